This is an optimization exercise on Yosys and OpenROAD, whose aim is small area, a short achievable clock period and few clock cycles per item, not a production implementation.
RTL that was checked went through simulation tests only; none was proved equivalent to the original.
Order is by start time. A run may have started before the one above it ended, and the first run may already hold edits.
Some runs may be left out. An edit can pass the tests and still lose a function that they never use.
No functional check of the RTL was part of runs 10, 11, 14, 20 to 23 and 28.
The flow treats the clock pin as an ideal source, which a real chip does not have.
Power and IR drop assume default switching activity.

==> flow/design.v <==
module ebus_crc8_table (
    input  wire [7:0] index,
    output reg  [7:0] entry
);
  integer k;
  always @(*) begin
    entry = index;
    for (k = 0; k < 8; k = k + 1)
      entry = entry[7] ? ((entry << 1) ^ 8'h9B) : (entry << 1);
  end
endmodule
module ebus_deframer (
    input  wire       clk,
    input  wire       rst,
    input  wire       raw_valid,     
    input  wire [7:0] raw_byte,
    output reg        log_valid,     
    output reg  [7:0] byte_q,        
    output reg        evt_valid,     
    output reg        evt_frm,       
    output reg        evt_sts,       
    output reg  [5:0] evt_a_lo       
);
  reg       pend_valid;
  reg [5:0] pend;
  wire       b7   = raw_byte[7];
  wire       b6   = raw_byte[6];
  wire       cmd1 = (pend[5:2] == 4'd1);
  always @(posedge clk) begin
    if (rst) begin
      pend_valid <= 1'b0;
      log_valid  <= 1'b0;
      evt_valid  <= 1'b0;
    end else begin
      if (raw_valid) pend_valid <= ~pend_valid & b7 & b6;
      log_valid <= raw_valid & (pend_valid ? (~b7 | cmd1) : ~(b7 & b6));
      evt_valid <= raw_valid & pend_valid & (~b7 | ~cmd1);
    end
  end
  always @(posedge clk) begin
    if (!pend_valid) pend <= raw_byte[5:0];
    byte_q[5:0] <= raw_byte[5:0];
    byte_q[7:6] <= (pend_valid & b7) ? {pend[1] ^ (pend[0] & b6), pend[0] ^ b6}
                                     : raw_byte[7:6];
    evt_frm     <= ~b7;
    evt_sts     <= b7;
    evt_a_lo    <= b7 ? {2'b00, pend[5:2]} : pend;
  end
endmodule
module ebus_telegram_fsm (
    input  wire         clk,
    input  wire         rst,
    input  wire         in_valid,      
    input  wire [7:0]   in_byte,
    output reg          emit,
    output reg  [7:0]   req_src,
    output reg  [7:0]   req_dest,
    output reg  [7:0]   req_cmd_hi,
    output reg  [7:0]   req_cmd_lo,
    output reg  [4:0]   req_len,
    output wire [127:0] req_payload,
    output reg  [7:0]   req_crc,       
    output reg          has_rsp,
    output reg  [4:0]   rsp_len,
    output wire [127:0] rsp_payload,
    output reg  [7:0]   rsp_crc,       
    output reg          evt_valid,
    output reg  [2:0]   evt_code,
    output reg          evt_rsp,
    output reg  [7:0]   evt_a,
    output reg  [7:0]   evt_b
);
  localparam [7:0] SYN       = 8'hAA;
  localparam [7:0] ACK       = 8'h00;
  localparam [7:0] NACK      = 8'hFF;
  localparam [7:0] BROADCAST = 8'hFE;
  localparam [3:0] S_WAIT_SYN  = 4'd0,
                   S_WAIT_SRC  = 4'd1,
                   S_WAIT_DEST = 4'd2,
                   S_WAIT_CMDH = 4'd3,
                   S_WAIT_CMDL = 4'd4,
                   S_WAIT_LEN  = 4'd5,
                   S_WAIT_DATA = 4'd6,
                   S_WAIT_CRC  = 4'd7,
                   S_WAIT_ACK  = 4'd8,
                   S_WAIT_RSP  = 4'd9;
  reg [3:0] st;
  reg [7:0] r_pl [0:15];
  reg [7:0] p_pl [0:15];
  reg [3:0] idx;
  reg       bcast;
  genvar gi;
  generate
    for (gi = 0; gi < 16; gi = gi + 1) begin : g_pl
      assign req_payload[8*gi +: 8] = r_pl[gi];
      assign rsp_payload[8*gi +: 8] = p_pl[gi];
    end
  endgenerate
  wire [7:0] crc_act = has_rsp ? rsp_crc : req_crc;
  wire [7:0] crc_tab;
  ebus_crc8_table u_crc_table (.index(crc_act), .entry(crc_tab));
  wire [7:0] crc_next = crc_tab ^ in_byte;
  wire       b_syn  = (in_byte == SYN);
  wire       b_ack  = (in_byte == ACK);
  wire       b_nack = (in_byte == NACK);
  wire       b_gt16 = (in_byte[7:5] != 3'd0) | (in_byte[4] & (in_byte[3:0] != 4'd0));
  wire       b_zero = b_ack;
  wire       b_crc  = (in_byte == crc_act);
  wire [4:0] act_len = has_rsp ? rsp_len : req_len;
  wire [4:0] idx_inc = {1'b0, idx} + 5'd1;
  wire       last    = (idx_inc == act_len);
  wire       in_data = in_valid & (st == S_WAIT_DATA);
  always @(posedge clk) begin
    evt_b       <= in_byte;
    evt_a       <= (st == S_WAIT_CRC) ? crc_act : in_byte;
    evt_rsp     <= (st == S_WAIT_RSP) | has_rsp;
    evt_code[2] <= (st == S_WAIT_CRC) | (st == S_WAIT_ACK);
    evt_code[1] <= (st == S_WAIT_LEN) | (st == S_WAIT_RSP);
    evt_code[0] <= (st != S_WAIT_CRC);
  end
  integer i;
  always @(posedge clk) begin
    for (i = 0; i < 16; i = i + 1) begin
      if (in_data && idx == i[3:0]) begin
        if (has_rsp) p_pl[i] <= in_byte;
        else         r_pl[i] <= in_byte;
      end
    end
  end
  always @(posedge clk) begin
    if (in_valid) begin
      case (st)
        S_WAIT_SRC: if (!b_syn) begin
          req_src <= in_byte;
          req_crc <= in_byte;
          has_rsp <= 1'b0;
        end
        S_WAIT_DEST: begin
          req_dest <= in_byte;
          req_crc  <= crc_next;
          bcast    <= (in_byte == BROADCAST);
        end
        S_WAIT_CMDH: begin
          req_cmd_hi <= in_byte;
          req_crc    <= crc_next;
        end
        S_WAIT_CMDL: begin
          req_cmd_lo <= in_byte;
          req_crc    <= crc_next;
        end
        S_WAIT_LEN: if (!b_gt16) begin
          req_len <= in_byte[4:0];
          req_crc <= crc_next;
          idx     <= 4'd0;
        end
        S_WAIT_DATA: begin
          if (has_rsp) rsp_crc <= crc_next;
          else         req_crc <= crc_next;
          idx <= idx_inc[3:0];
        end
        S_WAIT_RSP: if (!b_syn && !b_gt16) begin
          rsp_len <= in_byte[4:0];
          rsp_crc <= in_byte;
          has_rsp <= 1'b1;
          idx     <= 4'd0;
        end
        default: ;
      endcase
    end
  end
  always @(posedge clk) begin
    if (rst) begin
      st        <= S_WAIT_SYN;
      emit      <= 1'b0;
      evt_valid <= 1'b0;
    end else begin
      emit      <= 1'b0;
      evt_valid <= 1'b0;
      if (in_valid) begin
        case (st)
          S_WAIT_SYN:  if (b_syn) st <= S_WAIT_SRC;
          S_WAIT_SRC:  if (!b_syn) st <= S_WAIT_DEST;
          S_WAIT_DEST: st <= S_WAIT_CMDH;
          S_WAIT_CMDH: st <= S_WAIT_CMDL;
          S_WAIT_CMDL: st <= S_WAIT_LEN;
          S_WAIT_LEN: begin
            if (b_gt16) begin
              evt_valid <= 1'b1;
              st        <= S_WAIT_SYN;
            end else begin
              st <= b_zero ? S_WAIT_CRC : S_WAIT_DATA;
            end
          end
          S_WAIT_DATA: if (last) st <= S_WAIT_CRC;
          S_WAIT_CRC: begin
            if (b_crc) begin
              st <= S_WAIT_ACK;
            end else begin
              evt_valid <= 1'b1;
              st        <= S_WAIT_SYN;
            end
          end
          S_WAIT_ACK: begin
            if (b_ack) begin
              emit <= has_rsp;
              st   <= has_rsp ? S_WAIT_SYN : S_WAIT_RSP;
            end else if (b_nack) begin
              st <= S_WAIT_SYN;
            end else if (b_syn) begin
              emit <= bcast;
              st   <= S_WAIT_SRC;
            end else begin
              evt_valid <= 1'b1;
              st        <= S_WAIT_SYN;
            end
          end
          S_WAIT_RSP: begin
            if (b_syn) begin
              emit <= 1'b1;
              st   <= S_WAIT_SYN;
            end else if (b_gt16) begin
              evt_valid <= 1'b1;
              st        <= S_WAIT_SYN;
            end else begin
              st <= b_zero ? S_WAIT_CRC : S_WAIT_DATA;
            end
          end
          default: st <= S_WAIT_SYN;
        endcase
      end
    end
  end
endmodule
module ebus_decoder (
    input  wire         clk,
    input  wire         rst,
    input  wire         in_valid,
    input  wire [7:0]   in_data,
    output wire         in_ready,
    output wire         tel_valid,
    output wire [7:0]   tel_src,
    output wire [7:0]   tel_dest,
    output wire [7:0]   tel_cmd_hi,
    output wire [7:0]   tel_cmd_lo,
    output wire [4:0]   tel_len,
    output wire [127:0] tel_payload,
    output wire [7:0]   tel_crc,
    output wire         tel_has_rsp,
    output wire [4:0]   tel_rsp_len,
    output wire [127:0] tel_rsp_payload,
    output wire [7:0]   tel_rsp_crc,
    output wire         dfr_evt_valid,
    output wire [3:0]   dfr_evt_code,
    output wire [7:0]   dfr_evt_a,
    output wire [7:0]   dfr_evt_b,
    output wire         fsm_evt_valid,
    output wire [3:0]   fsm_evt_code,
    output wire         fsm_evt_rsp,
    output wire [7:0]   fsm_evt_a,
    output wire [7:0]   fsm_evt_b
);
  assign in_ready = 1'b1;
  wire       log_valid;
  wire [7:0] log_byte;
  wire       dfr_frm, dfr_sts;
  wire [5:0] dfr_a_lo;
  ebus_deframer u_deframer (
      .clk      (clk),
      .rst      (rst),
      .raw_valid(in_valid),
      .raw_byte (in_data),
      .log_valid(log_valid),
      .byte_q   (log_byte),
      .evt_valid(dfr_evt_valid),
      .evt_frm  (dfr_frm),
      .evt_sts  (dfr_sts),
      .evt_a_lo (dfr_a_lo)
  );
  assign dfr_evt_code = {2'b00, dfr_sts, dfr_frm};
  assign dfr_evt_a    = {dfr_frm, dfr_frm, dfr_a_lo};
  assign dfr_evt_b    = log_byte;
  wire [2:0] evt_code;
  ebus_telegram_fsm u_fsm (
      .clk        (clk),
      .rst        (rst),
      .in_valid   (log_valid),
      .in_byte    (log_byte),
      .emit       (tel_valid),
      .req_src    (tel_src),
      .req_dest   (tel_dest),
      .req_cmd_hi (tel_cmd_hi),
      .req_cmd_lo (tel_cmd_lo),
      .req_len    (tel_len),
      .req_payload(tel_payload),
      .req_crc    (tel_crc),
      .has_rsp    (tel_has_rsp),
      .rsp_len    (tel_rsp_len),
      .rsp_payload(tel_rsp_payload),
      .rsp_crc    (tel_rsp_crc),
      .evt_valid  (fsm_evt_valid),
      .evt_code   (evt_code),
      .evt_rsp    (fsm_evt_rsp),
      .evt_a      (fsm_evt_a),
      .evt_b      (fsm_evt_b)
  );
  assign fsm_evt_code = {1'b0, evt_code};
endmodule
==> flow/run.sh <==
#!/bin/bash
# synth_recipe.tcl (not shown) runs the flow's synth.tcl, then flattens the netlist and writes it again
# the make line also repeats each setting of config.mk as NAME=value (left out here)
make -C /OpenROAD-flow-scripts/flow DESIGN_CONFIG=/design/flow/config.mk WORK_HOME=/design/flow/orfs CLKGATE_MAP_FILE= SYNTH_SCRIPT=/design/flow/synth_recipe.tcl finish
==> flow/config.mk <==
export PLATFORM = sky130hd
export DESIGN_NAME = ebus_decoder
export DESIGN_NICKNAME = ebus_decoder
export VERILOG_FILES = /design/flow/design.v
export SDC_FILE = /design/flow/constraint.sdc
export NUM_CORES = 4
export LEC_CHECK = 0
export CAP_MARGIN = 20
export CORE_MARGIN = 2
export CORE_UTILIZATION = 40
export SLEW_MARGIN = 20
==> flow/constraint.sdc <==
create_clock -name core_clock -period 5.0 [get_ports {clk}]
set_input_delay 1.0000 -clock core_clock [delete_from_list [all_inputs] [get_ports {clk}]]
set_output_delay 1.0000 -clock core_clock [all_outputs]
set_load 0.01 [all_outputs]
==> results of run 1 <==
layer usage:
layer | vias up | routed length [um]
met5 | - | 0
met4 | 0 | 658
met3 | 46 | 2540
met2 | 325 | 19500
met1 | 3732 | 14300
li1 | 3288 | -
metrics by stage:
stage                     worst slack (ns)  hold WS (ns)  total power (uW)  cells
final                                 1.87         0.523              6300   1495
after global routing                  1.76         0.558              6490   1494
after CTS                             1.84         0.527              6350   1494
after detailed placement              2.21         0.512              3630   1424
after global placement                2.25         0.508              3620   1424
after floorplan                       2.45         0.459              3530    678
cell usage in the layout, fill, tap and decap left out, types with 7 or more instances in the layout:
master / netlist / layout
sky130_fd_sc_hd__a21oi_1: 10 / 10
sky130_fd_sc_hd__buf_4: 12 / 10
sky130_fd_sc_hd__clkbuf_1: 9 / 11
sky130_fd_sc_hd__clkbuf_16: 0 / 39
sky130_fd_sc_hd__clkdlybuf4s50_1: 0 / 366
sky130_fd_sc_hd__clkinv_1: 1 / 7
sky130_fd_sc_hd__dfxtp_1: 45 / 37
sky130_fd_sc_hd__dfxtp_2: 0 / 8
sky130_fd_sc_hd__edfxtp_1: 326 / 326
sky130_fd_sc_hd__inv_1: 7 / 7
sky130_fd_sc_hd__mux2i_1: 17 / 17
sky130_fd_sc_hd__nand2_1: 22 / 22
sky130_fd_sc_hd__nand3_1: 9 / 9
sky130_fd_sc_hd__nor2_1: 59 / 59
sky130_fd_sc_hd__nor2b_1: 9 / 9
sky130_fd_sc_hd__nor3_1: 9 / 7
sky130_fd_sc_hd__o21ai_0: 12 / 12
sky130_fd_sc_hd__xnor2_1: 25 / 25
sky130_fd_sc_hd__xor2_1: 24 / 24
cells in the mapped netlist (9+ instances only):
| cell | n | area (um^2) |
|---|---|---|
| sky130_fd_sc_hd__edfxtp_1 | 326 | 9790 |
| sky130_fd_sc_hd__nor3_1 | 9 | 45.0 |
| sky130_fd_sc_hd__a21oi_1 | 10 | 50.1 |
| sky130_fd_sc_hd__nor2_1 | 59 | 221 |
| sky130_fd_sc_hd__buf_4 | 12 | 90.1 |
| sky130_fd_sc_hd__nand3_1 | 9 | 45.0 |
| sky130_fd_sc_hd__xor2_1 | 24 | 210 |
| sky130_fd_sc_hd__mux2i_1 | 17 | 170 |
| sky130_fd_sc_hd__xnor2_1 | 25 | 219 |
| sky130_fd_sc_hd__dfxtp_1 | 45 | 901 |
| sky130_fd_sc_hd__clkbuf_1 | 9 | 33.8 |
| sky130_fd_sc_hd__nor2b_1 | 9 | 56.3 |
| sky130_fd_sc_hd__nand2_1 | 22 | 82.6 |
| sky130_fd_sc_hd__o21ai_0 | 12 | 60.1 |
cells by family after synthesis:
logic type               after synthesis  share of synthesized area (%)
flip-flops                           371                           84.1
AND/OR/NAND/NOR                      145                           5.76
XOR/XNOR                              50                           3.51
buffers and inverters                 40                           1.99
AO/OA/AOI/OAI                         39                           2.11
multiplexers                          23                           1.87
adder cells (fa/ha/maj)                6                          0.571
other                                  2                         0.0591
flip-flops by register name, summed over array words and instances, names as in the netlist, 3 cells and up:
signal / flops
u_deframer.evt_a_lo: 6
u_fsm.r_pl: 128
u_fsm.req_len: 5
u_deframer.byte_q: 8
u_fsm.req_cmd_lo: 8
u_fsm.st: 4
u_fsm.rsp_crc: 8
u_fsm.rsp_len: 5
u_fsm.req_dest: 8
u_fsm.req_src: 8
u_fsm.evt_b: 8
u_fsm.req_crc: 8
u_fsm.idx: 4
u_fsm.p_pl: 128
u_fsm.evt_code: 3
u_fsm.evt_a: 8
u_deframer.pend: 6
u_fsm.req_cmd_hi: 8
worst max path at each step:
stage,from,end,slack (ns)
after global placement,u_fsm.st[3]$_SDFFE_PP0P_,u_fsm.r_pl[4][4]$_DFFE_PP_,2.25
final,u_deframer.byte_q[5]$_DFF_P_,dfr_evt_b[5],1.87
after CTS,u_deframer.byte_q[5]$_DFF_P_,dfr_evt_b[5],1.84
after floorplan,u_deframer.byte_q[0]$_DFF_P_,u_fsm.req_crc[0]$_DFFE_PP_,2.45
after detailed placement,u_fsm.st[3]$_SDFFE_PP0P_,u_fsm.r_pl[12][4]$_DFFE_PP_,2.21
after global routing,u_deframer.byte_q[5]$_DFF_P_,dfr_evt_b[5],1.76
power groups by stage:
| stage | Clock [uW] | Combinational [uW] | Sequential [uW] |
|---|---|---|---|
| after floorplan | 0 | 43.1 | 3490 |
| after detailed placement | 0 | 135 | 3490 |
| after global placement | 0 | 135 | 3490 |
| after CTS | 2790 | 135 | 3430 |
| final | 2740 | 132 | 3420 |
| after global routing | 2920 | 141 | 3430 |
area by class of cell:
class | instances | share of cell area [%]
Clock buffer | 50 | 5.66
Multi-Input combinational cell | 267 | 9.91
Sequential cell | 371 | 59.6
Tap cell | 402 | 2.80
Timing Repair Buffer | 376 | 20.8
Clock inverter | 20 | 1.08
Inverter | 8 | 0.167
Antenna cell | 1 | 0.0139
==> reports/results.md, run 1 <==
| Metric | Reported | Unit |
|:---|:---|:---|
| Number of cells traversed by the worst register-to-register path | 5 | - |
| Cell count after synthesis | 676 | - |
| Element type at the critical path end | output pin | - |
| Final hold viol count | 0 | - |
| Leakage Power | 0.00615 | uW |
| Share of synthesized area occupied by flip-flops and latches | 84.1 | % |
| Delay of the slowest cell on the worst path | 0.62 | ns |
| Worst hold path class | flip-flop to flip-flop | - |
| Clock latency on the worst-skew pair | 0.54 | ns |
| Async set or reset register ratio after synthesis | 0 | % |
| Crit path arrival time | 2.13 | ns |
| Result of the run | finished clean | - |
| Worst Path Max Fanout | 32 | - |
| Highest Clock Rate | 320 | MHz |
| Setup-violating endpoint count in the final report | 0 | - |
| Total of cells resized after clock tree synthesis | 0 | - |
| H-Tree Depth | 2 | - |
| Combined flip-flop and latch cell area | 0.0107 | mm^2 |
| Combinational fraction of design power | 2.1 | % |
| Clk sinks | 371 | - |
| Post-DP Area | 0.0167 | mm^2 |
| Post-route antenna net violation count | 0 | - |
| Pin slew with the least headroom to its limit | 0.827 | ns |
| Primary flip-flop cell chosen by synthesis mapping | sky130_fd_sc_hd__edfxtp_1 | - |
| CTS root buffer | sky130_fd_sc_hd__clkbuf_16 | - |
| Number of filler instances in the final layout | 2441 | - |
| Hold Path Stages | 1 | - |
| Final RePlAce weighted congestion | 0.856 | - |
| Die outline height | 182 | um |
| IO buf count | 366 | - |
| Share of cells above drive strength 1 | 8.15 | % |
| Total of max-cap violations | 0 | - |
| Initial Utilization | 40.5 | % |
| Clock network fraction of total power | 43.5 | % |
| Core Box Area | 0.0314 | mm^2 |
| Time the final worst path needs with I/O delays and setup | 3.13 | ns |
| Critical path depth | 2 | - |
| Syn Area/Cell | 18.8 | um^2 |
| Grt met1 use | 25.8 | % |
| Standard-cell rows | 65 | - |
| Internal Dissipation | 5040 | uW |
| CP Cell Sequence | buf_4 > clkdlybuf4s50_1 | - |
| Aggregate negative setup slack | 0 | ns |
| Initial antenna violation count | 0 | - |
| Critical Setup Path Class | flip-flop to output pin | - |
| Overall global routing resource usage | 21.5 | % |
| Post-synthesis cell type count | 52 | - |
| Maximum number of pins on one net before global-route repair | 35 | - |
| Synth Cell Area | 0.0127 | mm^2 |
| Synth-to-layout area growth | 41.4 | % |
| Global routing's busiest layer | met2 | - |
| Global route total overflow | 0 | - |
| Count of flip-flops with a built-in enable after synthesis | 326 | - |
| Wirelength per Cell | 24.7 | um |
| Clk pin slew, worst setup/hold paths | 0.06 | ns |
| Detailed-route DRC error count | 0 | - |
| Max VDD drop | 201 | uV |
| Crit path buffers/inverters | 2 | - |
| Boundary Pins | 371 | - |
| Final period utilization | 62.5 | % |
| Utilization after layout | 57.2 | % |
| Design area | 0.0180 | mm^2 |
| Largest buffer count on any clock path | 3 | - |
| Fraction of power consumed by sequential logic | 54.4 | % |
| Cell family contributing the most delay on the critical path | buffers and inverters | - |
| Worst Hold Path EP | u_deframer.evt_a_lo[4]$_SDFF_PP0_ | - |
| First-pass GRT wire length | 51200 | um |
| Via count of the first global-routing pass | 7042 | - |
| Buffers inserted during post-CTS setup optimization | 0 | - |
| Flops & latches, synth | 371 | - |
| Clock tree from TritonCTS | done | - |
| Number of detailed-route iterations in the first pass | 7 | - |
| Detailed Route Iter0 Violations | 704 | - |
| R2r startpoint | u_fsm.st[3]$_SDFFE_PP0P_ | - |
| Switching power of the nets | 1260 | uW |
| GR Util met3 | 5.25 | % |
| Data required time at the worst endpoint | 4.00 | ns |
| Post-Route Skew | 0.0272 | ns |
| Reg2Reg Setup Slack | 2.21 | ns |
| Cell at the slowest stage of the critical path | sky130_fd_sc_hd__clkdlybuf4s50_1 | - |
| Number of pins exceeding their max-slew limit in the final report | 0 | - |
| Average via count per standard cell | 4.94 | - |
| Switch share | 19.9 | % |
| YS warnings | 5 | - |
| Setup repair after global routing missed its margin | no | - |
| Area used by multi-input combinational logic | 0.00178 | mm^2 |
| Die W | 182 | um |
| Max_slew headroom | 44.4 | % |
| Total wirelength of the detailed-routed design | 37000 | um |
| Total CTS buffers | 39 | - |
| Floorplan die area | 0.0332 | mm^2 |
| Hold wc startpoint | u_deframer.pend[4]$_DFFE_PN_ | - |
| Count of hold-fix buffers inserted at cts | 0 | - |
| Detail Placement HPWL | 25700 | um |
| CP Launch Type | flip-flop | - |
| Power per cell area | 351 | mW/mm^2 |
| Net count, final | 1079 | - |
| Total number of vias | 7391 | - |
| Grt met2 use | 39.3 | % |
| Capturing point of the worst reg2reg path | u_fsm.r_pl[12][4]$_DFFE_PP_ | - |
Testbench counts, summed over its fixed seeds: cycles 13,828, bytes 13,812.
==> run 2, diff against run 1 <==
--- a/flow/config.mk
+++ b/flow/config.mk
@@ -9,3 +9,4 @@
 export CORE_MARGIN = 2
-export CORE_UTILIZATION = 40
+export CORE_UTILIZATION = 65
+export PLACE_DENSITY = 0.75
 export SLEW_MARGIN = 20
==> reports/results.md, run 2 <==
| Metric | Reported | Unit | Delta |
|:---|:---|:---|:---|
| First-pass GRT wire length | 54300 | um | +6.0% |
| Fraction of synthesized cell area taken by the top area cell type | 77.0 | % | unchanged |
| Number of pins exceeding their max-slew limit in the final report | 0 | - | unchanged |
| Max VDD drop | 333 | uV | +65% |
| Internal Dissipation | 4890 | uW | -3.0% |
| CP Cell Sequence | buf_4 > clkdlybuf4s50_1 | - |  |
| Synth-to-layout area growth | 39.1 | % |  |
| Critical Setup Path Class | flip-flop to output pin | - |  |
| # diodes | 0 | - | -1 |
| Syn Area/Cell | 18.8 | um^2 | unchanged |
| R2r startpoint | u_fsm.st[3]$_SDFFE_PP0P_ | - |  |
| Cell accounting for the most synthesized area | sky130_fd_sc_hd__edfxtp_1 | - |  |
| Clk sinks | 371 | - | unchanged |
| Hold wc startpoint | u_deframer.pend[5]$_DFFE_PN_ | - |  |
| H-Tree Depth | 2 | - | unchanged |
| Total number of vias | 7989 | - | +8.1% |
| Initial Utilization | 65.7 | % | +25 points |
| Average via count per standard cell | 5.92 | - | +20% |
| Startpoint of the worst setup timing path | u_deframer.byte_q[3]$_DFF_P_ | - |  |
| Number of detailed-route iterations in the first pass | 5 | - | -2 |
| Element type at the critical path end | output pin | - |  |
| Highest Clock Rate | 303 | MHz | -5.3% |
| Cell count after synthesis | 676 | - | unchanged |
| Largest buffer count on any clock path | 3 | - | unchanged |
| Final RePlAce weighted congestion | 0.902 | - | +5.4% |
| Post-synthesis cell type count | 52 | - | unchanged |
| Result of the run | finished clean | - |  |
| CTS root buffer | sky130_fd_sc_hd__clkbuf_16 | - |  |
| Setup repair after global routing missed its margin | no | - |  |
| Post-layout worst setup margin | 1.70 | ns | -0.176 ns |
| Total wirelength of the detailed-routed design | 38800 | um | +4.8% |
| Detailed-route DRC error count | 0 | - | unchanged |
| Data required time at the worst endpoint | 4.00 | ns | about the same |
| Aggregate negative setup slack | 0 | ns | unchanged |
| Overall global routing resource usage | 37.2 | % | +16 points |
| Cell at the slowest stage of the critical path | sky130_fd_sc_hd__dfxtp_2 | - |  |
| Count of placed standard cells including taps | 1288 | - | -9.6% |
| Combinational fraction of design power | 2.1 | % | about the same |
| Crit path buffers/inverters | 2 | - | unchanged |
| Pin slew with the least headroom to its limit | 0.907 | ns | +0.0801 ns |
| Cell family contributing the most delay on the critical path | buffers and inverters | - |  |
| Number of filler instances in the final layout | 641 | - | -74% |
| Total CTS buffers | 35 | - | -10% |
| Detailed Route Iter0 Violations | 932 | - | +32% |
| Library cell with the highest instance count after synthesis | sky130_fd_sc_hd__edfxtp_1 | - |  |
| CP Launch Type | flip-flop | - |  |
| Top post-synthesis cells by count | 326 x sky130_fd_sc_hd__edfxtp_1, 59 x sky130_fd_sc_hd__nor2_1, 45 x sky130_fd_sc_hd__dfxtp_1 | - |  |
| Global route total overflow | 0 | - | unchanged |
| Buffers inserted during post-CTS setup optimization | 0 | - | unchanged |
| Floorplan die area | 0.0207 | mm^2 | -38% |
| Post-route antenna net violation count | 0 | - | unchanged |
| Clock latency on the worst-skew pair | 0.53 | ns | about the same |
| Most frequent cells in the layout | 366 x sky130_fd_sc_hd__clkdlybuf4s50_1, 326 x sky130_fd_sc_hd__edfxtp_1, 59 x sky130_fd_sc_hd__nor2_1 | - |  |
| Cell Count, Final, Fillers Out | 1349 | - | -9.8% |
| Count of flip-flops with a built-in enable after synthesis | 326 | - | unchanged |
| Switching power of the nets | 1250 | uW | -0.19% |
| Via count of the first global-routing pass | 7909 | - | +12% |
| YS warnings | 5 | - | unchanged |
| Initial antenna violation count | 0 | - | unchanged |
| Worst Path Max Fanout | 27 | - | -16% |
| Post-DP Area | 0.0166 | mm^2 | -1.0% |
| Share of synthesized area occupied by flip-flops and latches | 84.1 | % | unchanged |
| Top area cells in the synthesized netlist | sky130_fd_sc_hd__edfxtp_1 77%, sky130_fd_sc_hd__dfxtp_1 7.1%, sky130_fd_sc_hd__nor2_1 1.7%, sky130_fd_sc_hd__xnor2_1 1.7%, sky130_fd_sc_hd__xor2_1 1.7% | - |  |
| Wirelength per Cell | 28.7 | um | +16% |
| Switch share | 20.4 | % | +0.46 points |
| Leakage Power | 0.00610 | uW | -0.95% |
| Maximum number of pins on one net before global-route repair | 36 | - | +2.9% |
| Clk pin slew, worst setup/hold paths | 0.06 | ns | about the same |
| Share of cells above drive strength 1 | 8.03 | % | -0.12 points |
| IO buf count | 366 | - | unchanged |
| Post-Route Skew | 0.0308 | ns | +0.00362 ns |
| Worst hold path class | flip-flop to flip-flop | - |  |
| Design area | 0.0177 | mm^2 | -1.6% |
| Die W | 144 | um | -21% |
| Delay of the slowest cell on the worst path | 0.68 | ns | +0.06 ns |
| Core Box Area | 0.0193 | mm^2 | -38% |
| Net count, final | 1076 | - | -0.28% |
| Power per cell area | 348 | mW/mm^2 | -0.82% |
| Async set or reset register ratio after synthesis | 0 | % | unchanged |
| Total of max-cap violations | 0 | - | unchanged |
| Detail Placement HPWL | 22700 | um | -12% |
| Max_slew headroom | 39.1 | % | -5.4 points |
| Synth Cell Area | 0.0127 | mm^2 | unchanged |
| Setup-violating endpoint count in the final report | 0 | - | unchanged |
| Time the final worst path needs with I/O delays and setup | 3.30 | ns | +0.176 ns |
| Pre-CTS setup slack | 2.23 | ns | +0.0171 ns |
| Final hold viol count | 0 | - | unchanged |
| Total of cells resized after clock tree synthesis | 0 | - | unchanged |
| Final period utilization | 66.1 | % | +3.5 points |
| Primary flip-flop cell chosen by synthesis mapping | sky130_fd_sc_hd__edfxtp_1 | - |  |
| Flops & latches, synth | 371 | - | unchanged |
| Die outline height | 144 | um | -21% |
| Fraction of power consumed by sequential logic | 55.7 | % | +1.3 points |
| Standard-cell rows | 51 | - | -22% |
| Count of hold-fix buffers inserted at cts | 0 | - | unchanged |
| Clock tree from TritonCTS | done | - |  |
| Clock network fraction of total power | 42.2 | % | -1.3 points |
| Most common cell after layout, fill and taps aside | sky130_fd_sc_hd__clkdlybuf4s50_1 | - |  |
| Largest registers | u_fsm.p_pl: 128 flops, u_fsm.r_pl: 128 flops | - |  |
| Boundary Pins | 371 | - | unchanged |
| Crit path arrival time | 2.30 | ns | +0.17 ns |
run 2: cell counts after synthesis:
No cell type changed its count.
run 2: power groups by stage:
stage	clock network, uW	logic, uW	registers [uW]
after floorplan	0	43.1	3490
after global placement	0	121	3490
after detailed placement	0	123	3490
after CTS	2590	126	3420
after global routing	2700	133	3430
final	2590	128	3430
run 2: logic make-up after synthesis:
group	count (synthesis)	share of synthesized area [%]
flip-flops	371	84.1
AND/OR/NAND/NOR	145	5.76
XOR/XNOR	50	3.51
buffers and inverters	40	1.99
AO/OA/AOI/OAI	39	2.11
multiplexers	23	1.87
adder cells (fa/ha/maj)	6	0.571
other	2	0.0591
run 2: path summary, 6_finish.rpt:
check                              endpoint  slack (ns)  cells past startpoint
max                            dfr_evt_b[3]        1.70                      2
min reg2reg  u_deframer.evt_a_lo[3]$_DFF_P_        0.55                      1
min          u_deframer.evt_a_lo[3]$_DFF_P_        0.55                      1
max reg2reg      u_fsm.p_pl[8][0]$_DFFE_PP_        1.98                      5
run 2: layout make-up:
| type | instances | area [um^2] | area share [%] |
|---|---|---|---|
| Inverter | 8 | 30.0 | 0.170 |
| Multi-Input combinational cell | 267 | 1780 | 10.0 |
| Clock inverter | 23 | 196 | 1.11 |
| Timing Repair Buffer | 377 | 3750 | 21.2 |
| Sequential cell | 371 | 10700 | 60.5 |
| Tap cell | 265 | 332 | 1.88 |
| Clock buffer | 38 | 897 | 5.08 |
run 2: metrics by stage:
| step | hold WS (ns) | util [%] | total power, uW |
|---|---|---|---|
| 2_1_floorplan | 0.459 | - | 3530 |
| 3_3_place_gp | 0.495 | 85.7 | 3610 |
| 3_5_place_dp | 0.516 | 85.7 | 3610 |
| 4_1_cts | 0.551 | 91.4 | 6140 |
| 5_1_grt | 0.581 | 91.4 | 6260 |
| 6_report | 0.554 | 91.4 | 6150 |
run 2: layer usage:
layer  vias to the layer above  global-route usage (%)  share of wire, %
met5                         -                       0                 0
met4                         0                    16.8               5.4
met3                       138                    8.76                10
met2                       638                    64.2                52
met1                      3954                    44.8                33
li1                       3259                       -                 -
==> run 3, diff against run 2 <==
==> flow/flow/run.sh (new file) <==
#!/bin/bash
# Standard ORFS layout (standard.sh, standard synthesis unchanged),
# except that the port buffers are the smallest buffer, buf_1, instead of
# the cell buffer_ports picks by default.
set -euo pipefail
export BUFFER_PORTS_ARGS="-buffer_cell sky130_fd_sc_hd__buf_1"
bash standard.sh finish > standard_flow.log 2>&1
==> flow/standard.sh (new file) <==
#!/bin/bash
# synth_recipe.tcl (not shown) runs the flow's synth.tcl, then flattens the netlist and writes it again
# the make line also repeats each setting of config.mk as NAME=value (left out here)
make -C /OpenROAD-flow-scripts/flow DESIGN_CONFIG=/design/flow/config.mk WORK_HOME=/design/flow/orfs CLKGATE_MAP_FILE= SYNTH_SCRIPT=/design/flow/synth_recipe.tcl "${@:-finish}"
--- a/flow/config.mk
+++ b/flow/config.mk
@@ -9,4 +9,3 @@
 export CORE_MARGIN = 2
-export CORE_UTILIZATION = 65
-export PLACE_DENSITY = 0.75
+export CORE_UTILIZATION = 40
 export SLEW_MARGIN = 20
removed: flow/run.sh
==> reports/results.md, run 3 <==
| Metric | Reported | Unit | Delta |
|:---|:---|:---|:---|
| Via count of the first global-routing pass | 6971 | - | -12% |
| Clk sinks | 371 | - | unchanged |
| Share of cells above drive strength 1 | 8.72 | % | +0.69 points |
| Max_slew headroom | 44.5 | % | +5.5 points |
| Fraction of synthesized cell area taken by the top area cell type | 77.0 | % | unchanged |
| Total wirelength of the detailed-routed design | 33500 | um | -14% |
| Number of pins exceeding their max-slew limit in the final report | 0 | - | unchanged |
| Number of filler instances in the final layout | 2665 | - | +320% |
| Worst Path Max Fanout | 27 | - | unchanged |
| Result of the run | finished clean | - |  |
| Final RePlAce weighted congestion | 0.843 | - | -6.6% |
| Post-route antenna net violation count | 0 | - | unchanged |
| Clk pin slew, worst setup/hold paths | 0.06 | ns | about the same |
| Leakage Power | 0.00521 | uW | -15% |
| Die outline height | 182 | um | +27% |
| Net count, final | 1078 | - | +0.19% |
| Share of synthesized area occupied by flip-flops and latches | 84.1 | % | unchanged |
| Most frequent cells in the layout | 366 x sky130_fd_sc_hd__buf_1, 326 x sky130_fd_sc_hd__edfxtp_1, 59 x sky130_fd_sc_hd__nor2_1 | - |  |
| Number of detailed-route iterations in the first pass | 5 | - | unchanged |
| Total CTS buffers | 38 | - | +8.6% |
| Aggregate negative setup slack | 0 | ns | unchanged |
| Highest Clock Rate | 341 | MHz | +13% |
| Synth Cell Area | 0.0127 | mm^2 | unchanged |
| Count of flip-flops with a built-in enable after synthesis | 326 | - | unchanged |
| Area used by multi-input combinational logic | 0.00178 | mm^2 | +0.28% |
| Post-layout worst setup margin | 2.07 | ns | +0.372 ns |
| Crit path arrival time | 1.93 | ns | -0.37 ns |
| Buffers inserted during post-CTS setup optimization | 0 | - | unchanged |
| Data required time at the worst endpoint | 4.00 | ns | about the same |
| Switch share | 19.5 | % | -0.90 points |
| CP Launch Type | flip-flop | - |  |
| Floorplan die area | 0.0332 | mm^2 | +61% |
| Async set or reset register ratio after synthesis | 0 | % | unchanged |
| Element type at the critical path end | output pin | - |  |
| Combined flip-flop and latch cell area | 0.0107 | mm^2 | unchanged |
| Cell count after synthesis | 676 | - | unchanged |
| Cell accounting for the most synthesized area | sky130_fd_sc_hd__edfxtp_1 | - |  |
| Maximum number of pins on one net before global-route repair | 47 | - | +31% |
| Switching power of the nets | 1250 | uW | -0.48% |
| Max VDD drop | 194 | uV | -42% |
| YS warnings | 5 | - | unchanged |
| H-Tree Depth | 2 | - | unchanged |
| Most common cell after layout, fill and taps aside | sky130_fd_sc_hd__buf_1 | - |  |
| Largest buffer count on any clock path | 3 | - | unchanged |
| Primary flip-flop cell chosen by synthesis mapping | sky130_fd_sc_hd__edfxtp_1 | - |  |
| Standard-cell rows | 65 | - | +27% |
| Internal Dissipation | 5150 | uW | +5.3% |
| Power per cell area | 406 | mW/mm^2 | +17% |
| Final period utilization | 58.6 | % | -7.4 points |
| Pre-CTS setup slack | 2.18 | ns | -0.0548 ns |
| Final hold viol count | 0 | - | unchanged |
| Total of cells resized after clock tree synthesis | 0 | - | unchanged |
| Critical Setup Path Class | flip-flop to output pin | - |  |
| Count of hold-fix buffers inserted at cts | 0 | - | unchanged |
| CTS root buffer | sky130_fd_sc_hd__clkbuf_16 | - |  |
| Post-Route Skew | 0.0143 | ns | -0.0165 ns |
| Setup-violating endpoint count in the final report | 0 | - | unchanged |
| Library cell with the highest instance count after synthesis | sky130_fd_sc_hd__edfxtp_1 | - |  |
| Largest registers | u_fsm.p_pl: 128 flops, u_fsm.r_pl: 128 flops | - |  |
| Setup repair after global routing missed its margin | no | - |  |
| Total number of vias | 7321 | - | -8.4% |
| Detailed Route Iter0 Violations | 516 | - | -45% |
| Average via count per standard cell | 4.90 | - | -17% |
| Detailed-route DRC error count | 0 | - | unchanged |
| Pin slew with the least headroom to its limit | 0.826 | ns | -0.0816 ns |
| Clock network fraction of total power | 44.9 | % | +2.7 points |
| Wirelength per Cell | 22.4 | um | -22% |
| Total of max-cap violations | 0 | - | unchanged |
| Die W | 182 | um | +27% |
| Syn Area/Cell | 18.8 | um^2 | unchanged |
| Combinational fraction of design power | 1.9 | % | -0.2 points |
| Time the final worst path needs with I/O delays and setup | 2.93 | ns | -0.372 ns |
| Fraction of power consumed by sequential logic | 53.2 | % | -2.5 points |
| Core Box Area | 0.0314 | mm^2 | +62% |
| Initial antenna violation count | 1 | - | +1 |
| Flops & latches, synth | 371 | - | unchanged |
| Synth-to-layout area growth | 23.9 | % |  |
| First-pass GRT wire length | 46800 | um | -14% |
| Initial Utilization | 40.5 | % | -25 points |
| Clock latency on the worst-skew pair | 0.52 | ns | about the same |
| Post-synthesis cell type count | 52 | - | unchanged |
| Clock tree from TritonCTS | done | - |  |
| Top post-synthesis cells by count | 326 x sky130_fd_sc_hd__edfxtp_1, 59 x sky130_fd_sc_hd__nor2_1, 45 x sky130_fd_sc_hd__dfxtp_1 | - |  |
| Detail Placement HPWL | 22000 | um | -3.1% |
| Boundary Pins | 371 | - | unchanged |
| Worst hold path class | flip-flop to flip-flop | - |  |
| Top area cells in the synthesized netlist | sky130_fd_sc_hd__edfxtp_1 77%, sky130_fd_sc_hd__dfxtp_1 7.1%, sky130_fd_sc_hd__nor2_1 1.7%, sky130_fd_sc_hd__xnor2_1 1.7%, sky130_fd_sc_hd__xor2_1 1.7% | - |  |
| Overall global routing resource usage | 19.4 | % | -18 points |
| Global route total overflow | 0 | - | unchanged |
| IO buf count | 366 | - | unchanged |
[run 3: cell counts after synthesis]
No cell type changed its count.
[run 3: area by class of cell]
class                      count  share of cell area [%]
antenna                        1                  0.0159
clock buffer                  46                    6.29
clock inverter                22                    1.84
inverter                       8                   0.191
multi-input combinational    267                    11.3
sequential                   371                    68.0
tap                          402                    3.19
timing repair buffer         376                    9.20
[run 3: stage by stage]
| stage | util (%) | hold slack (ns) | total power [uW] | std cells | cell area (um^2) |
|---|---|---|---|---|---|
| finish | 50.2 | 0.517 | 6400 | 1493 | 15700 |
| global route | 50.2 | 0.554 | 6590 | 1492 | 15700 |
| CTS | 50.1 | 0.514 | 6460 | 1492 | 15700 |
| detailed placement | 46.0 | 0.495 | 3600 | 1424 | 14500 |
| global placement | 46.0 | 0.490 | 3600 | 1424 | 14500 |
| floorplan | - | 0.459 | 3530 | 678 | 12700 |
[run 3: layer usage]
| layer | track usage (%) | part of all wire (%) | vias to the layer above |
|---|---|---|---|
| met5 | 0 | 0 | - |
| met4 | 5.13 | 2.1 | 0 |
| met3 | 4.91 | 7.1 | 46 |
| met2 | 35.4 | 53 | 336 |
| met1 | 22.9 | 38 | 3654 |
| li1 | - | - | 3285 |
[run 3: cell families after synthesis]
| group | after synthesis | share of synthesized area [%] |
|---|---|---|
| AO/OA/AOI/OAI | 39 | 2.11 |
| XOR/XNOR | 50 | 3.51 |
| adder cells (fa/ha/maj) | 6 | 0.571 |
| buffers and inverters | 40 | 1.99 |
| flip-flops | 371 | 84.1 |
| multiplexers | 23 | 1.87 |
| other | 2 | 0.0591 |
| AND/OR/NAND/NOR | 145 | 5.76 |
[run 3: final timing paths]
kind / start / to / slack [ns] / depth (start not counted)
worst max-delay path: u_deframer.byte_q[4]$_DFF_P_ / dfr_evt_b[4] / 2.07 / 2
worst min-delay path: u_deframer.pend_valid$_SDFFE_PP0P_ / u_deframer.byte_q[7]$_DFF_P_ / 0.52 / 1
worst max register to register: u_fsm.st[3]$_SDFFE_PP0P_ / u_fsm.r_pl[4][3]$_DFFE_PP_ / 2.18 / 5
worst min register to register: u_deframer.pend_valid$_SDFFE_PP0P_ / u_deframer.byte_q[7]$_DFF_P_ / 0.52 / 1
[run 3: worst max-delay path: stages, from the launching register on]
cell	delay, ns
sky130_fd_sc_hd__dfxtp_2	0.74
sky130_fd_sc_hd__buf_4	0.45
sky130_fd_sc_hd__buf_1	0.20
[run 3: power groups by stage]
stage | Clock [uW] | Sequential, uW | Combinational [uW]
floorplan | 0 | 3490 | 43.1
global placement | 0 | 3470 | 124
detailed placement | 0 | 3470 | 124
CTS | 2930 | 3400 | 125
global route | 3050 | 3410 | 134
finish | 2880 | 3400 | 120
==> run 4, diff against run 3 <==
--- a/flow/config.mk
+++ b/flow/config.mk
@@ -10,2 +10,3 @@
 export CORE_UTILIZATION = 40
+export SETUP_SLACK_MARGIN = 2.5
 export SLEW_MARGIN = 20
==> reports/results.md, run 4 <==
| Metric | Reported | Unit | Delta |
|:---|:---|:---|:---|
| Result of the run | finished clean | - |  |
| Max_slew headroom | 36.3 | % | -8.2 points |
| Synth-to-layout area growth | 26.5 | % |  |
| Initial antenna violation count | 0 | - | -1 |
| Number of cells traversed by the worst register-to-register path | 6 | - | +1 |
| Total wirelength of the detailed-routed design | 33500 | um | -0.20% |
| Total number of vias | 7390 | - | +0.94% |
| Initial Utilization | 40.5 | % | unchanged |
| Reg2Reg Setup Slack | 2.56 | ns | +0.38 ns |
| Boundary Pins | 371 | - | unchanged |
| Delay of the slowest cell on the worst path | 0.35 | ns | -0.39 ns |
| Synth Cell Area | 0.0127 | mm^2 | unchanged |
| Max VDD drop | 227 | uV | +17% |
| Via count of the first global-routing pass | 7145 | - | +2.5% |
| Setup-violating endpoint count in the final report | 0 | - | unchanged |
| Post-Route Skew | 0.0147 | ns | +0.000416 ns |
| IO buf count | 366 | - | unchanged |
| Setup repair after global routing missed its margin | yes | - |  |
| Worst hold path class | flip-flop to flip-flop | - |  |
| Post-synthesis cell type count | 52 | - | unchanged |
| Pre-CTS setup slack | 2.15 | ns | -0.0247 ns |
| CP Cell Sequence | buf_8 > buf_1 | - |  |
| Total CTS buffers | 39 | - | +2.6% |
| Wirelength per Cell | 22.3 | um | -0.53% |
| H-Tree Depth | 2 | - | unchanged |
| Detailed Route Iter0 Violations | 588 | - | +14% |
| Leakage Power | 0.00526 | uW | +1.1% |
| Overall global routing resource usage | 19.6 | % | +0.11 points |
| Post-route antenna net violation count | 0 | - | unchanged |
| Element type at the critical path end | output pin | - |  |
| Detailed-route DRC error count | 0 | - | unchanged |
| Share of synthesized area occupied by flip-flops and latches | 84.1 | % | unchanged |
| Total of max-cap violations | 0 | - | unchanged |
| Largest registers | u_fsm.p_pl: 128 flops, u_fsm.r_pl: 128 flops | - |  |
| Cell accounting for the most synthesized area | sky130_fd_sc_hd__edfxtp_1 | - |  |
| Count of flip-flops with a built-in enable after synthesis | 326 | - | unchanged |
| Clk sinks | 371 | - | unchanged |
| Crit path arrival time | 1.44 | ns | -0.49 ns |
| Floorplan die area | 0.0332 | mm^2 | unchanged |
| Post-layout worst setup margin | 2.56 | ns | +0.493 ns |
| Count of hold-fix buffers inserted at cts | 0 | - | unchanged |
| R2r startpoint | u_fsm.st[0]$_SDFFE_PP0P_ | - |  |
| Time the final worst path needs with I/O delays and setup | 2.44 | ns | -0.493 ns |
| Final RePlAce weighted congestion | 0.840 | - | -0.30% |
| Fraction of synthesized cell area taken by the top area cell type | 77.0 | % | unchanged |
| Hold Path Stages | 1 | - | unchanged |
| Data required time at the worst endpoint | 4.00 | ns | about the same |
| Number of filler instances in the final layout | 2611 | - | -2.0% |
| Aggregate negative setup slack | 0 | ns | unchanged |
| Maximum number of pins on one net before global-route repair | 48 | - | +2.1% |
| Detail Placement HPWL | 21400 | um | -2.6% |
| Final hold viol count | 0 | - | unchanged |
| First-pass GRT wire length | 47500 | um | +1.6% |
| Primary flip-flop cell chosen by synthesis mapping | sky130_fd_sc_hd__edfxtp_1 | - |  |
| Critical Setup Path Class | flip-flop to output pin | - |  |
| Core Box Area | 0.0314 | mm^2 | unchanged |
| Capturing point of the worst reg2reg path | u_fsm.evt_valid$_SDFF_PP0_ | - |  |
| Cell count after synthesis | 676 | - | unchanged |
| Top area cells in the synthesized netlist | sky130_fd_sc_hd__edfxtp_1 77%, sky130_fd_sc_hd__dfxtp_1 7.1%, sky130_fd_sc_hd__nor2_1 1.7%, sky130_fd_sc_hd__xnor2_1 1.7%, sky130_fd_sc_hd__xor2_1 1.7% | - |  |
| Power per cell area | 388 | mW/mm^2 | -4.6% |
| Number of pins exceeding their max-slew limit in the final report | 0 | - | unchanged |
| Global route total overflow | 0 | - | unchanged |
| Share of cells above drive strength 1 | 12.6 | % | +3.9 points |
| Cell at the slowest stage of the critical path | sky130_fd_sc_hd__buf_8 | - |  |
| Clock latency on the worst-skew pair | 0.52 | ns | about the same |
| CTS root buffer | sky130_fd_sc_hd__clkbuf_16 | - |  |
| Most frequent cells in the layout | 366 x sky130_fd_sc_hd__buf_1, 326 x sky130_fd_sc_hd__edfxtp_1, 40 x sky130_fd_sc_hd__clkbuf_16 | - |  |
| Average via count per standard cell | 4.93 | - | +0.61% |
| # diodes | 0 | - | -1 |
| Async set or reset register ratio after synthesis | 0 | % | unchanged |
| Utilization after layout | 51.2 | % | +1.1 points |
| CP Launch Type | flip-flop | - |  |
| Clock tree from TritonCTS | done | - |  |
| Die W | 182 | um | unchanged |
| Syn Area/Cell | 18.8 | um^2 | unchanged |
| Most common cell after layout, fill and taps aside | sky130_fd_sc_hd__buf_1 | - |  |
| Standard-cell rows | 65 | - | unchanged |
| Worst Path Max Fanout | 45 | - | +67% |
| Clk pin slew, worst setup/hold paths | 0.06 | ns | about the same |
| YS warnings | 5 | - | unchanged |
| Flops & latches, synth | 371 | - | unchanged |
| Die outline height | 182 | um | unchanged |
| Worst Hold Path EP | u_deframer.byte_q[7]$_DFF_P_ | - |  |
| Highest Clock Rate | 410 | MHz | +20% |
| Number of detailed-route iterations in the first pass | 9 | - | +4 |
| Top post-synthesis cells by count | 326 x sky130_fd_sc_hd__edfxtp_1, 59 x sky130_fd_sc_hd__nor2_1, 45 x sky130_fd_sc_hd__dfxtp_1 | - |  |
| Library cell with the highest instance count after synthesis | sky130_fd_sc_hd__edfxtp_1 | - |  |
| Net count, final | 1081 | - | +0.28% |
| Final period utilization | 48.8 | % | -9.9 points |
| Pin slew with the least headroom to its limit | 0.950 | ns | +0.125 ns |
| Largest buffer count on any clock path | 3 | - | unchanged |
| Hold wc startpoint | u_deframer.pend_valid$_SDFFE_PP0P_ | - |  |
-- run 4: changes by cell type in the layout (fill, tap and decap cells not counted), moves of 6 or more --
cell                        before  now
sky130_fd_sc_hd__buf_4          10    2
sky130_fd_sc_hd__bufinv_16       6    0
sky130_fd_sc_hd__nor2_1         59   27
sky130_fd_sc_hd__nor2_4          0   32
-- run 4: worst max-delay path, delay by kind of cell (launching register included) --
kind                   cells  cell delay, ns
DFF                        1            0.34
buffers and inverters      2            0.55
-- run 4: repair_timing --
| action | 4_1_cts | 5_1_grt |
|---|---|---|
| gates cloned | 0 | 0 |
| endpoints found under the setup margin | 305 | 274 |
| setup buffers | 3 | 0 |
| resized for setup | 31 | 69 |
-- run 4: how the worst max path moves through the flow --
stage                                      start                          end  slack [ns]
finish              u_deframer.byte_q[1]$_DFF_P_                 dfr_evt_b[1]        2.56
global route            u_fsm.st[3]$_SDFFE_PP0P_   u_fsm.p_pl[3][5]$_DFFE_PP_        2.48
CTS                     u_fsm.st[3]$_SDFFE_PP0P_   u_fsm.r_pl[9][7]$_DFFE_PP_        2.16
detailed placement      u_fsm.st[3]$_SDFFE_PP0P_   u_fsm.r_pl[5][5]$_DFFE_PP_        2.15
global placement        u_fsm.st[3]$_SDFFE_PP0P_  u_fsm.r_pl[10][6]$_DFFE_PP_        2.25
floorplan           u_deframer.byte_q[6]$_DFF_P_   u_fsm.req_crc[0]$_DFFE_PP_        2.53
-- run 4: final cells by class --
type                            count  area [um^2]  area share, %
Sequential cell                   371        10700           66.6
Timing Repair Buffer              378         1550           9.61
Multi-Input combinational cell    267         2080           12.9
Tap cell                          402          503           3.13
Clock buffer                       52         1080           6.69
Clock inverter                     20          136          0.848
Inverter                            8         33.8          0.210
-- run 4: power by group --
group	internal [uW]	leakage, uW	switching [uW]
Combinational	35.7	0.00136	99.8
Sequential	3390	0.00331	15.2
Clock	1530	0.000592	1160
-- run 4: logic make-up (layout without fill, tap and decap cells) --
logic type / after synthesis / in the layout / synth area share, %
AO/OA/AOI/OAI: 39 / 39 / 2.11
XOR/XNOR: 50 / 50 / 3.51
adder cells (fa/ha/maj): 6 / 6 / 0.571
buffers and inverters: 40 / 458 / 1.99
flip-flops: 371 / 371 / 84.1
multiplexers: 23 / 23 / 1.87
other: 2 / 4 / 0.0591
AND/OR/NAND/NOR: 145 / 145 / 5.76
-- run 4: layer usage --
layer | part of all wire, % | global-route usage [%] | vias up | routed length, um
li1 | - | - | 3294 | -
met1 | 39 | 23.9 | 3692 | 13000
met2 | 51 | 34.1 | 337 | 17000
met3 | 7.1 | 4.83 | 67 | 2380
met4 | 3.0 | 6.52 | 0 | 1020
met5 | 0 | 0 | - | 0
-- run 4: through the flow --
stage          hold slack (ns)  instance area (um^2)  total power, uW  cells
2_1_floorplan            0.459                 12700             3530    678
4_1_cts                  0.512                 15800             6290   1498
6_report                 0.516                 16100             6230   1498
3_5_place_dp             0.486                 14500             3600   1423
5_1_grt                  0.532                 16100             6420   1498
3_3_place_gp             0.488                 14500             3600   1423
==> run 5, diff against run 4 <==
==> flow/design.v (replaced) <==
module ebus_crc8_table (
    input  wire [7:0] index,
    output reg  [7:0] entry
);
  integer k;
  always @(*) begin
    entry = index;
    for (k = 0; k < 8; k = k + 1)
      entry = entry[7] ? ((entry << 1) ^ 8'h9B) : (entry << 1);
  end
endmodule
module ebus_deframer (
    input  wire       clk,
    input  wire       rst,
    input  wire       raw_valid,     
    input  wire [7:0] raw_byte,
    output reg        log_valid,     
    output reg  [7:0] log_byte,
    output reg        log_syn,       
    output reg        log_zero,      
    output reg        log_nack,      
    output reg        log_gt16,      
    output reg        evt_valid,     
    output reg        evt_frm,       
    output reg        evt_sts,       
    output reg  [5:0] evt_a_lo,      
    output reg  [7:0] evt_b
);
  reg       pend_valid;
  reg [5:0] pend;
  wire       b7   = raw_byte[7];
  wire       b6   = raw_byte[6];
  wire       cmd1 = (pend[5:2] == 4'd1);
  wire [7:0] x;
  assign x[5:0] = raw_byte[5:0];
  assign x[7:6] = (pend_valid & b7) ? {pend[1] ^ (pend[0] & b6), pend[0] ^ b6}
                                    : raw_byte[7:6];
  always @(posedge clk) begin
    if (rst) begin
      pend_valid <= 1'b0;
      log_valid  <= 1'b0;
      evt_valid  <= 1'b0;
      evt_b      <= 8'h00;
    end else begin
      if (raw_valid) pend_valid <= ~pend_valid & b7 & b6;
      log_valid <= raw_valid & (pend_valid ? (~b7 | cmd1) : ~(b7 & b6));
      evt_valid <= raw_valid & pend_valid & (~b7 | ~cmd1);
      evt_b     <= x;
    end
  end
  always @(posedge clk) begin
    if (!pend_valid) pend <= raw_byte[5:0];
    log_byte <= x;
    log_syn  <= (x == 8'hAA);
    log_zero <= (x == 8'h00);
    log_nack <= (x == 8'hFF);
    log_gt16 <= (x > 8'h10);
    evt_frm  <= ~b7;
    evt_sts  <= b7;
    evt_a_lo <= b7 ? {2'b00, pend[5:2]} : pend;
  end
endmodule
module ebus_telegram_fsm (
    input  wire         clk,
    input  wire         rst,
    input  wire         in_valid,      
    input  wire [7:0]   in_byte,
    input  wire         in_syn,        
    input  wire         in_zero,       
    input  wire         in_nack,       
    input  wire         in_gt16,       
    output reg          emit,
    output reg  [7:0]   req_src,
    output reg  [7:0]   req_dest,
    output reg  [7:0]   req_cmd_hi,
    output reg  [7:0]   req_cmd_lo,
    output reg  [4:0]   req_len,
    output wire [127:0] req_payload,
    output reg  [7:0]   req_crc,       
    output reg          has_rsp_o,     
    output reg  [4:0]   rsp_len,
    output wire [127:0] rsp_payload,
    output reg  [7:0]   rsp_crc,       
    output reg          evt_valid,
    output reg  [2:0]   evt_code,
    output reg          evt_rsp,
    output reg  [7:0]   evt_a,
    output reg  [7:0]   evt_b
);
  localparam [7:0] BROADCAST = 8'hFE;
  reg s_syn, s_src, s_dest, s_cmdh, s_cmdl, s_len, s_data, s_crc, s_ack, s_rsp;
  reg [7:0] r_pl [0:15];
  reg [7:0] p_pl [0:15];
  reg [3:0] idx;           
  reg       last;          
  reg       has_rsp;       
  reg       bcast;
  genvar gi;
  generate
    for (gi = 0; gi < 16; gi = gi + 1) begin : g_pl
      assign req_payload[8*gi +: 8] = r_pl[gi];
      assign rsp_payload[8*gi +: 8] = p_pl[gi];
    end
  endgenerate
  wire [7:0] crc_act = has_rsp ? rsp_crc : req_crc;
  wire [7:0] crc_tab;
  ebus_crc8_table u_crc_table (.index(crc_act), .entry(crc_tab));
  wire [7:0] crc_next = crc_tab ^ in_byte;
  wire       crc_eq   = (in_byte == crc_act);
  wire [4:0] act_len  = has_rsp ? rsp_len : req_len;
  wire [4:0] idx_inc  = {1'b0, idx} + 5'd1;
  wire [4:0] idx_inc2 = {1'b0, idx} + 5'd2;
  wire       len_one  = (in_byte[4:0] == 5'd1);
  always @(posedge clk) begin
    evt_b       <= in_byte;
    evt_a       <= s_crc ? crc_act : in_byte;
    evt_rsp     <= s_rsp | has_rsp;
    evt_code[2] <= s_crc | s_ack;
    evt_code[1] <= s_len | s_rsp;
    evt_code[0] <= ~s_crc;
  end
  integer i;
  always @(posedge clk) begin
    for (i = 0; i < 16; i = i + 1) begin
      if (in_valid && s_data && idx == i[3:0]) begin
        if (has_rsp) p_pl[i] <= in_byte;
        else         r_pl[i] <= in_byte;
      end
    end
  end
  always @(posedge clk) begin
    if (in_valid) begin
      if (s_src && !in_syn) begin
        req_src <= in_byte;
        req_crc <= in_byte;
        has_rsp <= 1'b0;
      end
      if (s_dest) begin
        req_dest <= in_byte;
        req_crc  <= crc_next;
        bcast    <= (in_byte == BROADCAST);
      end
      if (s_cmdh) begin
        req_cmd_hi <= in_byte;
        req_crc    <= crc_next;
      end
      if (s_cmdl) begin
        req_cmd_lo <= in_byte;
        req_crc    <= crc_next;
      end
      if (s_len && !in_gt16) begin
        req_len   <= in_byte[4:0];
        req_crc   <= crc_next;
        idx       <= 4'd0;
        last      <= len_one;
        has_rsp_o <= 1'b0;
      end
      if (s_data) begin
        if (has_rsp) rsp_crc <= crc_next;
        else         req_crc <= crc_next;
        idx  <= idx_inc[3:0];
        last <= (idx_inc2 == act_len);
      end
      if (s_rsp && !in_syn && !in_gt16) begin
        rsp_len   <= in_byte[4:0];
        rsp_crc   <= in_byte;
        has_rsp   <= 1'b1;
        has_rsp_o <= 1'b1;
        idx       <= 4'd0;
        last      <= len_one;
      end
    end
  end
  always @(posedge clk) begin
    if (rst) begin
      s_syn     <= 1'b1;
      s_src     <= 1'b0;
      s_dest    <= 1'b0;
      s_cmdh    <= 1'b0;
      s_cmdl    <= 1'b0;
      s_len     <= 1'b0;
      s_data    <= 1'b0;
      s_crc     <= 1'b0;
      s_ack     <= 1'b0;
      s_rsp     <= 1'b0;
      emit      <= 1'b0;
      evt_valid <= 1'b0;
    end else begin
      emit      <= in_valid & ((s_ack & in_zero & has_rsp) |
                               (s_ack & in_syn & bcast) |
                               (s_rsp & in_syn));
      evt_valid <= in_valid & ((s_len & in_gt16) |
                               (s_crc & ~crc_eq) |
                               (s_ack & ~in_zero & ~in_nack & ~in_syn) |
                               (s_rsp & ~in_syn & in_gt16));
      if (in_valid) begin
        s_syn  <= (s_syn & ~in_syn) |
                  (s_len & in_gt16) |
                  (s_crc & ~crc_eq) |
                  (s_ack & ~in_syn & ~(in_zero & ~has_rsp)) |
                  (s_rsp & (in_syn | in_gt16));
        s_src  <= ((s_syn | s_src | s_ack) & in_syn);
        s_dest <= s_src & ~in_syn;
        s_cmdh <= s_dest;
        s_cmdl <= s_cmdh;
        s_len  <= s_cmdl;
        s_data <= ((s_len | s_rsp) & ~in_syn & ~in_gt16 & ~in_zero) |
                  (s_data & ~last);
        s_crc  <= ((s_len | s_rsp) & in_zero) |
                  (s_data & last);
        s_ack  <= s_crc & crc_eq;
        s_rsp  <= s_ack & in_zero & ~has_rsp;
      end
    end
  end
endmodule
module ebus_decoder (
    input  wire         clk,
    input  wire         rst,
    input  wire         in_valid,
    input  wire [7:0]   in_data,
    output wire         in_ready,
    output wire         tel_valid,
    output wire [7:0]   tel_src,
    output wire [7:0]   tel_dest,
    output wire [7:0]   tel_cmd_hi,
    output wire [7:0]   tel_cmd_lo,
    output wire [4:0]   tel_len,
    output wire [127:0] tel_payload,
    output wire [7:0]   tel_crc,
    output wire         tel_has_rsp,
    output wire [4:0]   tel_rsp_len,
    output wire [127:0] tel_rsp_payload,
    output wire [7:0]   tel_rsp_crc,
    output wire         dfr_evt_valid,
    output wire [3:0]   dfr_evt_code,
    output wire [7:0]   dfr_evt_a,
    output wire [7:0]   dfr_evt_b,
    output wire         fsm_evt_valid,
    output wire [3:0]   fsm_evt_code,
    output wire         fsm_evt_rsp,
    output wire [7:0]   fsm_evt_a,
    output wire [7:0]   fsm_evt_b
);
  assign in_ready = 1'b1;
  wire       log_valid;
  wire [7:0] log_byte;
  wire       log_syn, log_zero, log_nack, log_gt16;
  wire       dfr_frm, dfr_sts;
  wire [5:0] dfr_a_lo;
  ebus_deframer u_deframer (
      .clk      (clk),
      .rst      (rst),
      .raw_valid(in_valid),
      .raw_byte (in_data),
      .log_valid(log_valid),
      .log_byte (log_byte),
      .log_syn  (log_syn),
      .log_zero (log_zero),
      .log_nack (log_nack),
      .log_gt16 (log_gt16),
      .evt_valid(dfr_evt_valid),
      .evt_frm  (dfr_frm),
      .evt_sts  (dfr_sts),
      .evt_a_lo (dfr_a_lo),
      .evt_b    (dfr_evt_b)
  );
  assign dfr_evt_code = {2'b00, dfr_sts, dfr_frm};
  assign dfr_evt_a    = {dfr_frm, dfr_frm, dfr_a_lo};
  wire [2:0] evt_code;
  ebus_telegram_fsm u_fsm (
      .clk        (clk),
      .rst        (rst),
      .in_valid   (log_valid),
      .in_byte    (log_byte),
      .in_syn     (log_syn),
      .in_zero    (log_zero),
      .in_nack    (log_nack),
      .in_gt16    (log_gt16),
      .emit       (tel_valid),
      .req_src    (tel_src),
      .req_dest   (tel_dest),
      .req_cmd_hi (tel_cmd_hi),
      .req_cmd_lo (tel_cmd_lo),
      .req_len    (tel_len),
      .req_payload(tel_payload),
      .req_crc    (tel_crc),
      .has_rsp_o  (tel_has_rsp),
      .rsp_len    (tel_rsp_len),
      .rsp_payload(tel_rsp_payload),
      .rsp_crc    (tel_rsp_crc),
      .evt_valid  (fsm_evt_valid),
      .evt_code   (evt_code),
      .evt_rsp    (fsm_evt_rsp),
      .evt_a      (fsm_evt_a),
      .evt_b      (fsm_evt_b)
  );
  assign fsm_evt_code = {1'b0, evt_code};
endmodule
--- a/flow/config.mk
+++ b/flow/config.mk
@@ -10,3 +10,3 @@
 export CORE_UTILIZATION = 40
-export SETUP_SLACK_MARGIN = 2.5
+export SETUP_SLACK_MARGIN = 3.0
 export SLEW_MARGIN = 20
==> reports/results.md, run 5 <==
| Metric | Reported | Unit | Delta |
|:---|:---|:---|:---|
| Net count, final | 1178 | - | +9.0% |
| Top routing layer in use | met4 | - |  |
| Time the final worst path needs with I/O delays and setup | 2.20 | ns | -0.236 ns |
| Crit path buffers/inverters | 1 | - | -1 |
| Pin slew with the least headroom to its limit | 0.995 | ns | +0.0441 ns |
| Total of max-cap violations | 0 | - | unchanged |
| Flops & latches, synth | 391 | - | +5.4% |
| Die outline height | 186 | um | +1.9% |
| Amount of wire on met2 after detailed routing | 17700 | um | +4.1% |
| Pre-CTS setup slack | 2.52 | ns | +0.373 ns |
| Detailed-route DRC error count | 0 | - | unchanged |
| Detail Placement HPWL | 21700 | um | +1.3% |
| YS warnings | 5 | - | unchanged |
| Largest registers | u_fsm.p_pl: 128 flops, u_fsm.r_pl: 128 flops | - |  |
| Via count of the first global-routing pass | 7569 | - | +5.9% |
| Largest buffer count on any clock path | 3 | - | unchanged |
| Floorplan die area | 0.0345 | mm^2 | +3.9% |
| Wire length on met3 | 2380 | um | about the same |
| Number of pins exceeding their max-slew limit in the final report | 0 | - | unchanged |
| Clk sinks | 391 | - | +5.4% |
| Critical Setup Path Class | flip-flop to output pin | - |  |
| Global route total overflow | 0 | - | unchanged |
| Utilization after layout | 54.7 | % | +3.4 points |
| Syn Area/Cell | 18.0 | um^2 | -4.4% |
| CP Cell Sequence | buf_1 | - |  |
| Fraction of synthesized cell area taken by the top area cell type | 74.6 | % | -2.5 points |
| Core Box Area | 0.0325 | mm^2 | +3.6% |
| Initial Utilization | 40.6 | % | +0.12 points |
| First-pass GRT wire length | 48900 | um | +3.0% |
| # diodes | 0 | - | unchanged |
| Die W | 186 | um | +1.9% |
| Maximum number of pins on one net before global-route repair | 47 | - | -2.1% |
| Top post-synthesis cells by count | 328 x sky130_fd_sc_hd__edfxtp_1, 74 x sky130_fd_sc_hd__nor2_1, 63 x sky130_fd_sc_hd__dfxtp_1 | - |  |
| Delay of the slowest cell on the worst path | 0.50 | ns | +0.15 ns |
| Setup repair after global routing missed its margin | yes | - |  |
| Post-layout worst setup margin | 2.80 | ns | +0.236 ns |
| Final hold viol count | 0 | - | unchanged |
| Clk pin slew, worst setup/hold paths | 0.06 | ns | about the same |
| Count of flip-flops with a built-in enable after synthesis | 328 | - | +0.61% |
| Crit path arrival time | 1.20 | ns | -0.24 ns |
| Overall global routing resource usage | 19.5 | % | -0.044 points |
| Total wirelength of the detailed-routed design | 35300 | um | +5.5% |
| Synth-to-layout area growth | 34.7 | % |  |
| Wirelength per Cell | 21.6 | um | -3.3% |
| Setup-violating endpoint count in the final report | 0 | - | unchanged |
| Cell family contributing the most delay on the critical path | flip-flops | - |  |
| Post-synthesis cell type count | 51 | - | -1.9% |
| IO buf count | 366 | - | unchanged |
| Max VDD drop | 247 | uV | +8.8% |
| Async set or reset register ratio after synthesis | 0 | % | unchanged |
| Boundary Pins | 371 | - | unchanged |
| Share of synthesized area occupied by flip-flops and latches | 84.1 | % | about the same |
| CP Launch Type | flip-flop | - |  |
| Highest Clock Rate | 454 | MHz | +11% |
| Detailed-route wire length on metal 1 | 14300 | um | +9.6% |
| Final period utilization | 44.0 | % | -4.7 points |
| Total number of vias | 7873 | - | +6.5% |
| Detailed Route Iter0 Violations | 575 | - | -2.2% |
| Primary flip-flop cell chosen by synthesis mapping | sky130_fd_sc_hd__edfxtp_1 | - |  |
| Post-Route Skew | 0.0265 | ns | +0.0118 ns |
| Final RePlAce weighted congestion | 0.806 | - | -4.0% |
| Average via count per standard cell | 4.82 | - | -2.4% |
| Leakage Power | 0.00661 | uW | +26% |
| Top area cells in the synthesized netlist | sky130_fd_sc_hd__edfxtp_1 75%, sky130_fd_sc_hd__dfxtp_1 9.5%, sky130_fd_sc_hd__nor2_1 2.1%, sky130_fd_sc_hd__a21oi_1 1.4%, sky130_fd_sc_hd__xnor2_1 1.3% | - |  |
| Standard-cell rows | 66 | - | +1.5% |
| H-Tree Depth | 2 | - | unchanged |
| Share of cells above drive strength 1 | 46.1 | % | +34 points |
| Library cell with the highest instance count after synthesis | sky130_fd_sc_hd__edfxtp_1 | - |  |
| Cell accounting for the most synthesized area | sky130_fd_sc_hd__edfxtp_1 | - |  |
| Worst Path Max Fanout | 4 | - | -91% |
| Result of the run | finished clean | - |  |
| Element type at the critical path end | output pin | - |  |
| Clock latency on the worst-skew pair | 0.54 | ns | +0.02 ns |
| Cell at the slowest stage of the critical path | sky130_fd_sc_hd__edfxtp_1 | - |  |
| Synth Cell Area | 0.0132 | mm^2 | +3.9% |
| Data required time at the worst endpoint | 4.00 | ns | about the same |
| Initial antenna violation count | 0 | - | unchanged |
| Total CTS buffers | 40 | - | +2.6% |
| Most frequent cells in the layout | 328 x sky130_fd_sc_hd__edfxtp_1, 228 x sky130_fd_sc_hd__clkbuf_2, 93 x sky130_fd_sc_hd__buf_2 | - |  |
| Post-route antenna net violation count | 0 | - | unchanged |
| Power per cell area | 385 | mW/mm^2 | -0.61% |
| Aggregate negative setup slack | 0 | ns | unchanged |
| Clock tree from TritonCTS | done | - |  |
| Worst Hold Slack | 0.482 | ns | -0.0344 ns |
| Number of detailed-route iterations in the first pass | 5 | - | -4 |
| Worst hold path class | flip-flop to flip-flop | - |  |
| Cell count after synthesis | 735 | - | +8.7% |
| CTS root buffer | sky130_fd_sc_hd__clkbuf_16 | - |  |
| Max_slew headroom | 33.7 | % | -2.6 points |
| Most common cell after layout, fill and taps aside | sky130_fd_sc_hd__edfxtp_1 | - |  |
[run 5: cells by family (layout without fill, tap and decap cells)]
group,count (synthesis),in the layout,synth area share [%]
AO/OA/AOI/OAI,63,63,2.86
other,2,4,0.0569
buffers and inverters,46,502,1.71
adder cells (fa/ha/maj),6,6,0.568
multiplexers,22,22,1.90
XOR/XNOR,42,42,3.11
AND/OR/NAND/NOR,163,163,5.66
flip-flops,391,391,84.1
[run 5: layer usage]
metal | vias to the layer above | global-route usage [%]
li1 | 3566 | -
met1 | 3885 | 25.1
met4 | 0 | 6.14
met3 | 56 | 3.60
met2 | 366 | 33.6
met5 | - | 0
[run 5: repair_timing]
action	CTS	global route
endpoints found under the setup margin	634	607
resized for setup	206	286
hold buffers	0	0
pin swaps	2	13
setup buffers	27	10
[run 5: stage by stage]
stage / instances / total power (uW) / cell area (um^2)
4_1_cts: 1625 / 6900 / 17100
5_1_grt: 1635 / 7060 / 17800
3_3_place_gp: 1524 / 3860 / 15100
3_5_place_dp: 1524 / 3860 / 15100
2_1_floorplan: 737 / 3770 / 13200
6_report: 1635 / 6850 / 17800
[run 5: power by group]
group,internal (uW),total (uW),switching (uW)
clock network,1790,3040,1250
logic,76.1,231,155
registers,3570,3590,19.3
total,5430,6850,1430
[run 5: worst paths after layout]
kind                                   start                     endpoint  slack [ns]  cells past startpoint
hold reg to reg    u_fsm.s_dest$_SDFFE_PP0P_    u_fsm.s_dest$_SDFFE_PP0P_        0.48                      2
setup / recovery  u_fsm.req_crc[2]$_DFFE_PP_                   tel_crc[2]        2.80                      1
hold / removal     u_fsm.s_dest$_SDFFE_PP0P_    u_fsm.s_dest$_SDFFE_PP0P_        0.48                      2
setup reg to reg   u_fsm.s_data$_SDFFE_PP0P_  u_fsm.r_pl[14][6]$_DFFE_PP_        2.91                      2
[run 5: area by class of cell]
| class | instances | area, um^2 |
|---|---|---|
| clock buffers | 52 | 1100 |
| inverters | 15 | 65.1 |
| well taps | 442 | 553 |
| fillers | 2675 | 14800 |
| flip-flops and latches | 391 | 11100 |
| repair buffers | 413 | 2360 |
| multi-input cells | 300 | 2300 |
| clock inverters | 22 | 267 |
Testbench counts for the RTL of run 5, summed over its fixed seeds: cycles 13,828, bytes 13,812.
==> run 6, diff against run 5 <==
--- a/flow/config.mk
+++ b/flow/config.mk
@@ -9,4 +9,4 @@
 export CORE_MARGIN = 2
-export CORE_UTILIZATION = 40
-export SETUP_SLACK_MARGIN = 3.0
+export CORE_UTILIZATION = 70
+export SETUP_SLACK_MARGIN = 2.9
 export SLEW_MARGIN = 20
==> reports/results.md, run 6 <==
| Metric | Reported | Unit | Delta |
|:---|:---|:---|:---|
| Result of the run | finished clean | - |  |
| Syn Area/Cell | 18.0 | um^2 | unchanged |
| Count of placed standard cells including taps | 1315 | - | -14% |
| Flops & latches, synth | 391 | - | unchanged |
| Total wirelength of the detailed-routed design | 38400 | um | +8.8% |
| Area used by multi-input combinational logic | 0.00213 | mm^2 | -7.4% |
| Combined flip-flop and latch cell area | 0.0111 | mm^2 | -0.12% |
| Critical Setup Path Class | flip-flop to output pin | - |  |
| Max_slew headroom | 36.7 | % | +3.0 points |
| Worst Path Max Fanout | 1 | - | -3 |
| Setup-violating endpoint count in the final report | 0 | - | unchanged |
| Utilization after layout | 89.9 | % | +35 points |
| Synth Cell Area | 0.0132 | mm^2 | unchanged |
| Detailed Route Iter0 Violations | 918 | - | +60% |
| Post-DP Area | 0.0148 | mm^2 | -1.9% |
| Number of detailed-route iterations in the first pass | 5 | - | unchanged |
| Most frequent cells in the layout | 328 x sky130_fd_sc_hd__edfxtp_1, 305 x sky130_fd_sc_hd__buf_1, 55 x sky130_fd_sc_hd__dfxtp_1 | - |  |
| IO buf count | 366 | - | unchanged |
| Net count, final | 1172 | - | -0.51% |
| Final hold viol count | 0 | - | unchanged |
| Initial Utilization | 71.1 | % | +30 points |
| Cell count after synthesis | 735 | - | unchanged |
| Setup repair after global routing missed its margin | yes | - |  |
| Maximum number of pins on one net before global-route repair | 47 | - | unchanged |
| Post-Route Skew | 0.0346 | ns | +0.00803 ns |
| Largest buffer count on any clock path | 3 | - | unchanged |
| Share of cells above drive strength 1 | 19.0 | % | -27 points |
| Share of synthesized area occupied by flip-flops and latches | 84.1 | % | unchanged |
| Die W | 141 | um | -24% |
| Library cell with the highest instance count after synthesis | sky130_fd_sc_hd__edfxtp_1 | - |  |
| Time the final worst path needs with I/O delays and setup | 2.36 | ns | +0.155 ns |
| Highest Clock Rate | 424 | MHz | -6.6% |
| Share of synthesized cell area in full adder, half adder and majority cells | 0.568 | % | unchanged |
| Cell Count, Final, Fillers Out | 1418 | - | -13% |
| Total CTS buffers | 37 | - | -7.5% |
| Detail Placement HPWL | 20700 | um | -4.4% |
| Max VDD drop | 325 | uV | +32% |
| Cell family contributing the most delay on the critical path | flip-flops | - |  |
| Total of max-cap violations | 0 | - | unchanged |
| Aggregate negative setup slack | 0 | ns | unchanged |
| H-Tree Depth | 2 | - | unchanged |
| Count of flip-flops with a built-in enable after synthesis | 328 | - | unchanged |
| Standard-cell rows | 50 | - | -24% |
| Number of filler instances in the final layout | 703 | - | -74% |
| Proportion of synthesized area in mux cells | 1.90 | % | unchanged |
| Crit path buffers/inverters | 1 | - | unchanged |
| Leakage Power | 0.00567 | uW | -14% |
| Final period utilization | 47.1 | % | +3.1 points |
| Number of pins exceeding their max-slew limit in the final report | 0 | - | unchanged |
| Data required time at the worst endpoint | 4.00 | ns | about the same |
| YS warnings | 5 | - | unchanged |
| Average via count per standard cell | 6.11 | - | +27% |
| Top post-synthesis cells by count | 328 x sky130_fd_sc_hd__edfxtp_1, 74 x sky130_fd_sc_hd__nor2_1, 63 x sky130_fd_sc_hd__dfxtp_1 | - |  |
| Wirelength per Cell | 27.1 | um | +25% |
| Async set or reset register ratio after synthesis | 0 | % | unchanged |
| Post-synthesis simple-gate area fraction | 5.66 | % | unchanged |
| Boundary Pins | 371 | - | unchanged |
| Combinational family with the most area after synthesis | simple AND/OR/NAND/NOR gates | - |  |
| Initial antenna violation count | 1 | - | +1 |
| Area fraction in compound gates after synthesis | 2.86 | % | unchanged |
| Largest registers | u_fsm.p_pl: 128 flops, u_fsm.r_pl: 128 flops | - |  |
| Final RePlAce weighted congestion | 0.878 | - | +8.9% |
| Global route total overflow | 0 | - | unchanged |
| Detailed-route DRC error count | 0 | - | unchanged |
| Clock tree from TritonCTS | done | - |  |
| Crit path arrival time | 1.36 | ns | +0.16 ns |
| CTS root buffer | sky130_fd_sc_hd__clkbuf_16 | - |  |
| Clock latency on the worst-skew pair | 0.55 | ns | about the same |
| Via count of the first global-routing pass | 7965 | - | +5.2% |
| Clk sinks | 391 | - | unchanged |
| Post-synthesis cell type count | 51 | - | unchanged |
| Post-synthesis xor/xnor area fraction | 3.11 | % | unchanged |
| Most common cell after layout, fill and taps aside | sky130_fd_sc_hd__edfxtp_1 | - |  |
| # diodes | 0 | - | unchanged |
| Design area | 0.0167 | mm^2 | -6.0% |
| Overall global routing resource usage | 35.5 | % | +16 points |
| Cell at the slowest stage of the critical path | sky130_fd_sc_hd__edfxtp_1 | - |  |
| Top area cells in the synthesized netlist | sky130_fd_sc_hd__edfxtp_1 75%, sky130_fd_sc_hd__dfxtp_1 9.5%, sky130_fd_sc_hd__nor2_1 2.1%, sky130_fd_sc_hd__a21oi_1 1.4%, sky130_fd_sc_hd__xnor2_1 1.3% | - |  |
| Synth-to-layout area growth | 26.5 | % |  |
| Cell accounting for the most synthesized area | sky130_fd_sc_hd__edfxtp_1 | - |  |
| Primary flip-flop cell chosen by synthesis mapping | sky130_fd_sc_hd__edfxtp_1 | - |  |
| CP Launch Type | flip-flop | - |  |
| Clk pin slew, worst setup/hold paths | 0.09 | ns | +0.03 ns |
| Fraction of synthesized cell area taken by the top area cell type | 74.6 | % | unchanged |
| Die outline height | 141 | um | -24% |
| Post-layout worst setup margin | 2.64 | ns | -0.155 ns |
| CP Cell Sequence | buf_1 | - |  |
| Reg2Reg Setup Slack | 2.77 | ns | -0.14 ns |
| Worst hold path class | flip-flop to flip-flop | - |  |
| Total number of vias | 8661 | - | +10% |
| Element type at the critical path end | output pin | - |  |
| First-pass GRT wire length | 50700 | um | +3.5% |
| Delay of the slowest cell on the worst path | 0.59 | ns | +0.09 ns |
| Pre-CTS setup slack | 2.28 | ns | -0.246 ns |
| Floorplan die area | 0.0200 | mm^2 | -42% |
| Core Box Area | 0.0186 | mm^2 | -43% |
| Pin slew with the least headroom to its limit | 0.949 | ns | -0.0453 ns |
| Post-route antenna net violation count | 0 | - | unchanged |
| Power per cell area | 396 | mW/mm^2 | +2.7% |
run 6: final cells by class:
| type | instances | share of cell area (%) |
|---|---|---|
| tap | 234 | 1.75 |
| timing repair buffer | 410 | 11.2 |
| clock inverter | 12 | 0.734 |
| inverter | 15 | 0.494 |
| clock buffer | 56 | 6.46 |
| multi-input combinational | 300 | 12.8 |
| sequential | 391 | 66.6 |
run 6: worst min-delay path: stages (launching register included):
cell and delay [ns]:
sky130_fd_sc_hd__dfxtp_1 0.32, sky130_fd_sc_hd__nand2_1 0.06, sky130_fd_sc_hd__a21oi_1 0.06
run 6: path summary, 6_finish.rpt:
kind                          startpoint                         end  cells past startpoint
max reg2reg   u_fsm.rsp_crc[6]$_DFFE_PP_  u_fsm.req_crc[0]$_DFFE_PP_                      7
max          u_fsm.r_pl[15][0]$_DFFE_PP_            tel_payload[120]                      1
min            u_fsm.s_dest$_SDFFE_PP0P_   u_fsm.s_dest$_SDFFE_PP0P_                      2
min reg2reg    u_fsm.s_dest$_SDFFE_PP0P_   u_fsm.s_dest$_SDFFE_PP0P_                      2
run 6: per-layer routing:
layer | routed length, um | vias to the layer above | track usage [%]
met5 | 13 | - | 0
met4 | 2170 | 2 | 17.8
met3 | 4210 | 132 | 8.30
met2 | 19700 | 729 | 61.4
met1 | 12300 | 4255 | 42.4
li1 | - | 3543 | -
run 6: stage by stage:
stage | hold WS (ns) | total power [uW]
after detailed placement | 0.471 | 3840
after CTS | 0.479 | 6560
after global placement | 0.456 | 3840
after floorplan | 0.444 | 3770
after global routing | 0.494 | 6720
final | 0.484 | 6610
run 6: repair_timing:
item	CTS	global route
hold buffers	0	0
cloned	0	2
pin swaps	0	3
resized for setup	64	84
endpoints found under the setup margin	327	228
setup buffers	23	10
run 6: report_power, final:
part           internal (uW)  leakage (uW)  switching [uW]
clock network           1610      0.000585            1200
logic                   61.7       0.00160             148
registers               3560       0.00348            22.4
total                   5240       0.00567            1370
run 6: logic make-up (layout without fill, tap and decap cells):
| family | after synthesis | in the layout |
|---|---|---|
| mux | 22 | 22 |
| simple gates | 163 | 163 |
| flops | 391 | 391 |
| fa+ha+maj | 6 | 6 |
| other cells | 2 | 4 |
| xor+xnor | 42 | 42 |
| compound gates | 63 | 63 |
| buf+inv | 46 | 493 |
==> run 7, diff against run 6 <==
--- a/flow/config.mk
+++ b/flow/config.mk
@@ -9,3 +9,5 @@
 export CORE_MARGIN = 2
-export CORE_UTILIZATION = 70
+export CORE_UTILIZATION = 40
+export CTS_CLUSTER_DIAMETER = 80
+export CTS_CLUSTER_SIZE = 30
 export SETUP_SLACK_MARGIN = 2.9
==> reports/results.md, run 7 <==
| Metric | Reported | Unit | Delta |
|:---|:---|:---|:---|
| Startpoint of the worst setup timing path | u_fsm.p_pl[2][3]$_DFFE_PP_ | - |  |
| Count of placed standard cells including taps | 1523 | - | +16% |
| Total of max-cap violations | 0 | - | unchanged |
| Total CTS buffers | 18 | - | -51% |
| Detail Placement HPWL | 22200 | um | +7.3% |
| Primary flip-flop cell chosen by synthesis mapping | sky130_fd_sc_hd__edfxtp_1 | - |  |
| Post-synthesis xor/xnor area fraction | 3.11 | % | unchanged |
| Detailed Route Iter0 Violations | 512 | - | -44% |
| Worst Hold Slack | 0.466 | ns | -0.0184 ns |
| Library cell with the highest instance count after synthesis | sky130_fd_sc_hd__edfxtp_1 | - |  |
| Via count of the first global-routing pass | 7297 | - | -8.4% |
| CP Launch Type | flip-flop | - |  |
| Time the final worst path needs with I/O delays and setup | 2.19 | ns | -0.166 ns |
| Flops & latches, synth | 391 | - | unchanged |
| Synth-to-layout area growth | 24.5 | % |  |
| Max_slew headroom | 32.5 | % | -4.3 points |
| First-pass GRT wire length | 48800 | um | -3.8% |
| Net count, final | 1148 | - | -2.0% |
| Die outline height | 186 | um | +31% |
| Global route total overflow | 0 | - | unchanged |
| Pin slew with the least headroom to its limit | 1.01 | ns | +0.0638 ns |
| Post-Route Skew | 0.0197 | ns | -0.0149 ns |
| Die W | 186 | um | +31% |
| Final RePlAce weighted congestion | 0.793 | - | -9.7% |
| Area fraction in compound gates after synthesis | 2.86 | % | unchanged |
| Reg2Reg Setup Slack | 2.87 | ns | +0.10 ns |
| Post-synthesis simple-gate area fraction | 5.66 | % | unchanged |
| Utilization after layout | 50.5 | % | -39 points |
| Clk sinks | 391 | - | unchanged |
| Cell at the slowest stage of the critical path | sky130_fd_sc_hd__edfxtp_1 | - |  |
| Most frequent cells in the layout | 328 x sky130_fd_sc_hd__edfxtp_1, 217 x sky130_fd_sc_hd__buf_1, 113 x sky130_fd_sc_hd__clkbuf_2 | - |  |
| Post-route antenna net violation count | 0 | - | unchanged |
| Crit path arrival time | 1.19 | ns | -0.17 ns |
| Tot Pwr | 5560 | uW | -16% |
| Crit path buffers/inverters | 1 | - | unchanged |
| Boundary Pins | 371 | - | unchanged |
| IO buf count | 366 | - | unchanged |
| Aggregate negative setup slack | 0 | ns | unchanged |
| Count of hold-fix buffers inserted at cts | 0 | - | unchanged |
| Core Box Area | 0.0325 | mm^2 | +75% |
| Total wirelength of the detailed-routed design | 35200 | um | -8.2% |
| Number of filler instances in the final layout | 2858 | - | +310% |
| Proportion of synthesized area in mux cells | 1.90 | % | unchanged |
| Initial Utilization | 40.6 | % | -30 points |
| Async set or reset register ratio after synthesis | 0 | % | unchanged |
| Standard-cell rows | 66 | - | +32% |
| Clock latency on the worst-skew pair | 0.53 | ns | -0.02 ns |
| Count of flip-flops with a built-in enable after synthesis | 328 | - | unchanged |
| Fraction of synthesized cell area taken by the top area cell type | 74.6 | % | unchanged |
| Final hold viol count | 0 | - | unchanged |
| Combinational family with the most area after synthesis | simple AND/OR/NAND/NOR gates | - |  |
| Most common cell after layout, fill and taps aside | sky130_fd_sc_hd__edfxtp_1 | - |  |
| Largest buffer count on any clock path | 3 | - | unchanged |
| Top area cells in the synthesized netlist | sky130_fd_sc_hd__edfxtp_1 75%, sky130_fd_sc_hd__dfxtp_1 9.5%, sky130_fd_sc_hd__nor2_1 2.1%, sky130_fd_sc_hd__a21oi_1 1.4%, sky130_fd_sc_hd__xnor2_1 1.3% | - |  |
| Hold Path Stages | 0 | - | -2 |
| Share of synthesized area occupied by flip-flops and latches | 84.1 | % | unchanged |
| R2r startpoint | u_fsm.req_crc[0]$_DFFE_PP_ | - |  |
| Power per cell area | 338 | mW/mm^2 | -15% |
| Synth Cell Area | 0.0132 | mm^2 | unchanged |
| Share of synthesized cell area in full adder, half adder and majority cells | 0.568 | % | unchanged |
| Overall global routing resource usage | 19.5 | % | -16 points |
| CTS root buffer | sky130_fd_sc_hd__clkbuf_16 | - |  |
| Worst hold path class | flip-flop to flip-flop | - |  |
| Delay of the slowest cell on the worst path | 0.49 | ns | -0.10 ns |
| Data required time at the worst endpoint | 4.00 | ns | about the same |
| Initial antenna violation count | 0 | - | -1 |
| Setup-violating endpoint count in the final report | 0 | - | unchanged |
| Final period utilization | 43.8 | % | -3.3 points |
| Cell family contributing the most delay on the critical path | flip-flops | - |  |
| Clock tree from TritonCTS | done | - |  |
| Wirelength per Cell | 22.2 | um | -18% |
| Largest registers | u_fsm.p_pl: 128 flops, u_fsm.r_pl: 128 flops | - |  |
| Setup repair after global routing missed its margin | yes | - |  |
| Post-synthesis cell type count | 51 | - | unchanged |
| Result of the run | finished clean | - |  |
| Average via count per standard cell | 4.86 | - | -20% |
| Top post-synthesis cells by count | 328 x sky130_fd_sc_hd__edfxtp_1, 74 x sky130_fd_sc_hd__nor2_1, 63 x sky130_fd_sc_hd__dfxtp_1 | - |  |
| Worst Hold Path EP | u_fsm.evt_b[4]$_DFF_P_ | - |  |
| Clk pin slew, worst setup/hold paths | 0.11 | ns | +0.02 ns |
| Element type at the critical path end | output pin | - |  |
| Cell count after synthesis | 735 | - | unchanged |
| Cell accounting for the most synthesized area | sky130_fd_sc_hd__edfxtp_1 | - |  |
| Number of cells traversed by the worst register-to-register path | 8 | - | +1 |
| # diodes | 0 | - | unchanged |
| Share of cells above drive strength 1 | 25.0 | % | +6.0 points |
| H-Tree Depth | 1 | - | -1 |
| Leakage Power | 0.00558 | uW | -1.6% |
| Cell Count, Final, Fillers Out | 1585 | - | +12% |
| Hold wc startpoint | u_deframer.log_byte[4]$_DFF_P_ | - |  |
| Total number of vias | 7703 | - | -11% |
| Worst Path Max Fanout | 1 | - | unchanged |
| Number of pins exceeding their max-slew limit in the final report | 0 | - | unchanged |
| Critical Setup Path Class | flip-flop to output pin | - |  |
| Floorplan die area | 0.0345 | mm^2 | +73% |
| CP Cell Sequence | buf_6 | - |  |
| Highest Clock Rate | 456 | MHz | +7.6% |
| Syn Area/Cell | 18.0 | um^2 | unchanged |
| Number of detailed-route iterations in the first pass | 5 | - | unchanged |
| YS warnings | 5 | - | unchanged |
| Detailed-route DRC error count | 0 | - | unchanged |
| Max VDD drop | 177 | uV | -46% |
| Maximum number of pins on one net before global-route repair | 47 | - | unchanged |
| Capturing point of the worst reg2reg path | u_fsm.req_crc[0]$_DFFE_PP_ | - |  |
==> run 7: worst max-delay path by stage <==
stage | slack [ns] | cells after the start | endpoint
4_1_cts | 2.76 | 1 | tel_rsp_payload[19]
5_1_grt | 2.76 | 1 | tel_rsp_payload[19]
3_5_place_dp | 2.04 | 3 | u_fsm.p_pl[2][5]$_DFFE_PP_
3_3_place_gp | 2.17 | 3 | u_fsm.p_pl[0][2]$_DFFE_PP_
2_1_floorplan | 2.91 | 5 | u_deframer.log_gt16$_DFF_P_
6_report | 2.81 | 1 | tel_rsp_payload[19]
==> run 7: kinds of logic (layout without fill, tap and decap cells) <==
group / Yosys count / count (layout)
simple gates: 163 / 163
other cells: 2 / 4
fa+ha+maj: 6 / 6
flops: 391 / 391
compound gates: 63 / 63
xor+xnor: 42 / 42
mux: 22 / 22
buf+inv: 46 / 452
==> run 7: where the power goes <==
group	total (uW)	switching [uW]	internal (uW)
registers	3580	17.7	3560
clock network	1760	1010	748
logic	216	153	62.7
==> run 7: per-stage QoR <==
| stage | cell area [um^2] | worst slack (ns) |
|---|---|---|
| CTS | 16100 | 2.76 |
| global placement | 15100 | 2.17 |
| global route | 16400 | 2.76 |
| detailed placement | 15100 | 2.04 |
| finish | 16400 | 2.81 |
| floorplan | 13200 | 2.91 |
==> run 7: what timing repair did <==
item,CTS,global route
pin swaps,0,4
gates cloned,0,0
resized for setup,104,144
setup endpoints to repair,364,181
setup buffers,26,4
==> run 7: cell type report <==
class                      count  area (um^2)  share of cell area [%]
sequential                   391        11100                    67.6
multi-input combinational    300         2180                    13.2
clock inverter                 4         78.8                   0.479
timing repair buffer         405         1940                    11.8
tap                          442          553                    3.36
clock buffer                  28          509                    3.10
inverter                      15         61.3                   0.373
==> run 7: layer usage <==
layer	wire, um	vias to the layer above	global-route usage (%)
met5	0	-	0
met3	2540	42	3.44
met1	14100	3850	25.4
met2	18000	339	34.0
met4	630	0	4.54
li1	-	3472	-
==> run 8, diff against run 7 <==
--- a/flow/config.mk
+++ b/flow/config.mk
@@ -12,3 +12,3 @@
 export CTS_CLUSTER_SIZE = 30
-export SETUP_SLACK_MARGIN = 2.9
+export SETUP_SLACK_MARGIN = 2.8
 export SLEW_MARGIN = 20
==> reports/results.md, run 8 <==
| Metric | Reported | Unit | Delta |
|:---|:---|:---|:---|
| Result of the run | finished clean | - |  |
| Boundary Pins | 371 | - | unchanged |
| Die outline height | 186 | um | unchanged |
| Primary flip-flop cell chosen by synthesis mapping | sky130_fd_sc_hd__edfxtp_1 | - |  |
| Clk pin slew, worst setup/hold paths | 0.11 | ns | about the same |
| # diodes | 0 | - | unchanged |
| Synth Cell Area | 0.0132 | mm^2 | unchanged |
| Hold wc startpoint | u_deframer.log_byte[4]$_DFF_P_ | - |  |
| Aggregate negative setup slack | 0 | ns | unchanged |
| Critical path depth | 1 | - | unchanged |
| Post-Route Skew | 0.0201 | ns | +0.000446 ns |
| Max VDD drop | 171 | uV | -3.5% |
| Top area cells in the synthesized netlist | sky130_fd_sc_hd__edfxtp_1 75%, sky130_fd_sc_hd__dfxtp_1 9.5%, sky130_fd_sc_hd__nor2_1 2.1%, sky130_fd_sc_hd__a21oi_1 1.4%, sky130_fd_sc_hd__xnor2_1 1.3% | - |  |
| Initial antenna violation count | 0 | - | unchanged |
| Final hold viol count | 0 | - | unchanged |
| Total wirelength of the detailed-routed design | 35000 | um | -0.74% |
| Post-route antenna net violation count | 0 | - | unchanged |
| Total CTS buffers | 18 | - | unchanged |
| Crit path capture | tel_rsp_payload[19] | - |  |
| Combined flip-flop and latch cell area | 0.0111 | mm^2 | about the same |
| Detail Placement HPWL | 22200 | um | unchanged |
| Element type at the critical path end | output pin | - |  |
| Number of detailed-route iterations in the first pass | 5 | - | unchanged |
| Net count, final | 1142 | - | -0.52% |
| Detailed Route Iter0 Violations | 556 | - | +8.6% |
| Clk sinks | 391 | - | unchanged |
| Cell count after synthesis | 735 | - | unchanged |
| H-Tree Depth | 1 | - | unchanged |
| Initial Utilization | 40.6 | % | unchanged |
| Pin slew with the least headroom to its limit | 1.02 | ns | +0.0119 ns |
| Share of cells above drive strength 1 | 11.5 | % | -14 points |
| Final period utilization | 43.9 | % | +0.053 points |
| Cell accounting for the most synthesized area | sky130_fd_sc_hd__edfxtp_1 | - |  |
| CP Cell Sequence | buf_6 | - |  |
| Worst hold path class | flip-flop to flip-flop | - |  |
| Worst Path Max Fanout | 1 | - | unchanged |
| Area used by multi-input combinational logic | 0.00206 | mm^2 | -5.3% |
| Setup-violating endpoint count in the final report | 0 | - | unchanged |
| Synth-to-layout area growth | 21.4 | % |  |
| Capturing point of the worst reg2reg path | u_fsm.r_pl[9][6]$_DFFE_PP_ | - |  |
| Number of filler instances in the final layout | 2871 | - | +0.45% |
| Floorplan die area | 0.0345 | mm^2 | unchanged |
| Overall global routing resource usage | 19.4 | % | -0.12 points |
| Most common cell after layout, fill and taps aside | sky130_fd_sc_hd__buf_1 | - |  |
| Crit path arrival time | 1.19 | ns | about the same |
| Final RePlAce weighted congestion | 0.793 | - | unchanged |
| Wirelength per Cell | 22.1 | um | -0.36% |
| Time the final worst path needs with I/O delays and setup | 2.19 | ns | +0.00267 ns |
| Crit path buffers/inverters | 1 | - | unchanged |
| Leakage Power | 0.00510 | uW | -8.6% |
| Cell at the slowest stage of the critical path | sky130_fd_sc_hd__edfxtp_1 | - |  |
| Average via count per standard cell | 4.88 | - | +0.38% |
| Max_slew headroom | 31.7 | % | -0.79 points |
| Share of synthesized area occupied by flip-flops and latches | 84.1 | % | unchanged |
| Largest buffer count on any clock path | 3 | - | unchanged |
| First-pass GRT wire length | 48400 | um | -0.66% |
| Flops & latches, synth | 391 | - | unchanged |
| CP Launch Type | flip-flop | - |  |
| Highest Clock Rate | 456 | MHz | -0.12% |
| Syn Area/Cell | 18.0 | um^2 | unchanged |
| Clock latency on the worst-skew pair | 0.53 | ns | about the same |
| Core Box Area | 0.0325 | mm^2 | unchanged |
| Most frequent cells in the layout | 357 x sky130_fd_sc_hd__buf_1, 328 x sky130_fd_sc_hd__edfxtp_1, 55 x sky130_fd_sc_hd__dfxtp_1 | - |  |
| Library cell with the highest instance count after synthesis | sky130_fd_sc_hd__edfxtp_1 | - |  |
| Count of flip-flops with a built-in enable after synthesis | 328 | - | unchanged |
| Largest registers | u_fsm.p_pl: 128 flops, u_fsm.r_pl: 128 flops | - |  |
| Power per cell area | 346 | mW/mm^2 | +2.5% |
| Utilization after layout | 49.3 | % | -1.3 points |
| IO buf count | 366 | - | unchanged |
| Via count of the first global-routing pass | 7235 | - | -0.85% |
| Total number of vias | 7703 | - | unchanged |
| Post-synthesis cell type count | 51 | - | unchanged |
| Die W | 186 | um | unchanged |
| Hold Path Stages | 0 | - | unchanged |
| YS warnings | 5 | - | unchanged |
| Data required time at the worst endpoint | 4.00 | ns | about the same |
| Reg2Reg Setup Slack | 2.86 | ns | about the same |
| Critical Setup Path Class | flip-flop to output pin | - |  |
| Startpoint of the worst setup timing path | u_fsm.p_pl[2][3]$_DFFE_PP_ | - |  |
| Delay of the slowest cell on the worst path | 0.49 | ns | about the same |
| R2r startpoint | u_fsm.has_rsp$_SDFFCE_PP1P_ | - |  |
| Number of cells traversed by the worst register-to-register path | 4 | - | -4 |
| Fraction of synthesized cell area taken by the top area cell type | 74.6 | % | unchanged |
| Cell family contributing the most delay on the critical path | flip-flops | - |  |
| Top post-synthesis cells by count | 328 x sky130_fd_sc_hd__edfxtp_1, 74 x sky130_fd_sc_hd__nor2_1, 63 x sky130_fd_sc_hd__dfxtp_1 | - |  |
| Standard-cell rows | 66 | - | unchanged |
| CTS root buffer | sky130_fd_sc_hd__clkbuf_16 | - |  |
| Maximum number of pins on one net before global-route repair | 47 | - | unchanged |
| Total of max-cap violations | 0 | - | unchanged |
| Async set or reset register ratio after synthesis | 0 | % | unchanged |
| Detailed-route DRC error count | 0 | - | unchanged |
| Number of pins exceeding their max-slew limit in the final report | 0 | - | unchanged |
| Clock tree from TritonCTS | done | - |  |
| Global route total overflow | 0 | - | unchanged |
| Setup repair after global routing missed its margin | yes | - |  |
-- run 8: cell types whose count changed in the layout (fill, tap and decap cells not counted), sizes merged --
| cell | change |
|---|---|
| buf | +101 |
| clkbuf | -107 |
-- run 8: what timing repair did --
item,CTS,global route
endpoints found under the setup margin,299,183
setup buffers,14,10
gates resized for setup,32,33
hold buffers,0,0
-- run 8: worst min path at each step --
stage	end	slack, ns
detailed placement	u_fsm.evt_b[4]$_DFF_P_	0.45
finish	u_fsm.evt_b[4]$_DFF_P_	0.47
global route	u_fsm.evt_b[4]$_DFF_P_	0.48
CTS	u_fsm.evt_b[4]$_DFF_P_	0.48
floorplan	u_fsm.s_dest$_SDFFE_PP0P_	0.44
global placement	u_fsm.evt_b[4]$_DFF_P_	0.45
-- run 8: cell families after synthesis --
logic type | count (synthesis) | synth area share [%]
simple gates | 163 | 5.66
compound gates | 63 | 2.86
buf+inv | 46 | 1.71
fa+ha+maj | 6 | 0.568
mux | 22 | 1.90
xor+xnor | 42 | 3.11
other cells | 2 | 0.0569
flops | 391 | 84.1
-- run 8: power by group --
group / switching, uW / internal [uW] / total, uW
clock network: 1020 / 748 / 1770
logic: 150 / 58.4 / 208
registers: 17.8 / 3560 / 3580
-- run 8: area by class of cell --
type / count / area share (%)
timing repair buffer: 399 / 10.2
clock inverter: 4 / 0.492
multi-input combinational: 300 / 12.9
inverter: 15 / 0.382
tap: 442 / 3.45
clock buffer: 28 / 3.18
sequential: 391 / 69.4
-- run 8: routing by layer --
layer  global-route usage, %  up-vias  wire length (um)
li1                        -     3462                 -
met3                    3.40       35              2630
met5                       0        -                 0
met1                    25.3     3867             13900
met4                    4.28        0               531
met2                    33.8      339             17900
-- run 8: worst reg2reg max path, cell delays in order, from the launching register on --
cell	delay, ns
sky130_fd_sc_hd__edfxtp_1	0.52
sky130_fd_sc_hd__buf_4	0.19
sky130_fd_sc_hd__buf_6	0.15
sky130_fd_sc_hd__or3_1	0.54
sky130_fd_sc_hd__nor2_2	0.40
-- run 8: through the flow --
step	hold WS (ns)	area (um^2)	std cells	total power, uW	worst slack (ns)
finish	0.472	16000	1579	5550	2.81
global route	0.481	16000	1579	5720	2.74
CTS	0.476	15800	1569	5600	2.51
detailed placement	0.454	15100	1523	3860	2.04
global placement	0.448	15100	1523	3850	2.17
floorplan	0.444	13200	737	3770	2.91
==> run 9, diff against run 8 <==
==> flow/flow/run.sh (replaced) <==
#!/bin/bash
# Standard ORFS layout (standard.sh, standard synthesis unchanged),
# except that:
#  - the port buffers are buf_1 instead of the cell buffer_ports picks;
#  - after CTS the clock tree's root buffer is removed, so the clock port
#    drives the tree's first-level buffers (2 to 4 of them) directly.
set -euo pipefail
export BUFFER_PORTS_ARGS="-buffer_cell sky130_fd_sc_hd__buf_1"
export PRE_CTS_TCL="$PWD/flow/prects.tcl"
bash standard.sh finish > standard_flow.log 2>&1
==> flow/flow/prects.tcl (new file) <==
# Run before CTS: after clock_tree_synthesis, drop the tree's root buffer
# so that the clock port drives the first-level tree buffers directly.
source [file join [file dirname [info script]] rmroot.tcl]
rename clock_tree_synthesis my_orig_clock_tree_synthesis
proc clock_tree_synthesis {args} {
  my_orig_clock_tree_synthesis {*}$args
  my_remove_clock_root
}
==> flow/flow/rmroot.tcl (new file) <==
proc my_remove_clock_root {} {
  set blk [ord::get_db_block]
  foreach inst [$blk getInsts] {
    set m [[$inst getMaster] getName]
    if {![string match "sky130_fd_sc_hd__clkbuf_*" $m]} continue
    set a [$inst findITerm A]
    set inet [$a getNet]
    if {$inet eq "NULL" || [$inet getName] ne "clk"} continue
    set onet [[$inst findITerm X] getNet]
    set loads {}
    foreach it [$onet getITerms] {
      if {[$it getInst] ne $inst} { lappend loads $it }
    }
    if {[llength $loads] > 4 || [llength [$inet getITerms]] != 1} {
      puts "my_remove_clock_root: keeping [$inst getName] ([llength $loads] loads)"
      continue
    }
    foreach it $loads { $it disconnect; $it connect $inet }
    puts "my_remove_clock_root: removed [$inst getName], port now drives [llength $loads] buffers"
    odb::dbInst_destroy $inst
    odb::dbNet_destroy $onet
  }
}
--- a/flow/config.mk
+++ b/flow/config.mk
@@ -12,3 +12,3 @@
 export CTS_CLUSTER_SIZE = 30
-export SETUP_SLACK_MARGIN = 2.8
+export SETUP_SLACK_MARGIN = 2.9
 export SLEW_MARGIN = 20
==> reports/results.md, run 9 <==
| Metric | Reported | Unit | Delta |
|:---|:---|:---|:---|
| Number of pins exceeding their max-slew limit in the final report | 0 | - | unchanged |
| Combinational family with the most area after synthesis | simple AND/OR/NAND/NOR gates | - |  |
| Synth Cell Area | 0.0132 | mm^2 | unchanged |
| Synth-to-layout area growth | 21.2 | % |  |
| Tot Pwr | 5500 | uW | -0.91% |
| Worst Hold Slack | 0.468 | ns | -0.00449 ns |
| Final period utilization | 42.7 | % | -1.1 points |
| R2r startpoint | u_fsm.s_data$_SDFFE_PP0P_ | - |  |
| Total of max-cap violations | 0 | - | unchanged |
| Worst Hold Path EP | u_fsm.evt_b[4]$_DFF_P_ | - |  |
| Worst Path Max Fanout | 11 | - | +10 |
| Library cell with the highest instance count after synthesis | sky130_fd_sc_hd__edfxtp_1 | - |  |
| Primary flip-flop cell chosen by synthesis mapping | sky130_fd_sc_hd__edfxtp_1 | - |  |
| Share of synthesized area occupied by flip-flops and latches | 84.1 | % | unchanged |
| CP Cell Sequence | nand3_2 > nor2_2 | - |  |
| Standard-cell rows | 66 | - | unchanged |
| Async set or reset register ratio after synthesis | 0 | % | unchanged |
| Proportion of synthesized area in mux cells | 1.90 | % | unchanged |
| Most frequent cells in the layout | 359 x sky130_fd_sc_hd__buf_1, 328 x sky130_fd_sc_hd__edfxtp_1, 55 x sky130_fd_sc_hd__dfxtp_1 | - |  |
| Share of cells above drive strength 1 | 10.9 | % | -0.59 points |
| Initial antenna violation count | 0 | - | unchanged |
| Power per cell area | 344 | mW/mm^2 | -0.79% |
| Result of the run | finished clean | - |  |
| Highest Clock Rate | 468 | MHz | +2.7% |
| Data required time at the worst endpoint | 5.05 | ns | +1.05 ns |
| Post-Route Skew | 0.0180 | ns | -0.00209 ns |
| Via count of the first global-routing pass | 7202 | - | -0.46% |
| Average via count per standard cell | 4.87 | - | -0.23% |
| Delay of the slowest cell on the worst path | 0.67 | ns | +0.18 ns |
| Worst hold path class | flip-flop to flip-flop | - |  |
| Post-synthesis simple-gate area fraction | 5.66 | % | unchanged |
| Crit path buffers/inverters | 0 | - | -1 |
| Top area cells in the synthesized netlist | sky130_fd_sc_hd__edfxtp_1 75%, sky130_fd_sc_hd__dfxtp_1 9.5%, sky130_fd_sc_hd__nor2_1 2.1%, sky130_fd_sc_hd__a21oi_1 1.4%, sky130_fd_sc_hd__xnor2_1 1.3% | - |  |
| Maximum number of pins on one net before global-route repair | 47 | - | unchanged |
| Boundary Pins | 371 | - | unchanged |
| Startpoint of the worst setup timing path | u_fsm.s_data$_SDFFE_PP0P_ | - |  |
| Clock latency on the worst-skew pair | 0.40 | ns | -0.13 ns |
| IO buf count | 366 | - | unchanged |
| Post-synthesis xor/xnor area fraction | 3.11 | % | unchanged |
| Most common cell after layout, fill and taps aside | sky130_fd_sc_hd__buf_1 | - |  |
| Total wirelength of the detailed-routed design | 34700 | um | -0.70% |
| Cell family contributing the most delay on the critical path | simple AND/OR/NAND/NOR gates | - |  |
| Pin slew with the least headroom to its limit | 0.667 | ns | -0.358 ns |
| Max_slew headroom | 55.6 | % | +24 points |
| Number of cells traversed by the worst register-to-register path | 2 | - | -2 |
| Syn Area/Cell | 18.0 | um^2 | unchanged |
| Final RePlAce weighted congestion | 0.793 | - | unchanged |
| Clk sinks | 391 | - | unchanged |
| Die W | 186 | um | unchanged |
| Total number of vias | 7627 | - | -0.99% |
| Number of detailed-route iterations in the first pass | 5 | - | unchanged |
| Leakage Power | 0.00505 | uW | -1.1% |
| Largest registers | u_fsm.p_pl: 128 flops, u_fsm.r_pl: 128 flops | - |  |
| Wirelength per Cell | 22.2 | um | about the same |
| Capturing point of the worst reg2reg path | u_fsm.r_pl[5][0]$_DFFE_PP_ | - |  |
| CP Launch Type | flip-flop | - |  |
| Core Box Area | 0.0325 | mm^2 | unchanged |
| Element type at the critical path end | flip-flop | - |  |
| Area fraction in compound gates after synthesis | 2.86 | % | unchanged |
| Critical Setup Path Class | flip-flop to flip-flop | - |  |
| Floorplan die area | 0.0345 | mm^2 | unchanged |
| Global route total overflow | 0 | - | unchanged |
| Hold Path Stages | 0 | - | unchanged |
| Total CTS buffers | 18 | - | unchanged |
| First-pass GRT wire length | 48200 | um | -0.41% |
| Reg2Reg Setup Slack | 2.86 | ns | about the same |
| Post-synthesis cell type count | 51 | - | unchanged |
| Clock tree from TritonCTS | done | - |  |
| # diodes | 0 | - | unchanged |
| Setup-violating endpoint count in the final report | 0 | - | unchanged |
| Cell count after synthesis | 735 | - | unchanged |
| Cell at the slowest stage of the critical path | sky130_fd_sc_hd__dfxtp_1 | - |  |
| Top post-synthesis cells by count | 328 x sky130_fd_sc_hd__edfxtp_1, 74 x sky130_fd_sc_hd__nor2_1, 63 x sky130_fd_sc_hd__dfxtp_1 | - |  |
| Aggregate negative setup slack | 0 | ns | unchanged |
| Overall global routing resource usage | 19.2 | % | -0.14 points |
| Clk pin slew, worst setup/hold paths | 0.11 | ns | about the same |
| Crit path arrival time | 2.19 | ns | +1.00 ns |
| Detailed Route Iter0 Violations | 532 | - | -4.3% |
| Detail Placement HPWL | 22200 | um | unchanged |
| Hold wc startpoint | u_deframer.log_byte[4]$_DFF_P_ | - |  |
| Post-route antenna net violation count | 0 | - | unchanged |
| Cell accounting for the most synthesized area | sky130_fd_sc_hd__edfxtp_1 | - |  |
| Max VDD drop | 176 | uV | +3.0% |
| Share of synthesized cell area in full adder, half adder and majority cells | 0.568 | % | unchanged |
| Net count, final | 1130 | - | -1.1% |
| Flops & latches, synth | 391 | - | unchanged |
| Time the final worst path needs with I/O delays and setup | 2.14 | ns | -0.0567 ns |
| Final hold viol count | 0 | - | unchanged |
| Die outline height | 186 | um | unchanged |
| Detailed-route DRC error count | 0 | - | unchanged |
| Fraction of synthesized cell area taken by the top area cell type | 74.6 | % | unchanged |
| Initial Utilization | 40.6 | % | unchanged |
| YS warnings | 5 | - | unchanged |
| Setup repair after global routing missed its margin | yes | - |  |
| Count of flip-flops with a built-in enable after synthesis | 328 | - | unchanged |
==> run 9: kinds of logic after synthesis <==
| group | count (synthesis) |
|---|---|
| adder cells (fa/ha/maj) | 6 |
| buffers and inverters | 46 |
| XOR/XNOR | 42 |
| flip-flops | 391 |
| other | 2 |
| AO/OA/AOI/OAI | 63 |
| multiplexers | 22 |
| AND/OR/NAND/NOR | 163 |
==> run 9: area by class of cell <==
class,count,area [um^2]
fill,2879,16500
tap,442,553
timing repair buffer,388,1560
clock buffer,27,484
sequential,391,11100
inverter,15,63.8
multi-input combinational,300,2150
clock inverter,4,78.8
==> run 9: worst max path at each step <==
stage	slack (ns)	end	depth (start not counted)
floorplan	2.91	u_deframer.log_gt16$_DFF_P_	5
global placement	2.17	u_fsm.p_pl[0][2]$_DFFE_PP_	3
detailed placement	2.04	u_fsm.p_pl[2][5]$_DFFE_PP_	3
CTS	2.81	u_fsm.p_pl[12][7]$_DFFE_PP_	4
global route	2.72	u_fsm.r_pl[9][6]$_DFFE_PP_	2
finish	2.86	u_fsm.r_pl[5][0]$_DFFE_PP_	2
==> run 9: repair_timing <==
item                                    in CTS  in global routing
gates resized for setup                     50                 29
endpoints found under the setup margin     288                257
setup buffers                                6                  7
pin swaps                                    0                  1
hold buffers                                 0                  0
==> run 9: metal layers <==
layer / GRT usage (%) / up-vias / part of all wire [%]
li1: - / 3441 / -
met1: 25.0 / 3832 / 40
met2: 34.1 / 321 / 51
met3: 3.33 / 33 / 7.3
met4: 3.75 / 0 / 1.6
met5: 0 / - / 0
==> run 9: power breakdown <==
part	internal [uW]	switching (uW)	total (uW)
logic	59.7	149	208
clock network	713	999	1710
registers	3560	20.1	3580
total	4330	1170	5500
==> run 9: metrics by stage <==
stage	setup slack [ns]	instance area [um^2]	cells	utilization (%)
floorplan	2.91	13200	737	-
global placement	2.17	15100	1523	46.3
detailed placement	2.04	15100	1523	46.3
CTS	2.81	15800	1560	48.6
global route	2.72	16000	1567	49.2
finish	2.86	16000	1567	49.2
==> run 10, diff against run 9 <==
--- a/flow/design.v
+++ b/flow/design.v
@@ -105,6 +105,8 @@
   wire [7:0] crc_act = has_rsp ? rsp_crc : req_crc;
-  wire [7:0] crc_tab;
-  ebus_crc8_table u_crc_table (.index(crc_act), .entry(crc_tab));
-  wire [7:0] crc_next = crc_tab ^ in_byte;
-  wire       crc_eq   = (in_byte == crc_act);
+  wire [7:0] req_tab, rsp_tab;
+  ebus_crc8_table u_req_table (.index(req_crc), .entry(req_tab));
+  ebus_crc8_table u_rsp_table (.index(rsp_crc), .entry(rsp_tab));
+  wire [7:0] req_next = req_tab ^ in_byte;
+  wire [7:0] rsp_next = rsp_tab ^ in_byte;
+  wire       crc_eq   = has_rsp ? (in_byte == rsp_crc) : (in_byte == req_crc);
   wire [4:0] act_len  = has_rsp ? rsp_len : req_len;
@@ -139,3 +141,3 @@
         req_dest <= in_byte;
-        req_crc  <= crc_next;
+        req_crc  <= req_next;
         bcast    <= (in_byte == BROADCAST);
@@ -144,3 +146,3 @@
         req_cmd_hi <= in_byte;
-        req_crc    <= crc_next;
+        req_crc    <= req_next;
       end
@@ -148,3 +150,3 @@
         req_cmd_lo <= in_byte;
-        req_crc    <= crc_next;
+        req_crc    <= req_next;
       end
@@ -152,3 +154,3 @@
         req_len   <= in_byte[4:0];
-        req_crc   <= crc_next;
+        req_crc   <= req_next;
         idx       <= 4'd0;
@@ -158,4 +160,4 @@
       if (s_data) begin
-        if (has_rsp) rsp_crc <= crc_next;
-        else         req_crc <= crc_next;
+        if (has_rsp) rsp_crc <= rsp_next;
+        else         req_crc <= req_next;
         idx  <= idx_inc[3:0];
==> reports/results.md, run 10 <==
| Metric | Reported | Unit | Delta |
|:---|:---|:---|:---|
| Standard-cell rows | 66 | - | unchanged |
| Detail Placement HPWL | 21900 | um | -1.4% |
| Number of detailed-route iterations in the first pass | 5 | - | unchanged |
| Aggregate negative setup slack | 0 | ns | unchanged |
| Switch share | 21.9 | % | +0.63 points |
| Post-DP Area | 0.0151 | mm^2 | +0.22% |
| Count of flip-flops with a built-in enable after synthesis | 328 | - | unchanged |
| Die W | 186 | um | +0.18% |
| Total wirelength of the detailed-routed design | 34600 | um | -0.42% |
| Synth-to-layout area growth | 21.9 | % |  |
| Number of pins exceeding their max-slew limit in the final report | 0 | - | unchanged |
| Post-synthesis cell type count | 49 | - | -3.9% |
| Fraction of power consumed by sequential logic | 63.3 | % | -1.8 points |
| Initial Utilization | 40.6 | % | +0.047 points |
| Pin slew with the least headroom to its limit | 0.687 | ns | +0.0202 ns |
| Top area cells in the synthesized netlist | sky130_fd_sc_hd__edfxtp_1 74%, sky130_fd_sc_hd__dfxtp_1 9.5%, sky130_fd_sc_hd__xnor2_1 2.2%, sky130_fd_sc_hd__nor2_1 2.1%, sky130_fd_sc_hd__xor2_1 1.1% | - |  |
| Wirelength per Cell | 21.8 | um | -1.5% |
| Die outline height | 186 | um | +0.18% |
| Via count of the first global-routing pass | 7363 | - | +2.2% |
| Syn Area/Cell | 17.9 | um^2 | -0.17% |
| Total CTS buffers | 20 | - | +2 |
| CP Cell Sequence | buf_2 | - |  |
| Worst Path Max Fanout | 4 | - | -7 |
| Largest registers | u_fsm.p_pl: 128 flops, u_fsm.r_pl: 128 flops | - |  |
| Cell at the slowest stage of the critical path | sky130_fd_sc_hd__edfxtp_1 | - |  |
| Clock tree from TritonCTS | done | - |  |
| Clk pin slew, worst setup/hold paths | 0.11 | ns | about the same |
| Detailed-route DRC error count | 0 | - | unchanged |
| Combinational fraction of design power | 3.8 | % | about the same |
| Share of synthesized area occupied by flip-flops and latches | 83.8 | % | -0.31 points |
| Async set or reset register ratio after synthesis | 0 | % | unchanged |
| Share of cells above drive strength 1 | 12.0 | % | +1.1 points |
| Most frequent cells in the layout | 362 x sky130_fd_sc_hd__buf_1, 328 x sky130_fd_sc_hd__edfxtp_1, 53 x sky130_fd_sc_hd__dfxtp_1 | - |  |
| Net count, final | 1145 | - | +1.3% |
| IO buf count | 366 | - | unchanged |
| Library cell with the highest instance count after synthesis | sky130_fd_sc_hd__edfxtp_1 | - |  |
| Delay of the slowest cell on the worst path | 0.51 | ns | -0.16 ns |
| Total number of vias | 7647 | - | +0.26% |
| Power per cell area | 351 | mW/mm^2 | +2.0% |
| Cell family contributing the most delay on the critical path | flip-flops | - |  |
| Switching power of the nets | 1240 | uW | +6.0% |
| Detailed Route Iter0 Violations | 570 | - | +7.1% |
| Setup-violating endpoint count in the final report | 0 | - | unchanged |
| Primary flip-flop cell chosen by synthesis mapping | sky130_fd_sc_hd__edfxtp_1 | - |  |
| Clock latency on the worst-skew pair | 0.41 | ns | about the same |
| Max_slew headroom | 54.2 | % | -1.3 points |
| Leakage Power | 0.00522 | uW | +3.3% |
| Element type at the critical path end | output pin | - |  |
| Clk sinks | 391 | - | unchanged |
| Final RePlAce weighted congestion | 0.785 | - | -0.90% |
| Core Box Area | 0.0326 | mm^2 | +0.25% |
| Synth Cell Area | 0.0133 | mm^2 | +0.37% |
| Final period utilization | 42.3 | % | -0.42 points |
| Pre-CTS setup slack | 2.08 | ns | +0.0402 ns |
| Clock network fraction of total power | 33.0 | % | +1.9 points |
| Data required time at the worst endpoint | 4.00 | ns | -1.05 ns |
| Post-Route Skew | 0.0329 | ns | +0.0149 ns |
| Setup repair after global routing missed its margin | yes | - |  |
| Overall global routing resource usage | 19.0 | % | -0.20 points |
| First-pass GRT wire length | 47700 | um | -1.0% |
| Cell accounting for the most synthesized area | sky130_fd_sc_hd__edfxtp_1 | - |  |
| Design area | 0.0162 | mm^2 | +0.92% |
| Result of the run | finished clean | - |  |
| Highest Clock Rate | 473 | MHz | +0.99% |
| Boundary Pins | 371 | - | unchanged |
| Global route total overflow | 0 | - | unchanged |
| Initial antenna violation count | 1 | - | +1 |
| CP Launch Type | flip-flop | - |  |
| Maximum number of pins on one net before global-route repair | 47 | - | unchanged |
| Internal Dissipation | 4430 | uW | +2.2% |
| Most common cell after layout, fill and taps aside | sky130_fd_sc_hd__buf_1 | - |  |
| Worst hold path class | flip-flop to flip-flop | - |  |
| Cell count after synthesis | 739 | - | +0.54% |
| Critical Setup Path Class | flip-flop to output pin | - |  |
| Crit path buffers/inverters | 1 | - | +1 |
| Total of max-cap violations | 0 | - | unchanged |
| Fraction of synthesized cell area taken by the top area cell type | 74.3 | % | -0.27 points |
| Post-layout worst setup margin | 2.88 | ns | +0.0209 ns |
| Average via count per standard cell | 4.83 | - | -0.81% |
| Floorplan die area | 0.0346 | mm^2 | +0.36% |
| Final hold viol count | 0 | - | unchanged |
| Crit path arrival time | 1.12 | ns | -1.07 ns |
| YS warnings | 5 | - | unchanged |
| Max VDD drop | 209 | uV | +19% |
| Flops & latches, synth | 391 | - | unchanged |
| Time the final worst path needs with I/O delays and setup | 2.12 | ns | -0.0209 ns |
| Post-route antenna net violation count | 0 | - | unchanged |
| Top post-synthesis cells by count | 328 x sky130_fd_sc_hd__edfxtp_1, 75 x sky130_fd_sc_hd__nor2_1, 63 x sky130_fd_sc_hd__dfxtp_1 | - |  |
## run 10: final cells by class
type                            count  area [um^2]
Sequential cell                   391        11100
Tap cell                          442          553
Clock inverter                     10          145
Fill cell                        2838        16500
Timing Repair Buffer              401         1670
Inverter                            9         33.8
Clock buffer                       24          515
Multi-Input combinational cell    306         2110
Antenna cell                        1         2.50
## run 10: cells by family after synthesis
| kind of cell | share of synthesized area (%) |
|---|---|
| fa+ha+maj | 0.566 |
| flops | 83.8 |
| compound gates | 2.79 |
| buf+inv | 1.63 |
| xor+xnor | 3.62 |
| mux | 1.48 |
| simple gates | 6.03 |
| other cells | 0.0567 |
## run 10: final timing paths
path                              startpoint                          to  slack [ns]  cells past startpoint
setup reg to reg  u_fsm.idx[1]$_SDFFCE_PP0P_  u_fsm.r_pl[5][6]$_DFFE_PP_        2.90                      4
setup / recovery  u_fsm.req_crc[0]$_DFFE_PP_                  tel_crc[0]        2.88                      1
hold / removal     u_fsm.s_dest$_SDFFE_PP0P_   u_fsm.s_dest$_SDFFE_PP0P_        0.47                      2
hold reg to reg    u_fsm.s_dest$_SDFFE_PP0P_   u_fsm.s_dest$_SDFFE_PP0P_        0.47                      2
## run 10: per-stage QoR
step | cells | total power, uW | hold WS [ns] | util, %
2_1_floorplan | 741 | 3780 | 0.440 | -
3_3_place_gp | 1523 | 3860 | 0.453 | 46.2
3_5_place_dp | 1523 | 3860 | 0.460 | 46.2
4_1_cts | 1570 | 5710 | 0.476 | 48.9
5_1_grt | 1583 | 5840 | 0.531 | 49.5
6_report | 1584 | 5670 | 0.475 | 49.5
## run 10: power groups by stage
| stage | registers, uW | logic (uW) | clock network (uW) |
|---|---|---|---|
| finish | 3590 | 213 | 1870 |
| detailed placement | 3660 | 200 | 0 |
| global route | 3590 | 234 | 2010 |
| floorplan | 3680 | 97.6 | 0 |
| global placement | 3660 | 200 | 0 |
| CTS | 3590 | 212 | 1910 |
## run 10: what timing repair did
| item | in CTS | in global routing |
|---|---|---|
| endpoints found under the setup margin | 304 | 244 |
| resized for setup | 31 | 30 |
| hold buffers | 0 | 0 |
| cloned | 0 | 1 |
| setup buffers | 13 | 12 |
| pin swaps | 0 | 2 |
| hold endpoints to repair | 0 | 0 |
## run 10: metal layers
| layer | share of wire (%) | track usage [%] | vias up |
|---|---|---|---|
| li1 | - | - | 3471 |
| met3 | 6.4 | 2.80 | 42 |
| met5 | 0 | 0 | - |
| met2 | 51 | 34.2 | 346 |
| met1 | 40 | 24.1 | 3788 |
| met4 | 2.3 | 4.98 | 0 |
==> run 11, diff against run 10 <==
--- a/flow/design.v
+++ b/flow/design.v
@@ -24,5 +24,3 @@
     output reg        evt_frm,       
-    output reg        evt_sts,       
-    output reg  [5:0] evt_a_lo,      
-    output reg  [7:0] evt_b
+    output reg  [5:0] evt_a_lo       
 );
@@ -42,3 +40,2 @@
       evt_valid  <= 1'b0;
-      evt_b      <= 8'h00;
     end else begin
@@ -47,3 +44,2 @@
       evt_valid <= raw_valid & pend_valid & (~b7 | ~cmd1);
-      evt_b     <= x;
     end
@@ -58,3 +54,2 @@
     evt_frm  <= ~b7;
-    evt_sts  <= b7;
     evt_a_lo <= b7 ? {2'b00, pend[5:2]} : pend;
@@ -79,3 +74,3 @@
     output reg  [7:0]   req_crc,       
-    output reg          has_rsp_o,     
+    output reg          has_rsp,       
     output reg  [4:0]   rsp_len,
@@ -84,3 +79,3 @@
     output reg          evt_valid,
-    output reg  [2:0]   evt_code,
+    output reg  [1:0]   evt_code,      
     output reg          evt_rsp,
@@ -90,3 +85,4 @@
   localparam [7:0] BROADCAST = 8'hFE;
-  reg s_syn, s_src, s_dest, s_cmdh, s_cmdl, s_len, s_data, s_crc, s_ack, s_rsp;
+  reg s_syn, s_src, s_dest, s_cmdh, s_cmdl, s_len, s_dreq, s_drsp, s_crc, s_ack, s_rsp;
+  wire s_data = s_dreq | s_drsp;
   reg [7:0] r_pl [0:15];
@@ -95,3 +91,2 @@
   reg       last;          
-  reg       has_rsp;       
   reg       bcast;
@@ -111,3 +106,3 @@
   wire       crc_eq   = has_rsp ? (in_byte == rsp_crc) : (in_byte == req_crc);
-  wire [4:0] act_len  = has_rsp ? rsp_len : req_len;
+  wire [4:0] act_len  = s_drsp ? rsp_len : req_len;
   wire [4:0] idx_inc  = {1'b0, idx} + 5'd1;
@@ -119,4 +114,3 @@
     evt_rsp     <= s_rsp | has_rsp;
-    evt_code[2] <= s_crc | s_ack;
-    evt_code[1] <= s_len | s_rsp;
+    evt_code[1] <= s_crc | s_ack;
     evt_code[0] <= ~s_crc;
@@ -126,6 +120,4 @@
     for (i = 0; i < 16; i = i + 1) begin
-      if (in_valid && s_data && idx == i[3:0]) begin
-        if (has_rsp) p_pl[i] <= in_byte;
-        else         r_pl[i] <= in_byte;
-      end
+      if (s_dreq && idx == i[3:0]) r_pl[i] <= in_byte;
+      if (s_drsp && idx == i[3:0]) p_pl[i] <= in_byte;
     end
@@ -157,7 +149,6 @@
         last      <= len_one;
-        has_rsp_o <= 1'b0;
-      end
+      end
+      if (s_dreq) req_crc <= req_next;
+      if (s_drsp) rsp_crc <= rsp_next;
       if (s_data) begin
-        if (has_rsp) rsp_crc <= rsp_next;
-        else         req_crc <= req_next;
         idx  <= idx_inc[3:0];
@@ -169,3 +160,2 @@
         has_rsp   <= 1'b1;
-        has_rsp_o <= 1'b1;
         idx       <= 4'd0;
@@ -183,3 +173,4 @@
       s_len     <= 1'b0;
-      s_data    <= 1'b0;
+      s_dreq    <= 1'b0;
+      s_drsp    <= 1'b0;
       s_crc     <= 1'b0;
@@ -208,4 +199,6 @@
         s_len  <= s_cmdl;
-        s_data <= ((s_len | s_rsp) & ~in_syn & ~in_gt16 & ~in_zero) |
-                  (s_data & ~last);
+        s_dreq <= (s_len & ~in_gt16 & ~in_zero) |
+                  (s_dreq & ~last);
+        s_drsp <= (s_rsp & ~in_syn & ~in_gt16 & ~in_zero) |
+                  (s_drsp & ~last);
         s_crc  <= ((s_len | s_rsp) & in_zero) |
@@ -250,3 +243,3 @@
   wire       log_syn, log_zero, log_nack, log_gt16;
-  wire       dfr_frm, dfr_sts;
+  wire       dfr_frm;
   wire [5:0] dfr_a_lo;
@@ -265,9 +258,8 @@
       .evt_frm  (dfr_frm),
-      .evt_sts  (dfr_sts),
-      .evt_a_lo (dfr_a_lo),
-      .evt_b    (dfr_evt_b)
+      .evt_a_lo (dfr_a_lo)
   );
-  assign dfr_evt_code = {2'b00, dfr_sts, dfr_frm};
+  assign dfr_evt_code = {2'b00, ~dfr_frm, dfr_frm};
+  assign dfr_evt_b    = log_byte;
   assign dfr_evt_a    = {dfr_frm, dfr_frm, dfr_a_lo};
-  wire [2:0] evt_code;
+  wire [1:0] evt_code;
   ebus_telegram_fsm u_fsm (
@@ -289,3 +281,3 @@
       .req_crc    (tel_crc),
-      .has_rsp_o  (tel_has_rsp),
+      .has_rsp    (tel_has_rsp),
       .rsp_len    (tel_rsp_len),
@@ -299,3 +291,3 @@
   );
-  assign fsm_evt_code = {1'b0, evt_code};
-endmodule
+  assign fsm_evt_code = {1'b0, evt_code[1], ~evt_code[1], evt_code[0]};
+endmodule
==> reports/results.md, run 11 <==
| Metric | Reported | Unit | Delta |
|:---|:---|:---|:---|
| Floorplan die area | 0.0333 | mm^2 | -3.7% |
| Overall global routing resource usage | 19.8 | % | +0.75 points |
| IO buf count | 366 | - | unchanged |
| Synth Cell Area | 0.0127 | mm^2 | -3.8% |
| Share of cells above drive strength 1 | 9.30 | % | -2.7 points |
| Detailed Route Iter0 Violations | 525 | - | -7.9% |
| Worst Path Max Fanout | 14 | - | +10 |
| Post-Route Skew | 0.0205 | ns | -0.0125 ns |
| Result of the run | finished clean | - |  |
| Total of max-cap violations | 0 | - | unchanged |
| Cell family contributing the most delay on the critical path | flip-flops | - |  |
| Maximum number of pins on one net before global-route repair | 43 | - | -8.5% |
| Top post-synthesis cells by count | 327 x sky130_fd_sc_hd__edfxtp_1, 70 x sky130_fd_sc_hd__nor2_1, 54 x sky130_fd_sc_hd__dfxtp_1 | - |  |
| Reg2Reg Setup Slack | 3.01 | ns | +0.11 ns |
| Flops & latches, synth | 381 | - | -2.6% |
| Count of placed standard cells including taps | 1436 | - | -5.7% |
| Initial Utilization | 40.5 | % | -0.13 points |
| # diodes | 0 | - | -1 |
| Most frequent cells in the layout | 365 x sky130_fd_sc_hd__buf_1, 327 x sky130_fd_sc_hd__edfxtp_1, 58 x sky130_fd_sc_hd__nor2_1 | - |  |
| Count of flip-flops with a built-in enable after synthesis | 327 | - | -0.30% |
| Total wirelength of the detailed-routed design | 34600 | um | about the same |
| CP Launch Type | flip-flop | - |  |
| Primary flip-flop cell chosen by synthesis mapping | sky130_fd_sc_hd__edfxtp_1 | - |  |
| Highest Clock Rate | 465 | MHz | -1.7% |
| Final RePlAce weighted congestion | 0.802 | - | +2.1% |
| Clk sinks | 381 | - | -2.6% |
| Cell accounting for the most synthesized area | sky130_fd_sc_hd__edfxtp_1 | - |  |
| Share of synthesized area occupied by flip-flops and latches | 85.5 | % | +1.7 points |
| Count of hold-fix buffers inserted at cts | 0 | - | unchanged |
| Max_slew headroom | 48.5 | % | -5.7 points |
| Cell at the slowest stage of the critical path | sky130_fd_sc_hd__dfxtp_4 | - |  |
| Cell Count, Final, Fillers Out | 1499 | - | -5.4% |
| CP Cell Sequence | buf_12 > buf_1 | - |  |
| Top area cells in the synthesized netlist | sky130_fd_sc_hd__edfxtp_1 77%, sky130_fd_sc_hd__dfxtp_1 8.5%, sky130_fd_sc_hd__xnor2_1 2.7%, sky130_fd_sc_hd__nor2_1 2.1%, sky130_fd_sc_hd__xor2_1 1.3% | - |  |
| Clock tree from TritonCTS | done | - |  |
| Final hold viol count | 0 | - | unchanged |
| Die outline height | 183 | um | -1.9% |
| Post-route antenna net violation count | 0 | - | unchanged |
| Leakage Power | 0.00497 | uW | -4.8% |
| First-pass GRT wire length | 47600 | um | -0.33% |
| Setup repair after global routing missed its margin | yes | - |  |
| Crit path buffers/inverters | 2 | - | +1 |
| Library cell with the highest instance count after synthesis | sky130_fd_sc_hd__edfxtp_1 | - |  |
| Time the final worst path needs with I/O delays and setup | 2.15 | ns | +0.0356 ns |
| Number of detailed-route iterations in the first pass | 5 | - | unchanged |
| Number of pins exceeding their max-slew limit in the final report | 0 | - | unchanged |
| Global route total overflow | 0 | - | unchanged |
| Cell count after synthesis | 684 | - | -7.4% |
| Power per cell area | 347 | mW/mm^2 | -1.0% |
| Largest registers | u_fsm.p_pl: 128 flops, u_fsm.r_pl: 128 flops | - |  |
| Standard-cell rows | 65 | - | -1.5% |
| Most common cell after layout, fill and taps aside | sky130_fd_sc_hd__buf_1 | - |  |
| Worst hold path class | flip-flop to flip-flop | - |  |
| Crit path arrival time | 1.15 | ns | +0.03 ns |
| Total CTS buffers | 18 | - | -10% |
| Average via count per standard cell | 4.82 | - | -0.20% |
| Data required time at the worst endpoint | 4.00 | ns | about the same |
| Aggregate negative setup slack | 0 | ns | unchanged |
| Die W | 183 | um | -1.9% |
| Via count of the first global-routing pass | 6733 | - | -8.6% |
| Initial antenna violation count | 2 | - | +1 |
| Wirelength per Cell | 23.1 | um | +5.6% |
| Critical Setup Path Class | flip-flop to output pin | - |  |
| Element type at the critical path end | output pin | - |  |
| Core Box Area | 0.0315 | mm^2 | -3.5% |
| Net count, final | 1102 | - | -3.8% |
| Clock latency on the worst-skew pair | 0.40 | ns | about the same |
| Detail Placement HPWL | 22000 | um | +0.22% |
| Total number of vias | 7222 | - | -5.6% |
| Clk pin slew, worst setup/hold paths | 0.11 | ns | about the same |
| Synth-to-layout area growth | 21.7 | % |  |
| Syn Area/Cell | 18.6 | um^2 | +3.9% |
| Delay of the slowest cell on the worst path | 0.42 | ns | -0.09 ns |
| Setup-violating endpoint count in the final report | 0 | - | unchanged |
| Tot Pwr | 5380 | uW | -5.0% |
| Max VDD drop | 182 | uV | -13% |
| Fraction of synthesized cell area taken by the top area cell type | 77.0 | % | +2.7 points |
| Final period utilization | 43.0 | % | +0.71 points |
| Boundary Pins | 371 | - | unchanged |
| Post-synthesis cell type count | 45 | - | -8.2% |
| Pin slew with the least headroom to its limit | 0.770 | ns | +0.0827 ns |
| Detailed-route DRC error count | 0 | - | unchanged |
| Async set or reset register ratio after synthesis | 0 | % | unchanged |
| YS warnings | 5 | - | unchanged |
## run 11: cell count changes in the layout (fill, tap and decap cells not counted), sizes merged, moves of 3 or more
cell / delta
a21oi: -9
buf: +8
nand3: -6
nor2b: -8
nand2: +8
dfxtp: -9
xnor2: +5
a211oi: -4
nor2: -5
or2: -5
a211o: -3
## run 11: final cells by class
class                           count  area (um^2)
Fill cell                        2759        16000
Tap cell                          402          503
Sequential cell                   381        10900
Clock inverter                      6         98.8
Clock buffer                       25          477
Multi-Input combinational cell    266         1730
Timing Repair Buffer              406         1730
Inverter                           13         48.8
## run 11: worst register-to-register path, stage by stage, from the launching register on
cell and delay (ns):
sky130_fd_sc_hd__edfxtp_1 0.51, sky130_fd_sc_hd__inv_1 0.13, sky130_fd_sc_hd__ha_1 0.17, sky130_fd_sc_hd__nand2_1 0.23
sky130_fd_sc_hd__nor2_1 0.62
## run 11: power breakdown
part	internal (uW)	switching [uW]	total [uW]
Clock	738	979	1720
Combinational	51.9	123	175
Sequential	3470	23.7	3490
Total	4260	1130	5380
## run 11: through the flow
| stage | hold slack [ns] | setup slack [ns] | instance area, um^2 | util, % |
|---|---|---|---|---|
| after global routing | 0.499 | 2.80 | 15500 | 49.3 |
| after CTS | 0.468 | 2.77 | 15400 | 48.8 |
| after detailed placement | 0.451 | 2.71 | 14600 | 46.3 |
| after floorplan | 0.434 | 2.94 | 12800 | - |
| final | 0.466 | 2.85 | 15500 | 49.3 |
| after global placement | 0.448 | 2.75 | 14600 | 46.3 |
## run 11: path summary, 6_finish.rpt
| path | from | to | cells after the start |
|---|---|---|---|
| max | u_deframer.log_byte[0]$_DFF_P_ | dfr_evt_b[0] | 2 |
| min reg2reg | u_fsm.s_src$_SDFFE_PP0P_ | u_fsm.s_src$_SDFFE_PP0P_ | 2 |
| min | u_fsm.s_src$_SDFFE_PP0P_ | u_fsm.s_src$_SDFFE_PP0P_ | 2 |
| max reg2reg | u_fsm.idx[0]$_SDFFCE_PP0P_ | u_fsm.p_pl[12][1]$_DFFE_PP_ | 4 |
## run 11: cells by family after synthesis
logic type,after synthesis,share of synthesized area (%)
DFF,381,85.5
xor gates and xnor gates,58,3.98
adders and majority gates,6,0.589
and+or+nand+nor,139,4.96
AOI/OAI and AO/OA,39,1.85
buffers and inverters,39,1.42
other,2,0.0589
muxes,20,1.64
## run 11: timing repair
item	in CTS	in global routing
pin swaps	0	1
cloned	0	1
gates resized for setup	14	16
setup endpoints to repair	47	94
hold endpoints to repair	0	0
setup buffers	20	11
## run 11: per-layer routing
| metal | up-vias | track usage (%) | wire length [um] |
|---|---|---|---|
| met1 | 3616 | 26.6 | 14500 |
| met2 | 298 | 33.5 | 17000 |
| met5 | - | 0 | 0 |
| li1 | 3280 | - | - |
| met4 | 0 | 4.06 | 629 |
| met3 | 28 | 4.03 | 2480 |
==> run 12, diff against run 11 <==
--- a/flow/design.v
+++ b/flow/design.v
@@ -24,3 +24,5 @@
     output reg        evt_frm,       
-    output reg  [5:0] evt_a_lo       
+    output reg        evt_sts,       
+    output reg  [5:0] evt_a_lo,      
+    output reg  [7:0] evt_b
 );
@@ -40,2 +42,3 @@
       evt_valid  <= 1'b0;
+      evt_b      <= 8'h00;
     end else begin
@@ -44,2 +47,3 @@
       evt_valid <= raw_valid & pend_valid & (~b7 | ~cmd1);
+      evt_b     <= x;
     end
@@ -54,2 +58,3 @@
     evt_frm  <= ~b7;
+    evt_sts  <= b7;
     evt_a_lo <= b7 ? {2'b00, pend[5:2]} : pend;
@@ -74,3 +79,3 @@
     output reg  [7:0]   req_crc,       
-    output reg          has_rsp,       
+    output reg          has_rsp_o,     
     output reg  [4:0]   rsp_len,
@@ -79,3 +84,3 @@
     output reg          evt_valid,
-    output reg  [1:0]   evt_code,      
+    output reg  [2:0]   evt_code,
     output reg          evt_rsp,
@@ -91,2 +96,3 @@
   reg       last;          
+  reg       has_rsp;       
   reg       bcast;
@@ -114,3 +120,4 @@
     evt_rsp     <= s_rsp | has_rsp;
-    evt_code[1] <= s_crc | s_ack;
+    evt_code[2] <= s_crc | s_ack;
+    evt_code[1] <= s_len | s_rsp;
     evt_code[0] <= ~s_crc;
@@ -149,2 +156,3 @@
         last      <= len_one;
+        has_rsp_o <= 1'b0;
       end
@@ -160,2 +168,3 @@
         has_rsp   <= 1'b1;
+        has_rsp_o <= 1'b1;
         idx       <= 4'd0;
@@ -243,3 +252,3 @@
   wire       log_syn, log_zero, log_nack, log_gt16;
-  wire       dfr_frm;
+  wire       dfr_frm, dfr_sts;
   wire [5:0] dfr_a_lo;
@@ -258,8 +267,9 @@
       .evt_frm  (dfr_frm),
-      .evt_a_lo (dfr_a_lo)
+      .evt_sts  (dfr_sts),
+      .evt_a_lo (dfr_a_lo),
+      .evt_b    (dfr_evt_b)
   );
-  assign dfr_evt_code = {2'b00, ~dfr_frm, dfr_frm};
-  assign dfr_evt_b    = log_byte;
+  assign dfr_evt_code = {2'b00, dfr_sts, dfr_frm};
   assign dfr_evt_a    = {dfr_frm, dfr_frm, dfr_a_lo};
-  wire [1:0] evt_code;
+  wire [2:0] evt_code;
   ebus_telegram_fsm u_fsm (
@@ -281,3 +291,3 @@
       .req_crc    (tel_crc),
-      .has_rsp    (tel_has_rsp),
+      .has_rsp_o  (tel_has_rsp),
       .rsp_len    (tel_rsp_len),
@@ -291,3 +301,3 @@
   );
-  assign fsm_evt_code = {1'b0, evt_code[1], ~evt_code[1], evt_code[0]};
+  assign fsm_evt_code = {1'b0, evt_code};
 endmodule
==> reports/results.md, run 12 <==
| Metric | Reported | Unit | Delta |
|:---|:---|:---|:---|
| Worst hold path class | flip-flop to flip-flop | - |  |
| Most frequent cells in the layout | 363 x sky130_fd_sc_hd__buf_1, 328 x sky130_fd_sc_hd__edfxtp_1, 67 x sky130_fd_sc_hd__nor2_1 | - |  |
| First-pass GRT wire length | 44300 | um | -6.8% |
| Maximum number of pins on one net before global-route repair | 46 | - | +7.0% |
| Die W | 185 | um | +1.1% |
| Synth-to-layout area growth | 19.6 | % |  |
| Total of max-cap violations | 0 | - | unchanged |
| Via count of the first global-routing pass | 6585 | - | -2.2% |
| Standard-cell rows | 66 | - | +1.5% |
| Clk sinks | 392 | - | +2.9% |
| Largest registers | u_fsm.p_pl: 128 flops, u_fsm.r_pl: 128 flops | - |  |
| Result of the run | finished clean | - |  |
| Final RePlAce weighted congestion | 0.781 | - | -2.7% |
| Detailed-route DRC error count | 0 | - | unchanged |
| Clock network fraction of total power | 31.4 | % | -0.5 points |
| Number of cells traversed by the worst register-to-register path | 2 | - | -2 |
| Worst Path Max Fanout | 4 | - | -10 |
| Reg2Reg Setup Slack | 2.98 | ns | -0.03 ns |
| Detail Placement HPWL | 21000 | um | -4.7% |
| Max VDD drop | 241 | uV | +32% |
| Total number of vias | 7139 | - | -1.1% |
| Final period utilization | 41.5 | % | -1.5 points |
| Critical Setup Path Class | flip-flop to output pin | - |  |
| Post-route antenna net violation count | 0 | - | unchanged |
| Time the final worst path needs with I/O delays and setup | 2.08 | ns | -0.0762 ns |
| Combinational fraction of design power | 2.3 | % | -1.0 points |
| Clock tree from TritonCTS | done | - |  |
| CP Launch Type | flip-flop | - |  |
| Clk pin slew, worst setup/hold paths | 0.12 | ns | about the same |
| Net count, final | 1106 | - | +0.36% |
| Wirelength per Cell | 20.7 | um | -10% |
| Number of detailed-route iterations in the first pass | 5 | - | unchanged |
| Library cell with the highest instance count after synthesis | sky130_fd_sc_hd__edfxtp_1 | - |  |
| Core Box Area | 0.0323 | mm^2 | +2.6% |
| Max_slew headroom | 33.0 | % | -16 points |
| Async set or reset register ratio after synthesis | 0 | % | unchanged |
| Clock latency on the worst-skew pair | 0.41 | ns | about the same |
| Switching power of the nets | 1130 | uW | +0.65% |
| Setup-violating endpoint count in the final report | 0 | - | unchanged |
| # diodes | 0 | - | unchanged |
| Top post-synthesis cells by count | 328 x sky130_fd_sc_hd__edfxtp_1, 74 x sky130_fd_sc_hd__nor2_1, 64 x sky130_fd_sc_hd__dfxtp_1 | - |  |
| Floorplan die area | 0.0341 | mm^2 | +2.3% |
| Hold wc startpoint | u_fsm.s_dest$_SDFFE_PP0P_ | - |  |
| YS warnings | 5 | - | unchanged |
| Design area | 0.0156 | mm^2 | +0.60% |
| Top area cells in the synthesized netlist | sky130_fd_sc_hd__edfxtp_1 76%, sky130_fd_sc_hd__dfxtp_1 9.8%, sky130_fd_sc_hd__xnor2_1 2.6%, sky130_fd_sc_hd__nor2_1 2.1%, sky130_fd_sc_hd__xor2_1 1.3% | - |  |
| Flops & latches, synth | 392 | - | +2.9% |
| Delay of the slowest cell on the worst path | 0.49 | ns | +0.07 ns |
| Final hold viol count | 0 | - | unchanged |
| Pin slew with the least headroom to its limit | 1.01 | ns | +0.236 ns |
| Boundary Pins | 371 | - | unchanged |
| Power per cell area | 349 | mW/mm^2 | +0.53% |
| Hold Path Stages | 2 | - | unchanged |
| Switch share | 20.8 | % | -0.10 points |
| Cell accounting for the most synthesized area | sky130_fd_sc_hd__edfxtp_1 | - |  |
| Syn Area/Cell | 18.4 | um^2 | -1.2% |
| Setup repair after global routing missed its margin | yes | - |  |
| Global route total overflow | 0 | - | unchanged |
| Share of synthesized area occupied by flip-flops and latches | 85.3 | % | -0.17 points |
| Count of flip-flops with a built-in enable after synthesis | 328 | - | +0.31% |
| Data required time at the worst endpoint | 4.00 | ns | about the same |
| Highest Clock Rate | 482 | MHz | +3.7% |
| Most common cell after layout, fill and taps aside | sky130_fd_sc_hd__buf_1 | - |  |
| Primary flip-flop cell chosen by synthesis mapping | sky130_fd_sc_hd__edfxtp_1 | - |  |
| Number of pins exceeding their max-slew limit in the final report | 0 | - | unchanged |
| Overall global routing resource usage | 17.8 | % | -2.0 points |
| Aggregate negative setup slack | 0 | ns | unchanged |
| Post-Route Skew | 0.0324 | ns | +0.0119 ns |
| Crit path buffers/inverters | 1 | - | -1 |
| Initial antenna violation count | 0 | - | -2 |
| Internal Dissipation | 4310 | uW | +1.3% |
| Cell at the slowest stage of the critical path | sky130_fd_sc_hd__edfxtp_1 | - |  |
| Total wirelength of the detailed-routed design | 31900 | um | -7.7% |
| Share of cells above drive strength 1 | 7.08 | % | -2.2 points |
| Element type at the critical path end | output pin | - |  |
| Average via count per standard cell | 4.63 | - | -4.0% |
| R2r startpoint | u_fsm.idx[3]$_SDFFCE_PP0P_ | - |  |
| Cell family contributing the most delay on the critical path | flip-flops | - |  |
| Initial Utilization | 40.4 | % | -0.11 points |
| Fraction of synthesized cell area taken by the top area cell type | 75.5 | % | -1.5 points |
| Die outline height | 185 | um | +1.1% |
| Post-DP Area | 0.0149 | mm^2 | +2.3% |
| Capturing point of the worst reg2reg path | u_fsm.p_pl[5][0]$_DFFE_PP_ | - |  |
| Fraction of power consumed by sequential logic | 66.2 | % | +1.3 points |
| IO buf count | 366 | - | unchanged |
| Post-synthesis cell type count | 44 | - | -2.2% |
| Synth Cell Area | 0.0130 | mm^2 | +2.3% |
| Cell count after synthesis | 708 | - | +3.5% |
| Worst Hold Path EP | u_fsm.s_dest$_SDFFE_PP0P_ | - |  |
| Critical path depth | 1 | - | -1 |
| Detailed Route Iter0 Violations | 481 | - | -8.4% |
| Leakage Power | 0.00500 | uW | +0.58% |
| Total CTS buffers | 18 | - | unchanged |
| Crit path arrival time | 1.08 | ns | -0.07 ns |
| CP Cell Sequence | buf_1 | - |  |
## run 12: cell count changes in the layout (fill, tap and decap cells not counted), sizes merged, moves of 2 or more
cell,delta
nor4,+2
or2,+2
nor2,+4
inv,-2
clkbuf,+3
nand2,+3
dfxtp,+10
buf,-19
nor2b,+6
## run 12: worst max path at each step
stage,start,end,slack [ns]
6_report,u_fsm.rsp_crc[6]$_DFFE_PP_,tel_rsp_crc[6],2.92
5_1_grt,u_fsm.idx[2]$_SDFFCE_PP0P_,u_fsm.p_pl[8][6]$_DFFE_PP_,2.87
4_1_cts,u_fsm.rsp_crc[6]$_DFFE_PP_,tel_rsp_crc[6],2.88
3_5_place_dp,rst,u_fsm.s_syn$_SDFFE_PP1P_,2.59
3_3_place_gp,rst,u_fsm.s_syn$_SDFFE_PP1P_,2.59
2_1_floorplan,in_data[6],u_deframer.log_gt16$_DFF_P_,2.95
## run 12: final cells by class
type,instances,area (um^2)
Clock buffer,26,480
Clock inverter,5,75.1
Fill cell,2805,16700
Inverter,11,41.3
Multi-Input combinational cell,278,1750
Sequential cell,392,11100
Tap cell,442,553
Timing Repair Buffer,389,1550
## run 12: per-layer routing
metal  share of wire [%]  track usage, %  vias to the layer above
li1                    -               -                     3314
met1                  41            23.0                     3519
met2                  49            30.4                      273
met3                 8.3            4.82                       33
met4                 1.4            3.01                        0
met5                   0               0                        -
## run 12: metrics by stage
step	hold slack (ns)	setup WS [ns]	instances	utilization (%)	power (uW)
floorplan	0.445	2.95	710	-	3740
global placement	0.455	2.59	1497	46.1	3810
detailed placement	0.461	2.59	1497	46.1	3810
CTS	0.476	2.88	1534	48.0	5490
global route	0.530	2.87	1543	48.3	5610
finish	0.472	2.92	1543	48.3	5440
## run 12: power groups by stage
| stage | combinational (uW) | sequential (uW) | clock (uW) |
|---|---|---|---|
| 4_1_cts | 129 | 3610 | 1750 |
| 3_5_place_dp | 129 | 3680 | 0 |
| 5_1_grt | 140 | 3610 | 1850 |
| 2_1_floorplan | 59.9 | 3680 | 0 |
| 6_report | 127 | 3610 | 1710 |
| 3_3_place_gp | 128 | 3680 | 0 |
## run 12: timing repair
action,in CTS,in global routing
hold buffers,0,0
pin swaps,0,0
gates resized for setup,3,13
hold endpoints to repair,0,0
setup buffers,6,9
setup endpoints to repair,25,60
## run 12: kinds of logic (layout without fill, tap and decap cells)
| logic type | count (synthesis) | in the layout | share of synthesized area, % |
|---|---|---|---|
| fa+ha+maj | 6 | 6 | 0.576 |
| simple gates | 154 | 154 | 5.42 |
| mux | 20 | 20 | 1.60 |
| other cells | 2 | 4 | 0.0576 |
| compound gates | 36 | 36 | 1.66 |
| flops | 392 | 392 | 85.3 |
| xor+xnor | 58 | 58 | 3.89 |
| buf+inv | 40 | 431 | 1.46 |
Testbench counts for the RTL of run 12, summed over its fixed seeds: cycles 13,828, bytes 13,812.
==> run 13, diff against run 12 <==
--- a/flow/design.v
+++ b/flow/design.v
@@ -24,3 +24,2 @@
     output reg        evt_frm,       
-    output reg        evt_sts,       
     output reg  [5:0] evt_a_lo,      
@@ -58,3 +57,2 @@
     evt_frm  <= ~b7;
-    evt_sts  <= b7;
     evt_a_lo <= b7 ? {2'b00, pend[5:2]} : pend;
@@ -79,3 +77,3 @@
     output reg  [7:0]   req_crc,       
-    output reg          has_rsp_o,     
+    output reg          has_rsp,       
     output reg  [4:0]   rsp_len,
@@ -84,3 +82,3 @@
     output reg          evt_valid,
-    output reg  [2:0]   evt_code,
+    output reg  [1:0]   evt_code,      
     output reg          evt_rsp,
@@ -96,3 +94,2 @@
   reg       last;          
-  reg       has_rsp;       
   reg       bcast;
@@ -120,4 +117,3 @@
     evt_rsp     <= s_rsp | has_rsp;
-    evt_code[2] <= s_crc | s_ack;
-    evt_code[1] <= s_len | s_rsp;
+    evt_code[1] <= s_crc | s_ack;
     evt_code[0] <= ~s_crc;
@@ -156,3 +152,2 @@
         last      <= len_one;
-        has_rsp_o <= 1'b0;
       end
@@ -168,3 +163,2 @@
         has_rsp   <= 1'b1;
-        has_rsp_o <= 1'b1;
         idx       <= 4'd0;
@@ -252,3 +246,3 @@
   wire       log_syn, log_zero, log_nack, log_gt16;
-  wire       dfr_frm, dfr_sts;
+  wire       dfr_frm;
   wire [5:0] dfr_a_lo;
@@ -267,3 +261,2 @@
       .evt_frm  (dfr_frm),
-      .evt_sts  (dfr_sts),
       .evt_a_lo (dfr_a_lo),
@@ -271,5 +264,5 @@
   );
-  assign dfr_evt_code = {2'b00, dfr_sts, dfr_frm};
+  assign dfr_evt_code = {2'b00, ~dfr_frm, dfr_frm};
   assign dfr_evt_a    = {dfr_frm, dfr_frm, dfr_a_lo};
-  wire [2:0] evt_code;
+  wire [1:0] evt_code;
   ebus_telegram_fsm u_fsm (
@@ -291,3 +284,3 @@
       .req_crc    (tel_crc),
-      .has_rsp_o  (tel_has_rsp),
+      .has_rsp    (tel_has_rsp),
       .rsp_len    (tel_rsp_len),
@@ -301,3 +294,3 @@
   );
-  assign fsm_evt_code = {1'b0, evt_code};
-endmodule
+  assign fsm_evt_code = {1'b0, evt_code[1], ~evt_code[1], evt_code[0]};
+endmodule
==> reports/results.md, run 13 <==
| Metric | Reported | Unit | Delta |
|:---|:---|:---|:---|
| Switching power of the nets | 1120 | uW | -0.81% |
| Share of cells above drive strength 1 | 7.71 | % | +0.62 points |
| Post-Route Skew | 0.0225 | ns | -0.00990 ns |
| Combinational fraction of design power | 2.8 | % | +0.5 points |
| Count of flip-flops with a built-in enable after synthesis | 327 | - | -0.30% |
| Clk pin slew, worst setup/hold paths | 0.11 | ns | about the same |
| Boundary Pins | 371 | - | unchanged |
| Total number of vias | 7263 | - | +1.7% |
| # diodes | 0 | - | unchanged |
| Standard-cell rows | 65 | - | -1.5% |
| Switch share | 20.8 | % | about the same |
| Delay of the slowest cell on the worst path | 0.50 | ns | about the same |
| Largest registers | u_fsm.p_pl: 128 flops, u_fsm.r_pl: 128 flops | - |  |
| Synth Cell Area | 0.0130 | mm^2 | -0.55% |
| CP Launch Type | flip-flop | - |  |
| Average via count per standard cell | 4.83 | - | +4.3% |
| Clock network fraction of total power | 31.1 | % | -0.3 points |
| Count of hold-fix buffers inserted at cts | 0 | - | unchanged |
| Number of filler instances in the final layout | 2767 | - | -1.4% |
| Floorplan die area | 0.0339 | mm^2 | -0.54% |
| Element type at the critical path end | output pin | - |  |
| Async set or reset register ratio after synthesis | 0 | % | unchanged |
| Cell at the slowest stage of the critical path | sky130_fd_sc_hd__edfxtp_1 | - |  |
| Worst hold path class | flip-flop to flip-flop | - |  |
| Detailed-route DRC error count | 0 | - | unchanged |
| Detailed Route Iter0 Violations | 494 | - | +2.7% |
| Tot Pwr | 5400 | uW | -0.89% |
| Flops & latches, synth | 389 | - | -0.77% |
| Total of max-cap violations | 0 | - | unchanged |
| Cell family contributing the most delay on the critical path | flip-flops | - |  |
| Final period utilization | 41.4 | % | -0.098 points |
| Setup repair after global routing missed its margin | yes | - |  |
| Initial Utilization | 40.9 | % | +0.50 points |
| Crit path arrival time | 1.07 | ns | about the same |
| Total CTS buffers | 18 | - | unchanged |
| Top area cells in the synthesized netlist | sky130_fd_sc_hd__edfxtp_1 76%, sky130_fd_sc_hd__dfxtp_1 9.6%, sky130_fd_sc_hd__xnor2_1 2.8%, sky130_fd_sc_hd__nor2_1 2.1%, sky130_fd_sc_hd__xor2_1 1.1% | - |  |
| Library cell with the highest instance count after synthesis | sky130_fd_sc_hd__edfxtp_1 | - |  |
| Synth-to-layout area growth | 19.7 | % | about the same |
| Total wirelength of the detailed-routed design | 33100 | um | +3.7% |
| Die W | 184 | um | -0.27% |
| Clock latency on the worst-skew pair | 0.40 | ns | about the same |
| Final hold viol count | 0 | - | unchanged |
| Maximum number of pins on one net before global-route repair | 46 | - | unchanged |
| Leakage Power | 0.00499 | uW | -0.18% |
| Result of the run | finished clean | - |  |
| Internal Dissipation | 4270 | uW | -0.91% |
| Fraction of power consumed by sequential logic | 66.0 | % | -0.2 points |
| YS warnings | 5 | - | unchanged |
| CP Cell Sequence | buf_1 | - |  |
| Area used by multi-input combinational logic | 0.00175 | mm^2 | about the same |
| Wirelength per Cell | 22.0 | um | +6.3% |
| Data required time at the worst endpoint | 4.00 | ns | about the same |
| Most frequent cells in the layout | 365 x sky130_fd_sc_hd__buf_1, 327 x sky130_fd_sc_hd__edfxtp_1, 64 x sky130_fd_sc_hd__nor2_1 | - |  |
| Overall global routing resource usage | 18.7 | % | +0.96 points |
| Max VDD drop | 230 | uV | -4.5% |
| Cell count after synthesis | 702 | - | -0.85% |
| Final RePlAce weighted congestion | 0.796 | - | +1.9% |
| Number of pins exceeding their max-slew limit in the final report | 0 | - | unchanged |
| Number of detailed-route iterations in the first pass | 5 | - | unchanged |
| Crit path buffers/inverters | 1 | - | unchanged |
| Critical Setup Path Class | flip-flop to output pin | - |  |
| Setup-violating endpoint count in the final report | 0 | - | unchanged |
| Primary flip-flop cell chosen by synthesis mapping | sky130_fd_sc_hd__edfxtp_1 | - |  |
| Post-route antenna net violation count | 0 | - | unchanged |
| Combined flip-flop and latch cell area | 0.0111 | mm^2 | -0.67% |
| Post-synthesis cell type count | 44 | - | unchanged |
| Clk sinks | 389 | - | -0.77% |
| Initial antenna violation count | 0 | - | unchanged |
| Core Box Area | 0.0317 | mm^2 | -1.8% |
| Power per cell area | 347 | mW/mm^2 | -0.41% |
| Worst Path Max Fanout | 4 | - | unchanged |
| Max_slew headroom | 33.5 | % | +0.59 points |
| First-pass GRT wire length | 46500 | um | +5.0% |
| Die outline height | 184 | um | -0.27% |
| Global route total overflow | 0 | - | unchanged |
| Fraction of synthesized cell area taken by the top area cell type | 75.7 | % | +0.18 points |
| Clock tree from TritonCTS | done | - |  |
| Cell accounting for the most synthesized area | sky130_fd_sc_hd__edfxtp_1 | - |  |
| Top post-synthesis cells by count | 327 x sky130_fd_sc_hd__edfxtp_1, 72 x sky130_fd_sc_hd__nor2_1, 62 x sky130_fd_sc_hd__dfxtp_1 | - |  |
| IO buf count | 366 | - | unchanged |
| Highest Clock Rate | 483 | MHz | +0.24% |
| Detail Placement HPWL | 21200 | um | +1.3% |
| Most common cell after layout, fill and taps aside | sky130_fd_sc_hd__buf_1 | - |  |
| Aggregate negative setup slack | 0 | ns | unchanged |
| Net count, final | 1110 | - | +0.36% |
| Pin slew with the least headroom to its limit | 0.997 | ns | -0.00883 ns |
| Syn Area/Cell | 18.5 | um^2 | +0.30% |
| Share of synthesized area occupied by flip-flops and latches | 85.3 | % | about the same |
| Time the final worst path needs with I/O delays and setup | 2.07 | ns | -0.00490 ns |
| Via count of the first global-routing pass | 6915 | - | +5.0% |
==> run 13: path summary, 6_finish.rpt <==
| path | start | to | slack, ns | cells after the start |
|---|---|---|---|---|
| max | u_fsm.rsp_crc[2]$_DFFE_PP_ | tel_rsp_crc[2] | 2.93 | 1 |
| min | u_fsm.s_src$_SDFFE_PP0P_ | u_fsm.s_src$_SDFFE_PP0P_ | 0.48 | 2 |
| max reg2reg | u_fsm.rsp_crc[6]$_DFFE_PP_ | u_fsm.rsp_crc[0]$_DFFE_PP_ | 3.01 | 6 |
| min reg2reg | u_fsm.s_src$_SDFFE_PP0P_ | u_fsm.s_src$_SDFFE_PP0P_ | 0.48 | 2 |
==> run 13: cells by family (layout without fill, tap and decap cells) <==
logic type | count (synthesis) | in the layout | share of synthesized area [%]
and+or+nand+nor | 146 | 146 | 5.15
AOI/OAI and AO/OA | 39 | 39 | 1.79
DFF | 389 | 389 | 85.3
xor gates and xnor gates | 59 | 59 | 4.09
buffers and inverters | 41 | 440 | 1.46
muxes | 20 | 20 | 1.61
adders and majority gates | 6 | 6 | 0.579
other | 2 | 4 | 0.0579
==> run 13: layout make-up <==
cell class | instances | share of cell area (%)
clock buffer | 21 | 2.97
clock inverter | 8 | 0.475
inverter | 14 | 0.338
multi-input combinational | 274 | 11.3
sequential | 389 | 71.3
tap | 402 | 3.24
timing repair buffer | 397 | 10.4
==> run 13: metrics by stage <==
| stage | cells | setup WS [ns] | utilization [%] | instance area [um^2] | hold slack [ns] |
|---|---|---|---|---|---|
| 6_report | 1505 | 2.93 | 49.0 | 15500 | 0.484 |
| 5_1_grt | 1505 | 2.88 | 49.0 | 15500 | 0.512 |
| 4_1_cts | 1489 | 2.90 | 48.5 | 15400 | 0.499 |
| 3_5_place_dp | 1453 | 2.65 | 46.6 | 14800 | 0.484 |
| 3_3_place_gp | 1453 | 2.66 | 46.6 | 14800 | 0.445 |
| 2_1_floorplan | 704 | 2.95 | - | 13000 | 0.371 |
==> run 13: layer usage <==
layer / vias up / track usage (%) / routed length (um)
li1: 3310 / - / -
met1: 3604 / 24.3 / 13600
met2: 313 / 32.7 / 16500
met3: 36 / 3.92 / 2460
met4: 0 / 3.46 / 526
met5: - / 0 / 0
==> run 13: repair_timing <==
item / CTS / global route
endpoints found under the setup margin: 48 / 82
gates resized for setup: 2 / 11
setup buffers: 7 / 16
==> run 13: power groups by stage <==
stage | sequential, uW | clock, uW | combinational (uW)
3_3_place_gp | 3640 | 0 | 152
5_1_grt | 3570 | 1830 | 168
3_5_place_dp | 3640 | 0 | 153
2_1_floorplan | 3650 | 0 | 58.8
6_report | 3560 | 1680 | 153
4_1_cts | 3560 | 1720 | 155
Testbench counts for the RTL of run 13, summed over its fixed seeds: cycles 13,828, bytes 13,812.
==> run 14, diff against run 13 <==
--- a/flow/design.v
+++ b/flow/design.v
@@ -18,6 +18,2 @@
     output reg  [7:0] log_byte,
-    output reg        log_syn,       
-    output reg        log_zero,      
-    output reg        log_nack,      
-    output reg        log_gt16,      
     output reg        evt_valid,     
@@ -52,6 +48,2 @@
     log_byte <= x;
-    log_syn  <= (x == 8'hAA);
-    log_zero <= (x == 8'h00);
-    log_nack <= (x == 8'hFF);
-    log_gt16 <= (x > 8'h10);
     evt_frm  <= ~b7;
@@ -65,6 +57,2 @@
     input  wire [7:0]   in_byte,
-    input  wire         in_syn,        
-    input  wire         in_zero,       
-    input  wire         in_nack,       
-    input  wire         in_gt16,       
     output reg          emit,
@@ -87,3 +75,10 @@
 );
+  localparam [7:0] SYN       = 8'hAA;
+  localparam [7:0] NACK      = 8'hFF;
   localparam [7:0] BROADCAST = 8'hFE;
+  localparam [7:0] MAX_LEN   = 8'h10;
+  wire in_syn  = (in_byte == SYN);
+  wire in_zero = (in_byte == 8'h00);
+  wire in_nack = (in_byte == NACK);
+  wire in_gt16 = (in_byte > MAX_LEN);
   reg s_syn, s_src, s_dest, s_cmdh, s_cmdl, s_len, s_dreq, s_drsp, s_crc, s_ack, s_rsp;
@@ -108,3 +103,3 @@
   wire [7:0] rsp_next = rsp_tab ^ in_byte;
-  wire       crc_eq   = has_rsp ? (in_byte == rsp_crc) : (in_byte == req_crc);
+  wire       crc_eq   = (in_byte == crc_act);
   wire [4:0] act_len  = s_drsp ? rsp_len : req_len;
@@ -245,3 +240,2 @@
   wire [7:0] log_byte;
-  wire       log_syn, log_zero, log_nack, log_gt16;
   wire       dfr_frm;
@@ -255,6 +249,2 @@
       .log_byte (log_byte),
-      .log_syn  (log_syn),
-      .log_zero (log_zero),
-      .log_nack (log_nack),
-      .log_gt16 (log_gt16),
       .evt_valid(dfr_evt_valid),
@@ -272,6 +262,2 @@
       .in_byte    (log_byte),
-      .in_syn     (log_syn),
-      .in_zero    (log_zero),
-      .in_nack    (log_nack),
-      .in_gt16    (log_gt16),
       .emit       (tel_valid),
--- a/flow/config.mk
+++ b/flow/config.mk
@@ -12,2 +12,3 @@
 export CTS_CLUSTER_SIZE = 30
+export PLACE_DENSITY = 0.45
 export SETUP_SLACK_MARGIN = 2.9
==> reports/results.md, run 14 <==
| Metric | Reported | Unit | Delta |
|:---|:---|:---|:---|
| Result of the run | finished clean | - |  |
| Count of hold-fix buffers inserted at cts | 0 | - | unchanged |
| Maximum number of pins on one net before global-route repair | 49 | - | +6.5% |
| Fraction of power consumed by sequential logic | 65.1 | % | -0.9 points |
| Detailed-route DRC error count | 0 | - | unchanged |
| Crit path arrival time | 1.08 | ns | about the same |
| Max VDD drop | 242 | uV | +5.3% |
| Setup repair after global routing missed its margin | yes | - |  |
| Reg2Reg Setup Slack | 2.95 | ns | -0.06 ns |
| CP Launch Type | flip-flop | - |  |
| Initial Utilization | 40.7 | % | -0.16 points |
| Synth-to-layout area growth | 23.2 | % |  |
| Final period utilization | 41.5 | % | +0.11 points |
| Critical Setup Path Class | flip-flop to output pin | - |  |
| Detailed Route Iter0 Violations | 573 | - | +16% |
| Internal Dissipation | 4280 | uW | about the same |
| Hold wc startpoint | u_fsm.s_dest$_SDFFE_PP0P_ | - |  |
| Grt met1 use | 27.5 | % | +3.2 points |
| CP Cell Sequence | clkbuf_2 | - |  |
| Top post-synthesis cells by count | 327 x sky130_fd_sc_hd__edfxtp_1, 64 x sky130_fd_sc_hd__nor2_1, 58 x sky130_fd_sc_hd__dfxtp_1 | - |  |
| Time the final worst path needs with I/O delays and setup | 2.08 | ns | +0.00569 ns |
| Clock latency on the worst-skew pair | 0.41 | ns | about the same |
| Average via count per standard cell | 4.88 | - | +1.1% |
| Total CTS buffers | 18 | - | unchanged |
| Share of synthesized area occupied by flip-flops and latches | 85.2 | % | about the same |
| Final RePlAce weighted congestion | 0.767 | - | -3.7% |
| Total wirelength of the detailed-routed design | 36400 | um | +10% |
| Share of cells above drive strength 1 | 11.3 | % | +3.6 points |
| Global routing's busiest layer | met2 | - |  |
| # diodes | 0 | - | unchanged |
| Data required time at the worst endpoint | 4.00 | ns | about the same |
| Clk pin slew, worst setup/hold paths | 0.11 | ns | about the same |
| Net count, final | 1124 | - | +1.3% |
| Boundary Pins | 371 | - | unchanged |
| Combinational fraction of design power | 3.5 | % | +0.7 points |
| Count of flip-flops with a built-in enable after synthesis | 327 | - | unchanged |
| Clk sinks | 385 | - | -1.0% |
| Cell at the slowest stage of the critical path | sky130_fd_sc_hd__edfxtp_1 | - |  |
| Leakage Power | 0.00516 | uW | +3.4% |
| Cell family contributing the most delay on the critical path | flip-flops | - |  |
| Pin slew with the least headroom to its limit | 0.842 | ns | -0.155 ns |
| Initial antenna violation count | 1 | - | +1 |
| Number of detailed-route iterations in the first pass | 5 | - | unchanged |
| Via count of the first global-routing pass | 7033 | - | +1.7% |
| Number of pins exceeding their max-slew limit in the final report | 0 | - | unchanged |
| Largest registers | u_fsm.p_pl: 128 flops, u_fsm.r_pl: 128 flops | - |  |
| Synth Cell Area | 0.0129 | mm^2 | -0.64% |
| Crit path buffers/inverters | 1 | - | unchanged |
| Final hold viol count | 0 | - | unchanged |
| Total number of vias | 7408 | - | +2.0% |
| Element type at the critical path end | output pin | - |  |
| YS warnings | 5 | - | unchanged |
| Die W | 184 | um | -0.31% |
| GR Util met3 | 4.30 | % | +0.38 points |
| Flops & latches, synth | 385 | - | -1.0% |
| Grt met2 use | 35.8 | % | +3.0 points |
| IO buf count | 366 | - | unchanged |
| Async set or reset register ratio after synthesis | 0 | % | unchanged |
| Worst hold path class | flip-flop to flip-flop | - |  |
| Wirelength per Cell | 24.0 | um | +9.1% |
| Utilization after layout | 50.2 | % | +1.3 points |
| Switch share | 21.3 | % | +0.50 points |
| Pre-CTS setup slack | 2.09 | ns | -0.556 ns |
| Most common cell after layout, fill and taps aside | sky130_fd_sc_hd__buf_1 | - |  |
| Cell accounting for the most synthesized area | sky130_fd_sc_hd__edfxtp_1 | - |  |
| Delay of the slowest cell on the worst path | 0.49 | ns | about the same |
| Highest Clock Rate | 482 | MHz | -0.27% |
| Post-layout worst setup margin | 2.92 | ns | -0.00569 ns |
| Core Box Area | 0.0316 | mm^2 | -0.26% |
| Number of filler instances in the final layout | 2761 | - | -0.22% |
| Global route total overflow | 0 | - | unchanged |
| Die outline height | 184 | um | -0.31% |
| Fraction of synthesized cell area taken by the top area cell type | 76.2 | % | +0.48 points |
| Post-Route Skew | 0.0252 | ns | +0.00274 ns |
| Switching power of the nets | 1160 | uW | +3.1% |
| Clock tree from TritonCTS | done | - |  |
| R2r startpoint | u_deframer.log_byte[4]$_DFF_P_ | - |  |
| Syn Area/Cell | 18.5 | um^2 | about the same |
| First-pass GRT wire length | 50200 | um | +7.9% |
| Aggregate negative setup slack | 0 | ns | unchanged |
| Library cell with the highest instance count after synthesis | sky130_fd_sc_hd__edfxtp_1 | - |  |
| Setup-violating endpoint count in the final report | 0 | - | unchanged |
| Top area cells in the synthesized netlist | sky130_fd_sc_hd__edfxtp_1 76%, sky130_fd_sc_hd__dfxtp_1 9.0%, sky130_fd_sc_hd__xnor2_1 2.1%, sky130_fd_sc_hd__nor2_1 1.9%, sky130_fd_sc_hd__xor2_1 1.8% | - |  |
| Overall global routing resource usage | 20.7 | % | +2.0 points |
| Floorplan die area | 0.0337 | mm^2 | -0.62% |
| Total of max-cap violations | 0 | - | unchanged |
| Standard-cell rows | 65 | - | unchanged |
| Clock network fraction of total power | 31.5 | % | +0.4 points |
| Startpoint of the worst setup timing path | u_fsm.has_rsp$_SDFFCE_PP1P_ | - |  |
| Max_slew headroom | 43.7 | % | +10 points |
| Power per cell area | 342 | mW/mm^2 | -1.6% |
| Cell count after synthesis | 698 | - | -0.57% |
| Detail Placement HPWL | 22800 | um | +7.5% |
| Post-synthesis cell type count | 45 | - | +2.3% |
| Worst Path Max Fanout | 2 | - | -2 |
| Primary flip-flop cell chosen by synthesis mapping | sky130_fd_sc_hd__edfxtp_1 | - |  |
| Most frequent cells in the layout | 364 x sky130_fd_sc_hd__buf_1, 327 x sky130_fd_sc_hd__edfxtp_1, 50 x sky130_fd_sc_hd__nor2_1 | - |  |
| Post-route antenna net violation count | 0 | - | unchanged |
[run 14: power by group through the flow]
stage	Combinational, uW	Clock (uW)	Sequential, uW
after floorplan	61.1	0	3620
after global routing	204	1870	3540
after global placement	115	0	3630
final	188	1710	3530
after detailed placement	115	0	3630
after CTS	179	1750	3540
[run 14: metal layers]
layer  up-vias  share of wire, %
met2       311                50
met1      3716                42
li1       3352                 -
met5         -                 0
met4         0               1.2
met3        29               7.0
[run 14: layout make-up]
| cell class | instances | area (um^2) | area share (%) |
|---|---|---|---|
| flip-flops and latches | 385 | 11000 | 69.3 |
| repair buffers | 419 | 1950 | 12.3 |
| multi-input cells | 270 | 1810 | 11.4 |
| well taps | 402 | 503 | 3.17 |
| clock buffers | 23 | 469 | 2.95 |
| clock inverters | 6 | 81.3 | 0.512 |
| inverters | 14 | 56.3 | 0.354 |
[run 14: logic make-up (layout without fill, tap and decap cells)]
family | count (synthesis) | in the layout | share of synthesized area [%]
mux | 20 | 20 | 1.62
other cells | 2 | 4 | 0.0583
xor+xnor | 57 | 57 | 3.87
compound gates | 43 | 43 | 2.08
buf+inv | 45 | 462 | 1.61
fa+ha+maj | 6 | 6 | 0.582
flops | 385 | 385 | 85.2
simple gates | 140 | 140 | 4.99
[run 14: repair_timing]
action / in CTS / in global routing
setup buffers: 25 / 22
setup endpoints to repair: 95 / 109
pin swaps: 3 / 4
resized for setup: 28 / 15
cloned: 2 / 0
[run 14: metrics by stage]
stage          power [uW]  cells  hold WS [ns]  instance area, um^2
2_1_floorplan        3680    700         0.440                12900
3_3_place_gp         3750   1441         0.456                14700
3_5_place_dp         3750   1441         0.456                14700
4_1_cts              5470   1497         0.472                15700
5_1_grt              5610   1519         0.520                15900
6_report             5430   1519         0.479                15900
[run 14: worst paths after layout]
| path | to | depth (start not counted) |
|---|---|---|
| setup / recovery | tel_has_rsp | 1 |
| hold / removal | u_fsm.s_dest$_SDFFE_PP0P_ | 2 |
| setup reg to reg | u_fsm.s_rsp$_SDFFE_PP0P_ | 5 |
| hold reg to reg | u_fsm.s_dest$_SDFFE_PP0P_ | 2 |
==> run 15, diff against run 14 <==
--- a/flow/design.v
+++ b/flow/design.v
@@ -18,2 +18,6 @@
     output reg  [7:0] log_byte,
+    output reg        log_syn,       
+    output reg        log_zero,      
+    output reg        log_nack,      
+    output reg        log_gt16,      
     output reg        evt_valid,     
@@ -48,2 +52,6 @@
     log_byte <= x;
+    log_syn  <= (x == 8'hAA);
+    log_zero <= (x == 8'h00);
+    log_nack <= (x == 8'hFF);
+    log_gt16 <= (x > 8'h10);
     evt_frm  <= ~b7;
@@ -57,2 +65,6 @@
     input  wire [7:0]   in_byte,
+    input  wire         in_syn,        
+    input  wire         in_zero,       
+    input  wire         in_nack,       
+    input  wire         in_gt16,       
     output reg          emit,
@@ -75,10 +87,3 @@
 );
-  localparam [7:0] SYN       = 8'hAA;
-  localparam [7:0] NACK      = 8'hFF;
   localparam [7:0] BROADCAST = 8'hFE;
-  localparam [7:0] MAX_LEN   = 8'h10;
-  wire in_syn  = (in_byte == SYN);
-  wire in_zero = (in_byte == 8'h00);
-  wire in_nack = (in_byte == NACK);
-  wire in_gt16 = (in_byte > MAX_LEN);
   reg s_syn, s_src, s_dest, s_cmdh, s_cmdl, s_len, s_dreq, s_drsp, s_crc, s_ack, s_rsp;
@@ -103,3 +108,3 @@
   wire [7:0] rsp_next = rsp_tab ^ in_byte;
-  wire       crc_eq   = (in_byte == crc_act);
+  wire       crc_eq   = has_rsp ? (in_byte == rsp_crc) : (in_byte == req_crc);
   wire [4:0] act_len  = s_drsp ? rsp_len : req_len;
@@ -240,2 +245,3 @@
   wire [7:0] log_byte;
+  wire       log_syn, log_zero, log_nack, log_gt16;
   wire       dfr_frm;
@@ -249,2 +255,6 @@
       .log_byte (log_byte),
+      .log_syn  (log_syn),
+      .log_zero (log_zero),
+      .log_nack (log_nack),
+      .log_gt16 (log_gt16),
       .evt_valid(dfr_evt_valid),
@@ -262,2 +272,6 @@
       .in_byte    (log_byte),
+      .in_syn     (log_syn),
+      .in_zero    (log_zero),
+      .in_nack    (log_nack),
+      .in_gt16    (log_gt16),
       .emit       (tel_valid),
--- a/flow/config.mk
+++ b/flow/config.mk
@@ -10,6 +10,7 @@
 export CORE_UTILIZATION = 40
-export CTS_CLUSTER_DIAMETER = 80
-export CTS_CLUSTER_SIZE = 30
+export CTS_BUF_LIST = sky130_fd_sc_hd__clkbuf_8
+export CTS_CLUSTER_DIAMETER = 50
+export CTS_CLUSTER_SIZE = 18
 export PLACE_DENSITY = 0.45
-export SETUP_SLACK_MARGIN = 2.9
+export SETUP_SLACK_MARGIN = 2.95
 export SLEW_MARGIN = 20
==> reports/results.md, run 15 <==
| Metric | Reported | Unit | Delta |
|:---|:---|:---|:---|
| Top area cells in the synthesized netlist | sky130_fd_sc_hd__edfxtp_1 76%, sky130_fd_sc_hd__dfxtp_1 9.6%, sky130_fd_sc_hd__xnor2_1 2.8%, sky130_fd_sc_hd__nor2_1 2.1%, sky130_fd_sc_hd__xor2_1 1.1% | - |  |
| Async set or reset register ratio after synthesis | 0 | % | unchanged |
| First-pass GRT wire length | 50300 | um | +0.27% |
| Global route total overflow | 0 | - | unchanged |
| Syn Area/Cell | 18.5 | um^2 | about the same |
| Wirelength per Cell | 23.4 | um | -2.3% |
| Reg2Reg Setup Slack | 2.98 | ns | +0.03 ns |
| Element type at the critical path end | output pin | - |  |
| Number of detailed-route iterations in the first pass | 5 | - | unchanged |
| Cell count after synthesis | 702 | - | +0.57% |
| Final hold viol count | 0 | - | unchanged |
| Pin slew with the least headroom to its limit | 0.813 | ns | -0.0289 ns |
| Maximum number of pins on one net before global-route repair | 45 | - | -8.2% |
| Primary flip-flop cell chosen by synthesis mapping | sky130_fd_sc_hd__edfxtp_1 | - |  |
| Delay of the slowest cell on the worst path | 0.48 | ns | about the same |
| CP Cell Sequence | clkbuf_2 | - |  |
| Highest Clock Rate | 490 | MHz | +1.8% |
| YS warnings | 5 | - | unchanged |
| Synth-to-layout area growth | 21.7 | % |  |
| Share of synthesized cell area in full adder, half adder and majority cells | 0.579 | % | -0.0037 points |
| Floorplan die area | 0.0339 | mm^2 | +0.63% |
| Boundary Pins | 371 | - | unchanged |
| CP Launch Type | flip-flop | - |  |
| Total number of vias | 7473 | - | +0.88% |
| Clk pin slew, worst setup/hold paths | 0.10 | ns | about the same |
| Die outline height | 184 | um | +0.31% |
| Most common cell after layout, fill and taps aside | sky130_fd_sc_hd__buf_1 | - |  |
| Combinational family with the most area after synthesis | simple AND/OR/NAND/NOR gates | - |  |
| Standard-cell rows | 65 | - | unchanged |
| Power per cell area | 364 | mW/mm^2 | +6.5% |
| Initial antenna violation count | 0 | - | -1 |
| Crit path buffers/inverters | 1 | - | unchanged |
| Via count of the first global-routing pass | 7312 | - | +4.0% |
| Clk sinks | 389 | - | +1.0% |
| Final RePlAce weighted congestion | 0.771 | - | +0.57% |
| Die W | 184 | um | +0.31% |
| Clock latency on the worst-skew pair | 0.39 | ns | -0.02 ns |
| Leakage Power | 0.00513 | uW | -0.43% |
| Initial Utilization | 40.9 | % | +0.16 points |
| Count of hold-fix buffers inserted at cts | 0 | - | unchanged |
| Data required time at the worst endpoint | 4.00 | ns | about the same |
| Worst Hold Path EP | u_fsm.s_src$_SDFFE_PP0P_ | - |  |
| Post-layout worst setup margin | 2.96 | ns | +0.0375 ns |
| Library cell with the highest instance count after synthesis | sky130_fd_sc_hd__edfxtp_1 | - |  |
| Cell at the slowest stage of the critical path | sky130_fd_sc_hd__edfxtp_1 | - |  |
| Final period utilization | 40.8 | % | -0.75 points |
| Count of flip-flops with a built-in enable after synthesis | 327 | - | unchanged |
| Post-synthesis cell type count | 44 | - | -2.2% |
| Post-synthesis xor/xnor area fraction | 4.09 | % | +0.22 points |
| # diodes | 0 | - | unchanged |
| Average via count per standard cell | 4.86 | - | -0.37% |
| Post-route antenna net violation count | 0 | - | unchanged |
| Worst hold path class | flip-flop to flip-flop | - |  |
| Number of cells traversed by the worst register-to-register path | 4 | - | -1 |
| Worst Path Max Fanout | 2 | - | unchanged |
| Capturing point of the worst reg2reg path | u_fsm.r_pl[14][1]$_DFFE_PP_ | - |  |
| Area fraction in compound gates after synthesis | 1.79 | % | -0.28 points |
| Synth Cell Area | 0.0130 | mm^2 | +0.64% |
| Max VDD drop | 205 | uV | -15% |
| Detailed-route DRC error count | 0 | - | unchanged |
| Net count, final | 1125 | - | +0.089% |
| Fraction of synthesized cell area taken by the top area cell type | 75.7 | % | -0.48 points |
| Share of cells above drive strength 1 | 10.7 | % | -0.63 points |
| Max_slew headroom | 45.6 | % | +1.9 points |
| Critical Setup Path Class | flip-flop to output pin | - |  |
| Number of filler instances in the final layout | 2791 | - | +1.1% |
| Setup-violating endpoint count in the final report | 0 | - | unchanged |
| Cell family contributing the most delay on the critical path | flip-flops | - |  |
| Most frequent cells in the layout | 361 x sky130_fd_sc_hd__buf_1, 327 x sky130_fd_sc_hd__edfxtp_1, 68 x sky130_fd_sc_hd__nor2_1 | - |  |
| Detailed Route Iter0 Violations | 520 | - | -9.2% |
| Crit path arrival time | 1.04 | ns | -0.04 ns |
| Hold wc startpoint | u_fsm.s_src$_SDFFE_PP0P_ | - |  |
| Post-Route Skew | 0.0334 | ns | +0.00820 ns |
| Clock tree from TritonCTS | done | - |  |
| Total wirelength of the detailed-routed design | 36000 | um | -1.1% |
| Flops & latches, synth | 389 | - | +1.0% |
| Cell accounting for the most synthesized area | sky130_fd_sc_hd__edfxtp_1 | - |  |
| Result of the run | finished clean | - |  |
| Aggregate negative setup slack | 0 | ns | unchanged |
| Share of synthesized area occupied by flip-flops and latches | 85.3 | % | about the same |
| Setup repair after global routing missed its margin | yes | - |  |
| R2r startpoint | u_fsm.idx[0]$_SDFFCE_PP0P_ | - |  |
| Core Box Area | 0.0317 | mm^2 | +0.26% |
| Post-synthesis simple-gate area fraction | 5.15 | % | +0.16 points |
| Pre-CTS setup slack | 2.56 | ns | +0.465 ns |
| IO buf count | 366 | - | unchanged |
| Detail Placement HPWL | 23000 | um | +0.75% |
| Total CTS buffers | 36 | - | +18 |
| Number of pins exceeding their max-slew limit in the final report | 0 | - | unchanged |
| Overall global routing resource usage | 20.7 | % | -0.079 points |
| Largest registers | u_fsm.p_pl: 128 flops, u_fsm.r_pl: 128 flops | - |  |
| Critical path depth | 1 | - | unchanged |
| Hold Path Stages | 2 | - | unchanged |
| Proportion of synthesized area in mux cells | 1.61 | % | -0.010 points |
| Total of max-cap violations | 0 | - | unchanged |
| Top post-synthesis cells by count | 327 x sky130_fd_sc_hd__edfxtp_1, 72 x sky130_fd_sc_hd__nor2_1, 62 x sky130_fd_sc_hd__dfxtp_1 | - |  |
| Time the final worst path needs with I/O delays and setup | 2.04 | ns | -0.0375 ns |
## run 15: cell count changes after synthesis, sizes merged, moves of 3 or more
| cell | delta |
|---|---|
| xnor2 | +10 |
| nand2 | -3 |
| nand4 | -3 |
| nor4 | +6 |
| or4 | -3 |
| nor2 | +8 |
| dfxtp | +4 |
| a31oi | -3 |
| xor2 | -9 |
| a22oi | +3 |
| clkbuf | -3 |
## run 15: logic make-up after synthesis
logic type | count (synthesis)
fa+ha+maj | 6
mux | 20
flops | 389
compound gates | 39
xor+xnor | 59
simple gates | 146
buf+inv | 41
other cells | 2
## run 15: metrics by stage
stage	area [um^2]	std cells	utilization (%)	power [uW]	hold slack [ns]
4_1_cts	15700	1537	49.6	5810	0.468
3_5_place_dp	14800	1454	46.7	3800	0.454
3_3_place_gp	14800	1454	46.7	3800	0.449
5_1_grt	15800	1538	49.8	5960	0.489
2_1_floorplan	13000	704	-	3710	0.371
6_report	15800	1538	49.8	5750	0.474
## run 15: final cells by class
cell class | instances | area, um^2 | area share [%]
clock buffers | 37 | 509 | 3.23
multi-input cells | 274 | 1770 | 11.2
repair buffers | 394 | 1590 | 10.1
inverters | 14 | 52.6 | 0.333
well taps | 402 | 503 | 3.19
clock inverters | 28 | 283 | 1.79
flip-flops and latches | 389 | 11100 | 70.2
## run 15: worst max path at each step
stage / endpoint / from
after floorplan: u_deframer.log_gt16$_DFF_P_ / in_data[6]
after global placement: u_fsm.s_syn$_SDFFE_PP1P_ / rst
after detailed placement: u_fsm.s_syn$_SDFFE_PP1P_ / rst
after CTS: tel_len[3] / u_fsm.req_len[3]$_DFFE_PP_
after global routing: u_fsm.r_pl[14][3]$_DFFE_PP_ / u_fsm.idx[0]$_SDFFCE_PP0P_
final: tel_len[3] / u_fsm.req_len[3]$_DFFE_PP_
## run 15: what timing repair did
item / in CTS / in global routing
resized for setup: 1 / 17
setup buffers: 18 / 1
setup endpoints to repair: 20 / 80
hold endpoints to repair: 0 / 0
pin swaps: 0 / 1
## run 15: layer usage
metal / wire length [um] / GRT usage, %
met1: 14900 / 26.3
met2: 17800 / 35.7
met3: 2470 / 4.64
met4: 839 / 5.47
met5: 0 / 0
## run 15: where the power goes
group	switching (uW)	internal, uW	total (uW)
sequential	23.6	3540	3560
combinational	119	40.0	159
clock	1130	903	2030
total	1270	4480	5750
Testbench counts for the RTL of run 15, summed over its fixed seeds: cycles 13,828, bytes 13,812.
==> run 16, diff against run 15 <==
--- a/flow/flow/run.sh
+++ b/flow/flow/run.sh
@@ -5,3 +5,5 @@
 #  - after CTS the clock tree's root buffer is removed, so the clock port
-#    drives the tree's first-level buffers (2 to 4 of them) directly.
+#    drives the tree's first-level buffers (2 to 4 of them) directly;
+#  - after global placement each register that drives an output port's
+#    buffer is moved onto that buffer (detailed placement legalizes it).
 set -euo pipefail
@@ -9,2 +11,3 @@
 export PRE_CTS_TCL="$PWD/flow/prects.tcl"
+export POST_GLOBAL_PLACE_TCL="$PWD/flow/pullff.tcl"
 bash standard.sh finish > standard_flow.log 2>&1
==> flow/flow/pullff.tcl (new file) <==
# After global placement: move each register that drives an output port's
# buffer onto that buffer, so the register-to-buffer wire is short.
# Detailed placement then legalizes the moved registers.
proc my_pull_output_regs {} {
  set blk [ord::get_db_block]
  set moved 0
  foreach bt [$blk getBTerms] {
    if {[$bt getIoType] ne "OUTPUT"} continue
    set net [$bt getNet]
    if {$net eq "NULL"} continue
    set buf ""
    foreach it [$net getITerms] {
      if {[$it getIoType] eq "OUTPUT"} { set buf [$it getInst] }
    }
    if {$buf eq ""} continue
    set a [$buf findITerm A]
    if {$a eq "NULL"} continue
    set inet [$a getNet]
    if {$inet eq "NULL"} continue
    set drv ""
    foreach it [$inet getITerms] {
      if {[$it getIoType] eq "OUTPUT"} { set drv [$it getInst] }
    }
    if {$drv eq ""} continue
    if {![string match "*dfxtp*" [[$drv getMaster] getName]]} continue
    set loc [$buf getLocation]
    $drv setLocation [lindex $loc 0] [lindex $loc 1]
    incr moved
  }
  puts "my_pull_output_regs: moved $moved registers"
}
my_pull_output_regs
--- a/flow/config.mk
+++ b/flow/config.mk
@@ -10,7 +10,6 @@
 export CORE_UTILIZATION = 40
-export CTS_BUF_LIST = sky130_fd_sc_hd__clkbuf_8
-export CTS_CLUSTER_DIAMETER = 50
-export CTS_CLUSTER_SIZE = 18
+export CTS_CLUSTER_DIAMETER = 80
+export CTS_CLUSTER_SIZE = 30
 export PLACE_DENSITY = 0.45
-export SETUP_SLACK_MARGIN = 2.95
+export SETUP_SLACK_MARGIN = 2.9
 export SLEW_MARGIN = 20
==> reports/results.md, run 16 <==
| Metric | Reported | Unit | Delta |
|:---|:---|:---|:---|
| Result of the run | finished clean | - |  |
| Primary flip-flop cell chosen by synthesis mapping | sky130_fd_sc_hd__edfxtp_1 | - |  |
| YS warnings | 5 | - | unchanged |
| Overall global routing resource usage | 20.2 | % | -0.44 points |
| Detailed-route DRC error count | 0 | - | unchanged |
| Pre-CTS setup slack | 2.57 | ns | +0.0124 ns |
| Post-synthesis xor/xnor area fraction | 4.09 | % | unchanged |
| Count of hold-fix buffers inserted at cts | 0 | - | unchanged |
| Worst hold path class | flip-flop to flip-flop | - |  |
| Total of max-cap violations | 0 | - | unchanged |
| Cell count after synthesis | 702 | - | unchanged |
| Post-synthesis simple-gate area fraction | 5.15 | % | unchanged |
| Combinational fraction of design power | 3.0 | % | +0.2 points |
| Clk pin slew, worst setup/hold paths | 0.12 | ns | +0.02 ns |
| First-pass GRT wire length | 49300 | um | -2.0% |
| Crit path buffers/inverters | 1 | - | unchanged |
| Net count, final | 1111 | - | -1.2% |
| Max_slew headroom | 30.0 | % | -16 points |
| Synth-to-layout area growth | 19.9 | % |  |
| Post-route antenna net violation count | 0 | - | unchanged |
| Power per cell area | 347 | mW/mm^2 | -4.6% |
| Area fraction in compound gates after synthesis | 1.79 | % | unchanged |
| Data required time at the worst endpoint | 4.00 | ns | about the same |
| Switching power of the nets | 1150 | uW | -9.4% |
| Cell family contributing the most delay on the critical path | flip-flops | - |  |
| Largest registers | u_fsm.p_pl: 128 flops, u_fsm.r_pl: 128 flops | - |  |
| Cell accounting for the most synthesized area | sky130_fd_sc_hd__edfxtp_1 | - |  |
| Setup-violating endpoint count in the final report | 0 | - | unchanged |
| Worst Hold Slack | 0.467 | ns | -0.00645 ns |
| Post-layout worst setup margin | 2.94 | ns | -0.0214 ns |
| Top post-synthesis cells by count | 327 x sky130_fd_sc_hd__edfxtp_1, 72 x sky130_fd_sc_hd__nor2_1, 62 x sky130_fd_sc_hd__dfxtp_1 | - |  |
| Share of synthesized area occupied by flip-flops and latches | 85.3 | % | unchanged |
| Clock network fraction of total power | 31.0 | % | -4.3 points |
| Via count of the first global-routing pass | 7010 | - | -4.1% |
| Tot Pwr | 5400 | uW | -6.1% |
| Utilization after layout | 49.0 | % | -0.74 points |
| Cell at the slowest stage of the critical path | sky130_fd_sc_hd__edfxtp_1 | - |  |
| Detail Placement HPWL | 22900 | um | -0.55% |
| Count of flip-flops with a built-in enable after synthesis | 327 | - | unchanged |
| Initial Utilization | 40.9 | % | unchanged |
| Delay of the slowest cell on the worst path | 0.50 | ns | +0.02 ns |
| Clk sinks | 389 | - | unchanged |
| Fraction of synthesized cell area taken by the top area cell type | 75.7 | % | unchanged |
| Proportion of synthesized area in mux cells | 1.61 | % | unchanged |
| Clock latency on the worst-skew pair | 0.42 | ns | +0.03 ns |
| Initial antenna violation count | 0 | - | unchanged |
| Global route total overflow | 0 | - | unchanged |
| Switch share | 21.3 | % | -0.77 points |
| Die outline height | 184 | um | unchanged |
| Combinational family with the most area after synthesis | simple AND/OR/NAND/NOR gates | - |  |
| Internal Dissipation | 4250 | uW | -5.1% |
| R2r startpoint | u_fsm.rsp_crc[1]$_DFFE_PP_ | - |  |
| Crit path arrival time | 1.06 | ns | +0.02 ns |
| Library cell with the highest instance count after synthesis | sky130_fd_sc_hd__edfxtp_1 | - |  |
| # diodes | 0 | - | unchanged |
| Aggregate negative setup slack | 0 | ns | unchanged |
| Setup repair after global routing missed its margin | yes | - |  |
| Maximum number of pins on one net before global-route repair | 45 | - | unchanged |
| Fraction of power consumed by sequential logic | 65.9 | % | +4.0 points |
| Wirelength per Cell | 23.8 | um | +1.4% |
| Number of pins exceeding their max-slew limit in the final report | 0 | - | unchanged |
| Syn Area/Cell | 18.5 | um^2 | unchanged |
| Synth Cell Area | 0.0130 | mm^2 | unchanged |
| Top area cells in the synthesized netlist | sky130_fd_sc_hd__edfxtp_1 76%, sky130_fd_sc_hd__dfxtp_1 9.6%, sky130_fd_sc_hd__xnor2_1 2.8%, sky130_fd_sc_hd__nor2_1 2.1%, sky130_fd_sc_hd__xor2_1 1.1% | - |  |
| CP Cell Sequence | buf_1 | - |  |
| Clock tree from TritonCTS | done | - |  |
| Hold wc startpoint | u_fsm.s_src$_SDFFE_PP0P_ | - |  |
| Max VDD drop | 222 | uV | +8.5% |
| Number of detailed-route iterations in the first pass | 5 | - | unchanged |
| Startpoint of the worst setup timing path | u_fsm.rsp_crc[6]$_DFFE_PP_ | - |  |
| Detailed Route Iter0 Violations | 484 | - | -6.9% |
| IO buf count | 366 | - | unchanged |
| Flops & latches, synth | 389 | - | unchanged |
| Pin slew with the least headroom to its limit | 1.05 | ns | +0.237 ns |
| Critical Setup Path Class | flip-flop to output pin | - |  |
| Leakage Power | 0.00499 | uW | -2.9% |
| Share of synthesized cell area in full adder, half adder and majority cells | 0.579 | % | unchanged |
| Die W | 184 | um | unchanged |
| Time the final worst path needs with I/O delays and setup | 2.06 | ns | +0.0214 ns |
| Core Box Area | 0.0317 | mm^2 | unchanged |
| Element type at the critical path end | output pin | - |  |
| Worst Path Max Fanout | 4 | - | +2 |
| Highest Clock Rate | 485 | MHz | -1.0% |
| Total CTS buffers | 18 | - | -50% |
| Final hold viol count | 0 | - | unchanged |
| Boundary Pins | 371 | - | unchanged |
| Total number of vias | 7359 | - | -1.5% |
| Most frequent cells in the layout | 366 x sky130_fd_sc_hd__buf_1, 327 x sky130_fd_sc_hd__edfxtp_1, 68 x sky130_fd_sc_hd__nor2_1 | - |  |
| Standard-cell rows | 65 | - | unchanged |
| Floorplan die area | 0.0339 | mm^2 | unchanged |
| Post-synthesis cell type count | 44 | - | unchanged |
| Total wirelength of the detailed-routed design | 35800 | um | -0.53% |
| Average via count per standard cell | 4.88 | - | +0.43% |
| Async set or reset register ratio after synthesis | 0 | % | unchanged |
| CP Launch Type | flip-flop | - |  |
| Post-Route Skew | 0.0319 | ns | -0.00149 ns |
| Share of cells above drive strength 1 | 7.69 | % | -3.0 points |
| Most common cell after layout, fill and taps aside | sky130_fd_sc_hd__buf_1 | - |  |
| Final period utilization | 41.2 | % | +0.43 points |
run 16: cell counts after synthesis:
Identical to the previous run, type by type.
run 16: cells by family (layout without fill, tap and decap cells):
| logic type | Yosys count | after routing |
|---|---|---|
| AOI/OAI and AO/OA | 39 | 39 |
| xor gates and xnor gates | 59 | 59 |
| adders and majority gates | 6 | 6 |
| buffers and inverters | 41 | 443 |
| DFF | 389 | 389 |
| muxes | 20 | 20 |
| other | 2 | 4 |
| and+or+nand+nor | 146 | 146 |
run 16: metrics by stage:
step / std cells / cell area (um^2)
finish: 1508 / 15500
global route: 1508 / 15500
CTS: 1489 / 15400
detailed placement: 1454 / 14800
global placement: 1454 / 14800
floorplan: 704 / 13000
run 16: area by class of cell:
class / count / area, um^2
clock inverters: 9 / 92.6
flip-flops and latches: 389 / 11100
fillers: 2691 / 16200
multi-input cells: 274 / 1760
clock buffers: 22 / 444
inverters: 14 / 56.3
well taps: 402 / 503
repair buffers: 398 / 1610
run 16: worst paths after layout:
kind / to / slack [ns] / cells past startpoint
hold / removal: u_fsm.s_src$_SDFFE_PP0P_ / 0.47 / 2
setup reg to reg: u_fsm.rsp_crc[0]$_DFFE_PP_ / 2.99 / 5
setup / recovery: tel_rsp_crc[6] / 2.94 / 1
hold reg to reg: u_fsm.s_src$_SDFFE_PP0P_ / 0.47 / 2
run 16: per-layer routing:
| metal | GRT usage [%] | up-vias | share of wire, % |
|---|---|---|---|
| li1 | - | 3324 | - |
| met5 | 0 | - | 0 |
| met2 | 34.9 | 311 | 49 |
| met1 | 26.5 | 3674 | 42 |
| met4 | 4.83 | 0 | 2.6 |
| met3 | 3.76 | 50 | 6.7 |
run 16: power by group through the flow:
stage          logic, uW  registers [uW]  clock network (uW)
2_1_floorplan       58.8            3650                   0
3_3_place_gp         160            3640                   0
3_5_place_dp         163            3640                   0
4_1_cts              166            3560                1710
5_1_grt              179            3570                1830
6_report             164            3560                1670
run 16: timing repair:
item | in CTS | in global routing
setup buffers | 4 | 19
gates resized for setup | 3 | 10
cloned | 0 | 0
pin swaps | 0 | 0
setup endpoints to repair | 83 | 84
==> run 17, diff against run 16 <==
==> flow/flow/run.sh (replaced) <==
#!/bin/bash
# Standard ORFS layout (standard.sh, standard synthesis unchanged),
# except that:
#  - the port buffers are buf_1 instead of the cell buffer_ports picks;
#  - after CTS the clock tree's root buffer is removed, so the clock port
#    drives the tree's first-level buffers (2 to 4 of them) directly.
set -euo pipefail
export BUFFER_PORTS_ARGS="-buffer_cell sky130_fd_sc_hd__buf_1"
export PRE_CTS_TCL="$PWD/flow/prects.tcl"
bash standard.sh finish > standard_flow.log 2>&1
removed: flow/flow/pullff.tcl
==> reports/results.md, run 17 <==
| Metric | Reported | Unit | Delta |
|:---|:---|:---|:---|
| Area fraction in compound gates after synthesis | 1.79 | % | unchanged |
| Overall global routing resource usage | 20.0 | % | -0.18 points |
| Crit path arrival time | 1.07 | ns | about the same |
| Most frequent cells in the layout | 364 x sky130_fd_sc_hd__buf_1, 327 x sky130_fd_sc_hd__edfxtp_1, 67 x sky130_fd_sc_hd__nor2_1 | - |  |
| Switching power of the nets | 1100 | uW | -4.1% |
| R2r startpoint | u_fsm.idx[0]$_SDFFCE_PP0P_ | - |  |
| Internal Dissipation | 4270 | uW | +0.50% |
| Standard-cell rows | 65 | - | unchanged |
| Synth-to-layout area growth | 19.4 | % |  |
| Die outline height | 184 | um | unchanged |
| Library cell with the highest instance count after synthesis | sky130_fd_sc_hd__edfxtp_1 | - |  |
| Highest Clock Rate | 483 | MHz | -0.58% |
| Leakage Power | 0.00496 | uW | -0.65% |
| Global routing's busiest layer | met2 | - |  |
| Clk sinks | 389 | - | unchanged |
| Max VDD drop | 272 | uV | +22% |
| Setup-violating endpoint count in the final report | 0 | - | unchanged |
| Share of cells above drive strength 1 | 7.27 | % | -0.41 points |
| Cell at the slowest stage of the critical path | sky130_fd_sc_hd__edfxtp_1 | - |  |
| Time the final worst path needs with I/O delays and setup | 2.07 | ns | +0.0120 ns |
| Wirelength per Cell | 23.3 | um | -1.8% |
| Max_slew headroom | 48.1 | % | +18 points |
| Maximum number of pins on one net before global-route repair | 45 | - | unchanged |
| Worst Hold Slack | 0.467 | ns | -0.000491 ns |
| Initial antenna violation count | 0 | - | unchanged |
| Data required time at the worst endpoint | 4.00 | ns | about the same |
| Share of synthesized area occupied by flip-flops and latches | 85.3 | % | unchanged |
| Switch share | 20.5 | % | -0.78 points |
| Crit path buffers/inverters | 1 | - | unchanged |
| Cell accounting for the most synthesized area | sky130_fd_sc_hd__edfxtp_1 | - |  |
| Total of max-cap violations | 0 | - | unchanged |
| Post-synthesis xor/xnor area fraction | 4.09 | % | unchanged |
| Detail Placement HPWL | 23000 | um | +0.65% |
| Hold wc startpoint | u_fsm.s_src$_SDFFE_PP0P_ | - |  |
| CP Cell Sequence | clkbuf_2 | - |  |
| Initial Utilization | 40.9 | % | unchanged |
| Combinational fraction of design power | 2.9 | % | about the same |
| Total wirelength of the detailed-routed design | 35000 | um | -2.2% |
| Total number of vias | 7199 | - | -2.2% |
| Primary flip-flop cell chosen by synthesis mapping | sky130_fd_sc_hd__edfxtp_1 | - |  |
| Global route total overflow | 0 | - | unchanged |
| Largest registers | u_fsm.p_pl: 128 flops, u_fsm.r_pl: 128 flops | - |  |
| Number of filler instances in the final layout | 2821 | - | +4.8% |
| CP Launch Type | flip-flop | - |  |
| Fraction of power consumed by sequential logic | 66.3 | % | +0.4 points |
| Syn Area/Cell | 18.5 | um^2 | unchanged |
| Delay of the slowest cell on the worst path | 0.50 | ns | about the same |
| Final RePlAce weighted congestion | 0.795 | - |  |
| Clk pin slew, worst setup/hold paths | 0.11 | ns | about the same |
| Fraction of synthesized cell area taken by the top area cell type | 75.7 | % | unchanged |
| YS warnings | 5 | - | unchanged |
| Flops & latches, synth | 389 | - | unchanged |
| Power per cell area | 347 | mW/mm^2 | about the same |
| Share of synthesized cell area in full adder, half adder and majority cells | 0.579 | % | unchanged |
| Final hold viol count | 0 | - | unchanged |
| Most common cell after layout, fill and taps aside | sky130_fd_sc_hd__buf_1 | - |  |
| IO buf count | 366 | - | unchanged |
| Combinational family with the most area after synthesis | simple AND/OR/NAND/NOR gates | - |  |
| Pin slew with the least headroom to its limit | 0.775 | ns | -0.275 ns |
| Average via count per standard cell | 4.79 | - | -1.8% |
| Critical path depth | 1 | - | unchanged |
| Critical Setup Path Class | flip-flop to output pin | - |  |
| Worst Path Max Fanout | 2 | - | -2 |
| First-pass GRT wire length | 48800 | um | -1.1% |
| Detailed Route Iter0 Violations | 514 | - | +6.2% |
| Grt met1 use | 27.1 | % | +0.52 points |
| Post-synthesis simple-gate area fraction | 5.15 | % | unchanged |
| GR Util met3 | 3.63 | % | -0.14 points |
| Worst hold path class | flip-flop to flip-flop | - |  |
| Number of cells traversed by the worst register-to-register path | 4 | - | -1 |
| Post-route antenna net violation count | 0 | - | unchanged |
| Setup repair after global routing missed its margin | yes | - |  |
| Grt met2 use | 34.1 | % | -0.80 points |
| Hold Path Stages | 2 | - | unchanged |
| Worst Hold Path EP | u_fsm.s_src$_SDFFE_PP0P_ | - |  |
| Core Box Area | 0.0317 | mm^2 | unchanged |
| Boundary Pins | 371 | - | unchanged |
| Async set or reset register ratio after synthesis | 0 | % | unchanged |
| Reg2Reg Setup Slack | 2.99 | ns | about the same |
| Detailed-route DRC error count | 0 | - | unchanged |
| Element type at the critical path end | output pin | - |  |
| Cell family contributing the most delay on the critical path | flip-flops | - |  |
| Net count, final | 1106 | - | -0.45% |
| Clock tree from TritonCTS | done | - |  |
| Synth Cell Area | 0.0130 | mm^2 | unchanged |
| Post-Route Skew | 0.0260 | ns | -0.00589 ns |
| Capturing point of the worst reg2reg path | u_fsm.p_pl[2][4]$_DFFE_PP_ | - |  |
| Post-synthesis cell type count | 44 | - | unchanged |
| Proportion of synthesized area in mux cells | 1.61 | % | unchanged |
| Number of detailed-route iterations in the first pass | 6 | - | +1 |
| Cell count after synthesis | 702 | - | unchanged |
| Top area cells in the synthesized netlist | sky130_fd_sc_hd__edfxtp_1 76%, sky130_fd_sc_hd__dfxtp_1 9.6%, sky130_fd_sc_hd__xnor2_1 2.8%, sky130_fd_sc_hd__nor2_1 2.1%, sky130_fd_sc_hd__xor2_1 1.1% | - |  |
| Result of the run | finished clean | - |  |
| Floorplan die area | 0.0339 | mm^2 | unchanged |
| Final period utilization | 41.4 | % | +0.24 points |
| Via count of the first global-routing pass | 6782 | - | -3.3% |
| Total CTS buffers | 17 | - | -1 |
| Count of flip-flops with a built-in enable after synthesis | 327 | - | unchanged |
| Aggregate negative setup slack | 0 | ns | unchanged |
| Top post-synthesis cells by count | 327 x sky130_fd_sc_hd__edfxtp_1, 72 x sky130_fd_sc_hd__nor2_1, 62 x sky130_fd_sc_hd__dfxtp_1 | - |  |
| # diodes | 0 | - | unchanged |
| Die W | 184 | um | unchanged |
| Number of pins exceeding their max-slew limit in the final report | 0 | - | unchanged |
| Clock network fraction of total power | 30.8 | % | -0.2 points |
| Count of hold-fix buffers inserted at cts | 0 | - | unchanged |
| Clock latency on the worst-skew pair | 0.40 | ns | -0.02 ns |
[run 17: cell count changes in the layout (fill, tap and decap cells not counted), moves of 2 or more]
cell	delta
sky130_fd_sc_hd__nor2_2	+2
sky130_fd_sc_hd__buf_4	-4
sky130_fd_sc_hd__clkbuf_2	+2
sky130_fd_sc_hd__clkbuf_1	+2
sky130_fd_sc_hd__clkinv_8	-3
sky130_fd_sc_hd__inv_6	-3
sky130_fd_sc_hd__buf_1	-2
[run 17: kinds of logic after synthesis]
family,count (synthesis)
DFF,389
xor gates and xnor gates,59
and+or+nand+nor,146
muxes,20
other,2
AOI/OAI and AO/OA,39
adders and majority gates,6
buffers and inverters,41
[run 17: area by class of cell]
| class | instances | area [um^2] | share of cell area, % |
|---|---|---|---|
| Clock buffer | 24 | 440 | 2.84 |
| Clock inverter | 5 | 67.6 | 0.436 |
| Inverter | 14 | 60.1 | 0.388 |
| Multi-Input combinational cell | 274 | 1750 | 11.3 |
| Sequential cell | 389 | 11100 | 71.5 |
| Tap cell | 402 | 503 | 3.25 |
| Timing Repair Buffer | 394 | 1590 | 10.2 |
[run 17: worst max-delay path by stage]
stage	endpoint	startpoint
floorplan	u_deframer.log_gt16$_DFF_P_	in_data[6]
global placement	u_fsm.s_syn$_SDFFE_PP1P_	rst
detailed placement	u_fsm.s_syn$_SDFFE_PP1P_	rst
CTS	tel_rsp_crc[7]	u_fsm.rsp_crc[7]$_DFFE_PP_
global route	u_fsm.p_pl[6][1]$_DFFE_PP_	u_fsm.idx[0]$_SDFFCE_PP0P_
finish	tel_crc[3]	u_fsm.req_crc[3]$_DFFE_PP_
[run 17: power groups by stage]
stage          clock network (uW)  logic [uW]  registers, uW
6_report                     1650         158           3560
3_5_place_dp                    0         159           3640
3_3_place_gp                    0         160           3640
5_1_grt                      1810         174           3570
4_1_cts                      1690         162           3560
2_1_floorplan                   0        58.8           3650
[run 17: what timing repair did]
item,in CTS,in global routing
resized for setup,3,12
setup buffers,9,10
endpoints found under the hold margin,0,0
endpoints found under the setup margin,48,69
[run 17: metal layers]
| layer | share of wire [%] | vias up | wire length (um) |
|---|---|---|---|
| met3 | 6.5 | 32 | 2270 |
| met2 | 49 | 261 | 17300 |
| met1 | 42 | 3607 | 14800 |
| li1 | - | 3299 | - |
| met4 | 1.9 | 0 | 660 |
| met5 | 0 | - | 0 |
[run 17: stage by stage]
stage / worst slack [ns] / total power (uW) / cells / util, % / cell area, um^2
after floorplan: 2.95 / 3710 / 704 / - / 13000
after global routing: 2.85 / 5550 / 1502 / 48.8 / 15500
after global placement: 2.56 / 3800 / 1454 / 46.7 / 14800
after CTS: 2.90 / 5420 / 1492 / 48.5 / 15400
final: 2.93 / 5370 / 1502 / 48.8 / 15500
after detailed placement: 2.50 / 3800 / 1454 / 46.7 / 14800
==> run 18, diff against run 17 <==
--- a/flow/flow/run.sh
+++ b/flow/flow/run.sh
@@ -5,3 +5,6 @@
 #  - after CTS the clock tree's root buffer is removed, so the clock port
-#    drives the tree's first-level buffers (2 to 4 of them) directly.
+#    drives the tree's first-level buffers (2 to 4 of them) directly;
+#  - after global placement each output port's buffer, and the register
+#    driving it, are moved next to the port's pin (detailed placement
+#    legalizes them).
 set -euo pipefail
@@ -9,2 +12,3 @@
 export PRE_CTS_TCL="$PWD/flow/prects.tcl"
+export POST_GLOBAL_PLACE_TCL="$PWD/flow/pullff.tcl"
 bash standard.sh finish > standard_flow.log 2>&1
==> flow/flow/pullff.tcl (new file) <==
# After global placement: move each output port's buffer, and the register
# that drives it, to the core edge next to the port's pin, so that both the
# register-to-buffer and the buffer-to-pin wires are short. Detailed
# placement then legalizes the moved cells.
proc my_pull_output_regs {} {
  set blk [ord::get_db_block]
  set core [$blk getCoreArea]
  set cx0 [$core xMin]; set cy0 [$core yMin]
  set cx1 [$core xMax]; set cy1 [$core yMax]
  set moved 0
  foreach bt [$blk getBTerms] {
    if {[$bt getIoType] ne "OUTPUT"} continue
    set net [$bt getNet]
    if {$net eq "NULL"} continue
    set buf ""
    foreach it [$net getITerms] {
      if {[$it getIoType] eq "OUTPUT"} { set buf [$it getInst] }
    }
    if {$buf eq ""} continue
    set bb [$bt getBBox]
    set px [expr {([$bb xMin] + [$bb xMax]) / 2}]
    set py [expr {([$bb yMin] + [$bb yMax]) / 2}]
    set px [expr {min(max($px, $cx0), $cx1 - 2000)}]
    set py [expr {min(max($py, $cy0), $cy1 - 2720)}]
    $buf setLocation $px $py
    set a [$buf findITerm A]
    if {$a eq "NULL"} continue
    set inet [$a getNet]
    if {$inet eq "NULL"} continue
    set drv ""
    foreach it [$inet getITerms] {
      if {[$it getIoType] eq "OUTPUT"} { set drv [$it getInst] }
    }
    if {$drv eq ""} continue
    if {![string match "*dfxtp*" [[$drv getMaster] getName]]} continue
    $drv setLocation $px $py
    incr moved
  }
  puts "my_pull_output_regs: moved $moved registers"
}
my_pull_output_regs
--- a/flow/config.mk
+++ b/flow/config.mk
@@ -13,3 +13,3 @@
 export PLACE_DENSITY = 0.45
-export SETUP_SLACK_MARGIN = 2.9
+export SETUP_SLACK_MARGIN = 3.1
 export SLEW_MARGIN = 20
==> reports/results.md, run 18 <==
| Metric | Reported | Unit | Delta |
|:---|:---|:---|:---|
| Floorplan die area | 0.0339 | mm^2 | unchanged |
| Count of flip-flops with a built-in enable after synthesis | 327 | - | unchanged |
| Post-Route Skew | 0.0202 | ns | -0.00584 ns |
| Most frequent cells in the layout | 327 x sky130_fd_sc_hd__edfxtp_1, 295 x sky130_fd_sc_hd__clkbuf_2, 56 x sky130_fd_sc_hd__buf_4 | - |  |
| Top area cells in the synthesized netlist | sky130_fd_sc_hd__edfxtp_1 76%, sky130_fd_sc_hd__dfxtp_1 9.6%, sky130_fd_sc_hd__xnor2_1 2.8%, sky130_fd_sc_hd__nor2_1 2.1%, sky130_fd_sc_hd__xor2_1 1.1% | - |  |
| Post-route antenna net violation count | 0 | - | unchanged |
| Core Box Area | 0.0317 | mm^2 | unchanged |
| Syn Area/Cell | 18.5 | um^2 | unchanged |
| Cell family contributing the most delay on the critical path | flip-flops | - |  |
| Time the final worst path needs with I/O delays and setup | 2.05 | ns | -0.0228 ns |
| Critical Setup Path Class | flip-flop to output pin | - |  |
| Internal Dissipation | 4290 | uW | +0.42% |
| Clock network fraction of total power | 30.6 | % | -0.2 points |
| Boundary Pins | 371 | - | unchanged |
| Async set or reset register ratio after synthesis | 0 | % | unchanged |
| IO buf count | 366 | - | unchanged |
| Cell accounting for the most synthesized area | sky130_fd_sc_hd__edfxtp_1 | - |  |
| Fraction of power consumed by sequential logic | 66.2 | % | about the same |
| Synth Cell Area | 0.0130 | mm^2 | unchanged |
| Detailed-route DRC error count | 0 | - | unchanged |
| Tot Pwr | 5380 | uW | +0.21% |
| Capturing point of the worst reg2reg path | u_fsm.last$_DFFE_PP_ | - |  |
| Clock latency on the worst-skew pair | 0.40 | ns | about the same |
| Switching power of the nets | 1090 | uW | -0.64% |
| Worst Path Max Fanout | 4 | - | +2 |
| Die outline height | 184 | um | unchanged |
| Reg2Reg Setup Slack | 3.05 | ns | +0.06 ns |
| CP Cell Sequence | clkbuf_2 | - |  |
| Via count of the first global-routing pass | 7515 | - | +11% |
| Final period utilization | 41.0 | % | -0.46 points |
| Max VDD drop | 231 | uV | -15% |
| Wirelength per Cell | 22.2 | um | -4.8% |
| Average via count per standard cell | 4.93 | - | +2.8% |
| Critical path depth | 1 | - | unchanged |
| Total CTS buffers | 18 | - | +1 |
| Share of synthesized area occupied by flip-flops and latches | 85.3 | % | unchanged |
| Flops & latches, synth | 389 | - | unchanged |
| Initial antenna violation count | 0 | - | unchanged |
| R2r startpoint | u_fsm.rsp_len[1]$_DFFE_PP_ | - |  |
| Total of max-cap violations | 0 | - | unchanged |
| CP Launch Type | flip-flop | - |  |
| Final hold viol count | 0 | - | unchanged |
| Clk pin slew, worst setup/hold paths | 0.09 | ns | -0.02 ns |
| Switch share | 20.3 | % | -0.17 points |
| Cell count after synthesis | 702 | - | unchanged |
| Delay of the slowest cell on the worst path | 0.49 | ns | about the same |
| First-pass GRT wire length | 47700 | um | -2.2% |
| Cell at the slowest stage of the critical path | sky130_fd_sc_hd__edfxtp_1 | - |  |
| Detail Placement HPWL | 21800 | um | -5.3% |
| Number of pins exceeding their max-slew limit in the final report | 0 | - | unchanged |
| Top post-synthesis cells by count | 327 x sky130_fd_sc_hd__edfxtp_1, 72 x sky130_fd_sc_hd__nor2_1, 62 x sky130_fd_sc_hd__dfxtp_1 | - |  |
| Count of hold-fix buffers inserted at cts | 0 | - | unchanged |
| Data required time at the worst endpoint | 4.00 | ns | about the same |
| YS warnings | 5 | - | unchanged |
| Detailed Route Iter0 Violations | 406 | - | -21% |
| Standard-cell rows | 65 | - | unchanged |
| Largest registers | u_fsm.p_pl: 128 flops, u_fsm.r_pl: 128 flops | - |  |
| Synth-to-layout area growth | 27.4 | % |  |
| Leakage Power | 0.00613 | uW | +24% |
| Result of the run | finished clean | - |  |
| Setup repair after global routing missed its margin | yes | - |  |
| Worst hold path class | flip-flop to flip-flop | - |  |
| Die W | 184 | um | unchanged |
| Number of filler instances in the final layout | 2533 | - | -10% |
| Pin slew with the least headroom to its limit | 0.718 | ns | -0.0566 ns |
| Number of detailed-route iterations in the first pass | 4 | - | -2 |
| Total number of vias | 7551 | - | +4.9% |
| Initial Utilization | 40.9 | % | unchanged |
| Primary flip-flop cell chosen by synthesis mapping | sky130_fd_sc_hd__edfxtp_1 | - |  |
| # diodes | 0 | - | unchanged |
| Highest Clock Rate | 488 | MHz | +1.1% |
| Overall global routing resource usage | 19.1 | % | -0.98 points |
| Number of cells traversed by the worst register-to-register path | 6 | - | +2 |
| Crit path capture | tel_rsp_crc[5] | - |  |
| Total wirelength of the detailed-routed design | 34100 | um | -2.8% |
| Crit path buffers/inverters | 1 | - | unchanged |
| Library cell with the highest instance count after synthesis | sky130_fd_sc_hd__edfxtp_1 | - |  |
| Combinational fraction of design power | 3.2 | % | +0.3 points |
| Maximum number of pins on one net before global-route repair | 46 | - | +2.2% |
| Global route total overflow | 0 | - | unchanged |
| Fraction of synthesized cell area taken by the top area cell type | 75.7 | % | unchanged |
| Setup-violating endpoint count in the final report | 0 | - | unchanged |
| Startpoint of the worst setup timing path | u_fsm.rsp_crc[5]$_DFFE_PP_ | - |  |
| Crit path arrival time | 1.05 | ns | -0.02 ns |
| Aggregate negative setup slack | 0 | ns | unchanged |
| Most common cell after layout, fill and taps aside | sky130_fd_sc_hd__edfxtp_1 | - |  |
| Post-synthesis cell type count | 44 | - | unchanged |
| Net count, final | 1139 | - | +3.0% |
| Element type at the critical path end | output pin | - |  |
| Share of cells above drive strength 1 | 44.1 | % | +37 points |
| Clk sinks | 389 | - | unchanged |
| Max_slew headroom | 52.0 | % | +3.9 points |
| Power per cell area | 326 | mW/mm^2 | -6.1% |
| Clock tree from TritonCTS | done | - |  |
-- run 18: layer usage --
layer | vias to the layer above | track usage, % | routed length [um]
met5 | - | 0 | 0
li1 | 3378 | - | -
met4 | 0 | 4.90 | 752
met1 | 3742 | 24.3 | 13600
met3 | 57 | 2.99 | 2190
met2 | 374 | 34.0 | 17500
-- run 18: worst min-delay path by stage --
stage / startpoint / endpoint / slack [ns] / cells after the start
after global placement: u_fsm.s_src$_SDFFE_PP0P_ / u_fsm.s_src$_SDFFE_PP0P_ / 0.45 / 2
after detailed placement: u_fsm.s_src$_SDFFE_PP0P_ / u_fsm.s_src$_SDFFE_PP0P_ / 0.46 / 2
final: u_fsm.s_src$_SDFFE_PP0P_ / u_fsm.s_src$_SDFFE_PP0P_ / 0.49 / 2
after floorplan: u_fsm.s_crc$_SDFFE_PP0P_ / u_fsm.evt_code[0]$_DFF_P_ / 0.37 / 1
after global routing: u_fsm.s_src$_SDFFE_PP0P_ / u_fsm.s_src$_SDFFE_PP0P_ / 0.51 / 2
after CTS: u_fsm.s_src$_SDFFE_PP0P_ / u_fsm.s_src$_SDFFE_PP0P_ / 0.50 / 2
-- run 18: final cells by class --
class / instances / area [um^2] / share of cell area (%)
Clock buffer: 22 / 465 / 2.82
Inverter: 14 / 60.1 / 0.363
Timing Repair Buffer: 426 / 2290 / 13.8
Clock inverter: 6 / 73.8 / 0.447
Sequential cell: 389 / 11100 / 67.1
Multi-Input combinational cell: 274 / 2050 / 12.4
Tap cell: 402 / 503 / 3.04
-- run 18: cells by family after synthesis --
family / share of synthesized area (%)
mux: 1.61
compound gates: 1.79
flops: 85.3
xor+xnor: 4.09
buf+inv: 1.46
simple gates: 5.15
fa+ha+maj: 0.579
other cells: 0.0579
-- run 18: power by group through the flow --
stage                     clock (uW)  sequential (uW)  combinational, uW
final                           1650             3560                174
after global routing            1800             3570                189
after CTS                       1680             3560                170
after detailed placement           0             3640                156
after global placement             0             3640                159
after floorplan                    0             3650               59.8
-- run 18: metrics by stage --
step                      instances  cell area (um^2)  util, %  setup slack, ns  hold WS, ns
after detailed placement       1453             14800     46.7             2.59        0.455
after CTS                      1523             15900     50.0             2.92        0.497
final                          1533             16500     52.1             2.95        0.486
after global routing           1533             16500     52.1             2.92        0.514
after global placement         1453             14800     46.7             2.58        0.453
after floorplan                 704             13000        -             3.08        0.371
-- run 18: timing repair --
item | 4_1_cts | 5_1_grt
setup endpoints to repair | 609 | 548
pin swaps | 1 | 5
resized for setup | 85 | 345
setup buffers | 42 | 10
==> run 19, diff against run 18 <==
--- a/flow/config.mk
+++ b/flow/config.mk
@@ -13,3 +13,3 @@
 export PLACE_DENSITY = 0.45
-export SETUP_SLACK_MARGIN = 3.1
+export SETUP_SLACK_MARGIN = 3.2
 export SLEW_MARGIN = 20
==> reports/results.md, run 19 <==
| Metric | Reported | Unit | Delta |
|:---|:---|:---|:---|
| Result of the run | finished clean | - |  |
| Area fraction in compound gates after synthesis | 1.79 | % | unchanged |
| Highest Clock Rate | 496 | MHz | +1.6% |
| Critical path depth | 1 | - | unchanged |
| Share of synthesized cell area in full adder, half adder and majority cells | 0.579 | % | unchanged |
| Delay of the slowest cell on the worst path | 0.46 | ns | -0.03 ns |
| Number of pins exceeding their max-slew limit in the final report | 0 | - | unchanged |
| Reg2Reg Setup Slack | 3.00 | ns | -0.05 ns |
| Detailed-route DRC error count | 0 | - | unchanged |
| Floorplan die area | 0.0339 | mm^2 | unchanged |
| Combinational family with the most area after synthesis | simple AND/OR/NAND/NOR gates | - |  |
| Synth Cell Area | 0.0130 | mm^2 | unchanged |
| Max_slew headroom | 46.0 | % | -6.1 points |
| Cell at the slowest stage of the critical path | sky130_fd_sc_hd__edfxtp_1 | - |  |
| Worst hold path class | flip-flop to flip-flop | - |  |
| Power per cell area | 325 | mW/mm^2 | -0.37% |
| Switching power of the nets | 1090 | uW | -0.39% |
| Final hold viol count | 0 | - | unchanged |
| Clock network fraction of total power | 32.3 | % | +1.7 points |
| Data required time at the worst endpoint | 4.00 | ns | about the same |
| Clock tree from TritonCTS | done | - |  |
| Post-synthesis cell type count | 44 | - | unchanged |
| Worst Path Max Fanout | 3 | - | -1 |
| Die outline height | 184 | um | unchanged |
| Leakage Power | 0.00632 | uW | +3.0% |
| Most frequent cells in the layout | 327 x sky130_fd_sc_hd__edfxtp_1, 264 x sky130_fd_sc_hd__clkbuf_2, 63 x sky130_fd_sc_hd__buf_4 | - |  |
| Library cell with the highest instance count after synthesis | sky130_fd_sc_hd__edfxtp_1 | - |  |
| Clk pin slew, worst setup/hold paths | 0.11 | ns | +0.02 ns |
| Net count, final | 1154 | - | +1.3% |
| Boundary Pins | 371 | - | unchanged |
| Detailed Route Iter0 Violations | 422 | - | +3.9% |
| Final period utilization | 40.3 | % | -0.65 points |
| CP Launch Type | flip-flop | - |  |
| Total of max-cap violations | 0 | - | unchanged |
| Post-Route Skew | 0.0423 | ns | +0.0222 ns |
| Standard-cell rows | 65 | - | unchanged |
| Cell count after synthesis | 702 | - | unchanged |
| Die W | 184 | um | unchanged |
| Detail Placement HPWL | 21100 | um | -3.3% |
| Clk sinks | 389 | - | unchanged |
| Share of cells above drive strength 1 | 46.3 | % | +2.1 points |
| Post-route antenna net violation count | 0 | - | unchanged |
| Setup-violating endpoint count in the final report | 0 | - | unchanged |
| Time the final worst path needs with I/O delays and setup | 2.02 | ns | -0.0325 ns |
| Total CTS buffers | 18 | - | unchanged |
| Largest registers | u_fsm.p_pl: 128 flops, u_fsm.r_pl: 128 flops | - |  |
| Switch share | 19.7 | % | -0.65 points |
| IO buf count | 366 | - | unchanged |
| Top area cells in the synthesized netlist | sky130_fd_sc_hd__edfxtp_1 76%, sky130_fd_sc_hd__dfxtp_1 9.6%, sky130_fd_sc_hd__xnor2_1 2.8%, sky130_fd_sc_hd__nor2_1 2.1%, sky130_fd_sc_hd__xor2_1 1.1% | - |  |
| Cell accounting for the most synthesized area | sky130_fd_sc_hd__edfxtp_1 | - |  |
| Post-synthesis xor/xnor area fraction | 4.09 | % | unchanged |
| Flops & latches, synth | 389 | - | unchanged |
| Overall global routing resource usage | 18.9 | % | -0.19 points |
| Global route total overflow | 0 | - | unchanged |
| Fraction of power consumed by sequential logic | 64.2 | % | -2.0 points |
| Number of cells traversed by the worst register-to-register path | 8 | - | +2 |
| Syn Area/Cell | 18.5 | um^2 | unchanged |
| Total wirelength of the detailed-routed design | 33900 | um | -0.31% |
| Fraction of synthesized cell area taken by the top area cell type | 75.7 | % | unchanged |
| Count of hold-fix buffers inserted at cts | 0 | - | unchanged |
| Pin slew with the least headroom to its limit | 0.802 | ns | +0.0835 ns |
| Initial Utilization | 40.9 | % | unchanged |
| Combinational fraction of design power | 3.5 | % | +0.3 points |
| Aggregate negative setup slack | 0 | ns | unchanged |
| Core Box Area | 0.0317 | mm^2 | unchanged |
| Element type at the critical path end | output pin | - |  |
| Crit path arrival time | 1.02 | ns | -0.03 ns |
| Worst Hold Slack | 0.469 | ns | -0.0167 ns |
| YS warnings | 5 | - | unchanged |
| Wirelength per Cell | 21.9 | um | -1.4% |
| Crit path capture | tel_has_rsp | - |  |
| Clock latency on the worst-skew pair | 0.40 | ns | about the same |
| Crit path buffers/inverters | 1 | - | unchanged |
| Startpoint of the worst setup timing path | u_fsm.has_rsp$_SDFFCE_PP1P_ | - |  |
| Internal Dissipation | 4450 | uW | +3.8% |
| Proportion of synthesized area in mux cells | 1.61 | % | unchanged |
| Maximum number of pins on one net before global-route repair | 46 | - | unchanged |
| Most common cell after layout, fill and taps aside | sky130_fd_sc_hd__edfxtp_1 | - |  |
| Average via count per standard cell | 4.92 | - | about the same |
| # diodes | 0 | - | unchanged |
| Setup repair after global routing missed its margin | yes | - |  |
| Via count of the first global-routing pass | 7448 | - | -0.89% |
| Synth-to-layout area growth | 31.6 | % |  |
| Cell family contributing the most delay on the critical path | flip-flops | - |  |
| Post-synthesis simple-gate area fraction | 5.15 | % | unchanged |
| CP Cell Sequence | clkbuf_2 | - |  |
| Share of synthesized area occupied by flip-flops and latches | 85.3 | % | unchanged |
| Capturing point of the worst reg2reg path | u_fsm.s_ack$_SDFFE_PP0P_ | - |  |
| Number of detailed-route iterations in the first pass | 5 | - | +1 |
| Critical Setup Path Class | flip-flop to output pin | - |  |
| Primary flip-flop cell chosen by synthesis mapping | sky130_fd_sc_hd__edfxtp_1 | - |  |
| Max VDD drop | 298 | uV | +29% |
| R2r startpoint | u_fsm.has_rsp$_SDFFCE_PP1P_ | - |  |
| Count of flip-flops with a built-in enable after synthesis | 327 | - | unchanged |
| Top post-synthesis cells by count | 327 x sky130_fd_sc_hd__edfxtp_1, 72 x sky130_fd_sc_hd__nor2_1, 62 x sky130_fd_sc_hd__dfxtp_1 | - |  |
| Async set or reset register ratio after synthesis | 0 | % | unchanged |
| Total number of vias | 7628 | - | +1.0% |
| Initial antenna violation count | 0 | - | unchanged |
| First-pass GRT wire length | 47100 | um | -1.2% |
run 19: cell type report:
class / count / area (um^2)
Timing Repair Buffer: 441 / 2590
Clock inverter: 7 / 149
Multi-Input combinational cell: 274 / 2200
Fill cell: 2509 / 14600
Sequential cell: 389 / 11100
Inverter: 14 / 56.3
Tap cell: 402 / 503
Clock buffer: 23 / 469
run 19: timing repair:
action / CTS / global route
setup buffers: 43 / 24
pin swaps: 5 / 18
gates cloned: 0 / 0
resized for setup: 141 / 339
setup endpoints to repair: 652 / 611
run 19: how the worst min path moves through the flow:
| stage | cells past startpoint | to | start |
|---|---|---|---|
| 3_5_place_dp | 2 | u_fsm.s_src$_SDFFE_PP0P_ | u_fsm.s_src$_SDFFE_PP0P_ |
| 6_report | 2 | u_fsm.s_src$_SDFFE_PP0P_ | u_fsm.s_src$_SDFFE_PP0P_ |
| 3_3_place_gp | 2 | u_fsm.s_src$_SDFFE_PP0P_ | u_fsm.s_src$_SDFFE_PP0P_ |
| 2_1_floorplan | 1 | u_fsm.evt_code[0]$_DFF_P_ | u_fsm.s_crc$_SDFFE_PP0P_ |
| 4_1_cts | 2 | u_fsm.s_src$_SDFFE_PP0P_ | u_fsm.s_src$_SDFFE_PP0P_ |
| 5_1_grt | 2 | u_fsm.s_src$_SDFFE_PP0P_ | u_fsm.s_src$_SDFFE_PP0P_ |
run 19: cells by family after synthesis:
group	Yosys count
AO/OA/AOI/OAI	39
XOR/XNOR	59
adder cells (fa/ha/maj)	6
buffers and inverters	41
flip-flops	389
multiplexers	20
other	2
AND/OR/NAND/NOR	146
run 19: per-layer routing:
metal / wire length [um] / global-route usage, %
met3: 1850 / 2.97
met2: 17600 / 33.1
met1: 13800 / 24.4
met4: 701 / 4.96
met5: 0 / 0
run 19: stage by stage:
step                      instances  worst slack (ns)  util [%]  total power [uW]  instance area (um^2)
after floorplan                 704              3.08         -              3710                 13000
after global placement         1453              2.62      46.8              3800                 14800
after detailed placement       1453              2.64      46.8              3800                 14800
after CTS                      1526              2.94      51.0              5560                 16200
after global routing           1550              2.93      53.8              5700                 17100
final                          1550              2.98      53.8              5540                 17100
run 19: power groups by stage:
stage	Sequential (uW)	Combinational, uW	Clock [uW]
after CTS	3560	184	1820
after global routing	3560	207	1930
after global placement	3630	165	0
final	3560	192	1790
after detailed placement	3630	163	0
after floorplan	3650	61.7	0
==> run 20, diff against run 19 <==
--- a/flow/design.v
+++ b/flow/design.v
@@ -92,3 +92,4 @@
   reg [7:0] p_pl [0:15];
-  reg [3:0] idx;           
+  reg [3:0] lo, hreq, hrsp;
+  reg [4:0] rem;           
   reg       last;          
@@ -109,5 +110,2 @@
   wire       crc_eq   = has_rsp ? (in_byte == rsp_crc) : (in_byte == req_crc);
-  wire [4:0] act_len  = s_drsp ? rsp_len : req_len;
-  wire [4:0] idx_inc  = {1'b0, idx} + 5'd1;
-  wire [4:0] idx_inc2 = {1'b0, idx} + 5'd2;
   wire       len_one  = (in_byte[4:0] == 5'd1);
@@ -123,4 +121,30 @@
     for (i = 0; i < 16; i = i + 1) begin
-      if (s_dreq && idx == i[3:0]) r_pl[i] <= in_byte;
-      if (s_drsp && idx == i[3:0]) p_pl[i] <= in_byte;
+      if (hreq[i / 4] && lo[i % 4]) r_pl[i] <= in_byte;
+      if (hrsp[i / 4] && lo[i % 4]) p_pl[i] <= in_byte;
+    end
+  end
+  always @(posedge clk) begin
+    if (rst) begin
+      hreq <= 4'd0;
+      hrsp <= 4'd0;
+    end else if (in_valid) begin
+      if (s_len && !in_gt16) begin
+        hreq <= {3'd0, ~in_zero};
+        lo   <= 4'b0001;
+        rem  <= in_byte[4:0];
+        last <= len_one;
+      end
+      if (s_rsp && !in_syn && !in_gt16) begin
+        hrsp <= {3'd0, ~in_zero};
+        lo   <= 4'b0001;
+        rem  <= in_byte[4:0];
+        last <= len_one;
+      end
+      if (s_data) begin
+        lo   <= {lo[2:0], lo[3]};
+        rem  <= rem - 5'd1;
+        last <= (rem == 5'd2);
+      end
+      if (s_dreq) hreq <= last ? 4'd0 : (lo[3] ? {hreq[2:0], 1'b0} : hreq);
+      if (s_drsp) hrsp <= last ? 4'd0 : (lo[3] ? {hrsp[2:0], 1'b0} : hrsp);
     end
@@ -150,4 +174,2 @@
         req_crc   <= req_next;
-        idx       <= 4'd0;
-        last      <= len_one;
       end
@@ -155,6 +177,2 @@
       if (s_drsp) rsp_crc <= rsp_next;
-      if (s_data) begin
-        idx  <= idx_inc[3:0];
-        last <= (idx_inc2 == act_len);
-      end
       if (s_rsp && !in_syn && !in_gt16) begin
@@ -163,4 +181,2 @@
         has_rsp   <= 1'b1;
-        idx       <= 4'd0;
-        last      <= len_one;
       end
--- a/flow/config.mk
+++ b/flow/config.mk
@@ -13,3 +13,3 @@
 export PLACE_DENSITY = 0.45
-export SETUP_SLACK_MARGIN = 3.2
+export SETUP_SLACK_MARGIN = 2.9
 export SLEW_MARGIN = 20
==> reports/results.md, run 20 <==
| Metric | Reported | Unit | Delta |
|:---|:---|:---|:---|
| Proportion of synthesized area in mux cells | 1.12 | % | -0.49 points |
| Via count of the first global-routing pass | 7335 | - | -1.5% |
| Most common cell after layout, fill and taps aside | sky130_fd_sc_hd__buf_1 | - |  |
| Final hold viol count | 0 | - | unchanged |
| Time the final worst path needs with I/O delays and setup | 2.07 | ns | +0.0501 ns |
| Initial antenna violation count | 0 | - | unchanged |
| Number of pins exceeding their max-slew limit in the final report | 0 | - | unchanged |
| Setup repair after global routing missed its margin | no | - |  |
| Total of max-cap violations | 0 | - | unchanged |
| Clock latency on the worst-skew pair | 0.41 | ns | about the same |
| Aggregate negative setup slack | 0 | ns | unchanged |
| Clock tree from TritonCTS | done | - |  |
| Standard-cell rows | 67 | - | +3.1% |
| Fraction of synthesized cell area taken by the top area cell type | 74.4 | % | -1.3 points |
| Die outline height | 187 | um | +1.6% |
| Clk pin slew, worst setup/hold paths | 0.10 | ns | about the same |
| Total CTS buffers | 18 | - | unchanged |
| Clk sinks | 402 | - | +3.3% |
| Setup-violating endpoint count in the final report | 0 | - | unchanged |
| Flops & latches, synth | 402 | - | +3.3% |
| Die W | 187 | um | +1.6% |
| Maximum number of pins on one net before global-route repair | 47 | - | +2.2% |
| Synth-to-layout area growth | 19.3 | % |  |
| Total wirelength of the detailed-routed design | 33200 | um | -2.1% |
| Post-route antenna net violation count | 0 | - | unchanged |
| Capturing point of the worst reg2reg path | u_fsm.s_ack$_SDFFE_PP0P_ | - |  |
| YS warnings | 5 | - | unchanged |
| Detail Placement HPWL | 21200 | um | +0.79% |
| Tot Pwr | 5550 | uW | +0.22% |
| Most frequent cells in the layout | 365 x sky130_fd_sc_hd__buf_1, 332 x sky130_fd_sc_hd__edfxtp_1, 61 x sky130_fd_sc_hd__dfxtp_1 | - |  |
| Reg2Reg Setup Slack | 3.03 | ns | +0.03 ns |
| Share of synthesized cell area in full adder, half adder and majority cells | 0.280 | % | -0.30 points |
| Worst Path Max Fanout | 4 | - | +1 |
| IO buf count | 366 | - | unchanged |
| Cell accounting for the most synthesized area | sky130_fd_sc_hd__edfxtp_1 | - |  |
| Number of detailed-route iterations in the first pass | 5 | - | unchanged |
| Leakage Power | 0.00516 | uW | -18% |
| Worst hold path class | flip-flop to flip-flop | - |  |
| CP Launch Type | flip-flop | - |  |
| R2r startpoint | u_deframer.log_byte[0]$_DFF_P_ | - |  |
| Crit path buffers/inverters | 1 | - | unchanged |
| Synth Cell Area | 0.0134 | mm^2 | +3.4% |
| Power per cell area | 347 | mW/mm^2 | +6.9% |
| Overall global routing resource usage | 18.3 | % | -0.60 points |
| Total number of vias | 7545 | - | -1.1% |
| Count of hold-fix buffers inserted at cts | 0 | - | unchanged |
| Hold wc startpoint | u_fsm.s_src$_SDFFE_PP0P_ | - |  |
| Final period utilization | 41.3 | % | +1.0 points |
| Floorplan die area | 0.0350 | mm^2 | +3.3% |
| Delay of the slowest cell on the worst path | 0.50 | ns | +0.04 ns |
| Max VDD drop | 292 | uV | -2.0% |
| Max_slew headroom | 48.8 | % | +2.9 points |
| Global route total overflow | 0 | - | unchanged |
| Result of the run | finished clean | - |  |
| First-pass GRT wire length | 47600 | um | +1.0% |
| Wirelength per Cell | 21.0 | um | -4.1% |
| Critical path depth | 1 | - | unchanged |
| Startpoint of the worst setup timing path | u_fsm.req_crc[1]$_DFFE_PP_ | - |  |
| Largest registers | u_fsm.p_pl: 128 flops, u_fsm.r_pl: 128 flops | - |  |
| Post-synthesis xor/xnor area fraction | 3.53 | % | -0.56 points |
| Combinational family with the most area after synthesis | simple AND/OR/NAND/NOR gates | - |  |
| Boundary Pins | 371 | - | unchanged |
| Share of synthesized area occupied by flip-flops and latches | 84.8 | % | -0.45 points |
| Number of filler instances in the final layout | 2772 | - | +10% |
| Element type at the critical path end | output pin | - |  |
| Average via count per standard cell | 4.77 | - | -3.1% |
| Async set or reset register ratio after synthesis | 0 | % | unchanged |
| Post-synthesis simple-gate area fraction | 6.42 | % | +1.3 points |
| Primary flip-flop cell chosen by synthesis mapping | sky130_fd_sc_hd__edfxtp_1 | - |  |
| Share of cells above drive strength 1 | 6.79 | % | -39 points |
| CP Cell Sequence | buf_1 | - |  |
| Pin slew with the least headroom to its limit | 0.767 | ns | -0.0345 ns |
| Cell family contributing the most delay on the critical path | flip-flops | - |  |
| Post-Route Skew | 0.0254 | ns | -0.0169 ns |
| Post-synthesis cell type count | 42 | - | -4.5% |
| Cell count after synthesis | 735 | - | +4.7% |
| Area fraction in compound gates after synthesis | 2.39 | % | +0.59 points |
| Highest Clock Rate | 484 | MHz | -2.4% |
| Data required time at the worst endpoint | 4.00 | ns | about the same |
| Crit path capture | tel_crc[1] | - |  |
| Post-DP Area | 0.0153 | mm^2 | +3.1% |
| Syn Area/Cell | 18.2 | um^2 | -1.3% |
| Count of flip-flops with a built-in enable after synthesis | 332 | - | +1.5% |
| Library cell with the highest instance count after synthesis | sky130_fd_sc_hd__edfxtp_1 | - |  |
| Cell at the slowest stage of the critical path | sky130_fd_sc_hd__edfxtp_1 | - |  |
| Detailed-route DRC error count | 0 | - | unchanged |
| Design area | 0.0160 | mm^2 | -6.3% |
| Net count, final | 1136 | - | -1.6% |
| Detailed Route Iter0 Violations | 443 | - | +5.0% |
| Top area cells in the synthesized netlist | sky130_fd_sc_hd__edfxtp_1 74%, sky130_fd_sc_hd__dfxtp_1 10%, sky130_fd_sc_hd__xnor2_1 2.4%, sky130_fd_sc_hd__and2_1 1.9%, sky130_fd_sc_hd__nor2_1 1.3% | - |  |
| Core Box Area | 0.0333 | mm^2 | +4.9% |
| Crit path arrival time | 1.07 | ns | +0.05 ns |
| Critical Setup Path Class | flip-flop to output pin | - |  |
| Number of cells traversed by the worst register-to-register path | 5 | - | -3 |
| # diodes | 0 | - | unchanged |
| Initial Utilization | 40.3 | % | -0.61 points |
| Top post-synthesis cells by count | 332 x sky130_fd_sc_hd__edfxtp_1, 70 x sky130_fd_sc_hd__dfxtp_1, 48 x sky130_fd_sc_hd__nor2_1 | - |  |
==> run 20: routing by layer <==
metal	track usage [%]	part of all wire [%]	up-vias
met3	2.35	5.4	43
li1	-	-	3418
met5	0	0	-
met1	25.1	43	3705
met2	31.1	50	379
met4	4.33	1.8	0
==> run 20: logic make-up after synthesis <==
family                   Yosys count
flip-flops                       402
AO/OA/AOI/OAI                     55
adder cells (fa/ha/maj)            3
buffers and inverters             40
AND/OR/NAND/NOR                  165
multiplexers                      14
other                              2
XOR/XNOR                          54
==> run 20: final cells by class <==
type	count	area [um^2]	share of cell area, %
repair buffers	393	1580	9.86
clock buffers	25	455	2.85
clock inverters	6	101	0.634
well taps	448	561	3.50
inverters	13	48.8	0.305
multi-input cells	295	1870	11.7
flip-flops and latches	402	11400	71.1
==> run 20: worst min path at each step <==
stage	slack, ns	depth (start not counted)	endpoint
2_1_floorplan	0.43	2	u_fsm.s_src$_SDFFE_PP0P_
3_3_place_gp	0.45	2	u_fsm.s_src$_SDFFE_PP0P_
3_5_place_dp	0.45	2	u_fsm.s_src$_SDFFE_PP0P_
4_1_cts	0.47	2	u_fsm.s_src$_SDFFE_PP0P_
5_1_grt	0.48	2	u_fsm.s_src$_SDFFE_PP0P_
6_report	0.47	2	u_fsm.s_src$_SDFFE_PP0P_
==> run 20: power by group <==
group | leakage, uW | switching [uW] | internal, uW | total (uW)
sequential | 0.00357 | 27.2 | 3650 | 3680
combinational | 0.00132 | 120 | 41.4 | 161
clock | 0.000263 | 990 | 727 | 1720
==> run 20: per-stage QoR <==
stage | util, % | hold WS, ns | cells | setup WS [ns]
after floorplan | - | 0.434 | 737 | 3.07
after global placement | 46.0 | 0.452 | 1533 | 2.63
after detailed placement | 46.0 | 0.453 | 1533 | 2.58
after CTS | 47.8 | 0.469 | 1570 | 2.90
after global routing | 48.1 | 0.478 | 1582 | 2.90
final | 48.1 | 0.467 | 1582 | 2.93
==> run 20: what timing repair did <==
| item | 4_1_cts | 5_1_grt |
|---|---|---|
| gates resized for setup | 3 | 3 |
| endpoints found under the setup margin | 22 | 29 |
| setup buffers | 6 | 12 |
==> run 21, diff against run 20 <==
--- a/flow/flow/run.sh
+++ b/flow/flow/run.sh
@@ -8,3 +8,4 @@
 #    driving it, are moved next to the port's pin (detailed placement
-#    legalizes them).
+#    legalizes them); a register that also drives other loads gets a
+#    buffer next to it in front of those loads.
 set -euo pipefail
--- a/flow/flow/pullff.tcl
+++ b/flow/flow/pullff.tcl
@@ -41 +41,39 @@
 my_pull_output_regs
+# For each register that drives an output port's buffer and also other
+# loads, put a buffer next to the register in front of those other loads,
+# so the register itself sees two short wires.
+proc my_isolate_output_regs {} {
+  set blk [ord::get_db_block]
+  set n 0
+  foreach bt [$blk getBTerms] {
+    if {[$bt getIoType] ne "OUTPUT"} continue
+    set net [$bt getNet]
+    if {$net eq "NULL"} continue
+    set buf ""
+    foreach it [$net getITerms] {
+      if {[$it getIoType] eq "OUTPUT"} { set buf [$it getInst] }
+    }
+    if {$buf eq ""} continue
+    set a [$buf findITerm A]
+    if {$a eq "NULL"} continue
+    set inet [$a getNet]
+    if {$inet eq "NULL"} continue
+    set drv ""
+    set others {}
+    foreach it [$inet getITerms] {
+      if {[$it getIoType] eq "OUTPUT"} { set drv [$it getInst]; continue }
+      if {[$it getInst] ne $buf} {
+        lappend others "[[$it getInst] getName]/[[$it getMTerm] getName]"
+      }
+    }
+    if {$drv eq "" || [llength $others] == 0} continue
+    if {![string match "*dfxtp*" [[$drv getMaster] getName]]} continue
+    set loc [$drv getLocation]
+    set x [expr {[lindex $loc 0] / 1000.0}]
+    set y [expr {[lindex $loc 1] / 1000.0}]
+    insert_buffer -buffer_cell sky130_fd_sc_hd__buf_2 -load_pins [get_pins $others] -location [list $x $y]
+    incr n
+  }
+  puts "my_isolate_output_regs: buffered $n registers"
+}
+my_isolate_output_regs
==> reports/results.md, run 21 <==
| Metric | Reported | Unit | Delta |
|:---|:---|:---|:---|
| Total of max-cap violations | 0 | - | unchanged |
| Net count, final | 1138 | - | +0.18% |
| Total number of vias | 7564 | - | +0.25% |
| Post-route antenna net violation count | 0 | - | unchanged |
| Wirelength per Cell | 20.9 | um | -0.69% |
| Top area cells in the synthesized netlist | sky130_fd_sc_hd__edfxtp_1 74%, sky130_fd_sc_hd__dfxtp_1 10%, sky130_fd_sc_hd__xnor2_1 2.4%, sky130_fd_sc_hd__and2_1 1.9%, sky130_fd_sc_hd__nor2_1 1.3% | - |  |
| R2r startpoint | u_deframer.log_byte[0]$_DFF_P_ | - |  |
| Overall global routing resource usage | 18.3 | % | +0.038 points |
| Capturing point of the worst reg2reg path | u_fsm.evt_valid$_SDFF_PP0_ | - |  |
| Final period utilization | 40.7 | % | -0.67 points |
| Share of cells above drive strength 1 | 7.04 | % | +0.25 points |
| Standard-cell rows | 67 | - | unchanged |
| YS warnings | 5 | - | unchanged |
| Boundary Pins | 371 | - | unchanged |
| Post-synthesis cell type count | 42 | - | unchanged |
| Cell at the slowest stage of the critical path | sky130_fd_sc_hd__dfxtp_1 | - |  |
| Clk sinks | 402 | - | unchanged |
| Most common cell after layout, fill and taps aside | sky130_fd_sc_hd__buf_1 | - |  |
| Setup-violating endpoint count in the final report | 0 | - | unchanged |
| Most frequent cells in the layout | 365 x sky130_fd_sc_hd__buf_1, 332 x sky130_fd_sc_hd__edfxtp_1, 61 x sky130_fd_sc_hd__dfxtp_1 | - |  |
| Pin slew with the least headroom to its limit | 0.766 | ns | -0.00166 ns |
| Global route total overflow | 0 | - | unchanged |
| Initial antenna violation count | 0 | - | unchanged |
| CP Launch Type | flip-flop | - |  |
| Clock latency on the worst-skew pair | 0.42 | ns | about the same |
| Via count of the first global-routing pass | 7233 | - | -1.4% |
| Max VDD drop | 263 | uV | -9.8% |
| Max_slew headroom | 49.0 | % | +0.11 points |
| Die W | 187 | um | unchanged |
| Average via count per standard cell | 4.78 | - | +0.13% |
| Tot Pwr | 5510 | uW | -0.84% |
| Detailed Route Iter0 Violations | 513 | - | +16% |
| Number of cells traversed by the worst register-to-register path | 5 | - | unchanged |
| Post-DP Area | 0.0154 | mm^2 | +0.62% |
| Largest registers | u_fsm.p_pl: 128 flops, u_fsm.r_pl: 128 flops | - |  |
| Clock tree from TritonCTS | done | - |  |
| Clk pin slew, worst setup/hold paths | 0.11 | ns | about the same |
| Worst hold path class | flip-flop to flip-flop | - |  |
| Power per cell area | 345 | mW/mm^2 | -0.57% |
| Utilization after layout | 47.9 | % | -0.13 points |
| Setup repair after global routing missed its margin | no | - |  |
| First-pass GRT wire length | 47700 | um | +0.14% |
| Number of pins exceeding their max-slew limit in the final report | 0 | - | unchanged |
| Total wirelength of the detailed-routed design | 33100 | um | -0.56% |
| Count of flip-flops with a built-in enable after synthesis | 332 | - | unchanged |
| Total CTS buffers | 18 | - | unchanged |
| Post-synthesis xor/xnor area fraction | 3.53 | % | unchanged |
| # diodes | 0 | - | unchanged |
| IO buf count | 366 | - | unchanged |
| Top post-synthesis cells by count | 332 x sky130_fd_sc_hd__edfxtp_1, 70 x sky130_fd_sc_hd__dfxtp_1, 48 x sky130_fd_sc_hd__nor2_1 | - |  |
| Aggregate negative setup slack | 0 | ns | unchanged |
| Syn Area/Cell | 18.2 | um^2 | unchanged |
| Core Box Area | 0.0333 | mm^2 | unchanged |
| Synth-to-layout area growth | 19.0 | % |  |
| Maximum number of pins on one net before global-route repair | 47 | - | unchanged |
| Cell count after synthesis | 735 | - | unchanged |
| Highest Clock Rate | 492 | MHz | +1.6% |
| Flops & latches, synth | 402 | - | unchanged |
| Fraction of synthesized cell area taken by the top area cell type | 74.4 | % | unchanged |
| Hold Path Stages | 2 | - | unchanged |
| Element type at the critical path end | output pin | - |  |
| Delay of the slowest cell on the worst path | 0.33 | ns | -0.17 ns |
| CP Cell Sequence | buf_2 > inv_1 > buf_1 | - |  |
| Cell family contributing the most delay on the critical path | flip-flops | - |  |
| Startpoint of the worst setup timing path | u_fsm.evt_code[1]$_DFF_P_ | - |  |
| Worst Hold Path EP | u_fsm.s_src$_SDFFE_PP0P_ | - |  |
| Die outline height | 187 | um | unchanged |
| Count of placed standard cells including taps | 1552 | - | +1.2% |
| Count of hold-fix buffers inserted at cts | 0 | - | unchanged |
| Floorplan die area | 0.0350 | mm^2 | unchanged |
| Result of the run | finished clean | - |  |
| Proportion of synthesized area in mux cells | 1.12 | % | unchanged |
| Data required time at the worst endpoint | 4.00 | ns | about the same |
| Primary flip-flop cell chosen by synthesis mapping | sky130_fd_sc_hd__edfxtp_1 | - |  |
| Design area | 0.0160 | mm^2 | -0.27% |
| Synth Cell Area | 0.0134 | mm^2 | unchanged |
| Cell Count, Final, Fillers Out | 1584 | - | +0.13% |
| Area fraction in compound gates after synthesis | 2.39 | % | unchanged |
| Final hold viol count | 0 | - | unchanged |
| Detail Placement HPWL | 21200 | um | -0.36% |
| Share of synthesized area occupied by flip-flops and latches | 84.8 | % | unchanged |
| Share of synthesized cell area in full adder, half adder and majority cells | 0.280 | % | unchanged |
| Combinational family with the most area after synthesis | simple AND/OR/NAND/NOR gates | - |  |
| Crit path buffers/inverters | 3 | - | +2 |
| Worst Path Max Fanout | 2 | - | -2 |
| Critical Setup Path Class | flip-flop to output pin | - |  |
| Hold wc startpoint | u_fsm.s_src$_SDFFE_PP0P_ | - |  |
| Post-synthesis simple-gate area fraction | 6.42 | % | unchanged |
| Reg2Reg Setup Slack | 3.02 | ns | about the same |
| Async set or reset register ratio after synthesis | 0 | % | unchanged |
| Number of detailed-route iterations in the first pass | 5 | - | unchanged |
| Leakage Power | 0.00515 | uW | about the same |
| Initial Utilization | 40.3 | % | unchanged |
| Time the final worst path needs with I/O delays and setup | 2.03 | ns | -0.0335 ns |
| Detailed-route DRC error count | 0 | - | unchanged |
| Crit path arrival time | 1.03 | ns | -0.04 ns |
| Cell accounting for the most synthesized area | sky130_fd_sc_hd__edfxtp_1 | - |  |
| Library cell with the highest instance count after synthesis | sky130_fd_sc_hd__edfxtp_1 | - |  |
| Post-Route Skew | 0.0396 | ns | +0.0142 ns |
run 21: changes by cell type in the layout (fill, tap and decap cells not counted), sizes merged:
cell,change
clkinv,+2
bufinv,-1
inv,+1
clkinvlp,-1
buf,+1
run 21: final cells by class, clock buffers not listed:
class                   instances  area, um^2
clock inverters                 7        70.1
fillers                      2762       17300
inverters                      13        48.8
multi-input cells             295        1870
flip-flops and latches        402       11400
well taps                     448         561
repair buffers                395        1550
run 21: layer usage:
layer	track usage [%]	share of wire (%)	routed length [um]	up-vias
li1	-	-	-	3426
met1	25.1	43	14100	3736
met2	31.6	50	16600	367
met3	2.35	5.6	1850	35
met4	3.54	1.5	482	0
met5	0	0	0	-
run 21: where the power goes:
part | switching, uW | leakage (uW) | total (uW) | internal, uW
clock network | 971 | 0.000263 | 1670 | 698
logic | 121 | 0.00132 | 163 | 41.5
registers | 26.5 | 0.00357 | 3670 | 3650
total | 1120 | 0.00515 | 5510 | 4390
run 21: repair_timing:
action | 4_1_cts | 5_1_grt
setup endpoints to repair | 12 | 26
setup buffers | 0 | 1
hold endpoints to repair | 0 | 0
resized for setup | 2 | 5
run 21: cell families (layout without fill, tap and decap cells):
family	after synthesis	after routing
other	2	4
buffers and inverters	40	439
AO/OA/AOI/OAI	55	55
adder cells (fa/ha/maj)	3	3
multiplexers	14	14
XOR/XNOR	54	54
AND/OR/NAND/NOR	165	165
flip-flops	402	402
run 21: through the flow:
step | setup slack [ns] | hold slack [ns]
6_report | 2.97 | 0.465
5_1_grt | 2.90 | 0.479
4_1_cts | 2.93 | 0.469
3_5_place_dp | 2.59 | 0.451
3_3_place_gp | 2.63 | 0.452
2_1_floorplan | 3.07 | 0.434
run 21: worst max path at each step:
stage / endpoint / slack [ns] / depth (start not counted)
5_1_grt: u_fsm.s_ack$_SDFFE_PP0P_ / 2.90 / 6
2_1_floorplan: u_deframer.log_syn$_DFF_P_ / 3.07 / 5
6_report: fsm_evt_code[1] / 2.97 / 3
3_3_place_gp: u_fsm.rem[0]$_DFFE_PP_ / 2.63 / 2
3_5_place_dp: u_fsm.lo[2]$_SDFFCE_PP0P_ / 2.59 / 2
4_1_cts: u_fsm.lo[2]$_SDFFCE_PP0P_ / 2.93 / 4
run 21: worst register-to-register path: stages, from the launching register on:
cell                      delay [ns]
sky130_fd_sc_hd__dfxtp_2        0.33
sky130_fd_sc_hd__buf_4          0.55
sky130_fd_sc_hd__xnor2_1        0.19
sky130_fd_sc_hd__nor4_2         0.50
sky130_fd_sc_hd__a21o_2         0.23
sky130_fd_sc_hd__a21oi_1        0.07
==> run 22, diff against run 21 <==
--- a/flow/config.mk
+++ b/flow/config.mk
@@ -9,3 +9,3 @@
 export CORE_MARGIN = 2
-export CORE_UTILIZATION = 40
+export CORE_UTILIZATION = 30
 export CTS_CLUSTER_DIAMETER = 80
==> reports/results.md, run 22 <==
| Metric | Reported | Unit | Delta |
|:---|:---|:---|:---|
| Result of the run | finished clean | - |  |
| Element type at the critical path end | flip-flop | - |  |
| Cell count after synthesis | 735 | - | unchanged |
| Most frequent cells in the layout | 361 x sky130_fd_sc_hd__buf_1, 332 x sky130_fd_sc_hd__edfxtp_1, 61 x sky130_fd_sc_hd__dfxtp_1 | - |  |
| Largest registers | u_fsm.p_pl: 128 flops, u_fsm.r_pl: 128 flops | - |  |
| Clk pin slew, worst setup/hold paths | 0.11 | ns | about the same |
| Final period utilization | 41.5 | % | +0.79 points |
| Crit path arrival time | 2.13 | ns | +1.10 ns |
| First-pass GRT wire length | 49900 | um | +4.6% |
| Library cell with the highest instance count after synthesis | sky130_fd_sc_hd__edfxtp_1 | - |  |
| Top post-synthesis cells by count | 332 x sky130_fd_sc_hd__edfxtp_1, 70 x sky130_fd_sc_hd__dfxtp_1, 48 x sky130_fd_sc_hd__nor2_1 | - |  |
| Overall global routing resource usage | 14.5 | % | -3.8 points |
| Total of max-cap violations | 0 | - | unchanged |
| Top area cells in the synthesized netlist | sky130_fd_sc_hd__edfxtp_1 74%, sky130_fd_sc_hd__dfxtp_1 10%, sky130_fd_sc_hd__xnor2_1 2.4%, sky130_fd_sc_hd__and2_1 1.9%, sky130_fd_sc_hd__nor2_1 1.3% | - |  |
| Clk sinks | 402 | - | unchanged |
| Combined flip-flop and latch cell area | 0.0114 | mm^2 | about the same |
| Worst Path Max Fanout | 8 | - | +6 |
| Count of flip-flops with a built-in enable after synthesis | 332 | - | unchanged |
| Net count, final | 1143 | - | +0.44% |
| Clock latency on the worst-skew pair | 0.43 | ns | about the same |
| Post-route antenna net violation count | 0 | - | unchanged |
| Leakage Power | 0.00529 | uW | +2.6% |
| Wirelength per Cell | 20.2 | um | -3.4% |
| Share of cells above drive strength 1 | 8.29 | % | +1.2 points |
| Power per cell area | 363 | mW/mm^2 | +5.1% |
| Aggregate negative setup slack | 0 | ns | unchanged |
| Detail Placement HPWL | 22800 | um | +7.7% |
| Total wirelength of the detailed-routed design | 35100 | um | +6.0% |
| Critical Setup Path Class | flip-flop to flip-flop | - |  |
| Clock tree from TritonCTS | done | - |  |
| Primary flip-flop cell chosen by synthesis mapping | sky130_fd_sc_hd__edfxtp_1 | - |  |
| Global route total overflow | 0 | - | unchanged |
| Final hold viol count | 0 | - | unchanged |
| Setup repair after global routing missed its margin | yes | - |  |
| Fraction of synthesized cell area taken by the top area cell type | 74.4 | % | unchanged |
| Number of pins exceeding their max-slew limit in the final report | 0 | - | unchanged |
| Post-layout worst setup margin | 2.93 | ns | -0.0395 ns |
| Standard-cell rows | 77 | - | +15% |
| Pre-CTS setup slack | 2.58 | ns | -0.00355 ns |
| Synth-to-layout area growth | 22.5 | % |  |
| Core Box Area | 0.0441 | mm^2 | +33% |
| Detailed Route Iter0 Violations | 567 | - | +11% |
| Via count of the first global-routing pass | 7398 | - | +2.3% |
| Reg2Reg Setup Slack | 2.93 | ns | -0.09 ns |
| Post-synthesis cell type count | 42 | - | unchanged |
| Highest Clock Rate | 482 | MHz | -1.9% |
| Worst Hold Slack | 0.462 | ns | -0.00273 ns |
| Synth Cell Area | 0.0134 | mm^2 | unchanged |
| Boundary Pins | 371 | - | unchanged |
| Setup-violating endpoint count in the final report | 0 | - | unchanged |
| YS warnings | 5 | - | unchanged |
| Total CTS buffers | 23 | - | +5 |
| Async set or reset register ratio after synthesis | 0 | % | unchanged |
| Post-Route Skew | 0.0320 | ns | -0.00756 ns |
| Initial Utilization | 30.4 | % | -9.9 points |
| Detailed-route DRC error count | 0 | - | unchanged |
| Die outline height | 215 | um | +15% |
| Total number of vias | 7607 | - | +0.57% |
| Number of detailed-route iterations in the first pass | 5 | - | unchanged |
| Pin slew with the least headroom to its limit | 0.873 | ns | +0.108 ns |
| Cell accounting for the most synthesized area | sky130_fd_sc_hd__edfxtp_1 | - |  |
| Syn Area/Cell | 18.2 | um^2 | unchanged |
| Data required time at the worst endpoint | 5.06 | ns | +1.06 ns |
| Die W | 215 | um | +15% |
| Average via count per standard cell | 4.38 | - | -8.3% |
| Max VDD drop | 236 | uV | -10% |
| Time the final worst path needs with I/O delays and setup | 2.07 | ns | +0.0395 ns |
| # diodes | 0 | - | unchanged |
| Max_slew headroom | 41.4 | % | -7.6 points |
| Floorplan die area | 0.0464 | mm^2 | +33% |
| Initial antenna violation count | 1 | - | +1 |
| Share of synthesized area occupied by flip-flops and latches | 84.8 | % | unchanged |
| Worst hold path class | flip-flop to flip-flop | - |  |
| Flops & latches, synth | 402 | - | unchanged |
| Number of filler instances in the final layout | 4090 | - | +48% |
| Count of hold-fix buffers inserted at cts | 0 | - | unchanged |
| Maximum number of pins on one net before global-route repair | 47 | - | unchanged |
| Most common cell after layout, fill and taps aside | sky130_fd_sc_hd__buf_1 | - |  |
| Area used by multi-input combinational logic | 0.00187 | mm^2 | -0.20% |
| CP Launch Type | flip-flop | - |  |
| IO buf count | 366 | - | unchanged |
==> run 22: kinds of logic (layout without fill, tap and decap cells) <==
logic type                 after synthesis  after routing  synth area share, %
DFF                                    402            402                 84.8
AOI/OAI and AO/OA                       55             55                 2.39
adders and majority gates                3              3                0.280
buffers and inverters                   40            449                 1.40
xor gates and xnor gates                54             54                 3.53
muxes                                   14             14                 1.12
other                                    2              4               0.0560
and+or+nand+nor                        165            165                 6.42
==> run 22: stage by stage <==
step	total power, uW	instances	utilization (%)	area, um^2
after floorplan	3830	737	-	13400
after global placement	3910	1677	35.1	15500
after detailed placement	3920	1696	35.3	15600
after CTS	6010	1737	37.2	16400
after global routing	6150	1738	37.2	16400
final	5950	1738	37.2	16400
==> run 22: worst max-delay path: stages, from the launching register on <==
cell and delay, ns:
sky130_fd_sc_hd__dfxtp_1 0.40, sky130_fd_sc_hd__nor2b_1 0.32, sky130_fd_sc_hd__nor2_1 0.11, sky130_fd_sc_hd__and2_1 0.18, sky130_fd_sc_hd__o21ai_1 0.69
==> run 22: power by group <==
group	leakage, uW	total (uW)	internal (uW)	switching (uW)
sequential	0.00357	3680	3650	28.9
clock	0.000389	2120	934	1180
combinational	0.00133	159	42.2	117
total	0.00529	5950	4620	1330
==> run 22: layer usage <==
metal  global-route usage (%)  share of wire (%)  wire [um]
met5                        0                  0          0
met4                     2.90                1.5        515
met3                     2.14                5.9       2060
met2                     24.2                 49      17000
met1                     20.1                 44      15400
==> run 22: layout make-up, clock buffers not listed <==
cell class	count	share of cell area, %
well taps	592	4.51
inverters	13	0.297
clock inverters	13	1.47
flip-flops and latches	402	69.3
repair buffers	395	9.46
multi-input cells	295	11.4
==> run 22: final timing paths <==
kind	depth (start not counted)	from	endpoint
min reg2reg	2	u_fsm.s_src$_SDFFE_PP0P_	u_fsm.s_src$_SDFFE_PP0P_
min	2	u_fsm.s_src$_SDFFE_PP0P_	u_fsm.s_src$_SDFFE_PP0P_
max	4	u_fsm.s_len$_SDFFE_PP0P_	u_fsm.req_crc[4]$_DFFE_PP_
max reg2reg	4	u_fsm.s_len$_SDFFE_PP0P_	u_fsm.req_crc[4]$_DFFE_PP_
==> run 22: timing repair <==
item / in CTS / in global routing
setup buffers: 0 / 1
endpoints found under the setup margin: 7 / 28
gates resized for setup: 2 / 8
==> run 23, diff against run 22 <==
--- a/flow/flow/run.sh
+++ b/flow/flow/run.sh
@@ -10,2 +10,4 @@
 #    buffer next to it in front of those loads.
+#  - pins are kept at least 1.8 um apart, which spreads them along the
+#    die edges and leaves room for the registers moved next to them.
 set -euo pipefail
@@ -14,2 +16,3 @@
 export POST_GLOBAL_PLACE_TCL="$PWD/flow/pullff.tcl"
+export PLACE_PINS_ARGS="-min_distance 1.8"
 bash standard.sh finish > standard_flow.log 2>&1
--- a/flow/config.mk
+++ b/flow/config.mk
@@ -9,3 +9,3 @@
 export CORE_MARGIN = 2
-export CORE_UTILIZATION = 30
+export CORE_UTILIZATION = 40
 export CTS_CLUSTER_DIAMETER = 80
==> reports/results.md, run 23 <==
| Metric | Reported | Unit | Delta |
|:---|:---|:---|:---|
| Worst Path Max Fanout | 2 | - | -6 |
| Final hold viol count | 0 | - | unchanged |
| Detailed-route DRC error count | 0 | - | unchanged |
| Total wirelength of the detailed-routed design | 36200 | um | +3.2% |
| Global route total overflow | 0 | - | unchanged |
| Max VDD drop | 248 | uV | +5.0% |
| Worst hold path class | flip-flop to flip-flop | - |  |
| Number of filler instances in the final layout | 2855 | - | -30% |
| Hold Path Stages | 2 | - | unchanged |
| Highest Clock Rate | 492 | MHz | +2.1% |
| YS warnings | 5 | - | unchanged |
| Crit path arrival time | 1.03 | ns | -1.10 ns |
| Post-route antenna net violation count | 0 | - | unchanged |
| Data required time at the worst endpoint | 4.00 | ns | -1.06 ns |
| Number of detailed-route iterations in the first pass | 5 | - | unchanged |
| Core Box Area | 0.0333 | mm^2 | -25% |
| Maximum number of pins on one net before global-route repair | 47 | - | unchanged |
| Combinational family with the most area after synthesis | simple AND/OR/NAND/NOR gates | - |  |
| Boundary Pins | 371 | - | unchanged |
| Clock latency on the worst-skew pair | 0.40 | ns | -0.03 ns |
| Max_slew headroom | 53.7 | % | +12 points |
| IO buf count | 366 | - | unchanged |
| Aggregate negative setup slack | 0 | ns | unchanged |
| Pin slew with the least headroom to its limit | 0.693 | ns | -0.180 ns |
| Setup-violating endpoint count in the final report | 0 | - | unchanged |
| Hold wc startpoint | u_fsm.s_src$_SDFFE_PP0P_ | - |  |
| Post-synthesis cell type count | 42 | - | unchanged |
| CP Cell Sequence | buf_1 | - |  |
| Cell family contributing the most delay on the critical path | flip-flops | - |  |
| Die W | 187 | um | -13% |
| Wirelength per Cell | 22.8 | um | +13% |
| Library cell with the highest instance count after synthesis | sky130_fd_sc_hd__edfxtp_1 | - |  |
| Total CTS buffers | 19 | - | -17% |
| Clk pin slew, worst setup/hold paths | 0.10 | ns | about the same |
| Initial antenna violation count | 1 | - | unchanged |
| Number of cells traversed by the worst register-to-register path | 4 | - | unchanged |
| Cell at the slowest stage of the critical path | sky130_fd_sc_hd__edfxtp_1 | - |  |
| Share of synthesized cell area in full adder, half adder and majority cells | 0.280 | % | unchanged |
| Post-synthesis xor/xnor area fraction | 3.53 | % | unchanged |
| Cell count after synthesis | 735 | - | unchanged |
| Most frequent cells in the layout | 365 x sky130_fd_sc_hd__buf_1, 332 x sky130_fd_sc_hd__edfxtp_1, 60 x sky130_fd_sc_hd__dfxtp_1 | - |  |
| Delay of the slowest cell on the worst path | 0.47 | ns | -0.22 ns |
| Net count, final | 1140 | - | -0.26% |
| Setup repair after global routing missed its margin | yes | - |  |
| Leakage Power | 0.00517 | uW | -2.2% |
| Result of the run | finished clean | - |  |
| Via count of the first global-routing pass | 7326 | - | -0.97% |
| Async set or reset register ratio after synthesis | 0 | % | unchanged |
| Flops & latches, synth | 402 | - | unchanged |
| Area fraction in compound gates after synthesis | 2.39 | % | unchanged |
| Total number of vias | 7658 | - | +0.67% |
| Average via count per standard cell | 4.83 | - | +10% |
| Primary flip-flop cell chosen by synthesis mapping | sky130_fd_sc_hd__edfxtp_1 | - |  |
| Clk sinks | 402 | - | unchanged |
| Time the final worst path needs with I/O delays and setup | 2.03 | ns | -0.0424 ns |
| Power per cell area | 350 | mW/mm^2 | -3.6% |
| Overall global routing resource usage | 20.1 | % | +5.7 points |
| Proportion of synthesized area in mux cells | 1.12 | % | unchanged |
| Cell accounting for the most synthesized area | sky130_fd_sc_hd__edfxtp_1 | - |  |
| CP Launch Type | flip-flop | - |  |
| Reg2Reg Setup Slack | 3.07 | ns | +0.14 ns |
| Clock tree from TritonCTS | done | - |  |
| Standard-cell rows | 67 | - | -13% |
| Detail Placement HPWL | 23100 | um | +1.5% |
| Detailed Route Iter0 Violations | 614 | - | +8.3% |
| Worst Hold Path EP | u_fsm.s_src$_SDFFE_PP0P_ | - |  |
| Share of cells above drive strength 1 | 7.12 | % | -1.2 points |
| Final period utilization | 40.6 | % | -0.85 points |
| Post-Route Skew | 0.0259 | ns | -0.00618 ns |
| Post-layout worst setup margin | 2.97 | ns | +0.0424 ns |
| Synth Cell Area | 0.0134 | mm^2 | unchanged |
| Count of flip-flops with a built-in enable after synthesis | 332 | - | unchanged |
| Share of synthesized area occupied by flip-flops and latches | 84.8 | % | unchanged |
| Crit path buffers/inverters | 1 | - | +1 |
| Post-synthesis simple-gate area fraction | 6.42 | % | unchanged |
| Syn Area/Cell | 18.2 | um^2 | unchanged |
| Most common cell after layout, fill and taps aside | sky130_fd_sc_hd__buf_1 | - |  |
| Initial Utilization | 40.3 | % | +9.9 points |
| Element type at the critical path end | output pin | - |  |
| Top area cells in the synthesized netlist | sky130_fd_sc_hd__edfxtp_1 74%, sky130_fd_sc_hd__dfxtp_1 10%, sky130_fd_sc_hd__xnor2_1 2.4%, sky130_fd_sc_hd__and2_1 1.9%, sky130_fd_sc_hd__nor2_1 1.3% | - |  |
| First-pass GRT wire length | 51300 | um | +2.9% |
| Floorplan die area | 0.0350 | mm^2 | -25% |
| Capturing point of the worst reg2reg path | u_fsm.rem[4]$_DFFE_PP_ | - |  |
| Critical Setup Path Class | flip-flop to output pin | - |  |
| Count of hold-fix buffers inserted at cts | 0 | - | unchanged |
| Fraction of synthesized cell area taken by the top area cell type | 74.4 | % | unchanged |
| Total of max-cap violations | 0 | - | unchanged |
| # diodes | 0 | - | unchanged |
| Pre-CTS setup slack | 2.68 | ns | +0.101 ns |
| Top post-synthesis cells by count | 332 x sky130_fd_sc_hd__edfxtp_1, 70 x sky130_fd_sc_hd__dfxtp_1, 48 x sky130_fd_sc_hd__nor2_1 | - |  |
| R2r startpoint | u_fsm.s_rsp$_SDFFE_PP0P_ | - |  |
| Die outline height | 187 | um | -13% |
| Largest registers | u_fsm.p_pl: 128 flops, u_fsm.r_pl: 128 flops | - |  |
| Synth-to-layout area growth | 19.3 | % |  |
| Number of pins exceeding their max-slew limit in the final report | 0 | - | unchanged |
[run 23: cell counts after synthesis]
No cell type changed its count.
[run 23: cells by family after synthesis]
family / count (synthesis)
other cells: 2
simple gates: 165
compound gates: 55
buf+inv: 40
mux: 14
flops: 402
fa+ha+maj: 3
xor+xnor: 54
[run 23: power breakdown]
part           leakage, uW  internal (uW)  switching [uW]
Combinational      0.00132           42.5             127
Sequential         0.00357           3650            29.1
Clock             0.000274            726            1020
Total              0.00517           4420            1170
[run 23: worst max path at each step]
stage,start,to,slack (ns),cells past startpoint
after global placement,in_data[7],u_deframer.log_zero$_DFF_P_,2.71,5
after global routing,u_deframer.log_valid$_SDFF_PP0_,u_fsm.has_rsp$_SDFFCE_PP1P_,2.89,5
after CTS,u_fsm.s_len$_SDFFE_PP0P_,u_fsm.req_crc[7]$_DFFE_PP_,2.91,4
after detailed placement,in_data[7],u_deframer.log_syn$_DFF_P_,2.68,5
final,u_fsm.has_rsp$_SDFFCE_PP1P_,tel_has_rsp,2.97,1
after floorplan,in_data[6],u_deframer.log_syn$_DFF_P_,3.07,5
[run 23: area by class of cell, clock buffers not listed]
type | instances | area, um^2 | area share (%)
clock inverters | 5 | 82.6 | 0.516
inverters | 13 | 48.8 | 0.305
multi-input cells | 295 | 1870 | 11.7
flip-flops and latches | 402 | 11400 | 71.2
well taps | 448 | 561 | 3.50
repair buffers | 396 | 1560 | 9.77
[run 23: stage by stage]
stage                     power [uW]  utilization, %  hold slack, ns  instances  area, um^2
after global placement          3910            46.0           0.451       1534       15300
after global routing            5780            48.1           0.481       1586       16000
after CTS                       5630            48.0           0.465       1585       16000
after floorplan                 3830               -           0.434        737       13400
final                           5590            48.1           0.464       1586       16000
after detailed placement        3920            46.3           0.447       1553       15400
[run 23: metal layers]
metal / vias up / GRT usage, % / routed length (um) / share of wire [%]
met3: 27 / 2.55 / 2210 / 6.1
met1: 3848 / 31.4 / 17100 / 47
met2: 350 / 31.4 / 16600 / 46
met4: 0 / 2.29 / 361 / 1.0
li1: 3433 / - / - / -
met5: - / 0 / 0 / 0
[run 23: timing repair]
action,in CTS,in global routing
setup buffers,0,1
setup endpoints to repair,8,26
resized for setup,3,7
==> run 24, diff against run 23 <==
--- a/flow/design.v
+++ b/flow/design.v
@@ -92,4 +92,3 @@
   reg [7:0] p_pl [0:15];
-  reg [3:0] lo, hreq, hrsp;
-  reg [4:0] rem;           
+  reg [3:0] idx;           
   reg       last;          
@@ -110,2 +109,5 @@
   wire       crc_eq   = has_rsp ? (in_byte == rsp_crc) : (in_byte == req_crc);
+  wire [4:0] act_len  = s_drsp ? rsp_len : req_len;
+  wire [4:0] idx_inc  = {1'b0, idx} + 5'd1;
+  wire [4:0] idx_inc2 = {1'b0, idx} + 5'd2;
   wire       len_one  = (in_byte[4:0] == 5'd1);
@@ -121,30 +123,4 @@
     for (i = 0; i < 16; i = i + 1) begin
-      if (hreq[i / 4] && lo[i % 4]) r_pl[i] <= in_byte;
-      if (hrsp[i / 4] && lo[i % 4]) p_pl[i] <= in_byte;
-    end
-  end
-  always @(posedge clk) begin
-    if (rst) begin
-      hreq <= 4'd0;
-      hrsp <= 4'd0;
-    end else if (in_valid) begin
-      if (s_len && !in_gt16) begin
-        hreq <= {3'd0, ~in_zero};
-        lo   <= 4'b0001;
-        rem  <= in_byte[4:0];
-        last <= len_one;
-      end
-      if (s_rsp && !in_syn && !in_gt16) begin
-        hrsp <= {3'd0, ~in_zero};
-        lo   <= 4'b0001;
-        rem  <= in_byte[4:0];
-        last <= len_one;
-      end
-      if (s_data) begin
-        lo   <= {lo[2:0], lo[3]};
-        rem  <= rem - 5'd1;
-        last <= (rem == 5'd2);
-      end
-      if (s_dreq) hreq <= last ? 4'd0 : (lo[3] ? {hreq[2:0], 1'b0} : hreq);
-      if (s_drsp) hrsp <= last ? 4'd0 : (lo[3] ? {hrsp[2:0], 1'b0} : hrsp);
+      if (s_dreq && idx == i[3:0]) r_pl[i] <= in_byte;
+      if (s_drsp && idx == i[3:0]) p_pl[i] <= in_byte;
     end
@@ -174,2 +150,4 @@
         req_crc   <= req_next;
+        idx       <= 4'd0;
+        last      <= len_one;
       end
@@ -177,2 +155,6 @@
       if (s_drsp) rsp_crc <= rsp_next;
+      if (s_data) begin
+        idx  <= idx_inc[3:0];
+        last <= (idx_inc2 == act_len);
+      end
       if (s_rsp && !in_syn && !in_gt16) begin
@@ -181,2 +163,4 @@
         has_rsp   <= 1'b1;
+        idx       <= 4'd0;
+        last      <= len_one;
       end
==> reports/results.md, run 24 <==
| Metric | Reported | Unit | Delta |
|:---|:---|:---|:---|
| Fraction of synthesized cell area taken by the top area cell type | 75.7 | % | +1.3 points |
| Initial Utilization | 40.9 | % | +0.61 points |
| Capturing point of the worst reg2reg path | u_fsm.rsp_crc[3]$_DFFE_PP_ | - |  |
| Data required time at the worst endpoint | 4.00 | ns | about the same |
| Detail Placement HPWL | 24700 | um | +6.9% |
| Share of cells above drive strength 1 | 10.9 | % | +3.8 points |
| Crit path buffers/inverters | 2 | - | +1 |
| Number of cells traversed by the worst register-to-register path | 7 | - | +3 |
| Die outline height | 184 | um | -1.6% |
| Syn Area/Cell | 18.5 | um^2 | +1.3% |
| Crit path arrival time | 1.14 | ns | +0.11 ns |
| Count of hold-fix buffers inserted at cts | 0 | - | unchanged |
| IO buf count | 366 | - | unchanged |
| YS warnings | 5 | - | unchanged |
| Number of filler instances in the final layout | 2597 | - | -9.0% |
| Post-DP Area | 0.0149 | mm^2 | -2.9% |
| Cell at the slowest stage of the critical path | sky130_fd_sc_hd__edfxtp_1 | - |  |
| Final hold viol count | 0 | - | unchanged |
| Clock latency on the worst-skew pair | 0.40 | ns | about the same |
| Aggregate negative setup slack | 0 | ns | unchanged |
| Via count of the first global-routing pass | 7495 | - | +2.3% |
| Worst Hold Slack | 0.467 | ns | +0.00233 ns |
| Setup-violating endpoint count in the final report | 0 | - | unchanged |
| Post-Route Skew | 0.0292 | ns | +0.00336 ns |
| Crit path capture | tel_rsp_crc[5] | - |  |
| Clk pin slew, worst setup/hold paths | 0.10 | ns | about the same |
| Highest Clock Rate | 468 | MHz | -5.0% |
| # diodes | 0 | - | unchanged |
| Clk sinks | 389 | - | -3.2% |
| Worst hold path class | flip-flop to flip-flop | - |  |
| Total of max-cap violations | 0 | - | unchanged |
| Final period utilization | 42.7 | % | +2.1 points |
| Top post-synthesis cells by count | 327 x sky130_fd_sc_hd__edfxtp_1, 72 x sky130_fd_sc_hd__nor2_1, 62 x sky130_fd_sc_hd__dfxtp_1 | - |  |
| Detailed-route DRC error count | 0 | - | unchanged |
| Clock tree from TritonCTS | done | - |  |
| Pin slew with the least headroom to its limit | 0.854 | ns | +0.160 ns |
| Post-synthesis cell type count | 44 | - | +4.8% |
| Net count, final | 1127 | - | -1.1% |
| Detailed Route Iter0 Violations | 594 | - | -3.3% |
| Max_slew headroom | 42.9 | % | -11 points |
| Setup repair after global routing missed its margin | yes | - |  |
| Element type at the critical path end | output pin | - |  |
| Most frequent cells in the layout | 365 x sky130_fd_sc_hd__buf_1, 327 x sky130_fd_sc_hd__edfxtp_1, 54 x sky130_fd_sc_hd__nor2_1 | - |  |
| Largest registers | u_fsm.p_pl: 128 flops, u_fsm.r_pl: 128 flops | - |  |
| Startpoint of the worst setup timing path | u_fsm.rsp_crc[5]$_DFFE_PP_ | - |  |
| Synth-to-layout area growth | 21.5 | % |  |
| Delay of the slowest cell on the worst path | 0.45 | ns | -0.02 ns |
| Total wirelength of the detailed-routed design | 37200 | um | +2.7% |
| CP Cell Sequence | buf_4 > buf_1 | - |  |
| Average via count per standard cell | 5.02 | - | +3.9% |
| Cell accounting for the most synthesized area | sky130_fd_sc_hd__edfxtp_1 | - |  |
| Reg2Reg Setup Slack | 2.87 | ns | -0.20 ns |
| Share of synthesized area occupied by flip-flops and latches | 85.3 | % | +0.45 points |
| Die W | 184 | um | -1.6% |
| First-pass GRT wire length | 51100 | um | -0.53% |
| Boundary Pins | 371 | - | unchanged |
| Initial antenna violation count | 0 | - | -1 |
| Maximum number of pins on one net before global-route repair | 45 | - | -4.3% |
| Critical path depth | 2 | - | +1 |
| Count of flip-flops with a built-in enable after synthesis | 327 | - | -1.5% |
| Primary flip-flop cell chosen by synthesis mapping | sky130_fd_sc_hd__edfxtp_1 | - |  |
| Worst Path Max Fanout | 2 | - | unchanged |
| R2r startpoint | u_fsm.rsp_crc[6]$_DFFE_PP_ | - |  |
| Overall global routing resource usage | 21.2 | % | +1.1 points |
| Most common cell after layout, fill and taps aside | sky130_fd_sc_hd__buf_1 | - |  |
| Total number of vias | 7626 | - | -0.42% |
| Post-route antenna net violation count | 0 | - | unchanged |
| Global route total overflow | 0 | - | unchanged |
| Number of detailed-route iterations in the first pass | 5 | - | unchanged |
| Power per cell area | 345 | mW/mm^2 | -1.3% |
| Time the final worst path needs with I/O delays and setup | 2.14 | ns | +0.106 ns |
| Number of pins exceeding their max-slew limit in the final report | 0 | - | unchanged |
| Cell count after synthesis | 702 | - | -4.5% |
| Leakage Power | 0.00508 | uW | -1.9% |
| CP Launch Type | flip-flop | - |  |
| Floorplan die area | 0.0339 | mm^2 | -3.2% |
| Core Box Area | 0.0317 | mm^2 | -4.7% |
| Standard-cell rows | 65 | - | -3.0% |
| Flops & latches, synth | 389 | - | -3.2% |
| Synth Cell Area | 0.0130 | mm^2 | -3.2% |
| Library cell with the highest instance count after synthesis | sky130_fd_sc_hd__edfxtp_1 | - |  |
| Total CTS buffers | 18 | - | -1 |
| Cell family contributing the most delay on the critical path | flip-flops | - |  |
| Top area cells in the synthesized netlist | sky130_fd_sc_hd__edfxtp_1 76%, sky130_fd_sc_hd__dfxtp_1 9.6%, sky130_fd_sc_hd__xnor2_1 2.8%, sky130_fd_sc_hd__nor2_1 2.1%, sky130_fd_sc_hd__xor2_1 1.1% | - |  |
| Result of the run | finished clean | - |  |
| Max VDD drop | 356 | uV | +43% |
| Tot Pwr | 5440 | uW | -2.7% |
| Design area | 0.0158 | mm^2 | -1.5% |
| Critical Setup Path Class | flip-flop to output pin | - |  |
| Wirelength per Cell | 24.5 | um | +7.2% |
| Async set or reset register ratio after synthesis | 0 | % | unchanged |
-- run 24: cell count changes in the layout (fill, tap and decap cells not counted), sizes merged, moves of 5 or more --
cell / delta
and2: -36
dfxtp: -8
a21oi: -13
nor2: +24
clkbuf: -5
nand2b: -7
buf: +18
edfxtp: -5
-- run 24: kinds of logic (layout without fill, tap and decap cells) --
kind of cell	count (synthesis)	after routing	share of synthesized area [%]
muxes	20	20	1.61
xor gates and xnor gates	59	59	4.09
other	2	4	0.0579
buffers and inverters	41	455	1.46
and+or+nand+nor	146	146	5.15
DFF	389	389	85.3
AOI/OAI and AO/OA	39	39	1.79
adders and majority gates	6	6	0.579
-- run 24: worst min-delay path by stage --
stage | endpoint | slack, ns | start | cells past startpoint
floorplan | u_fsm.evt_code[0]$_DFF_P_ | 0.37 | u_fsm.s_crc$_SDFFE_PP0P_ | 1
CTS | u_fsm.s_src$_SDFFE_PP0P_ | 0.47 | u_fsm.s_src$_SDFFE_PP0P_ | 2
detailed placement | u_fsm.s_src$_SDFFE_PP0P_ | 0.45 | u_fsm.s_src$_SDFFE_PP0P_ | 2
global route | u_fsm.s_src$_SDFFE_PP0P_ | 0.49 | u_fsm.s_src$_SDFFE_PP0P_ | 2
finish | u_fsm.s_src$_SDFFE_PP0P_ | 0.47 | u_fsm.s_src$_SDFFE_PP0P_ | 2
global placement | u_fsm.s_src$_SDFFE_PP0P_ | 0.45 | u_fsm.s_src$_SDFFE_PP0P_ | 2
-- run 24: routing by layer --
metal	vias to the layer above	share of wire (%)	track usage, %
met4	0	2.4	5.47
met3	40	6.0	3.01
li1	3343	-	-
met5	-	0	0
met1	3871	44	30.2
met2	372	47	34.6
-- run 24: what timing repair did --
item,CTS,global route
pin swaps,1,4
setup endpoints to repair,123,95
gates resized for setup,18,30
setup buffers,0,10
-- run 24: worst reg2reg max path: cells and delay by family, from the launching register on --
| family | cells | cell delay (ns) |
|---|---|---|
| xor+xnor | 4 | 0.97 |
| flops | 1 | 0.45 |
| buf+inv | 2 | 0.36 |
| simple gates | 1 | 0.16 |
-- run 24: where the power goes --
| group | leakage, uW | internal, uW | total, uW | switching, uW |
|---|---|---|---|---|
| combinational | 0.00134 | 44.5 | 172 | 127 |
| clock | 0.000272 | 748 | 1700 | 950 |
| sequential | 0.00347 | 3540 | 3570 | 30.5 |
| total | 0.00508 | 4330 | 5440 | 1110 |
-- run 24: metrics by stage --
| stage | setup slack, ns | util (%) | instances |
|---|---|---|---|
| 5_1_grt | 2.83 | 49.7 | 1520 |
| 2_1_floorplan | 2.95 | - | 704 |
| 3_3_place_gp | 2.62 | 46.7 | 1454 |
| 6_report | 2.86 | 49.7 | 1520 |
| 3_5_place_dp | 2.61 | 47.1 | 1483 |
| 4_1_cts | 2.81 | 49.1 | 1510 |
-- run 24: layout make-up, clock buffers not listed --
| class | count | area (um^2) | share of cell area [%] |
|---|---|---|---|
| Clock inverter | 5 | 104 | 0.659 |
| Inverter | 14 | 60.1 | 0.381 |
| Multi-Input combinational cell | 274 | 1860 | 11.8 |
| Sequential cell | 389 | 11100 | 70.3 |
| Tap cell | 402 | 503 | 3.19 |
| Timing Repair Buffer | 414 | 1690 | 10.7 |
Testbench counts for the RTL of run 24, summed over its fixed seeds: cycles 13,828, bytes 13,812.
==> run 25, diff against run 24 <==
--- a/flow/flow/run.sh
+++ b/flow/flow/run.sh
@@ -8,6 +8,3 @@
 #    driving it, are moved next to the port's pin (detailed placement
-#    legalizes them); a register that also drives other loads gets a
-#    buffer next to it in front of those loads.
-#  - pins are kept at least 1.8 um apart, which spreads them along the
-#    die edges and leaves room for the registers moved next to them.
+#    legalizes them).
 set -euo pipefail
@@ -16,3 +13,2 @@
 export POST_GLOBAL_PLACE_TCL="$PWD/flow/pullff.tcl"
-export PLACE_PINS_ARGS="-min_distance 1.8"
 bash standard.sh finish > standard_flow.log 2>&1
==> flow/flow/pullff.tcl (replaced) <==
# After global placement: move each output port's buffer, and the register
# that drives it, to the core edge next to the port's pin, so that both the
# register-to-buffer and the buffer-to-pin wires are short. Detailed
# placement then legalizes the moved cells.
proc my_pull_output_regs {} {
  set blk [ord::get_db_block]
  set core [$blk getCoreArea]
  set cx0 [$core xMin]; set cy0 [$core yMin]
  set cx1 [$core xMax]; set cy1 [$core yMax]
  set moved 0
  foreach bt [$blk getBTerms] {
    if {[$bt getIoType] ne "OUTPUT"} continue
    set net [$bt getNet]
    if {$net eq "NULL"} continue
    set buf ""
    foreach it [$net getITerms] {
      if {[$it getIoType] eq "OUTPUT"} { set buf [$it getInst] }
    }
    if {$buf eq ""} continue
    set bb [$bt getBBox]
    set px [expr {([$bb xMin] + [$bb xMax]) / 2}]
    set py [expr {([$bb yMin] + [$bb yMax]) / 2}]
    set px [expr {min(max($px, $cx0), $cx1 - 2000)}]
    set py [expr {min(max($py, $cy0), $cy1 - 2720)}]
    $buf setLocation $px $py
    set a [$buf findITerm A]
    if {$a eq "NULL"} continue
    set inet [$a getNet]
    if {$inet eq "NULL"} continue
    set drv ""
    foreach it [$inet getITerms] {
      if {[$it getIoType] eq "OUTPUT"} { set drv [$it getInst] }
    }
    if {$drv eq ""} continue
    if {![string match "*dfxtp*" [[$drv getMaster] getName]]} continue
    $drv setLocation $px $py
    incr moved
  }
  puts "my_pull_output_regs: moved $moved registers"
}
my_pull_output_regs
==> reports/results.md, run 25 <==
| Metric | Reported | Unit | Delta |
|:---|:---|:---|:---|
| Detail Placement HPWL | 21800 | um | -12% |
| Library cell with the highest instance count after synthesis | sky130_fd_sc_hd__edfxtp_1 | - |  |
| Worst Path Max Fanout | 4 | - | +2 |
| Top post-synthesis cells by count | 327 x sky130_fd_sc_hd__edfxtp_1, 72 x sky130_fd_sc_hd__nor2_1, 62 x sky130_fd_sc_hd__dfxtp_1 | - |  |
| Delay of the slowest cell on the worst path | 0.50 | ns | +0.05 ns |
| Standard-cell rows | 65 | - | unchanged |
| Overall global routing resource usage | 18.6 | % | -2.6 points |
| Primary flip-flop cell chosen by synthesis mapping | sky130_fd_sc_hd__edfxtp_1 | - |  |
| Wirelength per Cell | 22.1 | um | -9.8% |
| Total CTS buffers | 17 | - | -1 |
| Post-synthesis simple-gate area fraction | 5.15 | % | unchanged |
| Final period utilization | 41.0 | % | -1.7 points |
| # diodes | 0 | - | unchanged |
| Post-Route Skew | 0.0248 | ns | -0.00441 ns |
| Share of synthesized area occupied by flip-flops and latches | 85.3 | % | unchanged |
| Number of filler instances in the final layout | 2618 | - | +0.81% |
| Maximum number of pins on one net before global-route repair | 45 | - | unchanged |
| Most common cell after layout, fill and taps aside | sky130_fd_sc_hd__buf_1 | - |  |
| Average via count per standard cell | 4.92 | - | -2.0% |
| Cell family contributing the most delay on the critical path | flip-flops | - |  |
| Via count of the first global-routing pass | 7093 | - | -5.4% |
| Syn Area/Cell | 18.5 | um^2 | unchanged |
| Highest Clock Rate | 487 | MHz | +4.2% |
| Element type at the critical path end | output pin | - |  |
| Initial Utilization | 40.9 | % | unchanged |
| Worst hold path class | flip-flop to flip-flop | - |  |
| Post-DP Area | 0.0148 | mm^2 | -0.97% |
| Number of pins exceeding their max-slew limit in the final report | 0 | - | unchanged |
| Total number of vias | 7377 | - | -3.3% |
| Share of cells above drive strength 1 | 7.65 | % | -3.3 points |
| Die W | 184 | um | unchanged |
| Combined flip-flop and latch cell area | 0.0111 | mm^2 | about the same |
| Clk pin slew, worst setup/hold paths | 0.11 | ns | about the same |
| Floorplan die area | 0.0339 | mm^2 | unchanged |
| Max VDD drop | 296 | uV | -17% |
| Post-route antenna net violation count | 0 | - | unchanged |
| Setup-violating endpoint count in the final report | 0 | - | unchanged |
| Result of the run | finished clean | - |  |
| Share of synthesized cell area in full adder, half adder and majority cells | 0.579 | % | unchanged |
| Max_slew headroom | 44.1 | % | +1.2 points |
| Total wirelength of the detailed-routed design | 33100 | um | -11% |
| Synth Cell Area | 0.0130 | mm^2 | unchanged |
| Count of hold-fix buffers inserted at cts | 0 | - | unchanged |
| Largest registers | u_fsm.p_pl: 128 flops, u_fsm.r_pl: 128 flops | - |  |
| Cell at the slowest stage of the critical path | sky130_fd_sc_hd__edfxtp_1 | - |  |
| Setup repair after global routing missed its margin | yes | - |  |
| Detailed Route Iter0 Violations | 430 | - | -28% |
| Pin slew with the least headroom to its limit | 0.836 | ns | -0.0179 ns |
| Clk sinks | 389 | - | unchanged |
| Flops & latches, synth | 389 | - | unchanged |
| Design area | 0.0155 | mm^2 | -1.8% |
| Top area cells in the synthesized netlist | sky130_fd_sc_hd__edfxtp_1 76%, sky130_fd_sc_hd__dfxtp_1 9.6%, sky130_fd_sc_hd__xnor2_1 2.8%, sky130_fd_sc_hd__nor2_1 2.1%, sky130_fd_sc_hd__xor2_1 1.1% | - |  |
| Die outline height | 184 | um | unchanged |
| Reg2Reg Setup Slack | 2.96 | ns | +0.09 ns |
| Post-synthesis xor/xnor area fraction | 4.09 | % | unchanged |
| Initial antenna violation count | 0 | - | unchanged |
| Clock tree from TritonCTS | done | - |  |
| Synth-to-layout area growth | 19.3 | % |  |
| Number of detailed-route iterations in the first pass | 5 | - | unchanged |
| Global route total overflow | 0 | - | unchanged |
| Proportion of synthesized area in mux cells | 1.61 | % | unchanged |
| Area used by multi-input combinational logic | 0.00177 | mm^2 | -5.2% |
| Core Box Area | 0.0317 | mm^2 | unchanged |
| Aggregate negative setup slack | 0 | ns | unchanged |
| Count of flip-flops with a built-in enable after synthesis | 327 | - | unchanged |
| YS warnings | 5 | - | unchanged |
| Clock latency on the worst-skew pair | 0.40 | ns | about the same |
| Combinational family with the most area after synthesis | simple AND/OR/NAND/NOR gates | - |  |
| Crit path buffers/inverters | 1 | - | -1 |
| Most frequent cells in the layout | 365 x sky130_fd_sc_hd__buf_1, 327 x sky130_fd_sc_hd__edfxtp_1, 63 x sky130_fd_sc_hd__nor2_1 | - |  |
| Data required time at the worst endpoint | 4.00 | ns | about the same |
| IO buf count | 366 | - | unchanged |
| Critical Setup Path Class | flip-flop to output pin | - |  |
| Total of max-cap violations | 0 | - | unchanged |
| Final hold viol count | 0 | - | unchanged |
| Leakage Power | 0.00495 | uW | -2.5% |
| Time the final worst path needs with I/O delays and setup | 2.05 | ns | -0.0855 ns |
| Power per cell area | 342 | mW/mm^2 | -0.98% |
| Cell accounting for the most synthesized area | sky130_fd_sc_hd__edfxtp_1 | - |  |
| Boundary Pins | 371 | - | unchanged |
| Post-synthesis cell type count | 44 | - | unchanged |
| Crit path arrival time | 1.05 | ns | -0.09 ns |
| CP Cell Sequence | buf_1 | - |  |
| Fraction of synthesized cell area taken by the top area cell type | 75.7 | % | unchanged |
| CP Launch Type | flip-flop | - |  |
| Area fraction in compound gates after synthesis | 1.79 | % | unchanged |
| Async set or reset register ratio after synthesis | 0 | % | unchanged |
| Cell count after synthesis | 702 | - | unchanged |
| Net count, final | 1106 | - | -1.9% |
| First-pass GRT wire length | 46300 | um | -9.4% |
| Detailed-route DRC error count | 0 | - | unchanged |
-- run 25: cell counts after synthesis --
Identical to the previous run, type by type.
-- run 25: kinds of logic after synthesis --
kind of cell             count (synthesis)
multiplexers                            20
other                                    2
XOR/XNOR                                59
AND/OR/NAND/NOR                        146
adder cells (fa/ha/maj)                  6
flip-flops                             389
buffers and inverters                   41
AO/OA/AOI/OAI                           39
-- run 25: timing repair --
action | in CTS | in global routing
setup buffers | 5 | 14
resized for setup | 3 | 15
setup endpoints to repair | 87 | 103
endpoints found under the hold margin | 0 | 0
-- run 25: cell type report --
type                       instances  share of cell area [%]
clock inverter                     7                   0.501
tap                              402                    3.25
clock buffer                      20                    2.68
timing repair buffer             394                    10.2
sequential                       389                    71.6
inverter                          14                   0.364
multi-input combinational        274                    11.4
-- run 25: metal layers --
metal	wire, um	GRT usage, %
met5	0	0
met4	628	4.48
met1	13600	24.6
met3	2170	2.65
met2	16700	32.6
-- run 25: through the flow --
| step | setup WS [ns] | utilization, % | cells | power [uW] | hold WS [ns] |
|---|---|---|---|---|---|
| finish | 2.95 | 48.8 | 1500 | 5290 | 0.466 |
| floorplan | 2.95 | - | 704 | 3710 | 0.371 |
| detailed placement | 2.54 | 46.7 | 1454 | 3790 | 0.445 |
| CTS | 2.88 | 48.3 | 1486 | 5330 | 0.465 |
| global placement | 2.56 | 46.7 | 1454 | 3800 | 0.450 |
| global route | 2.88 | 48.8 | 1500 | 5450 | 0.486 |
-- run 25: path summary, 6_finish.rpt --
path | start | endpoint | cells after the start
min | u_fsm.s_src$_SDFFE_PP0P_ | u_fsm.s_src$_SDFFE_PP0P_ | 2
min reg2reg | u_fsm.s_src$_SDFFE_PP0P_ | u_fsm.s_src$_SDFFE_PP0P_ | 2
max | u_fsm.rsp_crc[1]$_DFFE_PP_ | tel_rsp_crc[1] | 1
max reg2reg | u_fsm.idx[0]$_SDFFCE_PP0P_ | u_fsm.p_pl[14][3]$_DFFE_PP_ | 4
-- run 25: power breakdown --
part / switching [uW] / internal [uW] / leakage [uW]
logic: 116 / 39.9 / 0.00125
registers: 24.8 / 3540 / 0.00347
clock network: 904 / 666 / 0.000237
==> run 26, diff against run 25 <==
--- a/flow/flow/run.sh
+++ b/flow/flow/run.sh
@@ -8,3 +8,5 @@
 #    driving it, are moved next to the port's pin (detailed placement
-#    legalizes them).
+#    legalizes them);
+#  - pins are kept at least 1.8 um apart, which spreads them along the
+#    die edges and leaves room for the registers moved next to them.
 set -euo pipefail
@@ -13,2 +15,3 @@
 export POST_GLOBAL_PLACE_TCL="$PWD/flow/pullff.tcl"
+export PLACE_PINS_ARGS="-min_distance 1.8"
 bash standard.sh finish > standard_flow.log 2>&1
==> reports/results.md, run 26 <==
| Metric | Reported | Unit | Delta |
|:---|:---|:---|:---|
| Delay of the slowest cell on the worst path | 0.49 | ns | about the same |
| CP Launch Type | flip-flop | - |  |
| Max_slew headroom | 43.6 | % | -0.45 points |
| Number of cells traversed by the worst register-to-register path | 5 | - | +1 |
| Design area | 0.0159 | mm^2 | +2.5% |
| Number of detailed-route iterations in the first pass | 4 | - | -1 |
| Highest Clock Rate | 483 | MHz | -0.81% |
| Final hold viol count | 0 | - | unchanged |
| Worst Path Max Fanout | 2 | - | -2 |
| Clock latency on the worst-skew pair | 0.42 | ns | +0.02 ns |
| Wirelength per Cell | 24.2 | um | +9.7% |
| Detail Placement HPWL | 24600 | um | +13% |
| # diodes | 0 | - | unchanged |
| Top area cells in the synthesized netlist | sky130_fd_sc_hd__edfxtp_1 76%, sky130_fd_sc_hd__dfxtp_1 9.6%, sky130_fd_sc_hd__xnor2_1 2.8%, sky130_fd_sc_hd__nor2_1 2.1%, sky130_fd_sc_hd__xor2_1 1.1% | - |  |
| Post-synthesis xor/xnor area fraction | 4.09 | % | unchanged |
| Final period utilization | 41.4 | % | +0.33 points |
| Time the final worst path needs with I/O delays and setup | 2.07 | ns | +0.0167 ns |
| Share of synthesized cell area in full adder, half adder and majority cells | 0.579 | % | unchanged |
| Post-layout worst setup margin | 2.93 | ns | -0.0167 ns |
| Hold wc startpoint | u_fsm.s_src$_SDFFE_PP0P_ | - |  |
| YS warnings | 5 | - | unchanged |
| IO buf count | 366 | - | unchanged |
| Maximum number of pins on one net before global-route repair | 45 | - | unchanged |
| Floorplan die area | 0.0339 | mm^2 | unchanged |
| Clock tree from TritonCTS | done | - |  |
| Total of max-cap violations | 0 | - | unchanged |
| Post-DP Area | 0.0148 | mm^2 | unchanged |
| Net count, final | 1129 | - | +2.1% |
| Total number of vias | 7595 | - | +3.0% |
| Capturing point of the worst reg2reg path | u_fsm.evt_valid$_SDFF_PP0_ | - |  |
| First-pass GRT wire length | 50700 | um | +9.6% |
| Via count of the first global-routing pass | 7376 | - | +4.0% |
| Cell count after synthesis | 702 | - | unchanged |
| Element type at the critical path end | output pin | - |  |
| Setup-violating endpoint count in the final report | 0 | - | unchanged |
| Flops & latches, synth | 389 | - | unchanged |
| Initial antenna violation count | 0 | - | unchanged |
| Power per cell area | 346 | mW/mm^2 | +1.4% |
| Detailed Route Iter0 Violations | 543 | - | +26% |
| Proportion of synthesized area in mux cells | 1.61 | % | unchanged |
| Fraction of synthesized cell area taken by the top area cell type | 75.7 | % | unchanged |
| Async set or reset register ratio after synthesis | 0 | % | unchanged |
| Post-route antenna net violation count | 0 | - | unchanged |
| Crit path arrival time | 1.07 | ns | +0.02 ns |
| Core Box Area | 0.0317 | mm^2 | unchanged |
| Reg2Reg Setup Slack | 2.95 | ns | about the same |
| Count of flip-flops with a built-in enable after synthesis | 327 | - | unchanged |
| Cell accounting for the most synthesized area | sky130_fd_sc_hd__edfxtp_1 | - |  |
| Share of synthesized area occupied by flip-flops and latches | 85.3 | % | unchanged |
| Top post-synthesis cells by count | 327 x sky130_fd_sc_hd__edfxtp_1, 72 x sky130_fd_sc_hd__nor2_1, 62 x sky130_fd_sc_hd__dfxtp_1 | - |  |
| Worst Hold Path EP | u_fsm.s_src$_SDFFE_PP0P_ | - |  |
| Die outline height | 184 | um | unchanged |
| Pre-CTS setup slack | 2.58 | ns | +0.0419 ns |
| Crit path buffers/inverters | 1 | - | unchanged |
| Total wirelength of the detailed-routed design | 36900 | um | +12% |
| Post-Route Skew | 0.0451 | ns | +0.0203 ns |
| Library cell with the highest instance count after synthesis | sky130_fd_sc_hd__edfxtp_1 | - |  |
| Synth-to-layout area growth | 22.3 | % |  |
| Number of pins exceeding their max-slew limit in the final report | 0 | - | unchanged |
| Share of cells above drive strength 1 | 11.2 | % | +3.5 points |
| Leakage Power | 0.00512 | uW | +3.5% |
| Area fraction in compound gates after synthesis | 1.79 | % | unchanged |
| Total CTS buffers | 19 | - | +2 |
| Die W | 184 | um | unchanged |
| Aggregate negative setup slack | 0 | ns | unchanged |
| Initial Utilization | 40.9 | % | unchanged |
| Detailed-route DRC error count | 0 | - | unchanged |
| Average via count per standard cell | 4.97 | - | +1.1% |
| Primary flip-flop cell chosen by synthesis mapping | sky130_fd_sc_hd__edfxtp_1 | - |  |
| Syn Area/Cell | 18.5 | um^2 | unchanged |
| Cell at the slowest stage of the critical path | sky130_fd_sc_hd__edfxtp_1 | - |  |
| Setup repair after global routing missed its margin | yes | - |  |
| Data required time at the worst endpoint | 4.00 | ns | about the same |
| Max VDD drop | 334 | uV | +13% |
| Hold Path Stages | 2 | - | unchanged |
| Combinational family with the most area after synthesis | simple AND/OR/NAND/NOR gates | - |  |
| Global route total overflow | 0 | - | unchanged |
| Post-synthesis cell type count | 44 | - | unchanged |
| Number of filler instances in the final layout | 2611 | - | -0.27% |
| Clk pin slew, worst setup/hold paths | 0.11 | ns | about the same |
| Standard-cell rows | 65 | - | unchanged |
| Critical Setup Path Class | flip-flop to output pin | - |  |
| Boundary Pins | 371 | - | unchanged |
| Count of hold-fix buffers inserted at cts | 0 | - | unchanged |
| Cell family contributing the most delay on the critical path | flip-flops | - |  |
| Result of the run | finished clean | - |  |
| Overall global routing resource usage | 21.2 | % | +2.6 points |
| Most common cell after layout, fill and taps aside | sky130_fd_sc_hd__buf_1 | - |  |
| Clk sinks | 389 | - | unchanged |
| Worst hold path class | flip-flop to flip-flop | - |  |
| Pin slew with the least headroom to its limit | 0.843 | ns | +0.00676 ns |
| R2r startpoint | u_deframer.log_byte[2]$_DFF_P_ | - |  |
| Post-synthesis simple-gate area fraction | 5.15 | % | unchanged |
| Most frequent cells in the layout | 363 x sky130_fd_sc_hd__buf_1, 327 x sky130_fd_sc_hd__edfxtp_1, 54 x sky130_fd_sc_hd__nor2_1 | - |  |
| Synth Cell Area | 0.0130 | mm^2 | unchanged |
| Largest registers | u_fsm.p_pl: 128 flops, u_fsm.r_pl: 128 flops | - |  |
| CP Cell Sequence | buf_1 | - |  |
run 26: cell counts after synthesis:
No cell type changed its count.
run 26: layout make-up:
| class | instances | area [um^2] | share of cell area, % |
|---|---|---|---|
| clock buffers | 25 | 487 | 3.07 |
| clock inverters | 8 | 124 | 0.781 |
| inverters | 14 | 60.1 | 0.379 |
| multi-input cells | 274 | 1840 | 11.6 |
| flip-flops and latches | 389 | 11100 | 69.8 |
| well taps | 402 | 503 | 3.17 |
| repair buffers | 415 | 1780 | 11.2 |
run 26: power breakdown:
group,switching (uW),internal [uW]
clock network,1010,741
registers,30.1,3540
logic,127,46.0
run 26: worst max-delay path by stage:
stage / start / to / slack (ns) / cells after the start
finish: u_fsm.req_len[2]$_DFFE_PP_ / tel_len[2] / 2.93 / 1
global placement: in_data[7] / u_deframer.log_gt16$_DFF_P_ / 2.62 / 5
global route: u_fsm.idx[1]$_SDFFCE_PP0P_ / u_fsm.r_pl[13][1]$_DFFE_PP_ / 2.85 / 4
CTS: u_deframer.log_byte[3]$_DFF_P_ / u_fsm.evt_valid$_SDFF_PP0_ / 2.83 / 5
floorplan: in_data[6] / u_deframer.log_gt16$_DFF_P_ / 2.95 / 5
detailed placement: u_fsm.s_drsp$_SDFFE_PP0P_ / u_fsm.p_pl[1][1]$_DFFE_PP_ / 2.58 / 2
run 26: per-layer routing:
metal | wire length (um) | vias to the layer above | share of wire (%) | GRT usage (%)
met5 | 0 | - | 0 | 0
met4 | 588 | 0 | 1.6 | 4.19
met3 | 2760 | 39 | 7.5 | 4.36
met2 | 17700 | 371 | 48 | 34.5
met1 | 15900 | 3831 | 43 | 29.7
li1 | - | 3354 | - | -
run 26: cell families after synthesis:
family                   count (synthesis)
multiplexers                            20
flip-flops                             389
other                                    2
AO/OA/AOI/OAI                           39
adder cells (fa/ha/maj)                  6
AND/OR/NAND/NOR                        146
XOR/XNOR                                59
buffers and inverters                   41
run 26: worst min-delay path: stages (launching register included):
cell                       delay (ns)
sky130_fd_sc_hd__dfxtp_1         0.33
sky130_fd_sc_hd__inv_1           0.05
sky130_fd_sc_hd__a211oi_1        0.05
run 26: metrics by stage:
stage	hold slack (ns)	util [%]	cells	total power, uW
floorplan	0.371	-	704	3710
detailed placement	0.450	46.7	1454	3810
CTS	0.469	49.3	1509	5530
finish	0.467	50.0	1527	5500
global placement	0.449	46.7	1454	3800
global route	0.500	50.0	1527	5680
run 26: timing repair:
item / CTS / global route
pin swaps: 0 / 1
setup buffers: 22 / 18
endpoints found under the setup margin: 142 / 89
resized for setup: 23 / 25
hold endpoints to repair: 0 / 0
==> run 27, diff against run 26 <==
--- a/flow/flow/run.sh
+++ b/flow/flow/run.sh
@@ -8,5 +8,3 @@
 #    driving it, are moved next to the port's pin (detailed placement
-#    legalizes them);
-#  - pins are kept at least 1.8 um apart, which spreads them along the
-#    die edges and leaves room for the registers moved next to them.
+#    legalizes them).
 set -euo pipefail
@@ -15,3 +13,2 @@
 export POST_GLOBAL_PLACE_TCL="$PWD/flow/pullff.tcl"
-export PLACE_PINS_ARGS="-min_distance 1.8"
 bash standard.sh finish > standard_flow.log 2>&1
--- a/flow/config.mk
+++ b/flow/config.mk
@@ -10,6 +10,6 @@
 export CORE_UTILIZATION = 40
-export CTS_CLUSTER_DIAMETER = 80
-export CTS_CLUSTER_SIZE = 30
+export CTS_CLUSTER_DIAMETER = 50
+export CTS_CLUSTER_SIZE = 18
 export PLACE_DENSITY = 0.45
-export SETUP_SLACK_MARGIN = 2.9
+export SETUP_SLACK_MARGIN = 2.95
 export SLEW_MARGIN = 20
==> reports/results.md, run 27 <==
| Metric | Reported | Unit | Delta |
|:---|:---|:---|:---|
| Total CTS buffers | 34 | - | +15 |
| Critical Setup Path Class | flip-flop to output pin | - |  |
| Post-route antenna net violation count | 0 | - | unchanged |
| Number of filler instances in the final layout | 2543 | - | -2.6% |
| Total of max-cap violations | 0 | - | unchanged |
| IO buf count | 366 | - | unchanged |
| Library cell with the highest instance count after synthesis | sky130_fd_sc_hd__edfxtp_1 | - |  |
| Total wirelength of the detailed-routed design | 33400 | um | -9.7% |
| Overall global routing resource usage | 19.1 | % | -2.1 points |
| Initial antenna violation count | 0 | - | unchanged |
| Cell family contributing the most delay on the critical path | flip-flops | - |  |
| Data required time at the worst endpoint | 4.00 | ns | about the same |
| Setup repair after global routing missed its margin | yes | - |  |
| Detailed-route wire length on metal 1 | 13500 | um | -15% |
| Clock latency on the worst-skew pair | 0.35 | ns | -0.07 ns |
| Detail Placement HPWL | 21800 | um | -11% |
| First-pass GRT wire length | 47700 | um | -5.9% |
| Post-synthesis cell type count | 44 | - | unchanged |
| Clk sinks | 389 | - | unchanged |
| Largest registers | u_fsm.p_pl: 128 flops, u_fsm.r_pl: 128 flops | - |  |
| YS warnings | 5 | - | unchanged |
| Time the final worst path needs with I/O delays and setup | 2.04 | ns | -0.0292 ns |
| Reg2Reg Setup Slack | 3.03 | ns | +0.08 ns |
| Detailed-route DRC error count | 0 | - | unchanged |
| Top routing layer in use | met4 | - |  |
| Net count, final | 1111 | - | -1.6% |
| Highest Clock Rate | 490 | MHz | +1.4% |
| Pin slew with the least headroom to its limit | 0.784 | ns | -0.0588 ns |
| Most frequent cells in the layout | 364 x sky130_fd_sc_hd__buf_1, 327 x sky130_fd_sc_hd__edfxtp_1, 65 x sky130_fd_sc_hd__nor2_1 | - |  |
| Async set or reset register ratio after synthesis | 0 | % | unchanged |
| # diodes | 0 | - | unchanged |
| Cell at the slowest stage of the critical path | sky130_fd_sc_hd__edfxtp_1 | - |  |
| Share of synthesized area occupied by flip-flops and latches | 85.3 | % | unchanged |
| Die W | 184 | um | unchanged |
| Maximum number of pins on one net before global-route repair | 45 | - | unchanged |
| CP Cell Sequence | buf_1 | - |  |
| Fraction of synthesized cell area taken by the top area cell type | 75.7 | % | unchanged |
| Cell count after synthesis | 702 | - | unchanged |
| Final hold viol count | 0 | - | unchanged |
| Floorplan die area | 0.0339 | mm^2 | unchanged |
| Final period utilization | 40.8 | % | -0.58 points |
| Worst hold path class | flip-flop to flip-flop | - |  |
| Primary flip-flop cell chosen by synthesis mapping | sky130_fd_sc_hd__edfxtp_1 | - |  |
| Synth-to-layout area growth | 23.5 | % |  |
| Average via count per standard cell | 4.88 | - | -1.9% |
| Crit path buffers/inverters | 1 | - | unchanged |
| Wire length on met3 | 1930 | um | -30% |
| Number of pins exceeding their max-slew limit in the final report | 0 | - | unchanged |
| Max_slew headroom | 47.6 | % | +3.9 points |
| Most common cell after layout, fill and taps aside | sky130_fd_sc_hd__buf_1 | - |  |
| Element type at the critical path end | output pin | - |  |
| Worst Path Max Fanout | 4 | - | +2 |
| Post-Route Skew | 0.0248 | ns | -0.0203 ns |
| Amount of wire on met2 after detailed routing | 17200 | um | -2.8% |
| Die outline height | 184 | um | unchanged |
| Initial Utilization | 40.9 | % | unchanged |
| CP Launch Type | flip-flop | - |  |
| Share of cells above drive strength 1 | 9.05 | % | -2.1 points |
| Global route total overflow | 0 | - | unchanged |
| Power per cell area | 391 | mW/mm^2 | +13% |
| Syn Area/Cell | 18.5 | um^2 | unchanged |
| Worst Hold Slack | 0.470 | ns | +0.00257 ns |
| Top post-synthesis cells by count | 327 x sky130_fd_sc_hd__edfxtp_1, 72 x sky130_fd_sc_hd__nor2_1, 62 x sky130_fd_sc_hd__dfxtp_1 | - |  |
| Boundary Pins | 371 | - | unchanged |
| Delay of the slowest cell on the worst path | 0.52 | ns | +0.03 ns |
| Via count of the first global-routing pass | 7466 | - | +1.2% |
| Flops & latches, synth | 389 | - | unchanged |
| Count of placed standard cells including taps | 1454 | - | unchanged |
| Synth Cell Area | 0.0130 | mm^2 | unchanged |
| Max VDD drop | 246 | uV | -26% |
| Clock tree from TritonCTS | done | - |  |
| Standard-cell rows | 65 | - | unchanged |
| Crit path arrival time | 1.04 | ns | -0.03 ns |
| Result of the run | finished clean | - |  |
| Aggregate negative setup slack | 0 | ns | unchanged |
| Core Box Area | 0.0317 | mm^2 | unchanged |
| Cell accounting for the most synthesized area | sky130_fd_sc_hd__edfxtp_1 | - |  |
| Leakage Power | 0.00521 | uW | +1.7% |
| Count of hold-fix buffers inserted at cts | 0 | - | unchanged |
| Top area cells in the synthesized netlist | sky130_fd_sc_hd__edfxtp_1 76%, sky130_fd_sc_hd__dfxtp_1 9.6%, sky130_fd_sc_hd__xnor2_1 2.8%, sky130_fd_sc_hd__nor2_1 2.1%, sky130_fd_sc_hd__xor2_1 1.1% | - |  |
| Total number of vias | 7407 | - | -2.5% |
| Wirelength per Cell | 22.0 | um | -9.2% |
| Count of flip-flops with a built-in enable after synthesis | 327 | - | unchanged |
| Clk pin slew, worst setup/hold paths | 0.06 | ns | -0.05 ns |
| Setup-violating endpoint count in the final report | 0 | - | unchanged |
| Cell Count, Final, Fillers Out | 1518 | - | -0.59% |
| Detailed Route Iter0 Violations | 420 | - | -23% |
| Number of detailed-route iterations in the first pass | 5 | - | +1 |
==> run 27: cell counts after synthesis <==
No cell type changed its count.
==> run 27: cell families (layout without fill, tap and decap cells) <==
kind of cell / after synthesis / in the layout / share of synthesized area [%]
flip-flops: 389 / 389 / 85.3
AND/OR/NAND/NOR: 146 / 146 / 5.15
XOR/XNOR: 59 / 59 / 4.09
buffers and inverters: 41 / 453 / 1.46
AO/OA/AOI/OAI: 39 / 39 / 1.79
multiplexers: 20 / 20 / 1.61
adder cells (fa/ha/maj): 6 / 6 / 0.579
other: 2 / 4 / 0.0579
==> run 27: repair_timing <==
action	in CTS	in global routing
gates resized for setup	6	15
endpoints found under the setup margin	36	96
pin swaps	0	1
cloned	0	0
setup buffers	3	4
==> run 27: per-layer routing <==
layer | global-route usage (%) | vias to the layer above
li1 | - | 3324
met1 | 23.6 | 3677
met2 | 34.6 | 354
met3 | 3.19 | 52
met4 | 5.31 | 0
met5 | 0 | -
==> run 27: worst paths after layout <==
check | cells after the start | to | start
max reg2reg | 2 | u_fsm.r_pl[10][4]$_DFFE_PP_ | u_fsm.idx[2]$_SDFFCE_PP0P_
min | 2 | u_fsm.s_src$_SDFFE_PP0P_ | u_fsm.s_src$_SDFFE_PP0P_
max | 1 | tel_rsp_crc[6] | u_fsm.rsp_crc[6]$_DFFE_PP_
min reg2reg | 2 | u_fsm.s_src$_SDFFE_PP0P_ | u_fsm.s_src$_SDFFE_PP0P_
==> run 27: area by class of cell <==
| cell class | count | area, um^2 | share of cell area, % |
|---|---|---|---|
| clock inverter | 12 | 133 | 0.828 |
| clock buffer | 45 | 976 | 6.09 |
| inverter | 14 | 52.6 | 0.328 |
| multi-input combinational | 274 | 1790 | 11.1 |
| timing repair buffer | 382 | 1500 | 9.34 |
| tap | 402 | 503 | 3.14 |
| sequential | 389 | 11100 | 69.1 |
==> run 27: metrics by stage <==
| step | utilization [%] | power [uW] | cell area (um^2) | setup WS, ns |
|---|---|---|---|---|
| floorplan | - | 3710 | 13000 | 3.01 |
| global placement | 46.7 | 3800 | 14800 | 2.58 |
| detailed placement | 46.7 | 3800 | 14800 | 2.51 |
| CTS | 50.3 | 6310 | 15900 | 2.95 |
| global route | 50.5 | 6450 | 16000 | 2.91 |
| finish | 50.5 | 6270 | 16000 | 2.96 |
==> run 27: power breakdown <==
group / leakage (uW) / switching (uW) / internal [uW]
Sequential: 0.00347 / 24.7 / 3540
Clock: 0.000534 / 1090 / 1450
Combinational: 0.00121 / 118 / 39.5
Total: 0.00521 / 1240 / 5030
==> run 28, diff against run 27 <==
--- a/flow/design.v
+++ b/flow/design.v
@@ -24,4 +24,3 @@
     output reg        evt_frm,       
-    output reg  [5:0] evt_a_lo,      
-    output reg  [7:0] evt_b
+    output reg  [5:0] evt_a_lo       
 );
@@ -41,3 +40,2 @@
       evt_valid  <= 1'b0;
-      evt_b      <= 8'h00;
     end else begin
@@ -46,3 +44,2 @@
       evt_valid <= raw_valid & pend_valid & (~b7 | ~cmd1);
-      evt_b     <= x;
     end
@@ -261,6 +258,6 @@
       .evt_frm  (dfr_frm),
-      .evt_a_lo (dfr_a_lo),
-      .evt_b    (dfr_evt_b)
+      .evt_a_lo (dfr_a_lo)
   );
   assign dfr_evt_code = {2'b00, ~dfr_frm, dfr_frm};
+  assign dfr_evt_b    = log_byte;
   assign dfr_evt_a    = {dfr_frm, dfr_frm, dfr_a_lo};
--- a/flow/flow/run.sh
+++ b/flow/flow/run.sh
@@ -8,3 +8,4 @@
 #    driving it, are moved next to the port's pin (detailed placement
-#    legalizes them).
+#    legalizes them); a register that also drives other loads gets a
+#    buffer next to it in front of those loads.
 set -euo pipefail
--- a/flow/flow/pullff.tcl
+++ b/flow/flow/pullff.tcl
@@ -41 +41,39 @@
 my_pull_output_regs
+# For each register that drives an output port's buffer and also other
+# loads, put a buffer next to the register in front of those other loads,
+# so the register itself sees two short wires.
+proc my_isolate_output_regs {} {
+  set blk [ord::get_db_block]
+  set n 0
+  foreach bt [$blk getBTerms] {
+    if {[$bt getIoType] ne "OUTPUT"} continue
+    set net [$bt getNet]
+    if {$net eq "NULL"} continue
+    set buf ""
+    foreach it [$net getITerms] {
+      if {[$it getIoType] eq "OUTPUT"} { set buf [$it getInst] }
+    }
+    if {$buf eq ""} continue
+    set a [$buf findITerm A]
+    if {$a eq "NULL"} continue
+    set inet [$a getNet]
+    if {$inet eq "NULL"} continue
+    set drv ""
+    set others {}
+    foreach it [$inet getITerms] {
+      if {[$it getIoType] eq "OUTPUT"} { set drv [$it getInst]; continue }
+      if {[$it getInst] ne $buf} {
+        lappend others "[[$it getInst] getName]/[[$it getMTerm] getName]"
+      }
+    }
+    if {$drv eq "" || [llength $others] == 0} continue
+    if {![string match "*dfxtp*" [[$drv getMaster] getName]]} continue
+    set loc [$drv getLocation]
+    set x [expr {[lindex $loc 0] / 1000.0}]
+    set y [expr {[lindex $loc 1] / 1000.0}]
+    insert_buffer -buffer_cell sky130_fd_sc_hd__buf_2 -load_pins [get_pins $others] -location [list $x $y]
+    incr n
+  }
+  puts "my_isolate_output_regs: buffered $n registers"
+}
+my_isolate_output_regs
--- a/flow/config.mk
+++ b/flow/config.mk
@@ -10,6 +10,6 @@
 export CORE_UTILIZATION = 40
-export CTS_CLUSTER_DIAMETER = 50
-export CTS_CLUSTER_SIZE = 18
+export CTS_CLUSTER_DIAMETER = 80
+export CTS_CLUSTER_SIZE = 30
 export PLACE_DENSITY = 0.45
-export SETUP_SLACK_MARGIN = 2.95
+export SETUP_SLACK_MARGIN = 2.9
 export SLEW_MARGIN = 20
==> reports/results.md, run 28 <==
| Metric | Reported | Unit | Delta |
|:---|:---|:---|:---|
| Result of the run | finished clean | - |  |
| Count of placed standard cells including taps | 1471 | - | +1.2% |
| Flops & latches, synth | 381 | - | -2.1% |
| Number of detailed-route iterations in the first pass | 7 | - | +2 |
| Via count of the first global-routing pass | 7367 | - | -1.3% |
| Core Box Area | 0.0315 | mm^2 | -0.77% |
| Synth-to-layout area growth | 22.8 | % |  |
| Share of synthesized area occupied by flip-flops and latches | 85.5 | % | +0.24 points |
| Clock latency on the worst-skew pair | 0.39 | ns | +0.04 ns |
| Time the final worst path needs with I/O delays and setup | 2.17 | ns | +0.132 ns |
| Total wirelength of the detailed-routed design | 36500 | um | +9.5% |
| Global route total overflow | 0 | - | unchanged |
| Initial Utilization | 40.5 | % | -0.39 points |
| Power per cell area | 335 | mW/mm^2 | -14% |
| Worst Path Max Fanout | 14 | - | +10 |
| Overall global routing resource usage | 21.2 | % | +2.1 points |
| Number of pins exceeding their max-slew limit in the final report | 0 | - | unchanged |
| # diodes | 0 | - | unchanged |
| Hold Path Stages | 2 | - | unchanged |
| Clock tree from TritonCTS | done | - |  |
| Final hold viol count | 0 | - | unchanged |
| Number of cells traversed by the worst register-to-register path | 2 | - | unchanged |
| Clk sinks | 381 | - | -2.1% |
| Total number of vias | 7599 | - | +2.6% |
| Detailed Route Iter0 Violations | 650 | - | +55% |
| Pin slew with the least headroom to its limit | 0.850 | ns | +0.0663 ns |
| Post-Route Skew | 0.0142 | ns | -0.0106 ns |
| Clk pin slew, worst setup/hold paths | 0.11 | ns | +0.05 ns |
| IO buf count | 366 | - | unchanged |
| Average via count per standard cell | 5.00 | - | +2.4% |
| Standard-cell rows | 65 | - | unchanged |
| Wirelength per Cell | 24.0 | um | +9.3% |
| Hold wc startpoint | u_fsm.s_src$_SDFFE_PP0P_ | - |  |
| Maximum number of pins on one net before global-route repair | 32 | - | -29% |
| Initial antenna violation count | 5 | - | +5 |
| Element type at the critical path end | output pin | - |  |
| Setup-violating endpoint count in the final report | 0 | - | unchanged |
| Detailed-route DRC error count | 0 | - | unchanged |
| Top post-synthesis cells by count | 327 x sky130_fd_sc_hd__edfxtp_1, 70 x sky130_fd_sc_hd__nor2_1, 54 x sky130_fd_sc_hd__dfxtp_1 | - |  |
| Critical Setup Path Class | flip-flop to output pin | - |  |
| Die outline height | 183 | um | -0.85% |
| YS warnings | 5 | - | unchanged |
| Cell count after synthesis | 684 | - | -2.6% |
| Post-route antenna net violation count | 0 | - | unchanged |
| Startpoint of the worst setup timing path | u_deframer.log_byte[1]$_DFF_P_ | - |  |
| Share of cells above drive strength 1 | 10.6 | % | +1.6 points |
| Largest registers | u_fsm.p_pl: 128 flops, u_fsm.r_pl: 128 flops | - |  |
| Max_slew headroom | 43.1 | % | -4.4 points |
| Library cell with the highest instance count after synthesis | sky130_fd_sc_hd__edfxtp_1 | - |  |
| Highest Clock Rate | 460 | MHz | -6.1% |
| Worst Hold Slack | 0.465 | ns | -0.00471 ns |
| Count of flip-flops with a built-in enable after synthesis | 327 | - | unchanged |
| R2r startpoint | u_fsm.idx[2]$_SDFFCE_PP0P_ | - |  |
| Leakage Power | 0.00511 | uW | -1.9% |
| Data required time at the worst endpoint | 4.00 | ns | about the same |
| Detail Placement HPWL | 23800 | um | +9.0% |
| First-pass GRT wire length | 50700 | um | +6.3% |
| Max VDD drop | 313 | uV | +27% |
| Die W | 183 | um | -0.85% |
| Primary flip-flop cell chosen by synthesis mapping | sky130_fd_sc_hd__edfxtp_1 | - |  |
| Post-synthesis cell type count | 45 | - | +2.3% |
| Syn Area/Cell | 18.6 | um^2 | +0.86% |
| Top area cells in the synthesized netlist | sky130_fd_sc_hd__edfxtp_1 77%, sky130_fd_sc_hd__dfxtp_1 8.5%, sky130_fd_sc_hd__xnor2_1 2.7%, sky130_fd_sc_hd__nor2_1 2.1%, sky130_fd_sc_hd__xor2_1 1.3% | - |  |
| Total CTS buffers | 17 | - | -50% |
| Crit path arrival time | 1.17 | ns | +0.13 ns |
| Net count, final | 1126 | - | +1.4% |
| Cell accounting for the most synthesized area | sky130_fd_sc_hd__edfxtp_1 | - |  |
| Async set or reset register ratio after synthesis | 0 | % | unchanged |
| Cell Count, Final, Fillers Out | 1521 | - | +0.20% |
| Total of max-cap violations | 0 | - | unchanged |
| Most common cell after layout, fill and taps aside | sky130_fd_sc_hd__buf_1 | - |  |
| Floorplan die area | 0.0333 | mm^2 | -1.7% |
| Synth Cell Area | 0.0127 | mm^2 | -1.7% |
| Worst hold path class | flip-flop to flip-flop | - |  |
| Aggregate negative setup slack | 0 | ns | unchanged |
| Final period utilization | 43.4 | % | +2.6 points |
| CP Launch Type | flip-flop | - |  |
| Most frequent cells in the layout | 362 x sky130_fd_sc_hd__buf_1, 327 x sky130_fd_sc_hd__edfxtp_1, 62 x sky130_fd_sc_hd__nor2_1 | - |  |
| Fraction of synthesized cell area taken by the top area cell type | 77.0 | % | +1.3 points |
| Boundary Pins | 371 | - | unchanged |
| Setup repair after global routing missed its margin | yes | - |  |
## run 28: cell families after synthesis
logic type / synth area share [%]
AOI/OAI and AO/OA: 1.85
and+or+nand+nor: 4.96
xor gates and xnor gates: 3.98
muxes: 1.64
DFF: 85.5
adders and majority gates: 0.589
buffers and inverters: 1.42
other: 0.0589
## run 28: metal layers
metal	share of wire [%]	wire [um]	up-vias	GRT usage [%]
met3	7.7	2800	28	3.31
met4	1.4	522	0	3.97
met1	41	15000	3823	28.7
met5	0	0	-	0
met2	50	18200	421	36.5
li1	-	-	3327	-
## run 28: cell type report, clock buffers not listed
cell class	instances	area [um^2]
fillers	2534	15800
multi-input cells	266	1710
well taps	402	503
inverters	13	48.8
repair buffers	431	1980
clock inverters	5	50.0
flip-flops and latches	381	10900
## run 28: final timing paths
check,to,slack [ns]
setup reg to reg,u_fsm.p_pl[11][2]$_DFFE_PP_,2.99
hold reg to reg,u_fsm.s_src$_SDFFE_PP0P_,0.46
setup / recovery,dfr_evt_b[1],2.83
hold / removal,u_fsm.s_src$_SDFFE_PP0P_,0.46
## run 28: timing repair
action,CTS,global route
resized for setup,24,12
setup endpoints to repair,28,55
hold buffers,0,0
setup buffers,12,5
cloned,5,0
## run 28: critical path, stage by stage, from the launching register on
cell                       delay, ns
sky130_fd_sc_hd__dfxtp_4        0.39
sky130_fd_sc_hd__buf_6          0.21
sky130_fd_sc_hd__clkbuf_2       0.18
## run 28: through the flow
step                power (uW)  util (%)  area, um^2  worst slack [ns]
floorplan                 3640         -       12800              2.94
global placement          3720      46.3       14600              2.68
detailed placement        3730      46.9       14800              2.61
CTS                       5270      49.5       15600              2.78
global route              5400      49.7       15700              2.78
finish                    5250      49.7       15700              2.83
## run 28: power by group
| part | internal, uW | total (uW) | switching (uW) | leakage (uW) |
|---|---|---|---|---|
| Clock | 626 | 1540 | 917 | 0.000230 |
| Sequential | 3470 | 3490 | 19.8 | 0.00340 |
| Combinational | 75.1 | 216 | 141 | 0.00148 |
==> run 29, diff against run 28 <==
--- a/flow/design.v
+++ b/flow/design.v
@@ -24,3 +24,4 @@
     output reg        evt_frm,       
-    output reg  [5:0] evt_a_lo       
+    output reg  [5:0] evt_a_lo,      
+    output reg  [7:0] evt_b
 );
@@ -40,2 +41,3 @@
       evt_valid  <= 1'b0;
+      evt_b      <= 8'h00;
     end else begin
@@ -44,2 +46,3 @@
       evt_valid <= raw_valid & pend_valid & (~b7 | ~cmd1);
+      evt_b     <= x;
     end
@@ -258,6 +261,6 @@
       .evt_frm  (dfr_frm),
-      .evt_a_lo (dfr_a_lo)
+      .evt_a_lo (dfr_a_lo),
+      .evt_b    (dfr_evt_b)
   );
   assign dfr_evt_code = {2'b00, ~dfr_frm, dfr_frm};
-  assign dfr_evt_b    = log_byte;
   assign dfr_evt_a    = {dfr_frm, dfr_frm, dfr_a_lo};
--- a/flow/flow/run.sh
+++ b/flow/flow/run.sh
@@ -7,5 +7,5 @@
 #  - after global placement each output port's buffer, and the register
-#    driving it, are moved next to the port's pin (detailed placement
-#    legalizes them); a register that also drives other loads gets a
-#    buffer next to it in front of those loads.
+#    driving it if it drives nothing else, are moved next to the port's
+#    pin (detailed placement legalizes them); a register that also drives
+#    other loads gets a buffer next to it in front of those loads.
 set -euo pipefail
--- a/flow/flow/pullff.tcl
+++ b/flow/flow/pullff.tcl
@@ -35,2 +35,4 @@
     if {![string match "*dfxtp*" [[$drv getMaster] getName]]} continue
+    # a register with other loads stays where global placement put it
+    if {[llength [$inet getITerms]] > 2} continue
     $drv setLocation $px $py
==> reports/results.md, run 29 <==
| Metric | Reported | Unit | Delta |
|:---|:---|:---|:---|
| Result of the run | finished clean | - |  |
| Total CTS buffers | 18 | - | +1 |
| Boundary Pins | 371 | - | unchanged |
| Clk pin slew, worst setup/hold paths | 0.10 | ns | about the same |
| YS warnings | 5 | - | unchanged |
| Number of filler instances in the final layout | 2655 | - | +4.8% |
| Crit path arrival time | 1.03 | ns | -0.14 ns |
| Global route total overflow | 0 | - | unchanged |
| Pin slew with the least headroom to its limit | 0.824 | ns | -0.0257 ns |
| Post-route antenna net violation count | 0 | - | unchanged |
| Crit path buffers/inverters | 1 | - | -1 |
| Core Box Area | 0.0317 | mm^2 | +0.78% |
| Critical Setup Path Class | flip-flop to output pin | - |  |
| Time the final worst path needs with I/O delays and setup | 2.03 | ns | -0.138 ns |
| Flops & latches, synth | 389 | - | +2.1% |
| Initial Utilization | 40.9 | % | +0.39 points |
| Primary flip-flop cell chosen by synthesis mapping | sky130_fd_sc_hd__edfxtp_1 | - |  |
| Floorplan die area | 0.0339 | mm^2 | +1.7% |
| Syn Area/Cell | 18.5 | um^2 | -0.85% |
| Element type at the critical path end | output pin | - |  |
| Post-DP Area | 0.0149 | mm^2 | +1.3% |
| First-pass GRT wire length | 46200 | um | -8.8% |
| Total wirelength of the detailed-routed design | 32700 | um | -11% |
| Detailed-route DRC error count | 0 | - | unchanged |
| Overall global routing resource usage | 18.5 | % | -2.7 points |
| Count of flip-flops with a built-in enable after synthesis | 327 | - | unchanged |
| Share of synthesized area occupied by flip-flops and latches | 85.3 | % | -0.24 points |
| Die W | 184 | um | +0.85% |
| Final hold viol count | 0 | - | unchanged |
| Final period utilization | 40.7 | % | -2.8 points |
| Total number of vias | 7351 | - | -3.3% |
| Leakage Power | 0.00502 | uW | -1.8% |
| Cell accounting for the most synthesized area | sky130_fd_sc_hd__edfxtp_1 | - |  |
| Initial antenna violation count | 0 | - | -5 |
| Setup-violating endpoint count in the final report | 0 | - | unchanged |
| Power per cell area | 346 | mW/mm^2 | +3.3% |
| Fraction of synthesized cell area taken by the top area cell type | 75.7 | % | -1.3 points |
| Synth-to-layout area growth | 19.8 | % |  |
| Max VDD drop | 264 | uV | -16% |
| Number of pins exceeding their max-slew limit in the final report | 0 | - | unchanged |
| Highest Clock Rate | 492 | MHz | +6.8% |
| Standard-cell rows | 65 | - | unchanged |
| Top post-synthesis cells by count | 327 x sky130_fd_sc_hd__edfxtp_1, 72 x sky130_fd_sc_hd__nor2_1, 62 x sky130_fd_sc_hd__dfxtp_1 | - |  |
| Clock latency on the worst-skew pair | 0.39 | ns | about the same |
| Total of max-cap violations | 0 | - | unchanged |
| Share of cells above drive strength 1 | 8.45 | % | -2.2 points |
| Count of hold-fix buffers inserted at cts | 0 | - | unchanged |
| Number of detailed-route iterations in the first pass | 7 | - | unchanged |
| Data required time at the worst endpoint | 4.00 | ns | about the same |
| CP Launch Type | flip-flop | - |  |
| Synth Cell Area | 0.0130 | mm^2 | +1.8% |
| CP Cell Sequence | buf_1 | - |  |
| Most common cell after layout, fill and taps aside | sky130_fd_sc_hd__buf_1 | - |  |
| IO buf count | 366 | - | unchanged |
| Clock tree from TritonCTS | done | - |  |
| Detailed Route Iter0 Violations | 448 | - | -31% |
| Async set or reset register ratio after synthesis | 0 | % | unchanged |
| Most frequent cells in the layout | 365 x sky130_fd_sc_hd__buf_1, 327 x sky130_fd_sc_hd__edfxtp_1, 66 x sky130_fd_sc_hd__nor2_1 | - |  |
| Die outline height | 184 | um | +0.85% |
| Clk sinks | 389 | - | +2.1% |
| Delay of the slowest cell on the worst path | 0.48 | ns | +0.09 ns |
| Design area | 0.0155 | mm^2 | -0.71% |
| Cell count after synthesis | 702 | - | +2.6% |
| Net count, final | 1117 | - | -0.80% |
| Buffers inserted during post-CTS setup optimization | 0 | - | -12 |
| Post-Route Skew | 0.0143 | ns | +0.0000726 ns |
| Largest registers | u_fsm.p_pl: 128 flops, u_fsm.r_pl: 128 flops | - |  |
| Top area cells in the synthesized netlist | sky130_fd_sc_hd__edfxtp_1 76%, sky130_fd_sc_hd__dfxtp_1 9.6%, sky130_fd_sc_hd__xnor2_1 2.8%, sky130_fd_sc_hd__nor2_1 2.1%, sky130_fd_sc_hd__xor2_1 1.1% | - |  |
| Max_slew headroom | 44.8 | % | +1.7 points |
| # diodes | 0 | - | unchanged |
| Cell at the slowest stage of the critical path | sky130_fd_sc_hd__edfxtp_1 | - |  |
| Library cell with the highest instance count after synthesis | sky130_fd_sc_hd__edfxtp_1 | - |  |
| Post-synthesis cell type count | 44 | - | -2.2% |
| Detail Placement HPWL | 21800 | um | -8.5% |
| Aggregate negative setup slack | 0 | ns | unchanged |
| Wirelength per Cell | 21.6 | um | -10% |
| Cell family contributing the most delay on the critical path | flip-flops | - |  |
| Average via count per standard cell | 4.86 | - | -2.8% |
| Maximum number of pins on one net before global-route repair | 45 | - | +41% |
| Worst hold path class | flip-flop to flip-flop | - |  |
| Via count of the first global-routing pass | 7212 | - | -2.1% |
| Worst Path Max Fanout | 2 | - | -12 |
| Setup repair after global routing missed its margin | yes | - |  |
==> run 29: changes by cell type in the layout (fill, tap and decap cells not counted), sizes merged, moves of 4 or more <==
cell	previous run	this run
dfxtp	54	62
bufbuf	5	0
buf	424	403
inv	15	19
nor2b	4	10
==> run 29: timing repair <==
item	4_1_cts	5_1_grt
pin swaps	0	1
endpoints found under the setup margin	58	55
gates resized for setup	6	10
==> run 29: stage by stage <==
step	hold WS, ns	setup slack (ns)	util (%)	instances	power [uW]
CTS	0.465	2.91	48.9	1514	5420
floorplan	0.371	2.95	-	704	3710
finish	0.473	2.97	49.0	1514	5380
detailed placement	0.446	2.55	47.1	1483	3790
global route	0.481	2.85	49.0	1514	5550
global placement	0.450	2.56	46.7	1454	3800
==> run 29: cell families after synthesis <==
logic type / share of synthesized area [%]
buf+inv: 1.46
xor+xnor: 4.09
simple gates: 5.15
mux: 1.61
flops: 85.3
other cells: 0.0579
fa+ha+maj: 0.579
compound gates: 1.79
==> run 29: layout make-up, clock buffers not listed <==
| class | instances | area (um^2) | area share [%] |
|---|---|---|---|
| clock inverters | 6 | 72.6 | 0.467 |
| flip-flops and latches | 389 | 11100 | 71.3 |
| inverters | 14 | 52.6 | 0.338 |
| well taps | 402 | 503 | 3.24 |
| multi-input cells | 274 | 1780 | 11.4 |
| repair buffers | 404 | 1590 | 10.2 |
==> run 29: power breakdown <==
group / internal (uW) / switching [uW]
logic: 40.1 / 113
registers: 3540 / 24.2
clock network: 708 / 958
total: 4290 / 1100
==> run 29: worst paths after layout <==
kind	start	endpoint	slack, ns	cells after the start
hold reg to reg	u_fsm.s_src$_SDFFE_PP0P_	u_fsm.s_src$_SDFFE_PP0P_	0.47	2
setup reg to reg	u_fsm.idx[0]$_SDFFCE_PP0P_	u_fsm.p_pl[6][2]$_DFFE_PP_	2.99	4
setup / recovery	u_fsm.rsp_len[4]$_DFFE_PP_	tel_rsp_len[4]	2.97	1
hold / removal	u_fsm.s_src$_SDFFE_PP0P_	u_fsm.s_src$_SDFFE_PP0P_	0.47	2
==> run 29: layer usage <==
metal  part of all wire [%]  track usage, %  up-vias
met5                      0               0        -
met4                    1.6            4.32        0
met3                    6.2            3.05       32
met2                     50            32.1      373
met1                     42            24.4     3618
li1                       -               -     3328
Testbench counts for the RTL of run 29, summed over its fixed seeds: cycles 13,828, bytes 13,812.
==> run 30, diff against run 29 <==
--- a/flow/flow/run.sh
+++ b/flow/flow/run.sh
@@ -7,5 +7,5 @@
 #  - after global placement each output port's buffer, and the register
-#    driving it if it drives nothing else, are moved next to the port's
-#    pin (detailed placement legalizes them); a register that also drives
-#    other loads gets a buffer next to it in front of those loads.
+#    driving it, are moved next to the port's pin (detailed placement
+#    legalizes them); a register that also drives other loads gets a
+#    buffer next to it in front of those loads.
 set -euo pipefail
--- a/flow/flow/pullff.tcl
+++ b/flow/flow/pullff.tcl
@@ -35,4 +35,2 @@
     if {![string match "*dfxtp*" [[$drv getMaster] getName]]} continue
-    # a register with other loads stays where global placement put it
-    if {[llength [$inet getITerms]] > 2} continue
     $drv setLocation $px $py
==> reports/results.md, run 30 <==
| Metric | Reported | Unit | Delta |
|:---|:---|:---|:---|
| Result of the run | finished clean | - |  |
| Share of synthesized area occupied by flip-flops and latches | 85.3 | % | unchanged |
| CP Launch Type | flip-flop | - |  |
| Fraction of synthesized cell area taken by the top area cell type | 75.7 | % | unchanged |
| Async set or reset register ratio after synthesis | 0 | % | unchanged |
| Switching power of the nets | 1060 | uW | -3.5% |
| Critical Setup Path Class | flip-flop to flip-flop | - |  |
| Setup-violating endpoint count in the final report | 0 | - | unchanged |
| IO buf count | 366 | - | unchanged |
| # diodes | 0 | - | unchanged |
| Clk sinks | 389 | - | unchanged |
| Flops & latches, synth | 389 | - | unchanged |
| Detail Placement HPWL | 22300 | um | +2.3% |
| Highest Clock Rate | 496 | MHz | +0.95% |
| Total of max-cap violations | 0 | - | unchanged |
| Internal Dissipation | 4270 | uW | -0.26% |
| First-pass GRT wire length | 46900 | um | +1.5% |
| Primary flip-flop cell chosen by synthesis mapping | sky130_fd_sc_hd__edfxtp_1 | - |  |
| Share of cells above drive strength 1 | 8.66 | % | +0.20 points |
| Count of flip-flops with a built-in enable after synthesis | 327 | - | unchanged |
| Setup repair after global routing missed its margin | yes | - |  |
| Hold wc startpoint | u_fsm.s_src$_SDFFE_PP0P_ | - |  |
| Synth-to-layout area growth | 19.8 | % | about the same |
| Crit path capture | u_fsm.rsp_crc[0]$_DFFE_PP_ | - |  |
| Syn Area/Cell | 18.5 | um^2 | unchanged |
| Most frequent cells in the layout | 364 x sky130_fd_sc_hd__buf_1, 327 x sky130_fd_sc_hd__edfxtp_1, 63 x sky130_fd_sc_hd__nor2_1 | - |  |
| Standard-cell rows | 65 | - | unchanged |
| Cell accounting for the most synthesized area | sky130_fd_sc_hd__edfxtp_1 | - |  |
| Time the final worst path needs with I/O delays and setup | 2.01 | ns | -0.0192 ns |
| Net count, final | 1117 | - | unchanged |
| Final period utilization | 40.3 | % | -0.38 points |
| Total CTS buffers | 18 | - | unchanged |
| Cell count after synthesis | 702 | - | unchanged |
| Hold Path Stages | 2 | - | unchanged |
| Combinational fraction of design power | 3.0 | % | about the same |
| Number of pins exceeding their max-slew limit in the final report | 0 | - | unchanged |
| Top area cells in the synthesized netlist | sky130_fd_sc_hd__edfxtp_1 76%, sky130_fd_sc_hd__dfxtp_1 9.6%, sky130_fd_sc_hd__xnor2_1 2.8%, sky130_fd_sc_hd__nor2_1 2.1%, sky130_fd_sc_hd__xor2_1 1.1% | - |  |
| Clock tree from TritonCTS | done | - |  |
| Number of detailed-route iterations in the first pass | 4 | - | -3 |
| Initial antenna violation count | 0 | - | unchanged |
| Element type at the critical path end | flip-flop | - |  |
| Crit path arrival time | 2.12 | ns | +1.09 ns |
| Clk pin slew, worst setup/hold paths | 0.09 | ns | about the same |
| Largest registers | u_fsm.p_pl: 128 flops, u_fsm.r_pl: 128 flops | - |  |
| Data required time at the worst endpoint | 5.11 | ns | +1.11 ns |
| Library cell with the highest instance count after synthesis | sky130_fd_sc_hd__edfxtp_1 | - |  |
| Pre-CTS setup slack | 2.54 | ns | -0.0158 ns |
| Leakage Power | 0.00502 | uW | about the same |
| Reg2Reg Setup Slack | 2.99 | ns | about the same |
| Worst Hold Slack | 0.467 | ns | -0.00544 ns |
| Aggregate negative setup slack | 0 | ns | unchanged |
| R2r startpoint | u_fsm.rsp_crc[1]$_DFFE_PP_ | - |  |
| Post-synthesis cell type count | 44 | - | unchanged |
| Via count of the first global-routing pass | 7308 | - | +1.3% |
| Utilization after layout | 49.0 | % | about the same |
| Initial Utilization | 40.9 | % | unchanged |
| Buffers inserted during post-CTS setup optimization | 0 | - | unchanged |
| Number of cells traversed by the worst register-to-register path | 6 | - | +2 |
| Tot Pwr | 5330 | uW | -0.93% |
| Switch share | 19.8 | % | -0.54 points |
| Post-route antenna net violation count | 0 | - | unchanged |
| Detailed Route Iter0 Violations | 457 | - | +2.0% |
| Worst hold path class | flip-flop to flip-flop | - |  |
| Max VDD drop | 268 | uV | +1.5% |
| Power per cell area | 343 | mW/mm^2 | -0.93% |
| Clock network fraction of total power | 30.2 | % | -0.7 points |
| Max_slew headroom | 45.1 | % | +0.27 points |
| Die outline height | 184 | um | unchanged |
| Capturing point of the worst reg2reg path | u_fsm.rsp_crc[0]$_DFFE_PP_ | - |  |
| Top post-synthesis cells by count | 327 x sky130_fd_sc_hd__edfxtp_1, 72 x sky130_fd_sc_hd__nor2_1, 62 x sky130_fd_sc_hd__dfxtp_1 | - |  |
| Clock latency on the worst-skew pair | 0.39 | ns | about the same |
| Floorplan die area | 0.0339 | mm^2 | unchanged |
| Wirelength per Cell | 21.8 | um | +1.3% |
| Total number of vias | 7397 | - | +0.63% |
| Detailed-route DRC error count | 0 | - | unchanged |
| YS warnings | 5 | - | unchanged |
| Post-layout worst setup margin | 2.99 | ns | +0.0192 ns |
| Final hold viol count | 0 | - | unchanged |
| Fraction of power consumed by sequential logic | 66.8 | % | +0.6 points |
| Maximum number of pins on one net before global-route repair | 45 | - | unchanged |
| Average via count per standard cell | 4.90 | - | +0.83% |
| Boundary Pins | 371 | - | unchanged |
| Startpoint of the worst setup timing path | u_fsm.rsp_crc[1]$_DFFE_PP_ | - |  |
| Worst Path Max Fanout | 3 | - | +1 |
| Die W | 184 | um | unchanged |
| Most common cell after layout, fill and taps aside | sky130_fd_sc_hd__buf_1 | - |  |
| Synth Cell Area | 0.0130 | mm^2 | unchanged |
| Overall global routing resource usage | 18.8 | % | +0.32 points |
| Total wirelength of the detailed-routed design | 33000 | um | +1.1% |
| Pin slew with the least headroom to its limit | 0.820 | ns | -0.00404 ns |
| Post-Route Skew | 0.0214 | ns | +0.00709 ns |
| Core Box Area | 0.0317 | mm^2 | unchanged |
| Global route total overflow | 0 | - | unchanged |
-- run 30: per-layer routing --
metal	track usage, %	wire, um	vias up
li1	-	-	3318
met1	24.5	13700	3669
met2	33.3	16700	362
met3	2.61	1940	48
met4	4.80	691	0
met5	0	0	-
-- run 30: cell type report, clock buffers not listed --
type                            count  area (um^2)
Clock inverter                      5         73.8
Fill cell                        2617        16200
Inverter                           14         52.6
Multi-Input combinational cell    274         1780
Sequential cell                   389        11100
Tap cell                          402          503
Timing Repair Buffer              404         1590
-- run 30: worst max-delay path: stages, from the launching register on --
cell and delay (ns):
sky130_fd_sc_hd__edfxtp_1 0.42, sky130_fd_sc_hd__buf_2 0.18, sky130_fd_sc_hd__xnor2_2 0.22, sky130_fd_sc_hd__xnor3_1 0.49
sky130_fd_sc_hd__xnor2_1 0.18, sky130_fd_sc_hd__nand2_1 0.10, sky130_fd_sc_hd__xnor2_1 0.15
-- run 30: worst min path at each step --
stage                                endpoint
finish               u_fsm.s_src$_SDFFE_PP0P_
global route         u_fsm.s_src$_SDFFE_PP0P_
CTS                  u_fsm.s_src$_SDFFE_PP0P_
detailed placement   u_fsm.s_src$_SDFFE_PP0P_
global placement     u_fsm.s_src$_SDFFE_PP0P_
floorplan           u_fsm.evt_code[0]$_DFF_P_
-- run 30: logic make-up after synthesis --
kind of cell    synth area share, %
flops                          85.3
simple gates                   5.15
xor+xnor                       4.09
buf+inv                        1.46
compound gates                 1.79
mux                            1.61
fa+ha+maj                     0.579
other cells                  0.0579
-- run 30: power groups by stage --
stage                     registers (uW)  clock network [uW]  logic [uW]
after floorplan                     3650                   0        58.8
after global placement              3640                   0         160
after detailed placement            3640                   0         160
after CTS                           3560                1670         162
after global routing                3570                1760         173
final                               3560                1610         159
-- run 30: through the flow --
stage | instances | instance area, um^2
global route | 1511 | 15500
detailed placement | 1483 | 14900
global placement | 1454 | 14800
floorplan | 704 | 13000
CTS | 1511 | 15500
finish | 1511 | 15500
-- run 30: repair_timing --
action / 4_1_cts / 5_1_grt
endpoints found under the hold margin: 0 / 0
pin swaps: 0 / 0
gates resized for setup: 4 / 17
endpoints found under the setup margin: 66 / 84
hold buffers: 0 / 0
==> run 31, diff against run 30 <==
--- a/flow/config.mk
+++ b/flow/config.mk
@@ -13,3 +13,3 @@
 export PLACE_DENSITY = 0.45
-export SETUP_SLACK_MARGIN = 2.9
+export SETUP_SLACK_MARGIN = 3.0
 export SLEW_MARGIN = 20
==> reports/results.md, run 31 <==
| Metric | Reported | Unit | Delta |
|:---|:---|:---|:---|
| Number of cells traversed by the worst register-to-register path | 2 | - | -4 |
| Combinational family with the most area after synthesis | simple AND/OR/NAND/NOR gates | - |  |
| Top post-synthesis cells by count | 327 x sky130_fd_sc_hd__edfxtp_1, 72 x sky130_fd_sc_hd__nor2_1, 62 x sky130_fd_sc_hd__dfxtp_1 | - |  |
| Cell accounting for the most synthesized area | sky130_fd_sc_hd__edfxtp_1 | - |  |
| First-pass GRT wire length | 47400 | um | +1.1% |
| Average via count per standard cell | 4.91 | - | +0.28% |
| Crit path buffers/inverters | 1 | - | unchanged |
| Tot Pwr | 5350 | uW | +0.37% |
| Flops & latches, synth | 389 | - | unchanged |
| Number of pins exceeding their max-slew limit in the final report | 0 | - | unchanged |
| Total number of vias | 7452 | - | +0.74% |
| Aggregate negative setup slack | 0 | ns | unchanged |
| Power per cell area | 339 | mW/mm^2 | -1.1% |
| Total CTS buffers | 18 | - | unchanged |
| Total of max-cap violations | 0 | - | unchanged |
| Clock network fraction of total power | 30.4 | % | +0.2 points |
| Time the final worst path needs with I/O delays and setup | 2.00 | ns | -0.0137 ns |
| Cell at the slowest stage of the critical path | sky130_fd_sc_hd__edfxtp_1 | - |  |
| Internal Dissipation | 4260 | uW | -0.41% |
| Hold Path Stages | 2 | - | unchanged |
| Detail Placement HPWL | 22300 | um | about the same |
| Cell family contributing the most delay on the critical path | flip-flops | - |  |
| Fraction of synthesized cell area taken by the top area cell type | 75.7 | % | unchanged |
| Initial antenna violation count | 0 | - | unchanged |
| Element type at the critical path end | output pin | - |  |
| Highest Clock Rate | 500 | MHz | +0.69% |
| Maximum number of pins on one net before global-route repair | 45 | - | unchanged |
| YS warnings | 5 | - | unchanged |
| R2r startpoint | u_fsm.idx[3]$_SDFFCE_PP0P_ | - |  |
| Switch share | 20.4 | % | +0.63 points |
| Clk pin slew, worst setup/hold paths | 0.11 | ns | +0.02 ns |
| Floorplan die area | 0.0339 | mm^2 | unchanged |
| Capturing point of the worst reg2reg path | u_fsm.r_pl[5][5]$_DFFE_PP_ | - |  |
| Worst hold path class | flip-flop to flip-flop | - |  |
| Share of synthesized cell area in full adder, half adder and majority cells | 0.579 | % | unchanged |
| Initial Utilization | 40.9 | % | unchanged |
| Global route total overflow | 0 | - | unchanged |
| Top area cells in the synthesized netlist | sky130_fd_sc_hd__edfxtp_1 76%, sky130_fd_sc_hd__dfxtp_1 9.6%, sky130_fd_sc_hd__xnor2_1 2.8%, sky130_fd_sc_hd__nor2_1 2.1%, sky130_fd_sc_hd__xor2_1 1.1% | - |  |
| Number of detailed-route iterations in the first pass | 5 | - | +1 |
| Combinational fraction of design power | 3.1 | % | about the same |
| Net count, final | 1122 | - | +0.45% |
| Final period utilization | 40.0 | % | -0.27 points |
| Wirelength per Cell | 22.1 | um | +1.1% |
| Pin slew with the least headroom to its limit | 0.733 | ns | -0.0871 ns |
| Setup repair after global routing missed its margin | yes | - |  |
| Count of flip-flops with a built-in enable after synthesis | 327 | - | unchanged |
| Core Box Area | 0.0317 | mm^2 | unchanged |
| Share of cells above drive strength 1 | 14.3 | % | +5.7 points |
| Clock latency on the worst-skew pair | 0.41 | ns | +0.02 ns |
| Synth-to-layout area growth | 21.6 | % |  |
| Result of the run | finished clean | - |  |
| Overall global routing resource usage | 19.0 | % | +0.23 points |
| Hold wc startpoint | u_fsm.s_src$_SDFFE_PP0P_ | - |  |
| CP Launch Type | flip-flop | - |  |
| Reg2Reg Setup Slack | 3.02 | ns | +0.03 ns |
| Worst Hold Path EP | u_fsm.s_src$_SDFFE_PP0P_ | - |  |
| Via count of the first global-routing pass | 7384 | - | +1.0% |
| Syn Area/Cell | 18.5 | um^2 | unchanged |
| Die outline height | 184 | um | unchanged |
| Max_slew headroom | 50.9 | % | +5.8 points |
| Post-Route Skew | 0.0284 | ns | +0.00706 ns |
| Clk sinks | 389 | - | unchanged |
| Area fraction in compound gates after synthesis | 1.79 | % | unchanged |
| Standard-cell rows | 65 | - | unchanged |
| Switching power of the nets | 1090 | uW | +3.5% |
| Max VDD drop | 340 | uV | +27% |
| Most frequent cells in the layout | 332 x sky130_fd_sc_hd__buf_1, 327 x sky130_fd_sc_hd__edfxtp_1, 50 x sky130_fd_sc_hd__dfxtp_1 | - |  |
| Post-route antenna net violation count | 0 | - | unchanged |
| Share of synthesized area occupied by flip-flops and latches | 85.3 | % | unchanged |
| Delay of the slowest cell on the worst path | 0.45 | ns | -0.04 ns |
| Setup-violating endpoint count in the final report | 0 | - | unchanged |
| Detailed-route DRC error count | 0 | - | unchanged |
| Cell count after synthesis | 702 | - | unchanged |
| Async set or reset register ratio after synthesis | 0 | % | unchanged |
| Critical Setup Path Class | flip-flop to output pin | - |  |
| Library cell with the highest instance count after synthesis | sky130_fd_sc_hd__edfxtp_1 | - |  |
| Worst Hold Slack | 0.467 | ns | -0.000422 ns |
| Fraction of power consumed by sequential logic | 66.6 | % | -0.2 points |
| Die W | 184 | um | unchanged |
| Post-synthesis simple-gate area fraction | 5.15 | % | unchanged |
| Synth Cell Area | 0.0130 | mm^2 | unchanged |
| Leakage Power | 0.00517 | uW | +3.0% |
| Total wirelength of the detailed-routed design | 33500 | um | +1.6% |
| Crit path arrival time | 1.00 | ns | -1.12 ns |
| Final hold viol count | 0 | - | unchanged |
| Proportion of synthesized area in mux cells | 1.61 | % | unchanged |
| Worst Path Max Fanout | 1 | - | -2 |
| IO buf count | 366 | - | unchanged |
| Data required time at the worst endpoint | 4.00 | ns | -1.11 ns |
| Post-synthesis xor/xnor area fraction | 4.09 | % | unchanged |
| Boundary Pins | 371 | - | unchanged |
| Startpoint of the worst setup timing path | u_fsm.req_cmd_hi[7]$_DFFE_PP_ | - |  |
| Largest registers | u_fsm.p_pl: 128 flops, u_fsm.r_pl: 128 flops | - |  |
| Most common cell after layout, fill and taps aside | sky130_fd_sc_hd__buf_1 | - |  |
| Primary flip-flop cell chosen by synthesis mapping | sky130_fd_sc_hd__edfxtp_1 | - |  |
| Post-synthesis cell type count | 44 | - | unchanged |
| Detailed Route Iter0 Violations | 433 | - | -5.3% |
| CP Cell Sequence | clkbuf_2 | - |  |
| Clock tree from TritonCTS | done | - |  |
-- run 31: logic make-up (layout without fill, tap and decap cells) --
group                    Yosys count  count (layout)
other                              2               5
XOR/XNOR                          59              59
buffers and inverters             41             452
flip-flops                       389             389
AND/OR/NAND/NOR                  146             146
multiplexers                      20              20
adder cells (fa/ha/maj)            6               6
AO/OA/AOI/OAI                     39              39
-- run 31: area by class of cell, clock buffers not listed --
| class | instances | area, um^2 |
|---|---|---|
| Fill cell | 2544 | 15900 |
| Sequential cell | 389 | 11100 |
| Multi-Input combinational cell | 274 | 1880 |
| Timing Repair Buffer | 409 | 1730 |
| Tap cell | 402 | 503 |
| Clock inverter | 7 | 91.3 |
| Inverter | 14 | 52.6 |
| Antenna cell | 1 | 2.50 |
-- run 31: worst max-delay path by stage --
stage | endpoint | slack, ns | cells after the start
after floorplan | u_deframer.log_gt16$_DFF_P_ | 3.01 | 5
after global placement | u_fsm.s_syn$_SDFFE_PP1P_ | 2.58 | 4
after detailed placement | u_fsm.s_syn$_SDFFE_PP1P_ | 2.53 | 4
after CTS | u_fsm.last$_DFFE_PP_ | 2.94 | 5
after global routing | u_fsm.r_pl[5][5]$_DFFE_PP_ | 2.91 | 2
final | tel_cmd_hi[7] | 3.00 | 1
-- run 31: timing repair --
action | CTS | global route
hold buffers | 0 | 0
gates resized for setup | 27 | 69
pin swaps | 1 | 5
gates cloned | 0 | 0
setup endpoints to repair | 98 | 222
setup buffers | 1 | 4
-- run 31: through the flow --
step / cell area (um^2) / std cells / util [%] / setup WS, ns
floorplan: 13000 / 704 / - / 3.01
global placement: 14800 / 1454 / 46.7 / 2.58
detailed placement: 14900 / 1483 / 47.1 / 2.53
CTS: 15600 / 1513 / 49.1 / 2.94
global route: 15800 / 1517 / 49.7 / 2.91
finish: 15800 / 1518 / 49.7 / 3.00
-- run 31: per-layer routing --
metal  vias to the layer above  track usage, %  share of wire, %
met3                        31            2.52               5.9
li1                       3345               -                 -
met5                         -               0                 0
met1                      3708            23.9                40
met4                         0            4.77               1.9
met2                       368            34.8                52
-- run 31: power groups by stage --
stage / registers, uW / clock network [uW] / logic [uW]
floorplan: 3650 / 0 / 59.2
global placement: 3640 / 0 / 159
detailed placement: 3640 / 0 / 161
CTS: 3560 / 1660 / 166
global route: 3570 / 1760 / 181
finish: 3560 / 1620 / 165
==> run 32, diff against run 31 <==
--- a/flow/config.mk
+++ b/flow/config.mk
@@ -10,6 +10,6 @@
 export CORE_UTILIZATION = 40
-export CTS_CLUSTER_DIAMETER = 80
-export CTS_CLUSTER_SIZE = 30
+export CTS_CLUSTER_DIAMETER = 50
+export CTS_CLUSTER_SIZE = 18
 export PLACE_DENSITY = 0.45
-export SETUP_SLACK_MARGIN = 3.0
+export SETUP_SLACK_MARGIN = 3.05
 export SLEW_MARGIN = 20
==> reports/results.md, run 32 <==
| Metric | Reported | Unit | Delta |
|:---|:---|:---|:---|
| Result of the run | finished clean | - |  |
| Average via count per standard cell | 4.93 | - | +0.44% |
| Detail Placement HPWL | 22600 | um | +1.4% |
| Async set or reset register ratio after synthesis | 0 | % | unchanged |
| Number of detailed-route iterations in the first pass | 5 | - | unchanged |
| Crit path buffers/inverters | 1 | - | unchanged |
| Cell accounting for the most synthesized area | sky130_fd_sc_hd__edfxtp_1 | - |  |
| Total number of vias | 7618 | - | +2.2% |
| IO buf count | 366 | - | unchanged |
| Library cell with the highest instance count after synthesis | sky130_fd_sc_hd__edfxtp_1 | - |  |
| Via count of the first global-routing pass | 7599 | - | +2.9% |
| Crit path capture | u_fsm.last$_DFFE_PP_ | - |  |
| Die W | 184 | um | unchanged |
| Aggregate negative setup slack | 0 | ns | unchanged |
| Core Box Area | 0.0317 | mm^2 | unchanged |
| Count of hold-fix buffers inserted at cts | 0 | - | unchanged |
| Largest registers | u_fsm.p_pl: 128 flops, u_fsm.r_pl: 128 flops | - |  |
| R2r startpoint | u_deframer.log_byte[1]$_DFF_P_ | - |  |
| Net count, final | 1137 | - | +1.3% |
| Startpoint of the worst setup timing path | u_deframer.log_byte[1]$_DFF_P_ | - |  |
| Critical Setup Path Class | flip-flop to flip-flop | - |  |
| Worst Path Max Fanout | 32 | - | +31 |
| Cell at the slowest stage of the critical path | sky130_fd_sc_hd__dfxtp_2 | - |  |
| Element type at the critical path end | flip-flop | - |  |
| Overall global routing resource usage | 19.7 | % | +0.63 points |
| First-pass GRT wire length | 48800 | um | +3.0% |
| Maximum number of pins on one net before global-route repair | 45 | - | unchanged |
| Cell count after synthesis | 702 | - | unchanged |
| Top area cells in the synthesized netlist | sky130_fd_sc_hd__edfxtp_1 76%, sky130_fd_sc_hd__dfxtp_1 9.6%, sky130_fd_sc_hd__xnor2_1 2.8%, sky130_fd_sc_hd__nor2_1 2.1%, sky130_fd_sc_hd__xor2_1 1.1% | - |  |
| Crit path arrival time | 2.10 | ns | +1.10 ns |
| Area used by multi-input combinational logic | 0.00189 | mm^2 | +0.47% |
| Hold Path Stages | 2 | - | unchanged |
| Power per cell area | 387 | mW/mm^2 | +14% |
| Flops & latches, synth | 389 | - | unchanged |
| Global route total overflow | 0 | - | unchanged |
| Initial antenna violation count | 0 | - | unchanged |
| Cell Count, Final, Fillers Out | 1545 | - | +1.8% |
| CP Cell Sequence | buf_4 > nand2b_1 > nor4_1 > mux2_1 | - |  |
| Cell family contributing the most delay on the critical path | flip-flops | - |  |
| Die outline height | 184 | um | unchanged |
| Post-synthesis cell type count | 44 | - | unchanged |
| Data required time at the worst endpoint | 5.07 | ns | +1.07 ns |
| Combined flip-flop and latch cell area | 0.0111 | mm^2 | unchanged |
| Most common cell after layout, fill and taps aside | sky130_fd_sc_hd__buf_1 | - |  |
| Count of placed standard cells including taps | 1483 | - | unchanged |
| Highest Clock Rate | 495 | MHz | -1.0% |
| Clock latency on the worst-skew pair | 0.35 | ns | -0.06 ns |
| Pin slew with the least headroom to its limit | 0.765 | ns | +0.0314 ns |
| Floorplan die area | 0.0339 | mm^2 | unchanged |
| Total wirelength of the detailed-routed design | 34300 | um | +2.3% |
| Synth-to-layout area growth | 25.7 | % |  |
| Critical path depth | 4 | - | +3 |
| Detailed-route DRC error count | 0 | - | unchanged |
| Top post-synthesis cells by count | 327 x sky130_fd_sc_hd__edfxtp_1, 72 x sky130_fd_sc_hd__nor2_1, 62 x sky130_fd_sc_hd__dfxtp_1 | - |  |
| Leakage Power | 0.00534 | uW | +3.3% |
| Number of filler instances in the final layout | 2542 | - | -0.079% |
| Capturing point of the worst reg2reg path | u_fsm.last$_DFFE_PP_ | - |  |
| Wirelength per Cell | 22.2 | um | +0.55% |
| Final period utilization | 40.4 | % | +0.42 points |
| Total CTS buffers | 34 | - | +16 |
| Clk sinks | 389 | - | unchanged |
| Share of synthesized area occupied by flip-flops and latches | 85.3 | % | unchanged |
| YS warnings | 5 | - | unchanged |
| Time the final worst path needs with I/O delays and setup | 2.02 | ns | +0.0208 ns |
| Detailed Route Iter0 Violations | 385 | - | -11% |
| Number of cells traversed by the worst register-to-register path | 4 | - | +2 |
| Standard-cell rows | 65 | - | unchanged |
| Synth Cell Area | 0.0130 | mm^2 | unchanged |
| Reg2Reg Setup Slack | 2.98 | ns | -0.04 ns |
| Setup repair after global routing missed its margin | yes | - |  |
| Worst hold path class | flip-flop to flip-flop | - |  |
| Final hold viol count | 0 | - | unchanged |
| Post-route antenna net violation count | 0 | - | unchanged |
| Clk pin slew, worst setup/hold paths | 0.07 | ns | -0.04 ns |
| Most frequent cells in the layout | 360 x sky130_fd_sc_hd__buf_1, 327 x sky130_fd_sc_hd__edfxtp_1, 50 x sky130_fd_sc_hd__dfxtp_1 | - |  |
| Syn Area/Cell | 18.5 | um^2 | unchanged |
| Delay of the slowest cell on the worst path | 0.68 | ns | +0.23 ns |
| Total of max-cap violations | 0 | - | unchanged |
| Max_slew headroom | 48.8 | % | -2.1 points |
| Count of flip-flops with a built-in enable after synthesis | 327 | - | unchanged |
| # diodes | 0 | - | -1 |
| CP Launch Type | flip-flop | - |  |
| Initial Utilization | 40.9 | % | unchanged |
| Share of cells above drive strength 1 | 13.9 | % | -0.44 points |
| Post-Route Skew | 0.0233 | ns | -0.00512 ns |
| Number of pins exceeding their max-slew limit in the final report | 0 | - | unchanged |
| Setup-violating endpoint count in the final report | 0 | - | unchanged |
| Clock tree from TritonCTS | done | - |  |
| Max VDD drop | 227 | uV | -33% |
| Fraction of synthesized cell area taken by the top area cell type | 75.7 | % | unchanged |
| Boundary Pins | 371 | - | unchanged |
| Primary flip-flop cell chosen by synthesis mapping | sky130_fd_sc_hd__edfxtp_1 | - |  |
## run 32: changes by cell type in the layout (fill, tap and decap cells not counted), sizes merged
cell / delta
buf: +27
bufinv: +3
clkbuf: -6
clkdlybuf4s15: -1
clkinv: +2
clkinvlp: +2
diode: -1
inv: +1
## run 32: routing by layer
layer | track usage (%) | share of wire, %
met3 | 3.35 | 5.8
met1 | 24.9 | 41
met2 | 34.7 | 51
met5 | 0 | 0
met4 | 5.76 | 2.2
## run 32: metrics by stage
| stage | hold WS, ns | power [uW] | area (um^2) | setup slack, ns | util [%] |
|---|---|---|---|---|---|
| floorplan | 0.371 | 3710 | 13000 | 3.06 | - |
| global placement | 0.450 | 3800 | 14800 | 2.57 | 46.7 |
| detailed placement | 0.453 | 3800 | 14900 | 2.55 | 47.1 |
| CTS | 0.463 | 6370 | 16200 | 2.93 | 50.9 |
| global route | 0.490 | 6500 | 16300 | 2.85 | 51.4 |
| finish | 0.461 | 6320 | 16300 | 2.98 | 51.4 |
## run 32: how the worst min path moves through the flow
stage | start | to
after floorplan | u_fsm.s_crc$_SDFFE_PP0P_ | u_fsm.evt_code[0]$_DFF_P_
after global placement | u_fsm.s_src$_SDFFE_PP0P_ | u_fsm.s_src$_SDFFE_PP0P_
after detailed placement | u_fsm.s_src$_SDFFE_PP0P_ | u_fsm.s_src$_SDFFE_PP0P_
after CTS | u_fsm.s_src$_SDFFE_PP0P_ | u_fsm.s_src$_SDFFE_PP0P_
after global routing | u_fsm.s_src$_SDFFE_PP0P_ | u_fsm.s_src$_SDFFE_PP0P_
final | u_fsm.s_src$_SDFFE_PP0P_ | u_fsm.s_src$_SDFFE_PP0P_
## run 32: what timing repair did
action | CTS | global route
gates resized for setup | 32 | 36
setup endpoints to repair | 193 | 183
cloned | 0 | 0
pin swaps | 1 | 5
setup buffers | 0 | 4
## run 32: worst min-delay path, stage by stage, from the launching register on
cell,delay (ns)
sky130_fd_sc_hd__dfxtp_1,0.31
sky130_fd_sc_hd__inv_1,0.05
sky130_fd_sc_hd__a211oi_1,0.05
## run 32: final cells by class, clock buffers not listed
cell class	count	area share, %
clock inverters	15	1.19
inverters	14	0.345
multi-input cells	274	11.6
flip-flops and latches	389	67.9
well taps	402	3.08
repair buffers	408	10.2
## run 32: power by group
group	leakage, uW	total [uW]	internal (uW)	switching (uW)
combinational	0.00133	162	43.0	118
sequential	0.00347	3570	3540	26.7
clock	0.000545	2590	1500	1090
## run 32: cell families after synthesis
group           share of synthesized area (%)
mux                                      1.61
simple gates                             5.15
compound gates                           1.79
flops                                    85.3
fa+ha+maj                               0.579
other cells                            0.0579
buf+inv                                  1.46
xor+xnor                                 4.09
==> run 33, diff against run 32 <==
--- a/flow/config.mk
+++ b/flow/config.mk
@@ -7,2 +7,3 @@
 export LEC_CHECK = 0
+export ABC_AREA = 1
 export CAP_MARGIN = 20
@@ -10,6 +11,6 @@
 export CORE_UTILIZATION = 40
-export CTS_CLUSTER_DIAMETER = 50
-export CTS_CLUSTER_SIZE = 18
+export CTS_CLUSTER_DIAMETER = 80
+export CTS_CLUSTER_SIZE = 30
 export PLACE_DENSITY = 0.45
-export SETUP_SLACK_MARGIN = 3.05
+export SETUP_SLACK_MARGIN = 3.0
 export SLEW_MARGIN = 20
==> reports/results.md, run 33 <==
| Metric | Reported | Unit | Delta |
|:---|:---|:---|:---|
| Boundary Pins | 371 | - | unchanged |
| Cell accounting for the most synthesized area | sky130_fd_sc_hd__edfxtp_1 | - |  |
| Final period utilization | 40.3 | % | -0.10 points |
| Synth-to-layout area growth | 23.1 | % |  |
| Synth Cell Area | 0.0134 | mm^2 | +3.3% |
| Standard-cell rows | 67 | - | +3.1% |
| Syn Area/Cell | 15.4 | um^2 | -17% |
| Crit path buffers/inverters | 1 | - | unchanged |
| Element type at the critical path end | output pin | - |  |
| Time the final worst path needs with I/O delays and setup | 2.02 | ns | -0.00499 ns |
| Top area cells in the synthesized netlist | sky130_fd_sc_hd__edfxtp_1 73%, sky130_fd_sc_hd__dfxtp_1 9.3%, sky130_fd_sc_hd__nand2_1 4.3%, sky130_fd_sc_hd__inv_1 2.0%, sky130_fd_sc_hd__nor2_1 1.8% | - |  |
| Total of max-cap violations | 0 | - | unchanged |
| Result of the run | finished clean | - |  |
| Internal Dissipation | 4360 | uW | -14% |
| Clk pin slew, worst setup/hold paths | 0.11 | ns | +0.04 ns |
| Post-layout worst setup margin | 2.98 | ns | +0.00499 ns |
| Most common cell after layout, fill and taps aside | sky130_fd_sc_hd__buf_1 | - |  |
| Switching power of the nets | 1210 | uW | -2.4% |
| Delay of the slowest cell on the worst path | 0.45 | ns | -0.23 ns |
| Post-synthesis cell type count | 37 | - | -16% |
| Setup repair after global routing missed its margin | yes | - |  |
| IO buf count | 366 | - | unchanged |
| Number of pins exceeding their max-slew limit in the final report | 0 | - | unchanged |
| Detailed Route Iter0 Violations | 541 | - | +41% |
| Primary flip-flop cell chosen by synthesis mapping | sky130_fd_sc_hd__edfxtp_1 | - |  |
| Global route total overflow | 0 | - | unchanged |
| Number of cells traversed by the worst register-to-register path | 2 | - | -2 |
| # diodes | 0 | - | unchanged |
| Die outline height | 187 | um | +1.6% |
| Cell at the slowest stage of the critical path | sky130_fd_sc_hd__edfxtp_1 | - |  |
| Clk sinks | 389 | - | unchanged |
| Detailed-route DRC error count | 0 | - | unchanged |
| Clock tree from TritonCTS | done | - |  |
| Overall global routing resource usage | 19.5 | % | -0.15 points |
| CP Launch Type | flip-flop | - |  |
| Highest Clock Rate | 496 | MHz | +0.25% |
| Via count of the first global-routing pass | 7861 | - | +3.4% |
| Post-route antenna net violation count | 0 | - | unchanged |
| Final hold viol count | 0 | - | unchanged |
| Count of hold-fix buffers inserted at cts | 0 | - | unchanged |
| Crit path arrival time | 1.02 | ns | -1.08 ns |
| Aggregate negative setup slack | 0 | ns | unchanged |
| Hold wc startpoint | u_fsm.s_dest$_SDFFE_PP0P_ | - |  |
| Top post-synthesis cells by count | 327 x sky130_fd_sc_hd__edfxtp_1, 153 x sky130_fd_sc_hd__nand2_1, 70 x sky130_fd_sc_hd__inv_1 | - |  |
| Data required time at the worst endpoint | 4.00 | ns | -1.07 ns |
| Total CTS buffers | 20 | - | -41% |
| Initial Utilization | 40.3 | % | -0.63 points |
| Largest registers | u_fsm.p_pl: 128 flops, u_fsm.r_pl: 128 flops | - |  |
| Fraction of synthesized cell area taken by the top area cell type | 73.3 | % | -2.4 points |
| Power per cell area | 338 | mW/mm^2 | -13% |
| Max_slew headroom | 35.5 | % | -13 points |
| Net count, final | 1307 | - | +15% |
| Worst hold path class | flip-flop to flip-flop | - |  |
| Die W | 187 | um | +1.6% |
| Startpoint of the worst setup timing path | u_fsm.p_pl[13][5]$_DFFE_PP_ | - |  |
| Fraction of power consumed by sequential logic | 64.0 | % | +7.5 points |
| Setup-violating endpoint count in the final report | 0 | - | unchanged |
| Flops & latches, synth | 389 | - | unchanged |
| Critical Setup Path Class | flip-flop to output pin | - |  |
| First-pass GRT wire length | 51200 | um | +4.8% |
| Share of cells above drive strength 1 | 14.4 | % | +0.44 points |
| Async set or reset register ratio after synthesis | 0 | % | unchanged |
| Cell count after synthesis | 873 | - | +24% |
| Maximum number of pins on one net before global-route repair | 44 | - | -2.2% |
| Reg2Reg Setup Slack | 3.04 | ns | +0.06 ns |
| Initial antenna violation count | 0 | - | unchanged |
| Library cell with the highest instance count after synthesis | sky130_fd_sc_hd__edfxtp_1 | - |  |
| Critical path depth | 1 | - | -3 |
| Count of flip-flops with a built-in enable after synthesis | 327 | - | unchanged |
| Max VDD drop | 283 | uV | +25% |
| Wirelength per Cell | 20.4 | um | -8.1% |
| Average via count per standard cell | 4.83 | - | -2.1% |
| CP Cell Sequence | buf_1 | - |  |
| Cell family contributing the most delay on the critical path | flip-flops | - |  |
| Most frequent cells in the layout | 330 x sky130_fd_sc_hd__buf_1, 327 x sky130_fd_sc_hd__edfxtp_1, 149 x sky130_fd_sc_hd__nand2_1 | - |  |
| Post-Route Skew | 0.0195 | ns | -0.00385 ns |
| Crit path capture | tel_rsp_payload[109] | - |  |
| Floorplan die area | 0.0350 | mm^2 | +3.2% |
| YS warnings | 5 | - | unchanged |
| R2r startpoint | u_fsm.idx[3]$_SDFFCE_PP0P_ | - |  |
| Leakage Power | 0.00571 | uW | +7.0% |
| Core Box Area | 0.0333 | mm^2 | +4.9% |
| Capturing point of the worst reg2reg path | u_fsm.r_pl[13][6]$_DFFE_PP_ | - |  |
| Total number of vias | 8449 | - | +11% |
| Worst Path Max Fanout | 1 | - | -97% |
| Switch share | 21.7 | % | +2.1 points |
| Number of detailed-route iterations in the first pass | 5 | - | unchanged |
| Combinational fraction of design power | 3.1 | % | +0.5 points |
| Detail Placement HPWL | 23800 | um | +5.2% |
| Share of synthesized area occupied by flip-flops and latches | 82.5 | % | -2.7 points |
| Clock latency on the worst-skew pair | 0.41 | ns | +0.06 ns |
| Clock network fraction of total power | 32.9 | % | -8.1 points |
| Pre-CTS setup slack | 2.45 | ns | -0.0985 ns |
| Pin slew with the least headroom to its limit | 0.967 | ns | +0.203 ns |
| Total wirelength of the detailed-routed design | 35800 | um | +4.2% |
-- run 33: cell count changes after synthesis, sizes merged, moves of 7 or more --
| cell | before | now |
|---|---|---|
| mux2i | 13 | 2 |
| clkbuf | 15 | 6 |
| mux2 | 7 | 0 |
| nand2 | 29 | 155 |
| nor3 | 2 | 10 |
| xnor2 | 41 | 8 |
| nor2b | 10 | 0 |
| nand3 | 4 | 41 |
| o211ai | 0 | 8 |
| inv | 14 | 73 |
| o21ai | 7 | 27 |
| nor2 | 72 | 65 |
| xor2 | 17 | 25 |
-- run 33: cell type report, clock buffers not listed --
cell class	instances	area, um^2
multi-input cells	389	2130
well taps	448	561
flip-flops and latches	389	11100
repair buffers	415	1770
repair inverters	1	7.51
clock inverters	9	153
fillers	2780	16800
inverters	75	305
-- run 33: cell families after synthesis --
family                   share of synthesized area, %
adder cells (fa/ha/maj)                         0.560
other                                          0.0560
multiplexers                                    0.149
flip-flops                                       82.5
AND/OR/NAND/NOR                                  9.03
buffers and inverters                            3.04
XOR/XNOR                                         2.27
AO/OA/AOI/OAI                                    2.37
-- run 33: worst min path at each step --
| stage | depth (start not counted) | to |
|---|---|---|
| 3_3_place_gp | 2 | u_fsm.s_dest$_SDFFE_PP0P_ |
| 5_1_grt | 2 | u_fsm.s_cmdh$_SDFFE_PP0P_ |
| 3_5_place_dp | 2 | u_fsm.s_dest$_SDFFE_PP0P_ |
| 6_report | 2 | u_fsm.s_dest$_SDFFE_PP0P_ |
| 4_1_cts | 2 | u_fsm.s_dest$_SDFFE_PP0P_ |
| 2_1_floorplan | 2 | u_deframer.evt_a_lo[0]$_DFF_P_ |
-- run 33: metrics by stage --
step	utilization [%]	instances	hold WS, ns	power, uW	instance area, um^2
after global routing	49.6	1751	0.512	5740	16500
final	49.6	1751	0.497	5570	16500
after CTS	48.8	1745	0.492	5600	16200
after global placement	46.0	1676	0.486	3800	15300
after detailed placement	46.4	1705	0.475	3800	15400
after floorplan	-	875	0.451	3710	13400
-- run 33: power by group through the flow --
stage / clock network, uW / logic, uW / registers [uW]
3_5_place_dp: 0 / 168 / 3640
6_report: 1830 / 174 / 3560
2_1_floorplan: 0 / 59.2 / 3650
3_3_place_gp: 0 / 166 / 3640
5_1_grt: 1980 / 191 / 3570
4_1_cts: 1870 / 172 / 3560
-- run 33: timing repair --
item | 4_1_cts | 5_1_grt
endpoints found under the setup margin | 237 | 289
setup buffers | 5 | 6
cloned | 1 | 0
pin swaps | 0 | 1
resized for setup | 31 | 88
-- run 33: layer usage --
metal	up-vias	wire length [um]	track usage, %
met1	4083	15300	27.3
met3	49	2050	2.38
met4	0	940	5.34
li1	3883	-	-
met5	-	0	0
met2	434	17500	32.4

[port drivers added, routing unchanged]
No port has a modelled driver above. Below, the same layouts with a new extraction and two added sets of constraints.
Step 1: set_driving_cell puts a clkbuf_16 on clk and a buf_2 on each other input, an assumption about the parent block.
Step 2 adds t to the input delays and takes it off the output delays; t is the mean of the earliest and latest rising clock arrival at the registers after step 1. Input paths then give back, and output paths get back, about the clock's delay inside the block.
Three values: no drivers, after step 1, after step 2; two values: the first two.
run	shift t [ns]	setup WS [ns]	clock arrival spread, ns	slew at the worst register clock pin (ns)	worst data-port slew with drivers (ns)
run 1	0.568	1.873 / 1.827 / 2.207	0.027 / 0.027	0.07 / 0.07	0.04
run 2	0.559	1.697 / 1.648 / 1.978	0.034 / 0.034	0.07 / 0.07	0.04
run 3	0.557	2.069 / 2.022 / 2.179	0.019 / 0.019	0.06 / 0.06	0.05
run 4	0.565	2.562 / 2.513 / 2.563	0.015 / 0.015	0.06 / 0.06	0.04
run 5	0.577	2.798 / 2.750 / 2.589	0.027 / 0.028	0.07 / 0.07	0.03
run 6	0.581	2.643 / 2.597 / 2.542	0.035 / 0.036	0.09 / 0.09	0.03
run 7	0.569	2.809 / 2.762 / 2.506	0.020 / 0.020	0.11 / 0.11	0.03
run 8	0.570	2.806 / 2.759 / 2.484	0.023 / 0.022	0.11 / 0.11	0.03
run 9	0.449	2.863 / 2.814 / 2.637	0.022 / 0.022	0.11 / 0.11	0.04
run 10	0.460	2.884 / 2.823 / 2.694	0.037 / 0.038	0.11 / 0.11	0.03
run 11	0.448	2.848 / 2.790 / 2.723	0.022 / 0.023	0.11 / 0.11	0.03
run 12	0.456	2.924 / 2.866 / 2.645	0.032 / 0.033	0.12 / 0.12	0.03
run 13	0.447	2.929 / 2.870 / 2.645	0.022 / 0.022	0.11 / 0.11	0.03
run 14	0.461	2.924 / 2.860 / 2.938	0.025 / 0.025	0.11 / 0.11	0.03
run 15	0.453	2.961 / 2.885 / 2.746	0.034 / 0.034	0.11 / 0.11	0.03
run 16	0.462	2.940 / 2.878 / 2.610	0.033 / 0.032	0.12 / 0.12	0.03
run 17	0.454	2.928 / 2.861 / 2.679	0.027 / 0.027	0.11 / 0.11	0.03
run 18	0.453	2.950 / 2.886 / 2.823	0.024 / 0.024	0.11 / 0.11	0.03
run 19	0.442	2.983 / 2.920 / 2.829	0.043 / 0.043	0.11 / 0.11	0.03
run 20	0.458	2.933 / 2.872 / 2.699	0.030 / 0.030	0.11 / 0.11	0.04
run 21	0.457	2.966 / 2.906 / 2.641	0.040 / 0.040	0.11 / 0.11	0.04
run 22	0.480	2.927 / 2.917 / 2.731	0.034 / 0.034	0.11 / 0.11	0.03
run 23	0.444	2.969 / 2.912 / 2.685	0.026 / 0.026	0.11 / 0.11	0.03
run 24	0.458	2.863 / 2.796 / 2.651	0.035 / 0.035	0.11 / 0.11	0.04
run 25	0.449	2.948 / 2.886 / 2.639	0.030 / 0.029	0.11 / 0.11	0.03
run 26	0.467	2.932 / 2.866 / 2.634	0.049 / 0.049	0.12 / 0.12	0.04
run 27	0.427	2.961 / 2.875 / 2.735	0.025 / 0.025	0.07 / 0.07	0.03
run 28	0.443	2.828 / 2.767 / 2.693	0.015 / 0.015	0.11 / 0.11	0.04
run 29	0.447	2.966 / 2.905 / 2.659	0.015 / 0.015	0.11 / 0.11	0.03
run 30	0.440	2.986 / 2.926 / 2.635	0.021 / 0.021	0.10 / 0.10	0.03
run 31	0.457	2.999 / 2.939 / 2.634	0.029 / 0.029	0.12 / 0.12	0.03
run 32	0.429	2.979 / 2.964 / 2.785	0.026 / 0.027	0.08 / 0.08	0.03
run 33	0.467	2.984 / 2.917 / 2.665	0.022 / 0.022	0.11 / 0.11	0.04
After both steps setup and hold are still met in every run listed. The setup slack of run 31, which loses most, moves by -0.060 ns with the drivers and by -0.365 ns with both steps.
